Context: an optimization exercise on an open-source flow, tuned for small area and a short achievable clock period. The choices shown serve that exercise and are no tape-out recipe.
Where RTL was checked, it was by simulation tests only, not by an equivalence proof against the original.
Order is by start time. A run may have started before the one above it ended, and the first run may already hold edits.
Not every run is shown, and edits may drop behaviour that the tests do not exercise.
No functional check of the RTL was part of run 17.
Power figures rest on the tool's default switching activity, not on a simulated workload.

$ cat flow/design.v
module rlwe_rec (
    input  wire         clk,
    input  wire         rst,         
    input  wire         in_valid,
    input  wire         in_mode,     
    input  wire [127:0] in_x,        
    input  wire         in_bit,      
    input  wire [7:0]   in_r,        
    output reg          out_valid,
    output reg  [7:0]   out_r,       
    output reg          out_key      
);
    localparam signed [39:0] Q   = 40'sd12289;
    localparam signed [39:0] Q4  = 40'sd3073;
    localparam signed [39:0] Q2  = 40'sd6145;
    localparam signed [39:0] Q34 = 40'sd9217;
    localparam signed [39:0] Q54 = 40'sd15362;
    localparam signed [39:0] Q32 = 40'sd18434;
    localparam signed [39:0] Q74 = 40'sd21506;
    function signed [39:0] abs40;
        input signed [39:0] v;
        begin
            abs40 = (v < 0) ? -v : v;
        end
    endfunction
    reg         s0_valid;
    reg         s0_mode;
    reg [127:0] s0_x;
    reg         s0_bit;
    reg [7:0]   s0_r;
    always @(posedge clk) begin
        if (rst)
            s0_valid <= 1'b0;
        else
            s0_valid <= in_valid;
        s0_mode <= in_mode;
        s0_x    <= in_x;
        s0_bit  <= in_bit;
        s0_r    <= in_r;
    end
    reg signed [39:0] y  [0:3];
    reg        [2:0]  v0 [0:3];
    reg        [2:0]  v1 [0:3];
    reg signed [39:0] hnorm;
    reg        [2:0]  c  [0:3];
    reg        [7:0]  hint;
    integer j;
    always @(*) begin
        hnorm = 40'sd0;
        for (j = 0; j < 4; j = j + 1) begin
            y[j]  = 2 * $signed({{8{s0_x[32*j+31]}}, s0_x[32*j +: 32]}) - $signed({39'd0, s0_bit});
            v0[j] = (y[j] >= Q4) + (y[j] >= Q34) + (y[j] >= Q54) + (y[j] >= Q74);
            v1[j] = (y[j] >= Q2) + (y[j] >= Q) + (y[j] >= Q32);
            hnorm = hnorm + abs40(2 * y[j] - Q * $signed({37'd0, v0[j]}));
        end
        for (j = 0; j < 4; j = j + 1)
            c[j] = (hnorm < Q) ? v0[j] : v1[j];
        hint[1:0] = c[0][1:0] - c[3][1:0];
        hint[3:2] = c[1][1:0] - c[3][1:0];
        hint[5:4] = c[2][1:0] - c[3][1:0];
        hint[7:6] = {c[3][0], 1'b0} + {1'b0, hnorm >= Q};
    end
    reg signed [39:0] t [0:3];
    reg signed [39:0] u [0:3];
    reg signed [39:0] rnorm;
    reg        [1:0]  rr [0:3];
    reg               key;
    always @(*) begin
        for (j = 0; j < 4; j = j + 1)
            rr[j] = s0_r[2*j +: 2];
        rnorm = 40'sd0;
        for (j = 0; j < 4; j = j + 1) begin
            if (j < 3)
                t[j] = 8 * $signed({{8{s0_x[32*j+31]}}, s0_x[32*j +: 32]})
                       - (2 * $signed({38'd0, rr[j]}) + $signed({38'd0, rr[3]})) * Q;
            else
                t[j] = 8 * $signed({{8{s0_x[32*j+31]}}, s0_x[32*j +: 32]})
                       - $signed({38'd0, rr[3]}) * Q;
            if (t[j] > 4 * Q)
                u[j] = t[j] - 8 * Q;
            else if (t[j] < -4 * Q)
                u[j] = t[j] + 8 * Q;
            else
                u[j] = t[j];
            rnorm = rnorm + abs40(u[j]);
        end
        key = (rnorm <= 8 * Q);
    end
    always @(posedge clk) begin
        if (rst)
            out_valid <= 1'b0;
        else
            out_valid <= s0_valid;
        out_r   <= s0_mode ? 8'd0 : hint;
        out_key <= s0_mode ? key : 1'b0;
    end
endmodule
$ cat flow/run.sh
#!/bin/bash
# synth_recipe.tcl (not shown) runs the flow's synth.tcl, then flattens the netlist and writes it again
# the make line also repeats each setting of config.mk as NAME=value (left out here)
make -C /OpenROAD-flow-scripts/flow DESIGN_CONFIG=/design/flow/config.mk WORK_HOME=/design/flow/orfs CLKGATE_MAP_FILE= SYNTH_SCRIPT=/design/flow/synth_recipe.tcl finish
$ cat flow/config.mk
export PLATFORM = sky130hd
export DESIGN_NAME = rlwe_rec
export DESIGN_NICKNAME = rlwe_rec
export VERILOG_FILES = /design/flow/design.v
export SDC_FILE = /design/flow/constraint.sdc
export NUM_CORES = 4
export LEC_CHECK = 0
export CAP_MARGIN = 20
export CORE_MARGIN = 2
export CORE_UTILIZATION = 40
export SLEW_MARGIN = 20
$ cat flow/constraint.sdc
create_clock -name core_clock -period 15.0 [get_ports {clk}]
set_input_delay 3.0000 -clock core_clock [delete_from_list [all_inputs] [get_ports {clk}]]
set_output_delay 3.0000 -clock core_clock [all_outputs]
set_load 0.01 [all_outputs]
==> flow_metrics.env, run 1 <==
export IMPL_status="finished clean"
export IMPL_fin_skew_ns=0.0261
export IMPL_die_x_um=310
export IMPL_avgRoutedWirePerCell_um=23.0
export IMPL_fillerInstances=9665
export IMPL_floorplan_die_area_um2=96100
export IMPL_drtIter0Drc=4406
export IMPL_port_buffer_count=150
export IMPL_dp_hpwl_um=125000
export IMPL_grt_start_max_net_pins=36
export IMPL_core_region_area_um2=93000
export IMPL_finalCriticalPeriod_ns=14.27
export IMPL_drt_pass1_iterations=6
export IMPL_ctsLongestPathBuffers=2
export IMPL_timing_final_hold_violations=0
export IMPL_max_clock_freq_mhz=70.1
export IMPL_syn_inst=5154
export IMPL_synth_cell_type_count=111
export IMPL_post_synth_instance_area_um2=37500
export IMPL_p_leak_nw=15.3
export IMPL_ir_worst_vdd_uv=226
export IMPL_overflow=0
export IMPL_cts_sinks=149
export IMPL_hold_ws_ns=0.461
export IMPL_synthesis_area_per_instance_um2=7.27
export IMPL_synth_edff_count=0
export IMPL_endpoint_kind="flop"
export IMPL_detailedPlace_worstSlack_ns=0.137
export IMPL_max_slew_margin_pct=23.9
export IMPL_power_frac_comb_pct=86.0
export IMPL_hp_class="flop to flop"
export IMPL_drt_drc_violations_left=0
export IMPL_powerDensity_nw_per_um2=162
export IMPL_floorplan_io_pins=151
export IMPL_drive_above_1_share_pct=5.45
export IMPL_htreeDepth=4
export IMPL_die_height_um=310
export IMPL_detail_route_vias_per_cell=6.17
export IMPL_cts_root_buffer="sky130_fd_sc_hd__clkbuf_16"
export IMPL_clockPowerShare_pct=6.7
export IMPL_synthToLayoutAreaGrowth_pct=9.96
export IMPL_seqPwrFrac_pct=7.3
export IMPL_timing_final_setup_violations=0
export IMPL_intPower_mw=2.89
export IMPL_hold_buffers=0
export IMPL_post_layout_cell_count=6483
export IMPL_synth_async_reset_ratio_pct=0
export IMPL_critical_path_required_ns=15.44
export IMPL_finalWeightedCongestion=1.09
export IMPL_max_stage_delay_ns=0.58
export IMPL_critical_path_top_cell_by_count="sky130_fd_sc_hd__inv_1"
export IMPL_antenna_cells=0
export IMPL_placementRows=112
export IMPL_cts_tree="built"
export IMPL_clock_insertion_delay_worst_skew_ns=0.54
export IMPL_final_slew_viol_count=0
export IMPL_ff_latch_count_synth=149
export IMPL_vias=40000
export IMPL_p_switching_mw=3.77
export IMPL_max_cap_violations=0
export IMPL_first_pass_grt_wire_length_um=223000
export IMPL_start_util_pct=40.3
export IMPL_grt_total_usage_pct=30.2
export IMPL_postSynth_topFlopCell="sky130_fd_sc_hd__dfxtp_1"
export IMPL_worst_slew_pin_transition_ns=1.14
export IMPL_layout_setup_ws_ns=0.727
export IMPL_final_nets=5754
export IMPL_worstPathArrival_ns=14.71
export IMPL_number_of_global_route_vias_before_repair=36400
export IMPL_synth_seq_area_share_pct=7.96
export IMPL_synth_warnings=8
export IMPL_peak_fanout_along_the_critical_path=30
export IMPL_net_switching_fraction_of_the_power_pct=56.6
export IMPL_final_min_period_over_clock_period_pct=95.2
export IMPL_cts_buffers_inserted=17
export IMPL_path_class="flop to flop"
export IMPL_dp_cells=6448
export IMPL_timing_critical_path_from_type="flop"
export IMPL_critical_path_slowest_cell="sky130_fd_sc_hd__or4_4"
export IMPL_wl_um=149000
export IMPL_antenna_found_initial=3
export IMPL_clkSlewWorstSetupHoldPaths_ns=0.08
export IMPL_route_antenna_remaining_nets=0
==> per-layer routing <==
metal / vias to the layer above / track usage, % / wire length, µm
li1: 18700 / - / -
met1: 19000 / 41.3 / 64500
met2: 1980 / 45.6 / 62600
met3: 276 / 5.80 / 14200
met4: 0 / 14.5 / 7880
met5: - / 0 / 0
==> sequential cells by signal, summed over array words and instances (netlist names) <==
name       cells
s0_x         128
out_valid      1
s0_r           8
out_r          8
s0_mode        1
s0_bit         1
s0_valid       1
out_key        1
==> metrics by stage <==
step	power [mW]	util (%)	area [µm²]	setup TNS, ns
2_1_floorplan	4.60	-	37600	0
3_3_place_gp	6.00	43.4	40400	0
3_5_place_dp	6.01	43.4	40400	0
4_1_cts	6.49	44.0	41000	0
5_1_grt	7.25	44.3	41200	-0.0205
6_report	6.67	44.3	41200	0
==> cell usage in the layout, fill, tap and decap left out, types with 48 or more instances in the layout <==
| cell type | instances |
|---|---|
| sky130_fd_sc_hd__nor2_1 | 442 |
| sky130_fd_sc_hd__nor2b_1 | 64 |
| sky130_fd_sc_hd__clkdlybuf4s50_1 | 150 |
| sky130_fd_sc_hd__nand4_1 | 86 |
| sky130_fd_sc_hd__and3_1 | 79 |
| sky130_fd_sc_hd__inv_1 | 349 |
| sky130_fd_sc_hd__buf_4 | 84 |
| sky130_fd_sc_hd__xnor2_1 | 504 |
| sky130_fd_sc_hd__and2_1 | 72 |
| sky130_fd_sc_hd__a31oi_1 | 108 |
| sky130_fd_sc_hd__a211oi_1 | 48 |
| sky130_fd_sc_hd__or4_1 | 71 |
| sky130_fd_sc_hd__nor4_1 | 86 |
| sky130_fd_sc_hd__a21oi_1 | 315 |
| sky130_fd_sc_hd__nand2_1 | 360 |
| sky130_fd_sc_hd__xor2_1 | 233 |
| sky130_fd_sc_hd__or2_2 | 61 |
| sky130_fd_sc_hd__nand3_1 | 144 |
| sky130_fd_sc_hd__ha_1 | 214 |
| sky130_fd_sc_hd__or3_1 | 100 |
| sky130_fd_sc_hd__nand2b_1 | 53 |
| sky130_fd_sc_hd__o21ai_0 | 209 |
| sky130_fd_sc_hd__a21o_1 | 72 |
| sky130_fd_sc_hd__fa_1 | 181 |
| sky130_fd_sc_hd__nor3_1 | 186 |
| sky130_fd_sc_hd__dfxtp_1 | 148 |
==> cell families after synthesis <==
kind of cell	synth area share, %
AO/OA/AOI/OAI	22.8
XOR/XNOR	17.4
adder cells (fa/ha/maj)	16.9
buffers and inverters	5.77
flip-flops	7.96
multiplexers	0.741
other	0.0200
AND/OR/NAND/NOR	28.4
==> critical path, delay by kind of cell (launching register included) <==
family                     cells  cell delay (ns)
xor gates and xnor gates       2             0.21
and+or+nand+nor               15             3.85
AOI/OAI and AO/OA             16             3.36
DFF                            1             0.53
buffers and inverters         12             1.93
muxes                          2             0.37
adders and majority gates      9             3.88
==> cell type report <==
class	count	area, µm²	share of cell area [%]
clock buffers	17	425	1.03
clock inverters	14	121	0.295
inverters	349	1310	3.18
multi-input cells	4465	32600	79.2
flip-flops and latches	149	2990	7.25
well taps	1254	1570	3.81
repair buffers	235	2140	5.20
==> cell usage after synthesis (74+ instances only) <==
master                     instances  share of area (%)
sky130_fd_sc_hd__xor2_1          233                5.4
sky130_fd_sc_hd__nor2_1          445                4.5
sky130_fd_sc_hd__a31oi_1         109                1.8
sky130_fd_sc_hd__or4_1            74                1.5
sky130_fd_sc_hd__nor3_1          193                2.6
sky130_fd_sc_hd__ha_1            215                7.2
sky130_fd_sc_hd__nand2_1         360                3.6
sky130_fd_sc_hd__a21oi_1         321                4.3
sky130_fd_sc_hd__inv_1           349                3.5
sky130_fd_sc_hd__xnor2_1         505                 12
sky130_fd_sc_hd__clkbuf_1        187                1.9
sky130_fd_sc_hd__or3_1           101                1.7
sky130_fd_sc_hd__nand4_1          86                1.4
sky130_fd_sc_hd__and3_1           79                1.3
sky130_fd_sc_hd__fa_1            181                9.7
sky130_fd_sc_hd__dfxtp_1         149                8.0
sky130_fd_sc_hd__nand3_1         144                1.9
sky130_fd_sc_hd__o21ai_0         215                2.9
sky130_fd_sc_hd__nor4_1           87                1.5
==> power by group through the flow <==
| stage | combinational, mW | clock [mW] | sequential, mW |
|---|---|---|---|
| finish | 5.73 | 0.447 | 0.489 |
| global route | 6.29 | 0.468 | 0.491 |
| CTS | 5.55 | 0.457 | 0.486 |
| detailed placement | 5.51 | 0 | 0.495 |
| global placement | 5.50 | 0 | 0.496 |
| floorplan | 4.14 | 0 | 0.457 |
==> final timing paths <==
check                 from        end  slack (ns)  cells past startpoint
hold / removal    s0_valid  out_valid        0.46                      1
setup reg to reg    s0_bit   out_r[5]        0.73                     56
hold reg to reg   s0_valid  out_valid        0.46                      1
setup / recovery    s0_bit   out_r[5]        0.73                     56
==> timing repair <==
action / 4_1_cts / 5_1_grt
setup endpoints to repair: 0 / 8
setup buffers: 0 / 4
resized for setup: 0 / 48
==> inputs of run 2 (changes only) <==
==> flow/design.v (replaced) <==
module rlwe_rec (
    input  wire         clk,
    input  wire         rst,         
    input  wire         in_valid,
    input  wire         in_mode,     
    input  wire [127:0] in_x,        
    input  wire         in_bit,      
    input  wire [7:0]   in_r,        
    output reg          out_valid,
    output reg  [7:0]   out_r,       
    output reg          out_key      
);
    integer j;
    reg         s0_valid;
    reg         s0_mode;
    reg         s0_bit;
    reg [7:0]   s0_r;
    reg [16:0]  s0_x  [0:3];
    reg [3:0]   s0_ovf;
    always @(posedge clk) begin
        if (rst)
            s0_valid <= 1'b0;
        else
            s0_valid <= in_valid;
        s0_mode <= in_mode;
        s0_bit  <= in_bit;
        s0_r    <= in_r;
        for (j = 0; j < 4; j = j + 1) begin
            s0_x[j]   <= {in_x[32*j+31], in_x[32*j +: 16]};
            s0_ovf[j] <= ~((in_x[32*j+16 +: 16] == 16'h0000) |
                           (in_x[32*j+16 +: 16] == 16'hffff));
        end
    end
    wire              hr = ~s0_mode;       
    wire              bh = s0_bit & hr;    
    wire [3:0]        k    [0:3];
    wire signed [5:0] p    [0:3];
    wire              g    [0:3];          
    wire [5:0]        y    [0:3];          
    wire              big  [0:3];
    wire [2:0]        v0   [0:3];
    wire [1:0]        v1   [0:3];
    wire [8:0]        u    [0:3];          
    genvar gi;
    generate
        for (gi = 0; gi < 4; gi = gi + 1) begin : co
            if (gi < 3) begin : kk
                assign k[gi] = {1'b0, s0_r[2*gi +: 2], 1'b0} + {2'b0, s0_r[7:6]};
            end else begin : kk
                assign k[gi] = {2'b0, s0_r[7:6]};
            end
            rlwe_coef u_coef (
                .x(s0_x[gi]), .ovf(s0_ovf[gi]), .hr(hr), .bh(bh), .k(k[gi]),
                .p(p[gi]), .g(g[gi]), .y(y[gi]), .big(big[gi]),
                .v0(v0[gi]), .v1(v1[gi]), .u(u[gi])
            );
        end
    endgenerate
    reg        [10:0] U;                   
    reg        [2:0]  ng;                  
    reg signed [7:0]  Y;                   
    reg signed [7:0]  P;                   
    reg signed [4:0]  F;
    reg        [13:0] C;
    reg signed [17:0] lhs;
    reg               ovf;
    reg               anybig;
    reg               ok;
    reg               hbig;
    reg        [1:0]  c    [0:3];
    reg        [7:0]  hint;
    reg               key;
    integer           jj;
    always @(*) begin
        ovf    = |s0_ovf;
        U      = {2'b00, u[0]} + {2'b00, u[1]} + {2'b00, u[2]} + {2'b00, u[3]};
        ng     = g[0] + g[1] + g[2] + g[3];
        Y      = $signed(y[0]) + $signed(y[1]) + $signed(y[2]) + $signed(y[3]);
        anybig = big[0] | big[1] | big[2] | big[3];
        P      = (g[0] ? -p[0] : p[0]) + (g[1] ? -p[1] : p[1])
               + (g[2] ? -p[2] : p[2]) + (g[3] ? -p[3] : p[3]);
        if (hr) begin
            F = (P + 8'sd1) >>> 3;
            C = 14'd3072 + {12'd0, bh, 1'b0};       
        end else begin
            F = P >>> 3;
            C = 14'd12289;                           
        end
        lhs  = $signed({7'd0, U}) + $signed({Y[7], Y[7], Y, 9'd0}) + $signed({15'd0, ng})
             + (bh ? $signed({15'd0, ng}) : 18'sd0) - F;
        ok   = ~anybig & (lhs <= $signed({4'b0000, C}));
        hbig = ovf | ~ok;
        key  = ~ovf & ok;
        for (jj = 0; jj < 4; jj = jj + 1)
            c[jj] = hbig ? v1[jj] : v0[jj][1:0];
        hint[1:0] = c[0] - c[3];
        hint[3:2] = c[1] - c[3];
        hint[5:4] = c[2] - c[3];
        hint[7:6] = {c[3][0], 1'b0} + {1'b0, hbig};
    end
    always @(posedge clk) begin
        if (rst)
            out_valid <= 1'b0;
        else
            out_valid <= s0_valid;
        out_r   <= s0_mode ? 8'd0 : hint;
        out_key <= s0_mode ? key : 1'b0;
    end
endmodule
module rlwe_coef (
    input  wire [16:0]       x,        
    input  wire              ovf,      
    input  wire              hr,       
    input  wire              bh,       
    input  wire [3:0]        k,        
    output reg  signed [5:0] p,
    output reg               g,
    output reg  [5:0]        y,
    output reg               big,
    output reg  [2:0]        v0,
    output reg  [1:0]        v1,
    output reg  [8:0]        u
);
    integer cc;
    function lo_ge;
        input signed [6:0] v;
        input [8:0] xl;
        begin
            if (v <= 0)
                lo_ge = 1'b1;
            else if (v <= 8)
                lo_ge = xl != 9'd0;
            else if (v <= 16)
                lo_ge = xl[8:1] != 8'd0;
            else
                lo_ge = (xl[8:2] != 7'd0) | (xl[1:0] == 2'd3);
        end
    endfunction
    function ge;
        input signed [8:0] th;
        input [8:0] xl;
        input [3:0] o;
        input signed [4:0] c;
        begin
            ge = (th > 3 * c) |
                 ((th == 3 * c) & lo_ge($signed({{2{c[4]}}, c}) + $signed({3'd0, o}), xl));
        end
    endfunction
    reg signed [7:0] xh;
    reg        [8:0] xl;
    reg        [3:0] o;
    reg signed [8:0] th;
    reg        [3:0] rg;
    reg signed [1:0] s;
    reg signed [5:0] cm;       
    reg signed [8:0] e;
    always @(*) begin
        xh = x[16:9];
        xl = x[8:0];
        if (hr) begin
            o  = {1'b0, bh, 2'b00};
            th = xh;
            rg = 4'd0;
            for (cc = 0; cc < 9; cc = cc + 1)
                rg = rg + ge(th, xl, o, cc);
            p  = {1'b0, rg[3:1], 1'b0};
            g  = ~rg[0];
            cm = $signed({2'd0, rg[3:1], 1'b0}) * 3;
            v0 = rg[3:1];
            if (rg == 4'd0)
                v1 = 2'd0;
            else if (rg >= 4'd7)
                v1 = 2'd3;
            else
                v1 = rg[2:1] - {1'b0, ~rg[0]};
        end else begin
            o  = k;
            th = xh - $signed({3'd0, k, 1'b0}) - $signed({4'd0, k});
            if (ge(th, xl, o, 4))
                s = 2'sd1;
            else if (ge(th, xl, o, -4))
                s = 2'sd0;
            else
                s = -2'sd1;
            p  = $signed({2'd0, k}) + $signed({s, 3'd0});
            g  = ~ge(th, xl, o, $signed({s, 3'd0}));
            cm = (s == 2'sd1) ? 6'sd24 : (s == -2'sd1) ? -6'sd24 : 6'sd0;
            v0 = 3'd0;
            v1 = 2'd0;
        end
        if (ovf) begin
            v0 = x[16] ? 3'd0 : 3'd4;
            v1 = x[16] ? 2'd0 : 2'd3;
        end
        e   = th - cm;                  
        y   = e[5:0] ^ {6{g}};
        big = ($signed(e ^ {9{g}}) >= 9'sd25);
        u   = xl ^ {9{g}};
    end
endmodule
==> run 2 against run 1 <==
- still clean on timing, DRC and antenna
- final cell count is 63% lower
- global-route usage is 9.2 points lower
- core utilization is 3.5 points higher
- clock-buffer cell count is 7 lower
- sequential share of layout area grew 3.5 points
==> flow_metrics.env, run 2 <==
export IMPL_status="finished clean"
export IMPL_port_buffer_count=150
export IMPL_overflow=0
export IMPL_final_nets=2379
export IMPL_core_region_area_um2=36400
export IMPL_most_common_layout_cells="sky130_fd_sc_hd__ha_1 (247), sky130_fd_sc_hd__inv_1 (186), sky130_fd_sc_hd__clkdlybuf4s50_1 (150)"
export IMPL_regMostFlops="s0_x"
export IMPL_synth_edff_count=0
export IMPL_peak_fanout_along_the_critical_path=16
export IMPL_fin_skew_ns=0.00635
export IMPL_post_layout_cell_count=2372
export IMPL_final_min_period_over_clock_period_pct=95.1
export IMPL_floorplan_io_pins=151
export IMPL_cts_buffers_inserted=9
export IMPL_syn_inst=1756
export IMPL_synthToLayoutAreaGrowth_pct=18.2
export IMPL_path_class="flop to flop"
export IMPL_number_of_global_route_vias_before_repair=12600
export IMPL_drive_above_1_share_pct=6.78
export IMPL_avgRoutedWirePerCell_um=17.2
export IMPL_clock_insertion_delay_worst_skew_ns=0.38
export IMPL_synth_seq_area_share_pct=12.7
export IMPL_crit_start="s0_r[7]"
export IMPL_hold_ws_ns=0.441
export IMPL_die_x_um=196
export IMPL_critical_path_top_cell_by_count="sky130_fd_sc_hd__ha_1"
export IMPL_final_slew_viol_count=0
export IMPL_synth_warnings=6
export IMPL_largest_register_ff_count=68
export IMPL_grt_start_max_net_pins=60
export IMPL_synthesis_area_per_instance_um2=8.38
export IMPL_timing_rr_start="s0_r[7]"
export IMPL_cts_tree="built"
export IMPL_clkSlewWorstSetupHoldPaths_ns=0.07
export IMPL_synth_cells_most_frequent="sky130_fd_sc_hd__ha_1 (250), sky130_fd_sc_hd__inv_1 (186), sky130_fd_sc_hd__nor2_1 (118)"
export IMPL_floorplan_die_area_um2=38300
export IMPL_drt_drc_violations_left=0
export IMPL_timing_final_setup_violations=0
export IMPL_detail_route_vias_per_cell=5.43
export IMPL_endpoint_kind="flop"
export IMPL_worst_slew_pin_transition_ns=0.913
export IMPL_post_synth_top_area_fraction_pct=21.3
export IMPL_timing_critical_path_from_type="flop"
export IMPL_max_slew_margin_pct=38.3
export IMPL_ff_latch_count_synth=93
export IMPL_synthDominantAreaCellType="sky130_fd_sc_hd__ha_1"
export IMPL_max_cap_violations=0
export IMPL_grt_met2_usage_pct=36.2
export IMPL_groute_layer_met1_usage_pct=28.0
export IMPL_hold_start="s0_valid"
export IMPL_first_pass_grt_wire_length_um=64200
export IMPL_finalCriticalPeriod_ns=14.26
export IMPL_dp_cells=2343
export IMPL_start_util_pct=40.4
export IMPL_post_synth_instance_area_um2=14700
export IMPL_hold_buffers=0
export IMPL_yosysMostFrequentCell="sky130_fd_sc_hd__ha_1"
export IMPL_busiest_layer="met2"
export IMPL_postSynth_topFlopCell="sky130_fd_sc_hd__dfxtp_1"
export IMPL_cts_sinks=93
export IMPL_vias=12900
export IMPL_htreeDepth=3
export IMPL_hp_class="flop to flop"
export IMPL_setup_tns_ns=0
export IMPL_synth_cell_type_count=94
export IMPL_max_clock_freq_mhz=70.1
export IMPL_grt_total_usage_pct=21.1
export IMPL_dp_hpwl_um=33700
export IMPL_synth_area_top_cells="sky130_fd_sc_hd__ha_1 (21%), sky130_fd_sc_hd__dfxtp_1 (13%), sky130_fd_sc_hd__fa_1 (12%)"
export IMPL_antenna_found_initial=0
export IMPL_drtIter0Drc=822
export IMPL_layout_setup_ws_ns=0.741
export IMPL_largest_registers="s0_x: 68 flops, out_r: 8 flops, s0_r: 8 flops"
export IMPL_ctsLongestPathBuffers=2
export IMPL_detailedPlace_worstSlack_ns=-0.261
export IMPL_antenna_cells=0
export IMPL_route_antenna_remaining_nets=0
export IMPL_die_height_um=196
export IMPL_critical_path_slowest_cell="sky130_fd_sc_hd__fa_1"
export IMPL_worstPathArrival_ns=14.57
export IMPL_fillerInstances=3559
export IMPL_finalWeightedCongestion=0.848
export IMPL_synth_async_reset_ratio_pct=0
export IMPL_globalRouteMet3Util_pct=2.87
export IMPL_drt_pass1_iterations=6
export IMPL_max_stage_delay_ns=0.55
export IMPL_timing_final_hold_violations=0
export IMPL_layout_commonest_cell="sky130_fd_sc_hd__ha_1"
export IMPL_wl_um=40900
export IMPL_cts_root_buffer="sky130_fd_sc_hd__clkbuf_16"
export IMPL_critical_path_required_ns=15.31
export IMPL_placementRows=70
-- run 2: area by class of cell --
cell class                 count  area (µm²)  share of cell area [%]
clock buffer                  10         239                    1.37
clock inverter                 5        82.6                   0.475
inverter                     188         713                    4.10
multi-input combinational   1422       12100                    69.7
sequential                    93        1870                    10.8
tap                          468         586                    3.37
timing repair buffer         186        1780                    10.2
-- run 2: cells by family after synthesis --
| group | synth area share, % |
|---|---|
| muxes | 2.59 |
| buffers and inverters | 6.22 |
| DFF | 12.7 |
| adders and majority gates | 33.4 |
| and+or+nand+nor | 16.3 |
| xor gates and xnor gates | 9.91 |
| AOI/OAI and AO/OA | 19.0 |
-- run 2: per-layer routing --
metal  share of wire, %  vias up
met5                  0        -
met4                1.4        0
met1                 47     6112
met2                 48      252
li1                   -     6491
met3                3.7       29
-- run 2: timing repair --
item | CTS | global route
resized for setup | 3 | 34
pin swaps | 1 | 8
endpoints found under the setup margin | 3 | 6
setup buffers | 2 | 12
cloned | 0 | 0
-- run 2: stage by stage --
stage / instance area, µm² / utilization, %
floorplan: 14700 / -
global placement: 16800 / 46.1
detailed placement: 16800 / 46.1
CTS: 17100 / 47.0
global route: 17400 / 47.7
finish: 17400 / 47.7
-- run 2: worst max-delay path: cells and delay by family (launching register included) --
kind | cells | cell delay [ns]
buffers and inverters | 7 | 0.79
flip-flops | 1 | 0.38
AND/OR/NAND/NOR | 14 | 2.48
multiplexers | 4 | 0.68
adder cells (fa/ha/maj) | 14 | 5.03
XOR/XNOR | 8 | 1.27
AO/OA/AOI/OAI | 17 | 3.52
-- run 2: final timing paths --
check | cells after the start | endpoint | slack (ns)
setup / recovery | 64 | out_r[5] | 0.74
setup reg to reg | 64 | out_r[5] | 0.74
hold reg to reg | 1 | out_valid | 0.44
hold / removal | 1 | out_valid | 0.44
Power of run 2 is left out: the tool's default activity adds up to more than one toggle a clock period on the data nets, which glitch-free logic cannot reach.
==> inputs of run 3 (changes only) <==
==> flow/design.v (replaced) <==
module rlwe_rec (
    input  wire         clk,
    input  wire         rst,         
    input  wire         in_valid,
    input  wire         in_mode,     
    input  wire [127:0] in_x,        
    input  wire         in_bit,      
    input  wire [7:0]   in_r,        
    output reg          out_valid,
    output reg  [7:0]   out_r,       
    output reg          out_key      
);
    integer j;
    function [3:0] kval;
        input [7:0] r;
        input integer jj;
        begin
            if (jj < 3)
                kval = {1'b0, r[2*jj +: 2], 1'b0} + {2'b0, r[7:6]};
            else
                kval = {2'b0, r[7:6]};
        end
    endfunction
    reg               s0_valid;
    reg               s0_mode;
    reg               s0_bit;
    reg        [7:0]  s0_r;
    reg signed [8:0]  s0_th  [0:3];
    reg        [8:0]  s0_xl  [0:3];
    reg        [3:0]  s0_ovf;
    reg        [3:0]  s0_neg;
    always @(posedge clk) begin
        if (rst)
            s0_valid <= 1'b0;
        else
            s0_valid <= in_valid;
        s0_mode <= in_mode;
        s0_bit  <= in_bit;
        s0_r    <= in_r;
        for (j = 0; j < 4; j = j + 1) begin
            s0_th[j]  <= $signed({in_x[32*j+31], in_x[32*j+9 +: 7]})
                         - (in_mode ? $signed({3'd0, kval(in_r, j), 1'b0}) + $signed({4'd0, kval(in_r, j)})
                                    : 9'sd0);
            s0_xl[j]  <= in_x[32*j +: 9];
            s0_ovf[j] <= ~((in_x[32*j+16 +: 16] == 16'h0000) |
                           (in_x[32*j+16 +: 16] == 16'hffff));
            s0_neg[j] <= in_x[32*j+31];
        end
    end
    wire        hr = ~s0_mode;             
    wire        bh = s0_bit & hr;          
    wire        g   [0:3];                 
    wire [5:0]  yo  [0:3];                 
    wire [5:0]  qo  [0:3];                 
    wire        big [0:3];
    wire [2:0]  v0  [0:3];
    wire [1:0]  v1  [0:3];
    genvar gi;
    generate
        for (gi = 0; gi < 4; gi = gi + 1) begin : co
            rlwe_coef u_coef (
                .th(s0_th[gi]), .xl(s0_xl[gi]), .ovf(s0_ovf[gi]), .neg(s0_neg[gi]),
                .hr(hr), .bh(bh), .k(kval(s0_r, gi)),
                .g(g[gi]), .yo(yo[gi]), .qo(qo[gi]), .big(big[gi]),
                .v0(v0[gi]), .v1(v1[gi])
            );
        end
    endgenerate
    reg  [21:0] S;
    reg  [21:0] K;
    reg         ovf;
    reg         anybig;
    reg         ok;
    reg         hbig;
    reg  [7:0]  h0, h1;
    reg         key;
    always @(*) begin
        ovf    = |s0_ovf;
        anybig = big[0] | big[1] | big[2] | big[3];
        if (hr)
            K = bh ? 22'd1548146 : 22'd1548162;      
        else
            K = 22'd1474427;                         
        S = K;
        for (j = 0; j < 4; j = j + 1)
            S = S + {10'd0, s0_xl[j] ^ {9{g[j]}}, 3'b000} + {4'd0, yo[j], 12'd0}
                  + {16'd0, qo[j]} + {19'd0, g[j], g[j], g[j]} + {18'd0, g[j] & bh, 3'b000};
        ok   = ~anybig & ~S[21];
        hbig = ovf | ~ok;
        key  = ~ovf & ok;
        h0   = {v0[3][0], 1'b0, v0[2][1:0] - v0[3][1:0], v0[1][1:0] - v0[3][1:0], v0[0][1:0] - v0[3][1:0]};
        h1   = {v1[3][0], 1'b1, v1[2] - v1[3], v1[1] - v1[3], v1[0] - v1[3]};
    end
    always @(posedge clk) begin
        if (rst)
            out_valid <= 1'b0;
        else
            out_valid <= s0_valid;
        out_r   <= s0_mode ? 8'd0 : (hbig ? h1 : h0);
        out_key <= s0_mode ? key : 1'b0;
    end
endmodule
module rlwe_coef (
    input  wire signed [8:0] th,       
    input  wire [8:0]        xl,
    input  wire              ovf,      
    input  wire              neg,      
    input  wire              hr,       
    input  wire              bh,       
    input  wire [3:0]        k,        
    output reg               g,
    output reg  [5:0]        yo,
    output reg  [5:0]        qo,
    output reg               big,
    output reg  [2:0]        v0,
    output reg  [1:0]        v1
);
    function lo_ge;
        input signed [6:0] v;
        input [8:0] xl;
        begin
            if (v <= 0)
                lo_ge = 1'b1;
            else if (v <= 8)
                lo_ge = xl != 9'd0;
            else if (v <= 16)
                lo_ge = xl[8:1] != 8'd0;
            else
                lo_ge = (xl[8:2] != 7'd0) | (xl[1:0] == 2'd3);
        end
    endfunction
    function gtc;
        input [8:0] a;
        input integer c;
        reg   [8:0] cb;
        reg         eq;
        integer     i;
        begin
            cb  = c;
            cb  = cb ^ 9'h100;
            gtc = 1'b0;
            eq  = 1'b1;
            for (i = 8; i >= 0; i = i - 1) begin
                if (cb[i]) begin
                    eq = eq & (a[i] ^ (i == 8));
                end else begin
                    gtc = gtc | (eq & (a[i] ^ (i == 8)));
                    eq  = eq & ~(a[i] ^ (i == 8));
                end
            end
        end
    endfunction
    function ge;
        input [8:0] th;
        input [8:0] xl;
        input [3:0] o;
        input integer c;
        reg   [8:0] c3;
        begin
            c3 = 3 * c;
            ge = gtc(th, 3 * c) | ((th == c3) & lo_ge(c + o, xl));
        end
    endfunction
    reg        [3:0] m;        
    reg        [1:0] rho;      
    reg        [3:0] rg;       
    reg signed [3:0] ec;       
    reg signed [1:0] s;
    reg signed [5:0] p;
    reg signed [8:0] thm, thp;  
    reg signed [8:0] e;
    reg        [8:0] ye;
    reg              gp, g0, gm;
    always @(*) begin
        thm = th - 9'sd24;
        thp = th + 9'sd24;
        big = gtc(th, 48) | (hr ? ~gtc(th, -26) : ~gtc(th, -50));
        m   = th[4:0] / 3;
        rho = th[4:0] % 3;
        if (hr) begin
            if (th[8])
                rg = 4'd0;
            else if (gtc(th, 24))
                rg = 4'd9;
            else
                rg = m + ((rho != 2'd0) | lo_ge(m + {bh, 2'b00}, xl));
            g  = ~rg[0];
            p  = {1'b0, rg[3:1], 1'b0};
            if (~m[0])
                ec = {2'b00, rho};
            else if (rg[0])
                ec = {2'b00, rho} + 4'sd3;
            else
                ec = {2'b00, rho} - 4'sd3;
            if (th[8])
                e = th;
            else if (gtc(th, 24))
                e = thm;
            else
                e = {{5{ec[3]}}, ec};
            v0 = rg[3:1];
            if (rg == 4'd0)
                v1 = 2'd0;
            else if (rg >= 4'd7)
                v1 = 2'd3;
            else
                v1 = rg[2:1] - {1'b0, ~rg[0]};
        end else begin
            if (ge(th, xl, k, 4))
                s = 2'sd1;
            else if (ge(th, xl, k, -4))
                s = 2'sd0;
            else
                s = -2'sd1;
            gp = ~ge(th, xl, k, 8);
            g0 = ~ge(th, xl, k, 0);
            gm = ~ge(th, xl, k, -8);
            g  = (s == 2'sd1) ? gp : (s == 2'sd0) ? g0 : gm;
            p  = $signed({2'd0, k}) + $signed({s, 3'd0});
            e  = (s == 2'sd1) ? thm : (s == 2'sd0) ? th : thp;
            v0 = 3'd0;
            v1 = 2'd0;
        end
        if (ovf) begin
            v0 = neg ? 3'd0 : 3'd4;
            v1 = neg ? 2'd0 : 2'd3;
        end
        ye  = e ^ {9{g}};
        yo  = {~ye[5], ye[4:0]};
        qo  = {~(p[5] ^ ~g), p[4:0] ^ {5{~g}}};
    end
endmodule
==> run 3 against run 2 <==
- design area shrank 11%
- highest routed layer unchanged
- still clean on timing, DRC and antenna
- global-route usage grew 0.43 points
- critical path depth fell by 25
- synthesized cell count is 7.5% lower
- setup slack improved by 2.6 ns
- via count is 7.7% lower
- first-iteration DRC count grew 6.8%
- register-to-register slack better by 2.6 ns
- die area fell by 8.5%
- worst hold slack improved by 0.0024 ns
- final cell count fell by 8.4%
- flip-flop and latch count up 8
==> flow_metrics.env, run 3 <==
export IMPL_status="finished clean"
export IMPL_final_nets=2127
export IMPL_critical_path_slowest_cell="sky130_fd_sc_hd__dfxtp_1"
export IMPL_ff_latch_count_synth=101
export IMPL_most_common_layout_cells="sky130_fd_sc_hd__ha_1 (187), sky130_fd_sc_hd__inv_1 (184), sky130_fd_sc_hd__clkdlybuf4s50_1 (150)"
export IMPL_fillerInstances=3257
export IMPL_crit_start="s0_th[2][3]"
export IMPL_port_buffer_count=150
export IMPL_post_cts_resized_instances=0
export IMPL_finalWeightedCongestion=0.930
export IMPL_timing_rr_end="out_r[3]"
export IMPL_post_synth_top_area_fraction_pct=17.4
export IMPL_max_slew_margin_pct=31.9
export IMPL_path_class="flop to flop"
export IMPL_synthDominantAreaCellType="sky130_fd_sc_hd__ha_1"
export IMPL_timing_critical_path_from_type="flop"
export IMPL_synth_seq_area_share_pct=15.0
export IMPL_synthesis_area_per_instance_um2=8.27
export IMPL_first_pass_grt_wire_length_um=60300
export IMPL_endpoint="out_r[3]"
export IMPL_area_sequential_um2=2020
export IMPL_synth_async_reset_ratio_pct=0
export IMPL_worst_r2r_setup_slack_ns=3.29
export IMPL_timing_reg2reg_worst_path_depth=39
export IMPL_finalCriticalPeriod_ns=11.71
export IMPL_placementRows=67
export IMPL_avgRoutedWirePerCell_um=17.2
export IMPL_max_cap_violations=0
export IMPL_dp_hpwl_um=30800
export IMPL_start_util_pct=40.4
export IMPL_syn_inst=1625
export IMPL_cts_tree="built"
export IMPL_hold_buffers=0
export IMPL_cts_buffers_inserted=9
export IMPL_drt_pass1_iterations=5
export IMPL_endpoint_kind="flop"
export IMPL_final_slew_viol_count=0
export IMPL_hp_class="flop to flop"
export IMPL_vias=11900
export IMPL_grt_start_max_net_pins=61
export IMPL_drt_drc_violations_left=0
export IMPL_number_of_global_route_vias_before_repair=11700
export IMPL_worstPathArrival_ns=11.99
export IMPL_antenna_found_initial=0
export IMPL_ctsLongestPathBuffers=2
export IMPL_floorplan_io_pins=151
export IMPL_timing_final_hold_violations=0
export IMPL_synth_area_top_cells="sky130_fd_sc_hd__ha_1 (17%), sky130_fd_sc_hd__dfxtp_1 (15%), sky130_fd_sc_hd__fa_1 (12%)"
export IMPL_synth_edff_count=0
export IMPL_largest_registers="s0_th: 36 flops, s0_xl: 36 flops"
export IMPL_max_stage_delay_ns=0.74
export IMPL_cts_sinks=101
export IMPL_synth_warnings=6
export IMPL_clock_insertion_delay_worst_skew_ns=0.37
export IMPL_setup_tns_ns=0
export IMPL_wl_um=37400
export IMPL_clkSlewWorstSetupHoldPaths_ns=0.07
export IMPL_antenna_cells=0
export IMPL_detail_route_vias_per_cell=5.47
export IMPL_floorplan_die_area_um2=35100
export IMPL_layout_commonest_cell="sky130_fd_sc_hd__ha_1"
export IMPL_drive_above_1_share_pct=3.83
export IMPL_die_x_um=187
export IMPL_post_synth_instance_area_um2=13400
export IMPL_postCtsSetupRepairBufs=0
export IMPL_max_clock_freq_mhz=85.4
export IMPL_worst_slew_pin_transition_ns=1.02
export IMPL_timing_rr_start="s0_th[2][3]"
export IMPL_die_height_um=187
export IMPL_overflow=0
export IMPL_grt_total_usage_pct=21.5
export IMPL_detailedPlace_worstSlack_ns=3.43
export IMPL_postSynth_topFlopCell="sky130_fd_sc_hd__dfxtp_1"
export IMPL_final_min_period_over_clock_period_pct=78.0
export IMPL_htreeDepth=3
export IMPL_critical_path_required_ns=15.29
export IMPL_rsz0062_at_grt="no"
export IMPL_layout_setup_ws_ns=3.29
export IMPL_fin_skew_ns=0.00791
export IMPL_route_antenna_remaining_nets=0
export IMPL_yosysMostFrequentCell="sky130_fd_sc_hd__ha_1"
export IMPL_synthToLayoutAreaGrowth_pct=15.5
export IMPL_core_region_area_um2=33300
export IMPL_multi_input_comb_area_um2=10400
export IMPL_timing_final_setup_violations=0
export IMPL_critical_path_top_cell_by_count="sky130_fd_sc_hd__ha_1"
export IMPL_synth_cell_type_count=89
export IMPL_cts_root_buffer="sky130_fd_sc_hd__clkbuf_16"
export IMPL_peak_fanout_along_the_critical_path=20
export IMPL_synth_cells_most_frequent="sky130_fd_sc_hd__ha_1 (187), sky130_fd_sc_hd__inv_1 (184), sky130_fd_sc_hd__nand2_1 (104)"
export IMPL_drtIter0Drc=878
run 3: changes by cell type in the layout (fill, tap and decap cells not counted), moves of 14 or more:
cell / before / now
sky130_fd_sc_hd__xor2_1: 66 / 46
sky130_fd_sc_hd__a21oi_1: 108 / 79
sky130_fd_sc_hd__buf_4: 35 / 6
sky130_fd_sc_hd__ha_1: 247 / 187
sky130_fd_sc_hd__a31oi_1: 30 / 16
sky130_fd_sc_hd__nor2_1: 118 / 94
sky130_fd_sc_hd__nand4_1: 35 / 21
sky130_fd_sc_hd__o21a_1: 22 / 7
run 3: layer usage:
layer / track usage [%] / vias up / wire, µm
li1: - / 5922 / -
met1: 28.4 / 5658 / 17200
met2: 36.7 / 281 / 17900
met3: 2.68 / 35 / 1530
met4: 6.17 / 0 / 733
met5: 0 / - / 0
run 3: cells by family after synthesis:
| kind of cell | Yosys count | synth area share (%) |
|---|---|---|
| DFF | 101 | 15.0 |
| and+or+nand+nor | 465 | 18.5 |
| adders and majority gates | 268 | 29.3 |
| AOI/OAI and AO/OA | 357 | 17.8 |
| xor gates and xnor gates | 146 | 9.52 |
| muxes | 27 | 2.08 |
| buffers and inverters | 261 | 7.68 |
run 3: final cells by class:
class	instances	area share, %
Inverter	189	4.57
Sequential cell	101	13.0
Clock buffer	12	1.65
Timing Repair Buffer	156	9.97
Clock inverter	4	0.210
Multi-Input combinational cell	1263	67.0
Tap cell	448	3.61
run 3: per-stage QoR:
stage                     std cells  cell area (µm²)  hold WS [ns]  util [%]
final                          2173            15500         0.443      46.6
after global routing           2173            15500         0.466      46.6
after CTS                      2173            15500         0.449      46.6
after detailed placement       2157            15200         0.430      45.8
after global placement         2157            15200         0.418      45.8
after floorplan                1625            13400         0.414         -
run 3: worst min-delay path by stage:
stage                     depth (start not counted)  slack (ns)        end      from
final                                             1        0.44  out_valid  s0_valid
after global routing                              1        0.47  out_valid  s0_valid
after CTS                                         1        0.45  out_valid  s0_valid
after detailed placement                          1        0.43  out_valid  s0_valid
after global placement                            1        0.42  out_valid  s0_valid
after floorplan                                   1        0.41  out_valid  s0_valid
run 3: worst max-delay path: cells and delay by family, from the launching register on:
kind	cells	cell delay, ns
simple gates	11	3.15
xor+xnor	2	0.31
mux	1	0.41
buf+inv	3	0.40
compound gates	11	2.70
flops	1	0.74
fa+ha+maj	11	3.89
Power of run 3 is not shown: the default activity estimate is doubtful for this run.
==> inputs of run 4 (changes only) <==
--- a/flow/design.v
+++ b/flow/design.v
@@ -67,28 +67,44 @@
         end
     endgenerate
+    reg         s1_valid;
+    reg         s1_mode;
+    reg         s1_bh;
+    reg         s1_fail;                   
+    reg  [8:0]  s1_u   [0:3];              
+    reg  [5:0]  s1_yo  [0:3];
+    reg  [5:0]  s1_qo  [0:3];
+    reg  [3:0]  s1_g;
+    reg  [7:0]  s1_h0;                     
+    reg  [7:0]  s1_h1;                     
+    always @(posedge clk) begin
+        if (rst)
+            s1_valid <= 1'b0;
+        else
+            s1_valid <= s0_valid;
+        s1_mode <= s0_mode;
+        s1_bh   <= bh;
+        s1_fail <= |s0_ovf | big[0] | big[1] | big[2] | big[3];
+        for (j = 0; j < 4; j = j + 1) begin
+            s1_u[j]  <= s0_xl[j] ^ {9{g[j]}};
+            s1_yo[j] <= yo[j];
+            s1_qo[j] <= qo[j];
+            s1_g[j]  <= g[j];
+        end
+        s1_h0 <= {v0[3][0], 1'b0, v0[2][1:0] - v0[3][1:0], v0[1][1:0] - v0[3][1:0], v0[0][1:0] - v0[3][1:0]};
+        s1_h1 <= {v1[3][0], 1'b1, v1[2] - v1[3], v1[1] - v1[3], v1[0] - v1[3]};
+    end
     reg  [21:0] S;
     reg  [21:0] K;
-    reg         ovf;
-    reg         anybig;
     reg         ok;
-    reg         hbig;
-    reg  [7:0]  h0, h1;
-    reg         key;
     always @(*) begin
-        ovf    = |s0_ovf;
-        anybig = big[0] | big[1] | big[2] | big[3];
-        if (hr)
-            K = bh ? 22'd1548146 : 22'd1548162;      
+        if (~s1_mode)
+            K = s1_bh ? 22'd1548146 : 22'd1548162;   
         else
             K = 22'd1474427;                         
         S = K;
         for (j = 0; j < 4; j = j + 1)
-            S = S + {10'd0, s0_xl[j] ^ {9{g[j]}}, 3'b000} + {4'd0, yo[j], 12'd0}
-                  + {16'd0, qo[j]} + {19'd0, g[j], g[j], g[j]} + {18'd0, g[j] & bh, 3'b000};
-        ok   = ~anybig & ~S[21];
-        hbig = ovf | ~ok;
-        key  = ~ovf & ok;
-        h0   = {v0[3][0], 1'b0, v0[2][1:0] - v0[3][1:0], v0[1][1:0] - v0[3][1:0], v0[0][1:0] - v0[3][1:0]};
-        h1   = {v1[3][0], 1'b1, v1[2] - v1[3], v1[1] - v1[3], v1[0] - v1[3]};
+            S = S + {4'd0, s1_yo[j], s1_u[j], s1_g[j], s1_g[j], s1_g[j]}
+                  + {16'd0, s1_qo[j]} + {18'd0, s1_g[j] & s1_bh, 3'b000};
+        ok = ~s1_fail & ~S[21];
     end
     always @(posedge clk) begin
@@ -96,7 +112,7 @@
             out_valid <= 1'b0;
         else
-            out_valid <= s0_valid;
-        out_r   <= s0_mode ? 8'd0 : (hbig ? h1 : h0);
-        out_key <= s0_mode ? key : 1'b0;
+            out_valid <= s1_valid;
+        out_r   <= s1_mode ? 8'd0 : (ok ? s1_h0 : s1_h1);
+        out_key <= s1_mode & ok;
     end
 endmodule
@@ -162,8 +178,15 @@
         end
     endfunction
+    wire [4:0]       t    = th[4:0];
+    wire             xz   = xl == 9'd0;               
+    wire             xle1 = xl[8:1] == 8'd0;          
+    wire             tneg = th[8];                    
+    wire             thi  = gtc(th, 24);              
     reg        [3:0] m;        
+    reg              mul3;     
     reg        [1:0] rho;      
+    reg              lom;      
     reg        [3:0] rg;       
-    reg signed [3:0] ec;       
+    reg signed [8:0] yc;       
     reg signed [1:0] s;
     reg signed [5:0] p;
@@ -173,30 +196,35 @@
     reg              gp, g0, gm;
     always @(*) begin
-        thm = th - 9'sd24;
-        thp = th + 9'sd24;
-        big = gtc(th, 48) | (hr ? ~gtc(th, -26) : ~gtc(th, -50));
-        m   = th[4:0] / 3;
-        rho = th[4:0] % 3;
+        thm  = th - 9'sd24;
+        thp  = th + 9'sd24;
+        big  = gtc(th, 48) | (hr ? ~gtc(th, -26) : ~gtc(th, -50));
+        m[3] = t >= 5'd24;
+        m[2] = (t >= 5'd12) & (t < 5'd24);
+        m[1] = ((t >= 5'd6) & (t < 5'd12)) | ((t >= 5'd18) & (t < 5'd24));
+        m[0] = ((t >= 5'd3) & (t < 5'd6)) | ((t >= 5'd9) & (t < 5'd12)) |
+               ((t >= 5'd15) & (t < 5'd18)) | ((t >= 5'd21) & (t < 5'd24));
+        mul3 = (t == 5'd0) | (t == 5'd3) | (t == 5'd6) | (t == 5'd9) | (t == 5'd12) |
+               (t == 5'd15) | (t == 5'd18) | (t == 5'd21) | (t == 5'd24);
+        rho[1] = (t == 5'd2) | (t == 5'd5) | (t == 5'd8) | (t == 5'd11) |
+                 (t == 5'd14) | (t == 5'd17) | (t == 5'd20) | (t == 5'd23);
+        rho[0] = ~mul3 & ~rho[1];
+        if (bh)
+            lom = (t >= 5'd15) ? ~xle1 : ~xz;
+        else
+            lom = (t < 5'd3) | ~xz;
+        if (~m[0])
+            yc = (mul3 & ~lom) ? -9'sd1 : {7'd0, rho};
+        else
+            yc = (mul3 & ~lom) ? 9'sd3 : 9'sd2 - {7'd0, rho};
         if (hr) begin
-            if (th[8])
+            if (tneg)
                 rg = 4'd0;
-            else if (gtc(th, 24))
+            else if (thi)
                 rg = 4'd9;
             else
-                rg = m + ((rho != 2'd0) | lo_ge(m + {bh, 2'b00}, xl));
+                rg = m + {3'd0, ~mul3 | lom};
             g  = ~rg[0];
             p  = {1'b0, rg[3:1], 1'b0};
-            if (~m[0])
-                ec = {2'b00, rho};
-            else if (rg[0])
-                ec = {2'b00, rho} + 4'sd3;
-            else
-                ec = {2'b00, rho} - 4'sd3;
-            if (th[8])
-                e = th;
-            else if (gtc(th, 24))
-                e = thm;
-            else
-                e = {{5{ec[3]}}, ec};
+            e  = tneg ? th : thi ? thm : yc;       
             v0 = rg[3:1];
             if (rg == 4'd0)
@@ -226,5 +254,5 @@
             v1 = neg ? 2'd0 : 2'd3;
         end
-        ye  = e ^ {9{g}};
+        ye  = (hr & ~tneg & ~thi) ? yc : e ^ {9{g}};
         yo  = {~ye[5], ye[4:0]};
         qo  = {~(p[5] ^ ~g), p[4:0] ^ {5{~g}}};
==> run 4 against run 3 <==
- flip-flop and latch count increased by 106
- core utilization rose by 0.89 points
- routed wire length is 9.3% higher
- non-clock buffer count rose by 2
- area after synthesis increased by 13%
- via count rose by 4.0%
- first-iteration DRC count down 23%
- still clean
- clock-buffer cell count is 20 higher
- setup slack gained 5.5 ns
- register-to-register slack gained 5.5 ns
- worst hold slack better by 0.0014 ns
- highest routed layer unchanged
- die area increased by 13%
==> flow_metrics.env, run 4 <==
export IMPL_status="finished clean"
export IMPL_timing_final_hold_violations=0
export IMPL_finalCriticalPeriod_ns=6.22
export IMPL_p_leak_nw=7.75
export IMPL_synthesis_area_per_instance_um2=8.92
export IMPL_post_synth_top_area_fraction_pct=27.2
export IMPL_synth_cell_type_count=79
export IMPL_drt_drc_violations_left=0
export IMPL_grt_total_usage_pct=20.8
export IMPL_largest_family_of_logic_cells_by_synthesized_area="adder cells"
export IMPL_max_slew_margin_pct=26.4
export IMPL_path_class="flop to flop"
export IMPL_clock_insertion_delay_worst_skew_ns=0.53
export IMPL_endpoint_kind="flop"
export IMPL_cts_root_buffer="sky130_fd_sc_hd__clkbuf_16"
export IMPL_htreeDepth=1
export IMPL_overflow=0
export IMPL_die_x_um=199
export IMPL_synth_edff_count=0
export IMPL_max_cap_violations=0
export IMPL_layout_commonest_cell="sky130_fd_sc_hd__dfxtp_1"
export IMPL_critical_path_required_ns=15.38
export IMPL_post_cts_resized_instances=0
export IMPL_p_total_mw=3.51
export IMPL_peak_fanout_along_the_critical_path=15
export IMPL_rsz0062_at_grt="no"
export IMPL_synth_compound_area_share_pct=16.3
export IMPL_worstPathArrival_ns=6.60
export IMPL_postSynth_topFlopCell="sky130_fd_sc_hd__dfxtp_1"
export IMPL_synth_warnings=12
export IMPL_antenna_found_initial=0
export IMPL_hp_class="flop to flop"
export IMPL_most_common_layout_cells="sky130_fd_sc_hd__dfxtp_1 (206), sky130_fd_sc_hd__inv_1 (194), sky130_fd_sc_hd__ha_1 (170)"
export IMPL_finalWeightedCongestion=0.865
export IMPL_avgRoutedWirePerCell_um=17.5
export IMPL_synth_simple_gate_area_share_pct=15.9
export IMPL_clkSlewWorstSetupHoldPaths_ns=0.06
export IMPL_die_height_um=199
export IMPL_proportion_of_synthesized_area_in_mux_cells_pct=1.33
export IMPL_vias=12400
export IMPL_multi_input_comb_area_um2=10000
export IMPL_synthToLayoutAreaGrowth_pct=17.4
export IMPL_synth_adder_area_share_pct=24.5
export IMPL_ctsLongestPathBuffers=3
export IMPL_syn_inst=1706
export IMPL_floorplan_io_pins=151
export IMPL_antenna_cells=0
export IMPL_cts_buffers_inserted=24
export IMPL_yosys_area_share_xor_xnor_pct=7.77
export IMPL_timing_final_setup_violations=0
export IMPL_detail_route_vias_per_cell=5.30
export IMPL_cts_tree="built"
export IMPL_setup_tns_ns=0
export IMPL_synth_cells_most_frequent="sky130_fd_sc_hd__dfxtp_1 (207), sky130_fd_sc_hd__inv_1 (194), sky130_fd_sc_hd__ha_1 (170)"
export IMPL_max_clock_freq_mhz=161
export IMPL_powerDensity_nw_per_um2=196
export IMPL_timing_critical_path_from_type="flop"
export IMPL_drt_pass1_iterations=5
export IMPL_area_sequential_um2=4150
export IMPL_placementRows=71
export IMPL_fillerInstances=3620
export IMPL_grt_start_max_net_pins=71
export IMPL_worst_slew_pin_transition_ns=1.10
export IMPL_ff_latch_count_synth=207
export IMPL_start_util_pct=40.5
export IMPL_core_region_area_um2=37600
export IMPL_synth_area_top_cells="sky130_fd_sc_hd__dfxtp_1 (27%), sky130_fd_sc_hd__ha_1 (14%), sky130_fd_sc_hd__fa_1 (11%)"
export IMPL_first_pass_grt_wire_length_um=64600
export IMPL_post_synth_instance_area_um2=15200
export IMPL_route_antenna_remaining_nets=0
export IMPL_final_slew_viol_count=0
export IMPL_ir_worst_vdd_uv=164
export IMPL_largest_registers="s0_th: 36 flops, s0_xl: 36 flops, s1_u: 36 flops"
export IMPL_dp_cells=2296
export IMPL_final_min_period_over_clock_period_pct=41.5
export IMPL_cts_sinks=207
export IMPL_synth_seq_area_share_pct=27.2
export IMPL_number_of_global_route_vias_before_repair=12000
export IMPL_yosysMostFrequentCell="sky130_fd_sc_hd__dfxtp_1"
export IMPL_synthDominantAreaCellType="sky130_fd_sc_hd__dfxtp_1"
export IMPL_fin_skew_ns=0.0142
export IMPL_drive_above_1_share_pct=3.73
export IMPL_dp_hpwl_um=32300
export IMPL_post_layout_cell_count=2335
export IMPL_synth_async_reset_ratio_pct=0
export IMPL_port_buffer_count=150
export IMPL_hold_buffers=0
export IMPL_postCtsSetupRepairBufs=0
export IMPL_final_nets=2202
export IMPL_drtIter0Drc=675
export IMPL_wl_um=40900
export IMPL_floorplan_die_area_um2=39600
-- run 4: cell types whose count changed after synthesis, sizes merged, moves of 10 or more --
cell	change
buf	-18
clkbuf	+25
dfxtp	+106
xnor2	-21
a21o	+10
xor2	+10
nand2	-25
ha	-17
-- run 4: worst paths after layout --
check | startpoint | endpoint | slack, ns | cells after the start
worst max register to register | s1_mode | out_r[1] | 8.78 | 19
worst min register to register | s0_valid | s1_valid | 0.44 | 1
worst min-delay path | s0_valid | s1_valid | 0.44 | 1
worst max-delay path | s1_mode | out_r[1] | 8.78 | 19
-- run 4: per-stage QoR --
stage,instance area (µm²),hold slack (ns),worst slack (ns),util (%)
2_1_floorplan,15200,0.394,9.45,-
3_3_place_gp,17100,0.420,8.62,45.5
3_5_place_dp,17100,0.436,8.50,45.5
4_1_cts,17900,0.449,8.76,47.5
5_1_grt,17900,0.465,8.42,47.5
6_report,17900,0.444,8.78,47.5
-- run 4: cell type report --
type / instances / area share [%]
clock buffer: 32 / 3.71
clock inverter: 7 / 0.497
inverter: 198 / 4.16
multi-input combinational: 1222 / 56.1
sequential: 207 / 23.2
tap: 511 / 3.58
timing repair buffer: 158 / 8.74
-- run 4: worst max-delay path, cell delays in order, from the launching register on --
cell and delay, ns:
sky130_fd_sc_hd__dfxtp_1 0.58, sky130_fd_sc_hd__or2_2 0.48, sky130_fd_sc_hd__fa_1 0.50, sky130_fd_sc_hd__inv_1 0.06, sky130_fd_sc_hd__fa_1 0.54, sky130_fd_sc_hd__fa_1 0.56, sky130_fd_sc_hd__inv_1 0.05, sky130_fd_sc_hd__fa_1 0.52
sky130_fd_sc_hd__inv_1 0.05, sky130_fd_sc_hd__fa_1 0.52, sky130_fd_sc_hd__inv_1 0.04, sky130_fd_sc_hd__ha_1 0.19, sky130_fd_sc_hd__a21o_1 0.17, sky130_fd_sc_hd__a21oi_1 0.14, sky130_fd_sc_hd__o221ai_1 0.13, sky130_fd_sc_hd__a31oi_1 0.22
sky130_fd_sc_hd__mux2i_1 0.12, sky130_fd_sc_hd__nor2_1 0.85, sky130_fd_sc_hd__mux2i_1 0.28, sky130_fd_sc_hd__nor2_1 0.06
-- run 4: cell families (layout without fill, tap and decap cells) --
family / Yosys count / in the layout
adder cells (fa/ha/maj): 250 / 250
XOR/XNOR: 135 / 135
multiplexers: 20 / 20
flip-flops: 207 / 207
buffers and inverters: 277 / 395
AO/OA/AOI/OAI: 364 / 364
AND/OR/NAND/NOR: 453 / 453
-- run 4: layer usage --
metal,global-route usage (%),wire (µm)
met5,0,0
met4,5.86,1110
met3,3.26,1950
met2,33.9,18800
met1,28.4,19000
-- run 4: report_power, final --
group | internal, mW | switching (mW)
clock | 0.341 | 0.227
sequential | 0.646 | 0.138
combinational | 0.999 | 1.16
==> inputs of run 5 (changes only) <==
--- a/flow/design.v
+++ b/flow/design.v
@@ -15,9 +15,21 @@
         input [7:0] r;
         input integer jj;
+        integer i;
         begin
-            if (jj < 3)
-                kval = {1'b0, r[2*jj +: 2], 1'b0} + {2'b0, r[7:6]};
-            else
-                kval = {2'b0, r[7:6]};
+            kval = 4'd0;
+            for (i = 0; i < 16; i = i + 1)
+                if ({(jj < 3) ? r[2*jj +: 2] : 2'd0, r[7:6]} == i)
+                    kval = 2 * (i / 4) + (i % 4);
+        end
+    endfunction
+    function [4:0] k3val;
+        input [7:0] r;
+        input integer jj;
+        integer i;
+        begin
+            k3val = 5'd0;
+            for (i = 0; i < 16; i = i + 1)
+                if ({(jj < 3) ? r[2*jj +: 2] : 2'd0, r[7:6]} == i)
+                    k3val = 3 * (2 * (i / 4) + (i % 4));
         end
     endfunction
@@ -40,6 +52,5 @@
         for (j = 0; j < 4; j = j + 1) begin
             s0_th[j]  <= $signed({in_x[32*j+31], in_x[32*j+9 +: 7]})
-                         - (in_mode ? $signed({3'd0, kval(in_r, j), 1'b0}) + $signed({4'd0, kval(in_r, j)})
-                                    : 9'sd0);
+                         - $signed({4'd0, in_mode ? k3val(in_r, j) : 5'd0});
             s0_xl[j]  <= in_x[32*j +: 9];
             s0_ovf[j] <= ~((in_x[32*j+16 +: 16] == 16'h0000) |
@@ -95,4 +106,23 @@
     end
     reg  [21:0] S;
+    reg         cs1, cs2, cs3, cs4, cs5, cs6, cs7, cs8, cs9, cs10, cs11, cs12;
+    reg         cs13, cs14, cs15, cs16, cs17, cs18, cs19, cs20, cs21, cs22, cs23, cs24;
+    reg         cs25, cs26, cs27, cs28, cs29, cs30, cs31, cs32, cs33, cs34, cs35, cs36;
+    reg         cs37, cs38, cs39, cs40, cs41, cs42, cs43, cs44, cs45, cs46, cs47, cs48;
+    reg         cs49, cs50, cs51, cs52, cs53, cs54, cs55, cs56, cs57, cs58, cs59, cs60;
+    reg         cs61, cs62, cs63, cs64, cs65, cs66, cs67, cs68, cs69, cs70, cs71, cs72;
+    reg         cs73, cs74, cs75, cs76, cs77, cs78, cs79, cs80, cs81, cs82, cs83, cs84;
+    reg         cs85, cs86, cs87, cs88, cs89, cs90, cs91, cs92, cs93, cs94, cs95, cs96;
+    reg         cs97, cs98, cs99, cs100, cs101, cs102, cs103, cs104, cs105, cs106, cs107, cs108;
+    reg         cs109, cs110, cs111, cs112, cs113, cs114, cs115, cs116, cs117, cs118, cs119, cs120;
+    reg         cs121, cs122, cs123, cs124, cs125, cs126, cs127, cs128, cs129, cs130, cs131, cs132;
+    reg         cs133, cs134, cs135, cs136, cs137, cs138, cs139, cs140, cs141, cs142, cs143, cs144;
+    reg         cs145, cs146, cs147, cs148, cs149, cs150, cs151, cs152, cs153, cs154, cs155, cs156;
+    reg         cs157, cs158, cs159, cs160, cs161, cs162, cs163, cs164, cs165, cs166, cs167, cs168;
+    reg         cs169, cs170, cs171, cs172, cs173, cs174, cs175, cs176, cs177, cs178, cs179, cs180;
+    reg         cs181, cs182, cs183, cs184, cs185, cs186, cs187, cs188, cs189, cs190, cs191, cs192;
+    reg         cs193, cs194, cs195, cs196;
+    reg  [21:0] ra, rb;
+    wire [3:0]  gb = s1_g & {4{s1_bh}};
     reg  [21:0] K;
     reg         ok;
@@ -102,8 +132,203 @@
         else
             K = 22'd1474427;                         
-        S = K;
-        for (j = 0; j < 4; j = j + 1)
-            S = S + {4'd0, s1_yo[j], s1_u[j], s1_g[j], s1_g[j], s1_g[j]}
-                  + {16'd0, s1_qo[j]} + {18'd0, s1_g[j] & s1_bh, 3'b000};
+        cs1 = s1_u[0][0] ^ s1_qo[0][3] ^ gb[0];
+        cs2 = (s1_u[0][0] & s1_qo[0][3]) | (s1_u[0][0] & gb[0]) | (s1_qo[0][3] & gb[0]);
+        cs3 = s1_u[1][0] ^ s1_qo[1][3] ^ gb[1];
+        cs4 = (s1_u[1][0] & s1_qo[1][3]) | (s1_u[1][0] & gb[1]) | (s1_qo[1][3] & gb[1]);
+        cs5 = s1_u[0][1] ^ s1_qo[0][4] ^ s1_u[1][1];
+        cs6 = (s1_u[0][1] & s1_qo[0][4]) | (s1_u[0][1] & s1_u[1][1]) | (s1_qo[0][4] & s1_u[1][1]);
+        cs7 = s1_u[0][2] ^ s1_qo[0][5];
+        cs8 = s1_u[0][2] & s1_qo[0][5];
+        cs9 = s1_g[0] ^ s1_qo[0][0] ^ s1_g[1];
+        cs10 = (s1_g[0] & s1_qo[0][0]) | (s1_g[0] & s1_g[1]) | (s1_qo[0][0] & s1_g[1]);
+        cs11 = s1_qo[1][0] ^ s1_g[2];
+        cs12 = s1_qo[1][0] & s1_g[2];
+        cs13 = s1_g[0] ^ s1_qo[0][1] ^ s1_g[1];
+        cs14 = (s1_g[0] & s1_qo[0][1]) | (s1_g[0] & s1_g[1]) | (s1_qo[0][1] & s1_g[1]);
+        cs15 = s1_qo[1][1] ^ s1_g[2] ^ s1_qo[2][1];
+        cs16 = (s1_qo[1][1] & s1_g[2]) | (s1_qo[1][1] & s1_qo[2][1]) | (s1_g[2] & s1_qo[2][1]);
+        cs17 = s1_g[3] ^ s1_qo[3][1];
+        cs18 = s1_g[3] & s1_qo[3][1];
+        cs19 = s1_g[0] ^ s1_qo[0][2] ^ s1_g[1];
+        cs20 = (s1_g[0] & s1_qo[0][2]) | (s1_g[0] & s1_g[1]) | (s1_qo[0][2] & s1_g[1]);
+        cs21 = s1_qo[1][2] ^ s1_g[2] ^ s1_qo[2][2];
+        cs22 = (s1_qo[1][2] & s1_g[2]) | (s1_qo[1][2] & s1_qo[2][2]) | (s1_g[2] & s1_qo[2][2]);
+        cs23 = s1_g[3] ^ s1_qo[3][2] ^ K[2];
+        cs24 = (s1_g[3] & s1_qo[3][2]) | (s1_g[3] & K[2]) | (s1_qo[3][2] & K[2]);
+        cs25 = cs1 ^ cs3 ^ s1_u[2][0];
+        cs26 = (cs1 & cs3) | (cs1 & s1_u[2][0]) | (cs3 & s1_u[2][0]);
+        cs27 = s1_qo[2][3] ^ gb[2] ^ s1_u[3][0];
+        cs28 = (s1_qo[2][3] & gb[2]) | (s1_qo[2][3] & s1_u[3][0]) | (gb[2] & s1_u[3][0]);
+        cs29 = s1_qo[3][3] ^ gb[3] ^ K[3];
+        cs30 = (s1_qo[3][3] & gb[3]) | (s1_qo[3][3] & K[3]) | (gb[3] & K[3]);
+        cs31 = cs2 ^ cs4 ^ cs5;
+        cs32 = (cs2 & cs4) | (cs2 & cs5) | (cs4 & cs5);
+        cs33 = s1_qo[1][4] ^ s1_u[2][1] ^ s1_qo[2][4];
+        cs34 = (s1_qo[1][4] & s1_u[2][1]) | (s1_qo[1][4] & s1_qo[2][4]) | (s1_u[2][1] & s1_qo[2][4]);
+        cs35 = s1_u[3][1] ^ s1_qo[3][4] ^ K[4];
+        cs36 = (s1_u[3][1] & s1_qo[3][4]) | (s1_u[3][1] & K[4]) | (s1_qo[3][4] & K[4]);
+        cs37 = cs6 ^ cs7 ^ s1_u[1][2];
+        cs38 = (cs6 & cs7) | (cs6 & s1_u[1][2]) | (cs7 & s1_u[1][2]);
+        cs39 = s1_qo[1][5] ^ s1_u[2][2] ^ s1_qo[2][5];
+        cs40 = (s1_qo[1][5] & s1_u[2][2]) | (s1_qo[1][5] & s1_qo[2][5]) | (s1_u[2][2] & s1_qo[2][5]);
+        cs41 = s1_u[3][2] ^ s1_qo[3][5] ^ K[5];
+        cs42 = (s1_u[3][2] & s1_qo[3][5]) | (s1_u[3][2] & K[5]) | (s1_qo[3][5] & K[5]);
+        cs43 = cs8 ^ s1_u[0][3] ^ s1_u[1][3];
+        cs44 = (cs8 & s1_u[0][3]) | (cs8 & s1_u[1][3]) | (s1_u[0][3] & s1_u[1][3]);
+        cs45 = s1_u[2][3] ^ s1_u[3][3];
+        cs46 = s1_u[2][3] & s1_u[3][3];
+        cs47 = s1_u[0][4] ^ s1_u[1][4];
+        cs48 = s1_u[0][4] & s1_u[1][4];
+        cs49 = cs9 ^ cs11 ^ s1_qo[2][0];
+        cs50 = (cs9 & cs11) | (cs9 & s1_qo[2][0]) | (cs11 & s1_qo[2][0]);
+        cs51 = cs10 ^ cs12 ^ cs13;
+        cs52 = (cs10 & cs12) | (cs10 & cs13) | (cs12 & cs13);
+        cs53 = cs15 ^ cs17;
+        cs54 = cs15 & cs17;
+        cs55 = cs14 ^ cs16 ^ cs18;
+        cs56 = (cs14 & cs16) | (cs14 & cs18) | (cs16 & cs18);
+        cs57 = cs19 ^ cs21 ^ cs23;
+        cs58 = (cs19 & cs21) | (cs19 & cs23) | (cs21 & cs23);
+        cs59 = cs20 ^ cs22 ^ cs24;
+        cs60 = (cs20 & cs22) | (cs20 & cs24) | (cs22 & cs24);
+        cs61 = cs25 ^ cs27 ^ cs29;
+        cs62 = (cs25 & cs27) | (cs25 & cs29) | (cs27 & cs29);
+        cs63 = cs26 ^ cs28 ^ cs30;
+        cs64 = (cs26 & cs28) | (cs26 & cs30) | (cs28 & cs30);
+        cs65 = cs31 ^ cs33 ^ cs35;
+        cs66 = (cs31 & cs33) | (cs31 & cs35) | (cs33 & cs35);
+        cs67 = cs32 ^ cs34 ^ cs36;
+        cs68 = (cs32 & cs34) | (cs32 & cs36) | (cs34 & cs36);
+        cs69 = cs37 ^ cs39 ^ cs41;
+        cs70 = (cs37 & cs39) | (cs37 & cs41) | (cs39 & cs41);
+        cs71 = cs38 ^ cs40 ^ cs42;
+        cs72 = (cs38 & cs40) | (cs38 & cs42) | (cs40 & cs42);
+        cs73 = cs43 ^ cs45 ^ K[6];
+        cs74 = (cs43 & cs45) | (cs43 & K[6]) | (cs45 & K[6]);
+        cs75 = cs44 ^ cs46 ^ cs47;
+        cs76 = (cs44 & cs46) | (cs44 & cs47) | (cs46 & cs47);
+        cs77 = s1_u[2][4] ^ s1_u[3][4] ^ K[7];
+        cs78 = (s1_u[2][4] & s1_u[3][4]) | (s1_u[2][4] & K[7]) | (s1_u[3][4] & K[7]);
+        cs79 = cs48 ^ s1_u[0][5] ^ s1_u[1][5];
+        cs80 = (cs48 & s1_u[0][5]) | (cs48 & s1_u[1][5]) | (s1_u[0][5] & s1_u[1][5]);
+        cs81 = s1_u[2][5] ^ s1_u[3][5] ^ K[8];
+        cs82 = (s1_u[2][5] & s1_u[3][5]) | (s1_u[2][5] & K[8]) | (s1_u[3][5] & K[8]);
+        cs83 = s1_u[0][6] ^ s1_u[1][6] ^ s1_u[2][6];
+        cs84 = (s1_u[0][6] & s1_u[1][6]) | (s1_u[0][6] & s1_u[2][6]) | (s1_u[1][6] & s1_u[2][6]);
+        cs85 = s1_u[3][6] ^ K[9];
+        cs86 = s1_u[3][6] & K[9];
+        cs87 = s1_u[0][7] ^ s1_u[1][7] ^ s1_u[2][7];
+        cs88 = (s1_u[0][7] & s1_u[1][7]) | (s1_u[0][7] & s1_u[2][7]) | (s1_u[1][7] & s1_u[2][7]);
+        cs89 = s1_u[3][7] ^ K[10];
+        cs90 = s1_u[3][7] & K[10];
+        cs91 = s1_u[0][8] ^ s1_u[1][8] ^ s1_u[2][8];
+        cs92 = (s1_u[0][8] & s1_u[1][8]) | (s1_u[0][8] & s1_u[2][8]) | (s1_u[1][8] & s1_u[2][8]);
+        cs93 = s1_u[3][8] ^ K[11];
+        cs94 = s1_u[3][8] & K[11];
+        cs95 = s1_yo[0][0] ^ s1_yo[1][0] ^ s1_yo[2][0];
+        cs96 = (s1_yo[0][0] & s1_yo[1][0]) | (s1_yo[0][0] & s1_yo[2][0]) | (s1_yo[1][0] & s1_yo[2][0]);
+        cs97 = s1_yo[3][0] ^ K[12];
+        cs98 = s1_yo[3][0] & K[12];
+        cs99 = s1_yo[0][1] ^ s1_yo[1][1] ^ s1_yo[2][1];
+        cs100 = (s1_yo[0][1] & s1_yo[1][1]) | (s1_yo[0][1] & s1_yo[2][1]) | (s1_yo[1][1] & s1_yo[2][1]);
+        cs101 = s1_yo[3][1] ^ K[13];
+        cs102 = s1_yo[3][1] & K[13];
+        cs103 = s1_yo[0][2] ^ s1_yo[1][2] ^ s1_yo[2][2];
+        cs104 = (s1_yo[0][2] & s1_yo[1][2]) | (s1_yo[0][2] & s1_yo[2][2]) | (s1_yo[1][2] & s1_yo[2][2]);
+        cs105 = s1_yo[3][2] ^ K[14];
+        cs106 = s1_yo[3][2] & K[14];
+        cs107 = s1_yo[0][3] ^ s1_yo[1][3] ^ s1_yo[2][3];
+        cs108 = (s1_yo[0][3] & s1_yo[1][3]) | (s1_yo[0][3] & s1_yo[2][3]) | (s1_yo[1][3] & s1_yo[2][3]);
+        cs109 = s1_yo[3][3] ^ K[15];
+        cs110 = s1_yo[3][3] & K[15];
+        cs111 = s1_yo[0][4] ^ s1_yo[1][4] ^ s1_yo[2][4];
+        cs112 = (s1_yo[0][4] & s1_yo[1][4]) | (s1_yo[0][4] & s1_yo[2][4]) | (s1_yo[1][4] & s1_yo[2][4]);
+        cs113 = s1_yo[3][4] ^ K[16];
+        cs114 = s1_yo[3][4] & K[16];
+        cs115 = s1_yo[0][5] ^ s1_yo[1][5] ^ s1_yo[2][5];
+        cs116 = (s1_yo[0][5] & s1_yo[1][5]) | (s1_yo[0][5] & s1_yo[2][5]) | (s1_yo[1][5] & s1_yo[2][5]);
+        cs117 = s1_yo[3][5] ^ K[17];
+        cs118 = s1_yo[3][5] & K[17];
+        cs119 = cs49 ^ s1_g[3];
+        cs120 = cs49 & s1_g[3];
+        cs121 = cs50 ^ cs51 ^ cs53;
+        cs122 = (cs50 & cs51) | (cs50 & cs53) | (cs51 & cs53);
+        cs123 = cs52 ^ cs54 ^ cs55;
+        cs124 = (cs52 & cs54) | (cs52 & cs55) | (cs54 & cs55);
+        cs125 = cs56 ^ cs58 ^ cs59;
+        cs126 = (cs56 & cs58) | (cs56 & cs59) | (cs58 & cs59);
+        cs127 = cs60 ^ cs62 ^ cs63;
+        cs128 = (cs60 & cs62) | (cs60 & cs63) | (cs62 & cs63);
+        cs129 = cs64 ^ cs66 ^ cs67;
+        cs130 = (cs64 & cs66) | (cs64 & cs67) | (cs66 & cs67);
+        cs131 = cs68 ^ cs70 ^ cs71;
+        cs132 = (cs68 & cs70) | (cs68 & cs71) | (cs70 & cs71);
+        cs133 = cs72 ^ cs74 ^ cs75;
+        cs134 = (cs72 & cs74) | (cs72 & cs75) | (cs74 & cs75);
+        cs135 = cs76 ^ cs78 ^ cs79;
+        cs136 = (cs76 & cs78) | (cs76 & cs79) | (cs78 & cs79);
+        cs137 = cs80 ^ cs82 ^ cs83;
+        cs138 = (cs80 & cs82) | (cs80 & cs83) | (cs82 & cs83);
+        cs139 = cs84 ^ cs86 ^ cs87;
+        cs140 = (cs84 & cs86) | (cs84 & cs87) | (cs86 & cs87);
+        cs141 = cs88 ^ cs90 ^ cs91;
+        cs142 = (cs88 & cs90) | (cs88 & cs91) | (cs90 & cs91);
+        cs143 = cs92 ^ cs94 ^ cs95;
+        cs144 = (cs92 & cs94) | (cs92 & cs95) | (cs94 & cs95);
+        cs145 = cs96 ^ cs98 ^ cs99;
+        cs146 = (cs96 & cs98) | (cs96 & cs99) | (cs98 & cs99);
+        cs147 = cs100 ^ cs102 ^ cs103;
+        cs148 = (cs100 & cs102) | (cs100 & cs103) | (cs102 & cs103);
+        cs149 = cs104 ^ cs106 ^ cs107;
+        cs150 = (cs104 & cs106) | (cs104 & cs107) | (cs106 & cs107);
+        cs151 = cs108 ^ cs110 ^ cs111;
+        cs152 = (cs108 & cs110) | (cs108 & cs111) | (cs110 & cs111);
+        cs153 = cs112 ^ cs114 ^ cs115;
+        cs154 = (cs112 & cs114) | (cs112 & cs115) | (cs114 & cs115);
+        cs155 = cs116 ^ cs118;
+        cs156 = cs116 & cs118;
+        cs157 = cs119 ^ s1_qo[3][0];
+        cs158 = cs119 & s1_qo[3][0];
+        cs159 = cs120 ^ cs121 ^ K[1];
+        cs160 = (cs120 & cs121) | (cs120 & K[1]) | (cs121 & K[1]);
+        cs161 = cs122 ^ cs123 ^ cs57;
+        cs162 = (cs122 & cs123) | (cs122 & cs57) | (cs123 & cs57);
+        cs163 = cs124 ^ cs125 ^ cs61;
+        cs164 = (cs124 & cs125) | (cs124 & cs61) | (cs125 & cs61);
+        cs165 = cs126 ^ cs127 ^ cs65;
+        cs166 = (cs126 & cs127) | (cs126 & cs65) | (cs127 & cs65);
+        cs167 = cs128 ^ cs129 ^ cs69;
+        cs168 = (cs128 & cs129) | (cs128 & cs69) | (cs129 & cs69);
+        cs169 = cs130 ^ cs131 ^ cs73;
+        cs170 = (cs130 & cs131) | (cs130 & cs73) | (cs131 & cs73);
+        cs171 = cs132 ^ cs133 ^ cs77;
+        cs172 = (cs132 & cs133) | (cs132 & cs77) | (cs133 & cs77);
+        cs173 = cs134 ^ cs135 ^ cs81;
+        cs174 = (cs134 & cs135) | (cs134 & cs81) | (cs135 & cs81);
+        cs175 = cs136 ^ cs137 ^ cs85;
+        cs176 = (cs136 & cs137) | (cs136 & cs85) | (cs137 & cs85);
+        cs177 = cs138 ^ cs139 ^ cs89;
+        cs178 = (cs138 & cs139) | (cs138 & cs89) | (cs139 & cs89);
+        cs179 = cs140 ^ cs141 ^ cs93;
+        cs180 = (cs140 & cs141) | (cs140 & cs93) | (cs141 & cs93);
+        cs181 = cs142 ^ cs143 ^ cs97;
+        cs182 = (cs142 & cs143) | (cs142 & cs97) | (cs143 & cs97);
+        cs183 = cs144 ^ cs145 ^ cs101;
+        cs184 = (cs144 & cs145) | (cs144 & cs101) | (cs145 & cs101);
+        cs185 = cs146 ^ cs147 ^ cs105;
+        cs186 = (cs146 & cs147) | (cs146 & cs105) | (cs147 & cs105);
+        cs187 = cs148 ^ cs149 ^ cs109;
+        cs188 = (cs148 & cs149) | (cs148 & cs109) | (cs149 & cs109);
+        cs189 = cs150 ^ cs151 ^ cs113;
+        cs190 = (cs150 & cs151) | (cs150 & cs113) | (cs151 & cs113);
+        cs191 = cs152 ^ cs153 ^ cs117;
+        cs192 = (cs152 & cs153) | (cs152 & cs117) | (cs153 & cs117);
+        cs193 = cs154 ^ cs155 ^ K[18];
+        cs194 = (cs154 & cs155) | (cs154 & K[18]) | (cs155 & K[18]);
+        cs195 = cs156 ^ K[19];
+        cs196 = cs156 & K[19];
+        ra = {K[21], cs196, cs194, cs192, cs190, cs188, cs186, cs184, cs182, cs180, cs178, cs176, cs174, cs172, cs170, cs168, cs166, cs164, cs162, cs160, cs158, cs157};
+        rb = {1'b0, K[20], cs195, cs193, cs191, cs189, cs187, cs185, cs183, cs181, cs179, cs177, cs175, cs173, cs171, cs169, cs167, cs165, cs163, cs161, cs159, K[0]};
+        S = ra + rb;
         ok = ~s1_fail & ~S[21];
     end
==> run 5 against run 4 <==
- area after synthesis shrank 1.7%
- routed wire length grew 1.1%
- worst hold slack lost 0.0090 ns
- via count down 0.42%
- flip-flop and latch count is the same
- final cell count down 3.1%
- highest routed layer is now met5
- total power is 17% lower
==> flow_metrics.env, run 5 <==
export IMPL_status="finished clean"
export IMPL_hold_buffers=0
export IMPL_largest_registers="s0_th: 36 flops, s0_xl: 36 flops, s1_u: 36 flops"
export IMPL_max_slew_margin_pct=32.2
export IMPL_timing_final_setup_violations=0
export IMPL_synth_async_reset_ratio_pct=0
export IMPL_postSynth_topFlopCell="sky130_fd_sc_hd__dfxtp_1"
export IMPL_synthToLayoutAreaGrowth_pct=17.4
export IMPL_worst_slew_pin_transition_ns=1.01
export IMPL_path_class="primary input to flop"
export IMPL_grt_total_usage_pct=21.3
export IMPL_final_nets=2111
export IMPL_cts_buffers_inserted=26
export IMPL_drt_drc_violations_left=0
export IMPL_detail_route_vias_per_cell=5.45
export IMPL_cts_tree="built"
export IMPL_post_synth_instance_area_um2=15000
export IMPL_final_min_period_over_clock_period_pct=37.4
export IMPL_synth_cells_most_frequent="sky130_fd_sc_hd__dfxtp_1 (207), sky130_fd_sc_hd__inv_1 (168), sky130_fd_sc_hd__ha_1 (117)"
export IMPL_die_x_um=197
export IMPL_max_cap_violations=0
export IMPL_synth_edff_count=0
export IMPL_antenna_found_initial=2
export IMPL_layout_commonest_cell="sky130_fd_sc_hd__dfxtp_1"
export IMPL_critical_path_required_ns=15.43
export IMPL_synth_seq_area_share_pct=27.7
export IMPL_drtIter0Drc=854
export IMPL_clkSlewWorstSetupHoldPaths_ns=0.06
export IMPL_layout_setup_ws_ns=9.40
export IMPL_cts_sinks=207
export IMPL_wl_um=41300
export IMPL_synth_cell_type_count=101
export IMPL_fillerInstances=3532
export IMPL_max_clock_freq_mhz=178
export IMPL_finalWeightedCongestion=0.903
export IMPL_post_synth_top_area_fraction_pct=27.7
export IMPL_yosysMostFrequentCell="sky130_fd_sc_hd__dfxtp_1"
export IMPL_floorplan_die_area_um2=39000
export IMPL_synthesis_area_per_instance_um2=8.94
export IMPL_worstPathArrival_ns=6.03
export IMPL_drive_above_1_share_pct=5.74
export IMPL_layout_cell_area_non_filler_um2=17600
export IMPL_port_buffer_count=150
export IMPL_start_util_pct=40.8
export IMPL_core_region_area_um2=36700
export IMPL_drt_pass1_iterations=5
export IMPL_timing_critical_path_from_type="primary input"
export IMPL_overflow=0
export IMPL_finalCriticalPeriod_ns=5.60
export IMPL_dp_hpwl_um=32500
export IMPL_htreeDepth=1
export IMPL_clock_insertion_delay_worst_skew_ns=0.55
export IMPL_detailedPlace_worstSlack_ns=8.89
export IMPL_p_leak_nw=7.23
export IMPL_cts_root_buffer="sky130_fd_sc_hd__clkbuf_16"
export IMPL_first_pass_grt_wire_length_um=65300
export IMPL_ctsLongestPathBuffers=3
export IMPL_ff_latch_count_synth=207
export IMPL_number_of_global_route_vias_before_repair=12100
export IMPL_avgRoutedWirePerCell_um=18.3
export IMPL_rsz0062_at_grt="no"
export IMPL_setup_tns_ns=0
export IMPL_floorplan_io_pins=151
export IMPL_postCtsSetupRepairBufs=0
export IMPL_hp_class="flop to flop"
export IMPL_ir_worst_vdd_uv=107
export IMPL_post_cts_resized_instances=0
export IMPL_synthDominantAreaCellType="sky130_fd_sc_hd__dfxtp_1"
export IMPL_syn_inst=1674
export IMPL_endpoint_kind="flop"
export IMPL_synth_area_top_cells="sky130_fd_sc_hd__dfxtp_1 (28%), sky130_fd_sc_hd__fa_1 (11%), sky130_fd_sc_hd__ha_1 (9.8%)"
export IMPL_place_area_um2=16700
export IMPL_fin_skew_ns=0.0232
export IMPL_powerDensity_nw_per_um2=165
export IMPL_die_height_um=197
export IMPL_route_antenna_remaining_nets=0
export IMPL_synth_warnings=12
export IMPL_placementRows=70
export IMPL_final_slew_viol_count=0
export IMPL_antenna_cells=0
export IMPL_peak_fanout_along_the_critical_path=16
export IMPL_vias=12300
export IMPL_grt_start_max_net_pins=49
export IMPL_most_common_layout_cells="sky130_fd_sc_hd__dfxtp_1 (206), sky130_fd_sc_hd__inv_1 (168), sky130_fd_sc_hd__clkdlybuf4s50_1 (150)"
export IMPL_timing_final_hold_violations=0
==> run 5: cell types whose count changed after synthesis, sizes merged, moves of 7 or more <==
cell and delta:
ha -53, inv -25, xnor2 +23, buf +21
nand2 +16, xor2 -16, a21oi +13, clkbuf -12
a21o -11, nor2 -11, nor3 -9, a2111oi +7
o21ai +7, o31ai +7
==> run 5: worst max-delay path, stage by stage <==
cell                              delay (ns)
sky130_fd_sc_hd__clkdlybuf4s50_1        0.49
sky130_fd_sc_hd__inv_1                  0.14
sky130_fd_sc_hd__ha_1                   0.48
sky130_fd_sc_hd__nor3_1                 0.18
sky130_fd_sc_hd__a21oi_1                0.16
sky130_fd_sc_hd__o22ai_1                0.09
sky130_fd_sc_hd__a311o_1                0.31
sky130_fd_sc_hd__ha_1                   0.33
sky130_fd_sc_hd__nor2b_1                0.14
sky130_fd_sc_hd__o21ai_0                0.15
sky130_fd_sc_hd__nand2b_1               0.11
sky130_fd_sc_hd__a211o_1                0.33
sky130_fd_sc_hd__xnor2_1                0.13
==> run 5: cells by family (layout without fill, tap and decap cells) <==
group,after synthesis,count (layout),share of synthesized area [%]
simple gates,463,463,16.8
buf+inv,259,379,7.10
fa+ha+maj,196,196,20.4
compound gates,381,381,17.8
flops,207,207,27.7
mux,26,26,1.86
xor+xnor,142,142,8.36
==> run 5: worst paths after layout <==
kind	start	endpoint	slack, ns	cells after the start
max	in_r[6]	s0_th[0][6]	9.40	13
min	s1_valid	out_valid	0.44	1
max reg2reg	s1_mode	out_r[4]	9.66	15
min reg2reg	s1_valid	out_valid	0.44	1
==> run 5: final cells by class <==
| cell class | count | area, µm² | share of cell area, % |
|---|---|---|---|
| Timing Repair Buffer | 160 | 1580 | 8.98 |
| Tap cell | 468 | 586 | 3.33 |
| Clock inverter | 11 | 130 | 0.741 |
| Multi-Input combinational cell | 1208 | 9750 | 55.5 |
| Clock buffer | 37 | 732 | 4.17 |
| Inverter | 171 | 642 | 3.65 |
| Sequential cell | 207 | 4150 | 23.6 |
==> run 5: through the flow <==
stage	std cells	utilization [%]	total power, mW	hold WS, ns
floorplan	1674	-	1.89	0.329
global placement	2214	45.5	2.25	0.416
detailed placement	2214	45.5	2.30	0.424
CTS	2262	47.9	2.94	0.438
global route	2262	47.9	3.20	0.455
finish	2262	47.9	2.90	0.435
==> run 5: report_power, final <==
part	total (mW)	switching [mW]	internal, mW
Sequential	0.761	0.123	0.637
Clock	0.630	0.254	0.376
Combinational	1.51	0.794	0.713
Total	2.90	1.17	1.73
==> run 5: routing by layer <==
metal  wire (µm)  part of all wire [%]  global-route usage, %
met1       19000                    46                   29.7
met5          17                 0.041                      0
met3        2330                   5.6                   2.41
met2       18600                    45                   34.1
met4        1400                   3.4                   7.27
==> inputs of run 6 (changes only) <==
--- a/flow/config.mk
+++ b/flow/config.mk
@@ -8,4 +8,6 @@
 export CAP_MARGIN = 20
 export CORE_MARGIN = 2
-export CORE_UTILIZATION = 40
+export CORE_UTILIZATION = 65
+export CTS_BUF_LIST = sky130_fd_sc_hd__clkbuf_4
+export PLACE_DENSITY = 0.75
 export SLEW_MARGIN = 20
==> run 6 against run 5 <==
- routed wire length decreased by 3.5%
- fmax up 3.0%
- die area down 38%
- flip-flop and latch count unchanged
- global-route usage rose by 12 points
- setup slack better by 0.16 ns
- first-iteration DRC count grew 41%
- clock power shrank 26%
- area after synthesis is the same
- clock skew is 0.024 ns higher
- combinational power up 5%
==> flow_metrics.env, run 6 <==
export IMPL_avgRoutedWirePerCell_um=18.8
export IMPL_finalCriticalPeriod_ns=5.44
export IMPL_critical_path_depth=13
export IMPL_die_height_um=156
export IMPL_postCtsSetupRepairBufs=0
export IMPL_most_common_layout_cells="sky130_fd_sc_hd__dfxtp_1 (206), sky130_fd_sc_hd__inv_1 (168), sky130_fd_sc_hd__clkdlybuf4s50_1 (150)"
export IMPL_ctsLongestPathBuffers=3
export IMPL_floorplan_io_pins=151
export IMPL_clkSlewWorstSetupHoldPaths_ns=0.06
export IMPL_cells_along_the_critical_path="clkdlybuf4s50_1 > inv_1 > ha_1 > nor2_1 > a21oi_1 > a21oi_1 > o211ai_1 > ha_1 > nor2b_1 > o21ai_0 > nand2b_1 > a211o_1 > xnor2_1"
export IMPL_post_synth_instance_area_um2=15000
export IMPL_wl_um=39900
export IMPL_postSynth_topFlopCell="sky130_fd_sc_hd__dfxtp_1"
export IMPL_cp_num_buf_inv=2
export IMPL_grt_total_usage_pct=33.0
export IMPL_yosysMostFrequentCell="sky130_fd_sc_hd__dfxtp_1"
export IMPL_p_leak_nw=7.21
export IMPL_vias=12900
export IMPL_timing_final_hold_violations=0
export IMPL_clockPowerShare_pct=16.5
export IMPL_min_delay_path_depth=1
export IMPL_synthesis_area_per_instance_um2=8.94
export IMPL_seqPwrFrac_pct=26.9
export IMPL_layout_core_utilization_pct=75.6
export IMPL_peak_fanout_along_the_critical_path=16
export IMPL_core_region_area_um2=22600
export IMPL_final_nets=2140
export IMPL_largest_registers="s0_th: 36 flops, s0_xl: 36 flops, s1_u: 36 flops"
export IMPL_hp_class="flop to flop"
export IMPL_ir_worst_vdd_uv=279
export IMPL_finalWeightedCongestion=0.960
export IMPL_post_cts_resized_instances=0
export IMPL_drtIter0Drc=1202
export IMPL_timing_critical_path_from_type="primary input"
export IMPL_net_switching_fraction_of_the_power_pct=42.6
export IMPL_synthToLayoutAreaGrowth_pct=14.5
export IMPL_critical_path_top_delay_family="compound AO/OA/AOI/OAI gates"
export IMPL_detail_route_vias_per_cell=6.08
export IMPL_floorplan_die_area_um2=24200
export IMPL_overflow=0
export IMPL_p_switching_mw=1.20
export IMPL_first_pass_grt_wire_length_um=63900
export IMPL_cts_root_buffer="sky130_fd_sc_hd__clkbuf_4"
export IMPL_post_synth_top_area_fraction_pct=27.7
export IMPL_ff_latch_count_synth=207
export IMPL_synth_cell_type_count=101
export IMPL_cts_tree="built"
export IMPL_synth_warnings=12
export IMPL_power_frac_comb_pct=56.6
export IMPL_layout_commonest_cell="sky130_fd_sc_hd__dfxtp_1"
export IMPL_worst_slew_pin_transition_ns=1.03
export IMPL_final_min_period_over_clock_period_pct=36.3
export IMPL_die_x_um=156
export IMPL_cts_buffers_inserted=54
export IMPL_placementRows=55
export IMPL_syn_inst=1674
export IMPL_htreeDepth=2
export IMPL_synth_cells_most_frequent="sky130_fd_sc_hd__dfxtp_1 (207), sky130_fd_sc_hd__inv_1 (168), sky130_fd_sc_hd__ha_1 (117)"
export IMPL_hold_buffers=0
export IMPL_drt_drc_violations_left=0
export IMPL_critical_path_slowest_cell="sky130_fd_sc_hd__clkdlybuf4s50_1"
export IMPL_drt_pass1_iterations=10
export IMPL_path_class="primary input to flop"
export IMPL_setup_tns_ns=0
export IMPL_synthDominantAreaCellType="sky130_fd_sc_hd__dfxtp_1"
export IMPL_synth_async_reset_ratio_pct=0
export IMPL_drive_above_1_share_pct=7.95
export IMPL_powerDensity_nw_per_um2=164
export IMPL_worstPathArrival_ns=6.01
export IMPL_antenna_found_initial=1
export IMPL_status="finished clean"
export IMPL_port_buffer_count=150
export IMPL_dp_hpwl_um=31100
export IMPL_number_of_global_route_vias_before_repair=12600
export IMPL_max_slew_margin_pct=31.4
export IMPL_synth_area_top_cells="sky130_fd_sc_hd__dfxtp_1 (28%), sky130_fd_sc_hd__fa_1 (11%), sky130_fd_sc_hd__ha_1 (9.8%)"
export IMPL_route_antenna_remaining_nets=0
export IMPL_fin_skew_ns=0.0475
export IMPL_start_util_pct=66.1
export IMPL_timing_reg2reg_worst_path_depth=15
export IMPL_endpoint_kind="flop"
export IMPL_cts_sinks=207
export IMPL_fillerInstances=1681
export IMPL_synth_seq_area_share_pct=27.7
export IMPL_rsz0062_at_grt="no"
export IMPL_max_clock_freq_mhz=184
export IMPL_grt_start_max_net_pins=50
export IMPL_timing_final_setup_violations=0
export IMPL_critical_path_required_ns=15.57
export IMPL_final_slew_viol_count=0
export IMPL_max_stage_delay_ns=0.53
export IMPL_max_cap_violations=0
export IMPL_intPower_mw=1.61
export IMPL_clock_insertion_delay_worst_skew_ns=0.71
export IMPL_synth_edff_count=0
-- run 6: worst paths after layout --
check                    from           to  slack, ns
hold reg to reg   s0_xl[0][4]   s1_u[0][4]       0.45
hold / removal    s0_xl[0][4]   s1_u[0][4]       0.45
setup / recovery      in_r[6]  s0_th[2][6]       9.56
setup reg to reg        s1_bh     out_r[4]       9.76
-- run 6: cell families after synthesis --
group | synth area share (%)
AO/OA/AOI/OAI | 17.8
multiplexers | 1.86
adder cells (fa/ha/maj) | 20.4
buffers and inverters | 7.10
flip-flops | 27.7
AND/OR/NAND/NOR | 16.8
XOR/XNOR | 8.36
-- run 6: power groups by stage --
stage          Combinational [mW]  Sequential [mW]  Clock [mW]
5_1_grt                      1.80            0.766       0.505
6_report                     1.59            0.755       0.464
4_1_cts                      1.59            0.752       0.475
2_1_floorplan                1.20            0.688           0
3_5_place_dp                 1.57            0.763           0
3_3_place_gp                 1.46            0.759           0
-- run 6: per-layer routing --
| layer | vias up | GRT usage (%) | share of wire (%) | wire (µm) |
|---|---|---|---|---|
| li1 | 6150 | - | - | - |
| met1 | 6138 | 42.2 | 42 | 16700 |
| met2 | 531 | 55.5 | 47 | 18800 |
| met3 | 98 | 6.28 | 7.5 | 2970 |
| met4 | 0 | 12.4 | 3.4 | 1360 |
| met5 | - | 0 | 0 | 0 |
-- run 6: stage by stage --
stage	power (mW)	worst slack (ns)	instance area, µm²	std cells	hold WS [ns]
after floorplan	1.89	9.68	15000	1674	0.329
after global routing	3.07	9.34	17100	2123	0.462
after CTS	2.81	9.65	17100	2122	0.451
after detailed placement	2.33	8.90	16500	2032	0.439
after global placement	2.22	8.92	16500	2032	0.421
final	2.81	9.56	17100	2123	0.447
-- run 6: final cells by class --
| type | instances | area, µm² | share of cell area (%) |
|---|---|---|---|
| timing repair buffer | 161 | 1580 | 9.25 |
| sequential | 207 | 4150 | 24.2 |
| tap | 285 | 357 | 2.08 |
| clock buffer | 76 | 571 | 3.33 |
| multi-input combinational | 1208 | 9750 | 56.9 |
| antenna | 1 | 2.50 | 0.0146 |
| inverter | 171 | 642 | 3.75 |
| clock inverter | 14 | 72.6 | 0.424 |
-- run 6: worst reg2reg max path, stage by stage (launching register included) --
cell and delay (ns):
sky130_fd_sc_hd__dfxtp_1 0.35, sky130_fd_sc_hd__and2_1 0.19, sky130_fd_sc_hd__fa_1 0.48, sky130_fd_sc_hd__inv_1 0.05, sky130_fd_sc_hd__fa_1 0.42, sky130_fd_sc_hd__fa_1 0.48, sky130_fd_sc_hd__fa_1 0.54, sky130_fd_sc_hd__inv_1 0.05
sky130_fd_sc_hd__fa_1 0.45, sky130_fd_sc_hd__ha_1 0.32, sky130_fd_sc_hd__a2111oi_0 0.42, sky130_fd_sc_hd__o21a_1 0.18, sky130_fd_sc_hd__o211ai_1 0.17, sky130_fd_sc_hd__a41oi_2 0.67, sky130_fd_sc_hd__mux2i_1 0.27, sky130_fd_sc_hd__nor2_1 0.06
==> inputs of run 7 (changes only) <==
--- a/flow/config.mk
+++ b/flow/config.mk
@@ -9,5 +9,4 @@
 export CORE_MARGIN = 2
 export CORE_UTILIZATION = 65
-export CTS_BUF_LIST = sky130_fd_sc_hd__clkbuf_4
 export PLACE_DENSITY = 0.75
 export SLEW_MARGIN = 20
==> run 7 against run 6 <==
- register-to-register slack worse by 0.03 ns
- setup slack worse by 0.20 ns
- worst hold slack better by 0.00073 ns
- highest routed layer unchanged
- routed wire length up 0.47%
- final cell count down 2.4%
- sequential power about the same
- critical path depth unchanged
- still clean on timing, DRC and antenna
- fmax down 3.6%
- clock-buffer cell count down 49
- die area unchanged
==> flow_metrics.env, run 7 <==
export IMPL_avgRoutedWirePerCell_um=19.3
export IMPL_drive_above_1_share_pct=5.71
export IMPL_synthToLayoutAreaGrowth_pct=15.0
export IMPL_powerDensity_nw_per_um2=169
export IMPL_synth_cell_type_count=101
export IMPL_crit_start="in_r[6]"
export IMPL_most_common_layout_cells="sky130_fd_sc_hd__dfxtp_1 (206), sky130_fd_sc_hd__inv_1 (168), sky130_fd_sc_hd__clkdlybuf4s50_1 (150)"
export IMPL_synth_cells_most_frequent="sky130_fd_sc_hd__dfxtp_1 (207), sky130_fd_sc_hd__inv_1 (168), sky130_fd_sc_hd__ha_1 (117)"
export IMPL_postCtsSetupRepairBufs=0
export IMPL_ff_latch_count_synth=207
export IMPL_floorplan_io_pins=151
export IMPL_vias=12700
export IMPL_floorplan_die_area_um2=24200
export IMPL_timing_rr_start="s1_bh"
export IMPL_placementRows=55
export IMPL_wl_um=40100
export IMPL_drt_drc_violations_left=0
export IMPL_first_pass_grt_wire_length_um=64300
export IMPL_p_leak_nw=7.18
export IMPL_timing_final_hold_violations=0
export IMPL_worst_slew_pin_transition_ns=0.993
export IMPL_timing_critical_path_from_type="primary input"
export IMPL_synth_area_top_cells="sky130_fd_sc_hd__dfxtp_1 (28%), sky130_fd_sc_hd__fa_1 (11%), sky130_fd_sc_hd__ha_1 (9.8%)"
export IMPL_cts_sinks=207
export IMPL_largest_registers="s0_th: 36 flops, s0_xl: 36 flops, s1_u: 36 flops"
export IMPL_hp_class="flop to flop"
export IMPL_dp_hpwl_um=31100
export IMPL_timing_final_setup_violations=0
export IMPL_synth_warnings=12
export IMPL_antenna_cells=0
export IMPL_critical_path_required_ns=15.40
export IMPL_syn_inst=1674
export IMPL_layout_core_utilization_pct=76.0
export IMPL_grt_start_max_net_pins=50
export IMPL_endpoint_kind="flop"
export IMPL_ir_worst_vdd_uv=289
export IMPL_synthesis_area_per_instance_um2=8.94
export IMPL_finalCriticalPeriod_ns=5.65
export IMPL_final_min_period_over_clock_period_pct=37.7
export IMPL_dp_cells=2032
export IMPL_synth_edff_count=0
export IMPL_synth_async_reset_ratio_pct=0
export IMPL_worst_r2r_setup_slack_ns=9.73
export IMPL_die_height_um=156
export IMPL_final_slew_viol_count=0
export IMPL_postSynth_topFlopCell="sky130_fd_sc_hd__dfxtp_1"
export IMPL_peak_fanout_along_the_critical_path=16
export IMPL_min_delay_path_depth=1
export IMPL_max_slew_margin_pct=33.2
export IMPL_setup_tns_ns=0
export IMPL_status="finished clean"
export IMPL_hold_buffers=0
export IMPL_rsz0062_at_grt="no"
export IMPL_drt_pass1_iterations=7
export IMPL_detailedPlace_worstSlack_ns=8.90
export IMPL_max_cap_violations=0
export IMPL_fin_skew_ns=0.0216
export IMPL_worstPathArrival_ns=6.04
export IMPL_cts_root_buffer="sky130_fd_sc_hd__clkbuf_16"
export IMPL_hold_ws_ns=0.448
export IMPL_start_util_pct=66.1
export IMPL_finalWeightedCongestion=0.960
export IMPL_yosysMostFrequentCell="sky130_fd_sc_hd__dfxtp_1"
export IMPL_post_synth_instance_area_um2=15000
export IMPL_place_area_um2=16500
export IMPL_timing_rr_end="out_r[7]"
export IMPL_port_buffer_count=150
export IMPL_p_total_mw=2.91
export IMPL_detail_route_vias_per_cell=6.12
export IMPL_clock_insertion_delay_worst_skew_ns=0.52
export IMPL_core_region_area_um2=22600
export IMPL_path_class="primary input to flop"
export IMPL_post_synth_top_area_fraction_pct=27.7
export IMPL_layout_cell_area_non_filler_um2=17200
export IMPL_cts_tree="built"
export IMPL_max_clock_freq_mhz=177
export IMPL_timing_reg2reg_worst_path_depth=15
export IMPL_synth_seq_area_share_pct=27.7
export IMPL_synthDominantAreaCellType="sky130_fd_sc_hd__dfxtp_1"
export IMPL_overflow=0
export IMPL_endpoint="s0_th[0][6]"
export IMPL_final_nets=2109
export IMPL_htreeDepth=1
export IMPL_antenna_found_initial=0
export IMPL_number_of_global_route_vias_before_repair=12500
export IMPL_route_antenna_remaining_nets=0
export IMPL_clkSlewWorstSetupHoldPaths_ns=0.07
export IMPL_ctsLongestPathBuffers=3
export IMPL_post_cts_resized_instances=0
export IMPL_layout_commonest_cell="sky130_fd_sc_hd__dfxtp_1"
export IMPL_layout_setup_ws_ns=9.35
export IMPL_die_x_um=156
export IMPL_grt_total_usage_pct=33.1
export IMPL_post_layout_cell_count=2072
export IMPL_drtIter0Drc=1133
export IMPL_cts_buffers_inserted=23
==> run 7: worst min-delay path by stage <==
| stage | startpoint | to | slack [ns] |
|---|---|---|---|
| 2_1_floorplan | s0_mode | s1_mode | 0.33 |
| 3_3_place_gp | s0_valid | s1_valid | 0.42 |
| 3_5_place_dp | s1_valid | out_valid | 0.44 |
| 4_1_cts | s0_xl[0][4] | s1_u[0][4] | 0.45 |
| 5_1_grt | s0_valid | s1_valid | 0.46 |
| 6_report | s1_valid | out_valid | 0.45 |
==> run 7: worst max-delay path: stages <==
cell and delay [ns]:
sky130_fd_sc_hd__clkdlybuf4s50_1 0.47, sky130_fd_sc_hd__inv_1 0.13, sky130_fd_sc_hd__ha_1 0.51, sky130_fd_sc_hd__nor3_1 0.17
sky130_fd_sc_hd__a21oi_1 0.16, sky130_fd_sc_hd__o22ai_1 0.10, sky130_fd_sc_hd__a311o_1 0.31, sky130_fd_sc_hd__ha_1 0.32
sky130_fd_sc_hd__nor2b_1 0.14, sky130_fd_sc_hd__o21ai_0 0.14, sky130_fd_sc_hd__nand2b_1 0.10, sky130_fd_sc_hd__a211o_1 0.35
sky130_fd_sc_hd__xnor2_1 0.13
==> run 7: cell families (layout without fill, tap and decap cells) <==
family	Yosys count	count (layout)	synth area share, %
AND/OR/NAND/NOR	463	463	16.8
AO/OA/AOI/OAI	381	381	17.8
buffers and inverters	259	372	7.10
flip-flops	207	207	27.7
adder cells (fa/ha/maj)	196	196	20.4
XOR/XNOR	142	142	8.36
multiplexers	26	26	1.86
==> run 7: routing by layer <==
| layer | track usage (%) | up-vias | share of wire, % |
|---|---|---|---|
| li1 | - | 6060 | - |
| met2 | 56.0 | 492 | 47 |
| met1 | 43.0 | 6038 | 42 |
| met3 | 5.17 | 85 | 7.5 |
| met4 | 11.8 | 0 | 3.3 |
| met5 | 0 | - | 0 |
==> run 7: layout make-up <==
| class | instances | area (µm²) |
|---|---|---|
| Sequential cell | 207 | 4150 |
| Clock buffer | 27 | 621 |
| Timing Repair Buffer | 161 | 1580 |
| Clock inverter | 13 | 104 |
| Tap cell | 285 | 357 |
| Fill cell | 1647 | 5440 |
| Inverter | 171 | 642 |
| Multi-Input combinational cell | 1208 | 9750 |
==> run 7: report_power, final <==
part | internal, mW | switching, mW
Sequential | 0.637 | 0.117
Combinational | 0.746 | 0.865
Clock | 0.313 | 0.226
Total | 1.70 | 1.21
==> inputs of run 8 (changes only) <==
==> flow/flow/run.sh (new file) <==
#!/bin/bash
# The standard layout (standard.sh: the standard flow's own synthesis, floorplan, place,
# CTS and route, unchanged), with one difference: the buffer that
# global placement puts on every input and output port is the small
# sky130_fd_sc_hd__buf_1 instead of the cell buffer_ports picks by itself.
# Every port still gets its own buffer.
set -e
export BUFFER_PORTS_ARGS="-buffer_cell sky130_fd_sc_hd__buf_1"
echo "BUFFER_PORTS_ARGS=$BUFFER_PORTS_ARGS" > run.log
bash standard.sh > standard.log 2>&1
echo "standard.sh finished" >> run.log
==> flow/standard.sh (new file) <==
#!/bin/bash
# synth_recipe.tcl (not shown) runs the flow's synth.tcl, then flattens the netlist and writes it again
# the make line also repeats each setting of config.mk as NAME=value (left out here)
make -C /OpenROAD-flow-scripts/flow DESIGN_CONFIG=/design/flow/config.mk WORK_HOME=/design/flow/orfs CLKGATE_MAP_FILE= SYNTH_SCRIPT=/design/flow/synth_recipe.tcl "${@:-finish}"
--- a/flow/config.mk
+++ b/flow/config.mk
@@ -8,5 +8,4 @@
 export CAP_MARGIN = 20
 export CORE_MARGIN = 2
-export CORE_UTILIZATION = 65
-export PLACE_DENSITY = 0.75
+export CORE_UTILIZATION = 40
 export SLEW_MARGIN = 20
removed: flow/run.sh
==> run 8 against run 7 <==
- combinational power fell by 7%
- core utilization decreased by 31 points
- clock-buffer cell count up 10
- still clean
- register-to-register slack improved by 0.13 ns
- highest routed layer unchanged
==> flow_metrics.env, run 8 <==
export IMPL_status="finished clean"
export IMPL_ir_worst_vdd_uv=101
export IMPL_synth_edff_count=0
export IMPL_post_synth_top_area_fraction_pct=27.7
export IMPL_proportion_of_synthesized_area_in_mux_cells_pct=1.86
export IMPL_synthToLayoutAreaGrowth_pct=11.4
export IMPL_postSynth_topFlopCell="sky130_fd_sc_hd__dfxtp_1"
export IMPL_max_cap_violations=0
export IMPL_grt_start_max_net_pins=56
export IMPL_syn_inst=1674
export IMPL_floorplan_die_area_um2=39000
export IMPL_synth_warnings=12
export IMPL_synth_compound_area_share_pct=17.8
export IMPL_dp_hpwl_um=32100
export IMPL_max_clock_freq_mhz=192
export IMPL_antenna_cells=0
export IMPL_path_class="primary input to flop"
export IMPL_htreeDepth=1
export IMPL_timing_final_hold_violations=0
export IMPL_worst_slew_pin_transition_ns=1.13
export IMPL_cts_tree="built"
export IMPL_yosysMostFrequentCell="sky130_fd_sc_hd__dfxtp_1"
export IMPL_fin_skew_ns=0.0156
export IMPL_clock_insertion_delay_worst_skew_ns=0.54
export IMPL_max_stage_delay_ns=0.50
export IMPL_finalWeightedCongestion=0.939
export IMPL_min_delay_path_depth=1
export IMPL_endpoint_kind="flop"
export IMPL_post_synth_instance_area_um2=15000
export IMPL_largest_family_of_logic_cells_by_synthesized_area="adder cells"
export IMPL_post_cts_resized_instances=0
export IMPL_setup_tns_ns=0
export IMPL_placementRows=70
export IMPL_peak_fanout_along_the_critical_path=16
export IMPL_synthesis_area_per_instance_um2=8.94
export IMPL_cts_root_buffer="sky130_fd_sc_hd__clkbuf_16"
export IMPL_crit_start="in_r[6]"
export IMPL_final_slew_viol_count=0
export IMPL_wl_um=40400
export IMPL_final_nets=2110
export IMPL_largest_registers="s0_th: 36 flops, s0_xl: 36 flops, s1_u: 36 flops"
export IMPL_ff_latch_count_synth=207
export IMPL_synth_simple_gate_area_share_pct=16.8
export IMPL_timing_reg2reg_worst_path_depth=15
export IMPL_clkSlewWorstSetupHoldPaths_ns=0.06
export IMPL_floorplan_io_pins=151
export IMPL_drt_pass1_iterations=5
export IMPL_dp_cells=2214
export IMPL_final_min_period_over_clock_period_pct=34.7
export IMPL_timing_final_setup_violations=0
export IMPL_timing_critical_path_from_type="primary input"
export IMPL_synth_async_reset_ratio_pct=0
export IMPL_number_of_global_route_vias_before_repair=11900
export IMPL_worstPathArrival_ns=5.64
export IMPL_p_leak_nw=6.85
export IMPL_drive_above_1_share_pct=5.70
export IMPL_antenna_found_initial=1
export IMPL_synth_cells_most_frequent="sky130_fd_sc_hd__dfxtp_1 (207), sky130_fd_sc_hd__inv_1 (168), sky130_fd_sc_hd__ha_1 (117)"
export IMPL_critical_path_top_cell_by_count="sky130_fd_sc_hd__ha_1"
export IMPL_finalCriticalPeriod_ns=5.21
export IMPL_avgRoutedWirePerCell_um=17.9
export IMPL_layout_commonest_cell="sky130_fd_sc_hd__dfxtp_1"
export IMPL_drtIter0Drc=809
export IMPL_hold_buffers=0
export IMPL_grt_total_usage_pct=20.9
export IMPL_synth_adder_area_share_pct=20.4
export IMPL_die_height_um=197
export IMPL_post_layout_cell_count=2258
export IMPL_synth_cell_type_count=101
export IMPL_detail_route_vias_per_cell=5.43
export IMPL_synth_seq_area_share_pct=27.7
export IMPL_overflow=0
export IMPL_most_common_layout_cells="sky130_fd_sc_hd__dfxtp_1 (206), sky130_fd_sc_hd__inv_1 (168), sky130_fd_sc_hd__buf_1 (150)"
export IMPL_cells_along_the_critical_path="buf_1 > inv_1 > ha_1 > nor3_1 > a21oi_1 > o22ai_1 > a311o_1 > ha_1 > nor2b_1 > o21ai_0 > nand2b_1 > a211o_1 > xnor2_1"
export IMPL_max_slew_margin_pct=24.2
export IMPL_start_util_pct=40.8
export IMPL_drt_drc_violations_left=0
export IMPL_yosys_area_share_xor_xnor_pct=8.36
export IMPL_critical_path_required_ns=15.43
export IMPL_critical_path_slowest_cell="sky130_fd_sc_hd__ha_1"
export IMPL_cts_sinks=207
export IMPL_vias=12300
export IMPL_timing_rr_start="s1_mode"
export IMPL_ctsLongestPathBuffers=3
export IMPL_hold_start="s1_valid"
export IMPL_first_pass_grt_wire_length_um=64300
export IMPL_hp_class="flop to flop"
export IMPL_die_x_um=197
export IMPL_route_antenna_remaining_nets=0
export IMPL_core_region_area_um2=36700
export IMPL_cts_buffers_inserted=25
export IMPL_synth_area_top_cells="sky130_fd_sc_hd__dfxtp_1 (28%), sky130_fd_sc_hd__fa_1 (11%), sky130_fd_sc_hd__ha_1 (9.8%)"
export IMPL_rsz0062_at_grt="no"
export IMPL_synthDominantAreaCellType="sky130_fd_sc_hd__dfxtp_1"
export IMPL_postCtsSetupRepairBufs=0
export IMPL_powerDensity_nw_per_um2=174
export IMPL_port_buffer_count=150
-- run 8: cell counts after synthesis --
No cell type changed its count.
-- run 8: cells by family after synthesis --
kind of cell,Yosys count
mux,26
buf+inv,259
flops,207
fa+ha+maj,196
simple gates,463
compound gates,381
xor+xnor,142
-- run 8: per-stage QoR --
| step | hold WS [ns] | utilization, % | worst slack (ns) | cell area (µm²) | power [mW] |
|---|---|---|---|---|---|
| floorplan | 0.329 | - | 9.68 | 15000 | 1.89 |
| global placement | 0.416 | 43.0 | 9.36 | 15800 | 2.23 |
| detailed placement | 0.427 | 43.0 | 9.27 | 15800 | 2.28 |
| CTS | 0.440 | 45.4 | 9.77 | 16700 | 2.95 |
| global route | 0.453 | 45.4 | 9.41 | 16700 | 3.20 |
| finish | 0.434 | 45.4 | 9.79 | 16700 | 2.91 |
-- run 8: power breakdown --
group / internal [mW] / total [mW] / switching, mW
Sequential: 0.638 / 0.757 / 0.120
Clock: 0.415 / 0.652 / 0.237
Combinational: 0.695 / 1.50 / 0.802
-- run 8: worst max-delay path: cells and delay by family --
family / cells / cell delay [ns]
fa+ha+maj: 2 / 0.82
simple gates: 3 / 0.41
buf+inv: 2 / 0.27
compound gates: 5 / 1.01
xor+xnor: 1 / 0.13
-- run 8: worst paths after layout --
kind / to / slack [ns]
min reg2reg: out_valid / 0.43
max reg2reg: out_r[2] / 9.86
min: out_valid / 0.43
max: s0_th[0][6] / 9.79
-- run 8: final cells by class --
type	instances	area, µm²
fillers	3621	20000
multi-input cells	1208	9750
flip-flops and latches	207	4150
clock buffers	37	751
inverters	171	642
repair buffers	160	638
well taps	468	586
clock inverters	7	156
-- run 8: routing by layer --
layer	track usage, %	vias to the layer above	wire, µm
met3	2.94	71	2170
met1	29.5	5757	19000
li1	-	6056	-
met4	6.60	0	1250
met2	33.0	374	18000
met5	0	-	0
==> inputs of run 9 (changes only) <==
--- a/flow/config.mk
+++ b/flow/config.mk
@@ -8,4 +8,6 @@
 export CAP_MARGIN = 20
 export CORE_MARGIN = 2
-export CORE_UTILIZATION = 40
+export CORE_UTILIZATION = 65
+export CTS_BUF_LIST = sky130_fd_sc_hd__clkbuf_4
+export PLACE_DENSITY = 0.75
 export SLEW_MARGIN = 20
==> run 9 against run 8 <==
- worst hold slack improved by 0.0055 ns
- design area decreased by 2.7%
- core utilization rose by 26 points
- clock power decreased by 27%
- critical endpoint is now out_r[3]
- final cell count is 5.7% lower
- routed wire length down 4.1%
- sequential power down 0.7%
- global-route usage is 12 points higher
- non-clock buffer count did not move
- combinational power about the same
==> flow_metrics.env, run 9 <==
export IMPL_floorplan_io_pins=151
export IMPL_synth_cell_type_count=101
export IMPL_ir_worst_vdd_uv=165
export IMPL_overflow=0
export IMPL_peak_fanout_along_the_critical_path=9
export IMPL_largest_registers="s0_th: 36 flops, s0_xl: 36 flops, s1_u: 36 flops"
export IMPL_drt_pass1_iterations=6
export IMPL_timing_final_setup_violations=0
export IMPL_synthToLayoutAreaGrowth_pct=8.39
export IMPL_core_region_area_um2=22600
export IMPL_cts_buffers_inserted=54
export IMPL_synth_warnings=12
export IMPL_port_buffer_count=150
export IMPL_layout_cell_area_non_filler_um2=16200
export IMPL_layout_core_utilization_pct=71.6
export IMPL_post_cts_resized_instances=0
export IMPL_die_x_um=156
export IMPL_most_common_layout_cells="sky130_fd_sc_hd__dfxtp_1 (206), sky130_fd_sc_hd__inv_1 (168), sky130_fd_sc_hd__buf_1 (150)"
export IMPL_htreeDepth=2
export IMPL_fillerInstances=1861
export IMPL_rsz0062_at_grt="no"
export IMPL_placementRows=55
export IMPL_p_leak_nw=6.81
export IMPL_antenna_found_initial=1
export IMPL_finalCriticalPeriod_ns=5.13
export IMPL_critical_path_top_cell_by_count="sky130_fd_sc_hd__fa_1"
export IMPL_max_stage_delay_ns=0.63
export IMPL_postSynth_topFlopCell="sky130_fd_sc_hd__dfxtp_1"
export IMPL_grt_start_max_net_pins=50
export IMPL_worst_slew_pin_transition_ns=1.10
export IMPL_drtIter0Drc=1222
export IMPL_post_synth_top_area_fraction_pct=27.7
export IMPL_first_pass_grt_wire_length_um=61900
export IMPL_cts_tree="built"
export IMPL_timing_rr_start="s1_bh"
export IMPL_worst_r2r_setup_slack_ns=9.87
export IMPL_endpoint_kind="flop"
export IMPL_dp_hpwl_um=30100
export IMPL_max_slew_margin_pct=25.8
export IMPL_ff_latch_count_synth=207
export IMPL_yosysMostFrequentCell="sky130_fd_sc_hd__dfxtp_1"
export IMPL_synthDominantAreaCellType="sky130_fd_sc_hd__dfxtp_1"
export IMPL_post_layout_cell_count=2130
export IMPL_dp_cells=2031
export IMPL_synthesis_area_per_instance_um2=8.94
export IMPL_critical_path_required_ns=15.53
export IMPL_cts_sinks=207
export IMPL_crit_start="s1_bh"
export IMPL_max_clock_freq_mhz=195
export IMPL_die_height_um=156
export IMPL_multi_input_comb_area_um2=9750
export IMPL_syn_inst=1674
export IMPL_finalWeightedCongestion=0.933
export IMPL_clkSlewWorstSetupHoldPaths_ns=0.08
export IMPL_p_total_mw=2.74
export IMPL_final_slew_viol_count=0
export IMPL_cp_num_buf_inv=2
export IMPL_vias=12600
export IMPL_detail_route_vias_per_cell=5.94
export IMPL_drive_above_1_share_pct=7.97
export IMPL_post_synth_instance_area_um2=15000
export IMPL_worstPathArrival_ns=5.67
export IMPL_setup_tns_ns=0
export IMPL_cells_along_the_critical_path="and2_1 > fa_1 > inv_1 > fa_1 > fa_1 > fa_1 > inv_1 > fa_1 > ha_1 > a2111oi_0 > o21a_1 > o211ai_1 > a41oi_2 > mux2i_1 > nor2_1"
export IMPL_synth_async_reset_ratio_pct=0
export IMPL_drt_drc_violations_left=0
export IMPL_layout_commonest_cell="sky130_fd_sc_hd__dfxtp_1"
export IMPL_powerDensity_nw_per_um2=169
export IMPL_place_area_um2=15500
export IMPL_path_class="flop to flop"
export IMPL_floorplan_die_area_um2=24200
export IMPL_synth_cells_most_frequent="sky130_fd_sc_hd__dfxtp_1 (207), sky130_fd_sc_hd__inv_1 (168), sky130_fd_sc_hd__ha_1 (117)"
export IMPL_critical_path_top_delay_family="adder cells"
export IMPL_synth_edff_count=0
export IMPL_postCtsSetupRepairBufs=0
export IMPL_avgRoutedWirePerCell_um=18.2
export IMPL_fin_skew_ns=0.0535
export IMPL_route_antenna_remaining_nets=0
export IMPL_cts_root_buffer="sky130_fd_sc_hd__clkbuf_4"
export IMPL_final_nets=2139
export IMPL_hold_start="s0_xl[2][7]"
export IMPL_hp_class="flop to flop"
export IMPL_start_util_pct=66.1
export IMPL_area_sequential_um2=4150
export IMPL_grt_total_usage_pct=32.4
export IMPL_max_cap_violations=0
export IMPL_hold_buffers=0
export IMPL_synth_area_top_cells="sky130_fd_sc_hd__dfxtp_1 (28%), sky130_fd_sc_hd__fa_1 (11%), sky130_fd_sc_hd__ha_1 (9.8%)"
export IMPL_number_of_global_route_vias_before_repair=12200
export IMPL_timing_critical_path_from_type="flop"
export IMPL_final_min_period_over_clock_period_pct=34.2
export IMPL_clock_insertion_delay_worst_skew_ns=0.69
export IMPL_critical_path_slowest_cell="sky130_fd_sc_hd__a41oi_2"
export IMPL_wl_um=38700
export IMPL_timing_final_hold_violations=0
export IMPL_status="finished clean"
export IMPL_ctsLongestPathBuffers=3
export IMPL_synth_seq_area_share_pct=27.7
## run 9: changes by cell type in the layout (fill, tap and decap cells not counted)
cell                        change
sky130_fd_sc_hd__inv_16         -1
sky130_fd_sc_hd__clkinv_1      +13
sky130_fd_sc_hd__clkbuf_1       -4
sky130_fd_sc_hd__clkinv_2       +5
sky130_fd_sc_hd__clkinv_4       +1
sky130_fd_sc_hd__clkbuf_16     -25
sky130_fd_sc_hd__clkbuf_8       -8
sky130_fd_sc_hd__diode_2        +1
sky130_fd_sc_hd__clkbuf_4      +77
sky130_fd_sc_hd__bufinv_16      -4
## run 9: worst paths after layout
check	end	depth (start not counted)
worst min-delay path	s1_u[2][7]	1
worst max-delay path	out_r[3]	15
worst max register to register	out_r[3]	15
worst min register to register	s1_u[2][7]	1
## run 9: cell families after synthesis
| family | after synthesis | synth area share, % |
|---|---|---|
| DFF | 207 | 27.7 |
| adders and majority gates | 196 | 20.4 |
| and+or+nand+nor | 463 | 16.8 |
| xor gates and xnor gates | 142 | 8.36 |
| AOI/OAI and AO/OA | 381 | 17.8 |
| buffers and inverters | 259 | 7.10 |
| muxes | 26 | 1.86 |
## run 9: layout make-up
type | count | area share, %
Multi-Input combinational cell | 1208 | 60.2
Sequential cell | 207 | 25.6
Inverter | 171 | 3.96
Timing Repair Buffer | 160 | 3.94
Clock buffer | 77 | 3.57
Tap cell | 285 | 2.20
Clock inverter | 21 | 0.610
Antenna cell | 1 | 0.0154
## run 9: where the power goes
part	switching, mW	internal (mW)	leakage [nW]	total, mW
registers	0.115	0.637	1.74	0.752
logic	0.815	0.697	4.66	1.51
clock network	0.236	0.239	0.403	0.475
## run 9: stage by stage
stage | hold slack (ns) | setup WS, ns
after floorplan | 0.329 | 9.68
after global placement | 0.421 | 9.32
after detailed placement | 0.434 | 9.20
after CTS | 0.441 | 9.83
after global routing | 0.461 | 9.52
final | 0.440 | 9.87
## run 9: worst reg2reg max path, delay by kind of cell, from the launching register on
family / cells / cell delay, ns
adders and majority gates: 6 / 2.67
DFF: 1 / 0.35
and+or+nand+nor: 2 / 0.24
AOI/OAI and AO/OA: 4 / 1.37
muxes: 1 / 0.27
buffers and inverters: 2 / 0.11
## run 9: per-layer routing
metal / share of wire [%] / global-route usage (%)
met1: 43 / 42.4
met2: 46 / 52.2
met3: 7.2 / 6.89
met4: 4.2 / 14.1
met5: 0 / 0
==> inputs of run 10 (changes only) <==
--- a/flow/flow/run.sh
+++ b/flow/flow/run.sh
@@ -7,4 +7,5 @@
 set -e
 export BUFFER_PORTS_ARGS="-buffer_cell sky130_fd_sc_hd__buf_1"
+export SETUP_SLACK_MARGIN=10.5
 echo "BUFFER_PORTS_ARGS=$BUFFER_PORTS_ARGS" > run.log
 bash standard.sh > standard.log 2>&1
==> run 10 against run 9 <==
- register-to-register slack gained 0.46 ns
- area after synthesis is the same
- combinational power is 18% higher
- worst hold slack improved by 0.0021 ns
- highest routed layer unchanged
- setup slack improved by 0.46 ns
==> flow_metrics.env, run 10 <==
export IMPL_synthesis_area_per_instance_um2=8.94
export IMPL_floorplan_io_pins=151
export IMPL_post_synth_top_area_fraction_pct=27.7
export IMPL_critical_path_required_ns=15.56
export IMPL_core_region_area_um2=22600
export IMPL_layout_commonest_cell="sky130_fd_sc_hd__dfxtp_1"
export IMPL_port_buffer_count=150
export IMPL_vias=12900
export IMPL_antenna_found_initial=1
export IMPL_most_common_layout_cells="sky130_fd_sc_hd__dfxtp_1 (196), sky130_fd_sc_hd__inv_1 (159), sky130_fd_sc_hd__buf_1 (147)"
export IMPL_final_slew_viol_count=0
export IMPL_post_synth_instance_area_um2=15000
export IMPL_wl_um=40300
export IMPL_fin_skew_ns=0.0337
export IMPL_critical_path_top_delay_family="adder cells"
export IMPL_post_layout_cell_count=2147
export IMPL_final_nets=2161
export IMPL_first_pass_grt_wire_length_um=63300
export IMPL_synth_seq_area_share_pct=27.7
export IMPL_cts_sinks=207
export IMPL_critical_path_top_cell_by_count="sky130_fd_sc_hd__fa_2"
export IMPL_dp_cells=2029
export IMPL_detail_route_vias_per_cell=6.03
export IMPL_drive_above_1_share_pct=12.8
export IMPL_critical_path_slowest_cell="sky130_fd_sc_hd__fa_2"
export IMPL_max_clock_freq_mhz=214
export IMPL_status="finished clean"
export IMPL_largest_registers="s0_th: 36 flops, s0_xl: 36 flops, s1_u: 36 flops"
export IMPL_finalWeightedCongestion=0.951
export IMPL_powerDensity_nw_per_um2=180
export IMPL_endpoint_kind="flop"
export IMPL_p_leak_nw=7.00
export IMPL_placementRows=55
export IMPL_max_slew_margin_pct=31.9
export IMPL_drtIter0Drc=1216
export IMPL_worstPathArrival_ns=5.24
export IMPL_floorplan_die_area_um2=24200
export IMPL_clock_insertion_delay_worst_skew_ns=0.70
export IMPL_yosysMostFrequentCell="sky130_fd_sc_hd__dfxtp_1"
export IMPL_synth_cells_most_frequent="sky130_fd_sc_hd__dfxtp_1 (207), sky130_fd_sc_hd__inv_1 (168), sky130_fd_sc_hd__ha_1 (117)"
export IMPL_ir_worst_vdd_uv=283
export IMPL_cts_tree="built"
export IMPL_die_height_um=156
export IMPL_cp_num_buf_inv=4
export IMPL_synth_edff_count=0
export IMPL_drt_pass1_iterations=7
export IMPL_htreeDepth=2
export IMPL_peak_fanout_along_the_critical_path=5
export IMPL_synth_warnings=12
export IMPL_hp_class="flop to flop"
export IMPL_synth_area_top_cells="sky130_fd_sc_hd__dfxtp_1 (28%), sky130_fd_sc_hd__fa_1 (11%), sky130_fd_sc_hd__ha_1 (9.8%)"
export IMPL_final_min_period_over_clock_period_pct=31.2
export IMPL_route_antenna_remaining_nets=0
export IMPL_cts_buffers_inserted=52
export IMPL_dp_hpwl_um=30200
export IMPL_die_x_um=156
export IMPL_synthDominantAreaCellType="sky130_fd_sc_hd__dfxtp_1"
export IMPL_grt_total_usage_pct=32.7
export IMPL_ctsLongestPathBuffers=3
export IMPL_start_util_pct=66.1
export IMPL_place_area_um2=15600
export IMPL_timing_critical_path_from_type="flop"
export IMPL_synth_async_reset_ratio_pct=0
export IMPL_overflow=0
export IMPL_ff_latch_count_synth=207
export IMPL_cts_root_buffer="sky130_fd_sc_hd__clkbuf_4"
export IMPL_rsz0062_at_grt="yes"
export IMPL_setup_tns_ns=0
export IMPL_syn_inst=1674
export IMPL_worst_slew_pin_transition_ns=1.02
export IMPL_cells_along_the_critical_path="and2_4 > fa_2 > inv_2 > fa_2 > fa_2 > inv_2 > fa_1 > fa_2 > ha_4 > a2111oi_4 > o21a_1 > o211ai_1 > a41oi_4 > buf_4 > buf_12 > mux2i_1 > nor2_1"
export IMPL_layout_cell_area_non_filler_um2=16900
export IMPL_drt_drc_violations_left=0
export IMPL_number_of_global_route_vias_before_repair=12500
export IMPL_postSynth_topFlopCell="sky130_fd_sc_hd__dfxtp_1"
export IMPL_clkSlewWorstSetupHoldPaths_ns=0.07
export IMPL_grt_start_max_net_pins=48
export IMPL_timing_final_hold_violations=0
export IMPL_synthToLayoutAreaGrowth_pct=12.7
export IMPL_synth_cell_type_count=101
export IMPL_timing_final_setup_violations=0
export IMPL_finalCriticalPeriod_ns=4.68
export IMPL_avgRoutedWirePerCell_um=18.7
export IMPL_max_stage_delay_ns=0.54
export IMPL_max_cap_violations=0
export IMPL_path_class="flop to flop"
[run 10: cell counts after synthesis]
No cell type changed its count.
[run 10: cells by family (layout without fill, tap and decap cells)]
group                    after synthesis  count (layout)  synth area share [%]
adder cells (fa/ha/maj)              196             196                  20.4
other                                  0               1                     0
AO/OA/AOI/OAI                        381             381                  17.8
flip-flops                           207             207                  27.7
buffers and inverters                259             446                  7.10
XOR/XNOR                             142             142                  8.36
multiplexers                          26              26                  1.86
AND/OR/NAND/NOR                      463             463                  16.8
[run 10: repair_timing]
action	in CTS	in global routing
setup buffers	13	12
resized for setup	42	56
gates cloned	1	0
endpoints found under the setup margin	38	33
hold buffers	0	0
pin swaps	21	27
[run 10: final cells by class]
| class | count | area (µm²) |
|---|---|---|
| diodes | 1 | 2.50 |
| clock buffers | 70 | 526 |
| clock inverters | 21 | 155 |
| fillers | 1711 | 5780 |
| inverters | 171 | 663 |
| multi-input cells | 1208 | 10100 |
| flip-flops and latches | 207 | 4160 |
| well taps | 285 | 357 |
| repair buffers | 184 | 900 |
[run 10: metrics by stage]
| stage | setup slack, ns | hold slack (ns) | utilization [%] | power (mW) |
|---|---|---|---|---|
| 2_1_floorplan | 9.90 | 0.329 | - | 1.94 |
| 3_3_place_gp | 9.11 | 0.421 | 68.8 | 2.26 |
| 3_5_place_dp | 8.99 | 0.433 | 68.8 | 2.33 |
| 4_1_cts | 10.31 | 0.444 | 73.1 | 2.99 |
| 5_1_grt | 10.19 | 0.457 | 74.5 | 3.30 |
| 6_report | 10.32 | 0.442 | 74.5 | 3.03 |
[run 10: power breakdown]
| group | switching [mW] | leakage, nW | internal [mW] |
|---|---|---|---|
| Combinational | 0.931 | 4.86 | 0.845 |
| Clock | 0.238 | 0.400 | 0.255 |
| Sequential | 0.121 | 1.74 | 0.639 |
[run 10: path summary, 6_finish.rpt]
path | slack (ns) | startpoint | endpoint | cells past startpoint
worst max-delay path | 10.32 | s1_bh | out_r[1] | 17
worst min-delay path | 0.44 | s0_xl[0][5] | s1_u[0][5] | 1
worst max register to register | 10.32 | s1_bh | out_r[1] | 17
worst min register to register | 0.44 | s0_xl[0][5] | s1_u[0][5] | 1
[run 10: layer usage]
layer  wire [µm]  global-route usage, %  vias to the layer above
met5           0                      0                        -
met4        1630                   13.6                        0
met3        2720                   5.56                      108
met2       18800                   54.0                      492
met1       17100                   42.7                     6160
li1            -                      -                     6182
==> inputs of run 11 (changes only) <==
--- a/flow/flow/run.sh
+++ b/flow/flow/run.sh
@@ -7,5 +7,5 @@
 set -e
 export BUFFER_PORTS_ARGS="-buffer_cell sky130_fd_sc_hd__buf_1"
-export SETUP_SLACK_MARGIN=10.5
+export SETUP_SLACK_MARGIN=11.5
 echo "BUFFER_PORTS_ARGS=$BUFFER_PORTS_ARGS" > run.log
 bash standard.sh > standard.log 2>&1
==> run 11 against run 10 <==
- largest cell class unchanged
- fmax is 1.5% higher
- routed wire length grew 9.2%
- first-iteration DRC count decreased by 3.0%
- setup slack better by 0.067 ns
- total power rose by 3.6%
- clock power shrank 4.3%
- die area unchanged
- flip-flop and latch count is the same
- sequential share of layout area decreased by 1.9 points
- sequential power decreased by 2%
- still clean on timing, DRC and antenna
- core utilization is 7.7 points higher
- register-to-register slack improved by 0.07 ns
==> flow_metrics.env, run 11 <==
export IMPL_drtIter0Drc=1180
export IMPL_layout_setup_ws_ns=10.39
export IMPL_cts_root_buffer="sky130_fd_sc_hd__clkbuf_4"
export IMPL_whs_endpoint="s1_valid"
export IMPL_avgRoutedWirePerCell_um=19.6
export IMPL_first_pass_grt_wire_length_um=66600
export IMPL_ff_latch_count_synth=207
export IMPL_critical_path_slowest_cell="sky130_fd_sc_hd__fa_2"
export IMPL_max_stage_delay_ns=0.53
export IMPL_placementRows=55
export IMPL_cts_tree="built"
export IMPL_hp_class="flop to flop"
export IMPL_dp_hpwl_um=29800
export IMPL_wl_um=44000
export IMPL_drive_above_1_share_pct=24.9
export IMPL_worstPathArrival_ns=5.15
export IMPL_path_class="flop to flop"
export IMPL_max_slew_margin_pct=23.0
export IMPL_fillerInstances=1472
export IMPL_route_antenna_remaining_nets=0
export IMPL_antenna_found_initial=1
export IMPL_grt_total_usage_pct=34.9
export IMPL_port_buffer_count=150
export IMPL_cts_buffers_inserted=54
export IMPL_synth_seq_area_share_pct=27.7
export IMPL_final_slew_viol_count=0
export IMPL_setup_tns_ns=0
export IMPL_timing_reg2reg_worst_path_depth=16
export IMPL_synth_cell_type_count=101
export IMPL_peak_fanout_along_the_critical_path=9
export IMPL_post_synth_top_area_fraction_pct=27.7
export IMPL_cp_num_buf_inv=3
export IMPL_floorplan_die_area_um2=24200
export IMPL_vias=13800
export IMPL_die_height_um=156
export IMPL_final_min_period_over_clock_period_pct=30.7
export IMPL_cells_along_the_critical_path="and2_1 > fa_1 > inv_1 > fa_2 > fa_2 > inv_1 > fa_2 > fa_1 > ha_2 > a2111oi_4 > o21a_1 > o211ai_1 > a41oi_4 > buf_12 > mux2i_1 > nor2_1"
export IMPL_timing_final_hold_violations=0
export IMPL_timing_rr_start="s1_g[0]"
export IMPL_post_synth_instance_area_um2=15000
export IMPL_cts_sinks=207
export IMPL_most_common_layout_cells="sky130_fd_sc_hd__dfxtp_1 (173), sky130_fd_sc_hd__inv_1 (150), sky130_fd_sc_hd__buf_1 (137)"
export IMPL_finalWeightedCongestion=0.944
export IMPL_fin_skew_ns=0.0568
export IMPL_timing_critical_path_from_type="flop"
export IMPL_drt_pass1_iterations=6
export IMPL_ctsLongestPathBuffers=3
export IMPL_synth_warnings=12
export IMPL_status="finished clean"
export IMPL_critical_path_top_delay_family="adder cells"
export IMPL_largest_registers="s0_th: 36 flops, s0_xl: 36 flops, s1_u: 36 flops"
export IMPL_core_region_area_um2=22600
export IMPL_min_delay_path_depth=1
export IMPL_drt_drc_violations_left=0
export IMPL_hold_buffers=0
export IMPL_yosysMostFrequentCell="sky130_fd_sc_hd__dfxtp_1"
export IMPL_number_of_global_route_vias_before_repair=13100
export IMPL_clkSlewWorstSetupHoldPaths_ns=0.07
export IMPL_clock_insertion_delay_worst_skew_ns=0.72
export IMPL_timing_final_setup_violations=0
export IMPL_htreeDepth=2
export IMPL_max_clock_freq_mhz=217
export IMPL_hold_start="s0_valid"
export IMPL_worst_slew_pin_transition_ns=1.14
export IMPL_floorplan_io_pins=151
export IMPL_synth_async_reset_ratio_pct=0
export IMPL_die_x_um=156
export IMPL_detailedPlace_worstSlack_ns=9.18
export IMPL_powerDensity_nw_per_um2=169
export IMPL_critical_path_required_ns=15.54
export IMPL_synth_area_top_cells="sky130_fd_sc_hd__dfxtp_1 (28%), sky130_fd_sc_hd__fa_1 (11%), sky130_fd_sc_hd__ha_1 (9.8%)"
export IMPL_critical_path_top_cell_by_count="sky130_fd_sc_hd__fa_2"
export IMPL_synthesis_area_per_instance_um2=8.94
export IMPL_synthDominantAreaCellType="sky130_fd_sc_hd__dfxtp_1"
export IMPL_timing_rr_end="out_r[3]"
export IMPL_endpoint_kind="flop"
export IMPL_finalCriticalPeriod_ns=4.61
export IMPL_rsz0062_at_grt="yes"
export IMPL_synth_edff_count=0
export IMPL_worst_r2r_setup_slack_ns=10.39
export IMPL_syn_inst=1674
export IMPL_grt_start_max_net_pins=64
export IMPL_layout_commonest_cell="sky130_fd_sc_hd__dfxtp_1"
export IMPL_start_util_pct=66.1
export IMPL_synth_cells_most_frequent="sky130_fd_sc_hd__dfxtp_1 (207), sky130_fd_sc_hd__inv_1 (168), sky130_fd_sc_hd__ha_1 (117)"
export IMPL_synthToLayoutAreaGrowth_pct=24.4
export IMPL_detail_route_vias_per_cell=6.16
export IMPL_final_nets=2258
export IMPL_overflow=0
export IMPL_postSynth_topFlopCell="sky130_fd_sc_hd__dfxtp_1"
export IMPL_max_cap_violations=0
export IMPL_p_leak_nw=7.63
export IMPL_ir_worst_vdd_uv=372
==> run 11: cell counts after synthesis <==
Identical to the previous run, type by type.
==> run 11: worst max-delay path by stage <==
stage / from / endpoint / slack (ns) / depth (start not counted)
global route: s1_u[0][1] / out_r[4] / 10.17 / 17
detailed placement: in_r[6] / s0_th[0][6] / 9.18 / 12
global placement: in_r[6] / s0_th[0][6] / 9.27 / 12
floorplan: in_r[6] / s0_th[0][6] / 9.91 / 13
CTS: s1_u[0][1] / out_r[2] / 10.33 / 17
finish: s1_g[0] / out_r[3] / 10.39 / 16
==> run 11: layer usage <==
metal	vias up	track usage [%]	routed length, µm
li1	6394	-	-
met1	6541	44.9	17600
met2	708	56.4	20500
met3	182	6.75	3410
met4	0	17.1	2440
met5	-	0	0
==> run 11: repair_timing <==
action / 4_1_cts / 5_1_grt
endpoints found under the hold margin: 0 / 0
resized for setup: 205 / 120
setup endpoints to repair: 142 / 75
cloned: 0 / 1
pin swaps: 74 / 72
setup buffers: 88 / 35
==> run 11: kinds of logic (layout without fill, tap and decap cells) <==
kind of cell	Yosys count	after routing	share of synthesized area [%]
AND/OR/NAND/NOR	463	463	16.8
AO/OA/AOI/OAI	381	382	17.8
buffers and inverters	259	542	7.10
flip-flops	207	207	27.7
adder cells (fa/ha/maj)	196	196	20.4
XOR/XNOR	142	142	8.36
multiplexers	26	26	1.86
other	0	2	0
==> run 11: final cells by class <==
| cell class | instances | area, µm² | area share [%] |
|---|---|---|---|
| Inverter | 171 | 714 | 3.84 |
| Clock inverter | 18 | 96.3 | 0.518 |
| Clock buffer | 75 | 563 | 3.03 |
| Antenna cell | 2 | 5.00 | 0.0269 |
| Multi-Input combinational cell | 1209 | 10900 | 58.7 |
| Tap cell | 285 | 357 | 1.92 |
| Sequential cell | 207 | 4230 | 22.7 |
| Timing Repair Buffer | 278 | 1710 | 9.19 |
==> run 11: per-stage QoR <==
step           util (%)  power [mW]  hold WS, ns  instances  instance area (µm²)
2_1_floorplan         -        1.96        0.329       1674                15200
3_3_place_gp       69.1        2.27        0.416       2026                15700
3_5_place_dp       69.1        2.33        0.438       2026                15700
4_1_cts            78.6        2.94        0.450       2207                17800
5_1_grt            82.2        3.41        0.466       2245                18600
6_report           82.2        3.14        0.442       2245                18600
==> run 11: worst register-to-register path: stages, from the launching register on <==
cell                        delay, ns
sky130_fd_sc_hd__dfxtp_2         0.34
sky130_fd_sc_hd__and2_1          0.16
sky130_fd_sc_hd__fa_1            0.48
sky130_fd_sc_hd__inv_1           0.05
sky130_fd_sc_hd__fa_2            0.34
sky130_fd_sc_hd__fa_2            0.53
sky130_fd_sc_hd__inv_1           0.05
sky130_fd_sc_hd__fa_2            0.52
sky130_fd_sc_hd__fa_1            0.41
sky130_fd_sc_hd__ha_2            0.20
sky130_fd_sc_hd__a2111oi_4       0.34
sky130_fd_sc_hd__o21a_1          0.18
sky130_fd_sc_hd__o211ai_1        0.21
sky130_fd_sc_hd__a41oi_4         0.23
sky130_fd_sc_hd__buf_12          0.16
sky130_fd_sc_hd__mux2i_1         0.19
sky130_fd_sc_hd__nor2_1          0.06
==> run 11: power breakdown <==
| part | switching (mW) | internal [mW] | total [mW] | leakage [nW] |
|---|---|---|---|---|
| sequential | 0.102 | 0.642 | 0.744 | 1.75 |
| clock | 0.238 | 0.234 | 0.471 | 0.396 |
| combinational | 0.998 | 0.924 | 1.92 | 5.49 |
==> inputs of run 12 (changes only) <==
--- a/flow/flow/run.sh
+++ b/flow/flow/run.sh
@@ -7,5 +7,5 @@
 set -e
 export BUFFER_PORTS_ARGS="-buffer_cell sky130_fd_sc_hd__buf_1"
-export SETUP_SLACK_MARGIN=11.5
+export SETUP_SLACK_MARGIN=10.0
 echo "BUFFER_PORTS_ARGS=$BUFFER_PORTS_ARGS" > run.log
 bash standard.sh > standard.log 2>&1
==> run 12 against run 11 <==
- worst hold slack got worse by 0.0058 ns
- clock-buffer cell count shrank 6
- still clean
- critical path depth is the same
- via count down 7.8%
- flip-flop and latch count unchanged
- combinational power down 16%
==> flow_metrics.env, run 12 <==
export IMPL_max_slew_margin_pct=33.6
export IMPL_place_area_um2=15600
export IMPL_dp_hpwl_um=29800
export IMPL_synth_warnings=12
export IMPL_grt_total_usage_pct=32.5
export IMPL_post_synth_top_area_fraction_pct=27.7
export IMPL_die_x_um=156
export IMPL_number_of_global_route_vias_before_repair=12400
export IMPL_synth_edff_count=0
export IMPL_layout_cell_area_non_filler_um2=16300
export IMPL_area_sequential_um2=4150
export IMPL_critical_path_top_cell_by_count="sky130_fd_sc_hd__fa_1"
export IMPL_post_synth_instance_area_um2=15000
export IMPL_worst_slew_pin_transition_ns=0.995
export IMPL_synthesis_area_per_instance_um2=8.94
export IMPL_powerDensity_nw_per_um2=175
export IMPL_die_height_um=156
export IMPL_timing_final_hold_violations=0
export IMPL_synthToLayoutAreaGrowth_pct=9.28
export IMPL_dp_cells=2030
export IMPL_largest_registers="s0_th: 36 flops, s0_xl: 36 flops, s1_u: 36 flops"
export IMPL_drive_above_1_share_pct=8.60
export IMPL_layout_setup_ws_ns=10.17
export IMPL_placementRows=55
export IMPL_most_common_layout_cells="sky130_fd_sc_hd__dfxtp_1 (203), sky130_fd_sc_hd__inv_1 (167), sky130_fd_sc_hd__buf_1 (148)"
export IMPL_max_clock_freq_mhz=207
export IMPL_synth_cell_type_count=101
export IMPL_worstPathArrival_ns=5.40
export IMPL_rsz0062_at_grt="no"
export IMPL_wl_um=38900
export IMPL_postSynth_topFlopCell="sky130_fd_sc_hd__dfxtp_1"
export IMPL_cells_along_the_critical_path="and2_1 > fa_1 > inv_1 > fa_2 > fa_2 > inv_1 > fa_1 > fa_1 > ha_4 > a2111oi_2 > o21a_1 > o211ai_1 > a41oi_4 > buf_12 > mux2i_1 > nor2_1"
export IMPL_route_antenna_remaining_nets=0
export IMPL_cts_tree="built"
export IMPL_floorplan_die_area_um2=24200
export IMPL_finalCriticalPeriod_ns=4.83
export IMPL_path_class="flop to flop"
export IMPL_vias=12700
export IMPL_detail_route_vias_per_cell=5.97
export IMPL_post_layout_cell_count=2134
export IMPL_synth_area_top_cells="sky130_fd_sc_hd__dfxtp_1 (28%), sky130_fd_sc_hd__fa_1 (11%), sky130_fd_sc_hd__ha_1 (9.8%)"
export IMPL_clock_insertion_delay_worst_skew_ns=0.74
export IMPL_ir_worst_vdd_uv=320
export IMPL_floorplan_io_pins=151
export IMPL_status="finished clean"
export IMPL_cp_num_buf_inv=3
export IMPL_p_leak_nw=6.83
export IMPL_endpoint_kind="flop"
export IMPL_hp_class="flop to flop"
export IMPL_drt_pass1_iterations=5
export IMPL_synth_seq_area_share_pct=27.7
export IMPL_first_pass_grt_wire_length_um=62200
export IMPL_multi_input_comb_area_um2=9830
export IMPL_synth_cells_most_frequent="sky130_fd_sc_hd__dfxtp_1 (207), sky130_fd_sc_hd__inv_1 (168), sky130_fd_sc_hd__ha_1 (117)"
export IMPL_start_util_pct=66.1
export IMPL_critical_path_slowest_cell="sky130_fd_sc_hd__fa_2"
export IMPL_synth_async_reset_ratio_pct=0
export IMPL_cts_buffers_inserted=55
export IMPL_cts_root_buffer="sky130_fd_sc_hd__clkbuf_4"
export IMPL_layout_commonest_cell="sky130_fd_sc_hd__dfxtp_1"
export IMPL_antenna_found_initial=2
export IMPL_final_min_period_over_clock_period_pct=32.2
export IMPL_drt_drc_violations_left=0
export IMPL_port_buffer_count=150
export IMPL_drtIter0Drc=1079
export IMPL_avgRoutedWirePerCell_um=18.2
export IMPL_hold_buffers=0
export IMPL_max_stage_delay_ns=0.57
export IMPL_core_region_area_um2=22600
export IMPL_critical_path_required_ns=15.57
export IMPL_ff_latch_count_synth=207
export IMPL_ctsLongestPathBuffers=3
export IMPL_cts_sinks=207
export IMPL_critical_path_top_delay_family="adder cells"
export IMPL_setup_tns_ns=0
export IMPL_final_nets=2140
export IMPL_peak_fanout_along_the_critical_path=9
export IMPL_fillerInstances=1844
export IMPL_final_slew_viol_count=0
export IMPL_finalWeightedCongestion=0.948
export IMPL_clkSlewWorstSetupHoldPaths_ns=0.07
export IMPL_detailedPlace_worstSlack_ns=9.04
export IMPL_fin_skew_ns=0.0415
export IMPL_htreeDepth=2
export IMPL_timing_critical_path_from_type="flop"
export IMPL_syn_inst=1674
export IMPL_grt_start_max_net_pins=70
export IMPL_p_total_mw=2.86
export IMPL_timing_final_setup_violations=0
export IMPL_synthDominantAreaCellType="sky130_fd_sc_hd__dfxtp_1"
export IMPL_max_cap_violations=0
export IMPL_overflow=0
export IMPL_yosysMostFrequentCell="sky130_fd_sc_hd__dfxtp_1"
run 12: cell types whose count changed in the layout (fill, tap and decap cells not counted), sizes merged:
cell,change
inv,+3
clkinvlp,-4
clkbuf,-4
clkinv,+15
diode,-1
buf,-120
a21o,-1
bufinv,+1
run 12: final cells by class:
cell class	instances	share of cell area (%)
sequential	207	25.4
timing repair buffer	160	4.00
clock inverter	33	1.12
multi-input combinational	1208	60.1
inverter	171	4.00
clock buffer	69	3.17
tap	285	2.18
antenna	1	0.0153
run 12: cell families (layout without fill, tap and decap cells):
kind of cell | count (synthesis) | in the layout | synth area share, %
flops | 207 | 207 | 27.7
mux | 26 | 26 | 1.86
compound gates | 381 | 381 | 17.8
other cells | 0 | 1 | 0
xor+xnor | 142 | 142 | 8.36
buf+inv | 259 | 433 | 7.10
simple gates | 463 | 463 | 16.8
fa+ha+maj | 196 | 196 | 20.4
run 12: per-stage QoR:
| stage | util (%) | hold WS (ns) |
|---|---|---|
| 3_3_place_gp | 68.7 | 0.426 |
| 5_1_grt | 72.2 | 0.460 |
| 6_report | 72.2 | 0.436 |
| 3_5_place_dp | 68.7 | 0.428 |
| 2_1_floorplan | - | 0.329 |
| 4_1_cts | 72.0 | 0.442 |
run 12: path summary, 6_finish.rpt:
| path | start | to | slack, ns | cells after the start |
|---|---|---|---|---|
| worst max-delay path | s1_bh | out_r[5] | 10.17 | 16 |
| worst max register to register | s1_bh | out_r[5] | 10.17 | 16 |
| worst min-delay path | s1_valid | out_valid | 0.44 | 1 |
| worst min register to register | s1_valid | out_valid | 0.44 | 1 |
run 12: where the power goes:
part	internal, mW	switching, mW	total (mW)
sequential	0.637	0.117	0.755
combinational	0.752	0.864	1.62
clock	0.240	0.246	0.486
run 12: routing by layer:
metal	track usage, %	routed length, µm	vias up
li1	-	-	6167
met1	41.9	16100	5930
met2	51.7	17600	535
met3	7.42	3170	109
met4	15.9	2010	2
met5	0	14	-
run 12: timing repair:
item,4_1_cts,5_1_grt
endpoints found under the setup margin,20,21
setup buffers,1,0
pin swaps,1,4
resized for setup,6,10
==> inputs of run 13 (changes only) <==
--- a/flow/flow/run.sh
+++ b/flow/flow/run.sh
@@ -7,5 +7,5 @@
 set -e
 export BUFFER_PORTS_ARGS="-buffer_cell sky130_fd_sc_hd__buf_1"
-export SETUP_SLACK_MARGIN=10.0
+export SETUP_SLACK_MARGIN=10.75
 echo "BUFFER_PORTS_ARGS=$BUFFER_PORTS_ARGS" > run.log
 bash standard.sh > standard.log 2>&1
==> run 13 against run 12 <==
- sequential power barely moved
- critical path depth did not move
- core utilization rose by 2.8 points
- synthesized cell count did not move
- design area rose by 3.9%
- flip-flop and latch count did not move
- critical endpoint is now out_r[0]
- largest cell class unchanged
==> flow_metrics.env, run 13 <==
export IMPL_timing_final_hold_violations=0
export IMPL_start_util_pct=66.1
export IMPL_wl_met3_um=2660
export IMPL_ff_latch_count_synth=207
export IMPL_clkSlewWorstSetupHoldPaths_ns=0.07
export IMPL_drive_above_1_share_pct=14.2
export IMPL_port_buffer_count=150
export IMPL_first_pass_grt_wire_length_um=63300
export IMPL_path_class="flop to flop"
export IMPL_layout_commonest_cell="sky130_fd_sc_hd__dfxtp_1"
export IMPL_worst_slew_pin_transition_ns=1.02
export IMPL_floorplan_die_area_um2=24200
export IMPL_critical_path_required_ns=15.57
export IMPL_die_x_um=156
export IMPL_post_layout_cell_count=2165
export IMPL_dp_cells=2030
export IMPL_synth_warnings=12
export IMPL_p_total_mw=2.98
export IMPL_synth_area_top_cells="sky130_fd_sc_hd__dfxtp_1 (28%), sky130_fd_sc_hd__fa_1 (11%), sky130_fd_sc_hd__ha_1 (9.8%)"
export IMPL_drtIter0Drc=1112
export IMPL_post_synth_instance_area_um2=15000
export IMPL_clock_insertion_delay_worst_skew_ns=0.72
export IMPL_ir_worst_vdd_uv=334
export IMPL_fin_skew_ns=0.0527
export IMPL_number_of_global_route_vias_before_repair=12400
export IMPL_worst_r2r_setup_slack_ns=10.37
export IMPL_timing_rr_end="out_r[0]"
export IMPL_max_slew_margin_pct=31.7
export IMPL_hp_class="flop to flop"
export IMPL_max_clock_freq_mhz=216
export IMPL_area_sequential_um2=4180
export IMPL_drt_pass1_iterations=8
export IMPL_p_leak_nw=7.08
export IMPL_vias=12900
export IMPL_final_nets=2177
export IMPL_largest_registers="s0_th: 36 flops, s0_xl: 36 flops, s1_u: 36 flops"
export IMPL_synth_cells_most_frequent="sky130_fd_sc_hd__dfxtp_1 (207), sky130_fd_sc_hd__inv_1 (168), sky130_fd_sc_hd__ha_1 (117)"
export IMPL_synth_async_reset_ratio_pct=0
export IMPL_synth_cell_type_count=101
export IMPL_cts_buffers_inserted=54
export IMPL_rsz0062_at_grt="yes"
export IMPL_status="finished clean"
export IMPL_timing_final_setup_violations=0
export IMPL_core_region_area_um2=22600
export IMPL_grt_start_max_net_pins=51
export IMPL_hold_buffers=0
export IMPL_cts_tree="built"
export IMPL_overflow=0
export IMPL_drt_drc_violations_left=0
export IMPL_met2_wirelength_um=18900
export IMPL_multi_input_comb_area_um2=10100
export IMPL_synth_edff_count=0
export IMPL_finalCriticalPeriod_ns=4.63
export IMPL_max_cap_violations=0
export IMPL_synthDominantAreaCellType="sky130_fd_sc_hd__dfxtp_1"
export IMPL_floorplan_io_pins=151
export IMPL_die_height_um=156
export IMPL_avgRoutedWirePerCell_um=18.5
export IMPL_whs_endpoint="s1_valid"
export IMPL_timing_critical_path_from_type="flop"
export IMPL_setup_tns_ns=0
export IMPL_synthToLayoutAreaGrowth_pct=13.5
export IMPL_most_common_layout_cells="sky130_fd_sc_hd__dfxtp_1 (190), sky130_fd_sc_hd__inv_1 (157), sky130_fd_sc_hd__buf_1 (146)"
export IMPL_powerDensity_nw_per_um2=176
export IMPL_synth_seq_area_share_pct=27.7
export IMPL_timing_reg2reg_worst_path_depth=16
export IMPL_htreeDepth=2
export IMPL_min_delay_path_depth=1
export IMPL_postSynth_topFlopCell="sky130_fd_sc_hd__dfxtp_1"
export IMPL_cts_sinks=207
export IMPL_wl_um=40100
export IMPL_cts_root_buffer="sky130_fd_sc_hd__clkbuf_4"
export IMPL_worstPathArrival_ns=5.20
export IMPL_timing_rr_start="s1_bh"
export IMPL_route_antenna_remaining_nets=0
export IMPL_antenna_found_initial=1
export IMPL_highest_signal_layer="met4"
export IMPL_yosysMostFrequentCell="sky130_fd_sc_hd__dfxtp_1"
export IMPL_post_synth_top_area_fraction_pct=27.7
export IMPL_detail_route_vias_per_cell=5.97
export IMPL_synthesis_area_per_instance_um2=8.94
export IMPL_final_min_period_over_clock_period_pct=30.9
export IMPL_peak_fanout_along_the_critical_path=5
export IMPL_placementRows=55
export IMPL_grt_total_usage_pct=32.9
export IMPL_endpoint_kind="flop"
export IMPL_hold_start="s0_valid"
export IMPL_fillerInstances=1700
export IMPL_final_slew_viol_count=0
export IMPL_ctsLongestPathBuffers=3
export IMPL_finalWeightedCongestion=0.971
export IMPL_routedLengthMet1_um=17300
export IMPL_syn_inst=1674
export IMPL_dp_hpwl_um=30200
## run 13: changes by cell type in the layout (fill, tap and decap cells not counted), moves of 9 or more
cell	previous run	this run
sky130_fd_sc_hd__inv_1	167	157
sky130_fd_sc_hd__dfxtp_1	203	190
sky130_fd_sc_hd__clkinv_1	23	14
sky130_fd_sc_hd__buf_4	9	36
sky130_fd_sc_hd__buf_6	0	9
## run 13: cell families after synthesis
| logic type | after synthesis | synth area share (%) |
|---|---|---|
| xor+xnor | 142 | 8.36 |
| mux | 26 | 1.86 |
| flops | 207 | 27.7 |
| buf+inv | 259 | 7.10 |
| fa+ha+maj | 196 | 20.4 |
| simple gates | 463 | 16.8 |
| compound gates | 381 | 17.8 |
## run 13: cell type report
| class | instances | area share (%) |
|---|---|---|
| Inverter | 171 | 3.92 |
| Tap cell | 285 | 2.10 |
| Antenna cell | 1 | 0.0147 |
| Clock inverter | 25 | 0.891 |
| Sequential cell | 207 | 24.6 |
| Clock buffer | 70 | 3.09 |
| Multi-Input combinational cell | 1208 | 59.4 |
| Timing Repair Buffer | 198 | 6.00 |
## run 13: per-stage QoR
step           cell area, µm²  setup slack, ns  util [%]  hold slack [ns]
2_1_floorplan           15100             9.91         -            0.329
3_3_place_gp            15600             9.24      68.9            0.424
3_5_place_dp            15600             9.19      68.9            0.428
4_1_cts                 16600            10.30      73.5            0.447
5_1_grt                 17000            10.26      75.0            0.465
6_report                17000            10.37      75.0            0.444
## run 13: repair_timing
action                                  4_1_cts  5_1_grt
pin swaps                                    23       34
endpoints found under the setup margin       54       34
gates resized for setup                      49       58
gates cloned                                  0        1
setup buffers                                23       15
## run 13: power by group
group	internal, mW	switching (mW)	leakage (nW)
Sequential	0.640	0.117	1.74
Combinational	0.836	0.908	4.93
Clock	0.240	0.243	0.401
Total	1.72	1.27	7.08
## run 13: metal layers
layer  global-route usage, %  vias to the layer above
met1                    44.3                     6120
li1                        -                     6244
met2                    54.1                      485
met5                       0                        -
met3                    4.89                       76
met4                    12.1                        0
## run 13: how the worst max path moves through the flow
stage	start	to	slack, ns
floorplan	in_r[6]	s0_th[0][6]	9.91
global placement	in_r[6]	s0_th[0][6]	9.24
detailed placement	in_r[6]	s0_th[0][6]	9.19
CTS	s1_u[0][1]	out_r[5]	10.30
global route	s1_bh	out_r[3]	10.26
finish	s1_bh	out_r[0]	10.37
## run 13: worst max-delay path: stages, from the launching register on
cell and delay [ns]:
sky130_fd_sc_hd__dfxtp_4 0.36, sky130_fd_sc_hd__and2_4 0.14, sky130_fd_sc_hd__fa_1 0.50, sky130_fd_sc_hd__inv_2 0.04, sky130_fd_sc_hd__fa_2 0.34, sky130_fd_sc_hd__fa_2 0.53
sky130_fd_sc_hd__inv_2 0.04, sky130_fd_sc_hd__fa_2 0.52, sky130_fd_sc_hd__fa_2 0.45, sky130_fd_sc_hd__ha_4 0.18, sky130_fd_sc_hd__a2111oi_4 0.32, sky130_fd_sc_hd__o21a_1 0.16
sky130_fd_sc_hd__o211ai_1 0.18, sky130_fd_sc_hd__a41oi_4 0.30, sky130_fd_sc_hd__buf_12 0.17, sky130_fd_sc_hd__mux2i_2 0.19, sky130_fd_sc_hd__nor2_1 0.08
==> inputs of run 14 (changes only) <==
--- a/flow/flow/run.sh
+++ b/flow/flow/run.sh
@@ -7,5 +7,5 @@
 set -e
 export BUFFER_PORTS_ARGS="-buffer_cell sky130_fd_sc_hd__buf_1"
-export SETUP_SLACK_MARGIN=10.75
+export SETUP_SLACK_MARGIN=10.5
 echo "BUFFER_PORTS_ARGS=$BUFFER_PORTS_ARGS" > run.log
 bash standard.sh > standard.log 2>&1
--- a/flow/config.mk
+++ b/flow/config.mk
@@ -8,6 +8,6 @@
 export CAP_MARGIN = 20
 export CORE_MARGIN = 2
-export CORE_UTILIZATION = 65
+export CORE_UTILIZATION = 75
 export CTS_BUF_LIST = sky130_fd_sc_hd__clkbuf_4
-export PLACE_DENSITY = 0.75
+export PLACE_DENSITY = 0.85
 export SLEW_MARGIN = 20
==> run 14 against run 13 <==
- via count grew 12%
- register-to-register slack lost 0.62 ns
- first-iteration DRC count grew 73%
- clock-buffer cell count fell by 1
- global-route usage grew 10 points
- non-clock buffer count fell by 7
- die area shrank 13%
- now fails the layout checks on capacitance limit, slew limit
- routed wire length rose by 29%
- worst hold slack got worse by 0.0032 ns
- sequential power increased by 2%
- largest cell class unchanged
- critical path depth shrank 2
- clock skew grew 0.0061 ns
==> flow_metrics.env, run 14 <==
export IMPL_number_of_global_route_vias_before_repair=13800
export IMPL_post_synth_top_area_fraction_pct=27.7
export IMPL_synth_edff_count=0
export IMPL_wl_um=51600
export IMPL_final_min_period_over_clock_period_pct=35.0
export IMPL_synth_async_reset_ratio_pct=0
export IMPL_synth_cell_type_count=101
export IMPL_grt_total_usage_pct=43.0
export IMPL_dp_hpwl_um=31000
export IMPL_worst_slew_pin_transition_ns=1.70
export IMPL_timing_final_hold_violations=0
export IMPL_layout_cell_area_non_filler_um2=17000
export IMPL_vias=14500
export IMPL_cts_tree="built"
export IMPL_detail_route_vias_per_cell=6.76
export IMPL_status="finished with violations"
export IMPL_largest_registers="s0_th: 36 flops, s0_xl: 36 flops, s1_u: 36 flops"
export IMPL_ff_latch_count_synth=207
export IMPL_route_antenna_remaining_nets=0
export IMPL_drive_above_1_share_pct=13.9
export IMPL_synthesis_area_per_instance_um2=8.94
export IMPL_timing_rr_start="s0_xl[3][4]"
export IMPL_violatedChecks="capacitance limit, slew limit"
export IMPL_hp_class="flop to flop"
export IMPL_synth_warnings=12
export IMPL_timing_critical_path_from_type="flop"
export IMPL_htreeDepth=2
export IMPL_start_util_pct=76.6
export IMPL_layout_commonest_cell="sky130_fd_sc_hd__dfxtp_1"
export IMPL_clock_insertion_delay_worst_skew_ns=0.72
export IMPL_floorplan_die_area_um2=21100
export IMPL_yosysMostFrequentCell="sky130_fd_sc_hd__dfxtp_1"
export IMPL_first_pass_grt_wire_length_um=72400
export IMPL_max_cap_violations=1
export IMPL_avgRoutedWirePerCell_um=24.1
export IMPL_setup_tns_ns=0
export IMPL_placementRows=51
export IMPL_p_leak_nw=7.05
export IMPL_synth_cells_most_frequent="sky130_fd_sc_hd__dfxtp_1 (207), sky130_fd_sc_hd__inv_1 (168), sky130_fd_sc_hd__ha_1 (117)"
export IMPL_p_total_mw=3.44
export IMPL_synth_area_top_cells="sky130_fd_sc_hd__dfxtp_1 (28%), sky130_fd_sc_hd__fa_1 (11%), sky130_fd_sc_hd__ha_1 (9.8%)"
export IMPL_cts_root_buffer="sky130_fd_sc_hd__clkbuf_4"
export IMPL_finalWeightedCongestion=0.999
export IMPL_postSynth_topFlopCell="sky130_fd_sc_hd__dfxtp_1"
export IMPL_worstPathArrival_ns=5.85
export IMPL_path_class="flop to flop"
export IMPL_powerDensity_nw_per_um2=203
export IMPL_place_area_um2=15500
export IMPL_floorplan_io_pins=151
export IMPL_drt_drc_violations_left=0
export IMPL_die_height_um=145
export IMPL_max_slew_margin_pct=-14.3
export IMPL_syn_inst=1674
export IMPL_drtIter0Drc=1919
export IMPL_die_x_um=145
export IMPL_crit_start="s0_xl[3][4]"
export IMPL_endpoint_kind="flop"
export IMPL_rsz0062_at_grt="yes"
export IMPL_final_nets=2168
export IMPL_final_slew_viol_count=4
export IMPL_most_common_layout_cells="sky130_fd_sc_hd__dfxtp_1 (194), sky130_fd_sc_hd__inv_1 (160), sky130_fd_sc_hd__buf_1 (147)"
export IMPL_finalCriticalPeriod_ns=5.25
export IMPL_fin_skew_ns=0.0588
export IMPL_peak_fanout_along_the_critical_path=4
export IMPL_post_synth_instance_area_um2=15000
export IMPL_synthToLayoutAreaGrowth_pct=13.4
export IMPL_synth_seq_area_share_pct=27.7
export IMPL_port_buffer_count=150
export IMPL_critical_path_required_ns=15.60
export IMPL_antenna_found_initial=3
export IMPL_hold_buffers=0
export IMPL_hold_start="s1_valid"
export IMPL_fillerInstances=991
export IMPL_ir_worst_vdd_uv=161
export IMPL_clkSlewWorstSetupHoldPaths_ns=0.08
export IMPL_max_clock_freq_mhz=190
export IMPL_grt_start_max_net_pins=50
export IMPL_synthDominantAreaCellType="sky130_fd_sc_hd__dfxtp_1"
export IMPL_core_region_area_um2=19500
export IMPL_overflow=0
export IMPL_cts_buffers_inserted=52
export IMPL_timing_final_setup_violations=0
export IMPL_drt_pass1_iterations=8
export IMPL_cts_sinks=207
export IMPL_ctsLongestPathBuffers=3
## run 14: area by class of cell
type                    count  area, µm²  area share [%]
diodes                      1       2.50          0.0148
clock buffers              69        518            3.05
clock inverters            29        154           0.907
inverters                 171        658            3.88
multi-input cells        1208      10100            59.8
flip-flops and latches    207       4170            24.6
well taps                 265        332            1.95
repair buffers            191        992            5.85
## run 14: final timing paths
kind / endpoint / depth (start not counted) / slack, ns
setup reg to reg: s1_h1[1] / 14 / 9.75
hold reg to reg: out_valid / 1 / 0.44
setup / recovery: s1_h1[1] / 14 / 9.75
hold / removal: out_valid / 1 / 0.44
## run 14: critical path, stage by stage, from the launching register on
cell and delay (ns):
sky130_fd_sc_hd__dfxtp_1 0.35, sky130_fd_sc_hd__nor4_2 0.80, sky130_fd_sc_hd__nand2_1 0.27, sky130_fd_sc_hd__a21o_1 0.26
sky130_fd_sc_hd__o21bai_1 0.23, sky130_fd_sc_hd__ha_1 0.28, sky130_fd_sc_hd__ha_1 0.32, sky130_fd_sc_hd__nand2_1 0.10
sky130_fd_sc_hd__inv_1 0.08, sky130_fd_sc_hd__ha_1 0.19, sky130_fd_sc_hd__nand2b_1 0.12, sky130_fd_sc_hd__a21oi_1 0.08
sky130_fd_sc_hd__o31ai_1 1.34, sky130_fd_sc_hd__xnor2_1 0.37, sky130_fd_sc_hd__xnor2_1 0.37
## run 14: where the power goes
| group | total, mW | switching, mW | internal (mW) |
|---|---|---|---|
| Clock | 0.503 | 0.266 | 0.237 |
| Combinational | 2.16 | 1.21 | 0.951 |
| Sequential | 0.774 | 0.135 | 0.639 |
| Total | 3.44 | 1.61 | 1.83 |
## run 14: logic make-up after synthesis
group / Yosys count / synth area share, %
buffers and inverters: 259 / 7.10
AND/OR/NAND/NOR: 463 / 16.8
adder cells (fa/ha/maj): 196 / 20.4
XOR/XNOR: 142 / 8.36
multiplexers: 26 / 1.86
AO/OA/AOI/OAI: 381 / 17.8
flip-flops: 207 / 27.7
## run 14: through the flow
| step | setup WS [ns] | hold WS (ns) | util (%) | cells |
|---|---|---|---|---|
| 2_1_floorplan | 9.90 | 0.329 | - | 1674 |
| 3_3_place_gp | 9.16 | 0.424 | 79.6 | 2009 |
| 3_5_place_dp | 9.07 | 0.433 | 79.6 | 2009 |
| 4_1_cts | 10.20 | 0.446 | 84.5 | 2116 |
| 5_1_grt | 9.59 | 0.472 | 86.9 | 2141 |
| 6_report | 9.75 | 0.440 | 86.9 | 2141 |
## run 14: metal layers
layer  routed length [µm]  vias to the layer above  global-route usage, %  share of wire [%]
met1                17800                     6695                   50.0                 34
li1                     -                     6214                      -                  -
met2                22900                     1163                   69.1                 44
met3                 6110                      397                   11.7                 12
met5                   22                        -                      0              0.043
met4                 4790                        4                   29.9                9.3
## run 14: what timing repair did
action / in CTS / in global routing
setup endpoints to repair: 40 / 31
endpoints found under the hold margin: 0 / 0
gates cloned: 1 / 0
gates resized for setup: 41 / 81
pin swaps: 20 / 37
setup buffers: 8 / 24
==> inputs of run 15 (changes only) <==
--- a/flow/flow/run.sh
+++ b/flow/flow/run.sh
@@ -8,4 +8,5 @@
 export BUFFER_PORTS_ARGS="-buffer_cell sky130_fd_sc_hd__buf_1"
 export SETUP_SLACK_MARGIN=10.5
+export RECOVER_POWER=100
 echo "BUFFER_PORTS_ARGS=$BUFFER_PORTS_ARGS" > run.log
 bash standard.sh > standard.log 2>&1
--- a/flow/config.mk
+++ b/flow/config.mk
@@ -8,6 +8,6 @@
 export CAP_MARGIN = 20
 export CORE_MARGIN = 2
-export CORE_UTILIZATION = 75
+export CORE_UTILIZATION = 65
 export CTS_BUF_LIST = sky130_fd_sc_hd__clkbuf_4
-export PLACE_DENSITY = 0.85
+export PLACE_DENSITY = 0.75
 export SLEW_MARGIN = 20
==> run 15 against run 14 <==
- still fails the layout checks on capacitance limit, slew limit
- routed wire length is 22% lower
- global-route usage fell by 10 points
- final cell count rose by 0.28%
- clock-buffer cell count is 1 higher
- via count decreased by 11%
- non-clock buffer count decreased by 7
- area after synthesis is the same
- sequential power shrank 2%
- flip-flop and latch count stayed put
- register-to-register slack lost 0.65 ns
- setup slack lost 0.65 ns
- largest cell class unchanged
- highest routed layer is now met4
==> flow_metrics.env, run 15 <==
export IMPL_port_buffer_count=150
export IMPL_floorplan_die_area_um2=24200
export IMPL_synth_warnings=12
export IMPL_finalCriticalPeriod_ns=5.90
export IMPL_critical_path_top_delay_family="buffers and inverters"
export IMPL_min_delay_path_depth=1
export IMPL_synthesis_area_per_instance_um2=8.94
export IMPL_hold_start="s0_xl[0][5]"
export IMPL_critical_path_required_ns=15.50
export IMPL_layout_core_utilization_pct=73.1
export IMPL_detailedPlace_worstSlack_ns=8.99
export IMPL_die_x_um=156
export IMPL_p_total_mw=2.89
export IMPL_p_leak_nw=6.89
export IMPL_timing_rr_end="s1_u[0][6]"
export IMPL_max_slew_margin_pct=-36.8
export IMPL_synth_edff_count=0
export IMPL_clkSlewWorstSetupHoldPaths_ns=0.07
export IMPL_timing_rr_start="s0_mode"
export IMPL_overflow=0
export IMPL_whs_endpoint="s1_u[0][5]"
export IMPL_syn_inst=1674
export IMPL_hp_class="flop to flop"
export IMPL_ff_latch_count_synth=207
export IMPL_ctsLongestPathBuffers=3
export IMPL_final_slew_viol_count=108
export IMPL_final_min_period_over_clock_period_pct=39.3
export IMPL_post_synth_top_area_fraction_pct=27.7
export IMPL_setup_tns_ns=0
export IMPL_htreeDepth=2
export IMPL_post_synth_instance_area_um2=15000
export IMPL_dp_hpwl_um=30200
export IMPL_detail_route_vias_per_cell=6.03
export IMPL_synthToLayoutAreaGrowth_pct=10.7
export IMPL_final_nets=2161
export IMPL_cts_sinks=207
export IMPL_synth_seq_area_share_pct=27.7
export IMPL_timing_final_hold_violations=0
export IMPL_layout_setup_ws_ns=9.10
export IMPL_vias=12900
export IMPL_start_util_pct=66.1
export IMPL_hold_buffers=0
export IMPL_grt_start_max_net_pins=48
export IMPL_core_region_area_um2=22600
export IMPL_timing_reg2reg_worst_path_depth=13
export IMPL_worstPathArrival_ns=6.40
export IMPL_antenna_found_initial=1
export IMPL_status="finished with violations"
export IMPL_synth_async_reset_ratio_pct=0
export IMPL_avgRoutedWirePerCell_um=18.8
export IMPL_synth_cell_type_count=101
export IMPL_clock_insertion_delay_worst_skew_ns=0.69
export IMPL_path_class="flop to flop"
export IMPL_wl_um=40300
export IMPL_endpoint_kind="flop"
export IMPL_finalWeightedCongestion=0.951
export IMPL_drt_pass1_iterations=5
export IMPL_timing_critical_path_from_type="flop"
export IMPL_cts_root_buffer="sky130_fd_sc_hd__clkbuf_4"
export IMPL_synth_area_top_cells="sky130_fd_sc_hd__dfxtp_1 (28%), sky130_fd_sc_hd__fa_1 (11%), sky130_fd_sc_hd__ha_1 (9.8%)"
export IMPL_layout_commonest_cell="sky130_fd_sc_hd__dfxtp_1"
export IMPL_postSynth_topFlopCell="sky130_fd_sc_hd__dfxtp_1"
export IMPL_worst_r2r_setup_slack_ns=9.10
export IMPL_hold_ws_ns=0.441
export IMPL_drive_above_1_share_pct=10.5
export IMPL_drtIter0Drc=1116
export IMPL_cp_num_buf_inv=4
export IMPL_critical_path_slowest_cell="sky130_fd_sc_hd__a2111oi_0"
export IMPL_violatedChecks="capacitance limit, slew limit"
export IMPL_max_clock_freq_mhz=170
export IMPL_cells_along_the_critical_path="clkbuf_1 > nand2b_1 > inv_1 > a2111oi_0 > a2111oi_0 > inv_1 > ha_1 > nor2_1 > or2_2 > nor2_1 > a21oi_1 > clkbuf_1 > xor2_1"
export IMPL_worst_slew_pin_transition_ns=2.05
export IMPL_grt_total_usage_pct=32.7
export IMPL_synthDominantAreaCellType="sky130_fd_sc_hd__dfxtp_1"
export IMPL_largest_registers="s0_th: 36 flops, s0_xl: 36 flops, s1_u: 36 flops"
export IMPL_max_stage_delay_ns=1.11
export IMPL_synth_cells_most_frequent="sky130_fd_sc_hd__dfxtp_1 (207), sky130_fd_sc_hd__inv_1 (168), sky130_fd_sc_hd__ha_1 (117)"
export IMPL_drt_drc_violations_left=0
export IMPL_fin_skew_ns=0.0345
export IMPL_number_of_global_route_vias_before_repair=12500
export IMPL_cts_buffers_inserted=52
export IMPL_die_height_um=156
export IMPL_timing_final_setup_violations=0
export IMPL_most_common_layout_cells="sky130_fd_sc_hd__dfxtp_1 (198), sky130_fd_sc_hd__inv_1 (160), sky130_fd_sc_hd__buf_1 (139)"
export IMPL_max_cap_violations=3
export IMPL_route_antenna_remaining_nets=0
export IMPL_cts_tree="built"
export IMPL_floorplan_io_pins=151
export IMPL_ir_worst_vdd_uv=171
export IMPL_first_pass_grt_wire_length_um=63300
export IMPL_powerDensity_nw_per_um2=174
export IMPL_rsz0062_at_grt="yes"
export IMPL_yosysMostFrequentCell="sky130_fd_sc_hd__dfxtp_1"
export IMPL_placementRows=55
export IMPL_peak_fanout_along_the_critical_path=45
[run 15: worst max-delay path by stage]
| stage | endpoint | cells past startpoint | start |
|---|---|---|---|
| 2_1_floorplan | s0_th[0][6] | 13 | in_r[6] |
| 3_3_place_gp | s0_th[0][6] | 12 | in_r[6] |
| 3_5_place_dp | s0_th[2][6] | 13 | in_r[6] |
| 4_1_cts | out_r[1] | 16 | s1_bh |
| 5_1_grt | s1_u[0][6] | 13 | s0_mode |
| 6_report | s1_u[0][6] | 13 | s0_mode |
[run 15: cell type report]
type,count,area (µm²)
Tap cell,285,357
Clock inverter,21,155
Timing Repair Buffer,184,790
Fill cell,1775,6080
Multi-Input combinational cell,1208,9910
Sequential cell,207,4160
Antenna cell,1,2.50
Inverter,171,663
Clock buffer,70,526
[run 15: kinds of logic (layout without fill, tap and decap cells)]
kind of cell,Yosys count,count (layout),share of synthesized area [%]
flip-flops,207,207,27.7
multiplexers,26,26,1.86
buffers and inverters,259,446,7.10
AND/OR/NAND/NOR,463,463,16.8
adder cells (fa/ha/maj),196,196,20.4
AO/OA/AOI/OAI,381,381,17.8
XOR/XNOR,142,142,8.36
other,0,1,0
[run 15: power breakdown]
part	internal [mW]	switching [mW]
sequential	0.639	0.121
clock	0.255	0.236
combinational	0.756	0.880
total	1.65	1.24
[run 15: metrics by stage]
step / std cells / cell area [µm²]
after global routing: 2147 / 16600
after global placement: 2029 / 15600
after CTS: 2134 / 16600
final: 2147 / 16600
after detailed placement: 2029 / 15600
after floorplan: 1674 / 15000
[run 15: worst register-to-register path, cell delays in order (launching register included)]
cell                        delay (ns)
sky130_fd_sc_hd__dfxtp_1          0.30
sky130_fd_sc_hd__clkbuf_1         0.75
sky130_fd_sc_hd__nand2b_1         0.64
sky130_fd_sc_hd__inv_1            0.35
sky130_fd_sc_hd__a2111oi_0        0.10
sky130_fd_sc_hd__a2111oi_0        1.11
sky130_fd_sc_hd__inv_1            0.11
sky130_fd_sc_hd__ha_1             0.35
sky130_fd_sc_hd__nor2_1           0.09
sky130_fd_sc_hd__or2_2            0.14
sky130_fd_sc_hd__nor2_1           0.06
sky130_fd_sc_hd__a21oi_1          0.74
sky130_fd_sc_hd__clkbuf_1         0.75
sky130_fd_sc_hd__xor2_1           0.23
[run 15: layer usage]
metal	vias to the layer above	wire, µm	part of all wire (%)	GRT usage [%]
li1	6185	-	-	-
met1	6171	17200	43	42.7
met2	490	18900	47	54.0
met3	99	2670	6.6	5.56
met4	0	1620	4.0	13.6
met5	-	0	0	0
[run 15: repair_timing]
item / in CTS / in global routing
resized for setup: 42 / 56
endpoints found under the setup margin: 38 / 33
setup buffers: 13 / 12
cloned: 1 / 0
pin swaps: 21 / 27
==> inputs of run 16 (changes only) <==
==> flow/flow/run.sh (replaced) <==
#!/bin/bash
set -e
export BUFFER_PORTS_ARGS="-buffer_cell sky130_fd_sc_hd__buf_1"
export SETUP_SLACK_MARGIN=10.75
echo "BUFFER_PORTS_ARGS=$BUFFER_PORTS_ARGS" > run.log
echo "SETUP_SLACK_MARGIN=$SETUP_SLACK_MARGIN" >> run.log
bash standard.sh > standard.log 2>&1
echo "standard.sh finished" >> run.log
==> run 16 against run 15 <==
- now clean on timing, DRC and antenna
- sequential power hardly changed
- clock skew is 0.018 ns higher
- design area is 2.6% higher
- core utilization is 1.9 points higher
- fmax is 27% higher
- sequential share of layout area is 0.50 points lower
- clock power is 2% lower
- die area stayed put
- critical path depth is 3 higher
==> flow_metrics.env, run 16 <==
export IMPL_postSynth_topFlopCell="sky130_fd_sc_hd__dfxtp_1"
export IMPL_drtIter0Drc=1112
export IMPL_multi_input_comb_area_um2=10100
export IMPL_synthDominantAreaCellType="sky130_fd_sc_hd__dfxtp_1"
export IMPL_worstPathArrival_ns=5.20
export IMPL_cp_num_buf_inv=3
export IMPL_critical_path_top_cell_by_count="sky130_fd_sc_hd__fa_2"
export IMPL_final_slew_viol_count=0
export IMPL_timing_final_setup_violations=0
export IMPL_layout_core_utilization_pct=75.0
export IMPL_path_class="flop to flop"
export IMPL_layout_commonest_cell="sky130_fd_sc_hd__dfxtp_1"
export IMPL_peak_fanout_along_the_critical_path=5
export IMPL_synth_warnings=12
export IMPL_cts_buffers_inserted=54
export IMPL_cells_along_the_critical_path="and2_4 > fa_1 > inv_2 > fa_2 > fa_2 > inv_2 > fa_2 > fa_2 > ha_4 > a2111oi_4 > o21a_1 > o211ai_1 > a41oi_4 > buf_12 > mux2i_2 > nor2_1"
export IMPL_hold_buffers=0
export IMPL_synthToLayoutAreaGrowth_pct=13.5
export IMPL_cts_sinks=207
export IMPL_most_common_layout_cells="sky130_fd_sc_hd__dfxtp_1 (190), sky130_fd_sc_hd__inv_1 (157), sky130_fd_sc_hd__buf_1 (146)"
export IMPL_overflow=0
export IMPL_die_height_um=156
export IMPL_drive_above_1_share_pct=14.2
export IMPL_endpoint_kind="flop"
export IMPL_number_of_global_route_vias_before_repair=12400
export IMPL_die_x_um=156
export IMPL_layout_cell_area_non_filler_um2=17000
export IMPL_cts_tree="built"
export IMPL_fillerInstances=1700
export IMPL_largest_registers="s0_th: 36 flops, s0_xl: 36 flops, s1_u: 36 flops"
export IMPL_yosysMostFrequentCell="sky130_fd_sc_hd__dfxtp_1"
export IMPL_worst_slew_pin_transition_ns=1.02
export IMPL_synth_edff_count=0
export IMPL_final_nets=2177
export IMPL_synth_seq_area_share_pct=27.7
export IMPL_max_clock_freq_mhz=216
export IMPL_synth_cells_most_frequent="sky130_fd_sc_hd__dfxtp_1 (207), sky130_fd_sc_hd__inv_1 (168), sky130_fd_sc_hd__ha_1 (117)"
export IMPL_wl_um=40100
export IMPL_avgRoutedWirePerCell_um=18.5
export IMPL_place_area_um2=15600
export IMPL_start_util_pct=66.1
export IMPL_finalWeightedCongestion=0.971
export IMPL_synthesis_area_per_instance_um2=8.94
export IMPL_status="finished clean"
export IMPL_port_buffer_count=150
export IMPL_final_min_period_over_clock_period_pct=30.9
export IMPL_wl_met3_um=2660
export IMPL_cts_root_buffer="sky130_fd_sc_hd__clkbuf_4"
export IMPL_p_total_mw=2.98
export IMPL_synth_area_top_cells="sky130_fd_sc_hd__dfxtp_1 (28%), sky130_fd_sc_hd__fa_1 (11%), sky130_fd_sc_hd__ha_1 (9.8%)"
export IMPL_floorplan_io_pins=151
export IMPL_detailedPlace_worstSlack_ns=9.19
export IMPL_timing_critical_path_from_type="flop"
export IMPL_detail_route_vias_per_cell=5.97
export IMPL_p_leak_nw=7.08
export IMPL_floorplan_die_area_um2=24200
export IMPL_routedLengthMet1_um=17300
export IMPL_ctsLongestPathBuffers=3
export IMPL_drt_pass1_iterations=8
export IMPL_setup_tns_ns=0
export IMPL_clock_insertion_delay_worst_skew_ns=0.72
export IMPL_critical_path_slowest_cell="sky130_fd_sc_hd__fa_2"
export IMPL_synth_async_reset_ratio_pct=0
export IMPL_post_synth_instance_area_um2=15000
export IMPL_first_pass_grt_wire_length_um=63300
export IMPL_clkSlewWorstSetupHoldPaths_ns=0.07
export IMPL_core_region_area_um2=22600
export IMPL_route_antenna_remaining_nets=0
export IMPL_post_synth_top_area_fraction_pct=27.7
export IMPL_drt_drc_violations_left=0
export IMPL_vias=12900
export IMPL_synth_cell_type_count=101
export IMPL_critical_path_top_delay_family="adder cells"
export IMPL_dp_cells=2030
export IMPL_powerDensity_nw_per_um2=176
export IMPL_max_slew_margin_pct=31.7
export IMPL_fin_skew_ns=0.0527
export IMPL_syn_inst=1674
export IMPL_finalCriticalPeriod_ns=4.63
export IMPL_met2_wirelength_um=18900
export IMPL_dp_hpwl_um=30200
export IMPL_ff_latch_count_synth=207
export IMPL_area_sequential_um2=4180
export IMPL_hp_class="flop to flop"
export IMPL_rsz0062_at_grt="yes"
export IMPL_placementRows=55
export IMPL_htreeDepth=2
export IMPL_grt_total_usage_pct=32.9
export IMPL_grt_start_max_net_pins=51
export IMPL_highest_signal_layer="met4"
export IMPL_layout_setup_ws_ns=10.37
export IMPL_post_layout_cell_count=2165
export IMPL_max_stage_delay_ns=0.53
export IMPL_ir_worst_vdd_uv=334
export IMPL_timing_final_hold_violations=0
export IMPL_critical_path_required_ns=15.57
export IMPL_hold_ws_ns=0.444
export IMPL_max_cap_violations=0
export IMPL_antenna_found_initial=1
run 16: cell types whose count changed in the layout (fill, tap and decap cells not counted), moves of 6 or more:
cell,change
sky130_fd_sc_hd__clkbuf_1,-24
sky130_fd_sc_hd__buf_4,+18
sky130_fd_sc_hd__o21ai_0,-18
sky130_fd_sc_hd__o21ai_1,+12
sky130_fd_sc_hd__dfxtp_1,-8
sky130_fd_sc_hd__buf_1,+7
sky130_fd_sc_hd__buf_6,+7
sky130_fd_sc_hd__o21ai_2,+6
run 16: cell type report:
cell class | instances | share of cell area (%)
flip-flops and latches | 207 | 24.6
inverters | 171 | 3.92
diodes | 1 | 0.0147
multi-input cells | 1208 | 59.4
well taps | 285 | 2.10
clock inverters | 25 | 0.891
repair buffers | 198 | 6.00
clock buffers | 70 | 3.09
run 16: power by group:
part           total, mW  internal [mW]  leakage [nW]  switching [mW]
combinational       1.74          0.836          4.93           0.908
clock              0.483          0.240         0.401           0.243
sequential         0.757          0.640          1.74           0.117
run 16: worst register-to-register path, cell delays in order (launching register included):
cell and delay (ns):
sky130_fd_sc_hd__dfxtp_4 0.36, sky130_fd_sc_hd__and2_4 0.14, sky130_fd_sc_hd__fa_1 0.50, sky130_fd_sc_hd__inv_2 0.04
sky130_fd_sc_hd__fa_2 0.34, sky130_fd_sc_hd__fa_2 0.53, sky130_fd_sc_hd__inv_2 0.04, sky130_fd_sc_hd__fa_2 0.52
sky130_fd_sc_hd__fa_2 0.45, sky130_fd_sc_hd__ha_4 0.18, sky130_fd_sc_hd__a2111oi_4 0.32, sky130_fd_sc_hd__o21a_1 0.16
sky130_fd_sc_hd__o211ai_1 0.18, sky130_fd_sc_hd__a41oi_4 0.30, sky130_fd_sc_hd__buf_12 0.17, sky130_fd_sc_hd__mux2i_2 0.20
sky130_fd_sc_hd__nor2_1 0.08
run 16: cells by family after synthesis:
family | synth area share (%)
buffers and inverters | 7.10
and+or+nand+nor | 16.8
DFF | 27.7
muxes | 1.86
xor gates and xnor gates | 8.36
AOI/OAI and AO/OA | 17.8
adders and majority gates | 20.4
run 16: per-layer routing:
metal,vias up,GRT usage [%]
li1,6244,-
met1,6120,44.3
met2,485,54.1
met3,76,4.89
met4,0,12.1
met5,-,0
run 16: worst paths after layout:
kind	start	endpoint	slack, ns	cells after the start
min	s0_valid	s1_valid	0.44	1
max reg2reg	s1_bh	out_r[0]	10.37	16
max	s1_bh	out_r[0]	10.37	16
min reg2reg	s0_valid	s1_valid	0.44	1
run 16: timing repair:
item                                    CTS  global route
gates cloned                              0             1
setup buffers                            23            15
pin swaps                                23            34
endpoints found under the setup margin   54            34
resized for setup                        49            58
==> inputs of run 17 (changes only) <==
--- a/flow/design.v
+++ b/flow/design.v
@@ -88,4 +88,5 @@
     reg  [7:0]  s1_h0;                     
     reg  [7:0]  s1_h1;                     
+    reg  [21:0] s1_k;                      
     always @(posedge clk) begin
         if (rst)
@@ -96,4 +97,8 @@
         s1_bh   <= bh;
         s1_fail <= |s0_ovf | big[0] | big[1] | big[2] | big[3];
+        if (hr)
+            s1_k <= bh ? 22'd1548146 : 22'd1548162;   
+        else
+            s1_k <= 22'd1474427;                      
         for (j = 0; j < 4; j = j + 1) begin
             s1_u[j]  <= s0_xl[j] ^ {9{g[j]}};
@@ -128,8 +133,5 @@
     reg         ok;
     always @(*) begin
-        if (~s1_mode)
-            K = s1_bh ? 22'd1548146 : 22'd1548162;   
-        else
-            K = 22'd1474427;                         
+        K = s1_k;
         cs1 = s1_u[0][0] ^ s1_qo[0][3] ^ gb[0];
         cs2 = (s1_u[0][0] & s1_qo[0][3]) | (s1_u[0][0] & gb[0]) | (s1_qo[0][3] & gb[0]);
==> run 17 against run 16 <==
- still clean
- register-to-register slack got worse by 0.05 ns
- total power fell by 3.4%
- global-route usage rose by 0.68 points
- die area fell by 1.2%
- via count rose by 1.6%
- setup slack got worse by 0.052 ns
- routed wire length rose by 1.9%
- combinational power fell by 8%
- first-iteration DRC count rose by 13%
- non-clock buffer count fell by 2
- sequential power rose by 0.9%
- largest cell class unchanged
==> flow_metrics.env, run 17 <==
export IMPL_status="finished clean"
export IMPL_cts_buffers_inserted=55
export IMPL_p_switching_mw=1.20
export IMPL_endpoint_kind="flop"
export IMPL_port_buffer_count=150
export IMPL_hold_buffers=0
export IMPL_yosysMostFrequentCell="sky130_fd_sc_hd__dfxtp_1"
export IMPL_synth_area_top_cells="sky130_fd_sc_hd__dfxtp_1 (29%), sky130_fd_sc_hd__fa_1 (11%), sky130_fd_sc_hd__ha_1 (9.9%)"
export IMPL_synthToLayoutAreaGrowth_pct=14.5
export IMPL_fillerInstances=1684
export IMPL_cp_num_buf_inv=3
export IMPL_synthesis_area_per_instance_um2=8.78
export IMPL_grt_start_max_net_pins=46
export IMPL_rsz0062_at_grt="yes"
export IMPL_power_frac_comb_pct=55.5
export IMPL_first_pass_grt_wire_length_um=64100
export IMPL_critical_path_top_cell_by_count="sky130_fd_sc_hd__fa_1"
export IMPL_most_common_layout_cells="sky130_fd_sc_hd__dfxtp_1 (192), sky130_fd_sc_hd__inv_1 (167), sky130_fd_sc_hd__buf_1 (147)"
export IMPL_worst_r2r_setup_slack_ns=10.32
export IMPL_peak_fanout_along_the_critical_path=9
export IMPL_crit_start="s1_g[0]"
export IMPL_detailedPlace_worstSlack_ns=9.16
export IMPL_layout_setup_ws_ns=10.32
export IMPL_timing_rr_end="out_r[1]"
export IMPL_critical_path_slowest_cell="sky130_fd_sc_hd__fa_1"
export IMPL_max_cap_violations=0
export IMPL_ctsLongestPathBuffers=3
export IMPL_intPower_mw=1.68
export IMPL_max_stage_delay_ns=0.56
export IMPL_number_of_global_route_vias_before_repair=12600
export IMPL_route_antenna_remaining_nets=0
export IMPL_avgRoutedWirePerCell_um=18.8
export IMPL_timing_critical_path_from_type="flop"
export IMPL_cells_along_the_critical_path="and2_4 > fa_1 > fa_1 > fa_1 > inv_1 > fa_1 > inv_1 > fa_1 > ha_4 > a2111oi_4 > o21a_1 > o211ai_1 > a41oi_4 > buf_12 > mux2i_2 > nor2_1"
export IMPL_synth_cells_most_frequent="sky130_fd_sc_hd__dfxtp_1 (211), sky130_fd_sc_hd__inv_1 (171), sky130_fd_sc_hd__ha_1 (117)"
export IMPL_grt_total_usage_pct=33.6
export IMPL_hold_start="s0_xl[3][5]"
export IMPL_whs_endpoint="s1_u[3][5]"
export IMPL_timing_rr_start="s1_g[0]"
export IMPL_core_region_area_um2=22500
export IMPL_synth_edff_count=0
export IMPL_vias=13100
export IMPL_seqPwrFrac_pct=26.5
export IMPL_die_height_um=155
export IMPL_syn_inst=1682
export IMPL_hp_class="flop to flop"
export IMPL_synth_seq_area_share_pct=28.6
export IMPL_final_min_period_over_clock_period_pct=31.2
export IMPL_floorplan_io_pins=151
export IMPL_postSynth_topFlopCell="sky130_fd_sc_hd__dfxtp_1"
export IMPL_synth_warnings=12
export IMPL_timing_final_setup_violations=0
export IMPL_htreeDepth=2
export IMPL_synthDominantAreaCellType="sky130_fd_sc_hd__dfxtp_1"
export IMPL_cts_root_buffer="sky130_fd_sc_hd__clkbuf_4"
export IMPL_max_slew_margin_pct=40.5
export IMPL_cts_sinks=211
export IMPL_setup_tns_ns=0
export IMPL_fin_skew_ns=0.0308
export IMPL_critical_path_top_delay_family="adder cells"
export IMPL_cts_tree="built"
export IMPL_worstPathArrival_ns=5.23
export IMPL_finalWeightedCongestion=0.995
export IMPL_overflow=0
export IMPL_floorplan_die_area_um2=24000
export IMPL_powerDensity_nw_per_um2=170
export IMPL_synth_async_reset_ratio_pct=0
export IMPL_drt_drc_violations_left=0
export IMPL_layout_commonest_cell="sky130_fd_sc_hd__dfxtp_1"
export IMPL_placementRows=55
export IMPL_net_switching_fraction_of_the_power_pct=41.8
export IMPL_clock_insertion_delay_worst_skew_ns=0.70
export IMPL_path_class="flop to flop"
export IMPL_ff_latch_count_synth=211
export IMPL_detail_route_vias_per_cell=6.04
export IMPL_drt_pass1_iterations=6
export IMPL_wl_um=40800
export IMPL_dp_hpwl_um=30400
export IMPL_largest_registers="s0_th: 36 flops, s0_xl: 36 flops, s1_u: 36 flops"
export IMPL_clockPowerShare_pct=18.0
export IMPL_drive_above_1_share_pct=12.6
export IMPL_min_delay_path_depth=1
export IMPL_start_util_pct=65.7
export IMPL_finalCriticalPeriod_ns=4.68
export IMPL_ir_worst_vdd_uv=197
export IMPL_post_synth_top_area_fraction_pct=28.6
export IMPL_final_nets=2184
export IMPL_timing_reg2reg_worst_path_depth=16
export IMPL_die_x_um=155
export IMPL_critical_path_required_ns=15.55
export IMPL_synth_cell_type_count=86
export IMPL_post_synth_instance_area_um2=14800
export IMPL_final_slew_viol_count=0
export IMPL_max_clock_freq_mhz=214
export IMPL_timing_final_hold_violations=0
export IMPL_p_leak_nw=7.14
export IMPL_clkSlewWorstSetupHoldPaths_ns=0.06
export IMPL_drtIter0Drc=1261
export IMPL_antenna_found_initial=1
export IMPL_worst_slew_pin_transition_ns=0.892
==> run 17: cells by family (layout without fill, tap and decap cells) <==
logic type	after synthesis	in the layout	share of synthesized area (%)
other cells	0	1	0
compound gates	374	374	17.0
simple gates	476	476	16.7
mux	28	28	2.08
buf+inv	260	467	6.95
xor+xnor	137	137	8.12
fa+ha+maj	196	196	20.6
flops	211	211	28.6
==> run 17: power by group through the flow <==
stage,Clock [mW],Combinational [mW],Sequential (mW)
after floorplan,0,1.26,0.693
after global placement,0,1.49,0.768
after detailed placement,0,1.55,0.770
after CTS,0.531,1.57,0.760
after global routing,0.563,1.81,0.775
final,0.520,1.60,0.764
==> run 17: cell type report <==
class	instances	area [µm²]	area share (%)
diodes	1	2.50	0.0148
inverters	172	666	3.93
clock buffers	70	526	3.11
flip-flops and latches	211	4260	25.2
repair buffers	196	1020	6.03
clock inverters	29	204	1.21
multi-input cells	1211	9890	58.4
well taps	285	357	2.11
==> run 17: worst max path at each step <==
stage | to | cells past startpoint
floorplan | s0_th[1][7] | 13
global placement | s0_th[1][7] | 14
detailed placement | s0_th[1][7] | 14
CTS | out_r[1] | 16
global route | out_r[1] | 17
finish | out_r[1] | 16
==> run 17: what timing repair did <==
action,CTS,global route
pin swaps,18,21
setup buffers,26,11
resized for setup,58,52
endpoints found under the setup margin,61,37
==> run 17: per-layer routing <==
| metal | up-vias | routed length, µm | global-route usage, % |
|---|---|---|---|
| met5 | - | 0 | 0 |
| met4 | 0 | 1530 | 12.3 |
| met3 | 99 | 2830 | 4.65 |
| met2 | 588 | 19200 | 56.2 |
| met1 | 6216 | 17300 | 44.6 |
| li1 | 6227 | - | - |
==> run 17: metrics by stage <==
stage / util (%) / instances / hold WS [ns] / total power [mW] / cell area (µm²)
final: 75.2 / 2175 / 0.442 / 2.88 / 16900
after global routing: 75.2 / 2175 / 0.454 / 3.14 / 16900
after CTS: 74.0 / 2162 / 0.444 / 2.87 / 16700
after detailed placement: 69.1 / 2037 / 0.435 / 2.32 / 15500
after global placement: 69.1 / 2037 / 0.420 / 2.26 / 15500
after floorplan: - / 1682 / 0.343 / 1.95 / 15000
==> inputs of run 18 (changes only) <==
--- a/flow/design.v
+++ b/flow/design.v
@@ -88,5 +88,4 @@
     reg  [7:0]  s1_h0;                     
     reg  [7:0]  s1_h1;                     
-    reg  [21:0] s1_k;                      
     always @(posedge clk) begin
         if (rst)
@@ -97,8 +96,4 @@
         s1_bh   <= bh;
         s1_fail <= |s0_ovf | big[0] | big[1] | big[2] | big[3];
-        if (hr)
-            s1_k <= bh ? 22'd1548146 : 22'd1548162;   
-        else
-            s1_k <= 22'd1474427;                      
         for (j = 0; j < 4; j = j + 1) begin
             s1_u[j]  <= s0_xl[j] ^ {9{g[j]}};
@@ -133,5 +128,8 @@
     reg         ok;
     always @(*) begin
-        K = s1_k;
+        if (~s1_mode)
+            K = s1_bh ? 22'd1548146 : 22'd1548162;   
+        else
+            K = 22'd1474427;                         
         cs1 = s1_u[0][0] ^ s1_qo[0][3] ^ gb[0];
         cs2 = (s1_u[0][0] & s1_qo[0][3]) | (s1_u[0][0] & gb[0]) | (s1_qo[0][3] & gb[0]);
--- a/flow/flow/run.sh
+++ b/flow/flow/run.sh
@@ -3,4 +3,5 @@
 export BUFFER_PORTS_ARGS="-buffer_cell sky130_fd_sc_hd__buf_1"
 export SETUP_SLACK_MARGIN=10.75
+export CTS_ARGS="-sink_clustering_enable -repair_clock_nets -buf_list sky130_fd_sc_hd__clkbuf_4 -dont_use_dummy_load"
 echo "BUFFER_PORTS_ARGS=$BUFFER_PORTS_ARGS" > run.log
 echo "SETUP_SLACK_MARGIN=$SETUP_SLACK_MARGIN" >> run.log
==> run 18 against run 17 <==
- highest routed layer unchanged
- clock-buffer cell count down 16
- total power shrank 1.1%
- synthesized cell count fell by 0.48%
- core utilization fell by 1.5 points
- clock power down about 30%
- still clean on timing, DRC and antenna
- design area fell by 1.4%
- via count is 2.5% lower
- critical path depth is the same
==> flow_metrics.env, run 18 <==
export IMPL_post_synth_top_area_fraction_pct=27.7
export IMPL_synth_area_top_cells="sky130_fd_sc_hd__dfxtp_1 (28%), sky130_fd_sc_hd__fa_1 (11%), sky130_fd_sc_hd__ha_1 (9.8%)"
export IMPL_synthToLayoutAreaGrowth_pct=11.5
export IMPL_dp_hpwl_um=30200
export IMPL_detail_route_vias_per_cell=6.04
export IMPL_synth_edff_count=0
export IMPL_synth_cell_type_count=101
export IMPL_start_util_pct=66.1
export IMPL_drt_drc_violations_left=0
export IMPL_max_clock_freq_mhz=215
export IMPL_synthesis_area_per_instance_um2=8.94
export IMPL_die_x_um=156
export IMPL_synth_async_reset_ratio_pct=0
export IMPL_ff_latch_count_synth=207
export IMPL_placementRows=55
export IMPL_rsz0062_at_grt="yes"
export IMPL_grt_start_max_net_pins=51
export IMPL_cts_buffers_inserted=54
export IMPL_max_slew_margin_pct=30.1
export IMPL_postSynth_topFlopCell="sky130_fd_sc_hd__dfxtp_1"
export IMPL_p_total_mw=2.85
export IMPL_clkSlewWorstSetupHoldPaths_ns=0.06
export IMPL_worst_slew_pin_transition_ns=1.05
export IMPL_powerDensity_nw_per_um2=171
export IMPL_synthDominantAreaCellType="sky130_fd_sc_hd__dfxtp_1"
export IMPL_synth_warnings=12
export IMPL_finalCriticalPeriod_ns=4.66
export IMPL_core_region_area_um2=22600
export IMPL_worstPathArrival_ns=5.15
export IMPL_number_of_global_route_vias_before_repair=12300
export IMPL_die_height_um=156
export IMPL_ir_worst_vdd_uv=334
export IMPL_fin_skew_ns=0.104
export IMPL_htreeDepth=2
export IMPL_peak_fanout_along_the_critical_path=5
export IMPL_grt_total_usage_pct=32.7
export IMPL_drt_pass1_iterations=5
export IMPL_most_common_layout_cells="sky130_fd_sc_hd__dfxtp_1 (191), sky130_fd_sc_hd__inv_1 (157), sky130_fd_sc_hd__buf_1 (146)"
export IMPL_floorplan_io_pins=151
export IMPL_cts_root_buffer="sky130_fd_sc_hd__clkbuf_4"
export IMPL_timing_final_hold_violations=0
export IMPL_timing_critical_path_from_type="flop"
export IMPL_antenna_found_initial=1
export IMPL_ctsLongestPathBuffers=3
export IMPL_cts_tree="built"
export IMPL_yosysMostFrequentCell="sky130_fd_sc_hd__dfxtp_1"
export IMPL_max_cap_violations=0
export IMPL_vias=12800
export IMPL_status="finished clean"
export IMPL_drive_above_1_share_pct=12.6
export IMPL_hold_buffers=0
export IMPL_port_buffer_count=150
export IMPL_hp_class="flop to flop"
export IMPL_floorplan_die_area_um2=24200
export IMPL_finalWeightedCongestion=0.971
export IMPL_cts_sinks=207
export IMPL_p_leak_nw=6.90
export IMPL_clock_insertion_delay_worst_skew_ns=0.70
export IMPL_overflow=0
export IMPL_synth_seq_area_share_pct=27.7
export IMPL_post_synth_instance_area_um2=15000
export IMPL_wl_um=39600
export IMPL_path_class="flop to flop"
export IMPL_critical_path_required_ns=15.49
export IMPL_layout_commonest_cell="sky130_fd_sc_hd__dfxtp_1"
export IMPL_avgRoutedWirePerCell_um=18.7
export IMPL_drtIter0Drc=1189
export IMPL_timing_final_setup_violations=0
export IMPL_final_min_period_over_clock_period_pct=31.1
export IMPL_final_slew_viol_count=0
export IMPL_synth_cells_most_frequent="sky130_fd_sc_hd__dfxtp_1 (207), sky130_fd_sc_hd__inv_1 (168), sky130_fd_sc_hd__ha_1 (117)"
export IMPL_largest_registers="s0_th: 36 flops, s0_xl: 36 flops, s1_u: 36 flops"
export IMPL_setup_tns_ns=0
export IMPL_syn_inst=1674
export IMPL_endpoint_kind="flop"
export IMPL_final_nets=2173
export IMPL_first_pass_grt_wire_length_um=62800
export IMPL_route_antenna_remaining_nets=0
==> run 18: cell count changes after synthesis, moves of 9 or more <==
cell,before,now
sky130_fd_sc_hd__buf_2,11,23
sky130_fd_sc_hd__a21o_1,29,20
sky130_fd_sc_hd__nor2b_1,19,28
sky130_fd_sc_hd__o21ai_1,4,13
sky130_fd_sc_hd__nor2_1,111,89
sky130_fd_sc_hd__nor3_1,44,34
sky130_fd_sc_hd__a211oi_1,9,18
sky130_fd_sc_hd__nand2b_1,22,32
==> run 18: power breakdown <==
part / leakage (nW) / internal (mW) / switching (mW)
Clock: 0.248 / 0.162 / 0.201
Sequential: 1.74 / 0.640 / 0.119
Combinational: 4.91 / 0.829 / 0.900
==> run 18: cell type report <==
cell class / instances / area (µm²)
clock buffer: 54 / 405
fill: 1723 / 5950
sequential: 207 / 4180
multi-input combinational: 1208 / 10100
timing repair buffer: 194 / 998
tap: 285 / 357
inverter: 171 / 663
antenna: 1 / 2.50
==> run 18: kinds of logic (layout without fill, tap and decap cells) <==
family / Yosys count / in the layout / synth area share (%)
and+or+nand+nor: 463 / 463 / 16.8
muxes: 26 / 26 / 1.86
adders and majority gates: 196 / 196 / 20.4
buffers and inverters: 259 / 419 / 7.10
DFF: 207 / 207 / 27.7
other: 0 / 1 / 0
AOI/OAI and AO/OA: 381 / 381 / 17.8
xor gates and xnor gates: 142 / 142 / 8.36
==> run 18: critical path, stage by stage (launching register included) <==
cell and delay, ns:
sky130_fd_sc_hd__dfxtp_2 0.33, sky130_fd_sc_hd__and2_1 0.16, sky130_fd_sc_hd__fa_1 0.48, sky130_fd_sc_hd__inv_1 0.05, sky130_fd_sc_hd__fa_2 0.34, sky130_fd_sc_hd__fa_2 0.52, sky130_fd_sc_hd__inv_1 0.05, sky130_fd_sc_hd__fa_2 0.52
sky130_fd_sc_hd__fa_2 0.45, sky130_fd_sc_hd__ha_4 0.18, sky130_fd_sc_hd__a2111oi_4 0.32, sky130_fd_sc_hd__o21a_1 0.16, sky130_fd_sc_hd__o211ai_1 0.21, sky130_fd_sc_hd__a41oi_4 0.30, sky130_fd_sc_hd__buf_12 0.17, sky130_fd_sc_hd__mux2i_1 0.21
sky130_fd_sc_hd__nor2_1 0.08
==> run 18: worst paths after layout <==
kind | from | endpoint | slack (ns) | cells past startpoint
setup / recovery | s1_g[0] | out_r[4] | 10.34 | 16
hold / removal | s0_valid | s1_valid | 0.44 | 1
setup reg to reg | s1_g[0] | out_r[4] | 10.34 | 16
hold reg to reg | s0_valid | s1_valid | 0.44 | 1
==> run 18: repair_timing <==
action | in CTS | in global routing
gates cloned | 0 | 1
gates resized for setup | 59 | 46
endpoints found under the setup margin | 46 | 35
pin swaps | 32 | 30
setup buffers | 25 | 9
==> run 18: metal layers <==
layer  wire length [µm]  part of all wire (%)  GRT usage [%]  vias up
li1                   -                     -              -     6166
met1              16900                    43           43.6     6036
met2              18500                    47           53.5      511
met3               2800                   7.1           5.50       89
met4               1400                   3.5           12.5        0
met5                  0                     0              0        -
==> run 18: per-stage QoR <==
stage	utilization [%]	cells	hold WS (ns)	setup WS, ns	instance area (µm²)
6_report	73.7	2120	0.441	10.34	16700
5_1_grt	73.7	2120	0.464	10.19	16700
4_1_cts	72.6	2109	0.445	10.29	16400
3_5_place_dp	68.9	2030	0.428	9.19	15600
3_3_place_gp	68.9	2029	0.424	9.24	15600
2_1_floorplan	-	1674	0.329	9.91	15100
==> inputs of run 19 (changes only) <==
==> flow/flow/run.sh (replaced) <==
#!/bin/bash
set -e
export BUFFER_PORTS_ARGS="-buffer_cell sky130_fd_sc_hd__buf_1"
export SETUP_SLACK_MARGIN=10.75
echo "BUFFER_PORTS_ARGS=$BUFFER_PORTS_ARGS" > run.log
echo "SETUP_SLACK_MARGIN=$SETUP_SLACK_MARGIN" >> run.log
bash standard.sh > standard.log 2>&1
echo "standard.sh finished" >> run.log
--- a/flow/config.mk
+++ b/flow/config.mk
@@ -8,6 +8,6 @@
 export CAP_MARGIN = 20
 export CORE_MARGIN = 2
-export CORE_UTILIZATION = 65
+export CORE_UTILIZATION = 55
 export CTS_BUF_LIST = sky130_fd_sc_hd__clkbuf_4
-export PLACE_DENSITY = 0.75
+export PLACE_DENSITY = 0.7
 export SLEW_MARGIN = 20
==> run 19 against run 18 <==
- sequential power about the same
- first-iteration DRC count decreased by 9.3%
- flip-flop and latch count unchanged
- setup slack improved by 0.031 ns
- area after synthesis unchanged
- sequential share of layout area decreased by 0.55 points
- critical path type unchanged
- largest power group unchanged
==> flow_metrics.env, run 19 <==
export IMPL_finalWeightedCongestion=0.962
export IMPL_worst_slew_pin_transition_ns=0.837
export IMPL_whs_endpoint="out_valid"
export IMPL_cts_buffers_inserted=56
export IMPL_synthToLayoutAreaGrowth_pct=14.2
export IMPL_layout_core_utilization_pct=63.8
export IMPL_powerDensity_nw_per_um2=176
export IMPL_synth_edff_count=0
export IMPL_area_sequential_um2=4190
export IMPL_dp_cells=2086
export IMPL_floorplan_io_pins=151
export IMPL_syn_inst=1674
export IMPL_timing_final_hold_violations=0
export IMPL_overflow=0
export IMPL_timing_rr_end="out_r[3]"
export IMPL_dp_hpwl_um=30700
export IMPL_most_common_layout_cells="sky130_fd_sc_hd__dfxtp_1 (190), sky130_fd_sc_hd__inv_1 (156), sky130_fd_sc_hd__buf_1 (147)"
export IMPL_postSynth_topFlopCell="sky130_fd_sc_hd__dfxtp_1"
export IMPL_drtIter0Drc=1079
export IMPL_clkSlewWorstSetupHoldPaths_ns=0.07
export IMPL_p_total_mw=3.01
export IMPL_ff_latch_count_synth=207
export IMPL_wl_um=40700
export IMPL_setup_tns_ns=0
export IMPL_path_class="flop to flop"
export IMPL_drive_above_1_share_pct=14.3
export IMPL_synth_warnings=12
export IMPL_post_layout_cell_count=2210
export IMPL_die_height_um=169
export IMPL_max_clock_freq_mhz=216
export IMPL_port_buffer_count=150
export IMPL_final_slew_viol_count=0
export IMPL_layout_commonest_cell="sky130_fd_sc_hd__dfxtp_1"
export IMPL_yosysMostFrequentCell="sky130_fd_sc_hd__dfxtp_1"
export IMPL_multi_input_comb_area_um2=10200
export IMPL_hp_class="flop to flop"
export IMPL_timing_final_setup_violations=0
export IMPL_start_util_pct=55.8
export IMPL_synth_seq_area_share_pct=27.7
export IMPL_avgRoutedWirePerCell_um=18.4
export IMPL_final_nets=2172
export IMPL_min_delay_path_depth=1
export IMPL_worst_r2r_setup_slack_ns=10.37
export IMPL_timing_rr_start="s1_g[0]"
export IMPL_max_slew_margin_pct=43.7
export IMPL_worstPathArrival_ns=5.17
export IMPL_antenna_found_initial=1
export IMPL_detail_route_vias_per_cell=5.82
export IMPL_post_synth_top_area_fraction_pct=27.7
export IMPL_placementRows=60
export IMPL_fin_skew_ns=0.0610
export IMPL_status="finished clean"
export IMPL_post_synth_instance_area_um2=15000
export IMPL_route_antenna_remaining_nets=0
export IMPL_ir_worst_vdd_uv=163
export IMPL_rsz0062_at_grt="yes"
export IMPL_detailedPlace_worstSlack_ns=9.20
export IMPL_drt_drc_violations_left=0
export IMPL_cts_tree="built"
export IMPL_p_leak_nw=7.06
export IMPL_max_cap_violations=0
export IMPL_endpoint_kind="flop"
export IMPL_drt_pass1_iterations=6
export IMPL_grt_total_usage_pct=28.6
export IMPL_synthesis_area_per_instance_um2=8.94
export IMPL_timing_reg2reg_worst_path_depth=16
export IMPL_floorplan_die_area_um2=28500
export IMPL_timing_critical_path_from_type="flop"
export IMPL_vias=12900
export IMPL_clock_insertion_delay_worst_skew_ns=0.72
export IMPL_first_pass_grt_wire_length_um=65200
export IMPL_htreeDepth=2
export IMPL_synthDominantAreaCellType="sky130_fd_sc_hd__dfxtp_1"
export IMPL_cts_sinks=207
export IMPL_finalCriticalPeriod_ns=4.63
export IMPL_fillerInstances=2289
export IMPL_peak_fanout_along_the_critical_path=8
export IMPL_hold_start="s1_valid"
export IMPL_critical_path_required_ns=15.55
export IMPL_die_x_um=169
export IMPL_largest_registers="s0_th: 36 flops, s0_xl: 36 flops, s1_u: 36 flops"
export IMPL_number_of_global_route_vias_before_repair=12700
export IMPL_core_region_area_um2=26800
export IMPL_layout_setup_ws_ns=10.37
export IMPL_grt_start_max_net_pins=69
export IMPL_synth_area_top_cells="sky130_fd_sc_hd__dfxtp_1 (28%), sky130_fd_sc_hd__fa_1 (11%), sky130_fd_sc_hd__ha_1 (9.8%)"
export IMPL_cts_root_buffer="sky130_fd_sc_hd__clkbuf_4"
export IMPL_synth_async_reset_ratio_pct=0
export IMPL_synth_cells_most_frequent="sky130_fd_sc_hd__dfxtp_1 (207), sky130_fd_sc_hd__inv_1 (168), sky130_fd_sc_hd__ha_1 (117)"
export IMPL_ctsLongestPathBuffers=3
export IMPL_synth_cell_type_count=101
export IMPL_final_min_period_over_clock_period_pct=30.9
run 19: cell counts after synthesis:
Identical to the previous run, type by type.
run 19: cells by family after synthesis:
| logic type | share of synthesized area (%) |
|---|---|
| muxes | 1.86 |
| buffers and inverters | 7.10 |
| xor gates and xnor gates | 8.36 |
| adders and majority gates | 20.4 |
| DFF | 27.7 |
| AOI/OAI and AO/OA | 17.8 |
| and+or+nand+nor | 16.8 |
run 19: how the worst max path moves through the flow:
stage                        endpoint     from  depth (start not counted)
final                        out_r[3]  s1_g[0]                         16
after floorplan           s0_th[0][6]  in_r[6]                         13
after global placement    s0_th[0][6]  in_r[6]                         12
after CTS                    out_r[3]  s1_g[0]                         16
after detailed placement  s0_th[0][6]  in_r[6]                         12
after global routing         out_r[3]  s1_g[0]                         16
run 19: repair_timing:
| action | CTS | global route |
|---|---|---|
| hold buffers | 0 | 0 |
| setup buffers | 25 | 7 |
| pin swaps | 30 | 30 |
| resized for setup | 68 | 57 |
| setup endpoints to repair | 45 | 34 |
| cloned | 0 | 0 |
run 19: cell type report:
| type | count | area share [%] |
|---|---|---|
| Multi-Input combinational cell | 1208 | 59.5 |
| Sequential cell | 207 | 24.5 |
| Timing Repair Buffer | 191 | 5.56 |
| Inverter | 171 | 3.89 |
| Clock buffer | 72 | 3.16 |
| Tap cell | 341 | 2.50 |
| Clock inverter | 19 | 0.893 |
| Antenna cell | 1 | 0.0146 |
run 19: metrics by stage:
stage	area [µm²]	hold slack, ns
global placement	15700	0.420
finish	17100	0.437
CTS	16800	0.441
global route	17100	0.460
floorplan	15100	0.329
detailed placement	15700	0.429
run 19: worst max-delay path, cell delays in order, from the launching register on:
cell	delay [ns]
sky130_fd_sc_hd__dfxtp_2	0.32
sky130_fd_sc_hd__and2_4	0.15
sky130_fd_sc_hd__fa_1	0.50
sky130_fd_sc_hd__inv_2	0.04
sky130_fd_sc_hd__fa_2	0.35
sky130_fd_sc_hd__fa_2	0.54
sky130_fd_sc_hd__inv_2	0.04
sky130_fd_sc_hd__fa_2	0.34
sky130_fd_sc_hd__fa_1	0.59
sky130_fd_sc_hd__ha_4	0.22
sky130_fd_sc_hd__a2111oi_4	0.34
sky130_fd_sc_hd__o21a_1	0.17
sky130_fd_sc_hd__o211ai_1	0.20
sky130_fd_sc_hd__a41oi_4	0.23
sky130_fd_sc_hd__buf_12	0.16
sky130_fd_sc_hd__mux2i_2	0.22
sky130_fd_sc_hd__nor2_1	0.05
run 19: routing by layer:
| metal | vias up | track usage, % | share of wire [%] |
|---|---|---|---|
| li1 | 6201 | - | - |
| met1 | 6135 | 37.0 | 43 |
| met2 | 455 | 48.8 | 48 |
| met3 | 82 | 4.35 | 5.8 |
| met4 | 0 | 9.71 | 2.8 |
| met5 | - | 0 | 0 |
run 19: report_power, final:
part / total (mW) / internal (mW) / switching (mW) / leakage (nW)
logic: 1.75 / 0.833 / 0.915 / 4.91
registers: 0.760 / 0.640 / 0.120 / 1.74
clock network: 0.501 / 0.260 / 0.240 / 0.409
==> inputs of run 20 (changes only) <==
--- a/flow/flow/run.sh
+++ b/flow/flow/run.sh
@@ -3,4 +3,5 @@
 export BUFFER_PORTS_ARGS="-buffer_cell sky130_fd_sc_hd__buf_1"
 export SETUP_SLACK_MARGIN=10.75
+export CTS_ARGS="-sink_clustering_enable -repair_clock_nets -buf_list sky130_fd_sc_hd__clkbuf_4 -dont_use_dummy_load -sink_clustering_size 8 -sink_clustering_max_diameter 50"
 echo "BUFFER_PORTS_ARGS=$BUFFER_PORTS_ARGS" > run.log
 echo "SETUP_SLACK_MARGIN=$SETUP_SLACK_MARGIN" >> run.log
--- a/flow/config.mk
+++ b/flow/config.mk
@@ -8,6 +8,6 @@
 export CAP_MARGIN = 20
 export CORE_MARGIN = 2
-export CORE_UTILIZATION = 55
+export CORE_UTILIZATION = 65
 export CTS_BUF_LIST = sky130_fd_sc_hd__clkbuf_4
-export PLACE_DENSITY = 0.7
+export PLACE_DENSITY = 0.75
 export SLEW_MARGIN = 20
==> run 20 against run 19 <==
- area after synthesis unchanged
- combinational power decreased by 3%
- flip-flop and latch count stayed put
- critical path depth down 2
- still clean on timing, DRC and antenna
- synthesized cell count did not move
- final cell count decreased by 4.9%
- via count fell by 1.1%
- design area down 2.9%
==> flow_metrics.env, run 20 <==
export IMPL_drive_above_1_share_pct=11.8
export IMPL_first_pass_grt_wire_length_um=62900
export IMPL_cts_tree="built"
export IMPL_timing_final_setup_violations=0
export IMPL_finalWeightedCongestion=0.971
export IMPL_drt_drc_violations_left=0
export IMPL_synth_edff_count=0
export IMPL_ff_latch_count_synth=207
export IMPL_placementRows=55
export IMPL_post_synth_top_area_fraction_pct=27.7
export IMPL_yosysMostFrequentCell="sky130_fd_sc_hd__dfxtp_1"
export IMPL_floorplan_io_pins=151
export IMPL_htreeDepth=2
export IMPL_largest_registers="s0_th: 36 flops, s0_xl: 36 flops, s1_u: 36 flops"
export IMPL_final_nets=2155
export IMPL_synthDominantAreaCellType="sky130_fd_sc_hd__dfxtp_1"
export IMPL_synth_area_top_cells="sky130_fd_sc_hd__dfxtp_1 (28%), sky130_fd_sc_hd__fa_1 (11%), sky130_fd_sc_hd__ha_1 (9.8%)"
export IMPL_layout_commonest_cell="sky130_fd_sc_hd__dfxtp_1"
export IMPL_post_synth_instance_area_um2=15000
export IMPL_floorplan_die_area_um2=24200
export IMPL_worstPathArrival_ns=5.16
export IMPL_synth_async_reset_ratio_pct=0
export IMPL_timing_critical_path_from_type="primary input"
export IMPL_synth_cells_most_frequent="sky130_fd_sc_hd__dfxtp_1 (207), sky130_fd_sc_hd__inv_1 (168), sky130_fd_sc_hd__ha_1 (117)"
export IMPL_fin_skew_ns=0.0686
export IMPL_max_slew_margin_pct=32.7
export IMPL_timing_reg2reg_worst_path_depth=16
export IMPL_max_clock_freq_mhz=217
export IMPL_route_antenna_remaining_nets=0
export IMPL_overflow=0
export IMPL_grt_total_usage_pct=32.8
export IMPL_final_slew_viol_count=0
export IMPL_path_class="primary input to flop"
export IMPL_drtIter0Drc=1121
export IMPL_cts_root_buffer="sky130_fd_sc_hd__clkbuf_4"
export IMPL_synth_cell_type_count=101
export IMPL_cts_buffers_inserted=35
export IMPL_port_buffer_count=150
export IMPL_drt_pass1_iterations=5
export IMPL_antenna_found_initial=1
export IMPL_syn_inst=1674
export IMPL_clock_insertion_delay_worst_skew_ns=0.64
export IMPL_synth_seq_area_share_pct=27.7
export IMPL_layout_cell_area_non_filler_um2=16600
export IMPL_place_area_um2=15600
export IMPL_ir_worst_vdd_uv=311
export IMPL_synthToLayoutAreaGrowth_pct=10.9
export IMPL_finalCriticalPeriod_ns=4.61
export IMPL_synth_warnings=12
export IMPL_grt_start_max_net_pins=51
export IMPL_p_leak_nw=6.82
export IMPL_synthesis_area_per_instance_um2=8.94
export IMPL_start_util_pct=66.1
export IMPL_vias=12700
export IMPL_critical_path_required_ns=15.55
export IMPL_rsz0062_at_grt="yes"
export IMPL_hp_class="flop to flop"
export IMPL_final_min_period_over_clock_period_pct=30.7
export IMPL_die_x_um=156
export IMPL_hold_buffers=0
export IMPL_setup_tns_ns=0
export IMPL_most_common_layout_cells="sky130_fd_sc_hd__dfxtp_1 (191), sky130_fd_sc_hd__inv_1 (161), sky130_fd_sc_hd__buf_1 (147)"
export IMPL_number_of_global_route_vias_before_repair=12100
export IMPL_dp_hpwl_um=30200
export IMPL_worst_slew_pin_transition_ns=1.01
export IMPL_endpoint_kind="flop"
export IMPL_timing_final_hold_violations=0
export IMPL_detailedPlace_worstSlack_ns=9.19
export IMPL_cts_sinks=207
export IMPL_ctsLongestPathBuffers=3
export IMPL_status="finished clean"
export IMPL_p_total_mw=2.76
export IMPL_postSynth_topFlopCell="sky130_fd_sc_hd__dfxtp_1"
export IMPL_wl_um=39700
export IMPL_layout_setup_ws_ns=10.39
export IMPL_clkSlewWorstSetupHoldPaths_ns=0.09
export IMPL_peak_fanout_along_the_critical_path=5
export IMPL_max_cap_violations=0
export IMPL_min_delay_path_depth=1
export IMPL_avgRoutedWirePerCell_um=18.9
export IMPL_detail_route_vias_per_cell=6.06
export IMPL_powerDensity_nw_per_um2=166
export IMPL_die_height_um=156
export IMPL_core_region_area_um2=22600
[run 20: cell counts after synthesis]
Identical to the previous run, type by type.
[run 20: cell families (layout without fill, tap and decap cells)]
family	after synthesis	in the layout	share of synthesized area [%]
AND/OR/NAND/NOR	463	463	16.8
adder cells (fa/ha/maj)	196	196	20.4
flip-flops	207	207	27.7
buffers and inverters	259	401	7.10
other	0	1	0
XOR/XNOR	142	142	8.36
multiplexers	26	26	1.86
AO/OA/AOI/OAI	381	381	17.8
[run 20: report_power, final]
group          total [mW]  switching [mW]  leakage [nW]  internal [mW]
Clock               0.297           0.190         0.161          0.108
Combinational        1.70           0.889          4.92          0.814
Sequential          0.756           0.117          1.74          0.639
[run 20: per-stage QoR]
stage / util, % / std cells / hold slack (ns)
floorplan: - / 1674 / 0.329
global placement: 68.9 / 2029 / 0.424
detailed placement: 68.9 / 2030 / 0.428
CTS: 72.2 / 2094 / 0.417
global route: 73.3 / 2102 / 0.430
finish: 73.3 / 2102 / 0.423
[run 20: what timing repair did]
action | 4_1_cts | 5_1_grt
endpoints found under the setup margin | 58 | 37
pin swaps | 30 | 23
gates resized for setup | 66 | 48
setup buffers | 29 | 7
[run 20: routing by layer]
metal  part of all wire, %  track usage (%)  up-vias
li1                      -                -     6133
met4                   3.8             12.3        0
met3                   6.9             5.75       99
met1                    43             43.9     6011
met5                     0                0        -
met2                    46             53.5      493
[run 20: cell type report]
type / count / area (µm²)
Tap cell: 285 / 357
Multi-Input combinational cell: 1208 / 10100
Fill cell: 1740 / 6040
Sequential cell: 207 / 4180
Clock buffer: 35 / 263
Inverter: 171 / 666
Antenna cell: 1 / 2.50
Timing Repair Buffer: 195 / 1000
[run 20: final timing paths]
| path | slack, ns | startpoint | to |
|---|---|---|---|
| min | 0.42 | s1_valid | out_valid |
| min reg2reg | 0.42 | s1_valid | out_valid |
| max reg2reg | 10.39 | s1_bh | out_r[5] |
| max | 10.39 | in_r[6] | s0_th[0][6] |
[run 20: worst max-delay path, cell delays in order]
cell and delay [ns]:
sky130_fd_sc_hd__buf_12 0.12, sky130_fd_sc_hd__inv_12 0.05, sky130_fd_sc_hd__ha_4 0.19, sky130_fd_sc_hd__buf_6 0.13
sky130_fd_sc_hd__nor3_4 0.04, sky130_fd_sc_hd__a21oi_2 0.15, sky130_fd_sc_hd__o22ai_2 0.09, sky130_fd_sc_hd__a311o_1 0.32
sky130_fd_sc_hd__ha_4 0.23, sky130_fd_sc_hd__nor2b_1 0.13, sky130_fd_sc_hd__o21ai_1 0.14, sky130_fd_sc_hd__nand2b_1 0.10
sky130_fd_sc_hd__a211o_1 0.29, sky130_fd_sc_hd__xnor2_1 0.17
==> inputs of run 21 (changes only) <==
==> flow/flow/run.sh (replaced) <==
#!/bin/bash
set -e
export BUFFER_PORTS_ARGS="-buffer_cell sky130_fd_sc_hd__buf_1"
export SETUP_SLACK_MARGIN=10.75
export CTS_ARGS="-sink_clustering_enable -repair_clock_nets -buf_list sky130_fd_sc_hd__clkbuf_8 -dont_use_dummy_load -sink_clustering_size 16 -sink_clustering_max_diameter 60"
echo "BUFFER_PORTS_ARGS=$BUFFER_PORTS_ARGS" > run.log
echo "SETUP_SLACK_MARGIN=$SETUP_SLACK_MARGIN" >> run.log
bash standard.sh > standard.log 2>&1
echo "standard.sh finished" >> run.log
--- a/flow/config.mk
+++ b/flow/config.mk
@@ -9,5 +9,5 @@
 export CORE_MARGIN = 2
 export CORE_UTILIZATION = 65
-export CTS_BUF_LIST = sky130_fd_sc_hd__clkbuf_4
+export CTS_BUF_LIST = sky130_fd_sc_hd__clkbuf_8
 export PLACE_DENSITY = 0.75
 export SLEW_MARGIN = 20
==> run 21 against run 20 <==
- design area up 0.24%
- critical path depth up 2
- flip-flop and latch count unchanged
- final cell count down 0.52%
- first-iteration DRC count down 2.1%
- core utilization up 0.18 points
- setup slack worse by 0.066 ns
- via count down 0.70%
- register-to-register slack about the same
- largest power group unchanged
- clock-buffer cell count down 15
- total power up 0.14%
==> flow_metrics.env, run 21 <==
export IMPL_status="finished clean"
export IMPL_critical_path_required_ns=15.41
export IMPL_antenna_found_initial=0
export IMPL_routedLengthMet1_um=16900
export IMPL_max_clock_freq_mhz=214
export IMPL_finalWeightedCongestion=0.971
export IMPL_fin_skew_ns=0.0566
export IMPL_final_min_period_over_clock_period_pct=31.2
export IMPL_met2_wirelength_um=18000
export IMPL_antenna_cells=0
export IMPL_synth_warnings=12
export IMPL_core_region_area_um2=22600
export IMPL_synthDominantAreaCellType="sky130_fd_sc_hd__dfxtp_1"
export IMPL_die_height_um=156
export IMPL_peak_fanout_along_the_critical_path=7
export IMPL_yosysMostFrequentCell="sky130_fd_sc_hd__dfxtp_1"
export IMPL_die_x_um=156
export IMPL_drtIter0Drc=1098
export IMPL_grt_total_usage_pct=32.3
export IMPL_synth_edff_count=0
export IMPL_grt_start_max_net_pins=51
export IMPL_detail_route_vias_per_cell=6.05
export IMPL_synth_cell_type_count=101
export IMPL_timing_rr_start="s1_bh"
export IMPL_floorplan_die_area_um2=24200
export IMPL_timing_rr_end="out_key"
export IMPL_drt_drc_violations_left=0
export IMPL_crit_start="in_r[6]"
export IMPL_drive_above_1_share_pct=11.7
export IMPL_cts_tree="built"
export IMPL_worst_slew_pin_transition_ns=1.00
export IMPL_most_common_layout_cells="sky130_fd_sc_hd__dfxtp_1 (190), sky130_fd_sc_hd__inv_1 (156), sky130_fd_sc_hd__buf_1 (146)"
export IMPL_clkSlewWorstSetupHoldPaths_ns=0.08
export IMPL_route_antenna_remaining_nets=0
export IMPL_dp_hpwl_um=30200
export IMPL_synthesis_area_per_instance_um2=8.94
export IMPL_max_cap_violations=0
export IMPL_synth_seq_area_share_pct=27.7
export IMPL_first_pass_grt_wire_length_um=62200
export IMPL_wl_um=39200
export IMPL_finalCriticalPeriod_ns=4.68
export IMPL_worstPathArrival_ns=5.08
export IMPL_timing_final_setup_violations=0
export IMPL_layout_commonest_cell="sky130_fd_sc_hd__dfxtp_1"
export IMPL_hp_class="flop to flop"
export IMPL_start_util_pct=66.1
export IMPL_p_leak_nw=6.84
export IMPL_post_synth_instance_area_um2=15000
export IMPL_syn_inst=1674
export IMPL_synth_async_reset_ratio_pct=0
export IMPL_max_slew_margin_pct=33.1
export IMPL_vias=12600
export IMPL_highest_signal_layer="met4"
export IMPL_cts_root_buffer="sky130_fd_sc_hd__clkbuf_8"
export IMPL_hold_start="s1_h1[2]"
export IMPL_htreeDepth=1
export IMPL_endpoint="s0_th[1][7]"
export IMPL_post_synth_top_area_fraction_pct=27.7
export IMPL_largest_registers="s0_th: 36 flops, s0_xl: 36 flops, s1_u: 36 flops"
export IMPL_synth_area_top_cells="sky130_fd_sc_hd__dfxtp_1 (28%), sky130_fd_sc_hd__fa_1 (11%), sky130_fd_sc_hd__ha_1 (9.8%)"
export IMPL_endpoint_kind="flop"
export IMPL_floorplan_io_pins=151
export IMPL_final_slew_viol_count=0
export IMPL_synth_cells_most_frequent="sky130_fd_sc_hd__dfxtp_1 (207), sky130_fd_sc_hd__inv_1 (168), sky130_fd_sc_hd__ha_1 (117)"
export IMPL_path_class="primary input to flop"
export IMPL_placementRows=55
export IMPL_worst_r2r_setup_slack_ns=10.40
export IMPL_avgRoutedWirePerCell_um=18.8
export IMPL_drt_pass1_iterations=5
export IMPL_timing_final_hold_violations=0
export IMPL_place_area_um2=15600
export IMPL_clock_insertion_delay_worst_skew_ns=0.55
export IMPL_ctsLongestPathBuffers=3
export IMPL_setup_tns_ns=0
export IMPL_ir_worst_vdd_uv=320
export IMPL_postSynth_topFlopCell="sky130_fd_sc_hd__dfxtp_1"
export IMPL_final_nets=2145
export IMPL_powerDensity_nw_per_um2=166
export IMPL_layout_cell_area_non_filler_um2=16600
export IMPL_cts_buffers_inserted=20
export IMPL_number_of_global_route_vias_before_repair=12000
export IMPL_rsz0062_at_grt="yes"
export IMPL_cts_sinks=207
export IMPL_port_buffer_count=150
export IMPL_wl_met3_um=2910
export IMPL_timing_critical_path_from_type="primary input"
export IMPL_synthToLayoutAreaGrowth_pct=11.2
export IMPL_ff_latch_count_synth=207
export IMPL_overflow=0
export IMPL_timing_reg2reg_worst_path_depth=16
[run 21: what timing repair did]
item                                    CTS  global route
hold buffers                              0             0
endpoints found under the setup margin   59            38
setup buffers                            26            14
pin swaps                                32            29
gates cloned                              0             1
resized for setup                        61            55
[run 21: cells by family (layout without fill, tap and decap cells)]
kind of cell | after synthesis | in the layout | synth area share (%)
AO/OA/AOI/OAI | 381 | 381 | 17.8
XOR/XNOR | 142 | 142 | 8.36
adder cells (fa/ha/maj) | 196 | 196 | 20.4
buffers and inverters | 259 | 391 | 7.10
flip-flops | 207 | 207 | 27.7
multiplexers | 26 | 26 | 1.86
AND/OR/NAND/NOR | 463 | 463 | 16.8
[run 21: report_power, final]
part           leakage (nW)  switching [mW]  internal (mW)
logic                  4.95           0.892          0.815
clock network         0.144           0.179          0.119
registers              1.74           0.117          0.639
[run 21: how the worst min path moves through the flow]
stage | endpoint | slack (ns) | cells after the start
2_1_floorplan | s1_mode | 0.33 | 0
3_3_place_gp | out_valid | 0.42 | 1
3_5_place_dp | out_valid | 0.43 | 1
4_1_cts | out_r[2] | 0.44 | 2
5_1_grt | out_r[2] | 0.45 | 2
6_report | out_r[2] | 0.43 | 2
[run 21: final cells by class]
| cell class | instances | area [µm²] |
|---|---|---|
| Multi-Input combinational cell | 1208 | 10100 |
| Fill cell | 1712 | 6000 |
| Sequential cell | 207 | 4180 |
| Timing Repair Buffer | 200 | 1060 |
| Inverter | 171 | 666 |
| Tap cell | 285 | 357 |
| Clock buffer | 20 | 275 |
[run 21: worst max-delay path, cell delays in order]
cell                       delay [ns]
sky130_fd_sc_hd__buf_12          0.12
sky130_fd_sc_hd__inv_12          0.05
sky130_fd_sc_hd__ha_4            0.21
sky130_fd_sc_hd__buf_6           0.15
sky130_fd_sc_hd__nor2_4          0.03
sky130_fd_sc_hd__a21oi_2         0.16
sky130_fd_sc_hd__mux2i_1         0.10
sky130_fd_sc_hd__nand2_1         0.19
sky130_fd_sc_hd__ha_1            0.25
sky130_fd_sc_hd__nor2b_1         0.13
sky130_fd_sc_hd__o21ai_1         0.13
sky130_fd_sc_hd__nand2b_1        0.11
sky130_fd_sc_hd__a21o_1          0.16
sky130_fd_sc_hd__nand2_1         0.08
sky130_fd_sc_hd__nand2_1         0.07
sky130_fd_sc_hd__xnor2_1         0.13
[run 21: routing by layer]
metal	GRT usage, %	up-vias
li1	-	6101
met1	43.8	5985
met2	53.1	483
met3	5.00	78
met4	10.4	0
met5	0	-
[run 21: metrics by stage]
step / hold slack (ns) / util, % / power (mW) / setup WS [ns] / instances
global route: 0.453 / 73.5 / 3.04 / 10.23 / 2091
floorplan: 0.329 / - / 1.95 / 9.91 / 1674
CTS: 0.436 / 72.1 / 2.65 / 10.32 / 2076
detailed placement: 0.428 / 68.9 / 2.33 / 9.19 / 2030
finish: 0.429 / 73.5 / 2.76 / 10.32 / 2091
global placement: 0.424 / 68.9 / 2.27 / 9.24 / 2029
==> inputs of run 22 (changes only) <==
==> flow/flow/run.sh (replaced) <==
#!/bin/bash
set -e
export BUFFER_PORTS_ARGS="-buffer_cell sky130_fd_sc_hd__buf_1"
export SETUP_SLACK_MARGIN=10.75
export CTS_ARGS="-sink_clustering_enable -repair_clock_nets -buf_list sky130_fd_sc_hd__clkbuf_4 -dont_use_dummy_load"
{
  echo "BUFFER_PORTS_ARGS=$BUFFER_PORTS_ARGS"
  echo "SETUP_SLACK_MARGIN=$SETUP_SLACK_MARGIN"
  echo "CTS_ARGS=$CTS_ARGS"
} > run.log
bash standard.sh > standard.log 2>&1
echo "standard.sh finished" >> run.log
--- a/flow/config.mk
+++ b/flow/config.mk
@@ -9,5 +9,5 @@
 export CORE_MARGIN = 2
 export CORE_UTILIZATION = 65
-export CTS_BUF_LIST = sky130_fd_sc_hd__clkbuf_8
+export CTS_BUF_LIST = sky130_fd_sc_hd__clkbuf_4
 export PLACE_DENSITY = 0.75
 export SLEW_MARGIN = 20
==> run 22 against run 21 <==
- still clean on timing, DRC and antenna
- clock skew up 0.047 ns
- final cell count up 1.4%
- synthesized cell count unchanged
- critical path depth unchanged
- critical path type is now flop to flop
==> flow_metrics.env, run 22 <==
export IMPL_synth_async_reset_ratio_pct=0
export IMPL_clockPowerShare_pct=12.7
export IMPL_cts_tree="built"
export IMPL_dp_hpwl_um=30200
export IMPL_status="finished clean"
export IMPL_cts_sinks=207
export IMPL_synth_seq_area_share_pct=27.7
export IMPL_drt_drc_violations_left=0
export IMPL_post_synth_top_area_fraction_pct=27.7
export IMPL_place_area_um2=15600
export IMPL_ff_latch_count_synth=207
export IMPL_drive_above_1_share_pct=12.6
export IMPL_worst_r2r_setup_slack_ns=10.34
export IMPL_most_common_layout_cells="sky130_fd_sc_hd__dfxtp_1 (191), sky130_fd_sc_hd__inv_1 (157), sky130_fd_sc_hd__buf_1 (146)"
export IMPL_post_layout_cell_count=2120
export IMPL_number_of_global_route_vias_before_repair=12300
export IMPL_wl_met3_um=2800
export IMPL_drtIter0Drc=1189
export IMPL_antenna_found_initial=1
export IMPL_htreeDepth=2
export IMPL_wl_um=39600
export IMPL_grt_total_usage_pct=32.7
export IMPL_highest_signal_layer="met4"
export IMPL_synth_edff_count=0
export IMPL_intPower_mw=1.63
export IMPL_timing_final_hold_violations=0
export IMPL_cts_root_buffer="sky130_fd_sc_hd__clkbuf_4"
export IMPL_start_util_pct=66.1
export IMPL_timing_rr_end="out_r[4]"
export IMPL_clkSlewWorstSetupHoldPaths_ns=0.06
export IMPL_timing_rr_start="s1_g[0]"
export IMPL_die_height_um=156
export IMPL_final_slew_viol_count=0
export IMPL_hold_start="s0_valid"
export IMPL_ir_worst_vdd_uv=334
export IMPL_fin_skew_ns=0.104
export IMPL_post_synth_instance_area_um2=15000
export IMPL_p_switching_mw=1.22
export IMPL_synth_cells_most_frequent="sky130_fd_sc_hd__dfxtp_1 (207), sky130_fd_sc_hd__inv_1 (168), sky130_fd_sc_hd__ha_1 (117)"
export IMPL_placementRows=55
export IMPL_dp_cells=2030
export IMPL_worstPathArrival_ns=5.15
export IMPL_synth_area_top_cells="sky130_fd_sc_hd__dfxtp_1 (28%), sky130_fd_sc_hd__fa_1 (11%), sky130_fd_sc_hd__ha_1 (9.8%)"
export IMPL_timing_critical_path_from_type="flop"
export IMPL_setup_tns_ns=0
export IMPL_powerDensity_nw_per_um2=171
export IMPL_net_switching_fraction_of_the_power_pct=42.8
export IMPL_cells_along_the_critical_path="and2_1 > fa_1 > inv_1 > fa_2 > fa_2 > inv_1 > fa_2 > fa_2 > ha_4 > a2111oi_4 > o21a_1 > o211ai_1 > a41oi_4 > buf_12 > mux2i_1 > nor2_1"
export IMPL_syn_inst=1674
export IMPL_min_delay_path_depth=1
export IMPL_synthDominantAreaCellType="sky130_fd_sc_hd__dfxtp_1"
export IMPL_layout_commonest_cell="sky130_fd_sc_hd__dfxtp_1"
export IMPL_vias=12800
export IMPL_max_slew_margin_pct=30.1
export IMPL_timing_reg2reg_worst_path_depth=16
export IMPL_synthToLayoutAreaGrowth_pct=11.5
export IMPL_max_clock_freq_mhz=215
export IMPL_critical_path_top_cell_by_count="sky130_fd_sc_hd__fa_2"
export IMPL_hp_class="flop to flop"
export IMPL_met2_wirelength_um=18500
export IMPL_drt_pass1_iterations=5
export IMPL_path_class="flop to flop"
export IMPL_final_nets=2173
export IMPL_hold_buffers=0
export IMPL_critical_path_required_ns=15.49
export IMPL_cts_buffers_inserted=54
export IMPL_overflow=0
export IMPL_ctsLongestPathBuffers=3
export IMPL_endpoint_kind="flop"
export IMPL_fillerInstances=1723
export IMPL_max_stage_delay_ns=0.52
export IMPL_synthesis_area_per_instance_um2=8.94
export IMPL_postSynth_topFlopCell="sky130_fd_sc_hd__dfxtp_1"
export IMPL_port_buffer_count=150
export IMPL_power_frac_comb_pct=60.6
export IMPL_clock_insertion_delay_worst_skew_ns=0.70
export IMPL_final_min_period_over_clock_period_pct=31.1
export IMPL_p_total_mw=2.85
export IMPL_floorplan_die_area_um2=24200
export IMPL_detail_route_vias_per_cell=6.04
export IMPL_avgRoutedWirePerCell_um=18.7
export IMPL_route_antenna_remaining_nets=0
export IMPL_largest_registers="s0_th: 36 flops, s0_xl: 36 flops, s1_u: 36 flops"
export IMPL_p_leak_nw=6.90
export IMPL_routedLengthMet1_um=16900
export IMPL_synth_warnings=12
export IMPL_detailedPlace_worstSlack_ns=9.19
export IMPL_finalWeightedCongestion=0.971
export IMPL_peak_fanout_along_the_critical_path=5
export IMPL_grt_start_max_net_pins=51
export IMPL_yosysMostFrequentCell="sky130_fd_sc_hd__dfxtp_1"
export IMPL_synth_cell_type_count=101
export IMPL_layout_setup_ws_ns=10.34
export IMPL_floorplan_io_pins=151
export IMPL_rsz0062_at_grt="yes"
export IMPL_first_pass_grt_wire_length_um=62800
export IMPL_layout_cell_area_non_filler_um2=16700
export IMPL_critical_path_slowest_cell="sky130_fd_sc_hd__fa_2"
export IMPL_whs_endpoint="s1_valid"
export IMPL_worst_slew_pin_transition_ns=1.05
export IMPL_timing_final_setup_violations=0
export IMPL_max_cap_violations=0
export IMPL_die_x_um=156
export IMPL_core_region_area_um2=22600
export IMPL_seqPwrFrac_pct=26.6
export IMPL_finalCriticalPeriod_ns=4.66
[run 22: changes by cell type in the layout (fill, tap and decap cells not counted), moves of 2 or more]
cell                       change
sky130_fd_sc_hd__clkbuf_4     +53
sky130_fd_sc_hd__clkbuf_8     -20
sky130_fd_sc_hd__and2_1        +3
sky130_fd_sc_hd__buf_4         -3
sky130_fd_sc_hd__buf_6         -3
sky130_fd_sc_hd__dfxtp_2       -3
sky130_fd_sc_hd__a21oi_4       +2
sky130_fd_sc_hd__and2_4        -2
sky130_fd_sc_hd__dfxtp_4       +2
sky130_fd_sc_hd__ha_1          +2
[run 22: timing repair]
action | 4_1_cts | 5_1_grt
gates resized for setup | 59 | 46
hold endpoints to repair | 0 | 0
cloned | 0 | 1
endpoints found under the setup margin | 46 | 35
setup buffers | 25 | 9
pin swaps | 32 | 30
[run 22: layer usage]
metal	GRT usage [%]	vias up
met5	0	-
met2	53.5	511
li1	-	6166
met3	5.50	89
met1	43.6	6036
met4	12.5	0
[run 22: cells by family (layout without fill, tap and decap cells)]
group           after synthesis  after routing  synth area share (%)
compound gates              381            381                  17.8
xor+xnor                    142            142                  8.36
fa+ha+maj                   196            196                  20.4
buf+inv                     259            419                  7.10
flops                       207            207                  27.7
mux                          26             26                  1.86
other cells                   0              1                     0
simple gates                463            463                  16.8
[run 22: final cells by class]
class	count	area, µm²	area share [%]
Antenna cell	1	2.50	0.0150
Clock buffer	54	405	2.43
Inverter	171	663	3.97
Multi-Input combinational cell	1208	10100	60.4
Sequential cell	207	4180	25.0
Tap cell	285	357	2.14
Timing Repair Buffer	194	998	5.98
[run 22: per-stage QoR]
stage | hold slack, ns | util [%]
after global placement | 0.424 | 68.9
after CTS | 0.445 | 72.6
after global routing | 0.464 | 73.7
after floorplan | 0.329 | -
final | 0.441 | 73.7
after detailed placement | 0.428 | 68.9
[run 22: worst max path at each step]
stage                from          end  slack (ns)  cells past startpoint
6_report          s1_g[0]     out_r[4]       10.34                     16
5_1_grt        s1_u[0][1]     out_r[4]       10.19                     17
4_1_cts        s1_u[0][1]     out_r[5]       10.29                     17
3_5_place_dp      in_r[6]  s0_th[0][6]        9.19                     12
3_3_place_gp      in_r[6]  s0_th[0][6]        9.24                     12
2_1_floorplan     in_r[6]  s0_th[0][6]        9.91                     13
[run 22: worst max-delay path, delay by kind of cell (launching register included)]
| kind | cells | cell delay [ns] |
|---|---|---|
| AO/OA/AOI/OAI | 4 | 0.99 |
| adder cells (fa/ha/maj) | 6 | 2.49 |
| buffers and inverters | 3 | 0.27 |
| flip-flops | 1 | 0.33 |
| multiplexers | 1 | 0.21 |
| AND/OR/NAND/NOR | 2 | 0.24 |
[run 22: power groups by stage]
stage               Combinational, mW  Sequential [mW]  Clock, mW
detailed placement               1.57            0.764          0
global placement                 1.51            0.762          0
floorplan                        1.26            0.688          0
finish                           1.73            0.759      0.363
CTS                              1.60            0.754      0.373
global route                     1.99            0.770      0.401
==> inputs of run 23 (changes only) <==
==> flow/flow/run.sh (replaced) <==
#!/bin/bash
set -e
export BUFFER_PORTS_ARGS="-buffer_cell sky130_fd_sc_hd__buf_1"
export SETUP_SLACK_MARGIN=10.75
export CTS_ARGS="-sink_clustering_enable -repair_clock_nets -buf_list sky130_fd_sc_hd__clkbuf_4 -dont_use_dummy_load -sink_clustering_size 8 -sink_clustering_max_diameter 50"
{
  echo "BUFFER_PORTS_ARGS=$BUFFER_PORTS_ARGS"
  echo "SETUP_SLACK_MARGIN=$SETUP_SLACK_MARGIN"
  echo "CTS_ARGS=$CTS_ARGS"
} > run.log
bash standard.sh > standard.log 2>&1
echo "standard.sh finished" >> run.log
==> run 23 against run 22 <==
- still clean on timing, DRC and antenna
- area after synthesis is the same
- synthesized cell count unchanged
- die area did not move
- register-to-register slack improved by 0.05 ns
- worst hold slack got worse by 0.019 ns
- routed wire length is essentially flat
- via count down 0.52%
- core utilization is 0.40 points lower
- combinational power barely moved
- clock power is 18% lower
- critical path depth is 2 lower
- largest cell class unchanged
- highest routed layer unchanged
==> flow_metrics.env, run 23 <==
export IMPL_status="finished clean"
export IMPL_synth_seq_area_share_pct=27.7
export IMPL_final_slew_viol_count=0
export IMPL_htreeDepth=2
export IMPL_grt_start_max_net_pins=51
export IMPL_syn_inst=1674
export IMPL_most_common_layout_cells="sky130_fd_sc_hd__dfxtp_1 (191), sky130_fd_sc_hd__inv_1 (161), sky130_fd_sc_hd__buf_1 (147)"
export IMPL_critical_path_required_ns=15.55
export IMPL_ctsLongestPathBuffers=3
export IMPL_cts_sinks=207
export IMPL_fillerInstances=1740
export IMPL_synth_async_reset_ratio_pct=0
export IMPL_placementRows=55
export IMPL_die_x_um=156
export IMPL_synth_warnings=12
export IMPL_hold_ws_ns=0.423
export IMPL_fin_skew_ns=0.0686
export IMPL_max_cap_violations=0
export IMPL_ff_latch_count_synth=207
export IMPL_avgRoutedWirePerCell_um=18.9
export IMPL_worst_slew_pin_transition_ns=1.01
export IMPL_met2_wirelength_um=18300
export IMPL_synthesis_area_per_instance_um2=8.94
export IMPL_worstPathArrival_ns=5.16
export IMPL_cells_along_the_critical_path="buf_12 > inv_12 > ha_4 > buf_6 > nor3_4 > a21oi_2 > o22ai_2 > a311o_1 > ha_4 > nor2b_1 > o21ai_1 > nand2b_1 > a211o_1 > xnor2_1"
export IMPL_power_frac_comb_pct=61.8
export IMPL_synth_cell_type_count=101
export IMPL_place_area_um2=15600
export IMPL_setup_tns_ns=0
export IMPL_synthToLayoutAreaGrowth_pct=10.9
export IMPL_detail_route_vias_per_cell=6.06
export IMPL_largest_registers="s0_th: 36 flops, s0_xl: 36 flops, s1_u: 36 flops"
export IMPL_critical_path_depth=14
export IMPL_core_region_area_um2=22600
export IMPL_floorplan_die_area_um2=24200
export IMPL_p_total_mw=2.76
export IMPL_ir_worst_vdd_uv=311
export IMPL_antenna_found_initial=1
export IMPL_port_buffer_count=150
export IMPL_critical_path_slowest_cell="sky130_fd_sc_hd__a311o_1"
export IMPL_yosysMostFrequentCell="sky130_fd_sc_hd__dfxtp_1"
export IMPL_timing_rr_start="s1_bh"
export IMPL_floorplan_io_pins=151
export IMPL_final_nets=2155
export IMPL_cp_num_buf_inv=3
export IMPL_synth_area_top_cells="sky130_fd_sc_hd__dfxtp_1 (28%), sky130_fd_sc_hd__fa_1 (11%), sky130_fd_sc_hd__ha_1 (9.8%)"
export IMPL_seqPwrFrac_pct=27.4
export IMPL_max_stage_delay_ns=0.32
export IMPL_highest_signal_layer="met4"
export IMPL_peak_fanout_along_the_critical_path=5
export IMPL_wl_met3_um=2760
export IMPL_worst_r2r_setup_slack_ns=10.39
export IMPL_hp_class="flop to flop"
export IMPL_routedLengthMet1_um=17100
export IMPL_wl_um=39700
export IMPL_clock_insertion_delay_worst_skew_ns=0.64
export IMPL_drive_above_1_share_pct=11.8
export IMPL_overflow=0
export IMPL_die_height_um=156
export IMPL_number_of_global_route_vias_before_repair=12100
export IMPL_synthDominantAreaCellType="sky130_fd_sc_hd__dfxtp_1"
export IMPL_post_synth_top_area_fraction_pct=27.7
export IMPL_finalCriticalPeriod_ns=4.61
export IMPL_area_sequential_um2=4180
export IMPL_layout_cell_area_non_filler_um2=16600
export IMPL_max_clock_freq_mhz=217
export IMPL_endpoint_kind="flop"
export IMPL_timing_reg2reg_worst_path_depth=16
export IMPL_postSynth_topFlopCell="sky130_fd_sc_hd__dfxtp_1"
export IMPL_timing_rr_end="out_r[5]"
export IMPL_max_slew_margin_pct=32.7
export IMPL_intPower_mw=1.56
export IMPL_clockPowerShare_pct=10.8
export IMPL_p_switching_mw=1.20
export IMPL_net_switching_fraction_of_the_power_pct=43.4
export IMPL_grt_total_usage_pct=32.8
export IMPL_drt_drc_violations_left=0
export IMPL_post_layout_cell_count=2102
export IMPL_crit_start="in_r[6]"
export IMPL_rsz0062_at_grt="yes"
export IMPL_p_leak_nw=6.82
export IMPL_final_min_period_over_clock_period_pct=30.7
export IMPL_cts_tree="built"
export IMPL_first_pass_grt_wire_length_um=62900
export IMPL_post_synth_instance_area_um2=15000
export IMPL_dp_cells=2030
export IMPL_endpoint="s0_th[0][6]"
export IMPL_route_antenna_remaining_nets=0
export IMPL_critical_path_top_delay_family="compound AO/OA/AOI/OAI gates"
export IMPL_dp_hpwl_um=30200
export IMPL_start_util_pct=66.1
export IMPL_vias=12700
export IMPL_timing_final_setup_violations=0
export IMPL_timing_final_hold_violations=0
export IMPL_drt_pass1_iterations=5
export IMPL_timing_critical_path_from_type="primary input"
export IMPL_clkSlewWorstSetupHoldPaths_ns=0.09
export IMPL_finalWeightedCongestion=0.971
export IMPL_path_class="primary input to flop"
export IMPL_synth_edff_count=0
export IMPL_drtIter0Drc=1121
export IMPL_cts_root_buffer="sky130_fd_sc_hd__clkbuf_4"
export IMPL_critical_path_top_cell_by_count="sky130_fd_sc_hd__ha_4"
export IMPL_powerDensity_nw_per_um2=166
export IMPL_layout_commonest_cell="sky130_fd_sc_hd__dfxtp_1"
export IMPL_cts_buffers_inserted=35
export IMPL_multi_input_comb_area_um2=10100
export IMPL_synth_cells_most_frequent="sky130_fd_sc_hd__dfxtp_1 (207), sky130_fd_sc_hd__inv_1 (168), sky130_fd_sc_hd__ha_1 (117)"
[run 23: cell counts after synthesis]
No cell type changed its count.
[run 23: kinds of logic after synthesis]
| kind of cell | after synthesis | share of synthesized area, % |
|---|---|---|
| compound gates | 381 | 17.8 |
| xor+xnor | 142 | 8.36 |
| fa+ha+maj | 196 | 20.4 |
| simple gates | 463 | 16.8 |
| mux | 26 | 1.86 |
| buf+inv | 259 | 7.10 |
| flops | 207 | 27.7 |
[run 23: metrics by stage]
stage	setup slack, ns	util, %
after floorplan	9.91	-
after global placement	9.24	68.9
after detailed placement	9.19	68.9
after CTS	10.33	72.2
after global routing	10.24	73.3
final	10.39	73.3
[run 23: worst min path at each step]
stage             start         to  slack (ns)  cells after the start
2_1_floorplan   s0_mode    s1_mode        0.33                      0
3_3_place_gp   s1_valid  out_valid        0.42                      1
3_5_place_dp   s1_valid  out_valid        0.43                      1
4_1_cts        s1_valid  out_valid        0.42                      1
5_1_grt        s1_valid  out_valid        0.43                      1
6_report       s1_valid  out_valid        0.42                      1
[run 23: routing by layer]
layer	vias to the layer above	GRT usage, %
li1	6133	-
met1	6011	43.9
met2	493	53.5
met3	99	5.75
met4	0	12.3
met5	-	0
[run 23: final cells by class]
| cell class | instances | share of cell area, % |
|---|---|---|
| Clock buffer | 35 | 1.58 |
| Multi-Input combinational cell | 1208 | 61.0 |
| Tap cell | 285 | 2.15 |
| Inverter | 171 | 4.01 |
| Antenna cell | 1 | 0.0151 |
| Timing Repair Buffer | 195 | 6.04 |
| Sequential cell | 207 | 25.2 |
[run 23: worst reg2reg max path, stage by stage (launching register included)]
cell and delay [ns]:
sky130_fd_sc_hd__dfxtp_4 0.37, sky130_fd_sc_hd__and2_1 0.15, sky130_fd_sc_hd__fa_1 0.48, sky130_fd_sc_hd__inv_1 0.05, sky130_fd_sc_hd__fa_2 0.34, sky130_fd_sc_hd__fa_2 0.52
sky130_fd_sc_hd__inv_1 0.05, sky130_fd_sc_hd__fa_2 0.52, sky130_fd_sc_hd__fa_2 0.43, sky130_fd_sc_hd__ha_2 0.19, sky130_fd_sc_hd__a2111oi_4 0.32, sky130_fd_sc_hd__o21a_1 0.16
sky130_fd_sc_hd__o211ai_1 0.21, sky130_fd_sc_hd__a41oi_4 0.23, sky130_fd_sc_hd__buf_12 0.17, sky130_fd_sc_hd__mux2i_2 0.24, sky130_fd_sc_hd__nor2_1 0.05
[run 23: what timing repair did]
item / CTS / global route
gates resized for setup: 66 / 48
endpoints found under the setup margin: 58 / 37
pin swaps: 30 / 23
setup buffers: 29 / 7
hold buffers: 0 / 0
[run 23: power by group through the flow]
| stage | sequential (mW) | clock [mW] | combinational, mW |
|---|---|---|---|
| floorplan | 0.688 | 0 | 1.26 |
| global placement | 0.762 | 0 | 1.51 |
| detailed placement | 0.764 | 0 | 1.57 |
| CTS | 0.753 | 0.307 | 1.60 |
| global route | 0.768 | 0.328 | 1.94 |
| finish | 0.756 | 0.297 | 1.70 |
==> inputs of run 24 (changes only) <==
--- a/flow/flow/run.sh
+++ b/flow/flow/run.sh
@@ -2,5 +2,5 @@
 set -e
 export BUFFER_PORTS_ARGS="-buffer_cell sky130_fd_sc_hd__buf_1"
-export SETUP_SLACK_MARGIN=10.75
+export SETUP_SLACK_MARGIN=10.5
 export CTS_ARGS="-sink_clustering_enable -repair_clock_nets -buf_list sky130_fd_sc_hd__clkbuf_4 -dont_use_dummy_load -sink_clustering_size 8 -sink_clustering_max_diameter 50"
 {
==> run 24 against run 23 <==
- still clean on timing, DRC and antenna
- combinational power grew 5%
- clock skew is 0.0018 ns lower
- non-clock buffer count up 6
- flip-flop and latch count stayed put
==> flow_metrics.env, run 24 <==
export IMPL_proportion_of_synthesized_area_in_mux_cells_pct=1.86
export IMPL_finalCriticalPeriod_ns=4.74
export IMPL_ctsLongestPathBuffers=3
export IMPL_area_sequential_um2=4160
export IMPL_net_switching_fraction_of_the_power_pct=43.7
export IMPL_worstPathArrival_ns=5.22
export IMPL_power_frac_comb_pct=63.1
export IMPL_synth_async_reset_ratio_pct=0
export IMPL_final_slew_viol_count=0
export IMPL_synth_cell_type_count=101
export IMPL_wl_um=40100
export IMPL_drt_drc_violations_left=0
export IMPL_setup_tns_ns=0
export IMPL_max_clock_freq_mhz=211
export IMPL_cts_tree="built"
export IMPL_die_x_um=156
export IMPL_powerDensity_nw_per_um2=171
export IMPL_overflow=0
export IMPL_clkSlewWorstSetupHoldPaths_ns=0.09
export IMPL_ir_worst_vdd_uv=257
export IMPL_floorplan_die_area_um2=24200
export IMPL_yosys_area_share_xor_xnor_pct=8.36
export IMPL_synth_adder_area_share_pct=20.4
export IMPL_port_buffer_count=150
export IMPL_finalWeightedCongestion=0.951
export IMPL_most_common_layout_cells="sky130_fd_sc_hd__dfxtp_1 (195), sky130_fd_sc_hd__inv_1 (157), sky130_fd_sc_hd__buf_1 (147)"
export IMPL_critical_path_required_ns=15.49
export IMPL_cts_sinks=207
export IMPL_dp_hpwl_um=30200
export IMPL_clock_insertion_delay_worst_skew_ns=0.62
export IMPL_rsz0062_at_grt="yes"
export IMPL_max_cap_violations=0
export IMPL_yosysMostFrequentCell="sky130_fd_sc_hd__dfxtp_1"
export IMPL_vias=12800
export IMPL_synthDominantAreaCellType="sky130_fd_sc_hd__dfxtp_1"
export IMPL_p_total_mw=2.84
export IMPL_layout_commonest_cell="sky130_fd_sc_hd__dfxtp_1"
export IMPL_final_nets=2160
export IMPL_timing_final_setup_violations=0
export IMPL_synth_compound_area_share_pct=17.8
export IMPL_placementRows=55
export IMPL_synth_edff_count=0
export IMPL_timing_critical_path_from_type="primary input"
export IMPL_number_of_global_route_vias_before_repair=12300
export IMPL_largest_registers="s0_th: 36 flops, s0_xl: 36 flops, s1_u: 36 flops"
export IMPL_fin_skew_ns=0.0667
export IMPL_synth_seq_area_share_pct=27.7
export IMPL_path_class="primary input to flop"
export IMPL_postSynth_topFlopCell="sky130_fd_sc_hd__dfxtp_1"
export IMPL_post_synth_top_area_fraction_pct=27.7
export IMPL_antenna_found_initial=1
export IMPL_grt_start_max_net_pins=48
export IMPL_drt_pass1_iterations=5
export IMPL_core_region_area_um2=22600
export IMPL_post_synth_instance_area_um2=15000
export IMPL_clockPowerShare_pct=10.2
export IMPL_die_height_um=156
export IMPL_multi_input_comb_area_um2=10100
export IMPL_synth_area_top_cells="sky130_fd_sc_hd__dfxtp_1 (28%), sky130_fd_sc_hd__fa_1 (11%), sky130_fd_sc_hd__ha_1 (9.8%)"
export IMPL_hold_buffers=0
export IMPL_floorplan_io_pins=151
export IMPL_largest_family_of_logic_cells_by_synthesized_area="adder cells"
export IMPL_p_leak_nw=6.85
export IMPL_synth_cells_most_frequent="sky130_fd_sc_hd__dfxtp_1 (207), sky130_fd_sc_hd__inv_1 (168), sky130_fd_sc_hd__ha_1 (117)"
export IMPL_start_util_pct=66.1
export IMPL_syn_inst=1674
export IMPL_worst_slew_pin_transition_ns=1.01
export IMPL_status="finished clean"
export IMPL_drive_above_1_share_pct=12.2
export IMPL_hp_class="flop to flop"
export IMPL_detail_route_vias_per_cell=6.09
export IMPL_ff_latch_count_synth=207
export IMPL_drtIter0Drc=1137
export IMPL_fillerInstances=1743
export IMPL_first_pass_grt_wire_length_um=62600
export IMPL_grt_total_usage_pct=32.3
export IMPL_cts_root_buffer="sky130_fd_sc_hd__clkbuf_4"
export IMPL_htreeDepth=2
export IMPL_synthToLayoutAreaGrowth_pct=11.0
export IMPL_p_switching_mw=1.24
export IMPL_synthesis_area_per_instance_um2=8.94
export IMPL_avgRoutedWirePerCell_um=19.0
export IMPL_peak_fanout_along_the_critical_path=5
export IMPL_intPower_mw=1.60
export IMPL_timing_final_hold_violations=0
export IMPL_max_slew_margin_pct=32.5
export IMPL_route_antenna_remaining_nets=0
export IMPL_seqPwrFrac_pct=26.7
export IMPL_synth_simple_gate_area_share_pct=16.8
export IMPL_endpoint_kind="flop"
export IMPL_cts_buffers_inserted=34
export IMPL_final_min_period_over_clock_period_pct=31.6
export IMPL_synth_warnings=12
-- run 24: cells by family after synthesis --
| family | Yosys count |
|---|---|
| compound gates | 381 |
| xor+xnor | 142 |
| fa+ha+maj | 196 |
| buf+inv | 259 |
| flops | 207 |
| mux | 26 |
| simple gates | 463 |
-- run 24: area by class of cell --
cell class	count	share of cell area, %
antenna	1	0.0151
clock buffer	34	1.54
tap	285	2.15
multi-input combinational	1208	60.9
inverter	171	4.00
sequential	207	25.1
timing repair buffer	201	6.31
-- run 24: power groups by stage --
stage | Sequential (mW) | Combinational [mW] | Clock (mW)
final | 0.759 | 1.79 | 0.289
after global routing | 0.771 | 2.02 | 0.318
after CTS | 0.754 | 1.74 | 0.296
after detailed placement | 0.767 | 1.56 | 0
after global placement | 0.764 | 1.49 | 0
after floorplan | 0.688 | 1.25 | 0
-- run 24: layer usage --
layer  up-vias  routed length, µm  track usage, %
met5         -                  0               0
met4         0               1250            11.1
met3        85               2600            4.14
met2       512              19100            54.3
met1      6096              17100            43.3
li1       6143                  -               -
-- run 24: final timing paths --
check / from / to / slack [ns] / cells past startpoint
worst min-delay path: s0_valid / s1_valid / 0.42 / 1
worst max-delay path: in_r[6] / s0_th[2][6] / 10.26 / 13
worst min register to register: s0_valid / s1_valid / 0.42 / 1
worst max register to register: s1_bh / out_r[4] / 10.33 / 16
-- run 24: worst max-delay path: stages --
cell and delay [ns]:
sky130_fd_sc_hd__buf_12 0.12, sky130_fd_sc_hd__ha_4 0.18, sky130_fd_sc_hd__buf_6 0.12, sky130_fd_sc_hd__nor3_4 0.21
sky130_fd_sc_hd__buf_4 0.15, sky130_fd_sc_hd__a21oi_2 0.03, sky130_fd_sc_hd__o211ai_1 0.21, sky130_fd_sc_hd__ha_1 0.30
sky130_fd_sc_hd__nor2b_4 0.14, sky130_fd_sc_hd__o21ai_2 0.16, sky130_fd_sc_hd__nand2b_1 0.10, sky130_fd_sc_hd__a211o_1 0.34
sky130_fd_sc_hd__xnor2_1 0.14
-- run 24: what timing repair did --
action,CTS,global route
gates resized for setup,56,63
pin swaps,38,46
cloned,1,0
endpoints found under the setup margin,39,38
endpoints found under the hold margin,0,0
setup buffers,25,17
-- run 24: per-stage QoR --
step / cells / hold slack (ns) / worst slack, ns / utilization, % / cell area, µm²
after CTS: 2089 / 0.420 / 10.32 / 71.8 / 16300
after floorplan: 1674 / 0.329 / 9.90 / - / 15000
final: 2107 / 0.417 / 10.26 / 73.3 / 16600
after global placement: 2029 / 0.421 / 9.11 / 68.8 / 15600
after global routing: 2107 / 0.425 / 10.15 / 73.3 / 16600
after detailed placement: 2029 / 0.433 / 8.99 / 68.8 / 15600
==> inputs of run 25 (changes only) <==
--- a/flow/flow/run.sh
+++ b/flow/flow/run.sh
@@ -2,5 +2,5 @@
 set -e
 export BUFFER_PORTS_ARGS="-buffer_cell sky130_fd_sc_hd__buf_1"
-export SETUP_SLACK_MARGIN=10.5
+export SETUP_SLACK_MARGIN=11.0
 export CTS_ARGS="-sink_clustering_enable -repair_clock_nets -buf_list sky130_fd_sc_hd__clkbuf_4 -dont_use_dummy_load -sink_clustering_size 8 -sink_clustering_max_diameter 50"
 {
==> run 25 against run 24 <==
- clock power fell by 4%
- global-route usage is 0.34 points higher
- register-to-register slack improved by 0.10 ns
- combinational power about the same
- largest power group unchanged
==> flow_metrics.env, run 25 <==
export IMPL_place_area_um2=15600
export IMPL_critical_path_required_ns=15.60
export IMPL_synth_warnings=12
export IMPL_floorplan_io_pins=151
export IMPL_critical_path_top_delay_family="adder cells"
export IMPL_route_antenna_remaining_nets=0
export IMPL_post_layout_cell_count=2113
export IMPL_finalCriticalPeriod_ns=4.57
export IMPL_ir_worst_vdd_uv=482
export IMPL_core_region_area_um2=22600
export IMPL_timing_final_setup_violations=0
export IMPL_layout_cell_area_non_filler_um2=16900
export IMPL_critical_path_top_cell_by_count="sky130_fd_sc_hd__fa_1"
export IMPL_cts_tree="built"
export IMPL_drt_drc_violations_left=0
export IMPL_dp_cells=2028
export IMPL_cp_num_buf_inv=5
export IMPL_avgRoutedWirePerCell_um=19.4
export IMPL_synth_edff_count=0
export IMPL_post_synth_top_area_fraction_pct=27.7
export IMPL_status="finished clean"
export IMPL_ff_latch_count_synth=207
export IMPL_setup_tns_ns=0
export IMPL_timing_final_hold_violations=0
export IMPL_postSynth_topFlopCell="sky130_fd_sc_hd__dfxtp_1"
export IMPL_endpoint_kind="flop"
export IMPL_floorplan_die_area_um2=24200
export IMPL_clkSlewWorstSetupHoldPaths_ns=0.09
export IMPL_start_util_pct=66.1
export IMPL_max_cap_violations=0
export IMPL_finalWeightedCongestion=0.945
export IMPL_detail_route_vias_per_cell=6.10
export IMPL_worst_r2r_setup_slack_ns=10.43
export IMPL_drtIter0Drc=1230
export IMPL_vias=12900
export IMPL_yosysMostFrequentCell="sky130_fd_sc_hd__dfxtp_1"
export IMPL_port_buffer_count=150
export IMPL_synthToLayoutAreaGrowth_pct=12.9
export IMPL_crit_start="s1_u[0][1]"
export IMPL_fin_skew_ns=0.0390
export IMPL_hp_class="flop to flop"
export IMPL_synth_area_top_cells="sky130_fd_sc_hd__dfxtp_1 (28%), sky130_fd_sc_hd__fa_1 (11%), sky130_fd_sc_hd__ha_1 (9.8%)"
export IMPL_p_leak_nw=6.97
export IMPL_max_stage_delay_ns=0.53
export IMPL_die_height_um=156
export IMPL_first_pass_grt_wire_length_um=62700
export IMPL_cells_along_the_critical_path="inv_1 > fa_1 > inv_1 > fa_2 > inv_2 > fa_1 > fa_1 > inv_1 > fa_1 > ha_4 > a2111oi_4 > o21a_1 > o211ai_1 > a41oi_4 > buf_12 > mux2i_1 > nor2_1"
export IMPL_cts_root_buffer="sky130_fd_sc_hd__clkbuf_4"
export IMPL_routedLengthMet1_um=17100
export IMPL_worst_slew_pin_transition_ns=1.04
export IMPL_wl_met3_um=3040
export IMPL_met2_wirelength_um=19100
export IMPL_max_slew_margin_pct=30.9
export IMPL_layout_commonest_cell="sky130_fd_sc_hd__dfxtp_1"
export IMPL_synthDominantAreaCellType="sky130_fd_sc_hd__dfxtp_1"
export IMPL_powerDensity_nw_per_um2=166
export IMPL_grt_start_max_net_pins=57
export IMPL_die_x_um=156
export IMPL_synthesis_area_per_instance_um2=8.94
export IMPL_synth_seq_area_share_pct=27.7
export IMPL_synth_async_reset_ratio_pct=0
export IMPL_largest_registers="s0_th: 36 flops, s0_xl: 36 flops, s1_u: 36 flops"
export IMPL_timing_rr_start="s1_u[0][1]"
export IMPL_most_common_layout_cells="sky130_fd_sc_hd__dfxtp_1 (184), sky130_fd_sc_hd__inv_1 (161), sky130_fd_sc_hd__buf_1 (137)"
export IMPL_critical_path_slowest_cell="sky130_fd_sc_hd__fa_1"
export IMPL_antenna_found_initial=1
export IMPL_final_min_period_over_clock_period_pct=30.5
export IMPL_synth_cells_most_frequent="sky130_fd_sc_hd__dfxtp_1 (207), sky130_fd_sc_hd__inv_1 (168), sky130_fd_sc_hd__ha_1 (117)"
export IMPL_cts_buffers_inserted=31
export IMPL_drive_above_1_share_pct=14.3
export IMPL_drt_pass1_iterations=5
export IMPL_hold_buffers=0
export IMPL_post_synth_instance_area_um2=15000
export IMPL_placementRows=55
export IMPL_hold_start="s0_xl[0][5]"
export IMPL_max_clock_freq_mhz=219
export IMPL_final_slew_viol_count=0
export IMPL_overflow=0
export IMPL_wl_um=41000
export IMPL_highest_signal_layer="met4"
export IMPL_timing_critical_path_from_type="flop"
export IMPL_synth_cell_type_count=101
export IMPL_cts_sinks=207
export IMPL_ctsLongestPathBuffers=3
export IMPL_number_of_global_route_vias_before_repair=12200
export IMPL_fillerInstances=1676
export IMPL_grt_total_usage_pct=32.7
export IMPL_htreeDepth=1
export IMPL_rsz0062_at_grt="yes"
export IMPL_path_class="flop to flop"
export IMPL_worstPathArrival_ns=5.17
export IMPL_clock_insertion_delay_worst_skew_ns=0.71
export IMPL_final_nets=2166
export IMPL_syn_inst=1674
export IMPL_hold_ws_ns=0.450
export IMPL_dp_hpwl_um=30400
export IMPL_peak_fanout_along_the_critical_path=9
-- run 25: cell counts after synthesis --
Identical to the previous run, type by type.
-- run 25: cells by family after synthesis --
kind of cell	share of synthesized area, %
AOI/OAI and AO/OA	17.8
xor gates and xnor gates	8.36
adders and majority gates	20.4
buffers and inverters	7.10
DFF	27.7
muxes	1.86
and+or+nand+nor	16.8
-- run 25: path summary, 6_finish.rpt --
| path | endpoint | cells past startpoint |
|---|---|---|
| worst min register to register | s1_u[0][5] | 1 |
| worst max-delay path | out_r[7] | 17 |
| worst max register to register | out_r[7] | 17 |
| worst min-delay path | s1_u[0][5] | 1 |
-- run 25: repair_timing --
action,in CTS,in global routing
gates resized for setup,103,65
pin swaps,37,18
endpoints found under the setup margin,82,61
endpoints found under the hold margin,0,0
setup buffers,34,19
-- run 25: final cells by class --
cell class | count | area (µm²) | share of cell area, %
Inverter | 171 | 671 | 3.97
Timing Repair Buffer | 210 | 1190 | 7.06
Tap cell | 285 | 357 | 2.11
Sequential cell | 207 | 4200 | 24.9
Clock buffer | 31 | 233 | 1.38
Multi-Input combinational cell | 1208 | 10200 | 60.6
Antenna cell | 1 | 2.50 | 0.0148
-- run 25: layer usage --
layer	track usage [%]	vias up
met4	13.0	0
met1	43.4	6087
met5	0	-
met3	5.39	115
li1	-	6154
met2	53.5	538
-- run 25: power by group --
part           leakage, nW  internal, mW  switching, mW  total [mW]
Combinational         5.08         0.838          0.921        1.76
Clock                0.143        0.0939          0.184       0.278
Sequential            1.75         0.640          0.118       0.759
-- run 25: through the flow --
| stage | worst slack [ns] | power, mW | utilization [%] |
|---|---|---|---|
| floorplan | 9.91 | 1.95 | - |
| global placement | 9.24 | 2.27 | 68.8 |
| detailed placement | 9.15 | 2.36 | 68.9 |
| CTS | 10.34 | 2.76 | 72.8 |
| global route | 10.26 | 3.04 | 74.6 |
| finish | 10.43 | 2.80 | 74.6 |
==> inputs of run 26 (changes only) <==
--- a/flow/flow/run.sh
+++ b/flow/flow/run.sh
@@ -2,5 +2,6 @@
 set -e
 export BUFFER_PORTS_ARGS="-buffer_cell sky130_fd_sc_hd__buf_1"
-export SETUP_SLACK_MARGIN=11.0
+export SETUP_SLACK_MARGIN=10.75
+export SETUP_MOVE_SEQUENCE="unbuffer,sizeup,swap"
 export CTS_ARGS="-sink_clustering_enable -repair_clock_nets -buf_list sky130_fd_sc_hd__clkbuf_4 -dont_use_dummy_load -sink_clustering_size 8 -sink_clustering_max_diameter 50"
 {
==> run 26 against run 25 <==
- worst hold slack got worse by 0.024 ns
- setup slack got worse by 0.10 ns
- via count fell by 3.2%
==> flow_metrics.env, run 26 <==
export IMPL_ctsLongestPathBuffers=3
export IMPL_detail_route_vias_per_cell=6.04
export IMPL_detailedPlace_worstSlack_ns=9.19
export IMPL_setup_tns_ns=0
export IMPL_cts_root_buffer="sky130_fd_sc_hd__clkbuf_4"
export IMPL_synth_edff_count=0
export IMPL_finalCriticalPeriod_ns=4.67
export IMPL_timing_rr_start="s1_bh"
export IMPL_die_x_um=156
export IMPL_cp_num_buf_inv=2
export IMPL_peak_fanout_along_the_critical_path=9
export IMPL_synth_cells_most_frequent="sky130_fd_sc_hd__dfxtp_1 (207), sky130_fd_sc_hd__inv_1 (168), sky130_fd_sc_hd__ha_1 (117)"
export IMPL_hp_class="flop to flop"
export IMPL_layout_commonest_cell="sky130_fd_sc_hd__dfxtp_1"
export IMPL_vias=12500
export IMPL_drt_pass1_iterations=5
export IMPL_status="finished clean"
export IMPL_ir_worst_vdd_uv=335
export IMPL_grt_met2_usage_pct=52.6
export IMPL_synthesis_area_per_instance_um2=8.94
export IMPL_timing_reg2reg_worst_path_depth=15
export IMPL_final_nets=2119
export IMPL_yosysMostFrequentCell="sky130_fd_sc_hd__dfxtp_1"
export IMPL_placementRows=55
export IMPL_final_min_period_over_clock_period_pct=31.1
export IMPL_timing_rr_end="out_r[5]"
export IMPL_max_slew_margin_pct=32.2
export IMPL_first_pass_grt_wire_length_um=62000
export IMPL_synth_area_top_cells="sky130_fd_sc_hd__dfxtp_1 (28%), sky130_fd_sc_hd__fa_1 (11%), sky130_fd_sc_hd__ha_1 (9.8%)"
export IMPL_power_frac_comb_pct=62.0
export IMPL_cts_sinks=207
export IMPL_floorplan_die_area_um2=24200
export IMPL_busiest_layer="met2"
export IMPL_groute_layer_met1_usage_pct=43.8
export IMPL_antenna_found_initial=1
export IMPL_worst_slew_pin_transition_ns=1.02
export IMPL_htreeDepth=2
export IMPL_core_region_area_um2=22600
export IMPL_synth_async_reset_ratio_pct=0
export IMPL_most_common_layout_cells="sky130_fd_sc_hd__dfxtp_1 (192), sky130_fd_sc_hd__inv_1 (156), sky130_fd_sc_hd__buf_1 (146)"
export IMPL_ff_latch_count_synth=207
export IMPL_synthToLayoutAreaGrowth_pct=8.31
export IMPL_globalRouteMet3Util_pct=5.44
export IMPL_timing_critical_path_from_type="flop"
export IMPL_synth_warnings=12
export IMPL_critical_path_top_delay_family="adder cells"
export IMPL_critical_path_top_cell_by_count="sky130_fd_sc_hd__fa_2"
export IMPL_min_delay_path_depth=1
export IMPL_grt_start_max_net_pins=51
export IMPL_cells_along_the_critical_path="and2_4 > fa_1 > inv_2 > fa_2 > fa_2 > inv_2 > fa_2 > fa_1 > ha_4 > a2111oi_4 > o21a_1 > o211ai_1 > a41oi_4 > mux2i_1 > nor2_1"
export IMPL_fin_skew_ns=0.0535
export IMPL_post_synth_top_area_fraction_pct=27.7
export IMPL_clock_insertion_delay_worst_skew_ns=0.62
export IMPL_drtIter0Drc=1144
export IMPL_hold_ws_ns=0.426
export IMPL_endpoint="out_r[5]"
export IMPL_start_util_pct=66.1
export IMPL_floorplan_io_pins=151
export IMPL_powerDensity_nw_per_um2=171
export IMPL_worstPathArrival_ns=5.16
export IMPL_number_of_global_route_vias_before_repair=12000
export IMPL_timing_final_hold_violations=0
export IMPL_finalWeightedCongestion=0.971
export IMPL_synth_cell_type_count=101
export IMPL_synth_seq_area_share_pct=27.7
export IMPL_max_stage_delay_ns=0.59
export IMPL_largest_registers="s0_th: 36 flops, s0_xl: 36 flops, s1_u: 36 flops"
export IMPL_intPower_mw=1.57
export IMPL_p_leak_nw=6.60
export IMPL_port_buffer_count=150
export IMPL_post_synth_instance_area_um2=15000
export IMPL_timing_final_setup_violations=0
export IMPL_avgRoutedWirePerCell_um=18.7
export IMPL_grt_total_usage_pct=32.3
export IMPL_overflow=0
export IMPL_dp_hpwl_um=30200
export IMPL_drive_above_1_share_pct=10.0
export IMPL_final_slew_viol_count=0
export IMPL_worst_r2r_setup_slack_ns=10.33
export IMPL_drt_drc_violations_left=0
export IMPL_endpoint_kind="flop"
export IMPL_hold_buffers=0
export IMPL_path_class="flop to flop"
export IMPL_net_switching_fraction_of_the_power_pct=43.5
export IMPL_syn_inst=1674
export IMPL_postSynth_topFlopCell="sky130_fd_sc_hd__dfxtp_1"
export IMPL_clkSlewWorstSetupHoldPaths_ns=0.09
export IMPL_crit_start="s1_bh"
export IMPL_synthDominantAreaCellType="sky130_fd_sc_hd__dfxtp_1"
export IMPL_wl_um=38600
export IMPL_cts_buffers_inserted=35
export IMPL_p_switching_mw=1.20
export IMPL_critical_path_slowest_cell="sky130_fd_sc_hd__fa_1"
export IMPL_max_cap_violations=0
export IMPL_critical_path_required_ns=15.49
export IMPL_cts_tree="built"
export IMPL_layout_setup_ws_ns=10.33
export IMPL_rsz0062_at_grt="yes"
export IMPL_route_antenna_remaining_nets=0
export IMPL_max_clock_freq_mhz=214
export IMPL_seqPwrFrac_pct=27.4
export IMPL_layout_core_utilization_pct=71.6
export IMPL_p_total_mw=2.77
export IMPL_critical_path_depth=15
export IMPL_die_height_um=156
export IMPL_clockPowerShare_pct=10.7
-- run 26: cell counts after synthesis --
Identical to the previous run, type by type.
-- run 26: cell type report --
| type | count | area [µm²] |
|---|---|---|
| Clock buffer | 35 | 263 |
| Inverter | 171 | 669 |
| Timing Repair Buffer | 159 | 666 |
| Fill cell | 1790 | 6440 |
| Tap cell | 285 | 357 |
| Antenna cell | 1 | 2.50 |
| Multi-Input combinational cell | 1208 | 10100 |
| Sequential cell | 207 | 4180 |
-- run 26: kinds of logic (layout without fill, tap and decap cells) --
family                     count (synthesis)  count (layout)  share of synthesized area, %
AOI/OAI and AO/OA                        381             381                          17.8
xor gates and xnor gates                 142             142                          8.36
adders and majority gates                196             196                          20.4
buffers and inverters                    259             365                          7.10
DFF                                      207             207                          27.7
muxes                                     26              26                          1.86
other                                      0               1                             0
and+or+nand+nor                          463             463                          16.8
-- run 26: worst min-delay path by stage --
stage | to | slack, ns | startpoint
6_report | out_valid | 0.43 | s1_valid
3_3_place_gp | out_valid | 0.42 | s1_valid
5_1_grt | out_valid | 0.43 | s1_valid
2_1_floorplan | s1_mode | 0.33 | s0_mode
3_5_place_dp | out_valid | 0.43 | s1_valid
4_1_cts | out_valid | 0.42 | s1_valid
-- run 26: timing repair --
action                                  4_1_cts  5_1_grt
setup buffers                                 0        0
gates resized for setup                      50       51
endpoints found under the setup margin       58       36
pin swaps                                    30       28
-- run 26: through the flow --
step	instance area, µm²	std cells
finish	16200	2066
global placement	15600	2029
floorplan	15100	1674
detailed placement	15600	2030
CTS	16000	2065
global route	16200	2066
-- run 26: layer usage --
| metal | part of all wire (%) | up-vias |
|---|---|---|
| met5 | 0 | - |
| met4 | 3.4 | 0 |
| met3 | 7.9 | 81 |
| met2 | 46 | 484 |
| met1 | 43 | 5846 |
| li1 | - | 6066 |
-- run 26: power by group through the flow --
stage | registers [mW] | logic (mW) | clock network (mW)
6_report | 0.758 | 1.72 | 0.296
5_1_grt | 0.770 | 1.97 | 0.328
4_1_cts | 0.753 | 1.68 | 0.307
3_5_place_dp | 0.764 | 1.57 | 0
3_3_place_gp | 0.762 | 1.51 | 0
2_1_floorplan | 0.688 | 1.26 | 0
==> inputs of run 27 (changes only) <==
--- a/flow/flow/run.sh
+++ b/flow/flow/run.sh
@@ -3,5 +3,4 @@
 export BUFFER_PORTS_ARGS="-buffer_cell sky130_fd_sc_hd__buf_1"
 export SETUP_SLACK_MARGIN=10.75
-export SETUP_MOVE_SEQUENCE="unbuffer,sizeup,swap"
 export CTS_ARGS="-sink_clustering_enable -repair_clock_nets -buf_list sky130_fd_sc_hd__clkbuf_4 -dont_use_dummy_load -sink_clustering_size 8 -sink_clustering_max_diameter 50"
 {
--- a/flow/config.mk
+++ b/flow/config.mk
@@ -12,2 +12,3 @@
 export PLACE_DENSITY = 0.75
 export SLEW_MARGIN = 20
+export TNS_END_PERCENT = 10
==> run 27 against run 26 <==
- register-to-register slack got worse by 0.06 ns
- setup slack got worse by 0.056 ns
- clock-buffer cell count decreased by 1
- routed wire length increased by 0.60%
- worst hold slack improved by 0.0037 ns
- flip-flop and latch count unchanged
- total power increased by 2.2%
- die area unchanged
- area after synthesis unchanged
- critical path type unchanged
- largest cell class unchanged
- largest power group unchanged
==> flow_metrics.env, run 27 <==
export IMPL_p_leak_nw=6.73
export IMPL_ff_latch_count_synth=207
export IMPL_endpoint="out_r[0]"
export IMPL_hp_class="flop to flop"
export IMPL_wl_um=38800
export IMPL_worst_slew_pin_transition_ns=0.929
export IMPL_route_antenna_remaining_nets=0
export IMPL_dp_cells=2029
export IMPL_synth_seq_area_share_pct=27.7
export IMPL_hold_buffers=0
export IMPL_path_class="flop to flop"
export IMPL_place_area_um2=15500
export IMPL_port_buffer_count=150
export IMPL_grt_start_max_net_pins=72
export IMPL_hold_ws_ns=0.429
export IMPL_synthesis_area_per_instance_um2=8.94
export IMPL_rsz0062_at_grt="yes"
export IMPL_setup_tns_ns=0
export IMPL_critical_path_slowest_cell="sky130_fd_sc_hd__fa_1"
export IMPL_largest_registers="s0_th: 36 flops, s0_xl: 36 flops, s1_u: 36 flops"
export IMPL_worst_r2r_setup_slack_ns=10.27
export IMPL_yosysMostFrequentCell="sky130_fd_sc_hd__dfxtp_1"
export IMPL_finalCriticalPeriod_ns=4.73
export IMPL_drt_pass1_iterations=6
export IMPL_max_cap_violations=0
export IMPL_post_synth_instance_area_um2=15000
export IMPL_final_slew_viol_count=0
export IMPL_timing_reg2reg_worst_path_depth=18
export IMPL_synthDominantAreaCellType="sky130_fd_sc_hd__dfxtp_1"
export IMPL_die_x_um=156
export IMPL_synth_warnings=12
export IMPL_ir_worst_vdd_uv=496
export IMPL_antenna_found_initial=1
export IMPL_first_pass_grt_wire_length_um=62100
export IMPL_grt_total_usage_pct=32.1
export IMPL_area_sequential_um2=4180
export IMPL_fin_skew_ns=0.0853
export IMPL_powerDensity_nw_per_um2=173
export IMPL_crit_start="s1_qo[0][4]"
export IMPL_clkSlewWorstSetupHoldPaths_ns=0.08
export IMPL_post_synth_top_area_fraction_pct=27.7
export IMPL_timing_rr_start="s1_qo[0][4]"
export IMPL_proportion_of_synthesized_area_in_mux_cells_pct=1.86
export IMPL_htreeDepth=2
export IMPL_die_height_um=156
export IMPL_status="finished clean"
export IMPL_synth_edff_count=0
export IMPL_most_common_layout_cells="sky130_fd_sc_hd__dfxtp_1 (190), sky130_fd_sc_hd__inv_1 (160), sky130_fd_sc_hd__buf_1 (147)"
export IMPL_layout_cell_area_non_filler_um2=16300
export IMPL_start_util_pct=66.1
export IMPL_fillerInstances=1781
export IMPL_drtIter0Drc=1374
export IMPL_max_clock_freq_mhz=212
export IMPL_cts_root_buffer="sky130_fd_sc_hd__clkbuf_4"
export IMPL_multi_input_comb_area_um2=9970
export IMPL_number_of_global_route_vias_before_repair=12100
export IMPL_dp_hpwl_um=29500
export IMPL_timing_final_hold_violations=0
export IMPL_cells_along_the_critical_path="inv_2 > fa_1 > inv_2 > fa_2 > inv_2 > fa_1 > fa_1 > inv_2 > fa_1 > ha_4 > buf_6 > nand2_2 > o21a_1 > o211ai_1 > a41oi_4 > buf_12 > mux2i_1 > nor2_1"
export IMPL_postSynth_topFlopCell="sky130_fd_sc_hd__dfxtp_1"
export IMPL_synth_cells_most_frequent="sky130_fd_sc_hd__dfxtp_1 (207), sky130_fd_sc_hd__inv_1 (168), sky130_fd_sc_hd__ha_1 (117)"
export IMPL_peak_fanout_along_the_critical_path=5
export IMPL_layout_commonest_cell="sky130_fd_sc_hd__dfxtp_1"
export IMPL_critical_path_required_ns=15.45
export IMPL_cts_tree="built"
export IMPL_syn_inst=1674
export IMPL_worstPathArrival_ns=5.18
export IMPL_synth_adder_area_share_pct=20.4
export IMPL_overflow=0
export IMPL_synth_async_reset_ratio_pct=0
export IMPL_finalWeightedCongestion=0.944
export IMPL_floorplan_io_pins=151
export IMPL_endpoint_kind="flop"
export IMPL_detail_route_vias_per_cell=6.06
export IMPL_p_total_mw=2.83
export IMPL_avgRoutedWirePerCell_um=18.6
export IMPL_clock_insertion_delay_worst_skew_ns=0.64
export IMPL_max_stage_delay_ns=0.55
export IMPL_drt_drc_violations_left=0
export IMPL_synth_area_top_cells="sky130_fd_sc_hd__dfxtp_1 (28%), sky130_fd_sc_hd__fa_1 (11%), sky130_fd_sc_hd__ha_1 (9.8%)"
export IMPL_yosys_area_share_xor_xnor_pct=8.36
export IMPL_timing_final_setup_violations=0
export IMPL_drive_above_1_share_pct=10.1
export IMPL_synth_compound_area_share_pct=17.8
export IMPL_ctsLongestPathBuffers=3
export IMPL_detailedPlace_worstSlack_ns=9.01
export IMPL_synth_simple_gate_area_share_pct=16.8
export IMPL_final_min_period_over_clock_period_pct=31.5
export IMPL_layout_setup_ws_ns=10.27
export IMPL_largest_family_of_logic_cells_by_synthesized_area="adder cells"
export IMPL_cts_sinks=207
export IMPL_core_region_area_um2=22600
export IMPL_timing_rr_end="out_r[0]"
export IMPL_timing_critical_path_from_type="flop"
export IMPL_layout_core_utilization_pct=72.1
export IMPL_vias=12700
export IMPL_cts_buffers_inserted=34
export IMPL_max_slew_margin_pct=37.6
export IMPL_final_nets=2144
export IMPL_synth_cell_type_count=101
export IMPL_floorplan_die_area_um2=24200
export IMPL_post_layout_cell_count=2091
export IMPL_synthToLayoutAreaGrowth_pct=9.16
export IMPL_placementRows=55
==> run 27: cell counts after synthesis <==
Identical to the previous run, type by type.
==> run 27: worst min-delay path by stage <==
stage	startpoint	to	slack, ns	depth (start not counted)
floorplan	s0_mode	s1_mode	0.33	0
global placement	s1_valid	out_valid	0.43	1
detailed placement	s1_valid	out_valid	0.43	1
CTS	s0_valid	s1_valid	0.43	1
global route	s0_valid	s1_valid	0.43	1
finish	s0_valid	s1_valid	0.43	1
==> run 27: report_power, final <==
group	total [mW]	leakage [nW]	internal [mW]	switching, mW
registers	0.759	1.74	0.639	0.120
logic	1.79	4.83	0.865	0.921
clock network	0.287	0.156	0.105	0.183
total	2.83	6.73	1.61	1.22
==> run 27: worst max-delay path: cells and delay by family, from the launching register on <==
kind            cells  cell delay, ns
compound gates      3            0.82
mux                 1            0.15
buf+inv             6            0.47
fa+ha+maj           6            2.67
simple gates        2            0.11
flops               1            0.33
==> run 27: final cells by class <==
type | instances | share of cell area (%)
Antenna cell | 1 | 0.0153
Clock buffer | 34 | 1.56
Inverter | 171 | 4.07
Multi-Input combinational cell | 1208 | 61.0
Sequential cell | 207 | 25.6
Tap cell | 285 | 2.18
Timing Repair Buffer | 185 | 5.54
==> run 27: per-layer routing <==
layer	vias to the layer above	share of wire [%]	global-route usage, %
met5	-	0	0
met3	87	7.1	4.75
met4	0	3.5	11.4
met1	5930	43	43.6
met2	534	46	52.6
li1	6116	-	-
==> run 27: cell families (layout without fill, tap and decap cells) <==
kind of cell	after synthesis	count (layout)
compound gates	381	381
xor+xnor	142	142
fa+ha+maj	196	196
buf+inv	259	390
flops	207	207
mux	26	26
other cells	0	1
simple gates	463	463
==> run 27: what timing repair did <==
item,CTS,global route
pin swaps,25,1
setup buffers,18,8
endpoints found under the hold margin,0,0
resized for setup,60,28
setup endpoints to repair,59,63
gates cloned,1,0
==> inputs of run 28 (changes only) <==
--- a/flow/flow/run.sh
+++ b/flow/flow/run.sh
@@ -3,8 +3,10 @@
 export BUFFER_PORTS_ARGS="-buffer_cell sky130_fd_sc_hd__buf_1"
 export SETUP_SLACK_MARGIN=10.75
+export SETUP_MOVE_SEQUENCE="unbuffer,sizeup,swap"
 export CTS_ARGS="-sink_clustering_enable -repair_clock_nets -buf_list sky130_fd_sc_hd__clkbuf_4 -dont_use_dummy_load -sink_clustering_size 8 -sink_clustering_max_diameter 50"
 {
   echo "BUFFER_PORTS_ARGS=$BUFFER_PORTS_ARGS"
   echo "SETUP_SLACK_MARGIN=$SETUP_SLACK_MARGIN"
+  echo "SETUP_MOVE_SEQUENCE=$SETUP_MOVE_SEQUENCE"
   echo "CTS_ARGS=$CTS_ARGS"
 } > run.log
--- a/flow/config.mk
+++ b/flow/config.mk
@@ -12,3 +12,2 @@
 export PLACE_DENSITY = 0.75
 export SLEW_MARGIN = 20
-export TNS_END_PERCENT = 10
==> run 28 against run 27 <==
- first-iteration DRC count is 17% lower
- global-route usage is 0.20 points higher
- clock power is 3% higher
- flip-flop and latch count stayed put
- sequential power hardly changed
- register-to-register slack better by 0.06 ns
- still clean on timing, DRC and antenna
==> flow_metrics.env, run 28 <==
export IMPL_cts_root_buffer="sky130_fd_sc_hd__clkbuf_4"
export IMPL_powerDensity_nw_per_um2=171
export IMPL_worst_r2r_setup_slack_ns=10.33
export IMPL_synthToLayoutAreaGrowth_pct=8.31
export IMPL_timing_reg2reg_worst_path_depth=15
export IMPL_floorplan_die_area_um2=24200
export IMPL_max_cap_violations=0
export IMPL_ff_latch_count_synth=207
export IMPL_peak_fanout_along_the_critical_path=9
export IMPL_clock_insertion_delay_worst_skew_ns=0.62
export IMPL_endpoint_kind="flop"
export IMPL_yosysMostFrequentCell="sky130_fd_sc_hd__dfxtp_1"
export IMPL_whs_endpoint="out_valid"
export IMPL_path_class="flop to flop"
export IMPL_wl_um=38600
export IMPL_finalCriticalPeriod_ns=4.67
export IMPL_drt_pass1_iterations=5
export IMPL_synth_cell_type_count=101
export IMPL_final_min_period_over_clock_period_pct=31.1
export IMPL_cts_tree="built"
export IMPL_min_delay_path_depth=1
export IMPL_first_pass_grt_wire_length_um=62000
export IMPL_synth_compound_area_share_pct=17.8
export IMPL_layout_cell_area_non_filler_um2=16200
export IMPL_fin_skew_ns=0.0535
export IMPL_max_stage_delay_ns=0.59
export IMPL_critical_path_top_delay_family="adder cells"
export IMPL_post_synth_top_area_fraction_pct=27.7
export IMPL_synth_simple_gate_area_share_pct=16.8
export IMPL_p_leak_nw=6.60
export IMPL_cts_sinks=207
export IMPL_critical_path_top_cell_by_count="sky130_fd_sc_hd__fa_2"
export IMPL_yosys_area_share_xor_xnor_pct=8.36
export IMPL_dp_cells=2030
export IMPL_final_nets=2119
export IMPL_synth_edff_count=0
export IMPL_cp_num_buf_inv=2
export IMPL_synth_cells_most_frequent="sky130_fd_sc_hd__dfxtp_1 (207), sky130_fd_sc_hd__inv_1 (168), sky130_fd_sc_hd__ha_1 (117)"
export IMPL_multi_input_comb_area_um2=10100
export IMPL_number_of_global_route_vias_before_repair=12000
export IMPL_cts_buffers_inserted=35
export IMPL_timing_rr_start="s1_bh"
export IMPL_port_buffer_count=150
export IMPL_hp_class="flop to flop"
export IMPL_drtIter0Drc=1144
export IMPL_antenna_found_initial=1
export IMPL_postCtsSetupRepairBufs=0
export IMPL_critical_path_slowest_cell="sky130_fd_sc_hd__fa_1"
export IMPL_place_area_um2=15600
export IMPL_drive_above_1_share_pct=10.0
export IMPL_synth_area_top_cells="sky130_fd_sc_hd__dfxtp_1 (28%), sky130_fd_sc_hd__fa_1 (11%), sky130_fd_sc_hd__ha_1 (9.8%)"
export IMPL_rsz0062_at_grt="yes"
export IMPL_worst_slew_pin_transition_ns=1.02
export IMPL_ir_worst_vdd_uv=335
export IMPL_route_antenna_remaining_nets=0
export IMPL_finalWeightedCongestion=0.971
export IMPL_worstPathArrival_ns=5.16
export IMPL_area_sequential_um2=4180
export IMPL_largest_registers="s0_th: 36 flops, s0_xl: 36 flops, s1_u: 36 flops"
export IMPL_detailedPlace_worstSlack_ns=9.19
export IMPL_hold_start="s1_valid"
export IMPL_grt_total_usage_pct=32.3
export IMPL_max_clock_freq_mhz=214
export IMPL_timing_final_setup_violations=0
export IMPL_synth_seq_area_share_pct=27.7
export IMPL_timing_final_hold_violations=0
export IMPL_synth_adder_area_share_pct=20.4
export IMPL_grt_start_max_net_pins=51
export IMPL_synth_async_reset_ratio_pct=0
export IMPL_cells_along_the_critical_path="and2_4 > fa_1 > inv_2 > fa_2 > fa_2 > inv_2 > fa_2 > fa_1 > ha_4 > a2111oi_4 > o21a_1 > o211ai_1 > a41oi_4 > mux2i_1 > nor2_1"
export IMPL_dp_hpwl_um=30200
export IMPL_core_region_area_um2=22600
export IMPL_die_height_um=156
export IMPL_drt_drc_violations_left=0
export IMPL_synthDominantAreaCellType="sky130_fd_sc_hd__dfxtp_1"
export IMPL_clkSlewWorstSetupHoldPaths_ns=0.09
export IMPL_setup_tns_ns=0
export IMPL_hold_buffers=0
export IMPL_critical_path_required_ns=15.49
export IMPL_synthesis_area_per_instance_um2=8.94
export IMPL_floorplan_io_pins=151
export IMPL_fillerInstances=1790
export IMPL_post_layout_cell_count=2066
export IMPL_vias=12500
export IMPL_post_synth_instance_area_um2=15000
export IMPL_postSynth_topFlopCell="sky130_fd_sc_hd__dfxtp_1"
export IMPL_avgRoutedWirePerCell_um=18.7
export IMPL_ctsLongestPathBuffers=3
export IMPL_layout_setup_ws_ns=10.33
export IMPL_overflow=0
export IMPL_final_slew_viol_count=0
export IMPL_proportion_of_synthesized_area_in_mux_cells_pct=1.86
export IMPL_synth_warnings=12
export IMPL_largest_family_of_logic_cells_by_synthesized_area="adder cells"
export IMPL_placementRows=55
export IMPL_timing_critical_path_from_type="flop"
export IMPL_syn_inst=1674
export IMPL_timing_rr_end="out_r[5]"
export IMPL_p_total_mw=2.77
export IMPL_most_common_layout_cells="sky130_fd_sc_hd__dfxtp_1 (192), sky130_fd_sc_hd__inv_1 (156), sky130_fd_sc_hd__buf_1 (146)"
export IMPL_detail_route_vias_per_cell=6.04
export IMPL_status="finished clean"
export IMPL_die_x_um=156
export IMPL_start_util_pct=66.1
export IMPL_max_slew_margin_pct=32.2
export IMPL_htreeDepth=2
export IMPL_layout_commonest_cell="sky130_fd_sc_hd__dfxtp_1"
[run 28: report_power, final]
| group | leakage, nW | internal [mW] | switching, mW |
|---|---|---|---|
| Clock | 0.161 | 0.107 | 0.189 |
| Sequential | 1.74 | 0.639 | 0.118 |
| Combinational | 4.70 | 0.819 | 0.897 |
| Total | 6.60 | 1.57 | 1.20 |
[run 28: cell families (layout without fill, tap and decap cells)]
logic type,after synthesis,after routing
AND/OR/NAND/NOR,463,463
AO/OA/AOI/OAI,381,381
buffers and inverters,259,365
flip-flops,207,207
adder cells (fa/ha/maj),196,196
XOR/XNOR,142,142
multiplexers,26,26
other,0,1
[run 28: per-layer routing]
layer	global-route usage [%]	routed length, µm
met5	0	0
met4	11.2	1310
met3	5.44	3050
met2	52.6	17700
met1	43.8	16600
[run 28: worst register-to-register path, cell delays in order (launching register included)]
cell and delay (ns):
sky130_fd_sc_hd__dfxtp_4 0.37, sky130_fd_sc_hd__and2_4 0.14, sky130_fd_sc_hd__fa_1 0.50, sky130_fd_sc_hd__inv_2 0.04, sky130_fd_sc_hd__fa_2 0.34, sky130_fd_sc_hd__fa_2 0.53, sky130_fd_sc_hd__inv_2 0.04, sky130_fd_sc_hd__fa_2 0.34
sky130_fd_sc_hd__fa_1 0.59, sky130_fd_sc_hd__ha_4 0.22, sky130_fd_sc_hd__a2111oi_4 0.32, sky130_fd_sc_hd__o21a_1 0.16, sky130_fd_sc_hd__o211ai_1 0.19, sky130_fd_sc_hd__a41oi_4 0.44, sky130_fd_sc_hd__mux2i_1 0.27, sky130_fd_sc_hd__nor2_1 0.06
[run 28: cell type report]
type	instances	area share, %
inverter	171	4.13
sequential	207	25.8
clock buffer	35	1.62
tap	285	2.20
timing repair buffer	159	4.11
multi-input combinational	1208	62.1
antenna	1	0.0154
[run 28: metrics by stage]
step	utilization [%]	hold WS (ns)
floorplan	-	0.329
global placement	68.9	0.424
detailed placement	68.9	0.428
CTS	70.8	0.417
global route	71.6	0.434
finish	71.6	0.426
[run 28: worst max-delay path by stage]
stage	start	endpoint	slack, ns	depth (start not counted)
5_1_grt	s1_bh	out_r[0]	10.16	15
3_5_place_dp	in_r[6]	s0_th[0][6]	9.19	12
4_1_cts	s1_bh	out_r[5]	10.25	16
6_report	s1_bh	out_r[5]	10.33	15
2_1_floorplan	in_r[6]	s0_th[0][6]	9.91	13
3_3_place_gp	in_r[6]	s0_th[0][6]	9.24	12
[run 28: repair_timing]
item,4_1_cts,5_1_grt
resized for setup,50,51
pin swaps,30,28
setup endpoints to repair,58,36
==> inputs of run 29 (changes only) <==
--- a/flow/flow/run.sh
+++ b/flow/flow/run.sh
@@ -2,5 +2,5 @@
 set -e
 export BUFFER_PORTS_ARGS="-buffer_cell sky130_fd_sc_hd__buf_1"
-export SETUP_SLACK_MARGIN=10.75
+export SETUP_SLACK_MARGIN=11.0
 export SETUP_MOVE_SEQUENCE="unbuffer,sizeup,swap"
 export CTS_ARGS="-sink_clustering_enable -repair_clock_nets -buf_list sky130_fd_sc_hd__clkbuf_4 -dont_use_dummy_load -sink_clustering_size 8 -sink_clustering_max_diameter 50"
==> run 29 against run 28 <==
- core utilization is 0.90 points higher
- flip-flop and latch count stayed put
- register-to-register slack worse by 0.02 ns
- global-route usage is 0.12 points lower
- clock skew is 0.018 ns lower
- fmax is 0.35% lower
- synthesized cell count stayed put
- sequential share of layout area is 0.21 points lower
- largest power group unchanged
- highest routed layer unchanged
==> flow_metrics.env, run 29 <==
export IMPL_overflow=0
export IMPL_max_cap_violations=0
export IMPL_first_pass_grt_wire_length_um=61800
export IMPL_route_antenna_remaining_nets=0
export IMPL_synth_edff_count=0
export IMPL_worst_r2r_setup_slack_ns=10.31
export IMPL_htreeDepth=1
export IMPL_ir_worst_vdd_uv=485
export IMPL_port_buffer_count=150
export IMPL_synth_warnings=12
export IMPL_largest_registers="s0_th: 36 flops, s0_xl: 36 flops, s1_u: 36 flops"
export IMPL_p_switching_mw=1.22
export IMPL_layout_setup_ws_ns=10.31
export IMPL_most_common_layout_cells="sky130_fd_sc_hd__dfxtp_1 (184), sky130_fd_sc_hd__inv_1 (153), sky130_fd_sc_hd__buf_1 (137)"
export IMPL_cts_root_buffer="sky130_fd_sc_hd__clkbuf_4"
export IMPL_layout_commonest_cell="sky130_fd_sc_hd__dfxtp_1"
export IMPL_final_min_period_over_clock_period_pct=31.3
export IMPL_vias=12600
export IMPL_max_stage_delay_ns=0.52
export IMPL_p_leak_nw=6.67
export IMPL_finalWeightedCongestion=0.945
export IMPL_cts_buffers_inserted=31
export IMPL_dp_hpwl_um=30400
export IMPL_syn_inst=1674
export IMPL_clkSlewWorstSetupHoldPaths_ns=0.09
export IMPL_drt_drc_violations_left=0
export IMPL_hold_buffers=0
export IMPL_cells_along_the_critical_path="and2_4 > fa_1 > inv_1 > fa_2 > fa_2 > inv_1 > fa_2 > fa_1 > ha_2 > a2111oi_4 > o21a_1 > o211ai_1 > a41oi_4 > mux2i_1 > nor2_1"
export IMPL_detailedPlace_worstSlack_ns=9.15
export IMPL_clockPowerShare_pct=10.0
export IMPL_layout_cell_area_non_filler_um2=16400
export IMPL_ctsLongestPathBuffers=3
export IMPL_place_area_um2=15600
export IMPL_synthToLayoutAreaGrowth_pct=9.67
export IMPL_clock_insertion_delay_worst_skew_ns=0.70
export IMPL_grt_start_max_net_pins=57
export IMPL_wl_um=39500
export IMPL_synth_seq_area_share_pct=27.7
export IMPL_worstPathArrival_ns=5.28
export IMPL_synthesis_area_per_instance_um2=8.94
export IMPL_path_class="flop to flop"
export IMPL_powerDensity_nw_per_um2=169
export IMPL_cp_num_buf_inv=2
export IMPL_critical_path_required_ns=15.59
export IMPL_antenna_found_initial=1
export IMPL_power_frac_comb_pct=62.4
export IMPL_endpoint_kind="flop"
export IMPL_drt_pass1_iterations=7
export IMPL_ff_latch_count_synth=207
export IMPL_net_switching_fraction_of_the_power_pct=43.9
export IMPL_yosysMostFrequentCell="sky130_fd_sc_hd__dfxtp_1"
export IMPL_avgRoutedWirePerCell_um=19.2
export IMPL_fillerInstances=1747
export IMPL_floorplan_io_pins=151
export IMPL_worst_slew_pin_transition_ns=0.988
export IMPL_peak_fanout_along_the_critical_path=9
export IMPL_critical_path_top_delay_family="adder cells"
export IMPL_seqPwrFrac_pct=27.6
export IMPL_rsz0062_at_grt="yes"
export IMPL_drive_above_1_share_pct=12.2
export IMPL_die_height_um=156
export IMPL_p_total_mw=2.78
export IMPL_setup_tns_ns=0
export IMPL_drtIter0Drc=1155
export IMPL_fin_skew_ns=0.0358
export IMPL_intPower_mw=1.56
export IMPL_grt_total_usage_pct=32.2
export IMPL_timing_final_hold_violations=0
export IMPL_hp_class="flop to flop"
export IMPL_post_synth_top_area_fraction_pct=27.7
export IMPL_final_slew_viol_count=0
export IMPL_die_x_um=156
export IMPL_max_slew_margin_pct=34.0
export IMPL_core_region_area_um2=22600
export IMPL_status="finished clean"
export IMPL_placementRows=55
export IMPL_timing_critical_path_from_type="flop"
export IMPL_detail_route_vias_per_cell=6.11
export IMPL_critical_path_top_cell_by_count="sky130_fd_sc_hd__fa_2"
export IMPL_timing_final_setup_violations=0
export IMPL_max_clock_freq_mhz=213
export IMPL_synth_cell_type_count=101
export IMPL_post_synth_instance_area_um2=15000
export IMPL_synthDominantAreaCellType="sky130_fd_sc_hd__dfxtp_1"
export IMPL_cts_tree="built"
export IMPL_number_of_global_route_vias_before_repair=12100
export IMPL_synth_area_top_cells="sky130_fd_sc_hd__dfxtp_1 (28%), sky130_fd_sc_hd__fa_1 (11%), sky130_fd_sc_hd__ha_1 (9.8%)"
export IMPL_critical_path_slowest_cell="sky130_fd_sc_hd__fa_2"
export IMPL_floorplan_die_area_um2=24200
export IMPL_finalCriticalPeriod_ns=4.69
export IMPL_synth_cells_most_frequent="sky130_fd_sc_hd__dfxtp_1 (207), sky130_fd_sc_hd__inv_1 (168), sky130_fd_sc_hd__ha_1 (117)"
export IMPL_postSynth_topFlopCell="sky130_fd_sc_hd__dfxtp_1"
export IMPL_start_util_pct=66.1
export IMPL_final_nets=2113
export IMPL_cts_sinks=207
export IMPL_synth_async_reset_ratio_pct=0
[run 29: cell counts after synthesis]
Identical to the previous run, type by type.
[run 29: kinds of logic after synthesis]
logic type,count (synthesis),synth area share [%]
simple gates,463,16.8
buf+inv,259,7.10
flops,207,27.7
compound gates,381,17.8
fa+ha+maj,196,20.4
mux,26,1.86
xor+xnor,142,8.36
[run 29: routing by layer]
layer	vias up	routed length, µm	global-route usage [%]
li1	6054	-	-
met2	509	18300	52.1
met3	110	2960	5.69
met5	-	0	0
met4	0	1750	13.5
met1	5908	16500	42.8
[run 29: per-stage QoR]
step	cells	utilization [%]	hold WS, ns
finish	2060	72.5	0.448
global route	2060	72.5	0.471
CTS	2059	71.2	0.451
detailed placement	2028	68.9	0.439
global placement	2027	68.8	0.428
floorplan	1674	-	0.329
[run 29: layout make-up]
cell class / instances / area, µm² / share of cell area (%)
multi-input cells: 1208 / 10300 / 62.5
flip-flops and latches: 207 / 4200 / 25.6
repair buffers: 157 / 682 / 4.16
inverters: 171 / 677 / 4.13
well taps: 285 / 357 / 2.17
clock buffers: 31 / 233 / 1.42
diodes: 1 / 2.50 / 0.0153
[run 29: path summary, 6_finish.rpt]
check / startpoint / endpoint / depth (start not counted)
worst min register to register: s0_xl[0][5] / s1_u[0][5] / 1
worst max register to register: s1_bh / out_r[0] / 15
worst min-delay path: s0_xl[0][5] / s1_u[0][5] / 1
worst max-delay path: s1_bh / out_r[0] / 15
[run 29: power by group through the flow]
stage | registers, mW | clock network, mW | logic, mW
floorplan | 0.688 | 0 | 1.26
global placement | 0.768 | 0 | 1.50
detailed placement | 0.770 | 0 | 1.59
CTS | 0.761 | 0.283 | 1.70
global route | 0.779 | 0.305 | 1.94
finish | 0.768 | 0.278 | 1.73
[run 29: repair_timing]
| item | CTS | global route |
|---|---|---|
| resized for setup | 92 | 74 |
| endpoints found under the setup margin | 82 | 60 |
| setup buffers | 0 | 0 |
| pin swaps | 33 | 30 |
==> inputs of run 30 (changes only) <==
--- a/flow/flow/run.sh
+++ b/flow/flow/run.sh
@@ -2,5 +2,5 @@
 set -e
 export BUFFER_PORTS_ARGS="-buffer_cell sky130_fd_sc_hd__buf_1"
-export SETUP_SLACK_MARGIN=11.0
+export SETUP_SLACK_MARGIN=10.75
 export SETUP_MOVE_SEQUENCE="unbuffer,sizeup,swap"
 export CTS_ARGS="-sink_clustering_enable -repair_clock_nets -buf_list sky130_fd_sc_hd__clkbuf_4 -dont_use_dummy_load -sink_clustering_size 8 -sink_clustering_max_diameter 50"
--- a/flow/config.mk
+++ b/flow/config.mk
@@ -12,2 +12,3 @@
 export PLACE_DENSITY = 0.75
 export SLEW_MARGIN = 20
+export TNS_END_PERCENT = 10
==> run 30 against run 29 <==
- first-iteration DRC count up 1.4%
- clock-buffer cell count up 3
- global-route usage down 0.55 points
- worst hold slack worse by 0.019 ns
- synthesized cell count unchanged
- critical path type unchanged
- setup slack worse by 0.0096 ns
- design area down 2.5%
- critical path depth unchanged
- total power down 2.4%
- core utilization down 1.8 points
- die area unchanged
- still clean
- largest power group unchanged
==> flow_metrics.env, run 30 <==
export IMPL_port_buffer_count=150
export IMPL_max_clock_freq_mhz=213
export IMPL_intPower_mw=1.53
export IMPL_antenna_found_initial=1
export IMPL_power_frac_comb_pct=61.4
export IMPL_ff_latch_count_synth=207
export IMPL_postCtsSetupRepairBufs=0
export IMPL_max_cap_violations=0
export IMPL_globalRouteMet3Util_pct=4.75
export IMPL_grt_met2_usage_pct=51.4
export IMPL_clkSlewWorstSetupHoldPaths_ns=0.09
export IMPL_core_region_area_um2=22600
export IMPL_endpoint_kind="flop"
export IMPL_synth_edff_count=0
export IMPL_layout_commonest_cell="sky130_fd_sc_hd__dfxtp_1"
export IMPL_clock_insertion_delay_worst_skew_ns=0.64
export IMPL_floorplan_io_pins=151
export IMPL_wl_um=38100
export IMPL_number_of_global_route_vias_before_repair=11900
export IMPL_die_height_um=156
export IMPL_max_slew_margin_pct=33.4
export IMPL_seqPwrFrac_pct=28.0
export IMPL_dp_hpwl_um=29500
export IMPL_timing_rr_start="s1_bh"
export IMPL_cts_root_buffer="sky130_fd_sc_hd__clkbuf_4"
export IMPL_placementRows=55
export IMPL_min_delay_path_depth=1
export IMPL_final_slew_viol_count=0
export IMPL_path_class="flop to flop"
export IMPL_most_common_layout_cells="sky130_fd_sc_hd__dfxtp_1 (199), sky130_fd_sc_hd__inv_1 (161), sky130_fd_sc_hd__buf_1 (147)"
export IMPL_synthDominantAreaCellType="sky130_fd_sc_hd__dfxtp_1"
export IMPL_yosysMostFrequentCell="sky130_fd_sc_hd__dfxtp_1"
export IMPL_whs_endpoint="s1_valid"
export IMPL_timing_critical_path_from_type="flop"
export IMPL_syn_inst=1674
export IMPL_worst_slew_pin_transition_ns=0.998
export IMPL_drive_above_1_share_pct=7.31
export IMPL_post_synth_instance_area_um2=15000
export IMPL_synth_async_reset_ratio_pct=0
export IMPL_cts_buffers_inserted=34
export IMPL_clockPowerShare_pct=10.6
export IMPL_drt_pass1_iterations=6
export IMPL_hold_ws_ns=0.429
export IMPL_fillerInstances=1805
export IMPL_layout_core_utilization_pct=70.6
export IMPL_final_nets=2117
export IMPL_synthToLayoutAreaGrowth_pct=6.92
export IMPL_peak_fanout_along_the_critical_path=9
export IMPL_htreeDepth=2
export IMPL_groute_layer_met1_usage_pct=43.2
export IMPL_busiest_layer="met2"
export IMPL_synthesis_area_per_instance_um2=8.94
export IMPL_net_switching_fraction_of_the_power_pct=43.5
export IMPL_grt_start_max_net_pins=72
export IMPL_layout_setup_ws_ns=10.30
export IMPL_largest_registers="s0_th: 36 flops, s0_xl: 36 flops, s1_u: 36 flops"
export IMPL_setup_tns_ns=0
export IMPL_detail_route_vias_per_cell=6.03
export IMPL_finalCriticalPeriod_ns=4.70
export IMPL_place_area_um2=15500
export IMPL_timing_rr_end="out_r[1]"
export IMPL_post_layout_cell_count=2064
export IMPL_worstPathArrival_ns=5.16
export IMPL_timing_reg2reg_worst_path_depth=15
export IMPL_final_min_period_over_clock_period_pct=31.3
export IMPL_first_pass_grt_wire_length_um=61200
export IMPL_rsz0062_at_grt="yes"
export IMPL_route_antenna_remaining_nets=0
export IMPL_detailedPlace_worstSlack_ns=9.01
export IMPL_synth_warnings=12
export IMPL_synth_seq_area_share_pct=27.7
export IMPL_fin_skew_ns=0.0869
export IMPL_drtIter0Drc=1171
export IMPL_drt_drc_violations_left=0
export IMPL_synth_cell_type_count=101
export IMPL_ir_worst_vdd_uv=455
export IMPL_ctsLongestPathBuffers=3
export IMPL_p_leak_nw=6.58
export IMPL_dp_cells=2029
export IMPL_timing_final_setup_violations=0
export IMPL_finalWeightedCongestion=0.944
export IMPL_vias=12500
export IMPL_powerDensity_nw_per_um2=170
export IMPL_post_synth_top_area_fraction_pct=27.7
export IMPL_start_util_pct=66.1
export IMPL_cts_tree="built"
export IMPL_layout_cell_area_non_filler_um2=16000
export IMPL_floorplan_die_area_um2=24200
export IMPL_critical_path_required_ns=15.46
export IMPL_status="finished clean"
export IMPL_die_x_um=156
export IMPL_postSynth_topFlopCell="sky130_fd_sc_hd__dfxtp_1"
export IMPL_grt_total_usage_pct=31.7
export IMPL_synth_cells_most_frequent="sky130_fd_sc_hd__dfxtp_1 (207), sky130_fd_sc_hd__inv_1 (168), sky130_fd_sc_hd__ha_1 (117)"
export IMPL_synth_area_top_cells="sky130_fd_sc_hd__dfxtp_1 (28%), sky130_fd_sc_hd__fa_1 (11%), sky130_fd_sc_hd__ha_1 (9.8%)"
export IMPL_p_switching_mw=1.18
export IMPL_hp_class="flop to flop"
export IMPL_avgRoutedWirePerCell_um=18.4
export IMPL_hold_start="s0_valid"
export IMPL_worst_r2r_setup_slack_ns=10.30
export IMPL_timing_final_hold_violations=0
export IMPL_cts_sinks=207
export IMPL_p_total_mw=2.71
export IMPL_overflow=0
-- run 30: cell counts after synthesis --
No cell type changed its count.
-- run 30: per-layer routing --
layer | up-vias | wire length (µm)
met4 | 0 | 1230
met2 | 442 | 17600
met3 | 79 | 2480
met1 | 5875 | 16800
li1 | 6060 | -
met5 | - | 0
-- run 30: critical path: stages (launching register included) --
cell and delay (ns):
sky130_fd_sc_hd__dfxtp_2 0.34, sky130_fd_sc_hd__and2_1 0.16, sky130_fd_sc_hd__fa_1 0.47, sky130_fd_sc_hd__inv_1 0.05
sky130_fd_sc_hd__fa_2 0.36, sky130_fd_sc_hd__fa_2 0.40, sky130_fd_sc_hd__fa_1 0.57, sky130_fd_sc_hd__inv_2 0.05
sky130_fd_sc_hd__fa_1 0.57, sky130_fd_sc_hd__ha_4 0.22, sky130_fd_sc_hd__a2111oi_4 0.28, sky130_fd_sc_hd__o21a_1 0.16
sky130_fd_sc_hd__o211ai_1 0.18, sky130_fd_sc_hd__a41oi_4 0.43, sky130_fd_sc_hd__mux2i_1 0.25, sky130_fd_sc_hd__nor2_1 0.06
-- run 30: cells by family after synthesis --
| kind of cell | Yosys count | share of synthesized area, % |
|---|---|---|
| mux | 26 | 1.86 |
| xor+xnor | 142 | 8.36 |
| compound gates | 381 | 17.8 |
| flops | 207 | 27.7 |
| simple gates | 463 | 16.8 |
| buf+inv | 259 | 7.10 |
| fa+ha+maj | 196 | 20.4 |
-- run 30: cell type report --
cell class | count | area, µm² | share of cell area, %
sequential | 207 | 4150 | 26.0
tap | 285 | 357 | 2.23
inverter | 171 | 657 | 4.11
antenna | 1 | 2.50 | 0.0156
clock buffer | 34 | 255 | 1.60
timing repair buffer | 158 | 652 | 4.08
multi-input combinational | 1208 | 9920 | 62.0
-- run 30: power groups by stage --
stage | combinational (mW) | sequential, mW | clock, mW
final | 1.67 | 0.761 | 0.287
after floorplan | 1.20 | 0.688 | 0
after global routing | 1.89 | 0.772 | 0.321
after detailed placement | 1.49 | 0.769 | 0
after global placement | 1.44 | 0.766 | 0
after CTS | 1.67 | 0.757 | 0.298
-- run 30: worst max path at each step --
stage | startpoint | end | slack (ns) | cells past startpoint
6_report | s1_bh | out_r[1] | 10.30 | 15
4_1_cts | s1_qo[0][4] | out_r[1] | 10.31 | 16
2_1_floorplan | in_r[6] | s0_th[0][6] | 9.90 | 13
5_1_grt | s1_qo[0][4] | out_r[5] | 10.04 | 16
3_3_place_gp | in_r[6] | s0_th[0][6] | 9.10 | 12
3_5_place_dp | in_r[6] | s0_th[0][6] | 9.01 | 12
-- run 30: what timing repair did --
item	CTS	global route
pin swaps	20	2
gates resized for setup	50	1
hold buffers	0	0
setup endpoints to repair	59	63
gates cloned	0	0
==> inputs of run 31 (changes only) <==
--- a/flow/config.mk
+++ b/flow/config.mk
@@ -12,3 +12,3 @@
 export PLACE_DENSITY = 0.75
 export SLEW_MARGIN = 20
-export TNS_END_PERCENT = 10
+export TNS_END_PERCENT = 5
==> run 31 against run 30 <==
- synthesized cell count unchanged
- die area unchanged
- combinational power about the same
- sequential share of layout area about the same
- core utilization about the same
- fmax down 0.39%
- area after synthesis unchanged
- register-to-register slack worse by 0.02 ns
- global-route usage down 0.37 points
==> flow_metrics.env, run 31 <==
export IMPL_syn_inst=1674
export IMPL_powerDensity_nw_per_um2=171
export IMPL_cts_sinks=207
export IMPL_cts_root_buffer="sky130_fd_sc_hd__clkbuf_4"
export IMPL_clkSlewWorstSetupHoldPaths_ns=0.09
export IMPL_hold_buffers=0
export IMPL_fin_skew_ns=0.107
export IMPL_overflow=0
export IMPL_seqPwrFrac_pct=27.7
export IMPL_critical_path_slowest_cell="sky130_fd_sc_hd__fa_2"
export IMPL_floorplan_io_pins=151
export IMPL_number_of_global_route_vias_before_repair=11900
export IMPL_fillerInstances=1853
export IMPL_hp_class="flop to flop"
export IMPL_route_antenna_remaining_nets=0
export IMPL_detailedPlace_worstSlack_ns=9.04
export IMPL_layout_cell_area_non_filler_um2=16000
export IMPL_layout_setup_ws_ns=10.28
export IMPL_p_leak_nw=6.57
export IMPL_max_clock_freq_mhz=212
export IMPL_globalRouteMet3Util_pct=5.39
export IMPL_postCtsSetupRepairBufs=0
export IMPL_most_common_layout_cells="sky130_fd_sc_hd__dfxtp_1 (201), sky130_fd_sc_hd__inv_1 (160), sky130_fd_sc_hd__buf_1 (147)"
export IMPL_synth_cell_type_count=101
export IMPL_grt_total_usage_pct=31.3
export IMPL_synthToLayoutAreaGrowth_pct=6.87
export IMPL_grt_start_max_net_pins=52
export IMPL_worstPathArrival_ns=5.23
export IMPL_synth_async_reset_ratio_pct=0
export IMPL_drive_above_1_share_pct=7.60
export IMPL_cp_num_buf_inv=2
export IMPL_placementRows=55
export IMPL_antenna_found_initial=3
export IMPL_final_slew_viol_count=0
export IMPL_net_switching_fraction_of_the_power_pct=43.5
export IMPL_final_min_period_over_clock_period_pct=31.4
export IMPL_critical_path_top_cell_by_count="sky130_fd_sc_hd__fa_2"
export IMPL_start_util_pct=66.1
export IMPL_synth_warnings=12
export IMPL_port_buffer_count=150
export IMPL_dp_hpwl_um=29600
export IMPL_largest_registers="s0_th: 36 flops, s0_xl: 36 flops, s1_u: 36 flops"
export IMPL_synth_seq_area_share_pct=27.7
export IMPL_timing_final_hold_violations=0
export IMPL_detail_route_vias_per_cell=6.03
export IMPL_max_stage_delay_ns=0.54
export IMPL_timing_final_setup_violations=0
export IMPL_max_cap_violations=0
export IMPL_worst_slew_pin_transition_ns=0.983
export IMPL_max_slew_margin_pct=33.9
export IMPL_synth_cells_most_frequent="sky130_fd_sc_hd__dfxtp_1 (207), sky130_fd_sc_hd__inv_1 (168), sky130_fd_sc_hd__ha_1 (117)"
export IMPL_final_nets=2115
export IMPL_htreeDepth=1
export IMPL_peak_fanout_along_the_critical_path=9
export IMPL_power_frac_comb_pct=62.4
export IMPL_rsz0062_at_grt="yes"
export IMPL_synth_area_top_cells="sky130_fd_sc_hd__dfxtp_1 (28%), sky130_fd_sc_hd__fa_1 (11%), sky130_fd_sc_hd__ha_1 (9.8%)"
export IMPL_groute_layer_met1_usage_pct=41.6
export IMPL_yosysMostFrequentCell="sky130_fd_sc_hd__dfxtp_1"
export IMPL_avgRoutedWirePerCell_um=18.4
export IMPL_vias=12400
export IMPL_floorplan_die_area_um2=24200
export IMPL_post_synth_instance_area_um2=15000
export IMPL_p_switching_mw=1.19
export IMPL_synthesis_area_per_instance_um2=8.94
export IMPL_wl_um=37900
export IMPL_place_area_um2=15600
export IMPL_clock_insertion_delay_worst_skew_ns=0.73
export IMPL_timing_critical_path_from_type="flop"
export IMPL_clockPowerShare_pct=9.9
export IMPL_cts_tree="built"
export IMPL_finalWeightedCongestion=0.952
export IMPL_status="finished clean"
export IMPL_post_synth_top_area_fraction_pct=27.7
export IMPL_critical_path_top_delay_family="adder cells"
export IMPL_cts_buffers_inserted=31
export IMPL_grt_met2_usage_pct=51.0
export IMPL_cells_along_the_critical_path="and2_4 > fa_1 > inv_1 > fa_2 > fa_2 > inv_2 > fa_2 > fa_2 > ha_4 > a2111oi_4 > o21a_1 > o211ai_1 > a41oi_4 > mux2i_1 > nor2_1"
export IMPL_busiest_layer="met2"
export IMPL_area_sequential_um2=4150
export IMPL_ctsLongestPathBuffers=3
export IMPL_die_height_um=156
export IMPL_path_class="flop to flop"
export IMPL_ff_latch_count_synth=207
export IMPL_die_x_um=156
export IMPL_intPower_mw=1.55
export IMPL_setup_tns_ns=0
export IMPL_first_pass_grt_wire_length_um=60200
export IMPL_synthDominantAreaCellType="sky130_fd_sc_hd__dfxtp_1"
export IMPL_hold_ws_ns=0.439
export IMPL_core_region_area_um2=22600
export IMPL_endpoint_kind="flop"
export IMPL_synth_edff_count=0
export IMPL_ir_worst_vdd_uv=318
export IMPL_layout_commonest_cell="sky130_fd_sc_hd__dfxtp_1"
export IMPL_multi_input_comb_area_um2=9930
export IMPL_finalCriticalPeriod_ns=4.72
export IMPL_critical_path_required_ns=15.52
export IMPL_postSynth_topFlopCell="sky130_fd_sc_hd__dfxtp_1"
export IMPL_drt_pass1_iterations=5
export IMPL_drtIter0Drc=1042
export IMPL_drt_drc_violations_left=0
-- run 31: cell types whose count changed in the layout (fill, tap and decap cells not counted), sizes merged --
cell,delta
clkinv,-1
clkbuf,-2
clkinvlp,+1
-- run 31: path summary, 6_finish.rpt --
path                                   to  slack (ns)  cells past startpoint      from
worst max-delay path             out_r[2]       10.28                     15   s1_g[0]
worst min-delay path            out_valid        0.44                      1  s1_valid
worst max register to register   out_r[2]       10.28                     15   s1_g[0]
worst min register to register  out_valid        0.44                      1  s1_valid
-- run 31: cells by family (layout without fill, tap and decap cells) --
| family | count (synthesis) | after routing | synth area share [%] |
|---|---|---|---|
| buffers and inverters | 259 | 361 | 7.10 |
| xor gates and xnor gates | 142 | 142 | 8.36 |
| and+or+nand+nor | 463 | 463 | 16.8 |
| muxes | 26 | 26 | 1.86 |
| other | 0 | 1 | 0 |
| AOI/OAI and AO/OA | 381 | 381 | 17.8 |
| adders and majority gates | 196 | 196 | 20.4 |
| DFF | 207 | 207 | 27.7 |
-- run 31: metrics by stage --
step / instances / utilization, % / total power, mW
floorplan: 1674 / - / 1.89
global placement: 2030 / 68.7 / 2.20
detailed placement: 2030 / 68.7 / 2.27
CTS: 2061 / 70.3 / 2.74
global route: 2062 / 70.6 / 3.00
finish: 2062 / 70.6 / 2.73
-- run 31: worst reg2reg max path, stage by stage, from the launching register on --
cell	delay, ns
sky130_fd_sc_hd__dfxtp_2	0.35
sky130_fd_sc_hd__and2_4	0.14
sky130_fd_sc_hd__fa_1	0.47
sky130_fd_sc_hd__inv_1	0.05
sky130_fd_sc_hd__fa_2	0.34
sky130_fd_sc_hd__fa_2	0.54
sky130_fd_sc_hd__inv_2	0.05
sky130_fd_sc_hd__fa_2	0.54
sky130_fd_sc_hd__fa_2	0.45
sky130_fd_sc_hd__ha_4	0.18
sky130_fd_sc_hd__a2111oi_4	0.32
sky130_fd_sc_hd__o21a_1	0.16
sky130_fd_sc_hd__o211ai_1	0.18
sky130_fd_sc_hd__a41oi_4	0.44
sky130_fd_sc_hd__mux2i_1	0.24
sky130_fd_sc_hd__nor2_1	0.06
-- run 31: layout make-up --
cell class,instances,area share [%]
repair buffers,159,4.10
diodes,1,0.0157
well taps,285,2.23
multi-input cells,1208,62.1
flip-flops and latches,207,26.0
clock buffers,31,1.46
inverters,171,4.12
-- run 31: routing by layer --
metal,vias to the layer above,wire length (µm),part of all wire [%]
li1,6058,-,-
met1,5793,16400,43
met2,478,17300,46
met3,93,2730,7.2
met4,4,1440,3.8
met5,-,31,0.082
-- run 31: repair_timing --
action                     4_1_cts  5_1_grt
pin swaps                       15       10
gates resized for setup         32       26
setup endpoints to repair       59       72
-- run 31: power groups by stage --
| stage | clock [mW] | sequential [mW] | combinational [mW] |
|---|---|---|---|
| 5_1_grt | 0.300 | 0.772 | 1.93 |
| 6_report | 0.271 | 0.758 | 1.70 |
| 2_1_floorplan | 0 | 0.688 | 1.20 |
| 4_1_cts | 0.280 | 0.755 | 1.70 |
| 3_5_place_dp | 0 | 0.767 | 1.50 |
| 3_3_place_gp | 0 | 0.766 | 1.44 |
==> inputs of run 32 (changes only) <==
--- a/flow/config.mk
+++ b/flow/config.mk
@@ -12,3 +12,3 @@
 export PLACE_DENSITY = 0.75
 export SLEW_MARGIN = 20
-export TNS_END_PERCENT = 5
+export TNS_END_PERCENT = 0
==> run 32 against run 31 <==
- non-clock buffer count stayed put
- flip-flop and latch count stayed put
- die area stayed put
- setup slack worse by 0.035 ns
- critical path type is now primary input to flop
- design area is 0.40% lower
- global-route usage stayed put
- still clean
- synthesized cell count stayed put
- routed wire length is 0.46% lower
- total power is 0.17% lower
- highest routed layer unchanged
- core utilization is 0.28 points lower
- critical path depth is 2 lower
==> flow_metrics.env, run 32 <==
export IMPL_status="finished clean"
export IMPL_drive_above_1_share_pct=6.81
export IMPL_floorplan_die_area_um2=24200
export IMPL_route_antenna_remaining_nets=0
export IMPL_synth_seq_area_share_pct=27.7
export IMPL_hp_class="flop to flop"
export IMPL_overflow=0
export IMPL_detail_route_vias_per_cell=6.02
export IMPL_place_area_um2=15600
export IMPL_synthDominantAreaCellType="sky130_fd_sc_hd__dfxtp_1"
export IMPL_timing_rr_end="out_r[2]"
export IMPL_finalWeightedCongestion=0.952
export IMPL_die_x_um=156
export IMPL_peak_fanout_along_the_critical_path=7
export IMPL_core_region_area_um2=22600
export IMPL_p_total_mw=2.73
export IMPL_number_of_global_route_vias_before_repair=11900
export IMPL_final_slew_viol_count=0
export IMPL_endpoint_kind="flop"
export IMPL_ir_worst_vdd_uv=318
export IMPL_postCtsSetupRepairBufs=0
export IMPL_htreeDepth=1
export IMPL_max_cap_violations=0
export IMPL_synth_area_top_cells="sky130_fd_sc_hd__dfxtp_1 (28%), sky130_fd_sc_hd__fa_1 (11%), sky130_fd_sc_hd__ha_1 (9.8%)"
export IMPL_start_util_pct=66.1
export IMPL_synth_cells_most_frequent="sky130_fd_sc_hd__dfxtp_1 (207), sky130_fd_sc_hd__inv_1 (168), sky130_fd_sc_hd__ha_1 (117)"
export IMPL_p_leak_nw=6.55
export IMPL_synth_edff_count=0
export IMPL_antenna_found_initial=3
export IMPL_placementRows=55
export IMPL_synth_cell_type_count=101
export IMPL_ff_latch_count_synth=207
export IMPL_cts_buffers_inserted=31
export IMPL_drtIter0Drc=1126
export IMPL_clock_insertion_delay_worst_skew_ns=0.73
export IMPL_drt_pass1_iterations=5
export IMPL_timing_rr_start="s1_g[0]"
export IMPL_layout_commonest_cell="sky130_fd_sc_hd__dfxtp_1"
export IMPL_timing_final_setup_violations=0
export IMPL_post_synth_instance_area_um2=15000
export IMPL_most_common_layout_cells="sky130_fd_sc_hd__dfxtp_1 (202), sky130_fd_sc_hd__inv_1 (164), sky130_fd_sc_hd__buf_1 (148)"
export IMPL_worst_slew_pin_transition_ns=0.979
export IMPL_cts_sinks=207
export IMPL_layout_cell_area_non_filler_um2=15900
export IMPL_grt_total_usage_pct=31.3
export IMPL_timing_critical_path_from_type="primary input"
export IMPL_path_class="primary input to flop"
export IMPL_post_synth_top_area_fraction_pct=27.7
export IMPL_synth_warnings=12
export IMPL_timing_reg2reg_worst_path_depth=15
export IMPL_worstPathArrival_ns=5.29
export IMPL_dp_cells=2030
export IMPL_setup_tns_ns=0
export IMPL_ctsLongestPathBuffers=3
export IMPL_largest_registers="s0_th: 36 flops, s0_xl: 36 flops, s1_u: 36 flops"
export IMPL_layout_core_utilization_pct=70.3
export IMPL_port_buffer_count=150
export IMPL_final_nets=2115
export IMPL_post_layout_cell_count=2062
export IMPL_cts_tree="built"
export IMPL_clkSlewWorstSetupHoldPaths_ns=0.08
export IMPL_fin_skew_ns=0.105
export IMPL_finalCriticalPeriod_ns=4.75
export IMPL_grt_start_max_net_pins=52
export IMPL_yosysMostFrequentCell="sky130_fd_sc_hd__dfxtp_1"
export IMPL_synthesis_area_per_instance_um2=8.94
export IMPL_drt_drc_violations_left=0
export IMPL_synthToLayoutAreaGrowth_pct=6.45
export IMPL_synth_async_reset_ratio_pct=0
export IMPL_powerDensity_nw_per_um2=171
export IMPL_crit_start="in_r[7]"
export IMPL_cts_root_buffer="sky130_fd_sc_hd__clkbuf_4"
export IMPL_rsz0062_at_grt="yes"
export IMPL_timing_final_hold_violations=0
export IMPL_final_min_period_over_clock_period_pct=31.7
export IMPL_worst_r2r_setup_slack_ns=10.29
export IMPL_floorplan_io_pins=151
export IMPL_vias=12400
export IMPL_postSynth_topFlopCell="sky130_fd_sc_hd__dfxtp_1"
export IMPL_hold_buffers=0
export IMPL_die_height_um=156
export IMPL_max_slew_margin_pct=34.1
export IMPL_first_pass_grt_wire_length_um=60200
export IMPL_wl_um=37700
export IMPL_endpoint="s0_th[0][6]"
export IMPL_critical_path_required_ns=15.54
export IMPL_syn_inst=1674
export IMPL_dp_hpwl_um=29600
export IMPL_avgRoutedWirePerCell_um=18.3
export IMPL_max_clock_freq_mhz=210
==> run 32: cell counts after synthesis <==
No cell type changed its count.
==> run 32: metrics by stage <==
| stage | setup WS, ns | hold WS (ns) |
|---|---|---|
| 5_1_grt | 10.13 | 0.461 |
| 3_3_place_gp | 9.09 | 0.424 |
| 6_report | 10.25 | 0.439 |
| 2_1_floorplan | 9.89 | 0.329 |
| 3_5_place_dp | 9.04 | 0.427 |
| 4_1_cts | 10.30 | 0.447 |
==> run 32: how the worst min path moves through the flow <==
stage | from | endpoint | depth (start not counted)
2_1_floorplan | s0_mode | s1_mode | 0
3_3_place_gp | s1_valid | out_valid | 1
5_1_grt | s0_valid | s1_valid | 1
6_report | s1_valid | out_valid | 1
4_1_cts | s1_valid | out_valid | 1
3_5_place_dp | s1_valid | out_valid | 1
==> run 32: layer usage <==
| metal | up-vias | global-route usage, % | share of wire, % |
|---|---|---|---|
| met5 | - | 0 | 0.087 |
| met4 | 4 | 12.4 | 4.1 |
| met3 | 100 | 5.39 | 6.7 |
| met2 | 432 | 51.0 | 45 |
| met1 | 5818 | 41.6 | 44 |
| li1 | 6066 | - | - |
==> run 32: cells by family after synthesis <==
family,after synthesis,synth area share [%]
AND/OR/NAND/NOR,463,16.8
AO/OA/AOI/OAI,381,17.8
buffers and inverters,259,7.10
flip-flops,207,27.7
adder cells (fa/ha/maj),196,20.4
XOR/XNOR,142,8.36
multiplexers,26,1.86
==> run 32: where the power goes <==
part | switching [mW] | leakage (nW) | internal (mW) | total [mW]
combinational | 0.887 | 4.67 | 0.812 | 1.70
clock | 0.177 | 0.143 | 0.0940 | 0.271
sequential | 0.122 | 1.74 | 0.637 | 0.758
total | 1.19 | 6.55 | 1.54 | 2.73
==> run 32: cell type report <==
class	count	area, µm²
Tap cell	285	357
Antenna cell	1	2.50
Sequential cell	207	4150
Multi-Input combinational cell	1208	9880
Clock buffer	31	233
Inverter	171	658
Timing Repair Buffer	159	638
Fill cell	1862	6720
==> run 32: repair_timing <==
item                       4_1_cts  5_1_grt
resized for setup               32        3
cloned                           0        0
setup endpoints to repair       59       72
pin swaps                       15        0
==> run 32: critical path, cell delays in order <==
cell	delay, ns
sky130_fd_sc_hd__clkbuf_4	0.16
sky130_fd_sc_hd__inv_1	0.13
sky130_fd_sc_hd__ha_2	0.27
sky130_fd_sc_hd__nor3_2	0.08
sky130_fd_sc_hd__a21oi_1	0.12
sky130_fd_sc_hd__o22ai_1	0.09
sky130_fd_sc_hd__a311o_1	0.33
sky130_fd_sc_hd__ha_1	0.33
sky130_fd_sc_hd__nor2b_1	0.14
sky130_fd_sc_hd__o21ai_1	0.12
sky130_fd_sc_hd__nand2b_1	0.10
sky130_fd_sc_hd__a211o_1	0.29
sky130_fd_sc_hd__xnor2_1	0.13

[what the ideal ports hide]
Ports are ideal in the flow. The routed layouts listed here were re-timed in OpenROAD.
Step 1, drivers: a clkbuf_16 drives clk and a buf_2 each remaining input, both assumed.
Step 2 moves the port delays by t, midway between the first and last clock arrival at a register: inputs arrive t later, outputs are due t later. That takes back most of the time a late clock gives input paths.
Three values: ideal, step 1, step 2; two values: the first two.
run	t, ns	setup slack, ns	pins driven straight from the clock port
run 1	0.601	0.727 / 0.727 / 0.727	1
run 2	0.432	0.741 / 0.741 / 0.741	1
run 3	0.420	3.294 / 3.294 / 3.294	1
run 4	0.582	8.781 / 8.781 / 8.541	1
run 5	0.593	9.395 / 9.426 / 8.834	1
run 6	0.733	9.557 / 9.580 / 8.847	1
run 7	0.560	9.352 / 9.383 / 8.823	1
run 8	0.589	9.789 / 9.816 / 9.228	1
run 9	0.707	9.865 / 9.865 / 9.201	1
run 10	0.720	10.322 / 10.322 / 9.718	1
run 11	0.738	10.389 / 10.389 / 9.688	1
run 12	0.752	10.170 / 10.170 / 9.450	1
run 13	0.742	10.371 / 10.371 / 9.702	1
run 14	0.727	9.749 / 9.749 / 9.398	1
run 15	0.714	9.102 / 9.102 / 8.995	1
run 16	0.742	10.371 / 10.371 / 9.702	1
run 17	0.730	10.319 / 10.319 / 9.590	1
run 18	0.688	10.341 / 10.341 / 9.713	1
run 19	0.742	10.372 / 10.372 / 9.731	1
run 20	0.647	10.391 / 10.383 / 9.736	1
run 21	0.560	10.324 / 10.312 / 9.751	1
run 22	0.688	10.341 / 10.341 / 9.713	1
run 23	0.647	10.391 / 10.383 / 9.736	1
run 24	0.633	10.264 / 10.260 / 9.628	1
run 25	0.737	10.432 / 10.432 / 9.761	1
run 26	0.633	10.328 / 10.328 / 9.752	1
run 27	0.636	10.272 / 10.272 / 9.731	1
run 28	0.633	10.328 / 10.328 / 9.752	1
run 29	0.732	10.312 / 10.312 / 9.705	1
run 30	0.637	10.302 / 10.302 / 9.744	1
run 31	0.725	10.284 / 10.284 / 9.622	1
run 32	0.725	10.249 / 10.275 / 9.551	1
The setup slack of run 17, which loses most, moves by 0.000 ns with the drivers and by -0.729 ns with both steps.
